This is an optimization exercise on Yosys and OpenROAD, whose aim is small area, a short achievable clock period and few clock cycles per item, not a production implementation.
Where RTL was checked, it was by simulation tests only, not by an equivalence proof against the original.
Order is by start time. A run may have started before the one above it ended, and the first run may already hold edits.
The series may have gaps, and a smaller design here may also do less where the tests do not look.
For runs 1 to 14, 20, 29 and 31, only the layout was checked, not whether the RTL still works.
Power figures rest on the tool's default switching activity, not on a simulated workload.

==> flow/run.sh <==
#!/bin/bash
# synth_recipe.tcl (not shown) runs the flow's synth.tcl, then flattens the netlist and writes it again
# the make line also repeats each setting of config.mk as NAME=value (left out here)
make -C /OpenROAD-flow-scripts/flow DESIGN_CONFIG=/design/flow/config.mk WORK_HOME=/design/flow/orfs CLKGATE_MAP_FILE= SYNTH_SCRIPT=/design/flow/synth_recipe.tcl finish
==> flow/config.mk <==
export PLATFORM = sky130hd
export DESIGN_NAME = plc_blk_codec
export DESIGN_NICKNAME = plc_blk_codec
export VERILOG_FILES = /design/flow/design.v
export SDC_FILE = /design/flow/constraint.sdc
export NUM_CORES = 4
export LEC_CHECK = 0
export CAP_MARGIN = 20
export CORE_MARGIN = 2
export CORE_UTILIZATION = 40
export PLACE_DENSITY = 0.6
export SLEW_MARGIN = 20
==> flow/constraint.sdc <==
create_clock -name core_clock -period 5.0 [get_ports {clk}]
set_input_delay 1.0000 -clock core_clock [delete_from_list [all_inputs] [get_ports {clk}]]
set_output_delay 1.0000 -clock core_clock [all_outputs]
set_load 0.01 [all_outputs]
==> flow/design.v <==
module plc_crc32_byte (
    input  wire [31:0] crc_in,
    input  wire [7:0]  data,
    output reg  [31:0] crc_out
);
    integer i;
    always @* begin
        crc_out = crc_in ^ {24'd0, data};
        for (i = 0; i < 8; i = i + 1) begin
            if (crc_out[0])
                crc_out = (crc_out >> 1) ^ 32'hEDB88320;
            else
                crc_out = crc_out >> 1;
        end
    end
endmodule
module plc_blk_tx (
    input  wire        clk,
    input  wire        rst,
    input  wire        cmd_valid,
    output wire        cmd_ready,
    input  wire [15:0] cmd_ssn,
    input  wire [8:0]  cmd_boff,
    input  wire        cmd_bflag,
    input  wire        cmd_long,
    input  wire        in_valid,
    output wire        in_ready,
    input  wire [31:0] in_data,
    output reg         out_valid,
    input  wire        out_ready,
    output reg  [31:0] out_data,
    output reg         out_last
);
    localparam S_IDLE = 3'd0;
    localparam S_CRC  = 3'd1;   
    localparam S_IN   = 3'd2;   
    localparam S_TAIL = 3'd3;   
    reg [2:0]  state;
    reg [31:0] wbuf;
    reg [1:0]  bsel;
    reg [7:0]  words_left;
    reg [31:0] crc;
    wire [31:0] crc_next;
    reg  [7:0]  cur_byte;
    always @* begin
        case (bsel)
            2'd0: cur_byte = wbuf[7:0];
            2'd1: cur_byte = wbuf[15:8];
            2'd2: cur_byte = wbuf[23:16];
            default: cur_byte = wbuf[31:24];
        endcase
    end
    plc_crc32_byte u_crc (.crc_in(crc), .data(cur_byte), .crc_out(crc_next));
    wire [31:0] hdr = {3'b000, 1'b0, cmd_bflag, 1'b0, 1'b1,
                       (cmd_bflag ? cmd_boff : 9'd0), cmd_ssn};
    wire out_fire = out_valid && out_ready;
    wire out_free = !out_valid || out_ready;
    assign cmd_ready = (state == S_IDLE) && out_free;
    assign in_ready  = (state == S_IN) && out_free;
    always @(posedge clk) begin
        if (rst) begin
            state      <= S_IDLE;
            out_valid  <= 1'b0;
            out_data   <= 32'd0;
            out_last   <= 1'b0;
            wbuf       <= 32'd0;
            bsel       <= 2'd0;
            words_left <= 8'd0;
            crc        <= 32'hFFFFFFFF;
        end else begin
            if (out_fire)
                out_valid <= 1'b0;
            case (state)
                S_IDLE: begin
                    if (cmd_valid && cmd_ready) begin
                        wbuf       <= hdr;
                        out_valid  <= 1'b1;
                        out_data   <= hdr;
                        out_last   <= 1'b0;
                        crc        <= 32'hFFFFFFFF;
                        bsel       <= 2'd0;
                        words_left <= cmd_long ? 8'd128 : 8'd32;
                        state      <= S_CRC;
                    end
                end
                S_CRC: begin
                    crc  <= crc_next;
                    bsel <= bsel + 2'd1;
                    if (bsel == 2'd3)
                        state <= (words_left == 8'd0) ? S_TAIL : S_IN;
                end
                S_IN: begin
                    if (in_valid && in_ready) begin
                        wbuf       <= in_data;
                        out_valid  <= 1'b1;
                        out_data   <= in_data;
                        out_last   <= 1'b0;
                        bsel       <= 2'd0;
                        words_left <= words_left - 8'd1;
                        state      <= S_CRC;
                    end
                end
                S_TAIL: begin
                    if (out_free) begin
                        out_valid <= 1'b1;
                        out_data  <= ~crc;
                        out_last  <= 1'b1;
                        state     <= S_IDLE;
                    end
                end
                default: state <= S_IDLE;
            endcase
        end
    end
endmodule
module plc_blk_rx (
    input  wire        clk,
    input  wire        rst,
    input  wire        in_valid,
    output wire        in_ready,
    input  wire [31:0] in_data,
    input  wire        in_long,
    output reg         res_valid,
    input  wire        res_ready,
    output reg         res_ok,
    output reg         res_fmterr,
    output reg  [31:0] res_hdr
);
    localparam S_HDR = 3'd0;   
    localparam S_CRC = 3'd1;   
    localparam S_IN  = 3'd2;   
    localparam S_CHK = 3'd3;   
    localparam S_RES = 3'd4;   
    reg [2:0]  state;
    reg [31:0] wbuf;
    reg [1:0]  bsel;
    reg [7:0]  words_left;
    reg        blong;
    reg [31:0] crc;
    wire [31:0] crc_next;
    reg  [7:0]  cur_byte;
    always @* begin
        case (bsel)
            2'd0: cur_byte = wbuf[7:0];
            2'd1: cur_byte = wbuf[15:8];
            2'd2: cur_byte = wbuf[23:16];
            default: cur_byte = wbuf[31:24];
        endcase
    end
    plc_crc32_byte u_crc (.crc_in(crc), .data(cur_byte), .crc_out(crc_next));
    assign in_ready = (state == S_HDR) || (state == S_IN) || (state == S_CHK);
    wire fire = in_valid && in_ready;
    always @(posedge clk) begin
        if (rst) begin
            state      <= S_HDR;
            res_valid  <= 1'b0;
            res_ok     <= 1'b0;
            res_fmterr <= 1'b0;
            res_hdr    <= 32'd0;
            wbuf       <= 32'd0;
            bsel       <= 2'd0;
            words_left <= 8'd0;
            blong      <= 1'b0;
            crc        <= 32'hFFFFFFFF;
        end else begin
            case (state)
                S_HDR: begin
                    if (fire) begin
                        wbuf       <= in_data;
                        res_hdr    <= in_data;
                        blong      <= in_long;
                        crc        <= 32'hFFFFFFFF;
                        bsel       <= 2'd0;
                        words_left <= in_long ? 8'd128 : 8'd32;
                        state      <= S_CRC;
                    end
                end
                S_CRC: begin
                    crc  <= crc_next;
                    bsel <= bsel + 2'd1;
                    if (bsel == 2'd3)
                        state <= (words_left == 8'd0) ? S_CHK : S_IN;
                end
                S_IN: begin
                    if (fire) begin
                        wbuf       <= in_data;
                        bsel       <= 2'd0;
                        words_left <= words_left - 8'd1;
                        state      <= S_CRC;
                    end
                end
                S_CHK: begin
                    if (fire) begin
                        res_valid  <= 1'b1;
                        res_ok     <= (in_data == ~crc);
                        res_fmterr <= res_hdr[27] &&
                                      (blong ? 1'b0 : (res_hdr[24:16] >= 9'd128));
                        state      <= S_RES;
                    end
                end
                S_RES: begin
                    if (res_ready) begin
                        res_valid <= 1'b0;
                        state     <= S_HDR;
                    end
                end
                default: state <= S_HDR;
            endcase
        end
    end
endmodule
module plc_blk_codec (
    input  wire        clk,
    input  wire        rst,
    input  wire        tx_cmd_valid,
    output wire        tx_cmd_ready,
    input  wire [15:0] tx_cmd_ssn,
    input  wire [8:0]  tx_cmd_boff,
    input  wire        tx_cmd_bflag,
    input  wire        tx_cmd_long,
    input  wire        tx_in_valid,
    output wire        tx_in_ready,
    input  wire [31:0] tx_in_data,
    output wire        tx_out_valid,
    input  wire        tx_out_ready,
    output wire [31:0] tx_out_data,
    output wire        tx_out_last,
    input  wire        rx_in_valid,
    output wire        rx_in_ready,
    input  wire [31:0] rx_in_data,
    input  wire        rx_in_long,
    output wire        rx_res_valid,
    input  wire        rx_res_ready,
    output wire        rx_res_ok,
    output wire        rx_res_fmterr,
    output wire [31:0] rx_res_hdr
);
    plc_blk_tx u_tx (
        .clk(clk), .rst(rst),
        .cmd_valid(tx_cmd_valid), .cmd_ready(tx_cmd_ready),
        .cmd_ssn(tx_cmd_ssn), .cmd_boff(tx_cmd_boff),
        .cmd_bflag(tx_cmd_bflag), .cmd_long(tx_cmd_long),
        .in_valid(tx_in_valid), .in_ready(tx_in_ready), .in_data(tx_in_data),
        .out_valid(tx_out_valid), .out_ready(tx_out_ready),
        .out_data(tx_out_data), .out_last(tx_out_last)
    );
    plc_blk_rx u_rx (
        .clk(clk), .rst(rst),
        .in_valid(rx_in_valid), .in_ready(rx_in_ready),
        .in_data(rx_in_data), .in_long(rx_in_long),
        .res_valid(rx_res_valid), .res_ready(rx_res_ready),
        .res_ok(rx_res_ok), .res_fmterr(rx_res_fmterr), .res_hdr(rx_res_hdr)
    );
endmodule
==> flow_summary.yaml, run 1 <==
drt:
  wirelength_um: 34200
  first_iter_violations: 983
  postRouteAntennaNets: 0
  drc_errors: 0
  viasPerCell: 5.29
  vias: 9842
  wl_per_cell_um: 18.4
  drtPass1Iterations: 6
timing:
  rsz0062_at_grt: "false"
  holdWs_ns: 0.455
  fin_skew_ns: 0.0116
  slew_viol_final: 0
  finalSetupTns_ns: 0
  slew_headroom: 0.314
  hold_viol: 0
  fin_crit_sh: 0.671
  fin_ws_ns: 1.64
  tightest_slew_ns: 1.03
  fmaxAchievable_mhz: 298
  min_period_ns: 3.36
  finalSetupViolations: 0
global_routing:
  grt_overflow: 0
  grt_pass1_vias: 9320
  grt_max_degree: 100
  grt.total_usage: 0.230
  grt_pass1_wl_um: 53400
  antenna_found_initial: 1
hold_path:
  hp-class: "flop to flop"
synthesis:
  synth_seq_cells: 223
  synth_enable_flop_cells: 0
  synth_ff_type: "dfxtp_1"
  async_flop_share: 0
  synth_cell_types: 44
  netlist_instances: 1342
  yosysMostFrequentCell: "dfxtp_1"
  synth_area_leader_cell: "dfxtp_1"
  synthTopCellsByArea: "dfxtp_1 40%, xnor2_1 11%, a21oi_1 7.2%"
  yosysTopAreaCellShare: 0.399
  syn-mean-instance-area_um2: 8.33
  synth_area_um2: 11200
  ys_seq_area_frac: 0.399
  synth_common_cells: "223 x dfxtp_1, 196 x nand2_1, 160 x a21oi_1, 135 x xnor2_1, 128 x nor2_1"
  synth_warnings: 3
final_layout:
  num-fill-cells: 2671
  drive_gt1_frac: 0.0668
  final_nets: 1574
  finish.instance_area_um2: 14000
  utilization: 0.507
  area_delta_synth_final_pct: 25.2
power:
  peakVddDrop_mv: 0.261
  combinationalPowerShare: 0.356
  swShare: 0.337
  cellLeakagePower_nw: 5.09
  seq_power_share: 0.348
  power_density_nw_per_um2: 453
  power.internal_mw: 4.21
  switching_power_mw: 2.14
  power.clock.fraction: 0.296
clocking:
  clkSlewWorstSetupHoldPaths_ns: 0.06
  cts_hold_buf: 0
  cts_sinks: 223
  cts_max_level: 1
  cts_setup_buffers: 0
  numCtsBuffers: 26
  post_cts_resized: 0
  cts_root_buf: "clkbuf_16"
  cts_tree: "built"
  clockBufferDepth: 3
  clk_latency_ns: 0.53
critical_path:
  regToRegStartpoint: "u_rx.bsel[0]$_SDFFE_PP0P_"
  crit_start: "tx_out_ready"
  endpoint: "tx_cmd_ready"
  startpoint_type: "primary input"
  reg2reg_to: "u_rx.crc[24]$_SDFFE_PP1P_"
  crit_required_ns: 4.00
  cp_max_fo: 6
  crit_path_end_kind: "output port"
  rrSetupSlack_ns: 1.87
  cp.arrival_ns: 2.36
  crit_type: "primary input to output port"
  r2r_cells: 10
placed_design:
  portBuffers: 170
  dpl_cell_area_um2: 13100
  gp_congestion: 0.851
  dp_hpwl_um: 24200
  post-place-ws_ns: 1.66
floorplan:
  initial_core_util: 0.405
  dieWidth_um: 171
  die_h_um: 171
  num_rows: 61
  core_area_um2: 27600
  ios: 171
  die_area_um2: 29300
outcome:
  status: "timing/DRC/antenna clean"
flow_run:
  maxCapViolations: 0
power by group through the flow:
stage	Combinational, mW	Sequential [mW]	Clock (mW)
6_report	2.26	2.21	1.88
5_1_grt	2.46	2.23	1.99
4_1_cts	2.26	2.21	1.91
3_5_place_dp	2.24	2.24	0
3_3_place_gp	2.23	2.24	0
2_1_floorplan	1.74	2.19	0
critical path, stage by stage:
cell and delay, ns:
clkdlybuf4s50_1 0.47, nor2b_1 0.10, nor3_1 0.21, clkdlybuf4s50_1 0.58
per-stage QoR:
| stage | power [mW] | cells |
|---|---|---|
| after global placement | 4.47 | 1813 |
| after floorplan | 3.92 | 1342 |
| after global routing | 6.69 | 1860 |
| final | 6.34 | 1860 |
| after CTS | 6.37 | 1859 |
| after detailed placement | 4.48 | 1813 |
routing by layer:
layer | part of all wire | global-route usage | up-vias
met2 | 0.43 | 0.348 | 311
met5 | 0 | 0 | -
met1 | 0.49 | 0.346 | 4691
met3 | 0.059 | 0.0308 | 45
met4 | 0.019 | 0.0553 | 0
li1 | - | - | 4795
kinds of logic after synthesis:
logic type      after synthesis  share of synthesized area
compound gates              296                      0.162
xor+xnor                    184                      0.168
fa+ha+maj                    12                     0.0134
buf+inv                     146                     0.0501
flops                       223                      0.399
mux                          40                     0.0358
simple gates                441                      0.171
worst min-delay path by stage:
stage                                              from  depth (start not counted)                            end
after global placement       u_rx.wbuf[15]$_SDFFE_PP0P_                          2     u_rx.wbuf[15]$_SDFFE_PP0P_
final                      u_rx.res_hdr[0]$_SDFFE_PP0P_                          2   u_rx.res_hdr[0]$_SDFFE_PP0P_
after detailed placement  u_rx.res_hdr[12]$_SDFFE_PP0P_                          2  u_rx.res_hdr[12]$_SDFFE_PP0P_
after floorplan              u_rx.wbuf[10]$_SDFFE_PP0P_                          2     u_rx.wbuf[10]$_SDFFE_PP0P_
after global routing         u_rx.wbuf[30]$_SDFFE_PP0P_                          2     u_rx.wbuf[30]$_SDFFE_PP0P_
after CTS                    u_rx.wbuf[19]$_SDFFE_PP0P_                          2     u_rx.wbuf[19]$_SDFFE_PP0P_
placed cells by master (no fill, tap or decap), types with 3 or more instances in the layout:
| cell | instances |
|---|---|
| dfxtp_1 | 221 |
| nand2_1 | 196 |
| clkdlybuf4s50_1 | 169 |
| a21oi_1 | 160 |
| xnor2_1 | 135 |
| nor2_1 | 127 |
| inv_1 | 53 |
| o22ai_1 | 42 |
| nand2b_1 | 41 |
| mux2i_1 | 40 |
| a211oi_1 | 30 |
| clkbuf_16 | 27 |
| a311oi_1 | 25 |
| nor3_1 | 23 |
| xor2_1 | 22 |
| xnor2_2 | 19 |
| a222oi_1 | 16 |
| buf_4 | 16 |
| ha_1 | 12 |
| nor4_1 | 11 |
| nand3_1 | 11 |
| o21ai_0 | 10 |
| clkbuf_8 | 9 |
| or2_2 | 8 |
| xnor2_4 | 6 |
| clkbuf_1 | 6 |
| nor2b_1 | 4 |
| or3_1 | 3 |
| a22oi_1 | 3 |
| and3_1 | 3 |
| clkinv_2 | 3 |
registers in the layout (all words and copies together), names as in the netlist, 2 cells and up:
name and count:
u_rx.bsel 2, u_rx.crc 32, u_rx.res_hdr 32, u_rx.state 3, u_rx.wbuf 32, u_rx.words_left 8
u_tx.bsel 2, u_tx.crc 32, u_tx.out_data 32, u_tx.state 2, u_tx.wbuf 32, u_tx.words_left 8
area by class of cell:
cell class | count | area (µm²) | share of cell area
Tap cell | 378 | 473 | 0.0338
Multi-Input combinational cell | 973 | 6190 | 0.442
Antenna cell | 1 | 2.50 | 0.000179
Clock inverter | 4 | 26.3 | 0.00188
Clock buffer | 42 | 822 | 0.0587
Timing Repair Buffer | 186 | 1820 | 0.130
Sequential cell | 223 | 4470 | 0.319
Inverter | 53 | 199 | 0.0142
==> run 2: changes to the inputs <==
==> flow/design.v (replaced) <==
module plc_crc32_word (
    input  wire [31:0] x,
    output reg  [31:0] y
);
    integer i;
    always @* begin
        y = x;
        for (i = 0; i < 32; i = i + 1) begin
            if (y[0])
                y = (y >> 1) ^ 32'hEDB88320;
            else
                y = y >> 1;
        end
    end
endmodule
module plc_blk_tx (
    input  wire        clk,
    input  wire        rst,
    input  wire        cmd_valid,
    output wire        cmd_ready,
    input  wire [15:0] cmd_ssn,
    input  wire [8:0]  cmd_boff,
    input  wire        cmd_bflag,
    input  wire        cmd_long,
    input  wire        in_valid,
    output wire        in_ready,
    input  wire [31:0] in_data,
    output reg         out_valid,
    input  wire        out_ready,
    output reg  [31:0] out_data,
    output reg         out_last
);
    localparam P_CMD  = 2'd0;   
    localparam P_BODY = 2'd1;   
    localparam P_TAIL = 2'd2;   
    reg [1:0]  phase;
    reg [6:0]  cnt;         
    reg [31:0] x;           
    reg [31:0] s_data;      
    reg        s_valid;
    reg        cmd_rdy;
    reg        in_rdy;
    wire [31:0] mx;
    plc_crc32_word u_crc (.x(x), .y(mx));
    wire [31:0] hdr = {3'b000, 1'b0, cmd_bflag, 1'b0, 1'b1,
                       (cmd_bflag ? cmd_boff : 9'd0), cmd_ssn};
    assign cmd_ready = cmd_rdy;
    assign in_ready  = in_rdy;
    wire cmd_fire = cmd_valid && cmd_rdy;
    wire in_fire  = in_valid && in_rdy;
    wire acc      = cmd_fire || in_fire;
    wire [31:0] acc_word = in_rdy ? in_data : hdr;
    wire r_free = !out_valid || out_ready;
    wire tail_go = (phase == P_TAIL) && !s_valid && r_free;
    reg  [1:0] phase_n;
    reg        s_valid_n;
    always @* begin
        phase_n = phase;
        if (cmd_fire)
            phase_n = P_BODY;
        else if (in_fire && cnt == 7'd0)
            phase_n = P_TAIL;
        else if (tail_go)
            phase_n = P_CMD;
        s_valid_n = s_valid ? !r_free : (acc && !r_free);
    end
    always @(posedge clk) begin
        if (rst) begin
            phase     <= P_CMD;
            cnt       <= 7'd0;
            x         <= 32'd0;
            s_data    <= 32'd0;
            s_valid   <= 1'b0;
            cmd_rdy   <= 1'b1;
            in_rdy    <= 1'b0;
            out_valid <= 1'b0;
            out_data  <= 32'd0;
            out_last  <= 1'b0;
        end else begin
            phase   <= phase_n;
            s_valid <= s_valid_n;
            cmd_rdy <= (phase_n == P_CMD) && !s_valid_n;
            in_rdy  <= (phase_n == P_BODY) && !s_valid_n;
            if (cmd_fire)
                cnt <= cmd_long ? 7'd127 : 7'd31;
            else if (in_fire)
                cnt <= cnt - 7'd1;
            if (acc)
                x <= (in_rdy ? mx : 32'hFFFFFFFF) ^ acc_word;
            if (acc && !r_free)
                s_data <= acc_word;
            if (r_free) begin
                if (s_valid) begin
                    out_valid <= 1'b1;
                    out_data  <= s_data;
                    out_last  <= 1'b0;
                end else if (acc) begin
                    out_valid <= 1'b1;
                    out_data  <= acc_word;
                    out_last  <= 1'b0;
                end else if (phase == P_TAIL) begin
                    out_valid <= 1'b1;
                    out_data  <= ~mx;
                    out_last  <= 1'b1;
                end else begin
                    out_valid <= 1'b0;
                end
            end
        end
    end
endmodule
module plc_blk_rx (
    input  wire        clk,
    input  wire        rst,
    input  wire        in_valid,
    output wire        in_ready,
    input  wire [31:0] in_data,
    input  wire        in_long,
    output reg         res_valid,
    input  wire        res_ready,
    output reg         res_ok,
    output reg         res_fmterr,
    output reg  [31:0] res_hdr
);
    reg        hdr_ph;      
    reg [7:0]  cnt;         
    reg [31:0] x;           
    reg        blong;
    reg        hdr_pend;    
    reg        in_rdy;
    wire [31:0] mx;
    plc_crc32_word u_crc (.x(x), .y(mx));
    assign in_ready = in_rdy;
    wire fire     = in_valid && in_rdy;
    wire hdr_fire = fire && hdr_ph;
    wire chk_fire = fire && !hdr_ph && (cnt == 8'd0);
    wire slot_free = !res_valid || res_ready;
    wire hdr_take  = (hdr_fire || hdr_pend) && slot_free;
    wire hdr_ph_n    = hdr_fire ? 1'b0 : (chk_fire ? 1'b1 : hdr_ph);
    wire [7:0] cnt_n = hdr_fire ? (in_long ? 8'd128 : 8'd32) :
                       (fire ? cnt - 8'd1 : cnt);
    wire hdr_pend_n  = (hdr_fire || hdr_pend) && !slot_free;
    wire res_valid_n = chk_fire || (res_valid && !res_ready);
    always @(posedge clk) begin
        if (rst) begin
            hdr_ph     <= 1'b1;
            cnt        <= 8'd0;
            x          <= 32'd0;
            blong      <= 1'b0;
            hdr_pend   <= 1'b0;
            in_rdy     <= 1'b1;
            res_valid  <= 1'b0;
            res_ok     <= 1'b0;
            res_fmterr <= 1'b0;
            res_hdr    <= 32'd0;
        end else begin
            hdr_ph    <= hdr_ph_n;
            cnt       <= cnt_n;
            hdr_pend  <= hdr_pend_n;
            res_valid <= res_valid_n;
            in_rdy    <= !hdr_pend_n &&
                         !(res_valid_n && !hdr_ph_n && cnt_n == 8'd0);
            if (fire)
                x <= (hdr_ph ? 32'hFFFFFFFF : mx) ^ in_data;
            if (hdr_fire)
                blong <= in_long;
            if (hdr_take)
                res_hdr <= hdr_pend ? ~x : in_data;
            if (chk_fire) begin
                res_ok     <= &(mx ^ in_data);
                res_fmterr <= res_hdr[27] && !blong &&
                              (res_hdr[24] || res_hdr[23]);
            end
        end
    end
endmodule
module plc_blk_codec (
    input  wire        clk,
    input  wire        rst,
    input  wire        tx_cmd_valid,
    output wire        tx_cmd_ready,
    input  wire [15:0] tx_cmd_ssn,
    input  wire [8:0]  tx_cmd_boff,
    input  wire        tx_cmd_bflag,
    input  wire        tx_cmd_long,
    input  wire        tx_in_valid,
    output wire        tx_in_ready,
    input  wire [31:0] tx_in_data,
    output wire        tx_out_valid,
    input  wire        tx_out_ready,
    output wire [31:0] tx_out_data,
    output wire        tx_out_last,
    input  wire        rx_in_valid,
    output wire        rx_in_ready,
    input  wire [31:0] rx_in_data,
    input  wire        rx_in_long,
    output wire        rx_res_valid,
    input  wire        rx_res_ready,
    output wire        rx_res_ok,
    output wire        rx_res_fmterr,
    output wire [31:0] rx_res_hdr
);
    plc_blk_tx u_tx (
        .clk(clk), .rst(rst),
        .cmd_valid(tx_cmd_valid), .cmd_ready(tx_cmd_ready),
        .cmd_ssn(tx_cmd_ssn), .cmd_boff(tx_cmd_boff),
        .cmd_bflag(tx_cmd_bflag), .cmd_long(tx_cmd_long),
        .in_valid(tx_in_valid), .in_ready(tx_in_ready), .in_data(tx_in_data),
        .out_valid(tx_out_valid), .out_ready(tx_out_ready),
        .out_data(tx_out_data), .out_last(tx_out_last)
    );
    plc_blk_rx u_rx (
        .clk(clk), .rst(rst),
        .in_valid(rx_in_valid), .in_ready(rx_in_ready),
        .in_data(rx_in_data), .in_long(rx_in_long),
        .res_valid(rx_res_valid), .res_ready(rx_res_ready),
        .res_ok(rx_res_ok), .res_fmterr(rx_res_fmterr), .res_hdr(rx_res_hdr)
    );
endmodule
==> run 2 against run 1 <==
Sequential share of layout area is 11 points lower. Core utilization decreased by 2.8 points. Die area is 35% higher. Wire length up 46%. Clock skew grew 0.0054 ns. Still clean. Critical path depth up 6. Hold slack gained 0.0060 ns. Flip-flop and latch count shrank 34. Register-to-register slack got worse by 1.6 ns. Non-clock buffer count is 26 higher. Synthesized area up 36%.
==> flow_summary.yaml, run 2 <==
critical_path:
  cp_max_fo: 8
  regToRegStartpoint: "u_rx.x[9]$_SDFFE_PP0P_"
  path_cells: "xor3_1 > xnor2_1 > xnor3_2 > xor2_4 > xnor3_1 > xor2_1 > or4b_1 > nor4_1 > o2111ai_1 > o31ai_2"
  crit_start: "u_rx.x[9]$_SDFFE_PP0P_"
  critical-path-top-delay-family: "XOR/XNOR gates"
  crit_path_end_kind: "flop"
  crit_type: "flop to flop"
  worst-path-buf-inv: 0
  startpoint_type: "flop"
  cp.arrival_ns: 5.07
  cpPeakStageDelay_ns: 0.63
  slowest_stage: "dfxtp_1"
  crit_required_ns: 5.38
flow_run:
  maxCapViolations: 0
synthesis:
  yosysTopAreaCellShare: 0.249
  synth_enable_flop_cells: 0
  ys_seq_area_frac: 0.249
  synth_common_cells: "283 x xnor2_1, 189 x dfxtp_1, 150 x nor2_1, 105 x nand2_1, 103 x xor2_1"
  synthTopCellsByArea: "dfxtp_1 25%, xnor2_1 16%, xnor3_1 14%"
  synth_seq_cells: 189
  netlist_instances: 1625
  synth_area_um2: 15200
  synth_ff_type: "dfxtp_1"
  synth_warnings: 3
  synth_area_leader_cell: "dfxtp_1"
  async_flop_share: 0
  syn-mean-instance-area_um2: 9.35
  synth_cell_types: 61
  yosysMostFrequentCell: "xnor2_1"
drt:
  postRouteAntennaNets: 0
  wl_per_cell_um: 22.0
  drc_errors: 0
  wirelength_um: 49800
  first_iter_violations: 908
  vias: 12000
  drtPass1Iterations: 5
  viasPerCell: 5.31
floorplan:
  core_area_um2: 37600
  ios: 171
  initial_core_util: 0.404
  die_area_um2: 39600
  num_rows: 71
  die_h_um: 199
  dieWidth_um: 199
timing:
  hold_viol: 0
  holdWs_ns: 0.461
  slew_headroom: 0.341
  fin_ws_ns: 0.304
  fin_crit_sh: 0.939
  fmaxAchievable_mhz: 213
  min_period_ns: 4.70
  fin_skew_ns: 0.0170
  finalSetupViolations: 0
  slew_viol_final: 0
  tightest_slew_ns: 0.989
  finalSetupTns_ns: 0
  rsz0062_at_grt: "false"
final_layout:
  final_cell_mix: "283 x xnor2_1, 187 x dfxtp_1, 169 x clkdlybuf4s50_1"
  num-fill-cells: 3667
  seqCellArea_um2: 3790
  final_common_cell: "xnor2_1"
  finish.instance_area_um2: 18000
  area_delta_synth_final_pct: 18.2
  final_nets: 1838
  multi_input_area_um2: 10800
  drive_gt1_frac: 0.0692
clocking:
  cts_hold_buf: 0
  cts_root_buf: "clkbuf_16"
  clk_latency_ns: 0.46
  cts_setup_buffers: 0
  cts_sinks: 189
  clkSlewWorstSetupHoldPaths_ns: 0.08
  cts_tree: "built"
  clockBufferDepth: 2
  numCtsBuffers: 17
  cts_max_level: 4
  post_cts_resized: 0
outcome:
  status: "timing/DRC/antenna clean"
global_routing:
  grt.total_usage: 0.258
  grt_util_met1: 0.339
  antenna_found_initial: 2
  grt_max_degree: 117
  grt_overflow: 0
  met2_usage: 0.432
  grt_pass1_wl_um: 75300
  gr-usage-met3: 0.0434
  busiest_layer: "met2"
  grt_pass1_vias: 11800
placed_design:
  gp_congestion: 0.938
  portBuffers: 170
  post-place-ws_ns: 0.407
  dpl_cell_area_um2: 17400
  dp_hpwl_um: 38100
hold_path:
  hold_start: "u_tx.s_data[30]$_SDFFE_PP0P_"
  hp-class: "flop to flop"
-- run 2: changes by cell type in the layout (fill, tap and decap cells not counted), moves of 17 or more --
cell	previous run	this run
xor2_1	22	103
o22ai_1	42	0
o21ai_0	10	62
nand2_1	196	104
a21oi_1	160	101
nor2_1	127	148
xnor2_1	135	283
dfxtp_1	221	187
buf_4	16	42
nand2b_1	41	5
xnor3_1	0	97
a211oi_1	30	96
a311oi_1	25	8
-- run 2: worst paths after layout --
check / endpoint / cells past startpoint / slack (ns)
max: u_rx.res_ok$_SDFFE_PP0P_ / 10 / 0.30
min: u_tx.s_data[30]$_SDFFE_PP0P_ / 2 / 0.46
max reg2reg: u_rx.res_ok$_SDFFE_PP0P_ / 10 / 0.30
min reg2reg: u_tx.s_data[30]$_SDFFE_PP0P_ / 2 / 0.46
-- run 2: worst register-to-register path, stage by stage, from the launching register on --
cell,delay (ns)
dfxtp_1,0.63
xor3_1,0.56
xnor2_1,0.51
xnor3_2,0.42
xor2_4,0.34
xnor3_1,0.59
xor2_1,0.22
or4b_1,0.56
nor4_1,0.35
o2111ai_1,0.19
o31ai_2,0.25
-- run 2: logic make-up after synthesis --
group,count (synthesis),share of synthesized area
buffers and inverters,160,0.0428
flip-flops,189,0.249
adder cells (fa/ha/maj),2,0.00165
XOR/XNOR,534,0.433
multiplexers,53,0.0350
AND/OR/NAND/NOR,374,0.109
AO/OA/AOI/OAI,313,0.129
-- run 2: metal layers --
metal / share of wire / vias up
met5: 0.00026 / -
met4: 0.026 / 2
met3: 0.065 / 55
met2: 0.48 / 428
met1: 0.43 / 5768
li1: - / 5754
-- run 2: cell type report --
type,count,share of cell area
antenna,1,0.000139
clock buffer,18,0.0239
clock inverter,13,0.00836
inverter,41,0.00856
multi-input combinational,1276,0.600
sequential,189,0.211
tap,511,0.0356
timing repair buffer,212,0.112
-- run 2: stage by stage --
step	utilization	instances
floorplan	-	1625
global placement	0.463	2229
detailed placement	0.463	2229
CTS	0.478	2260
global route	0.478	2260
finish	0.478	2261
Power of run 2 is not shown: default switching activity piles up to over one toggle a cycle in this logic, so the estimate is an artifact.
==> run 3: changes to the inputs <==
--- a/flow/config.mk
+++ b/flow/config.mk
@@ -7,2 +7,3 @@
 export LEC_CHECK = 0
+export ABC_CLOCK_PERIOD_IN_PS = 2200
 export CAP_MARGIN = 20
@@ -11,2 +12,3 @@
 export PLACE_DENSITY = 0.6
+export SETUP_SLACK_MARGIN = 2.6
 export SLEW_MARGIN = 20
==> run 3 against run 2 <==
Still clean on timing, DRC and antenna. First-iteration DRC count grew 18%. Final cell count grew 13%. Non-clock buffer count grew 298. Die area is the same. Clock skew grew 0.0034 ns. Clock-buffer cell count grew 2. Register-to-register slack gained 0.92 ns. Sequential share of layout area shrank 4.9 points. Via count grew 16%. Design area grew 34%. Global-route usage grew 3.8 points. Highest routed layer is now met4.
==> flow_summary.yaml, run 3 <==
outcome:
  status: "timing/DRC/antenna clean"
hold_path:
  worst_hold_path.endpoint: "u_tx.out_data[30]$_SDFFE_PP0P_"
  min_path_cells: 2
  hold_start: "u_tx.out_data[30]$_SDFFE_PP0P_"
  hp-class: "flop to flop"
critical_path:
  crit_required_ns: 5.39
  crit_path_end_kind: "flop"
  crit_type: "flop to flop"
  cp_max_fo: 5
  r2r_cells: 11
  regToRegStartpoint: "u_rx.x[15]$_SDFFE_PP0P_"
  reg2reg_to: "u_rx.res_ok$_SDFFE_PP0P_"
  startpoint_type: "flop"
  cp.arrival_ns: 4.16
  rrSetupSlack_ns: 1.23
clocking:
  clkSlewWorstSetupHoldPaths_ns: 0.08
  clockBufferDepth: 2
  cts_root_buf: "clkbuf_16"
  cts_max_level: 4
  clk_latency_ns: 0.47
  cts_sinks: 189
  numCtsBuffers: 17
  cts_tree: "built"
global_routing:
  antenna_found_initial: 1
  grt.total_usage: 0.296
  grt_pass1_vias: 13500
  grt_overflow: 0
  grt_max_degree: 101
  grt_pass1_wl_um: 86000
synthesis:
  ys_seq_area_frac: 0.249
  synth_warnings: 3
  synth_area_um2: 15200
  netlist_instances: 1625
  synth_ff_type: "dfxtp_1"
  synth_seq_cells: 189
  syn-mean-instance-area_um2: 9.35
  synth_area_leader_cell: "dfxtp_1"
  synth_enable_flop_cells: 0
  yosysMostFrequentCell: "xnor2_1"
  yosysTopAreaCellShare: 0.249
  synth_cell_types: 61
  synth_common_cells: "283 x xnor2_1, 189 x dfxtp_1, 150 x nor2_1, 105 x nand2_1, 103 x xor2_1"
  synthTopCellsByArea: "dfxtp_1 25%, xnor2_1 16%, xnor3_1 14%"
  async_flop_share: 0
placed_design:
  portBuffers: 170
  dp_hpwl_um: 37500
  dpl_cell_area_um2: 18100
  gp_congestion: 0.966
timing:
  slew_viol_final: 0
  min_period_ns: 3.77
  rsz0062_at_grt: "true"
  slew_headroom: 0.407
  finalSetupTns_ns: 0
  hold_viol: 0
  tightest_slew_ns: 0.889
  fin_skew_ns: 0.0204
  fmaxAchievable_mhz: 265
  fin_crit_sh: 0.754
  finalSetupViolations: 0
drt:
  drtPass1Iterations: 5
  first_iter_violations: 1075
  wl_per_cell_um: 23.9
  drc_errors: 0
  postRouteAntennaNets: 0
  viasPerCell: 5.46
  vias: 14000
  wirelength_um: 61100
final_layout:
  drive_gt1_frac: 0.357
  final_cell_mix: "222 x buf_4, 166 x xnor2_1, 153 x dfxtp_1"
  final_nets: 2137
  final_common_cell: "buf_4"
  area_delta_synth_final_pct: 57.9
  num-fill-cells: 2848
  finish.instance_area_um2: 24000
  multi_input_area_um2: 13500
  seqCellArea_um2: 3890
  n_antenna_cell: 0
floorplan:
  ios: 171
  die_area_um2: 39600
  initial_core_util: 0.404
  die_h_um: 199
  core_area_um2: 37600
  num_rows: 71
  dieWidth_um: 199
flow_run:
  maxCapViolations: 0
## run 3: cell counts after synthesis
No cell type changed its count.
## run 3: worst max-delay path by stage
stage / depth (start not counted) / to / slack (ns) / from
after floorplan: 11 / u_rx.x[18]$_SDFFE_PP0P_ / 1.47 / u_rx.x[9]$_SDFFE_PP0P_
after global placement: 11 / u_rx.res_ok$_SDFFE_PP0P_ / 0.62 / u_rx.x[3]$_SDFFE_PP0P_
after detailed placement: 11 / u_rx.res_ok$_SDFFE_PP0P_ / 0.60 / u_rx.x[7]$_SDFFE_PP0P_
after CTS: 11 / u_rx.res_ok$_SDFFE_PP0P_ / 1.34 / u_rx.x[3]$_SDFFE_PP0P_
after global routing: 11 / u_rx.res_ok$_SDFFE_PP0P_ / 1.12 / u_rx.x[15]$_SDFFE_PP0P_
final: 11 / u_rx.res_ok$_SDFFE_PP0P_ / 1.23 / u_rx.x[15]$_SDFFE_PP0P_
## run 3: cell type report
class,count,area share
Multi-Input combinational cell,1277,0.564
Clock inverter,12,0.00516
Tap cell,511,0.0266
Clock buffer,20,0.0190
Inverter,41,0.00641
Sequential cell,189,0.162
Timing Repair Buffer,510,0.216
## run 3: cells by family (layout without fill, tap and decap cells)
group | after synthesis | after routing | share of synthesized area
buf+inv | 160 | 583 | 0.0428
fa+ha+maj | 2 | 2 | 0.00165
simple gates | 374 | 375 | 0.109
mux | 53 | 53 | 0.0350
compound gates | 313 | 313 | 0.129
flops | 189 | 189 | 0.249
xor+xnor | 534 | 534 | 0.433
## run 3: stage by stage
stage	std cells	setup WS, ns	util	hold slack, ns
floorplan	1625	1.47	-	0.432
global placement	2213	0.615	0.482	0.442
detailed placement	2213	0.596	0.482	0.446
CTS	2471	1.34	0.595	0.457
global route	2560	1.12	0.639	0.462
finish	2560	1.23	0.639	0.451
## run 3: metal layers
metal / up-vias / track usage / part of all wire
li1: 6319 / - / -
met1: 6943 / 0.370 / 0.40
met2: 565 / 0.504 / 0.48
met3: 154 / 0.0565 / 0.065
met4: 0 / 0.119 / 0.051
met5: - / 0 / 0
## run 3: critical path: stages, from the launching register on
cell and delay, ns:
dfxtp_4 0.42, xor3_2 0.52, xnor2_4 0.27, xnor3_2 0.54, xor2_4 0.23, buf_6 0.12
xnor3_2 0.29, xnor3_2 0.45, nor3_1 0.20, o22a_1 0.26, o2111ai_2 0.18, o31ai_2 0.21
## run 3: what timing repair did
item / 4_1_cts / 5_1_grt
cloned: 4 / 3
pin swaps: 151 / 125
hold buffers: 0 / 0
setup endpoints to repair: 189 / 149
setup buffers: 222 / 86
gates resized for setup: 318 / 154
Power of run 3 is left out for the same reason.
==> run 4: changes to the inputs <==
--- a/flow/config.mk
+++ b/flow/config.mk
@@ -7,3 +7,3 @@
 export LEC_CHECK = 0
-export ABC_CLOCK_PERIOD_IN_PS = 2200
+export ABC_CLOCK_PERIOD_IN_PS = 1800
 export CAP_MARGIN = 20
@@ -12,3 +12,3 @@
 export PLACE_DENSITY = 0.6
-export SETUP_SLACK_MARGIN = 2.6
+export SETUP_SLACK_MARGIN = 3.0
 export SLEW_MARGIN = 20
==> run 4 against run 3 <==
Highest routed layer is now met5. Clock skew fell by 0.0089 ns. Die area stayed put. Global-route usage up 2.1 points. Flip-flop and latch count is the same. Clock-buffer cell count shrank 1. Critical endpoint unchanged. Critical path type unchanged. Largest cell class unchanged. Synthesized cell count did not move. Synthesized area is the same. Setup slack lost 0.069 ns. Wire length is 9.1% higher. Critical path depth did not move.
==> flow_summary.yaml, run 4 <==
timing:
  fmaxAchievable_mhz: 260
  finalSetupTns_ns: 0
  slew_headroom: 0.430
  tightest_slew_ns: 0.854
  finalSetupViolations: 0
  hold_viol: 0
  slew_viol_final: 0
  fin_skew_ns: 0.0115
  holdWs_ns: 0.454
  min_period_ns: 3.84
  rsz0062_at_grt: "true"
  fin_crit_sh: 0.768
  fin_ws_ns: 1.16
synthesis:
  synth_ff_type: "dfxtp_1"
  synth_area_leader_cell: "dfxtp_1"
  synth_seq_cells: 189
  synth_area_um2: 15200
  synth_warnings: 3
  yosysTopAreaCellShare: 0.249
  yosysMostFrequentCell: "xnor2_1"
  synth_common_cells: "283 x xnor2_1, 189 x dfxtp_1, 150 x nor2_1, 105 x nand2_1, 103 x xor2_1"
  ys_seq_area_frac: 0.249
  synth_enable_flop_cells: 0
  syn-mean-instance-area_um2: 9.35
  async_flop_share: 0
  netlist_instances: 1625
  synth_cell_types: 61
  synthTopCellsByArea: "dfxtp_1 25%, xnor2_1 16%, xnor3_1 14%"
final_layout:
  drive_gt1_frac: 0.484
  n_antenna_cell: 0
  final_nets: 2189
  final_common_cell: "buf_4"
  num-fill-cells: 2743
  finish.instance_area_um2: 24900
  multi_input_area_um2: 14200
  area_delta_synth_final_pct: 63.7
  final_cell_mix: "244 x buf_4, 162 x xnor2_1, 134 x nor2_1"
  seqCellArea_um2: 3960
critical_path:
  cp.arrival_ns: 4.23
  crit_start: "u_rx.x[3]$_SDFFE_PP0P_"
  crit_type: "flop to flop"
  regToRegStartpoint: "u_rx.x[3]$_SDFFE_PP0P_"
  reg2reg_to: "u_rx.res_ok$_SDFFE_PP0P_"
  r2r_cells: 11
  rrSetupSlack_ns: 1.16
  endpoint: "u_rx.res_ok$_SDFFE_PP0P_"
  crit_path_end_kind: "flop"
  startpoint_type: "flop"
  cp_max_fo: 7
  crit_required_ns: 5.39
clocking:
  cts_tree: "built"
  cts_root_buf: "clkbuf_16"
  clk_latency_ns: 0.47
  cts_sinks: 189
  numCtsBuffers: 17
  clkSlewWorstSetupHoldPaths_ns: 0.08
  clockBufferDepth: 2
  cts_max_level: 4
global_routing:
  grt.total_usage: 0.318
  grt_overflow: 0
  grt_max_degree: 97
  antenna_found_initial: 4
  grt_pass1_wl_um: 91200
  grt_pass1_vias: 14100
floorplan:
  dieWidth_um: 199
  ios: 171
  num_rows: 71
  initial_core_util: 0.404
  core_area_um2: 37600
  die_h_um: 199
  die_area_um2: 39600
hold_path:
  hold_start: "u_tx.s_data[26]$_SDFFE_PP0P_"
  hp-class: "flop to flop"
drt:
  wirelength_um: 66700
  vias: 14600
  drc_errors: 0
  postRouteAntennaNets: 0
  wl_per_cell_um: 25.5
  first_iter_violations: 1175
  drtPass1Iterations: 5
  viasPerCell: 5.60
placed_design:
  dp_hpwl_um: 38900
  dpl_cell_area_um2: 18200
  gp_congestion: 0.927
  portBuffers: 170
  post-place-ws_ns: 0.601
flow_run:
  maxCapViolations: 0
outcome:
  status: "timing/DRC/antenna clean"
[run 4: cell counts after synthesis]
Identical to the previous run, type by type.
[run 4: how the worst min path moves through the flow]
stage	to	slack, ns	cells past startpoint
floorplan	u_rx.x[30]$_SDFFE_PP0P_	0.43	2
global placement	u_rx.x[30]$_SDFFE_PP0P_	0.44	2
detailed placement	u_rx.x[30]$_SDFFE_PP0P_	0.44	2
global route	u_tx.s_data[26]$_SDFFE_PP0P_	0.48	2
CTS	u_tx.s_data[29]$_SDFFE_PP0P_	0.45	2
finish	u_tx.s_data[26]$_SDFFE_PP0P_	0.45	2
[run 4: kinds of logic (layout without fill, tap and decap cells)]
logic type / after synthesis / in the layout / share of synthesized area
compound gates: 313 / 313 / 0.129
simple gates: 374 / 378 / 0.109
buf+inv: 160 / 632 / 0.0428
xor+xnor: 534 / 534 / 0.433
fa+ha+maj: 2 / 2 / 0.00165
mux: 53 / 53 / 0.0350
flops: 189 / 189 / 0.249
[run 4: routing by layer]
| metal | up-vias | part of all wire | global-route usage |
|---|---|---|---|
| li1 | 6431 | - | - |
| met1 | 7178 | 0.37 | 0.391 |
| met2 | 758 | 0.48 | 0.532 |
| met3 | 258 | 0.073 | 0.0568 |
| met4 | 4 | 0.069 | 0.165 |
| met5 | - | 0.00045 | 0 |
[run 4: worst max-delay path, stage by stage, from the launching register on]
cell       delay, ns
dfxtp_4         0.37
buf_12          0.14
xnor3_2         0.39
xor3_2          0.55
xnor3_2         0.32
xor2_1          0.18
xnor2_1         0.26
xnor3_1         0.31
or4b_4          0.58
nor4_4          0.32
o2111ai_2       0.17
o31ai_2         0.19
[run 4: stage by stage]
step	util	cells
final	0.662	2612
after global routing	0.662	2612
after CTS	0.603	2500
after detailed placement	0.485	2222
after global placement	0.485	2222
after floorplan	-	1625
[run 4: repair_timing]
| item | CTS | global route |
|---|---|---|
| cloned | 14 | 1 |
| resized for setup | 709 | 238 |
| pin swaps | 189 | 191 |
| setup buffers | 232 | 111 |
| hold buffers | 0 | 0 |
| setup endpoints to repair | 257 | 178 |
[run 4: area by class of cell]
type | instances | area share
Clock inverter | 13 | 0.00518
Timing Repair Buffer | 559 | 0.217
Clock buffer | 19 | 0.0182
Inverter | 41 | 0.00629
Tap cell | 511 | 0.0257
Sequential cell | 189 | 0.159
Multi-Input combinational cell | 1280 | 0.569
Power of run 4 is left out for the same reason.
==> run 5: changes to the inputs <==
--- a/flow/design.v
+++ b/flow/design.v
@@ -2,14 +2,244 @@
     input  wire [31:0] x,
-    output reg  [31:0] y
+    output wire [31:0] y
 );
-    integer i;
-    always @* begin
-        y = x;
-        for (i = 0; i < 32; i = i + 1) begin
-            if (y[0])
-                y = (y >> 1) ^ 32'hEDB88320;
-            else
-                y = y >> 1;
-        end
-    end
+    wire t32 = x[2] ^ x[7];
+    wire t33 = x[0] ^ x[22];
+    wire t34 = x[3] ^ x[5];
+    wire t35 = x[4] ^ t33;
+    wire t36 = x[1] ^ x[23];
+    wire t37 = x[10] ^ x[26];
+    wire t38 = x[11] ^ x[27];
+    wire t39 = x[17] ^ x[24];
+    wire t40 = x[6] ^ x[25];
+    wire t41 = x[14] ^ x[30];
+    wire t42 = x[12] ^ x[28];
+    wire t43 = x[13] ^ x[29];
+    wire t44 = x[19] ^ x[31];
+    wire t45 = x[8] ^ x[20];
+    wire t46 = x[9] ^ t40;
+    wire t47 = x[18] ^ x[26];
+    wire t48 = x[18] ^ x[25];
+    wire t49 = x[6] ^ x[16];
+    wire t50 = x[3] ^ x[21];
+    wire t51 = x[8] ^ t34;
+    wire t52 = x[9] ^ t32;
+    wire t53 = x[15] ^ t41;
+    wire t54 = t36 ^ t37;
+    wire t55 = x[5] ^ x[12];
+    wire t56 = t39 ^ t43;
+    wire t57 = x[0] ^ t42;
+    wire t58 = t32 ^ t45;
+    wire t59 = x[4] ^ x[24];
+    wire t60 = x[7] ^ t38;
+    wire t61 = x[21] ^ t51;
+    wire t62 = x[30] ^ t38;
+    wire t63 = x[13] ^ t35;
+    wire t64 = x[19] ^ x[22];
+    wire t65 = t48 ^ t53;
+    wire t66 = x[23] ^ t49;
+    wire t67 = x[2] ^ x[29];
+    wire t68 = x[30] ^ t47;
+    wire t69 = x[16] ^ t43;
+    wire t70 = x[27] ^ t44;
+    wire t71 = x[15] ^ x[28];
+    wire t72 = t39 ^ t61;
+    wire t73 = x[31] ^ t33;
+    wire t74 = x[1] ^ x[11];
+    wire t75 = x[15] ^ x[17];
+    wire t76 = t52 ^ t66;
+    wire t77 = t40 ^ t44;
+    wire t78 = t41 ^ t70;
+    wire t79 = x[24] ^ t50;
+    wire t80 = x[20] ^ t57;
+    wire t81 = x[2] ^ t35;
+    wire t82 = x[14] ^ t52;
+    wire t83 = x[14] ^ x[23];
+    wire t84 = t55 ^ t58;
+    wire t85 = x[20] ^ t59;
+    wire t86 = t46 ^ t54;
+    wire t87 = x[7] ^ t65;
+    wire t88 = t35 ^ t49;
+    wire t89 = t50 ^ t56;
+    wire t90 = x[31] ^ t79;
+    wire t91 = t37 ^ t48;
+    wire t92 = t46 ^ t57;
+    wire t93 = x[13] ^ t60;
+    wire t94 = x[16] ^ x[25];
+    wire t95 = t39 ^ t67;
+    wire t96 = t32 ^ t77;
+    wire t97 = t69 ^ t80;
+    wire t98 = x[10] ^ t51;
+    wire t99 = t71 ^ t76;
+    wire t100 = x[27] ^ t64;
+    wire t101 = x[7] ^ x[29];
+    wire t102 = x[3] ^ x[26];
+    wire t103 = t36 ^ t102;
+    wire t104 = t58 ^ t103;
+    wire t105 = t88 ^ t104;
+    wire t106 = x[4] ^ x[27];
+    wire t107 = t36 ^ t106;
+    wire t108 = t52 ^ t107;
+    wire t109 = t108 ^ t72;
+    wire t110 = x[18] ^ x[24];
+    wire t111 = x[28] ^ t110;
+    wire t112 = t46 ^ t111;
+    wire t113 = t81 ^ t98;
+    wire t114 = t112 ^ t113;
+    wire t115 = x[4] ^ x[11];
+    wire t116 = x[19] ^ t34;
+    wire t117 = t101 ^ t115;
+    wire t118 = t116 ^ t117;
+    wire t119 = t86 ^ t118;
+    wire t120 = x[6] ^ t37;
+    wire t121 = t59 ^ t62;
+    wire t122 = t120 ^ t84;
+    wire t123 = t121 ^ t122;
+    wire t124 = x[31] ^ t61;
+    wire t125 = t92 ^ t93;
+    wire t126 = t124 ^ t125;
+    wire t127 = x[2] ^ x[3];
+    wire t128 = x[9] ^ x[10];
+    wire t129 = t83 ^ t127;
+    wire t130 = t128 ^ t129;
+    wire t131 = t130 ^ t97;
+    wire t132 = x[4] ^ x[10];
+    wire t133 = t74 ^ t132;
+    wire t134 = t53 ^ t133;
+    wire t135 = t89 ^ t134;
+    wire t136 = x[11] ^ x[16];
+    wire t137 = x[31] ^ t55;
+    wire t138 = t136 ^ t137;
+    wire t139 = t65 ^ t81;
+    wire t140 = t138 ^ t139;
+    wire t141 = t44 ^ t75;
+    wire t142 = t141 ^ t63;
+    wire t143 = t84 ^ t142;
+    wire t144 = x[5] ^ x[21];
+    wire t145 = t47 ^ t144;
+    wire t146 = t145 ^ t63;
+    wire t147 = t82 ^ t146;
+    wire t148 = x[6] ^ x[14];
+    wire t149 = x[15] ^ t36;
+    wire t150 = t148 ^ t100;
+    wire t151 = t149 ^ t98;
+    wire t152 = t150 ^ t151;
+    wire t153 = x[11] ^ t85;
+    wire t154 = t153 ^ t99;
+    wire t155 = x[0] ^ x[10];
+    wire t156 = x[12] ^ t94;
+    wire t157 = t101 ^ t155;
+    wire t158 = t156 ^ t157;
+    wire t159 = t158 ^ t72;
+    wire t160 = x[8] ^ x[17];
+    wire t161 = t74 ^ t160;
+    wire t162 = t46 ^ t68;
+    wire t163 = t161 ^ t63;
+    wire t164 = t162 ^ t163;
+    wire t165 = x[18] ^ t55;
+    wire t166 = t54 ^ t70;
+    wire t167 = t165 ^ t82;
+    wire t168 = t166 ^ t167;
+    wire t169 = x[16] ^ t59;
+    wire t170 = t64 ^ t71;
+    wire t171 = t54 ^ t169;
+    wire t172 = t170 ^ t93;
+    wire t173 = t171 ^ t172;
+    wire t174 = x[5] ^ t38;
+    wire t175 = t42 ^ t45;
+    wire t176 = t83 ^ t94;
+    wire t177 = t95 ^ t174;
+    wire t178 = t175 ^ t176;
+    wire t179 = t177 ^ t178;
+    wire t180 = x[15] ^ t68;
+    wire t181 = t89 ^ t92;
+    wire t182 = t180 ^ t181;
+    wire t183 = x[1] ^ x[7];
+    wire t184 = t183 ^ t35;
+    wire t185 = t69 ^ t91;
+    wire t186 = t78 ^ t184;
+    wire t187 = t185 ^ t186;
+    wire t188 = x[17] ^ x[28];
+    wire t189 = t34 ^ t44;
+    wire t190 = t188 ^ t53;
+    wire t191 = t60 ^ t189;
+    wire t192 = t88 ^ t190;
+    wire t193 = t191 ^ t192;
+    wire t194 = t34 ^ t42;
+    wire t195 = t47 ^ t67;
+    wire t196 = t75 ^ t73;
+    wire t197 = t194 ^ t195;
+    wire t198 = t196 ^ t197;
+    wire t199 = t43 ^ t58;
+    wire t200 = t68 ^ t100;
+    wire t201 = t199 ^ t200;
+    wire t202 = x[0] ^ x[9];
+    wire t203 = x[23] ^ x[28];
+    wire t204 = t45 ^ t50;
+    wire t205 = t202 ^ t203;
+    wire t206 = t204 ^ t205;
+    wire t207 = t78 ^ t206;
+    wire t208 = x[8] ^ x[29];
+    wire t209 = t37 ^ t208;
+    wire t210 = t209 ^ t90;
+    wire t211 = t99 ^ t210;
+    wire t212 = x[20] ^ t62;
+    wire t213 = t95 ^ t86;
+    wire t214 = t212 ^ t213;
+    wire t215 = t32 ^ t42;
+    wire t216 = t62 ^ t91;
+    wire t217 = t215 ^ t90;
+    wire t218 = t216 ^ t217;
+    wire t219 = t36 ^ t38;
+    wire t220 = t219 ^ t96;
+    wire t221 = t97 ^ t220;
+    wire t222 = x[21] ^ t41;
+    wire t223 = t42 ^ t35;
+    wire t224 = t56 ^ t66;
+    wire t225 = t222 ^ t223;
+    wire t226 = t224 ^ t225;
+    wire t227 = x[5] ^ t36;
+    wire t228 = t56 ^ t73;
+    wire t229 = t227 ^ t228;
+    wire t230 = t87 ^ t229;
+    wire t231 = x[3] ^ x[22];
+    wire t232 = t44 ^ t231;
+    wire t233 = t85 ^ t232;
+    wire t234 = t233 ^ t87;
+    wire t235 = x[1] ^ x[15];
+    wire t236 = x[21] ^ t33;
+    wire t237 = t34 ^ t235;
+    wire t238 = t236 ^ t237;
+    wire t239 = t96 ^ t238;
+    assign y[0] = t105;
+    assign y[1] = t109;
+    assign y[2] = t114;
+    assign y[3] = t119;
+    assign y[4] = t123;
+    assign y[5] = t126;
+    assign y[6] = t131;
+    assign y[7] = t135;
+    assign y[8] = t140;
+    assign y[9] = t143;
+    assign y[10] = t147;
+    assign y[11] = t152;
+    assign y[12] = t154;
+    assign y[13] = t159;
+    assign y[14] = t164;
+    assign y[15] = t168;
+    assign y[16] = t173;
+    assign y[17] = t179;
+    assign y[18] = t182;
+    assign y[19] = t187;
+    assign y[20] = t193;
+    assign y[21] = t198;
+    assign y[22] = t201;
+    assign y[23] = t207;
+    assign y[24] = t211;
+    assign y[25] = t214;
+    assign y[26] = t218;
+    assign y[27] = t221;
+    assign y[28] = t226;
+    assign y[29] = t230;
+    assign y[30] = t234;
+    assign y[31] = t239;
 endmodule
@@ -70,4 +300,2 @@
             cnt       <= 7'd0;
-            x         <= 32'd0;
-            s_data    <= 32'd0;
             s_valid   <= 1'b0;
@@ -76,3 +304,2 @@
             out_valid <= 1'b0;
-            out_data  <= 32'd0;
             out_last  <= 1'b0;
@@ -87,22 +314,5 @@
                 cnt <= cnt - 7'd1;
-            if (acc)
-                x <= (in_rdy ? mx : 32'hFFFFFFFF) ^ acc_word;
-            if (acc && !r_free)
-                s_data <= acc_word;
             if (r_free) begin
-                if (s_valid) begin
-                    out_valid <= 1'b1;
-                    out_data  <= s_data;
-                    out_last  <= 1'b0;
-                end else if (acc) begin
-                    out_valid <= 1'b1;
-                    out_data  <= acc_word;
-                    out_last  <= 1'b0;
-                end else if (phase == P_TAIL) begin
-                    out_valid <= 1'b1;
-                    out_data  <= ~mx;
-                    out_last  <= 1'b1;
-                end else begin
-                    out_valid <= 1'b0;
-                end
+                out_valid <= s_valid || acc || (phase == P_TAIL);
+                out_last  <= !s_valid && !acc && (phase == P_TAIL);
             end
@@ -110,2 +320,10 @@
     end
+    always @(posedge clk) begin
+        if (acc)
+            x <= (in_rdy ? mx : 32'hFFFFFFFF) ^ acc_word;
+        if (acc && !r_free)
+            s_data <= acc_word;
+        if (r_free)
+            out_data <= s_valid ? s_data : (acc ? acc_word : ~mx);
+    end
 endmodule
@@ -143,2 +361,9 @@
     wire res_valid_n = chk_fire || (res_valid && !res_ready);
+    wire [31:0] xn = (hdr_ph ? 32'hFFFFFFFF : mx) ^ in_data;
+    always @(posedge clk) begin
+        if (fire)
+            x <= xn;
+        if (hdr_take)
+            res_hdr <= hdr_pend ? ~x : in_data;
+    end
     always @(posedge clk) begin
@@ -147,3 +372,2 @@
             cnt        <= 8'd0;
-            x          <= 32'd0;
             blong      <= 1'b0;
@@ -154,3 +378,2 @@
             res_fmterr <= 1'b0;
-            res_hdr    <= 32'd0;
         end else begin
@@ -162,10 +385,6 @@
                          !(res_valid_n && !hdr_ph_n && cnt_n == 8'd0);
-            if (fire)
-                x <= (hdr_ph ? 32'hFFFFFFFF : mx) ^ in_data;
             if (hdr_fire)
                 blong <= in_long;
-            if (hdr_take)
-                res_hdr <= hdr_pend ? ~x : in_data;
             if (chk_fire) begin
-                res_ok     <= &(mx ^ in_data);
+                res_ok     <= &xn;
                 res_fmterr <= res_hdr[27] && !blong &&
--- a/flow/config.mk
+++ b/flow/config.mk
@@ -7,3 +7,2 @@
 export LEC_CHECK = 0
-export ABC_CLOCK_PERIOD_IN_PS = 1800
 export CAP_MARGIN = 20
@@ -12,3 +11,2 @@
 export PLACE_DENSITY = 0.6
-export SETUP_SLACK_MARGIN = 3.0
 export SLEW_MARGIN = 20
==> run 5 against run 4 <==
Still clean on timing, DRC and antenna. Maximum frequency is 16% higher. Flip-flop and latch count stayed put. Global-route usage is 12 points lower. Clock skew is 0.0082 ns higher. Critical path type unchanged.
==> flow_summary.yaml, run 5 <==
outcome:
  status: "timing/DRC/antenna clean"
clocking:
  cts_setup_buffers: 0
  numCtsBuffers: 17
  cts_max_level: 4
  cts_root_buf: "clkbuf_16"
  clockBufferDepth: 2
  cts_tree: "built"
  cts_hold_buf: 0
  clkSlewWorstSetupHoldPaths_ns: 0.09
  clk_latency_ns: 0.46
  post_cts_resized: 0
  cts_sinks: 189
critical_path:
  cp.arrival_ns: 3.69
  crit_path_end_kind: "flop"
  path_depth: 8
  startpoint_type: "flop"
  path_cells: "xnor3_1 > xnor2_1 > xnor3_1 > nor2_1 > xnor2_1 > and4_2 > nand4_1 > o41ai_2"
  crit_type: "flop to flop"
  slowest_stage: "edfxtp_1"
  crit_required_ns: 5.37
  reg2reg_to: "u_rx.res_ok$_SDFFE_PP0P_"
  cp_max_fo: 8
  rrSetupSlack_ns: 1.68
  regToRegStartpoint: "u_rx.x[2]$_DFFE_PP_"
  cpPeakStageDelay_ns: 0.74
  critical-path-top-delay-family: "XOR/XNOR gates"
  r2r_cells: 8
  worst-path-buf-inv: 0
timing:
  fin_crit_sh: 0.664
  fmaxAchievable_mhz: 301
  holdWs_ns: 0.462
  slew_viol_final: 0
  fin_skew_ns: 0.0197
  tightest_slew_ns: 1.10
  min_period_ns: 3.32
  finalSetupViolations: 0
  rsz0062_at_grt: "false"
  finalSetupTns_ns: 0
  slew_headroom: 0.268
  hold_viol: 0
placed_design:
  portBuffers: 170
  gp_congestion: 0.893
  dp_hpwl_um: 24900
  place_inst: 1667
global_routing:
  grt_overflow: 0
  grt_pass1_vias: 8403
  antenna_found_initial: 0
  grt_max_degree: 63
  grt.total_usage: 0.202
  grt_pass1_wl_um: 50400
final_layout:
  final_cell_mix: "290 x xnor2_1, 170 x clkdlybuf4s50_1, 160 x edfxtp_1"
  final_nets: 1353
  final_common_cell: "xnor2_1"
  n_antenna_cell: 0
  seqCellArea_um2: 5390
  drive_gt1_frac: 0.0617
  area_delta_synth_final_pct: 19.7
  utilization: 0.489
  num-fill-cells: 2848
  final_cells: 1699
  multi_input_area_um2: 6970
drt:
  drc_errors: 0
  wirelength_um: 33400
  wl_per_cell_um: 19.6
  drtPass1Iterations: 5
  vias: 8199
  viasPerCell: 4.83
  first_iter_violations: 521
  postRouteAntennaNets: 0
synthesis:
  synth_area_leader_cell: "edfxtp_1"
  synth_common_cells: "290 x xnor2_1, 160 x edfxtp_1, 77 x xor2_1, 73 x nand2_1, 68 x inv_1"
  synth_area_um2: 13000
  yosysMostFrequentCell: "xnor2_1"
  syn-mean-instance-area_um2: 11.5
  synth_ff_type: "edfxtp_1"
  synth_warnings: 2
  synthTopCellsByArea: "edfxtp_1 37%, xnor2_1 20%, xnor3_1 8.1%"
  ys_seq_area_frac: 0.414
  yosysTopAreaCellShare: 0.370
  synth_enable_flop_cells: 160
  synth_seq_cells: 189
  async_flop_share: 0
  netlist_instances: 1126
  synth_cell_types: 54
flow_run:
  maxCapViolations: 0
floorplan:
  die_h_um: 184
  initial_core_util: 0.409
  die_area_um2: 33900
  num_rows: 65
  dieWidth_um: 184
  core_area_um2: 31800
  ios: 171
hold_path:
  hp-class: "flop to flop"
  min_path_cells: 2
  worst_hold_path.endpoint: "u_tx.out_last$_SDFFE_PP0N_"
  hold_start: "u_tx.out_last$_SDFFE_PP0N_"
-- run 5: changes by cell type after synthesis, moves of 32 or more --
cell and delta:
o21ai_0 -34, a211oi_1 -84, nand2_1 -32, dfxtp_1 -160
xnor3_1 -50, clkbuf_1 -43, edfxtp_1 +160, nor2_1 -94
a21oi_1 -69
-- run 5: layout make-up --
| class | count | area share |
|---|---|---|
| Clock buffer | 19 | 0.0306 |
| Clock inverter | 13 | 0.00845 |
| Inverter | 68 | 0.0164 |
| Multi-Input combinational cell | 793 | 0.448 |
| Sequential cell | 189 | 0.346 |
| Tap cell | 435 | 0.0350 |
| Timing Repair Buffer | 182 | 0.115 |
-- run 5: metal layers --
layer,global-route usage,wire [µm],part of all wire
met1,0.259,14900,0.45
met2,0.354,16800,0.50
met4,0.0464,428,0.013
met5,0,0,0
met3,0.0360,1280,0.038
-- run 5: logic make-up (layout without fill, tap and decap cells) --
kind of cell / Yosys count / in the layout / synth area share
xor gates and xnor gates: 439 / 439 / 0.370
and+or+nand+nor: 191 / 191 / 0.0679
DFF: 189 / 189 / 0.414
buffers and inverters: 144 / 282 / 0.0499
AOI/OAI and AO/OA: 93 / 93 / 0.0432
muxes: 67 / 67 / 0.0519
adders and majority gates: 3 / 3 / 0.00289
-- run 5: worst max path at each step --
stage	from	endpoint	slack (ns)
final	u_rx.x[2]$_DFFE_PP_	u_rx.res_ok$_SDFFE_PP0P_	1.68
after global routing	u_rx.x[25]$_DFFE_PP_	u_rx.res_ok$_SDFFE_PP0P_	1.54
after CTS	u_rx.x[7]$_DFFE_PP_	u_rx.res_ok$_SDFFE_PP0P_	1.66
after detailed placement	tx_cmd_valid	u_tx.out_data[5]$_DFFE_PN_	1.64
after global placement	tx_cmd_valid	u_tx.out_data[28]$_DFFE_PN_	1.71
after floorplan	tx_out_ready	u_tx.s_data[0]$_DFFE_PP_	1.39
-- run 5: per-stage QoR --
| stage | setup slack, ns | area [µm²] |
|---|---|---|
| after floorplan | 1.39 | 13000 |
| after global placement | 1.71 | 14900 |
| after detailed placement | 1.64 | 14900 |
| after CTS | 1.66 | 15600 |
| after global routing | 1.54 | 15600 |
| final | 1.68 | 15600 |
-- run 5: worst min-delay path, cell delays in order (launching register included) --
cell and delay (ns):
dfxtp_1 0.32, nand2_1 0.05, a21oi_1 0.05
Power of run 5 is left out for the same reason.
==> run 6: changes to the inputs <==
--- a/flow/config.mk
+++ b/flow/config.mk
@@ -11,2 +11,3 @@
 export PLACE_DENSITY = 0.6
+export SETUP_SLACK_MARGIN = 2.5
 export SLEW_MARGIN = 20
==> run 6 against run 5 <==
Wire length is 10% higher. Setup slack better by 0.36 ns. Global-route usage is 1.9 points higher. Non-clock buffer count is 113 higher. Synthesized cell count stayed put. Synthesized area stayed put. Clock skew is 0.0062 ns lower. Still clean on timing, DRC and antenna. Critical path depth stayed put.
==> flow_summary.yaml, run 6 <==
outcome:
  status: "timing/DRC/antenna clean"
drt:
  drtPass1Iterations: 5
  wl_met1_um: 16800
  postRouteAntennaNets: 0
  vias: 8939
  top_layer_used: "met4"
  dr_wl_met2_um: 16600
  first_iter_violations: 557
  dr_wl_met3_um: 2500
  wirelength_um: 36700
  viasPerCell: 4.93
  drc_errors: 0
  wl_per_cell_um: 20.2
synthesis:
  synthAdderAreaFrac: 0.00289
  synth_area_leader_cell: "edfxtp_1"
  synth_ff_type: "edfxtp_1"
  synth_enable_flop_cells: 160
  yosysMostFrequentCell: "xnor2_1"
  netlist_instances: 1126
  synth_mux_area_frac: 0.0519
  ys_seq_area_frac: 0.414
  yosys.area_share.simple: 0.0679
  yosysTopAreaCellShare: 0.370
  async_flop_share: 0
  synth_xor_area_frac: 0.370
  synth_compound_area_frac: 0.0432
  syn-mean-instance-area_um2: 11.5
  synth_common_cells: "290 x xnor2_1, 160 x edfxtp_1, 77 x xor2_1, 73 x nand2_1, 68 x inv_1"
  synthTopCellsByArea: "edfxtp_1 37%, xnor2_1 20%, xnor3_1 8.1%"
  synth_warnings: 2
  synth_seq_cells: 189
  synth_cell_types: 54
  synth_comb_area_leader: "XOR/XNOR gates"
  synth_area_um2: 13000
timing:
  slew_viol_final: 0
  rsz0062_at_grt: "true"
  min_period_ns: 2.96
  hold_viol: 0
  slew_headroom: 0.276
  holdWs_ns: 0.466
  finalSetupTns_ns: 0
  finalSetupViolations: 0
  fin_skew_ns: 0.0135
  fmaxAchievable_mhz: 338
  tightest_slew_ns: 1.09
  fin_crit_sh: 0.592
global_routing:
  grt.total_usage: 0.221
  grt_overflow: 0
  grt_max_degree: 64
  antenna_found_initial: 0
  grt_pass1_wl_um: 54600
  grt_pass1_vias: 8876
critical_path:
  rrSetupSlack_ns: 2.04
  cp.arrival_ns: 3.32
  crit_path_end_kind: "flop"
  slowest_stage: "or4b_4"
  reg2reg_to: "u_rx.res_ok$_SDFFE_PP0P_"
  crit_type: "flop to flop"
  crit_required_ns: 5.36
  regToRegStartpoint: "u_rx.x[0]$_DFFE_PP_"
  cp_max_fo: 4
  endpoint: "u_rx.res_ok$_SDFFE_PP0P_"
  startpoint_type: "flop"
  r2r_cells: 8
  crit_top_cell: "xnor2_2"
  crit_start: "u_rx.x[0]$_DFFE_PP_"
  cpPeakStageDelay_ns: 0.58
  path_cells: "xnor2_2 > xor3_4 > xnor3_1 > nor2_2 > xnor2_2 > nand4_1 > or4b_4 > o41ai_2"
final_layout:
  final_nets: 1468
  final_common_cell: "xnor2_1"
  drive_gt1_frac: 0.200
  n_antenna_cell: 0
  area_delta_synth_final_pct: 33.0
  final_cell_mix: "241 x xnor2_1, 168 x clkdlybuf4s50_1, 160 x edfxtp_1"
clocking:
  cts_max_level: 4
  cts_sinks: 189
  cts_hold_buf: 0
  cts_root_buf: "clkbuf_16"
  clockBufferDepth: 2
  clkSlewWorstSetupHoldPaths_ns: 0.08
  numCtsBuffers: 17
  clk_latency_ns: 0.46
  cts_tree: "built"
floorplan:
  core_area_um2: 31800
  num_rows: 65
  die_h_um: 184
  initial_core_util: 0.409
  dieWidth_um: 184
  ios: 171
  die_area_um2: 33900
flow_run:
  maxCapViolations: 0
placed_design:
  portBuffers: 170
  gp_congestion: 0.920
  dp_hpwl_um: 25000
hold_path:
  hp-class: "flop to flop"
[run 6: cell counts after synthesis]
Identical to the previous run, type by type.
[run 6: cell families (layout without fill, tap and decap cells)]
kind of cell,count (synthesis),in the layout
xor+xnor,439,439
flops,189,189
fa+ha+maj,3,3
simple gates,191,193
compound gates,93,93
buf+inv,144,395
mux,67,67
[run 6: what timing repair did]
item	in CTS	in global routing
pin swaps	24	8
setup buffers	89	27
gates cloned	2	0
endpoints found under the setup margin	128	55
resized for setup	74	39
[run 6: worst min-delay path by stage]
stage	from	to	slack [ns]	cells past startpoint
after global routing	u_tx.out_last$_SDFFE_PP0N_	u_tx.out_last$_SDFFE_PP0N_	0.48	2
after floorplan	u_rx.blong$_SDFFE_PP0P_	u_rx.blong$_SDFFE_PP0P_	0.46	2
after detailed placement	u_tx.out_last$_SDFFE_PP0N_	u_tx.out_last$_SDFFE_PP0N_	0.46	2
after CTS	u_tx.out_last$_SDFFE_PP0N_	u_tx.out_last$_SDFFE_PP0N_	0.47	2
after global placement	u_tx.out_last$_SDFFE_PP0N_	u_tx.out_last$_SDFFE_PP0N_	0.45	2
final	u_tx.out_last$_SDFFE_PP0N_	u_tx.out_last$_SDFFE_PP0N_	0.47	2
[run 6: critical path, delay by kind of cell, from the launching register on]
kind                      cells  cell delay (ns)
AOI/OAI and AO/OA             1             0.22
and+or+nand+nor               3             0.88
DFF                           1             0.52
xor gates and xnor gates      4             1.24
[run 6: through the flow]
stage | area (µm²) | utilization | setup slack, ns | instances
after floorplan | 13100 | - | 2.28 | 1126
after global placement | 15000 | 0.471 | 1.72 | 1664
after detailed placement | 15000 | 0.471 | 1.68 | 1664
after CTS | 16800 | 0.528 | 2.10 | 1787
after global routing | 17300 | 0.544 | 1.93 | 1814
final | 17300 | 0.544 | 2.04 | 1814
[run 6: layout make-up]
type / count / area (µm²)
Inverter: 68 / 263
Fill cell: 2715 / 14500
Multi-Input combinational cell: 795 / 7750
Timing Repair Buffer: 295 / 2740
Clock inverter: 13 / 126
Tap cell: 435 / 544
Clock buffer: 19 / 464
Sequential cell: 189 / 5390
[run 6: routing by layer]
| layer | global-route usage | up-vias |
|---|---|---|
| met1 | 0.309 | 4358 |
| met3 | 0.0510 | 52 |
| met2 | 0.340 | 304 |
| met4 | 0.0675 | 0 |
| li1 | - | 4225 |
| met5 | 0 | - |
Power of run 6 is left out for the same reason.
==> run 7: changes to the inputs <==
--- a/flow/design.v
+++ b/flow/design.v
@@ -346,2 +346,3 @@
     reg        blong;
+    reg        chk_d;       
     reg        hdr_pend;    
@@ -354,3 +355,3 @@
     wire chk_fire = fire && !hdr_ph && (cnt == 8'd0);
-    wire slot_free = !res_valid || res_ready;
+    wire slot_free = !chk_d && (!res_valid || res_ready);
     wire hdr_take  = (hdr_fire || hdr_pend) && slot_free;
@@ -360,7 +361,6 @@
     wire hdr_pend_n  = (hdr_fire || hdr_pend) && !slot_free;
-    wire res_valid_n = chk_fire || (res_valid && !res_ready);
-    wire [31:0] xn = (hdr_ph ? 32'hFFFFFFFF : mx) ^ in_data;
+    wire res_valid_n = chk_d || (res_valid && !res_ready);
     always @(posedge clk) begin
         if (fire)
-            x <= xn;
+            x <= (hdr_ph ? 32'hFFFFFFFF : mx) ^ in_data;
         if (hdr_take)
@@ -373,2 +373,3 @@
             blong      <= 1'b0;
+            chk_d      <= 1'b0;
             hdr_pend   <= 1'b0;
@@ -381,2 +382,3 @@
             cnt       <= cnt_n;
+            chk_d     <= chk_fire;
             hdr_pend  <= hdr_pend_n;
@@ -384,7 +386,7 @@
             in_rdy    <= !hdr_pend_n &&
-                         !(res_valid_n && !hdr_ph_n && cnt_n == 8'd0);
+                         !((res_valid_n || chk_fire) && !hdr_ph_n && cnt_n == 8'd0);
             if (hdr_fire)
                 blong <= in_long;
-            if (chk_fire) begin
-                res_ok     <= &xn;
+            if (chk_d) begin
+                res_ok     <= &x;
                 res_fmterr <= res_hdr[27] && !blong &&
--- a/flow/config.mk
+++ b/flow/config.mk
@@ -11,3 +11,3 @@
 export PLACE_DENSITY = 0.6
-export SETUP_SLACK_MARGIN = 2.5
+export SETUP_SLACK_MARGIN = 2.0
 export SLEW_MARGIN = 20
==> run 7 against run 6 <==
Clock-buffer cell count rose by 3. Wire length fell by 8.5%. Die area rose by 4.2%. Critical path depth fell by 1. Highest routed layer unchanged.
==> flow_summary.yaml, run 7 <==
drt:
  wl_per_cell_um: 20.3
  drtPass1Iterations: 4
  vias: 8232
  wirelength_um: 33600
  drc_errors: 0
  viasPerCell: 4.97
  postRouteAntennaNets: 0
  first_iter_violations: 455
floorplan:
  num_rows: 67
  core_area_um2: 33400
  die_area_um2: 35400
  die_h_um: 188
  dieWidth_um: 188
  initial_core_util: 0.405
  ios: 171
synthesis:
  ys_seq_area_frac: 0.399
  synth_cell_types: 54
  syn-mean-instance-area_um2: 12.5
  synthTopCellsByArea: "edfxtp_1 35%, xnor3_1 17%, xnor2_1 12%"
  yosysTopAreaCellShare: 0.355
  synth_warnings: 2
  async_flop_share: 0
  synth_enable_flop_cells: 160
  netlist_instances: 1085
  synth_area_leader_cell: "edfxtp_1"
  synth_common_cells: "181 x xnor2_1, 160 x edfxtp_1, 104 x xnor3_1, 75 x inv_1, 72 x mux2i_1"
  synth_seq_cells: 190
  synth_ff_type: "edfxtp_1"
  yosysMostFrequentCell: "xnor2_1"
  synth_area_um2: 13500
clocking:
  cts_max_level: 4
  clockBufferDepth: 2
  numCtsBuffers: 17
  clk_latency_ns: 0.45
  cts_root_buf: "clkbuf_16"
  cts_tree: "built"
  cts_sinks: 190
  clkSlewWorstSetupHoldPaths_ns: 0.07
timing:
  slew_viol_final: 0
  slew_headroom: 0.541
  fmaxAchievable_mhz: 360
  fin_crit_sh: 0.556
  hold_viol: 0
  tightest_slew_ns: 0.685
  finalSetupTns_ns: 0
  fin_skew_ns: 0.0147
  min_period_ns: 2.78
  finalSetupViolations: 0
  rsz0062_at_grt: "false"
final_layout:
  final_cell_mix: "181 x xnor2_1, 170 x clkdlybuf4s50_1, 160 x edfxtp_1"
  area_delta_synth_final_pct: 19.2
  num-fill-cells: 2981
  n_antenna_cell: 0
  final_common_cell: "xnor2_1"
  drive_gt1_frac: 0.0529
  final_nets: 1299
global_routing:
  grt_pass1_wl_um: 51900
  grt_overflow: 0
  grt_max_degree: 54
  antenna_found_initial: 0
  grt.total_usage: 0.195
  grt_pass1_vias: 8466
critical_path:
  startpoint_type: "primary input"
  cpPeakStageDelay_ns: 0.55
  cp.arrival_ns: 2.95
  r2r_cells: 5
  path_cells: "clkdlybuf4s50_1 > nand2_1 > and2_4 > inv_1 > buf_6 > o21ai_0 > o21ai_0"
  cp_max_fo: 44
  crit_type: "primary input to flop"
  slowest_stage: "and2_4"
  crit_path_end_kind: "flop"
  crit_top_cell: "o21ai_0"
  crit_required_ns: 5.17
outcome:
  status: "timing/DRC/antenna clean"
placed_design:
  dp_hpwl_um: 24600
  portBuffers: 170
  gp_congestion: 0.889
hold_path:
  min_path_cells: 2
  hp-class: "flop to flop"
flow_run:
  maxCapViolations: 0
run 7: cells by family after synthesis:
group / count (synthesis) / synth area share
compound gates: 91 / 0.0425
xor+xnor: 386 / 0.388
fa+ha+maj: 4 / 0.00369
buf+inv: 163 / 0.0495
flops: 190 / 0.399
mux: 73 / 0.0540
simple gates: 178 / 0.0629
run 7: final cells by class:
type	instances	area (µm²)	share of cell area
sequential	190	5410	0.335
inverter	75	282	0.0174
multi-input combinational	732	7500	0.464
clock buffer	22	454	0.0281
clock inverter	10	139	0.00860
timing repair buffer	180	1810	0.112
tap	448	561	0.0347
run 7: through the flow:
stage | area, µm² | utilization | setup WS, ns | hold WS (ns) | std cells
3_3_place_gp | 15500 | 0.464 | 1.40 | 0.444 | 1623
5_1_grt | 16200 | 0.483 | 2.04 | 0.487 | 1657
3_5_place_dp | 15500 | 0.464 | 1.33 | 0.453 | 1624
4_1_cts | 16100 | 0.482 | 2.08 | 0.462 | 1656
6_report | 16200 | 0.483 | 2.22 | 0.462 | 1657
2_1_floorplan | 13600 | - | 2.28 | 0.456 | 1085
run 7: repair_timing:
action,CTS,global route
setup buffers,0,0
hold buffers,0,0
pin swaps,1,1
setup endpoints to repair,38,3
resized for setup,1,1
run 7: path summary, 6_finish.rpt:
path | end | from | slack [ns]
max | u_tx.out_data[7]$_DFFE_PN_ | tx_cmd_valid | 2.22
min | u_tx.out_last$_SDFFE_PP0N_ | u_tx.out_last$_SDFFE_PP0N_ | 0.46
max reg2reg | u_rx.x[24]$_DFFE_PP_ | u_rx.x[7]$_DFFE_PP_ | 2.32
min reg2reg | u_tx.out_last$_SDFFE_PP0N_ | u_tx.out_last$_SDFFE_PP0N_ | 0.46
run 7: worst max-delay path, delay by kind of cell:
kind | cells | cell delay [ns]
simple gates | 2 | 0.81
buf+inv | 3 | 0.83
compound gates | 2 | 0.28
run 7: layer usage:
metal	wire [µm]	GRT usage	up-vias
met5	0	0	-
met4	491	0.0545	0
met3	1870	0.0408	30
met2	15600	0.307	214
met1	15600	0.273	4077
li1	-	-	3911
Power of run 7 is left out for the same reason.
==> run 8: changes to the inputs <==
--- a/flow/config.mk
+++ b/flow/config.mk
@@ -11,3 +11,3 @@
 export PLACE_DENSITY = 0.6
-export SETUP_SLACK_MARGIN = 2.0
+export SETUP_SLACK_MARGIN = 3.0
 export SLEW_MARGIN = 20
==> run 8 against run 7 <==
Setup slack improved by 0.47 ns. Maximum frequency is 21% higher. Clock skew about the same. Clock-buffer cell count shrank 5. Register-to-register slack gained 0.37 ns. Synthesized area unchanged. Core utilization up 13 points. Critical path depth shrank 1. Final cell count up 18%. Die area unchanged. Non-clock buffer count up 301. Critical endpoint is now u_tx.out_data[8]$_DFFE_PN_. Highest routed layer is now met5.
==> flow_summary.yaml, run 8 <==
final_layout:
  utilization: 0.610
  final_cell_mix: "201 x buf_4, 160 x edfxtp_1, 107 x xnor2_1"
  final_nets: 1605
  drive_gt1_frac: 0.429
  num-fill-cells: 2458
  multi_input_area_um2: 9220
  seqCellArea_um2: 5420
  final_common_cell: "buf_4"
  area_delta_synth_final_pct: 50.7
  finish.instance_area_um2: 20400
timing:
  min_period_ns: 2.31
  fin_ws_ns: 2.69
  slew_headroom: 0.516
  fin_skew_ns: 0.0150
  finalSetupViolations: 0
  fmaxAchievable_mhz: 434
  rsz0062_at_grt: "true"
  hold_viol: 0
  tightest_slew_ns: 0.727
  finalSetupTns_ns: 0
  fin_crit_sh: 0.461
  slew_viol_final: 0
clocking:
  cts_hold_buf: 0
  clk_latency_ns: 0.47
  cts_root_buf: "clkbuf_16"
  cts_max_level: 4
  clkSlewWorstSetupHoldPaths_ns: 0.08
  cts_sinks: 190
  numCtsBuffers: 17
  clockBufferDepth: 2
  cts_tree: "built"
synthesis:
  synth_cell_types: 54
  synth_ff_type: "edfxtp_1"
  synth_enable_flop_cells: 160
  syn-mean-instance-area_um2: 12.5
  yosysTopAreaCellShare: 0.355
  async_flop_share: 0
  synth_area_leader_cell: "edfxtp_1"
  synth_common_cells: "181 x xnor2_1, 160 x edfxtp_1, 104 x xnor3_1, 75 x inv_1, 72 x mux2i_1"
  yosysMostFrequentCell: "xnor2_1"
  synth_warnings: 2
  synth_area_um2: 13500
  netlist_instances: 1085
  ys_seq_area_frac: 0.399
  synth_seq_cells: 190
  synthTopCellsByArea: "edfxtp_1 35%, xnor3_1 17%, xnor2_1 12%"
floorplan:
  die_h_um: 188
  die_area_um2: 35400
  dieWidth_um: 188
  num_rows: 67
  ios: 171
  core_area_um2: 33400
  initial_core_util: 0.405
critical_path:
  cp_max_fo: 3
  slowest_stage: "xnor3_1"
  crit_top_cell: "xnor3_1"
  crit_start: "u_tx.x[2]$_DFFE_PN_"
  cpPeakStageDelay_ns: 0.44
  r2r_cells: 6
  startpoint_type: "flop"
  regToRegStartpoint: "u_tx.x[2]$_DFFE_PN_"
  endpoint: "u_tx.out_data[8]$_DFFE_PN_"
  reg2reg_to: "u_tx.out_data[8]$_DFFE_PN_"
  crit_path_end_kind: "flop"
  path_cells: "buf_6 > xnor3_1 > xnor3_1 > xor3_2 > a211oi_2 > a21oi_1"
  crit_required_ns: 5.19
  rrSetupSlack_ns: 2.69
  cp.arrival_ns: 2.49
  crit_type: "flop to flop"
drt:
  vias: 9911
  drtPass1Iterations: 5
  drc_errors: 0
  wl_per_cell_um: 22.2
  viasPerCell: 5.05
  postRouteAntennaNets: 0
  wirelength_um: 43500
  first_iter_violations: 683
placed_design:
  portBuffers: 170
  post-place-ws_ns: 1.58
  dp_hpwl_um: 25300
  dpl_cell_area_um2: 15900
  gp_congestion: 0.913
global_routing:
  grt_pass1_vias: 9868
  grt_overflow: 0
  grt.total_usage: 0.239
  grt_pass1_wl_um: 62000
  grt_max_degree: 63
  antenna_found_initial: 3
flow_run:
  maxCapViolations: 0
hold_path:
  min_path_cells: 2
  hp-class: "flop to flop"
outcome:
  status: "timing/DRC/antenna clean"
[run 8: kinds of logic (layout without fill, tap and decap cells)]
group	Yosys count	count (layout)	synth area share
xor+xnor	386	386	0.388
flops	190	190	0.399
simple gates	178	182	0.0629
buf+inv	163	588	0.0495
compound gates	91	91	0.0425
mux	73	73	0.0540
fa+ha+maj	4	4	0.00369
other cells	0	1	0
[run 8: layer usage]
layer / part of all wire / vias to the layer above / GRT usage
met5: 0.00030 / - / 0
met4: 0.028 / 2 / 0.0833
met3: 0.078 / 73 / 0.0552
met2: 0.48 / 416 / 0.378
met1: 0.42 / 4886 / 0.324
li1: - / 4534 / -
[run 8: how the worst min path moves through the flow]
stage,to,slack [ns],from
floorplan,u_rx.blong$_SDFFE_PP0P_,0.46,u_rx.blong$_SDFFE_PP0P_
global placement,u_tx.out_last$_SDFFE_PP0N_,0.45,u_tx.out_last$_SDFFE_PP0N_
detailed placement,u_tx.out_last$_SDFFE_PP0N_,0.45,u_tx.out_last$_SDFFE_PP0N_
CTS,u_tx.out_last$_SDFFE_PP0N_,0.47,u_tx.out_last$_SDFFE_PP0N_
global route,u_rx.res_fmterr$_SDFFE_PP0P_,0.49,u_rx.res_fmterr$_SDFFE_PP0P_
finish,u_tx.out_last$_SDFFE_PP0N_,0.46,u_tx.out_last$_SDFFE_PP0N_
[run 8: cell type report]
cell class,count,share of cell area
well taps,448,0.0275
repair buffers,481,0.213
flip-flops and latches,190,0.266
clock inverters,14,0.00656
repair inverters,1,0.000368
multi-input cells,736,0.451
inverters,75,0.0148
diodes,1,0.000123
clock buffers,17,0.0208
[run 8: what timing repair did]
item                       in CTS  in global routing
setup endpoints to repair     346                206
gates cloned                    7                  2
resized for setup             491                140
pin swaps                     126                100
setup buffers                 241                 57
[run 8: per-stage QoR]
| stage | cells | hold WS (ns) |
|---|---|---|
| finish | 1963 | 0.464 |
| global route | 1963 | 0.490 |
| CTS | 1903 | 0.466 |
| detailed placement | 1624 | 0.455 |
| global placement | 1624 | 0.451 |
| floorplan | 1085 | 0.457 |
[run 8: critical path, delay by kind of cell (launching register included)]
| kind | cells | cell delay [ns] |
|---|---|---|
| buffers and inverters | 1 | 0.16 |
| AO/OA/AOI/OAI | 2 | 0.30 |
| XOR/XNOR | 3 | 1.16 |
| flip-flops | 1 | 0.42 |
Power of run 8 is left out for the same reason.
==> run 9: changes to the inputs <==
==> flow/flow/run.sh (new file) <==
#!/bin/bash
# Standard ORFS layout with a few extra ORFS settings passed to make.
set -euo pipefail
bash standard.sh BUFFER_PORTS_ARGS=-buffer_cell\ sky130_fd_sc_hd__buf_2 finish > standard.log 2>&1
==> flow/standard.sh (new file) <==
#!/bin/bash
# synth_recipe.tcl (not shown) runs the flow's synth.tcl, then flattens the netlist and writes it again
# the make line also repeats each setting of config.mk as NAME=value (left out here)
make -C /OpenROAD-flow-scripts/flow DESIGN_CONFIG=/design/flow/config.mk WORK_HOME=/design/flow/orfs CLKGATE_MAP_FILE= SYNTH_SCRIPT=/design/flow/synth_recipe.tcl "${@:-finish}"
--- a/flow/config.mk
+++ b/flow/config.mk
@@ -11,3 +11,3 @@
 export PLACE_DENSITY = 0.6
-export SETUP_SLACK_MARGIN = 3.0
+export SETUP_SLACK_MARGIN = 2.0
 export SLEW_MARGIN = 20
removed: flow/run.sh
==> run 9 against run 8 <==
Critical endpoint is now u_tx.out_data[10]$_DFFE_PN_. Still clean on timing, DRC and antenna. Flip-flop and latch count is the same. Critical path type unchanged. Largest cell class unchanged. Maximum frequency shrank 16%. Final cell count down 16%. Setup slack worse by 0.43 ns.
==> flow_summary.yaml, run 9 <==
outcome:
  status: "timing/DRC/antenna clean"
floorplan:
  core_area_um2: 33400
  die_area_um2: 35400
  num_rows: 67
  die_h_um: 188
  dieWidth_um: 188
  initial_core_util: 0.405
  ios: 171
synthesis:
  yosysTopAreaCellShare: 0.355
  ys_seq_area_frac: 0.399
  yosysMostFrequentCell: "xnor2_1"
  synth_ff_type: "edfxtp_1"
  synthTopCellsByArea: "edfxtp_1 35%, xnor3_1 17%, xnor2_1 12%"
  synth_enable_flop_cells: 160
  synth_cell_types: 54
  netlist_instances: 1085
  synth_area_leader_cell: "edfxtp_1"
  synth_warnings: 2
  async_flop_share: 0
  synth_seq_cells: 190
  synth_common_cells: "181 x xnor2_1, 160 x edfxtp_1, 104 x xnor3_1, 75 x inv_1, 72 x mux2i_1"
  syn-mean-instance-area_um2: 12.5
  synth_area_um2: 13500
hold_path:
  hold_start: "u_tx.out_last$_SDFFE_PP0N_"
  hp-class: "flop to flop"
clocking:
  cts_root_buf: "clkbuf_16"
  cts_tree: "built"
  cts_sinks: 190
  clkSlewWorstSetupHoldPaths_ns: 0.08
  clk_latency_ns: 0.46
  cts_setup_buffers: 0
  numCtsBuffers: 17
  clockBufferDepth: 2
  cts_max_level: 4
critical_path:
  path_cells: "xnor3_2 > xnor2_1 > xnor3_1 > a211oi_1 > a21oi_1"
  cpPeakStageDelay_ns: 0.61
  slowest_stage: "edfxtp_1"
  cp_max_fo: 6
  cp.arrival_ns: 2.92
  worst-path-buf-inv: 0
  crit_required_ns: 5.19
  startpoint_type: "flop"
  crit_type: "flop to flop"
  regToRegStartpoint: "u_tx.x[7]$_DFFE_PN_"
  crit_path_end_kind: "flop"
  crit_start: "u_tx.x[7]$_DFFE_PN_"
  critical-path-top-delay-family: "XOR/XNOR gates"
final_layout:
  finish.instance_area_um2: 15200
  area_delta_synth_final_pct: 12.4
  drive_gt1_frac: 0.194
  final_cells: 1657
  final_common_cell: "xnor2_1"
  final_nets: 1299
  n_antenna_cell: 0
  final_cell_mix: "181 x xnor2_1, 170 x buf_2, 160 x edfxtp_1"
placed_design:
  portBuffers: 170
  gp_congestion: 0.908
  place_inst: 1625
  dp_hpwl_um: 23900
  dpl_cell_area_um2: 14700
timing:
  hold_viol: 0
  min_period_ns: 2.73
  fin_skew_ns: 0.0145
  finalSetupTns_ns: 0
  fin_crit_sh: 0.546
  slew_viol_final: 0
  fmaxAchievable_mhz: 366
  holdWs_ns: 0.472
  finalSetupViolations: 0
  tightest_slew_ns: 1.05
  slew_headroom: 0.297
  rsz0062_at_grt: "false"
global_routing:
  grt.total_usage: 0.190
  grt_overflow: 0
  grt_pass1_vias: 8380
  antenna_found_initial: 1
  grt_pass1_wl_um: 50400
  grt_max_degree: 46
drt:
  first_iter_violations: 616
  drc_errors: 0
  wl_per_cell_um: 19.7
  viasPerCell: 4.98
  postRouteAntennaNets: 0
  vias: 8255
  drtPass1Iterations: 5
  wirelength_um: 32600
flow_run:
  maxCapViolations: 0
[run 9: cell counts after synthesis]
Identical to the previous run, type by type.
[run 9: path summary, 6_finish.rpt]
check / to / slack, ns / cells after the start
max: u_tx.out_data[10]$_DFFE_PN_ / 2.27 / 5
min: u_tx.out_last$_SDFFE_PP0N_ / 0.47 / 2
max reg2reg: u_tx.out_data[10]$_DFFE_PN_ / 2.27 / 5
min reg2reg: u_tx.out_last$_SDFFE_PP0N_ / 0.47 / 2
[run 9: layout make-up]
type	instances	area (µm²)
clock inverters	13	129
multi-input cells	732	7490
inverters	75	282
fillers	3043	18200
well taps	448	561
clock buffers	19	433
flip-flops and latches	190	5410
repair buffers	180	926
[run 9: stage by stage]
step,setup WS [ns],util
after floorplan,2.28,-
after global placement,1.58,0.439
after detailed placement,1.52,0.439
after CTS,2.01,0.455
after global routing,2.03,0.455
final,2.27,0.455
[run 9: worst min-delay path: stages, from the launching register on]
cell and delay, ns:
dfxtp_1 0.32, nand2_1 0.05, a21oi_1 0.05
[run 9: logic make-up (layout without fill, tap and decap cells)]
group	count (synthesis)	after routing	share of synthesized area
buf+inv	163	287	0.0495
flops	190	190	0.399
simple gates	178	178	0.0629
xor+xnor	386	386	0.388
compound gates	91	91	0.0425
fa+ha+maj	4	4	0.00369
mux	73	73	0.0540
[run 9: layer usage]
| metal | track usage | up-vias | routed length (µm) |
|---|---|---|---|
| li1 | - | 3909 | - |
| met1 | 0.261 | 4087 | 15100 |
| met2 | 0.308 | 230 | 15500 |
| met3 | 0.0359 | 27 | 1640 |
| met4 | 0.0515 | 2 | 431 |
| met5 | 0 | - | 12 |
[run 9: timing repair]
item | in CTS | in global routing
endpoints found under the hold margin | 0 | 0
gates resized for setup | 0 | 1
hold buffers | 0 | 0
endpoints found under the setup margin | 0 | 7
Power of run 9 is left out for the same reason.
==> run 10: changes to the inputs <==
--- a/flow/config.mk
+++ b/flow/config.mk
@@ -11,3 +11,3 @@
 export PLACE_DENSITY = 0.6
-export SETUP_SLACK_MARGIN = 2.0
+export SETUP_SLACK_MARGIN = 2.6
 export SLEW_MARGIN = 20
==> run 10 against run 9 <==
Clock-buffer cell count stayed put. Still clean on timing, DRC and antenna. Register-to-register slack better by 0.30 ns. Global-route usage up 0.66 points. Synthesized area stayed put. Largest cell class unchanged. Final cell count increased by 6.4%. Via count up 5.7%. Hold slack got worse by 0.0065 ns. Synthesized cell count stayed put. Setup slack gained 0.30 ns.
==> flow_summary.yaml, run 10 <==
outcome:
  status: "timing/DRC/antenna clean"
clocking:
  clkSlewWorstSetupHoldPaths_ns: 0.08
  cts_max_level: 4
  cts_hold_buf: 0
  cts_tree: "built"
  clk_latency_ns: 0.45
  numCtsBuffers: 17
  clockBufferDepth: 2
  cts_root_buf: "clkbuf_16"
  cts_sinks: 190
critical_path:
  crit_type: "flop to flop"
  critical-path-top-delay-family: "XOR/XNOR gates"
  reg2reg_to: "u_tx.out_data[8]$_DFFE_PN_"
  cp.arrival_ns: 2.60
  slowest_stage: "edfxtp_1"
  cp_max_fo: 4
  rrSetupSlack_ns: 2.57
  startpoint_type: "flop"
  crit_path_end_kind: "flop"
  r2r_cells: 5
  worst-path-buf-inv: 0
  crit_top_cell: "xnor3_1"
  cpPeakStageDelay_ns: 0.50
  path_cells: "xnor3_1 > xnor3_1 > xor3_1 > a211oi_2 > a21oi_1"
  crit_required_ns: 5.17
  regToRegStartpoint: "u_tx.x[31]$_DFFE_PN_"
flow_run:
  maxCapViolations: 0
drt:
  postRouteAntennaNets: 0
  dr_wl_met2_um: 16700
  vias: 8723
  dr_wl_met3_um: 2270
  wirelength_um: 35200
  viasPerCell: 4.95
  drc_errors: 0
  first_iter_violations: 633
  wl_per_cell_um: 20.0
  drtPass1Iterations: 7
  top_layer_used: "met5"
  wl_met1_um: 15800
timing:
  finalSetupTns_ns: 0
  tightest_slew_ns: 0.800
  slew_viol_final: 0
  rsz0062_at_grt: "true"
  holdWs_ns: 0.465
  fin_crit_sh: 0.486
  slew_headroom: 0.466
  finalSetupViolations: 0
  fmaxAchievable_mhz: 412
  fin_ws_ns: 2.57
  min_period_ns: 2.43
  hold_viol: 0
  fin_skew_ns: 0.0142
floorplan:
  die_area_um2: 35400
  dieWidth_um: 188
  core_area_um2: 33400
  ios: 171
  die_h_um: 188
  num_rows: 67
  initial_core_util: 0.405
final_layout:
  multi_input_area_um2: 7880
  seqCellArea_um2: 5410
  final_common_cell: "buf_2"
  drive_gt1_frac: 0.291
  final_nets: 1404
  final_cell_mix: "170 x buf_2, 161 x xnor2_1, 160 x edfxtp_1"
  num-fill-cells: 3000
  area_delta_synth_final_pct: 21.3
hold_path:
  min_path_cells: 2
  worst_hold_path.endpoint: "u_tx.out_last$_SDFFE_PP0N_"
  hold_start: "u_tx.out_last$_SDFFE_PP0N_"
  hp-class: "flop to flop"
synthesis:
  synth_seq_cells: 190
  yosysMostFrequentCell: "xnor2_1"
  synth_ff_type: "edfxtp_1"
  netlist_instances: 1085
  synth_area_leader_cell: "edfxtp_1"
  yosysTopAreaCellShare: 0.355
  synth_area_um2: 13500
  async_flop_share: 0
  synth_common_cells: "181 x xnor2_1, 160 x edfxtp_1, 104 x xnor3_1, 75 x inv_1, 72 x mux2i_1"
  ys_seq_area_frac: 0.399
  synthTopCellsByArea: "edfxtp_1 35%, xnor3_1 17%, xnor2_1 12%"
  synth_enable_flop_cells: 160
  syn-mean-instance-area_um2: 12.5
  synth_warnings: 2
  synth_cell_types: 54
global_routing:
  grt_pass1_vias: 8385
  grt_overflow: 0
  grt_max_degree: 67
  grt.total_usage: 0.197
  grt_pass1_wl_um: 51600
  antenna_found_initial: 2
placed_design:
  portBuffers: 170
  dp_hpwl_um: 24200
  post-place-ws_ns: 1.73
  gp_congestion: 0.908
run 10: cell counts after synthesis:
No cell type changed its count.
run 10: how the worst max path moves through the flow:
stage | endpoint | from | cells after the start
after floorplan | u_tx.s_data[0]$_DFFE_PP_ | tx_out_ready | 3
after global placement | u_tx.s_data[6]$_DFFE_PP_ | tx_cmd_valid | 5
after detailed placement | u_tx.s_data[6]$_DFFE_PP_ | tx_cmd_valid | 5
after CTS | u_tx.out_data[3]$_DFFE_PN_ | u_tx.x[25]$_DFFE_PN_ | 5
after global routing | u_rx.in_rdy$_SDFF_PP1_ | rx_in_valid | 6
final | u_tx.out_data[8]$_DFFE_PN_ | u_tx.x[31]$_DFFE_PN_ | 5
run 10: cell type report:
| cell class | instances | share of cell area |
|---|---|---|
| inverters | 75 | 0.0178 |
| flip-flops and latches | 190 | 0.329 |
| multi-input cells | 734 | 0.480 |
| repair buffers | 283 | 0.104 |
| diodes | 1 | 0.000152 |
| well taps | 448 | 0.0341 |
| clock inverters | 13 | 0.00853 |
| clock buffers | 19 | 0.0263 |
run 10: timing repair:
action                                  4_1_cts  5_1_grt
endpoints found under the setup margin      120       72
gates cloned                                  1        1
setup buffers                                35       68
resized for setup                            28       27
pin swaps                                     8       17
run 10: metrics by stage:
stage | std cells | instance area (µm²) | util
floorplan | 1085 | 13600 | -
global placement | 1625 | 14700 | 0.439
detailed placement | 1625 | 14700 | 0.439
CTS | 1693 | 15700 | 0.470
global route | 1762 | 16400 | 0.491
finish | 1763 | 16400 | 0.491
run 10: cell families (layout without fill, tap and decap cells):
| family | count (synthesis) | count (layout) | share of synthesized area |
|---|---|---|---|
| muxes | 73 | 73 | 0.0540 |
| buffers and inverters | 163 | 390 | 0.0495 |
| AOI/OAI and AO/OA | 91 | 91 | 0.0425 |
| DFF | 190 | 190 | 0.399 |
| and+or+nand+nor | 178 | 180 | 0.0629 |
| adders and majority gates | 4 | 4 | 0.00369 |
| other | 0 | 1 | 0 |
| xor gates and xnor gates | 386 | 386 | 0.388 |
run 10: routing by layer:
| metal | track usage | vias up |
|---|---|---|
| met1 | 0.271 | 4278 |
| li1 | - | 4126 |
| met4 | 0.0475 | 2 |
| met3 | 0.0425 | 33 |
| met2 | 0.316 | 284 |
| met5 | 0 | - |
run 10: worst reg2reg max path, stage by stage (launching register included):
cell and delay (ns):
edfxtp_1 0.50, xnor3_1 0.49, xnor3_1 0.46, xor3_1 0.44
a211oi_2 0.20, a21oi_1 0.06
Power of run 10 is left out for the same reason.
==> run 11: changes to the inputs <==
--- a/flow/flow/run.sh
+++ b/flow/flow/run.sh
@@ -3,2 +3,5 @@
 set -euo pipefail
+# keep three-input XOR cells out of the mapping: two-input XORs are smaller
+# and faster for the CRC networks
+echo 'export DONT_USE_CELLS = sky130_fd_sc_hd__xor3_1 sky130_fd_sc_hd__xor3_2 sky130_fd_sc_hd__xor3_4 sky130_fd_sc_hd__xnor3_1 sky130_fd_sc_hd__xnor3_2 sky130_fd_sc_hd__xnor3_4' >> config.mk
 bash standard.sh BUFFER_PORTS_ARGS=-buffer_cell\ sky130_fd_sc_hd__buf_2 finish > standard.log 2>&1
--- a/flow/config.mk
+++ b/flow/config.mk
@@ -13 +13,2 @@
 export SLEW_MARGIN = 20
+export DONT_USE_CELLS = sky130_fd_sc_hd__xor3_1 sky130_fd_sc_hd__xor3_2 sky130_fd_sc_hd__xor3_4 sky130_fd_sc_hd__xnor3_1 sky130_fd_sc_hd__xnor3_2 sky130_fd_sc_hd__xnor3_4
==> run 11 against run 10 <==
Via count rose by 2.8%. Flip-flop and latch count stayed put. Critical path depth grew 1. Still clean. Setup slack gained 0.066 ns. Highest routed layer unchanged. Register-to-register slack improved by 0.07 ns. Design area shrank 4.9%. First-iteration DRC count is 17% lower. Die area shrank 3.6%. Maximum frequency up 2.8%. Final cell count rose by 4.5%. Synthesized area down 3.6%.
==> flow_summary.yaml, run 11 <==
flow_run:
  maxCapViolations: 0
timing:
  fin_crit_sh: 0.472
  slew_headroom: 0.424
  slew_viol_final: 0
  fin_ws_ns: 2.64
  fin_skew_ns: 0.0133
  finalSetupViolations: 0
  rsz0062_at_grt: "true"
  finalSetupTns_ns: 0
  fmaxAchievable_mhz: 423
  tightest_slew_ns: 0.860
  hold_viol: 0
  min_period_ns: 2.36
synthesis:
  synth_mux_area_frac: 0.0721
  async_flop_share: 0
  ys_seq_area_frac: 0.414
  yosysTopAreaCellShare: 0.368
  synth_compound_area_frac: 0.0496
  yosysMostFrequentCell: "xnor2_1"
  synth_seq_cells: 190
  synth_ff_type: "edfxtp_1"
  synth_warnings: 2
  netlist_instances: 1221
  syn-mean-instance-area_um2: 10.7
  yosys.area_share.simple: 0.0753
  synth_area_um2: 13100
  synth_xor_area_frac: 0.334
  synthAdderAreaFrac: 0.00383
  synth_area_leader_cell: "edfxtp_1"
  synth_comb_area_leader: "XOR/XNOR gates"
  synth_enable_flop_cells: 160
  synthTopCellsByArea: "edfxtp_1 37%, xnor2_1 25%, mux2i_1 7.2%"
  synth_common_cells: "373 x xnor2_1, 160 x edfxtp_1, 94 x mux2i_1, 70 x inv_1, 66 x xor2_1"
  synth_cell_types: 52
critical_path:
  crit_path_end_kind: "flop"
  regToRegStartpoint: "u_tx.x[11]$_DFFE_PN_"
  crit_start: "u_tx.x[11]$_DFFE_PN_"
  r2r_cells: 6
  crit_type: "flop to flop"
  startpoint_type: "flop"
  rrSetupSlack_ns: 2.64
  slowest_stage: "edfxtp_1"
  cpPeakStageDelay_ns: 0.59
  cp.arrival_ns: 2.56
  crit_required_ns: 5.20
  crit_top_cell: "xnor2_1"
  cp_max_fo: 5
  reg2reg_to: "u_tx.x[16]$_DFFE_PN_"
  path_cells: "xnor2_4 > xnor2_1 > xnor2_1 > xnor2_1 > mux2i_1 > xnor2_1"
final_layout:
  num-fill-cells: 3046
  final_common_cell: "xnor2_1"
  multi_input_area_um2: 7460
  final_cell_mix: "336 x xnor2_1, 170 x buf_2, 160 x edfxtp_1"
  utilization: 0.483
  drive_gt1_frac: 0.251
  final_nets: 1488
  seqCellArea_um2: 5410
  area_delta_synth_final_pct: 19.7
  finish.instance_area_um2: 15600
clocking:
  clk_latency_ns: 0.45
  cts_sinks: 190
  cts_max_level: 4
  numCtsBuffers: 17
  cts_root_buf: "clkbuf_16"
  clockBufferDepth: 2
  clkSlewWorstSetupHoldPaths_ns: 0.07
  cts_tree: "built"
hold_path:
  hp-class: "flop to flop"
  hold_start: "u_rx.blong$_SDFFE_PP0P_"
  min_path_cells: 2
  worst_hold_path.endpoint: "u_rx.blong$_SDFFE_PP0P_"
global_routing:
  grt_overflow: 0
  grt.total_usage: 0.199
  grt_max_degree: 59
  antenna_found_initial: 4
  grt_pass1_vias: 8396
  grt_pass1_wl_um: 50400
drt:
  wl_per_cell_um: 18.4
  first_iter_violations: 523
  drtPass1Iterations: 5
  wirelength_um: 33900
  postRouteAntennaNets: 0
  vias: 8968
  viasPerCell: 4.87
  drc_errors: 0
placed_design:
  portBuffers: 170
  gp_congestion: 0.910
  dpl_cell_area_um2: 14200
  dp_hpwl_um: 24000
  post-place-ws_ns: 1.61
floorplan:
  num_rows: 66
  core_area_um2: 32400
  ios: 171
  die_h_um: 185
  dieWidth_um: 185
  die_area_um2: 34100
  initial_core_util: 0.403
outcome:
  status: "timing/DRC/antenna clean"
[run 11: cell count changes after synthesis, sizes merged, moves of 7 or more]
cell | previous run | this run
xnor2 | 190 | 400
xnor3 | 106 | 0
mux2i | 72 | 94
xor3 | 22 | 0
a21oi | 29 | 39
buf | 42 | 50
clkbuf | 46 | 39
[run 11: logic make-up (layout without fill, tap and decap cells)]
logic type | Yosys count | in the layout
flops | 190 | 190
buf+inv | 160 | 336
fa+ha+maj | 4 | 4
compound gates | 103 | 103
other cells | 0 | 3
xor+xnor | 467 | 467
mux | 94 | 94
simple gates | 203 | 204
[run 11: worst max path at each step]
stage	end	depth (start not counted)
2_1_floorplan	u_tx.s_data[0]$_DFFE_PP_	3
3_3_place_gp	u_tx.out_data[18]$_DFFE_PN_	6
3_5_place_dp	u_tx.in_rdy$_SDFF_PP0_	7
4_1_cts	u_tx.x[9]$_DFFE_PN_	6
5_1_grt	u_tx.out_data[24]$_DFFE_PN_	6
6_report	u_tx.x[16]$_DFFE_PN_	6
[run 11: timing repair]
item / CTS / global route
setup buffers: 8 / 45
cloned: 2 / 0
gates resized for setup: 32 / 29
pin swaps: 3 / 4
hold buffers: 0 / 0
setup endpoints to repair: 99 / 87
[run 11: metal layers]
| metal | up-vias | global-route usage | share of wire |
|---|---|---|---|
| met5 | - | 0 | 0.00056 |
| li1 | 4365 | - | - |
| met4 | 4 | 0.0486 | 0.011 |
| met2 | 239 | 0.304 | 0.45 |
| met3 | 30 | 0.0415 | 0.053 |
| met1 | 4330 | 0.289 | 0.48 |
[run 11: per-stage QoR]
step           hold WS (ns)  instances
3_5_place_dp          0.464       1753
2_1_floorplan         0.450       1221
6_report              0.476       1843
4_1_cts               0.478       1795
5_1_grt               0.503       1842
3_3_place_gp          0.457       1753
[run 11: final cells by class]
class | instances | share of cell area
repair buffers | 232 | 0.0860
repair inverters | 1 | 0.000320
inverters | 71 | 0.0178
clock buffers | 18 | 0.0288
flip-flops and latches | 190 | 0.346
diodes | 3 | 0.000480
multi-input cells | 872 | 0.477
clock inverters | 14 | 0.00824
well taps | 442 | 0.0354
[run 11: worst max-delay path, delay by kind of cell, from the launching register on]
family | cells | cell delay [ns]
multiplexers | 1 | 0.30
XOR/XNOR | 5 | 1.21
flip-flops | 1 | 0.59
Power of run 11 is left out for the same reason.
==> run 12: changes to the inputs <==
--- a/flow/config.mk
+++ b/flow/config.mk
@@ -9,4 +9,4 @@
 export CORE_MARGIN = 2
-export CORE_UTILIZATION = 40
-export PLACE_DENSITY = 0.6
+export CORE_UTILIZATION = 60
+export PLACE_DENSITY = 0.75
 export SETUP_SLACK_MARGIN = 2.6
==> run 12 against run 11 <==
Register-to-register slack got worse by 0.04 ns. Die area decreased by 33%. Setup slack got worse by 0.037 ns. Final cell count decreased by 9.6%. Critical endpoint is now u_tx.x[6]$_DFFE_PN_. Still clean. Hold slack got worse by 0.0058 ns. Highest routed layer is now met4. Critical path depth unchanged. Wire length decreased by 1.3%.
==> flow_summary.yaml, run 12 <==
synthesis:
  synthTopCellsByArea: "edfxtp_1 37%, xnor2_1 25%, mux2i_1 7.2%"
  synthAdderAreaFrac: 0.00383
  async_flop_share: 0
  synth_ff_type: "edfxtp_1"
  synth_area_leader_cell: "edfxtp_1"
  synth_common_cells: "373 x xnor2_1, 160 x edfxtp_1, 94 x mux2i_1, 70 x inv_1, 66 x xor2_1"
  synth_comb_area_leader: "XOR/XNOR gates"
  synth_seq_cells: 190
  synth_warnings: 2
  synth_mux_area_frac: 0.0721
  synth_enable_flop_cells: 160
  yosys.area_share.simple: 0.0753
  ys_seq_area_frac: 0.414
  yosysTopAreaCellShare: 0.368
  syn-mean-instance-area_um2: 10.7
  synth_compound_area_frac: 0.0496
  synth_cell_types: 52
  synth_area_um2: 13100
  yosysMostFrequentCell: "xnor2_1"
  synth_xor_area_frac: 0.334
  netlist_instances: 1221
timing:
  finalSetupTns_ns: 0
  finalSetupViolations: 0
  slew_headroom: 0.356
  hold_viol: 0
  fin_crit_sh: 0.480
  rsz0062_at_grt: "true"
  slew_viol_final: 0
  fmaxAchievable_mhz: 417
  fin_skew_ns: 0.0142
  min_period_ns: 2.40
  fin_ws_ns: 2.60
  tightest_slew_ns: 0.960
drt:
  postRouteAntennaNets: 0
  vias: 9187
  wl_per_cell_um: 20.1
  wl_met1_um: 15000
  first_iter_violations: 841
  drc_errors: 0
  dr_wl_met2_um: 14800
  dr_wl_met3_um: 3120
  drtPass1Iterations: 5
  viasPerCell: 5.51
  top_layer_used: "met4"
  wirelength_um: 33400
floorplan:
  die_h_um: 152
  die_area_um2: 23000
  initial_core_util: 0.615
  num_rows: 53
  dieWidth_um: 152
  ios: 171
  core_area_um2: 21200
placed_design:
  portBuffers: 170
  dp_hpwl_um: 23400
  gp_congestion: 0.965
  dpl_cell_area_um2: 13900
  post-place-ws_ns: 1.38
clocking:
  clk_latency_ns: 0.45
  clkSlewWorstSetupHoldPaths_ns: 0.08
  cts_tree: "built"
  clockBufferDepth: 2
  cts_root_buf: "clkbuf_16"
  cts_sinks: 190
  numCtsBuffers: 17
  cts_max_level: 4
final_layout:
  final_common_cell: "xnor2_1"
  area_delta_synth_final_pct: 17.8
  final_nets: 1479
  finish.instance_area_um2: 15400
  final_cell_mix: "343 x xnor2_1, 170 x buf_2, 160 x edfxtp_1"
  drive_gt1_frac: 0.240
  utilization: 0.725
critical_path:
  regToRegStartpoint: "u_tx.x[3]$_DFFE_PN_"
  cpPeakStageDelay_ns: 0.61
  crit_path_end_kind: "flop"
  crit_required_ns: 5.20
  startpoint_type: "flop"
  crit_top_cell: "xnor2_1"
  endpoint: "u_tx.x[6]$_DFFE_PN_"
  reg2reg_to: "u_tx.x[6]$_DFFE_PN_"
  crit_start: "u_tx.x[3]$_DFFE_PN_"
  slowest_stage: "edfxtp_1"
  path_cells: "xnor2_1 > xnor2_1 > xnor2_1 > xnor2_1 > nand2_1 > xnor2_1"
  rrSetupSlack_ns: 2.60
  cp.arrival_ns: 2.60
  crit_type: "flop to flop"
  r2r_cells: 6
  cp_max_fo: 4
global_routing:
  antenna_found_initial: 1
  grt_pass1_vias: 8748
  grt.total_usage: 0.296
  grt_max_degree: 46
  grt_pass1_wl_um: 50400
  grt_overflow: 0
outcome:
  status: "timing/DRC/antenna clean"
hold_path:
  hp-class: "flop to flop"
flow_run:
  maxCapViolations: 0
==> run 12: cell counts after synthesis <==
Identical to the previous run, type by type.
==> run 12: worst min-delay path by stage <==
| stage | start | to | slack, ns | cells past startpoint |
|---|---|---|---|---|
| 3_3_place_gp | u_tx.out_last$_SDFFE_PP0N_ | u_tx.out_last$_SDFFE_PP0N_ | 0.45 | 2 |
| 2_1_floorplan | u_rx.blong$_SDFFE_PP0P_ | u_rx.blong$_SDFFE_PP0P_ | 0.45 | 2 |
| 4_1_cts | u_tx.out_last$_SDFFE_PP0N_ | u_tx.out_last$_SDFFE_PP0N_ | 0.47 | 2 |
| 3_5_place_dp | u_tx.out_last$_SDFFE_PP0N_ | u_tx.out_last$_SDFFE_PP0N_ | 0.45 | 2 |
| 6_report | u_tx.out_last$_SDFFE_PP0N_ | u_tx.out_last$_SDFFE_PP0N_ | 0.47 | 2 |
| 5_1_grt | u_tx.out_last$_SDFFE_PP0N_ | u_tx.out_last$_SDFFE_PP0N_ | 0.49 | 2 |
==> run 12: critical path: cells and delay by family (launching register included) <==
kind             cells  cell delay (ns)
flip-flops           1             0.61
AND/OR/NAND/NOR      1             0.12
XOR/XNOR             5             1.43
==> run 12: stage by stage <==
step           cells  hold slack, ns
3_3_place_gp    1583           0.454
4_1_cts         1631           0.468
2_1_floorplan   1221           0.450
3_5_place_dp    1583           0.447
6_report        1666           0.470
5_1_grt         1664           0.493
==> run 12: cell families after synthesis <==
logic type                 after synthesis
muxes                                   94
buffers and inverters                  160
adders and majority gates                4
xor gates and xnor gates               467
and+or+nand+nor                        203
DFF                                    190
AOI/OAI and AO/OA                      103
==> run 12: routing by layer <==
layer	GRT usage	up-vias
li1	-	4337
met1	0.446	4369
met2	0.447	439
met3	0.0518	42
met4	0.0694	0
met5	0	-
==> run 12: repair_timing <==
action,in CTS,in global routing
setup buffers,13,33
hold buffers,0,0
cloned,3,0
setup endpoints to repair,94,83
gates resized for setup,22,31
pin swaps,4,5
==> run 12: layout make-up <==
class	count	area [µm²]
inverter	71	282
fill	1550	5850
timing repair buffer	222	1280
tap	275	344
clock inverter	15	191
multi-input combinational	872	7420
sequential	190	5410
timing repair inverter	2	12.5
clock buffer	17	425
antenna	2	5.00
Power of run 12 is left out for the same reason.
==> run 13: changes to the inputs <==
--- a/flow/config.mk
+++ b/flow/config.mk
@@ -9,5 +9,5 @@
 export CORE_MARGIN = 2
-export CORE_UTILIZATION = 60
-export PLACE_DENSITY = 0.75
-export SETUP_SLACK_MARGIN = 2.6
+export CORE_UTILIZATION = 40
+export PLACE_DENSITY = 0.6
+export SETUP_SLACK_MARGIN = 3.0
 export SLEW_MARGIN = 20
==> run 13 against run 12 <==
Still clean. First-iteration DRC count increased by 5.7%. Synthesized area did not move. Core utilization decreased by 8.1 points. Die area increased by 49%. Via count grew 19%. Sequential share of layout area fell by 9.2 points. Hold slack improved by 0.0026 ns. Synthesized cell count stayed put. Design area increased by 36%. Global-route usage shrank 5.4 points. Register-to-register slack better by 0.02 ns. Critical path type unchanged. Critical endpoint is now u_tx.x[19]$_DFFE_PN_. Highest routed layer unchanged.
==> flow_summary.yaml, run 13 <==
outcome:
  status: "timing/DRC/antenna clean"
global_routing:
  grt_overflow: 0
  grt_pass1_vias: 9958
  grt.total_usage: 0.242
  grt_max_degree: 38
  antenna_found_initial: 0
  grt_pass1_wl_um: 60400
critical_path:
  rrSetupSlack_ns: 2.62
  cp_max_fo: 3
  crit_path_end_kind: "flop"
  cp.arrival_ns: 2.58
  startpoint_type: "flop"
  regToRegStartpoint: "u_tx.x[7]$_DFFE_PN_"
  worst-path-buf-inv: 3
  crit_required_ns: 5.20
  slowest_stage: "edfxtp_1"
  cpPeakStageDelay_ns: 0.52
  path_cells: "buf_6 > buf_6 > xor2_2 > xnor2_2 > xnor2_2 > buf_4 > mux2i_2 > xnor2_1"
  crit_start: "u_tx.x[7]$_DFFE_PN_"
  crit_type: "flop to flop"
  critical-path-top-delay-family: "XOR/XNOR gates"
synthesis:
  synthTopCellsByArea: "edfxtp_1 37%, xnor2_1 25%, mux2i_1 7.2%"
  synth_common_cells: "373 x xnor2_1, 160 x edfxtp_1, 94 x mux2i_1, 70 x inv_1, 66 x xor2_1"
  synth_seq_cells: 190
  synth_cell_types: 52
  ys_seq_area_frac: 0.414
  yosysMostFrequentCell: "xnor2_1"
  async_flop_share: 0
  synth_enable_flop_cells: 160
  synth_area_um2: 13100
  syn-mean-instance-area_um2: 10.7
  synth_warnings: 2
  netlist_instances: 1221
  synth_area_leader_cell: "edfxtp_1"
  yosysTopAreaCellShare: 0.368
  synth_ff_type: "edfxtp_1"
clocking:
  clockBufferDepth: 2
  cts_tree: "built"
  numCtsBuffers: 17
  cts_sinks: 190
  clkSlewWorstSetupHoldPaths_ns: 0.07
  cts_max_level: 4
  cts_hold_buf: 0
  clk_latency_ns: 0.46
  cts_root_buf: "clkbuf_16"
drt:
  top_layer_used: "met4"
  viasPerCell: 5.29
  drc_errors: 0
  dr_wl_met2_um: 23600
  dr_wl_met3_um: 3520
  first_iter_violations: 889
  drtPass1Iterations: 6
  wirelength_um: 49600
  wl_per_cell_um: 24.0
  postRouteAntennaNets: 0
  wl_met1_um: 19900
  vias: 10900
final_layout:
  final_nets: 1716
  n_antenna_cell: 0
  seqCellArea_um2: 5420
  area_delta_synth_final_pct: 59.6
  drive_gt1_frac: 0.515
  final_common_cell: "buf_4"
  finish.instance_area_um2: 20800
  multi_input_area_um2: 10400
  final_cell_mix: "193 x buf_4, 162 x buf_2, 161 x xnor2_1"
  num-fill-cells: 2257
timing:
  holdWs_ns: 0.473
  finalSetupTns_ns: 0
  slew_headroom: 0.508
  finalSetupViolations: 0
  hold_viol: 0
  slew_viol_final: 0
  tightest_slew_ns: 0.738
  fin_crit_sh: 0.476
  fin_skew_ns: 0.0156
  fmaxAchievable_mhz: 420
  min_period_ns: 2.38
  fin_ws_ns: 2.62
  rsz0062_at_grt: "true"
floorplan:
  dieWidth_um: 185
  ios: 171
  core_area_um2: 32400
  initial_core_util: 0.403
  die_area_um2: 34100
  die_h_um: 185
  num_rows: 66
hold_path:
  hp-class: "flop to flop"
  hold_start: "u_rx.res_fmterr$_SDFFE_PP0P_"
placed_design:
  dp_hpwl_um: 24000
  post-place-ws_ns: 1.75
  portBuffers: 170
  dpl_cell_area_um2: 14400
  gp_congestion: 0.914
flow_run:
  maxCapViolations: 0
[run 13: cell types whose count changed in the layout (fill, tap and decap cells not counted), moves of 23 or more]
cell,change
xnor2_1,-182
buf_4,+145
xnor2_2,+102
buf_6,+80
xnor2_4,+80
xor2_1,-33
xor2_2,+23
[run 13: logic make-up after synthesis]
group | share of synthesized area
flops | 0.414
buf+inv | 0.0515
simple gates | 0.0753
compound gates | 0.0496
mux | 0.0721
fa+ha+maj | 0.00383
xor+xnor | 0.334
[run 13: per-layer routing]
metal	global-route usage	up-vias
met5	0	-
met4	0.0832	0
met3	0.0579	164
met2	0.373	551
met1	0.332	5436
li1	-	4781
[run 13: what timing repair did]
item | 4_1_cts | 5_1_grt
endpoints found under the hold margin | 0 | 0
gates resized for setup | 230 | 257
setup buffers | 199 | 81
pin swaps | 119 | 188
gates cloned | 4 | 2
setup endpoints to repair | 243 | 187
[run 13: area by class of cell]
cell class                      count  share of cell area
Inverter                           71              0.0144
Timing Repair Buffer              456               0.171
Clock buffer                       27              0.0268
Multi-Input combinational cell    874               0.497
Clock inverter                      5             0.00288
Tap cell                          442              0.0265
Timing Repair inverter              3             0.00168
Sequential cell                   190               0.260
[run 13: worst paths after layout]
kind                                                      to  depth (start not counted)
worst min-delay path            u_rx.res_fmterr$_SDFFE_PP0P_                          2
worst min register to register  u_rx.res_fmterr$_SDFFE_PP0P_                          2
worst max-delay path                    u_tx.x[19]$_DFFE_PN_                          8
worst max register to register          u_tx.x[19]$_DFFE_PN_                          8
[run 13: worst register-to-register path, cell delays in order, from the launching register on]
cell      delay (ns)
edfxtp_1        0.52
buf_6           0.21
buf_6           0.13
xor2_2          0.17
xnor2_2         0.37
xnor2_2         0.21
buf_4           0.19
mux2i_2         0.22
xnor2_1         0.10
[run 13: stage by stage]
step           std cells  utilization
6_report            2068        0.644
5_1_grt             2068        0.644
3_5_place_dp        1750        0.444
3_3_place_gp        1750        0.444
4_1_cts             1985        0.565
2_1_floorplan       1221            -
Power of run 13 is left out for the same reason.
==> run 14: changes to the inputs <==
--- a/flow/design.v
+++ b/flow/design.v
@@ -268,6 +268,2 @@
     reg [31:0] x;           
-    reg [31:0] s_data;      
-    reg        s_valid;
-    reg        cmd_rdy;
-    reg        in_rdy;
     wire [31:0] mx;
@@ -276,22 +272,11 @@
                        (cmd_bflag ? cmd_boff : 9'd0), cmd_ssn};
-    assign cmd_ready = cmd_rdy;
-    assign in_ready  = in_rdy;
-    wire cmd_fire = cmd_valid && cmd_rdy;
-    wire in_fire  = in_valid && in_rdy;
-    wire acc      = cmd_fire || in_fire;
-    wire [31:0] acc_word = in_rdy ? in_data : hdr;
     wire r_free = !out_valid || out_ready;
-    wire tail_go = (phase == P_TAIL) && !s_valid && r_free;
-    reg  [1:0] phase_n;
-    reg        s_valid_n;
-    always @* begin
-        phase_n = phase;
-        if (cmd_fire)
-            phase_n = P_BODY;
-        else if (in_fire && cnt == 7'd0)
-            phase_n = P_TAIL;
-        else if (tail_go)
-            phase_n = P_CMD;
-        s_valid_n = s_valid ? !r_free : (acc && !r_free);
-    end
+    assign cmd_ready = (phase == P_CMD) && r_free;
+    assign in_ready  = (phase == P_BODY) && r_free;
+    wire cmd_fire = cmd_valid && cmd_ready;
+    wire in_fire  = in_valid && in_ready;
+    wire acc      = cmd_fire || in_fire;
+    wire body     = (phase == P_BODY);
+    wire tail     = (phase == P_TAIL);
+    wire [31:0] acc_word = body ? in_data : hdr;
     always @(posedge clk) begin
@@ -300,5 +285,2 @@
             cnt       <= 7'd0;
-            s_valid   <= 1'b0;
-            cmd_rdy   <= 1'b1;
-            in_rdy    <= 1'b0;
             out_valid <= 1'b0;
@@ -306,13 +288,15 @@
         end else begin
-            phase   <= phase_n;
-            s_valid <= s_valid_n;
-            cmd_rdy <= (phase_n == P_CMD) && !s_valid_n;
-            in_rdy  <= (phase_n == P_BODY) && !s_valid_n;
-            if (cmd_fire)
-                cnt <= cmd_long ? 7'd127 : 7'd31;
-            else if (in_fire)
+            if (cmd_fire) begin
+                phase <= P_BODY;
+                cnt   <= cmd_long ? 7'd127 : 7'd31;
+            end else if (in_fire) begin
+                if (cnt == 7'd0)
+                    phase <= P_TAIL;
                 cnt <= cnt - 7'd1;
+            end else if (tail && r_free) begin
+                phase <= P_CMD;
+            end
             if (r_free) begin
-                out_valid <= s_valid || acc || (phase == P_TAIL);
-                out_last  <= !s_valid && !acc && (phase == P_TAIL);
+                out_valid <= acc || tail;
+                out_last  <= tail;
             end
@@ -322,7 +306,5 @@
         if (acc)
-            x <= (in_rdy ? mx : 32'hFFFFFFFF) ^ acc_word;
-        if (acc && !r_free)
-            s_data <= acc_word;
+            x <= (body ? mx : 32'hFFFFFFFF) ^ acc_word;
         if (r_free)
-            out_data <= s_valid ? s_data : (acc ? acc_word : ~mx);
+            out_data <= tail ? ~mx : acc_word;
     end
--- a/flow/config.mk
+++ b/flow/config.mk
@@ -11,3 +11,3 @@
 export PLACE_DENSITY = 0.6
-export SETUP_SLACK_MARGIN = 3.0
+export SETUP_SLACK_MARGIN = 2.6
 export SLEW_MARGIN = 20
==> run 14 against run 13 <==
Synthesized cell count fell by 5.4%. Via count is 21% lower. Wire length fell by 31%. Critical path depth shrank 4. Non-clock buffer count decreased by 205. Hold slack got worse by 0.0048 ns. Sequential share of layout area up 4.3 points. Core utilization decreased by 14 points. Clock skew shrank 0.0013 ns. First-iteration DRC count decreased by 22%. Maximum frequency down 2.8%. Largest cell class unchanged.
==> flow_summary.yaml, run 14 <==
outcome:
  status: "timing/DRC/antenna clean"
floorplan:
  ios: 171
  die_h_um: 174
  die_area_um2: 30400
  core_area_um2: 28600
  num_rows: 62
  initial_core_util: 0.405
  dieWidth_um: 174
synthesis:
  synth_enable_flop_cells: 128
  yosysTopAreaCellShare: 0.331
  async_flop_share: 0
  syn-mean-instance-area_um2: 10.0
  ys_seq_area_frac: 0.378
  synthTopCellsByArea: "edfxtp_1 33%, xnor2_1 31%, xor2_1 5.8%"
  yosysMostFrequentCell: "xnor2_1"
  synth_ff_type: "edfxtp_1"
  synth_seq_cells: 155
  synth_warnings: 2
  synth_area_um2: 11600
  synth_area_leader_cell: "edfxtp_1"
  netlist_instances: 1155
  synth_common_cells: "407 x xnor2_1, 128 x edfxtp_1, 89 x nor2_1, 77 x xor2_1, 59 x a21oi_1"
  synth_cell_types: 47
drt:
  first_iter_violations: 690
  wl_per_cell_um: 19.7
  drc_errors: 0
  vias: 8601
  viasPerCell: 4.97
  postRouteAntennaNets: 0
  drtPass1Iterations: 5
  wirelength_um: 34100
critical_path:
  startpoint_type: "primary input"
  crit_path_end_kind: "output port"
  slowest_stage: "nor2b_4"
  crit_required_ns: 4.00
  cp_max_fo: 3
  cpPeakStageDelay_ns: 0.15
  worst-path-buf-inv: 2
  cp.arrival_ns: 1.45
  crit_type: "primary input to output port"
  critical-path-top-delay-family: "buffers and inverters"
  path_cells: "buf_6 > nor2b_4 > nor3_4 > buf_2"
flow_run:
  maxCapViolations: 0
clocking:
  numCtsBuffers: 17
  cts_hold_buf: 0
  clockBufferDepth: 2
  cts_sinks: 155
  cts_tree: "built"
  cts_max_level: 4
  cts_root_buf: "clkbuf_16"
  clkSlewWorstSetupHoldPaths_ns: 0.07
  clk_latency_ns: 0.43
timing:
  slew_viol_final: 0
  finalSetupTns_ns: 0
  hold_viol: 0
  fin_crit_sh: 0.490
  finalSetupViolations: 0
  tightest_slew_ns: 0.650
  slew_headroom: 0.567
  fin_skew_ns: 0.0142
  min_period_ns: 2.45
  fmaxAchievable_mhz: 408
  rsz0062_at_grt: "true"
placed_design:
  portBuffers: 170
  gp_congestion: 0.972
  dp_hpwl_um: 24200
global_routing:
  antenna_found_initial: 0
  grt.total_usage: 0.216
  grt_pass1_wl_um: 49600
  grt_max_degree: 82
  grt_overflow: 0
  grt_pass1_vias: 8395
final_layout:
  n_antenna_cell: 0
  final_common_cell: "xnor2_1"
  final_cell_mix: "355 x xnor2_1, 169 x buf_2, 128 x edfxtp_1"
  final_nets: 1438
  drive_gt1_frac: 0.281
  area_delta_synth_final_pct: 24.8
hold_path:
  hp-class: "flop to flop"
[run 14: changes by cell type in the layout (fill, tap and decap cells not counted), moves of 15 or more]
| cell | before | now |
|---|---|---|
| xnor2_1 | 161 | 355 |
| xnor2_4 | 97 | 15 |
| nor2_1 | 51 | 87 |
| a21oi_1 | 35 | 59 |
| xnor2_2 | 142 | 47 |
| a211oi_1 | 0 | 15 |
| xor2_1 | 32 | 70 |
| edfxtp_1 | 160 | 128 |
| mux2i_1 | 89 | 49 |
| xor2_2 | 24 | 8 |
| buf_4 | 193 | 76 |
| inv_1 | 67 | 42 |
| buf_6 | 81 | 1 |
[run 14: cells by family (layout without fill, tap and decap cells)]
kind of cell / Yosys count / in the layout / synth area share
xor gates and xnor gates: 497 / 497 / 0.385
and+or+nand+nor: 185 / 186 / 0.0701
DFF: 155 / 155 / 0.378
buffers and inverters: 136 / 327 / 0.0503
AOI/OAI and AO/OA: 121 / 121 / 0.0624
muxes: 56 / 56 / 0.0491
adders and majority gates: 5 / 5 / 0.00539
[run 14: area by class of cell]
type,count,area (µm²)
flip-flops and latches,155,4390
inverters,44,171
multi-input cells,865,7370
well taps,384,480
clock buffers,19,433
fillers,2562,14100
clock inverters,13,105
repair buffers,251,1530
[run 14: final timing paths]
kind | from | to | slack, ns | cells past startpoint
setup / recovery | tx_out_ready | tx_cmd_ready | 2.55 | 4
hold / removal | u_rx.blong$_SDFFE_PP0P_ | u_rx.blong$_SDFFE_PP0P_ | 0.47 | 2
setup reg to reg | u_tx.x[2]$_DFFE_PP_ | u_tx.x[27]$_DFFE_PP_ | 2.61 | 7
hold reg to reg | u_rx.blong$_SDFFE_PP0P_ | u_rx.blong$_SDFFE_PP0P_ | 0.47 | 2
[run 14: stage by stage]
step | instance area [µm²] | worst slack (ns) | util | hold slack [ns] | instances
4_1_cts | 13600 | 2.49 | 0.476 | 0.468 | 1664
3_5_place_dp | 12600 | 2.24 | 0.441 | 0.458 | 1624
6_report | 14500 | 2.55 | 0.506 | 0.468 | 1731
2_1_floorplan | 11700 | 2.53 | - | 0.437 | 1155
5_1_grt | 14500 | 2.52 | 0.506 | 0.493 | 1731
3_3_place_gp | 12600 | 2.28 | 0.441 | 0.446 | 1624
[run 14: worst min-delay path, cell delays in order, from the launching register on]
cell and delay (ns):
dfxtp_1 0.32, nand2_1 0.05, a21oi_1 0.05
[run 14: timing repair]
action | in CTS | in global routing
pin swaps | 2 | 10
resized for setup | 52 | 41
endpoints found under the setup margin | 94 | 112
setup buffers | 8 | 65
gates cloned | 0 | 2
[run 14: per-layer routing]
| metal | global-route usage | vias to the layer above | routed length [µm] |
|---|---|---|---|
| met5 | 0 | - | 0 |
| li1 | - | 4131 | - |
| met4 | 0.0854 | 0 | 1170 |
| met2 | 0.374 | 250 | 17100 |
| met1 | 0.270 | 4154 | 14200 |
| met3 | 0.0346 | 66 | 1610 |
Power of run 14 is left out for the same reason.
==> run 15: changes to the inputs <==
--- a/flow/design.v
+++ b/flow/design.v
@@ -262,6 +262,4 @@
 );
-    localparam P_CMD  = 2'd0;   
-    localparam P_BODY = 2'd1;   
-    localparam P_TAIL = 2'd2;   
-    reg [1:0]  phase;
+    reg        p_cmd, p_body, p_tail;
+    reg        e_cmd, e_body;
     reg [6:0]  cnt;         
@@ -273,4 +271,4 @@
     wire r_free = !out_valid || out_ready;
-    assign cmd_ready = (phase == P_CMD) && r_free;
-    assign in_ready  = (phase == P_BODY) && r_free;
+    assign cmd_ready = e_cmd || (p_cmd && out_ready);
+    assign in_ready  = e_body || (p_body && out_ready);
     wire cmd_fire = cmd_valid && cmd_ready;
@@ -278,8 +276,16 @@
     wire acc      = cmd_fire || in_fire;
-    wire body     = (phase == P_BODY);
-    wire tail     = (phase == P_TAIL);
-    wire [31:0] acc_word = body ? in_data : hdr;
+    wire tail_go  = p_tail && r_free;
+    wire last     = in_fire && (cnt == 7'd0);
+    wire [31:0] acc_word = p_body ? in_data : hdr;
+    wire p_cmd_n  = cmd_fire ? 1'b0 : (p_cmd || tail_go);
+    wire p_body_n = cmd_fire ? 1'b1 : (p_body && !last);
+    wire p_tail_n = last ? 1'b1 : (p_tail && !tail_go);
+    wire out_valid_n = r_free ? (acc || p_tail) : out_valid;
     always @(posedge clk) begin
         if (rst) begin
-            phase     <= P_CMD;
+            p_cmd     <= 1'b1;
+            p_body    <= 1'b0;
+            p_tail    <= 1'b0;
+            e_cmd     <= 1'b1;
+            e_body    <= 1'b0;
             cnt       <= 7'd0;
@@ -288,16 +294,14 @@
         end else begin
-            if (cmd_fire) begin
-                phase <= P_BODY;
-                cnt   <= cmd_long ? 7'd127 : 7'd31;
-            end else if (in_fire) begin
-                if (cnt == 7'd0)
-                    phase <= P_TAIL;
+            p_cmd     <= p_cmd_n;
+            p_body    <= p_body_n;
+            p_tail    <= p_tail_n;
+            e_cmd     <= p_cmd_n && !out_valid_n;
+            e_body    <= p_body_n && !out_valid_n;
+            out_valid <= out_valid_n;
+            if (cmd_fire)
+                cnt <= cmd_long ? 7'd127 : 7'd31;
+            else if (in_fire)
                 cnt <= cnt - 7'd1;
-            end else if (tail && r_free) begin
-                phase <= P_CMD;
-            end
-            if (r_free) begin
-                out_valid <= acc || tail;
-                out_last  <= tail;
-            end
+            if (r_free)
+                out_last <= p_tail;
         end
@@ -306,5 +310,5 @@
         if (acc)
-            x <= (body ? mx : 32'hFFFFFFFF) ^ acc_word;
+            x <= (p_body ? mx : 32'hFFFFFFFF) ^ acc_word;
         if (r_free)
-            out_data <= tail ? ~mx : acc_word;
+            out_data <= p_tail ? ~mx : acc_word;
     end
--- a/flow/config.mk
+++ b/flow/config.mk
@@ -9,5 +9,5 @@
 export CORE_MARGIN = 2
-export CORE_UTILIZATION = 40
-export PLACE_DENSITY = 0.6
-export SETUP_SLACK_MARGIN = 2.6
+export CORE_UTILIZATION = 55
+export PLACE_DENSITY = 0.75
+export SETUP_SLACK_MARGIN = 2.75
 export SLEW_MARGIN = 20
==> run 15 against run 14 <==
Still clean. First-iteration DRC count rose by 3.5%. Core utilization rose by 23 points. Design area rose by 2.4%. Wire length fell by 3.5%. Clock-buffer cell count fell by 1. Setup slack improved by 0.057 ns. Synthesized cell count fell by 6.6%. Flip-flop and latch count rose by 3. Sequential share of layout area fell by 0.30 points. Maximum frequency rose by 2.4%. Final cell count fell by 7.9%. Non-clock buffer count rose by 44. Critical endpoint is now tx_in_ready.
==> flow_summary.yaml, run 15 <==
outcome:
  status: "timing/DRC/antenna clean"
hold_path:
  hp-class: "flop to flop"
  worst_hold_path.endpoint: "u_tx.out_last$_SDFFE_PP0N_"
  min_path_cells: 2
  hold_start: "u_tx.out_last$_SDFFE_PP0N_"
final_layout:
  finish.instance_area_um2: 14800
  final_common_cell: "xnor2_1"
  drive_gt1_frac: 0.356
  final_nets: 1414
  area_delta_synth_final_pct: 30.5
  final_cell_mix: "312 x xnor2_1, 169 x buf_2, 128 x edfxtp_1"
clocking:
  cts_sinks: 158
  cts_max_level: 4
  cts_tree: "built"
  cts_hold_buf: 0
  cts_root_buf: "clkbuf_16"
  numCtsBuffers: 17
  clockBufferDepth: 2
  clkSlewWorstSetupHoldPaths_ns: 0.07
  clk_latency_ns: 0.45
synthesis:
  synthTopCellsByArea: "edfxtp_1 34%, xnor2_1 32%, dfxtp_1 5.3%"
  yosysMostFrequentCell: "xnor2_1"
  synth_enable_flop_cells: 128
  ys_seq_area_frac: 0.391
  async_flop_share: 0
  synth_seq_cells: 158
  synth_area_um2: 11400
  synth_common_cells: "409 x xnor2_1, 128 x edfxtp_1, 59 x xor2_1, 56 x a21oi_1, 47 x nor2_1"
  netlist_instances: 1079
  syn-mean-instance-area_um2: 10.5
  synth_warnings: 2
  synth_cell_types: 42
  synth_area_leader_cell: "edfxtp_1"
  yosysTopAreaCellShare: 0.339
  synth_ff_type: "edfxtp_1"
placed_design:
  gp_congestion: 0.949
  portBuffers: 170
  dp_hpwl_um: 20900
  dpl_cell_area_um2: 12200
critical_path:
  crit_required_ns: 4.00
  regToRegStartpoint: "u_tx.x[17]$_DFFE_PP_"
  r2r_cells: 8
  critical-path-top-delay-family: "buffers and inverters"
  reg2reg_to: "u_tx.x[25]$_DFFE_PP_"
  rrSetupSlack_ns: 2.64
  crit_type: "primary input to output port"
  slowest_stage: "a21o_1"
  worst-path-buf-inv: 2
  cp.arrival_ns: 1.39
  crit_path_end_kind: "output port"
  cp_max_fo: 3
  startpoint_type: "primary input"
  cpPeakStageDelay_ns: 0.16
  path_cells: "buf_8 > a21o_1 > buf_2"
drt:
  first_iter_violations: 714
  wirelength_um: 32900
  drtPass1Iterations: 5
  wl_per_cell_um: 20.6
  postRouteAntennaNets: 0
  viasPerCell: 5.45
  drc_errors: 0
  vias: 8690
flow_run:
  maxCapViolations: 0
global_routing:
  grt_pass1_wl_um: 46100
  grt_pass1_vias: 8096
  antenna_found_initial: 0
  grt_max_degree: 83
  grt_overflow: 0
  grt.total_usage: 0.279
floorplan:
  num_rows: 52
  die_h_um: 148
  initial_core_util: 0.561
  dieWidth_um: 148
  ios: 171
  core_area_um2: 20200
  die_area_um2: 21800
timing:
  slew_viol_final: 0
  fmaxAchievable_mhz: 418
  fin_crit_sh: 0.478
  slew_headroom: 0.286
  fin_skew_ns: 0.0190
  hold_viol: 0
  finalSetupViolations: 0
  rsz0062_at_grt: "true"
  tightest_slew_ns: 1.07
  finalSetupTns_ns: 0
  min_period_ns: 2.39
run 15: changes by cell type in the layout (fill, tap and decap cells not counted), moves of 14 or more:
cell / previous run / this run
buf_4: 76 / 120
nor2_1: 87 / 46
xnor2_1: 355 / 312
xnor2_2: 47 / 93
xnor2_4: 15 / 29
xor2_1: 70 / 55
run 15: final cells by class:
type / count / area, µm²
Clock inverter: 14 / 125
Timing Repair inverter: 2 / 12.5
Inverter: 43 / 169
Timing Repair Buffer: 295 / 1850
Fill cell: 1358 / 5410
Multi-Input combinational cell: 794 / 7440
Tap cell: 270 / 338
Antenna cell: 1 / 2.50
Clock buffer: 18 / 430
Sequential cell: 158 / 4450
run 15: tightest hold or removal path, cell delays in order, from the launching register on:
cell and delay, ns:
dfxtp_1 0.32, nand2_1 0.06, a21oi_1 0.05
run 15: worst max path at each step:
| stage | from | endpoint | slack [ns] | cells past startpoint |
|---|---|---|---|---|
| global placement | rx_in_valid | u_rx.in_rdy$_SDFF_PP1_ | 2.22 | 6 |
| global route | u_tx.x[17]$_DFFE_PP_ | u_tx.x[25]$_DFFE_PP_ | 2.59 | 8 |
| floorplan | tx_out_ready | u_tx.e_cmd$_SDFF_PP1_ | 2.69 | 6 |
| CTS | tx_out_ready | tx_cmd_ready | 2.59 | 3 |
| finish | tx_out_ready | tx_in_ready | 2.61 | 3 |
| detailed placement | rx_in_valid | u_rx.in_rdy$_SDFF_PP1_ | 2.12 | 6 |
run 15: cell families after synthesis:
logic type | count (synthesis) | share of synthesized area
AND/OR/NAND/NOR | 140 | 0.0564
flip-flops | 158 | 0.391
adder cells (fa/ha/maj) | 4 | 0.00441
buffers and inverters | 127 | 0.0480
AO/OA/AOI/OAI | 119 | 0.0629
multiplexers | 37 | 0.0326
XOR/XNOR | 494 | 0.404
run 15: through the flow:
step           hold slack, ns   util  instances  setup slack [ns]
2_1_floorplan           0.457      -       1079              2.69
5_1_grt                 0.495  0.732       1594              2.59
3_5_place_dp            0.464  0.605       1439              2.12
4_1_cts                 0.473  0.671       1518              2.59
3_3_place_gp            0.461  0.605       1439              2.22
6_report                0.473  0.733       1595              2.61
run 15: what timing repair did:
action	4_1_cts	5_1_grt
pin swaps	10	28
gates resized for setup	57	77
cloned	2	0
setup buffers	45	76
setup endpoints to repair	64	65
run 15: per-layer routing:
layer,share of wire,GRT usage,up-vias
met3,0.072,0.0534,83
met4,0.032,0.0933,0
li1,-,-,4018
met1,0.40,0.370,4156
met2,0.50,0.463,433
met5,0,0,-
Testbench counts for the RTL of run 15, summed over its fixed seeds: cycles 5,594, items 96.
Power of run 15 is left out for the same reason.
==> run 16: changes to the inputs <==
--- a/flow/config.mk
+++ b/flow/config.mk
@@ -9,5 +9,5 @@
 export CORE_MARGIN = 2
-export CORE_UTILIZATION = 55
-export PLACE_DENSITY = 0.75
-export SETUP_SLACK_MARGIN = 2.75
+export CORE_UTILIZATION = 40
+export PLACE_DENSITY = 0.6
+export SETUP_SLACK_MARGIN = 2.6
 export SLEW_MARGIN = 20
==> run 16 against run 15 <==
Synthesized area is the same. Die area grew 36%. First-iteration DRC count down 31%. Non-clock buffer count decreased by 91. Critical path type unchanged. Largest cell class unchanged. Highest routed layer unchanged.
==> flow_summary.yaml, run 16 <==
timing:
  slew_headroom: 0.234
  finalSetupViolations: 0
  tightest_slew_ns: 1.15
  rsz0062_at_grt: "true"
  fin_crit_sh: 0.484
  slew_viol_final: 0
  hold_viol: 0
  min_period_ns: 2.42
  fin_skew_ns: 0.0125
  fin_ws_ns: 2.58
  finalSetupTns_ns: 0
  fmaxAchievable_mhz: 413
clocking:
  clkSlewWorstSetupHoldPaths_ns: 0.07
  clockBufferDepth: 2
  cts_root_buf: "clkbuf_16"
  numCtsBuffers: 17
  cts_tree: "built"
  cts_sinks: 158
  clk_latency_ns: 0.44
  cts_hold_buf: 0
  cts_max_level: 4
global_routing:
  antenna_found_initial: 0
  grt_pass1_vias: 7879
  grt_pass1_wl_um: 45100
  grt.total_usage: 0.205
  grt_max_degree: 83
  grt_overflow: 0
critical_path:
  path_cells: "buf_8 > a21o_1 > buf_2"
  regToRegStartpoint: "u_tx.x[22]$_DFFE_PP_"
  cpPeakStageDelay_ns: 0.17
  reg2reg_to: "u_tx.x[20]$_DFFE_PP_"
  crit_required_ns: 4.00
  cp.arrival_ns: 1.42
  cp_max_fo: 3
  slowest_stage: "a21o_1"
  crit_type: "primary input to output port"
  critical-path-top-delay-family: "buffers and inverters"
  worst-path-buf-inv: 2
  startpoint_type: "primary input"
  rrSetupSlack_ns: 2.65
  r2r_cells: 7
  crit_path_end_kind: "output port"
synthesis:
  synth_seq_cells: 158
  synth_cell_types: 42
  yosysMostFrequentCell: "xnor2_1"
  synth_common_cells: "409 x xnor2_1, 128 x edfxtp_1, 59 x xor2_1, 56 x a21oi_1, 47 x nor2_1"
  synth_area_leader_cell: "edfxtp_1"
  synth_enable_flop_cells: 128
  syn-mean-instance-area_um2: 10.5
  synth_ff_type: "edfxtp_1"
  synth_warnings: 2
  synth_area_um2: 11400
  async_flop_share: 0
  synthTopCellsByArea: "edfxtp_1 34%, xnor2_1 32%, dfxtp_1 5.3%"
  yosysTopAreaCellShare: 0.339
  netlist_instances: 1079
  ys_seq_area_frac: 0.391
floorplan:
  initial_core_util: 0.408
  die_area_um2: 29800
  core_area_um2: 27900
  die_h_um: 172
  dieWidth_um: 172
  num_rows: 61
  ios: 171
outcome:
  status: "timing/DRC/antenna clean"
placed_design:
  portBuffers: 170
  gp_congestion: 0.913
  place_inst: 1547
  dp_hpwl_um: 22600
  post-place-ws_ns: 2.08
final_layout:
  drive_gt1_frac: 0.247
  final_cell_mix: "382 x xnor2_1, 168 x buf_2, 128 x edfxtp_1"
  final_cells: 1612
  n_antenna_cell: 0
  final_common_cell: "xnor2_1"
  final_nets: 1324
  utilization: 0.485
  area_delta_synth_final_pct: 19.0
hold_path:
  hold_start: "u_tx.out_last$_SDFFE_PP0N_"
  worst_hold_path.endpoint: "u_tx.out_last$_SDFFE_PP0N_"
  hp-class: "flop to flop"
  min_path_cells: 2
drt:
  drc_errors: 0
  viasPerCell: 4.92
  drtPass1Iterations: 6
  vias: 7939
  wl_per_cell_um: 19.3
  first_iter_violations: 490
  postRouteAntennaNets: 0
  wirelength_um: 31100
flow_run:
  maxCapViolations: 0
## run 16: tightest hold or removal path: cells and delay by family, from the launching register on
kind	cells	cell delay, ns
AOI/OAI and AO/OA	1	0.06
DFF	1	0.32
and+or+nand+nor	1	0.06
## run 16: kinds of logic after synthesis
logic type / count (synthesis) / synth area share
XOR/XNOR: 494 / 0.404
flip-flops: 158 / 0.391
AND/OR/NAND/NOR: 140 / 0.0564
buffers and inverters: 127 / 0.0480
AO/OA/AOI/OAI: 119 / 0.0629
multiplexers: 37 / 0.0326
adder cells (fa/ha/maj): 4 / 0.00441
## run 16: area by class of cell
type	count	area, µm²
timing repair inverter	2	12.5
clock inverter	12	96.3
fill	2590	14300
tap	378	473
inverter	43	169
sequential	158	4450
multi-input combinational	795	6710
timing repair buffer	204	1130
clock buffer	20	468
## run 16: timing repair
action                                  4_1_cts  5_1_grt
setup buffers                                 4       26
pin swaps                                     1        3
hold endpoints to repair                      0        0
gates resized for setup                      18       27
gates cloned                                  1        2
endpoints found under the setup margin       17       73
## run 16: how the worst max path moves through the flow
| stage | from | slack [ns] | depth (start not counted) | endpoint |
|---|---|---|---|---|
| 2_1_floorplan | tx_out_ready | 2.62 | 5 | u_tx.e_body$_SDFF_PP0_ |
| 4_1_cts | u_rx.x[5]$_DFFE_PP_ | 2.56 | 7 | u_rx.x[5]$_DFFE_PP_ |
| 3_3_place_gp | rx_in_valid | 2.15 | 6 | u_rx.in_rdy$_SDFF_PP1_ |
| 5_1_grt | u_rx.x[0]$_DFFE_PP_ | 2.52 | 7 | u_rx.x[9]$_DFFE_PP_ |
| 6_report | tx_out_ready | 2.58 | 3 | tx_in_ready |
| 3_5_place_dp | tx_out_ready | 2.08 | 6 | u_tx.e_body$_SDFF_PP0_ |
## run 16: stage by stage
stage	hold slack [ns]	instance area, µm²
global route	0.510	13500
finish	0.483	13500
detailed placement	0.468	12400
floorplan	0.457	11400
CTS	0.482	13100
global placement	0.473	12400
## run 16: per-layer routing
layer	track usage	up-vias	routed length [µm]
met3	0.0286	48	1200
met2	0.381	216	16500
met5	0	-	0
met4	0.0775	0	776
li1	-	3821	-
met1	0.238	3854	12600
Power of run 16 is left out for the same reason.
==> run 17: changes to the inputs <==
--- a/flow/flow/run.sh
+++ b/flow/flow/run.sh
@@ -6,2 +6,2 @@
 echo 'export DONT_USE_CELLS = sky130_fd_sc_hd__xor3_1 sky130_fd_sc_hd__xor3_2 sky130_fd_sc_hd__xor3_4 sky130_fd_sc_hd__xnor3_1 sky130_fd_sc_hd__xnor3_2 sky130_fd_sc_hd__xnor3_4' >> config.mk
-bash standard.sh BUFFER_PORTS_ARGS=-buffer_cell\ sky130_fd_sc_hd__buf_2 finish > standard.log 2>&1
+bash standard.sh BUFFER_PORTS_ARGS=-buffer_cell\ sky130_fd_sc_hd__buf_1 finish > standard.log 2>&1
--- a/flow/config.mk
+++ b/flow/config.mk
@@ -10,4 +10,5 @@
 export CORE_UTILIZATION = 40
+export CTS_CLUSTER_SIZE = 30
 export PLACE_DENSITY = 0.6
-export SETUP_SLACK_MARGIN = 2.6
+export SETUP_SLACK_MARGIN = 2.5
 export SLEW_MARGIN = 20
==> run 17 against run 16 <==
First-iteration DRC count rose by 3.9%. Still clean. Clock skew rose by 0.0025 ns. Design area fell by 4.4%. Global-route usage fell by 0.31 points. Flip-flop and latch count did not move. Maximum frequency fell by 1.1%. Register-to-register slack got worse by 0.098 ns. Sequential share of layout area rose by 1.5 points.
==> flow_summary.yaml, run 17 <==
final_layout:
  num-fill-cells: 2683
  final_nets: 1297
  final_common_cell: "xnor2_1"
  final_cell_mix: "394 x xnor2_1, 168 x buf_1, 128 x edfxtp_1"
  n_antenna_cell: 0
  area_delta_synth_final_pct: 13.8
  drive_gt1_frac: 0.0779
  multi_input_area_um2: 6530
  seqCellArea_um2: 4450
synthesis:
  synth_seq_cells: 158
  synth_cell_types: 42
  yosysMostFrequentCell: "xnor2_1"
  synthTopCellsByArea: "edfxtp_1 34%, xnor2_1 32%, dfxtp_1 5.3%"
  synth_area_um2: 11400
  synth_area_leader_cell: "edfxtp_1"
  syn-mean-instance-area_um2: 10.5
  async_flop_share: 0
  synth_warnings: 2
  synth_enable_flop_cells: 128
  yosysTopAreaCellShare: 0.339
  netlist_instances: 1079
  synth_ff_type: "edfxtp_1"
  synth_common_cells: "409 x xnor2_1, 128 x edfxtp_1, 59 x xor2_1, 56 x a21oi_1, 47 x nor2_1"
  ys_seq_area_frac: 0.391
global_routing:
  grt_pass1_vias: 7727
  busiest_layer: "met2"
  grt_util_met1: 0.234
  grt_overflow: 0
  gr-usage-met3: 0.0288
  grt_pass1_wl_um: 44400
  antenna_found_initial: 0
  grt_max_degree: 83
  met2_usage: 0.371
  grt.total_usage: 0.202
clocking:
  cts_root_buf: "clkbuf_16"
  numCtsBuffers: 17
  clockBufferDepth: 2
  cts_hold_buf: 0
  cts_max_level: 4
  clkSlewWorstSetupHoldPaths_ns: 0.07
  cts_tree: "built"
  clk_latency_ns: 0.44
  cts_sinks: 158
timing:
  slew_viol_final: 0
  rsz0062_at_grt: "true"
  tightest_slew_ns: 1.09
  finalSetupViolations: 0
  hold_viol: 0
  fin_crit_sh: 0.490
  slew_headroom: 0.274
  fin_skew_ns: 0.0150
  min_period_ns: 2.45
  finalSetupTns_ns: 0
  fmaxAchievable_mhz: 408
critical_path:
  crit_top_cell: "xnor2_1"
  r2r_cells: 7
  crit_path_end_kind: "flop"
  cp.arrival_ns: 2.59
  cpPeakStageDelay_ns: 0.59
  endpoint: "u_tx.x[20]$_DFFE_PP_"
  crit_required_ns: 5.14
  reg2reg_to: "u_tx.x[20]$_DFFE_PP_"
  path_cells: "xnor2_4 > xnor2_2 > xnor2_2 > xnor2_1 > xnor2_1 > xnor2_1 > a22oi_2"
  startpoint_type: "flop"
  cp_max_fo: 5
  crit_type: "flop to flop"
  slowest_stage: "edfxtp_1"
  rrSetupSlack_ns: 2.55
  regToRegStartpoint: "u_tx.x[0]$_DFFE_PP_"
  crit_start: "u_tx.x[0]$_DFFE_PP_"
floorplan:
  core_area_um2: 27900
  dieWidth_um: 172
  initial_core_util: 0.408
  die_area_um2: 29800
  die_h_um: 172
  ios: 171
  num_rows: 61
placed_design:
  dp_hpwl_um: 22200
  portBuffers: 170
  gp_congestion: 0.930
drt:
  postRouteAntennaNets: 0
  drtPass1Iterations: 5
  drc_errors: 0
  wirelength_um: 29400
  viasPerCell: 4.82
  vias: 7632
  first_iter_violations: 509
  wl_per_cell_um: 18.5
flow_run:
  maxCapViolations: 0
hold_path:
  hp-class: "flop to flop"
  min_path_cells: 2
outcome:
  status: "timing/DRC/antenna clean"
## run 17: cell counts after synthesis
No cell type changed its count.
## run 17: worst min path at each step
stage / start / endpoint / slack, ns
after global placement: u_tx.out_last$_SDFFE_PP0N_ / u_tx.out_last$_SDFFE_PP0N_ / 0.45
after detailed placement: u_tx.out_last$_SDFFE_PP0N_ / u_tx.out_last$_SDFFE_PP0N_ / 0.48
after global routing: u_tx.out_last$_SDFFE_PP0N_ / u_tx.out_last$_SDFFE_PP0N_ / 0.50
after floorplan: u_rx.blong$_SDFFE_PP0P_ / u_rx.blong$_SDFFE_PP0P_ / 0.46
after CTS: u_tx.out_last$_SDFFE_PP0N_ / u_tx.out_last$_SDFFE_PP0N_ / 0.49
final: u_tx.out_last$_SDFFE_PP0N_ / u_tx.out_last$_SDFFE_PP0N_ / 0.48
## run 17: metrics by stage
stage / util / std cells / setup slack (ns) / instance area (µm²) / hold slack, ns
2_1_floorplan: - / 1079 / 2.53 / 11400 / 0.457
3_3_place_gp: 0.436 / 1549 / 2.12 / 12100 / 0.447
3_5_place_dp: 0.436 / 1549 / 2.04 / 12100 / 0.478
4_1_cts: 0.458 / 1582 / 2.50 / 12800 / 0.488
5_1_grt: 0.464 / 1585 / 2.44 / 12900 / 0.502
6_report: 0.464 / 1585 / 2.55 / 12900 / 0.483
## run 17: area by class of cell
| type | count | area share |
|---|---|---|
| clock inverters | 15 | 0.0128 |
| repair inverters | 1 | 0.000387 |
| well taps | 378 | 0.0366 |
| inverters | 43 | 0.0128 |
| clock buffers | 17 | 0.0329 |
| multi-input cells | 794 | 0.505 |
| flip-flops and latches | 158 | 0.344 |
| repair buffers | 179 | 0.0548 |
## run 17: timing repair
action | CTS | global route
setup buffers | 1 | 2
gates cloned | 0 | 1
endpoints found under the setup margin | 4 | 61
resized for setup | 3 | 20
pin swaps | 0 | 2
## run 17: metal layers
layer,part of all wire,vias to the layer above
met5,0,-
met4,0.031,0
met3,0.031,41
met2,0.53,173
met1,0.41,3641
li1,-,3777
## run 17: critical path: cells and delay by family (launching register included)
family / cells / cell delay, ns
AOI/OAI and AO/OA: 1 / 0.07
xor gates and xnor gates: 6 / 1.49
DFF: 1 / 0.59
## run 17: cells by family (layout without fill, tap and decap cells)
family	Yosys count	count (layout)	share of synthesized area
xor gates and xnor gates	494	494	0.404
DFF	158	158	0.391
and+or+nand+nor	140	140	0.0564
buffers and inverters	127	255	0.0480
AOI/OAI and AO/OA	119	119	0.0629
muxes	37	37	0.0326
adders and majority gates	4	4	0.00441
Power of run 17 is left out for the same reason.
==> run 18: changes to the inputs <==
--- a/flow/config.mk
+++ b/flow/config.mk
@@ -9,5 +9,5 @@
 export CORE_MARGIN = 2
-export CORE_UTILIZATION = 40
-export CTS_CLUSTER_SIZE = 30
-export PLACE_DENSITY = 0.6
+export CORE_UTILIZATION = 50
+export CTS_CLUSTER_SIZE = 40
+export PLACE_DENSITY = 0.65
 export SETUP_SLACK_MARGIN = 2.5
==> run 18 against run 17 <==
Register-to-register slack improved by 0.03 ns. Clock-buffer cell count rose by 3. Non-clock buffer count fell by 2. Clock skew fell by 0.0018 ns. Sequential share of layout area rose by 0.45 points. Design area fell by 1.3%. Critical path depth fell by 4. Core utilization rose by 10 points. Synthesized area did not move. Maximum frequency fell by 0.24%. Synthesized cell count did not move. Largest cell class unchanged. Highest routed layer unchanged.
==> flow_summary.yaml, run 18 <==
outcome:
  status: "timing/DRC/antenna clean"
clocking:
  cts_setup_buffers: 0
  clockBufferDepth: 2
  cts_sinks: 158
  cts_hold_buf: 0
  numCtsBuffers: 17
  clk_latency_ns: 0.43
  cts_root_buf: "clkbuf_16"
  cts_max_level: 4
  clkSlewWorstSetupHoldPaths_ns: 0.07
  cts_tree: "built"
timing:
  tightest_slew_ns: 0.859
  finalSetupViolations: 0
  min_period_ns: 2.45
  slew_headroom: 0.424
  finalSetupTns_ns: 0
  fin_skew_ns: 0.0132
  hold_viol: 0
  slew_viol_final: 0
  fin_crit_sh: 0.491
  fmaxAchievable_mhz: 407
  rsz0062_at_grt: "true"
floorplan:
  core_area_um2: 22400
  ios: 171
  die_area_um2: 23900
  dieWidth_um: 155
  die_h_um: 155
  initial_core_util: 0.506
  num_rows: 55
synthesis:
  synth_warnings: 2
  synthTopCellsByArea: "edfxtp_1 34%, xnor2_1 32%, dfxtp_1 5.3%"
  synth_area_um2: 11400
  synth_area_leader_cell: "edfxtp_1"
  ys_seq_area_frac: 0.391
  yosysMostFrequentCell: "xnor2_1"
  synth_ff_type: "edfxtp_1"
  syn-mean-instance-area_um2: 10.5
  synth_seq_cells: 158
  synth_cell_types: 42
  yosysTopAreaCellShare: 0.339
  synth_enable_flop_cells: 128
  netlist_instances: 1079
  synth_common_cells: "409 x xnor2_1, 128 x edfxtp_1, 59 x xor2_1, 56 x a21oi_1, 47 x nor2_1"
  async_flop_share: 0
critical_path:
  crit_start: "tx_out_ready"
  crit_path_end_kind: "output port"
  crit_required_ns: 4.00
  reg2reg_to: "u_tx.x[20]$_DFFE_PP_"
  startpoint_type: "primary input"
  regToRegStartpoint: "u_tx.x[4]$_DFFE_PP_"
  endpoint: "tx_in_ready"
  cp_max_fo: 3
  r2r_cells: 7
  rrSetupSlack_ns: 2.58
  crit_type: "primary input to output port"
  cp.arrival_ns: 1.45
placed_design:
  gp_congestion: 0.960
  dp_hpwl_um: 21400
  portBuffers: 170
global_routing:
  grt_pass1_vias: 7769
  antenna_found_initial: 0
  grt_overflow: 0
  grt.total_usage: 0.241
  grt_max_degree: 83
  grt_pass1_wl_um: 43400
drt:
  wirelength_um: 28400
  viasPerCell: 5.24
  postRouteAntennaNets: 0
  wl_per_cell_um: 19.1
  drtPass1Iterations: 5
  drc_errors: 0
  first_iter_violations: 441
  vias: 7807
final_layout:
  final_cell_mix: "395 x xnor2_1, 170 x buf_1, 128 x edfxtp_1"
  area_delta_synth_final_pct: 12.3
  final_common_cell: "xnor2_1"
  drive_gt1_frac: 0.0739
  final_nets: 1295
  n_antenna_cell: 0
hold_path:
  hp-class: "flop to flop"
flow_run:
  maxCapViolations: 0
[run 18: cell counts after synthesis]
No cell type changed its count.
[run 18: timing repair]
item	in CTS	in global routing
endpoints found under the setup margin	1	55
cloned	0	1
gates resized for setup	1	16
[run 18: kinds of logic after synthesis]
group                      share of synthesized area
muxes                                         0.0326
buffers and inverters                         0.0480
and+or+nand+nor                               0.0564
adders and majority gates                    0.00441
AOI/OAI and AO/OA                             0.0629
DFF                                            0.391
xor gates and xnor gates                       0.404
[run 18: through the flow]
step	hold WS, ns	instance area, µm²	setup WS (ns)	utilization	std cells
2_1_floorplan	0.457	11400	2.53	-	1079
3_3_place_gp	0.445	12000	2.13	0.536	1457
3_5_place_dp	0.453	12000	2.05	0.536	1457
4_1_cts	0.464	12600	2.52	0.563	1489
5_1_grt	0.497	12800	2.47	0.568	1490
6_report	0.466	12800	2.55	0.568	1490
[run 18: worst max-delay path, cell delays in order]
cell and delay, ns:
buf_1 0.12, a21o_1 0.17, buf_1 0.17
[run 18: per-layer routing]
metal / part of all wire / track usage / up-vias
met3: 0.041 / 0.0431 / 61
li1: - / - / 3766
met1: 0.40 / 0.283 / 3754
met5: 0 / 0 / -
met2: 0.53 / 0.438 / 226
met4: 0.031 / 0.0891 / 0
[run 18: layout make-up]
class	instances	area, µm²
timing repair buffer	177	691
clock inverter	12	105
sequential	158	4450
timing repair inverter	1	5.00
fill	2003	9680
clock buffer	20	489
inverter	43	165
tap	285	357
multi-input combinational	794	6490
[run 18: worst min-delay path by stage]
stage	from	endpoint	slack [ns]	cells past startpoint
after floorplan	u_rx.blong$_SDFFE_PP0P_	u_rx.blong$_SDFFE_PP0P_	0.46	2
after global placement	u_tx.out_last$_SDFFE_PP0N_	u_tx.out_last$_SDFFE_PP0N_	0.45	2
after detailed placement	u_tx.out_last$_SDFFE_PP0N_	u_tx.out_last$_SDFFE_PP0N_	0.45	2
after CTS	u_tx.out_last$_SDFFE_PP0N_	u_tx.out_last$_SDFFE_PP0N_	0.46	2
after global routing	u_tx.out_last$_SDFFE_PP0N_	u_tx.out_last$_SDFFE_PP0N_	0.50	2
final	u_tx.out_last$_SDFFE_PP0N_	u_tx.out_last$_SDFFE_PP0N_	0.47	2
Power of run 18 is left out for the same reason.
==> run 19: changes to the inputs <==
--- a/flow/design.v
+++ b/flow/design.v
@@ -328,2 +328,3 @@
 );
+    localparam [31:0] K = 32'hDEBB20E3;   
     reg        hdr_ph;      
@@ -332,4 +333,5 @@
     reg        blong;
+    reg        hraw;        
+    reg        hcp;         
     reg        chk_d;       
-    reg        hdr_pend;    
     reg        in_rdy;
@@ -341,4 +343,4 @@
     wire chk_fire = fire && !hdr_ph && (cnt == 8'd0);
-    wire slot_free = !chk_d && (!res_valid || res_ready);
-    wire hdr_take  = (hdr_fire || hdr_pend) && slot_free;
+    wire slot_free = !res_valid || res_ready;
+    wire copy      = hcp && slot_free;
     wire hdr_ph_n    = hdr_fire ? 1'b0 : (chk_fire ? 1'b1 : hdr_ph);
@@ -346,9 +348,10 @@
                        (fire ? cnt - 8'd1 : cnt);
-    wire hdr_pend_n  = (hdr_fire || hdr_pend) && !slot_free;
+    wire hcp_n       = hdr_fire || (hcp && !slot_free);
     wire res_valid_n = chk_d || (res_valid && !res_ready);
+    wire [31:0] w = in_data ^ (hraw ? K : 32'd0);
     always @(posedge clk) begin
         if (fire)
-            x <= (hdr_ph ? 32'hFFFFFFFF : mx) ^ in_data;
-        if (hdr_take)
-            res_hdr <= hdr_pend ? ~x : in_data;
+            x <= (hdr_ph ? 32'd0 : mx) ^ w;
+        if (copy)
+            res_hdr <= x;
     end
@@ -359,4 +362,5 @@
             blong      <= 1'b0;
+            hraw       <= 1'b0;
+            hcp        <= 1'b0;
             chk_d      <= 1'b0;
-            hdr_pend   <= 1'b0;
             in_rdy     <= 1'b1;
@@ -368,6 +372,8 @@
             cnt       <= cnt_n;
+            hcp       <= hcp_n;
             chk_d     <= chk_fire;
-            hdr_pend  <= hdr_pend_n;
             res_valid <= res_valid_n;
-            in_rdy    <= !hdr_pend_n &&
+            if (fire)
+                hraw <= hdr_ph;
+            in_rdy    <= !(hcp_n && res_valid_n) &&
                          !((res_valid_n || chk_fire) && !hdr_ph_n && cnt_n == 8'd0);
--- a/flow/config.mk
+++ b/flow/config.mk
@@ -9,5 +9,5 @@
 export CORE_MARGIN = 2
-export CORE_UTILIZATION = 50
-export CTS_CLUSTER_SIZE = 40
-export PLACE_DENSITY = 0.65
+export CORE_UTILIZATION = 40
+export CTS_CLUSTER_SIZE = 30
+export PLACE_DENSITY = 0.6
 export SETUP_SLACK_MARGIN = 2.5
==> run 19 against run 18 <==
First-iteration DRC count rose by 14%. Still clean. Wire length rose by 3.5%. Clock skew rose by 0.00090 ns.
==> flow_summary.yaml, run 19 <==
floorplan:
  num_rows: 61
  dieWidth_um: 173
  core_area_um2: 27900
  die_area_um2: 29800
  die_h_um: 173
  initial_core_util: 0.407
  ios: 171
synthesis:
  ys_seq_area_frac: 0.392
  synth_ff_type: "edfxtp_1"
  async_flop_share: 0
  synth_cell_types: 43
  synth_seq_cells: 159
  synth_warnings: 2
  yosysMostFrequentCell: "xnor2_1"
  synthTopCellsByArea: "edfxtp_1 34%, xnor2_1 32%, dfxtp_1 5.5%"
  synth_area_leader_cell: "edfxtp_1"
  netlist_instances: 1040
  yosysTopAreaCellShare: 0.338
  synth_common_cells: "412 x xnor2_1, 128 x edfxtp_1, 65 x xor2_1, 55 x a21oi_1, 49 x nor2_1"
  synth_enable_flop_cells: 128
  syn-mean-instance-area_um2: 10.9
  synth_area_um2: 11400
final_layout:
  final_common_cell: "xnor2_1"
  area_delta_synth_final_pct: 13.6
  utilization: 0.463
  final_cell_mix: "402 x xnor2_1, 170 x buf_1, 128 x edfxtp_1"
  n_antenna_cell: 0
  final_nets: 1271
  num-fill-cells: 2694
  drive_gt1_frac: 0.102
  seqCellArea_um2: 4470
  final_cells: 1559
  multi_input_area_um2: 6560
critical_path:
  r2r_cells: 6
  slowest_stage: "edfxtp_1"
  startpoint_type: "flop"
  reg2reg_to: "u_tx.x[21]$_DFFE_PP_"
  cp_max_fo: 6
  crit_path_end_kind: "flop"
  path_cells: "xnor2_2 > xnor2_1 > xnor2_1 > xnor2_1 > xor2_1 > a22oi_1"
  crit_top_cell: "xnor2_1"
  endpoint: "u_tx.x[21]$_DFFE_PP_"
  crit_start: "u_tx.x[5]$_DFFE_PP_"
  cp.arrival_ns: 2.65
  regToRegStartpoint: "u_tx.x[5]$_DFFE_PP_"
  crit_type: "flop to flop"
  rrSetupSlack_ns: 2.52
  cpPeakStageDelay_ns: 0.62
  crit_required_ns: 5.17
drt:
  viasPerCell: 4.86
  drc_errors: 0
  postRouteAntennaNets: 0
  vias: 7582
  wirelength_um: 29400
  first_iter_violations: 501
  drtPass1Iterations: 5
  wl_per_cell_um: 18.9
clocking:
  cts_hold_buf: 0
  cts_max_level: 4
  cts_sinks: 159
  clkSlewWorstSetupHoldPaths_ns: 0.07
  clockBufferDepth: 2
  cts_tree: "built"
  clk_latency_ns: 0.43
  numCtsBuffers: 17
  cts_root_buf: "clkbuf_16"
placed_design:
  place_inst: 1512
  post-place-ws_ns: 1.87
  gp_congestion: 0.926
  portBuffers: 170
  dp_hpwl_um: 21600
timing:
  slew_viol_final: 0
  fin_crit_sh: 0.496
  slew_headroom: 0.375
  rsz0062_at_grt: "true"
  fin_ws_ns: 2.52
  hold_viol: 0
  min_period_ns: 2.48
  fin_skew_ns: 0.0141
  finalSetupViolations: 0
  tightest_slew_ns: 0.932
  finalSetupTns_ns: 0
  fmaxAchievable_mhz: 403
flow_run:
  maxCapViolations: 0
global_routing:
  antenna_found_initial: 0
  grt_pass1_wl_um: 44600
  grt_pass1_vias: 7576
  grt.total_usage: 0.197
  grt_overflow: 0
  grt_max_degree: 56
hold_path:
  hp-class: "flop to flop"
outcome:
  status: "timing/DRC/antenna clean"
[run 19: per-layer routing]
metal  vias to the layer above  track usage  share of wire
met5                         -            0              0
met4                         0       0.0561          0.020
met3                        45       0.0409          0.044
met2                       205        0.360           0.53
met1                      3650        0.235           0.41
li1                       3682            -              -
[run 19: timing repair]
action	4_1_cts	5_1_grt
setup endpoints to repair	7	18
gates resized for setup	2	11
pin swaps	0	2
cloned	1	0
setup buffers	0	14
[run 19: how the worst min path moves through the flow]
| stage | from | end | slack, ns | depth (start not counted) |
|---|---|---|---|---|
| 6_report | u_rx.blong$_SDFFE_PP0P_ | u_rx.blong$_SDFFE_PP0P_ | 0.47 | 2 |
| 5_1_grt | u_rx.blong$_SDFFE_PP0P_ | u_rx.blong$_SDFFE_PP0P_ | 0.49 | 2 |
| 4_1_cts | u_rx.blong$_SDFFE_PP0P_ | u_rx.blong$_SDFFE_PP0P_ | 0.47 | 2 |
| 3_5_place_dp | u_rx.blong$_SDFFE_PP0P_ | u_rx.blong$_SDFFE_PP0P_ | 0.46 | 2 |
| 3_3_place_gp | u_tx.out_last$_SDFFE_PP0N_ | u_tx.out_last$_SDFFE_PP0N_ | 0.45 | 2 |
| 2_1_floorplan | u_rx.x[10]$_DFFE_PP_ | u_rx.res_hdr[10]$_DFFE_PP_ | 0.42 | 0 |
[run 19: stage by stage]
step,hold WS (ns),instance area [µm²]
finish,0.466,12900
CTS,0.465,12700
global placement,0.449,12100
detailed placement,0.455,12100
floorplan,0.421,11400
global route,0.493,12900
[run 19: kinds of logic (layout without fill, tap and decap cells)]
family          Yosys count  count (layout)  synth area share
xor+xnor                521             521             0.438
simple gates            148             148            0.0602
compound gates          109             109            0.0581
fa+ha+maj                 4               4           0.00440
buf+inv                  92             233            0.0410
flops                   159             159             0.392
mux                       7               7           0.00616
[run 19: critical path: cells and delay by family (launching register included)]
| family | cells | cell delay [ns] |
|---|---|---|
| xor+xnor | 5 | 1.52 |
| flops | 1 | 0.62 |
| compound gates | 1 | 0.08 |
[run 19: cell type report]
type,count,share of cell area
inverters,9,0.00290
clock buffers,18,0.0340
flip-flops and latches,159,0.346
repair buffers,191,0.0631
repair inverters,1,0.000387
well taps,378,0.0366
clock inverters,14,0.0106
multi-input cells,789,0.507
Testbench counts for the RTL of run 19, summed over its fixed seeds: cycles 5,594, items 96.
Power of run 19 is left out for the same reason.
==> run 20: changes to the inputs <==
==> flow/design.v (replaced) <==
module plc_crc32_word (
    input  wire [31:0] x,
    output wire [31:0] y
);
    wire t32 = x[0] ^ x[22];
    wire t33 = x[2] ^ x[7];
    wire t34 = x[3] ^ x[21];
    wire t35 = x[4] ^ t32;
    wire t36 = x[1] ^ x[23];
    wire t37 = x[17] ^ x[29];
    wire t38 = x[24] ^ x[25];
    wire t39 = x[14] ^ x[30];
    wire t40 = x[19] ^ x[27];
    wire t41 = x[15] ^ x[31];
    wire t42 = x[10] ^ x[26];
    wire t43 = x[5] ^ x[12];
    wire t44 = x[6] ^ x[11];
    wire t45 = x[16] ^ x[28];
    wire t46 = x[8] ^ t33;
    wire t47 = x[13] ^ x[18];
    wire t48 = x[4] ^ x[24];
    wire t49 = x[23] ^ t45;
    wire t50 = x[9] ^ t44;
    wire t51 = t37 ^ t38;
    wire t52 = x[0] ^ t34;
    wire t53 = x[31] ^ t40;
    wire t54 = t36 ^ t42;
    wire t55 = t39 ^ t41;
    wire t56 = x[3] ^ x[5];
    wire t57 = x[20] ^ t46;
    wire t58 = x[26] ^ t47;
    wire t59 = x[16] ^ t35;
    wire t60 = x[1] ^ x[25];
    wire t61 = x[15] ^ t48;
    wire t62 = x[30] ^ t58;
    wire t63 = x[9] ^ x[28];
    wire t64 = x[18] ^ t43;
    wire t65 = x[8] ^ t43;
    wire t66 = x[18] ^ t38;
    wire t67 = x[7] ^ t55;
    wire t68 = x[9] ^ x[14];
    wire t69 = x[12] ^ x[13];
    wire t70 = x[17] ^ t35;
    wire t71 = x[2] ^ x[20];
    wire t72 = x[27] ^ x[30];
    wire t73 = x[22] ^ t40;
    wire t74 = t51 ^ t71;
    wire t75 = x[21] ^ t35;
    wire t76 = t34 ^ t41;
    wire t77 = x[7] ^ t54;
    wire t78 = x[6] ^ x[24];
    wire t79 = x[20] ^ t53;
    wire t80 = x[28] ^ x[31];
    wire t81 = x[5] ^ t33;
    wire t82 = x[6] ^ t36;
    wire t83 = t49 ^ t78;
    wire t84 = x[8] ^ t56;
    wire t85 = x[3] ^ x[26];
    wire t86 = x[0] ^ x[29];
    wire t87 = t43 ^ t57;
    wire t88 = x[11] ^ x[13];
    wire t89 = x[5] ^ t36;
    wire t90 = x[6] ^ t63;
    wire t91 = x[7] ^ t52;
    wire t92 = t42 ^ t72;
    wire t93 = x[25] ^ t50;
    wire t94 = t69 ^ t86;
    wire t95 = t37 ^ t39;
    wire t96 = x[27] ^ t65;
    wire t97 = x[2] ^ t64;
    wire t98 = x[10] ^ t84;
    wire t99 = t61 ^ t88;
    wire t100 = t44 ^ t45;
    wire t101 = x[9] ^ t46;
    wire t102 = x[4] ^ x[19];
    wire t103 = x[29] ^ t42;
    wire t104 = t85 ^ t82;
    wire t105 = t57 ^ t59;
    wire t106 = t104 ^ t105;
    wire t107 = x[17] ^ x[27];
    wire t108 = t34 ^ t48;
    wire t109 = t107 ^ t89;
    wire t110 = t108 ^ t101;
    wire t111 = t109 ^ t110;
    wire t112 = x[2] ^ t35;
    wire t113 = t66 ^ t90;
    wire t114 = t98 ^ t112;
    wire t115 = t113 ^ t114;
    wire t116 = x[29] ^ t56;
    wire t117 = t102 ^ t116;
    wire t118 = t77 ^ t93;
    wire t119 = t117 ^ t118;
    wire t120 = t44 ^ t48;
    wire t121 = t92 ^ t120;
    wire t122 = t121 ^ t87;
    wire t123 = x[13] ^ t80;
    wire t124 = t123 ^ t91;
    wire t125 = t93 ^ t96;
    wire t126 = t124 ^ t125;
    wire t127 = x[3] ^ x[10];
    wire t128 = t68 ^ t71;
    wire t129 = t127 ^ t49;
    wire t130 = t94 ^ t128;
    wire t131 = t129 ^ t130;
    wire t132 = x[1] ^ x[10];
    wire t133 = t34 ^ t132;
    wire t134 = t95 ^ t133;
    wire t135 = t99 ^ t134;
    wire t136 = x[11] ^ x[25];
    wire t137 = t136 ^ t55;
    wire t138 = t59 ^ t97;
    wire t139 = t137 ^ t138;
    wire t140 = x[13] ^ x[19];
    wire t141 = t41 ^ t140;
    wire t142 = t141 ^ t70;
    wire t143 = t87 ^ t142;
    wire t144 = t68 ^ t58;
    wire t145 = t81 ^ t75;
    wire t146 = t144 ^ t145;
    wire t147 = x[14] ^ x[15];
    wire t148 = t147 ^ t73;
    wire t149 = t82 ^ t98;
    wire t150 = t148 ^ t149;
    wire t151 = x[20] ^ t33;
    wire t152 = t49 ^ t50;
    wire t153 = t61 ^ t151;
    wire t154 = t152 ^ t153;
    wire t155 = x[10] ^ x[16];
    wire t156 = t155 ^ t51;
    wire t157 = t65 ^ t91;
    wire t158 = t156 ^ t157;
    wire t159 = x[8] ^ t60;
    wire t160 = t50 ^ t159;
    wire t161 = t62 ^ t70;
    wire t162 = t160 ^ t161;
    wire t163 = t33 ^ t68;
    wire t164 = t53 ^ t54;
    wire t165 = t64 ^ t163;
    wire t166 = t164 ^ t165;
    wire t167 = t45 ^ t73;
    wire t168 = t77 ^ t99;
    wire t169 = t167 ^ t168;
    wire t170 = x[11] ^ x[14];
    wire t171 = t170 ^ t49;
    wire t172 = t74 ^ t96;
    wire t173 = t171 ^ t172;
    wire t174 = x[12] ^ x[15];
    wire t175 = t174 ^ t51;
    wire t176 = t52 ^ t90;
    wire t177 = t62 ^ t175;
    wire t178 = t176 ^ t177;
    wire t179 = x[7] ^ t39;
    wire t180 = t47 ^ t60;
    wire t181 = t53 ^ t103;
    wire t182 = t179 ^ t180;
    wire t183 = t59 ^ t181;
    wire t184 = t182 ^ t183;
    wire t185 = t40 ^ t56;
    wire t186 = t100 ^ t185;
    wire t187 = t67 ^ t70;
    wire t188 = t186 ^ t187;
    wire t189 = x[28] ^ t32;
    wire t190 = t37 ^ t41;
    wire t191 = t85 ^ t189;
    wire t192 = t190 ^ t97;
    wire t193 = t191 ^ t192;
    wire t194 = x[29] ^ t73;
    wire t195 = t57 ^ t62;
    wire t196 = t194 ^ t195;
    wire t197 = x[8] ^ x[23];
    wire t198 = t39 ^ t63;
    wire t199 = t197 ^ t52;
    wire t200 = t198 ^ t79;
    wire t201 = t199 ^ t200;
    wire t202 = t76 ^ t103;
    wire t203 = t83 ^ t101;
    wire t204 = t202 ^ t203;
    wire t205 = t72 ^ t50;
    wire t206 = t54 ^ t74;
    wire t207 = t205 ^ t206;
    wire t208 = x[11] ^ x[12];
    wire t209 = t33 ^ t34;
    wire t210 = t80 ^ t208;
    wire t211 = t66 ^ t92;
    wire t212 = t209 ^ t210;
    wire t213 = t211 ^ t212;
    wire t214 = x[25] ^ t33;
    wire t215 = t36 ^ t94;
    wire t216 = t100 ^ t214;
    wire t217 = t79 ^ t215;
    wire t218 = t216 ^ t217;
    wire t219 = t69 ^ t95;
    wire t220 = t75 ^ t83;
    wire t221 = t219 ^ t220;
    wire t222 = t32 ^ t47;
    wire t223 = t51 ^ t89;
    wire t224 = t222 ^ t67;
    wire t225 = t223 ^ t224;
    wire t226 = x[3] ^ x[20];
    wire t227 = x[22] ^ t102;
    wire t228 = t226 ^ t66;
    wire t229 = t227 ^ t67;
    wire t230 = t228 ^ t229;
    wire t231 = x[6] ^ x[19];
    wire t232 = t32 ^ t60;
    wire t233 = t231 ^ t76;
    wire t234 = t81 ^ t232;
    wire t235 = t233 ^ t234;
    assign y[0] = t106;
    assign y[1] = t111;
    assign y[2] = t115;
    assign y[3] = t119;
    assign y[4] = t122;
    assign y[5] = t126;
    assign y[6] = t131;
    assign y[7] = t135;
    assign y[8] = t139;
    assign y[9] = t143;
    assign y[10] = t146;
    assign y[11] = t150;
    assign y[12] = t154;
    assign y[13] = t158;
    assign y[14] = t162;
    assign y[15] = t166;
    assign y[16] = t169;
    assign y[17] = t173;
    assign y[18] = t178;
    assign y[19] = t184;
    assign y[20] = t188;
    assign y[21] = t193;
    assign y[22] = t196;
    assign y[23] = t201;
    assign y[24] = t204;
    assign y[25] = t207;
    assign y[26] = t213;
    assign y[27] = t218;
    assign y[28] = t221;
    assign y[29] = t225;
    assign y[30] = t230;
    assign y[31] = t235;
endmodule
module plc_blk_tx (
    input  wire        clk,
    input  wire        rst,
    input  wire        cmd_valid,
    output wire        cmd_ready,
    input  wire [15:0] cmd_ssn,
    input  wire [8:0]  cmd_boff,
    input  wire        cmd_bflag,
    input  wire        cmd_long,
    input  wire        in_valid,
    output wire        in_ready,
    input  wire [31:0] in_data,
    output reg         out_valid,
    input  wire        out_ready,
    output reg  [31:0] out_data,
    output reg         out_last
);
    reg        p_cmd, p_body, p_tail;
    reg        e_cmd, e_body;
    reg [6:0]  cnt;         
    reg [31:0] x;           
    wire [31:0] mx;
    plc_crc32_word u_crc (.x(x), .y(mx));
    wire [31:0] hdr = {3'b000, 1'b0, cmd_bflag, 1'b0, 1'b1,
                       (cmd_bflag ? cmd_boff : 9'd0), cmd_ssn};
    wire r_free = !out_valid || out_ready;
    assign cmd_ready = e_cmd || (p_cmd && out_ready);
    assign in_ready  = e_body || (p_body && out_ready);
    wire cmd_fire = cmd_valid && cmd_ready;
    wire in_fire  = in_valid && in_ready;
    wire acc      = cmd_fire || in_fire;
    wire tail_go  = p_tail && r_free;
    wire last     = in_fire && (cnt == 7'd0);
    wire [31:0] acc_word = p_body ? in_data : hdr;
    wire p_cmd_n  = cmd_fire ? 1'b0 : (p_cmd || tail_go);
    wire p_body_n = cmd_fire ? 1'b1 : (p_body && !last);
    wire p_tail_n = last ? 1'b1 : (p_tail && !tail_go);
    wire out_valid_n = r_free ? (acc || p_tail) : out_valid;
    always @(posedge clk) begin
        if (rst) begin
            p_cmd     <= 1'b1;
            p_body    <= 1'b0;
            p_tail    <= 1'b0;
            e_cmd     <= 1'b1;
            e_body    <= 1'b0;
            cnt       <= 7'd0;
            out_valid <= 1'b0;
            out_last  <= 1'b0;
        end else begin
            p_cmd     <= p_cmd_n;
            p_body    <= p_body_n;
            p_tail    <= p_tail_n;
            e_cmd     <= p_cmd_n && !out_valid_n;
            e_body    <= p_body_n && !out_valid_n;
            out_valid <= out_valid_n;
            if (cmd_fire)
                cnt <= cmd_long ? 7'd127 : 7'd31;
            else if (in_fire)
                cnt <= cnt - 7'd1;
            if (r_free)
                out_last <= p_tail;
        end
    end
    always @(posedge clk) begin
        if (acc)
            x <= (p_body ? mx : 32'hFFFFFFFF) ^ acc_word;
        if (r_free)
            out_data <= p_tail ? ~mx : acc_word;
    end
endmodule
module plc_blk_rx (
    input  wire        clk,
    input  wire        rst,
    input  wire        in_valid,
    output wire        in_ready,
    input  wire [31:0] in_data,
    input  wire        in_long,
    output reg         res_valid,
    input  wire        res_ready,
    output reg         res_ok,
    output reg         res_fmterr,
    output reg  [31:0] res_hdr
);
    localparam [31:0] K = 32'hDEBB20E3;   
    reg        hdr_ph;      
    reg [7:0]  cnt;         
    reg [31:0] x;           
    reg        blong;
    reg        hraw;        
    reg        hcp;         
    reg        chk_d;       
    reg        in_rdy;
    wire [31:0] mx;
    plc_crc32_word u_crc (.x(x), .y(mx));
    assign in_ready = in_rdy;
    wire fire     = in_valid && in_rdy;
    wire hdr_fire = fire && hdr_ph;
    wire chk_fire = fire && !hdr_ph && (cnt == 8'd0);
    wire slot_free = !res_valid || res_ready;
    wire copy      = hcp && slot_free;
    wire hdr_ph_n    = hdr_fire ? 1'b0 : (chk_fire ? 1'b1 : hdr_ph);
    wire [7:0] cnt_n = hdr_fire ? (in_long ? 8'd128 : 8'd32) :
                       (fire ? cnt - 8'd1 : cnt);
    wire hcp_n       = hdr_fire || (hcp && !slot_free);
    wire res_valid_n = chk_d || (res_valid && !res_ready);
    wire [31:0] w = in_data ^ (hraw ? K : 32'd0);
    always @(posedge clk) begin
        if (fire)
            x <= (hdr_ph ? 32'd0 : mx) ^ w;
        if (copy)
            res_hdr <= x;
    end
    always @(posedge clk) begin
        if (rst) begin
            hdr_ph     <= 1'b1;
            cnt        <= 8'd0;
            blong      <= 1'b0;
            hraw       <= 1'b0;
            hcp        <= 1'b0;
            chk_d      <= 1'b0;
            in_rdy     <= 1'b1;
            res_valid  <= 1'b0;
            res_ok     <= 1'b0;
            res_fmterr <= 1'b0;
        end else begin
            hdr_ph    <= hdr_ph_n;
            cnt       <= cnt_n;
            hcp       <= hcp_n;
            chk_d     <= chk_fire;
            res_valid <= res_valid_n;
            if (fire)
                hraw <= hdr_ph;
            in_rdy    <= !(hcp_n && res_valid_n) &&
                         !((res_valid_n || chk_fire) && !hdr_ph_n && cnt_n == 8'd0);
            if (hdr_fire)
                blong <= in_long;
            if (chk_d) begin
                res_ok     <= &x;
                res_fmterr <= res_hdr[27] && !blong &&
                              (res_hdr[24] || res_hdr[23]);
            end
        end
    end
endmodule
module plc_blk_codec (
    input  wire        clk,
    input  wire        rst,
    input  wire        tx_cmd_valid,
    output wire        tx_cmd_ready,
    input  wire [15:0] tx_cmd_ssn,
    input  wire [8:0]  tx_cmd_boff,
    input  wire        tx_cmd_bflag,
    input  wire        tx_cmd_long,
    input  wire        tx_in_valid,
    output wire        tx_in_ready,
    input  wire [31:0] tx_in_data,
    output wire        tx_out_valid,
    input  wire        tx_out_ready,
    output wire [31:0] tx_out_data,
    output wire        tx_out_last,
    input  wire        rx_in_valid,
    output wire        rx_in_ready,
    input  wire [31:0] rx_in_data,
    input  wire        rx_in_long,
    output wire        rx_res_valid,
    input  wire        rx_res_ready,
    output wire        rx_res_ok,
    output wire        rx_res_fmterr,
    output wire [31:0] rx_res_hdr
);
    plc_blk_tx u_tx (
        .clk(clk), .rst(rst),
        .cmd_valid(tx_cmd_valid), .cmd_ready(tx_cmd_ready),
        .cmd_ssn(tx_cmd_ssn), .cmd_boff(tx_cmd_boff),
        .cmd_bflag(tx_cmd_bflag), .cmd_long(tx_cmd_long),
        .in_valid(tx_in_valid), .in_ready(tx_in_ready), .in_data(tx_in_data),
        .out_valid(tx_out_valid), .out_ready(tx_out_ready),
        .out_data(tx_out_data), .out_last(tx_out_last)
    );
    plc_blk_rx u_rx (
        .clk(clk), .rst(rst),
        .in_valid(rx_in_valid), .in_ready(rx_in_ready),
        .in_data(rx_in_data), .in_long(rx_in_long),
        .res_valid(rx_res_valid), .res_ready(rx_res_ready),
        .res_ok(rx_res_ok), .res_fmterr(rx_res_fmterr), .res_hdr(rx_res_hdr)
    );
endmodule
--- a/flow/config.mk
+++ b/flow/config.mk
@@ -9,5 +9,6 @@
 export CORE_MARGIN = 2
-export CORE_UTILIZATION = 40
+export CORE_UTILIZATION = 65
+export CTS_BUF_LIST = sky130_fd_sc_hd__clkbuf_4 sky130_fd_sc_hd__clkbuf_8
 export CTS_CLUSTER_SIZE = 30
-export PLACE_DENSITY = 0.6
+export PLACE_DENSITY = 0.8
 export SETUP_SLACK_MARGIN = 2.5
==> run 20 against run 19 <==
Still clean. Synthesized area decreased by 4.1%. Die area decreased by 40%. Core utilization increased by 29 points. Sequential share of layout area increased by 1.3 points. Hold slack got worse by 0.0052 ns. Global-route usage increased by 12 points. Critical endpoint is now u_tx.x[9]$_DFFE_PP_.
==> flow_summary.yaml, run 20 <==
synthesis:
  yosysTopAreaCellShare: 0.352
  synth_ff_type: "edfxtp_1"
  synth_enable_flop_cells: 128
  synth_cell_types: 47
  synth_warnings: 2
  yosysMostFrequentCell: "xnor2_1"
  netlist_instances: 1016
  async_flop_share: 0
  synthTopCellsByArea: "edfxtp_1 35%, xnor2_1 34%, dfxtp_1 5.7%"
  syn-mean-instance-area_um2: 10.7
  ys_seq_area_frac: 0.409
  synth_area_um2: 10900
  synth_area_leader_cell: "edfxtp_1"
  synth_common_cells: "421 x xnor2_1, 128 x edfxtp_1, 65 x xor2_1, 57 x a21oi_1, 55 x nor2_1"
  synth_seq_cells: 159
floorplan:
  ios: 171
  num_rows: 47
  die_h_um: 134
  initial_core_util: 0.660
  dieWidth_um: 134
  die_area_um2: 17800
  core_area_um2: 16500
placed_design:
  gp_congestion: 0.958
  portBuffers: 170
  dp_hpwl_um: 20400
final_layout:
  drive_gt1_frac: 0.0999
  final_cell_mix: "389 x xnor2_1, 169 x buf_1, 128 x edfxtp_1"
  seqCellArea_um2: 4470
  n_antenna_cell: 0
  area_delta_synth_final_pct: 14.4
  multi_input_area_um2: 6460
  final_common_cell: "xnor2_1"
  num-fill-cells: 1221
  final_nets: 1263
critical_path:
  reg2reg_to: "u_tx.x[9]$_DFFE_PP_"
  crit_top_cell: "xnor2_1"
  cpPeakStageDelay_ns: 0.62
  crit_type: "flop to flop"
  crit_required_ns: 5.21
  slowest_stage: "edfxtp_1"
  startpoint_type: "flop"
  worst-path-buf-inv: 0
  regToRegStartpoint: "u_tx.x[12]$_DFFE_PP_"
  rrSetupSlack_ns: 2.46
  path_cells: "xnor2_2 > xnor2_2 > xnor2_1 > xnor2_1 > xnor2_1 > xor2_1 > a21oi_1"
  crit_path_end_kind: "flop"
  r2r_cells: 7
  cp.arrival_ns: 2.75
  critical-path-top-delay-family: "XOR/XNOR gates"
  cp_max_fo: 6
clocking:
  cts_max_level: 4
  cts_sinks: 159
  cts_tree: "built"
  clk_latency_ns: 0.47
  cts_root_buf: "clkbuf_8"
  clkSlewWorstSetupHoldPaths_ns: 0.10
  cts_hold_buf: 0
  clockBufferDepth: 2
  numCtsBuffers: 17
hold_path:
  hp-class: "flop to flop"
  hold_start: "u_rx.blong$_SDFFE_PP0P_"
  min_path_cells: 2
  worst_hold_path.endpoint: "u_rx.blong$_SDFFE_PP0P_"
global_routing:
  grt_max_degree: 66
  antenna_found_initial: 0
  grt_overflow: 0
  grt.total_usage: 0.313
  grt_pass1_vias: 7798
  grt_pass1_wl_um: 42100
timing:
  finalSetupTns_ns: 0
  slew_viol_final: 0
  finalSetupViolations: 0
  rsz0062_at_grt: "true"
  fin_crit_sh: 0.507
  min_period_ns: 2.54
  fmaxAchievable_mhz: 394
  tightest_slew_ns: 0.671
  fin_skew_ns: 0.0193
  hold_viol: 0
  slew_headroom: 0.553
drt:
  viasPerCell: 5.58
  drc_errors: 0
  vias: 7763
  first_iter_violations: 484
  wl_per_cell_um: 20.2
  wirelength_um: 28000
  drtPass1Iterations: 5
  postRouteAntennaNets: 0
outcome:
  status: "timing/DRC/antenna clean"
flow_run:
  maxCapViolations: 0
==> run 20: metal layers <==
metal | GRT usage | up-vias | share of wire
li1 | - | 3657 | -
met4 | 0.108 | 0 | 0.030
met5 | 0 | - | 0
met3 | 0.0487 | 72 | 0.053
met2 | 0.582 | 301 | 0.54
met1 | 0.368 | 3733 | 0.38
==> run 20: worst max-delay path by stage <==
stage                                 from                      to  slack, ns  depth (start not counted)
CTS                 u_tx.p_body$_SDFF_PP0_             tx_in_ready       2.45                          2
global placement              tx_out_ready  u_tx.e_body$_SDFF_PP0_       2.13                          6
detailed placement            tx_out_ready  u_tx.e_body$_SDFF_PP0_       2.08                          6
global route          u_tx.x[12]$_DFFE_PP_     u_tx.x[9]$_DFFE_PP_       2.38                          7
floorplan                     tx_out_ready  u_tx.e_body$_SDFF_PP0_       2.58                          5
finish                u_tx.x[12]$_DFFE_PP_     u_tx.x[9]$_DFFE_PP_       2.46                          7
==> run 20: worst reg2reg max path, delay by kind of cell (launching register included) <==
kind	cells	cell delay, ns
xor gates and xnor gates	6	1.58
DFF	1	0.62
AOI/OAI and AO/OA	1	0.08
==> run 20: cell type report <==
class | count | share of cell area
clock buffers | 19 | 0.0210
inverters | 7 | 0.00311
repair buffers | 192 | 0.0661
multi-input cells | 781 | 0.518
well taps | 220 | 0.0221
flip-flops and latches | 159 | 0.358
clock inverters | 13 | 0.0117
==> run 20: timing repair <==
| action | 4_1_cts | 5_1_grt |
|---|---|---|
| setup endpoints to repair | 23 | 35 |
| resized for setup | 16 | 30 |
| pin swaps | 0 | 1 |
| setup buffers | 0 | 17 |
==> run 20: kinds of logic after synthesis <==
group / synth area share
AO/OA/AOI/OAI: 0.0631
XOR/XNOR: 0.420
adder cells (fa/ha/maj): 0.00688
buffers and inverters: 0.0299
flip-flops: 0.409
multiplexers: 0.00550
AND/OR/NAND/NOR: 0.0660
==> run 20: stage by stage <==
stage | std cells | hold WS (ns) | setup WS, ns | instance area (µm²) | utilization
after global placement | 1342 | 0.444 | 2.13 | 11600 | 0.701
final | 1391 | 0.460 | 2.46 | 12500 | 0.755
after CTS | 1374 | 0.462 | 2.45 | 12100 | 0.732
after detailed placement | 1342 | 0.448 | 2.08 | 11600 | 0.701
after floorplan | 1016 | 0.421 | 2.58 | 10900 | -
after global routing | 1391 | 0.490 | 2.38 | 12500 | 0.755
Power of run 20 is left out for the same reason.
==> run 21: changes to the inputs <==
==> flow/design.v: back to that of run 19 <==
==> run 21 against run 20 <==
Maximum frequency grew 2.8%. First-iteration DRC count up 2.9%. Clock skew increased by 0.0050 ns. Global-route usage fell by 0.94 points. Hold slack improved by 0.014 ns. Critical path depth shrank 4. Die area rose by 4.2%.
==> flow_summary.yaml, run 21 <==
synthesis:
  synth_common_cells: "412 x xnor2_1, 128 x edfxtp_1, 65 x xor2_1, 55 x a21oi_1, 49 x nor2_1"
  yosysTopAreaCellShare: 0.338
  yosysMostFrequentCell: "xnor2_1"
  synthTopCellsByArea: "edfxtp_1 34%, xnor2_1 32%, dfxtp_1 5.5%"
  synth_seq_cells: 159
  synth_ff_type: "edfxtp_1"
  synth_area_um2: 11400
  synth_area_leader_cell: "edfxtp_1"
  ys_seq_area_frac: 0.392
  syn-mean-instance-area_um2: 10.9
  netlist_instances: 1040
  synth_cell_types: 43
  synth_enable_flop_cells: 128
  synth_warnings: 2
  async_flop_share: 0
global_routing:
  grt_max_degree: 66
  grt_pass1_vias: 7786
  antenna_found_initial: 0
  grt_overflow: 0
  grt.total_usage: 0.304
  grt_pass1_wl_um: 42100
clocking:
  cts_tree: "built"
  numCtsBuffers: 17
  cts_sinks: 159
  clk_latency_ns: 0.48
  clkSlewWorstSetupHoldPaths_ns: 0.10
  cts_max_level: 4
  clockBufferDepth: 2
  cts_root_buf: "clkbuf_8"
  cts_hold_buf: 0
floorplan:
  initial_core_util: 0.660
  die_h_um: 136
  ios: 171
  core_area_um2: 17200
  num_rows: 48
  die_area_um2: 18600
  dieWidth_um: 136
critical_path:
  startpoint_type: "primary input"
  cp.arrival_ns: 1.47
  crit_path_end_kind: "output port"
  cpPeakStageDelay_ns: 0.19
  slowest_stage: "a21o_1"
  rrSetupSlack_ns: 2.56
  path_cells: "buf_1 > a21o_1 > clkbuf_2"
  crit_required_ns: 4.00
  cp_max_fo: 3
  crit_type: "primary input to output port"
final_layout:
  final_nets: 1263
  finish.instance_area_um2: 12500
  final_common_cell: "xnor2_1"
  final_cells: 1398
  final_cell_mix: "406 x xnor2_1, 168 x buf_1, 128 x edfxtp_1"
  area_delta_synth_final_pct: 10.1
  n_antenna_cell: 0
  drive_gt1_frac: 0.0929
drt:
  wl_per_cell_um: 19.8
  vias: 7709
  drc_errors: 0
  first_iter_violations: 498
  postRouteAntennaNets: 0
  drtPass1Iterations: 5
  viasPerCell: 5.51
  wirelength_um: 27700
timing:
  hold_viol: 0
  fmaxAchievable_mhz: 405
  min_period_ns: 2.47
  rsz0062_at_grt: "true"
  finalSetupTns_ns: 0
  slew_viol_final: 0
  finalSetupViolations: 0
  fin_crit_sh: 0.493
  tightest_slew_ns: 0.998
  slew_headroom: 0.333
  fin_skew_ns: 0.0243
placed_design:
  place_inst: 1357
  dp_hpwl_um: 20200
  gp_congestion: 0.957
  dpl_cell_area_um2: 11900
  portBuffers: 170
outcome:
  status: "timing/DRC/antenna clean"
hold_path:
  hp-class: "flop to flop"
flow_run:
  maxCapViolations: 0
run 21: area by class of cell:
type                    count  area [µm²]
multi-input cells         789        6540
fillers                  1263        4700
flip-flops and latches    159        4470
repair buffers            183         756
well taps                 225         282
clock buffers              17         234
clock inverters            15         215
inverters                   9        37.5
repair inverters            1        5.00
run 21: cells by family (layout without fill, tap and decap cells):
logic type / count (synthesis) / in the layout / synth area share
XOR/XNOR: 521 / 521 / 0.438
adder cells (fa/ha/maj): 4 / 4 / 0.00440
flip-flops: 159 / 159 / 0.392
AO/OA/AOI/OAI: 109 / 109 / 0.0581
multiplexers: 7 / 7 / 0.00616
AND/OR/NAND/NOR: 148 / 148 / 0.0602
buffers and inverters: 92 / 225 / 0.0410
run 21: worst max-delay path, delay by kind of cell:
kind	cells	cell delay [ns]
AO/OA/AOI/OAI	1	0.19
buffers and inverters	2	0.28
run 21: per-stage QoR:
step           setup WS (ns)  utilization  hold slack (ns)
2_1_floorplan           2.49            -            0.421
6_report                2.53        0.727            0.474
4_1_cts                 2.45        0.718            0.476
3_5_place_dp            1.83        0.692            0.461
3_3_place_gp            1.96        0.692            0.446
5_1_grt                 2.44        0.727            0.483
run 21: final timing paths:
kind                                                 start                    endpoint  cells after the start
worst max-delay path                          tx_out_ready                 tx_in_ready                      3
worst min-delay path            u_tx.out_last$_SDFFE_PP0N_  u_tx.out_last$_SDFFE_PP0N_                      2
worst max register to register         u_tx.x[2]$_DFFE_PP_        u_tx.x[24]$_DFFE_PP_                      7
worst min register to register  u_tx.out_last$_SDFFE_PP0N_  u_tx.out_last$_SDFFE_PP0N_                      2
run 21: what timing repair did:
action | 4_1_cts | 5_1_grt
setup endpoints to repair | 4 | 17
setup buffers | 0 | 8
gates cloned | 1 | 0
resized for setup | 1 | 10
pin swaps | 0 | 0
run 21: routing by layer:
layer  up-vias  track usage  part of all wire
li1       3657            -                 -
met1      3729        0.346              0.38
met2       264        0.558              0.54
met3        59       0.0518             0.045
met4         0        0.130             0.034
met5         -            0                 0
Testbench counts for the RTL of run 21, summed over its fixed seeds: cycles 5,594, items 96.
Power of run 21 is left out for the same reason.
==> run 22: changes to the inputs <==
--- a/flow/config.mk
+++ b/flow/config.mk
@@ -9,6 +9,6 @@
 export CORE_MARGIN = 2
-export CORE_UTILIZATION = 65
+export CORE_UTILIZATION = 40
 export CTS_BUF_LIST = sky130_fd_sc_hd__clkbuf_4 sky130_fd_sc_hd__clkbuf_8
 export CTS_CLUSTER_SIZE = 30
-export PLACE_DENSITY = 0.8
+export PLACE_DENSITY = 0.6
 export SETUP_SLACK_MARGIN = 2.5
==> run 22 against run 21 <==
Maximum frequency shrank 0.13%. Register-to-register slack is essentially flat. Hold slack lost 0.0082 ns. Setup slack lost 0.0031 ns. Die area grew 60%. Highest routed layer unchanged.
==> flow_summary.yaml, run 22 <==
drt:
  wl_per_cell_um: 18.8
  vias: 7561
  wirelength_um: 29400
  drtPass1Iterations: 5
  dr_wl_met2_um: 15500
  top_layer_used: "met4"
  drc_errors: 0
  viasPerCell: 4.83
  wl_met1_um: 12100
  first_iter_violations: 521
  dr_wl_met3_um: 1300
  postRouteAntennaNets: 0
critical_path:
  cp_max_fo: 3
  critical-path-top-delay-family: "buffers and inverters"
  crit_type: "primary input to output port"
  reg2reg_to: "u_tx.x[21]$_DFFE_PP_"
  crit_required_ns: 4.00
  crit_top_cell: "buf_1"
  regToRegStartpoint: "u_tx.x[5]$_DFFE_PP_"
  r2r_cells: 6
  path_cells: "buf_1 > a21o_1 > buf_1"
  crit_path_end_kind: "output port"
  cpPeakStageDelay_ns: 0.18
  slowest_stage: "a21o_1"
  cp.arrival_ns: 1.47
  rrSetupSlack_ns: 2.56
  startpoint_type: "primary input"
  worst-path-buf-inv: 2
timing:
  tightest_slew_ns: 0.947
  rsz0062_at_grt: "true"
  slew_headroom: 0.365
  fin_crit_sh: 0.494
  slew_viol_final: 0
  finalSetupViolations: 0
  finalSetupTns_ns: 0
  fin_skew_ns: 0.0219
  min_period_ns: 2.47
  hold_viol: 0
  fmaxAchievable_mhz: 405
clocking:
  cts_tree: "built"
  clk_latency_ns: 0.47
  cts_sinks: 159
  clkSlewWorstSetupHoldPaths_ns: 0.09
  cts_max_level: 4
  numCtsBuffers: 17
  cts_root_buf: "clkbuf_8"
  clockBufferDepth: 2
synthesis:
  syn-mean-instance-area_um2: 10.9
  yosysMostFrequentCell: "xnor2_1"
  synth_mux_area_frac: 0.00616
  async_flop_share: 0
  synth_warnings: 2
  synth_comb_area_leader: "XOR/XNOR gates"
  yosys.area_share.simple: 0.0602
  yosysTopAreaCellShare: 0.338
  synth_compound_area_frac: 0.0582
  synth_xor_area_frac: 0.438
  synth_cell_types: 43
  synth_enable_flop_cells: 128
  netlist_instances: 1040
  synth_area_leader_cell: "edfxtp_1"
  synth_ff_type: "edfxtp_1"
  ys_seq_area_frac: 0.392
  synth_common_cells: "412 x xnor2_1, 128 x edfxtp_1, 65 x xor2_1, 55 x a21oi_1, 49 x nor2_1"
  synth_area_um2: 11400
  synth_seq_cells: 159
  synthTopCellsByArea: "edfxtp_1 34%, xnor2_1 32%, dfxtp_1 5.5%"
  synthAdderAreaFrac: 0.00440
global_routing:
  antenna_found_initial: 0
  grt_pass1_wl_um: 44500
  grt_max_degree: 56
  grt.total_usage: 0.196
  grt_pass1_vias: 7533
  grt_overflow: 0
final_layout:
  final_cell_mix: "402 x xnor2_1, 170 x buf_1, 128 x edfxtp_1"
  n_antenna_cell: 0
  final_common_cell: "xnor2_1"
  drive_gt1_frac: 0.107
  area_delta_synth_final_pct: 12.5
  final_nets: 1278
floorplan:
  num_rows: 61
  ios: 171
  core_area_um2: 27900
  die_area_um2: 29800
  initial_core_util: 0.407
  dieWidth_um: 173
  die_h_um: 173
hold_path:
  hp-class: "flop to flop"
  min_path_cells: 2
  hold_start: "u_rx.blong$_SDFFE_PP0P_"
  worst_hold_path.endpoint: "u_rx.blong$_SDFFE_PP0P_"
placed_design:
  dp_hpwl_um: 21600
  gp_congestion: 0.926
  portBuffers: 170
flow_run:
  maxCapViolations: 0
outcome:
  status: "timing/DRC/antenna clean"
==> run 22: tightest hold or removal path, delay by kind of cell, from the launching register on <==
family	cells	cell delay (ns)
AOI/OAI and AO/OA	1	0.05
DFF	1	0.32
and+or+nand+nor	1	0.05
==> run 22: per-layer routing <==
| metal | track usage | vias up |
|---|---|---|
| met2 | 0.357 | 200 |
| met5 | 0 | - |
| met3 | 0.0385 | 38 |
| met1 | 0.234 | 3634 |
| li1 | - | 3689 |
| met4 | 0.0590 | 0 |
==> run 22: worst max-delay path by stage <==
stage / from / end / depth (start not counted)
floorplan: rx_in_valid / u_rx.in_rdy$_SDFF_PP1_ / 8
global placement: rx_in_valid / u_rx.in_rdy$_SDFF_PP1_ / 8
detailed placement: rx_in_valid / u_rx.in_rdy$_SDFF_PP1_ / 8
CTS: u_tx.p_body$_SDFF_PP0_ / tx_in_ready / 2
global route: u_tx.x[5]$_DFFE_PP_ / u_tx.x[20]$_DFFE_PP_ / 7
finish: tx_out_ready / tx_in_ready / 3
==> run 22: kinds of logic after synthesis <==
group	Yosys count
buffers and inverters	92
and+or+nand+nor	148
AOI/OAI and AO/OA	109
xor gates and xnor gates	521
muxes	7
DFF	159
adders and majority gates	4
==> run 22: timing repair <==
item	4_1_cts	5_1_grt
cloned	1	0
endpoints found under the setup margin	6	22
gates resized for setup	2	12
pin swaps	0	1
setup buffers	0	21
hold buffers	0	0
==> run 22: layout make-up <==
| cell class | count | area, µm² |
|---|---|---|
| fillers | 2701 | 15100 |
| multi-input cells | 789 | 6570 |
| flip-flops and latches | 159 | 4470 |
| repair buffers | 198 | 868 |
| well taps | 378 | 473 |
| clock buffers | 18 | 248 |
| clock inverters | 14 | 138 |
| inverters | 9 | 37.5 |
| repair inverters | 1 | 5.00 |
==> run 22: stage by stage <==
| stage | std cells | hold WS [ns] | utilization | instance area, µm² | worst slack [ns] |
|---|---|---|---|---|---|
| finish | 1566 | 0.466 | 0.458 | 12800 | 2.53 |
| global route | 1566 | 0.497 | 0.458 | 12800 | 2.43 |
| CTS | 1545 | 0.469 | 0.449 | 12500 | 2.41 |
| detailed placement | 1512 | 0.455 | 0.434 | 12100 | 1.87 |
| global placement | 1512 | 0.449 | 0.434 | 12100 | 1.95 |
| floorplan | 1040 | 0.421 | - | 11400 | 2.49 |
Power of run 22 is left out for the same reason.
==> run 23: changes to the inputs <==
--- a/flow/config.mk
+++ b/flow/config.mk
@@ -13,3 +13,3 @@
 export PLACE_DENSITY = 0.6
-export SETUP_SLACK_MARGIN = 2.5
+export SETUP_SLACK_MARGIN = 2.65
 export SLEW_MARGIN = 20
==> run 23 against run 22 <==
Still clean on timing, DRC and antenna. Die area unchanged. Non-clock buffer count rose by 56. Global-route usage is 0.46 points higher. Core utilization increased by 3.2 points. Wire length is 3.8% higher. Critical path depth is the same. Synthesized cell count is the same. Critical path type unchanged. Critical endpoint is now tx_cmd_ready. Highest routed layer unchanged.
==> flow_summary.yaml, run 23 <==
outcome:
  status: "timing/DRC/antenna clean"
drt:
  viasPerCell: 4.88
  drtPass1Iterations: 5
  drc_errors: 0
  postRouteAntennaNets: 0
  wl_per_cell_um: 18.8
  vias: 7920
  wirelength_um: 30600
  first_iter_violations: 656
clocking:
  cts_sinks: 159
  cts_root_buf: "clkbuf_8"
  clkSlewWorstSetupHoldPaths_ns: 0.09
  clk_latency_ns: 0.49
  cts_tree: "built"
  numCtsBuffers: 17
  cts_max_level: 4
  clockBufferDepth: 2
  cts_hold_buf: 0
global_routing:
  grt_overflow: 0
  grt.total_usage: 0.201
  grt_pass1_wl_um: 45400
  grt_max_degree: 83
  antenna_found_initial: 1
  grt_pass1_vias: 7599
synthesis:
  synth_warnings: 2
  syn-mean-instance-area_um2: 10.9
  synth_cell_types: 43
  synth_area_leader_cell: "edfxtp_1"
  yosysMostFrequentCell: "xnor2_1"
  synthTopCellsByArea: "edfxtp_1 34%, xnor2_1 32%, dfxtp_1 5.5%"
  yosysTopAreaCellShare: 0.338
  synth_seq_cells: 159
  synth_area_um2: 11400
  synth_ff_type: "edfxtp_1"
  netlist_instances: 1040
  async_flop_share: 0
  ys_seq_area_frac: 0.392
  synth_enable_flop_cells: 128
  synth_common_cells: "412 x xnor2_1, 128 x edfxtp_1, 65 x xor2_1, 55 x a21oi_1, 49 x nor2_1"
final_layout:
  final_cell_mix: "375 x xnor2_1, 168 x buf_1, 128 x edfxtp_1"
  area_delta_synth_final_pct: 20.4
  final_common_cell: "xnor2_1"
  finish.instance_area_um2: 13700
  drive_gt1_frac: 0.174
  num-fill-cells: 2559
  final_nets: 1335
floorplan:
  dieWidth_um: 173
  die_area_um2: 29800
  die_h_um: 173
  num_rows: 61
  ios: 171
  core_area_um2: 27900
  initial_core_util: 0.407
timing:
  min_period_ns: 2.40
  fin_skew_ns: 0.0191
  tightest_slew_ns: 0.991
  holdWs_ns: 0.488
  slew_headroom: 0.336
  slew_viol_final: 0
  rsz0062_at_grt: "true"
  fin_crit_sh: 0.480
  hold_viol: 0
  finalSetupViolations: 0
  fmaxAchievable_mhz: 416
  finalSetupTns_ns: 0
critical_path:
  rrSetupSlack_ns: 2.66
  r2r_cells: 7
  crit_type: "primary input to output port"
  critical-path-top-delay-family: "buffers and inverters"
  slowest_stage: "a21o_1"
  cp_max_fo: 3
  reg2reg_to: "u_tx.x[24]$_DFFE_PP_"
  endpoint: "tx_cmd_ready"
  crit_start: "tx_out_ready"
  worst-path-buf-inv: 2
  path_cells: "buf_8 > a21o_1 > buf_1"
  path_depth: 3
  cp.arrival_ns: 1.40
  crit_required_ns: 4.00
  startpoint_type: "primary input"
  regToRegStartpoint: "u_tx.x[15]$_DFFE_PP_"
  crit_path_end_kind: "output port"
  cpPeakStageDelay_ns: 0.17
placed_design:
  portBuffers: 170
  dpl_cell_area_um2: 12200
  gp_congestion: 0.918
  dp_hpwl_um: 21400
hold_path:
  hp-class: "flop to flop"
flow_run:
  maxCapViolations: 0
==> run 23: changes by cell type in the layout (fill, tap and decap cells not counted), sizes merged <==
cell / change
buf: +56
bufinv: +2
clkinv: +2
clkinvlp: +3
diode: +1
inv: -6
==> run 23: how the worst min path moves through the flow <==
stage	end	slack (ns)	cells after the start	startpoint
6_report	u_rx.blong$_SDFFE_PP0P_	0.49	2	u_rx.blong$_SDFFE_PP0P_
3_5_place_dp	u_rx.blong$_SDFFE_PP0P_	0.47	2	u_rx.blong$_SDFFE_PP0P_
4_1_cts	u_rx.blong$_SDFFE_PP0P_	0.49	2	u_rx.blong$_SDFFE_PP0P_
5_1_grt	u_tx.out_last$_SDFFE_PP0N_	0.52	2	u_tx.out_last$_SDFFE_PP0N_
3_3_place_gp	u_rx.blong$_SDFFE_PP0P_	0.45	2	u_rx.blong$_SDFFE_PP0P_
2_1_floorplan	u_rx.res_hdr[10]$_DFFE_PP_	0.42	0	u_rx.x[10]$_DFFE_PP_
==> run 23: layer usage <==
layer	wire [µm]	global-route usage	up-vias
met4	695	0.0696	0
met2	15100	0.338	255
met5	0	0	-
met3	1710	0.0367	51
li1	-	-	3793
met1	13000	0.261	3821
==> run 23: through the flow <==
| stage | cells | util | worst slack, ns |
|---|---|---|---|
| after detailed placement | 1511 | 0.435 | 1.87 |
| after floorplan | 1040 | - | 2.52 |
| after global routing | 1624 | 0.491 | 2.57 |
| final | 1624 | 0.491 | 2.60 |
| after CTS | 1564 | 0.462 | 2.59 |
| after global placement | 1511 | 0.435 | 1.99 |
==> run 23: layout make-up <==
class                           instances  area (µm²)  share of cell area
Antenna cell                            1        2.50            0.000183
Clock buffer                           18         241              0.0176
Clock inverter                         14         174              0.0127
Inverter                                9        41.3             0.00301
Multi-Input combinational cell        789        6960               0.508
Sequential cell                       159        4470               0.326
Tap cell                              378         473              0.0345
Timing Repair Buffer                  254        1330              0.0972
Timing Repair inverter                  2        12.5            0.000913
==> run 23: kinds of logic (layout without fill, tap and decap cells) <==
group | after synthesis | count (layout) | synth area share
xor gates and xnor gates | 521 | 521 | 0.438
DFF | 159 | 159 | 0.392
and+or+nand+nor | 148 | 148 | 0.0602
AOI/OAI and AO/OA | 109 | 109 | 0.0581
buffers and inverters | 92 | 297 | 0.0410
muxes | 7 | 7 | 0.00616
adders and majority gates | 4 | 4 | 0.00440
other | 0 | 1 | 0
==> run 23: what timing repair did <==
item / CTS / global route
cloned: 2 / 0
gates resized for setup: 23 / 37
pin swaps: 4 / 6
setup endpoints to repair: 33 / 56
setup buffers: 19 / 59
==> run 23: worst min-delay path, stage by stage, from the launching register on <==
cell	delay, ns
dfxtp_1	0.33
nand2_1	0.06
a21oi_1	0.06
Power of run 23 is left out for the same reason.
==> run 24: changes to the inputs <==
--- a/flow/config.mk
+++ b/flow/config.mk
@@ -13,3 +13,3 @@
 export PLACE_DENSITY = 0.6
-export SETUP_SLACK_MARGIN = 2.65
+export SETUP_SLACK_MARGIN = 2.35
 export SLEW_MARGIN = 20
==> run 24 against run 23 <==
Clock-buffer cell count rose by 1. Largest cell class unchanged. Hold slack got worse by 0.022 ns. Maximum frequency fell by 2.5%. Global-route usage fell by 0.38 points. Synthesized cell count did not move. Via count fell by 6.4%. Setup slack got worse by 0.061 ns. Clock skew rose by 0.0022 ns. Non-clock buffer count fell by 76. Wire length fell by 5.0%. Die area did not move.
==> flow_summary.yaml, run 24 <==
synthesis:
  synth_area_um2: 11400
  synth_warnings: 2
  synth_ff_type: "edfxtp_1"
  yosysTopAreaCellShare: 0.338
  synth_cell_types: 43
  ys_seq_area_frac: 0.392
  synth_common_cells: "412 x xnor2_1, 128 x edfxtp_1, 65 x xor2_1, 55 x a21oi_1, 49 x nor2_1"
  netlist_instances: 1040
  syn-mean-instance-area_um2: 10.9
  synth_area_leader_cell: "edfxtp_1"
  async_flop_share: 0
  synthTopCellsByArea: "edfxtp_1 34%, xnor2_1 32%, dfxtp_1 5.5%"
  yosysMostFrequentCell: "xnor2_1"
  synth_enable_flop_cells: 128
  synth_seq_cells: 159
clocking:
  cts_setup_buffers: 0
  cts_root_buf: "clkbuf_8"
  cts_hold_buf: 0
  cts_tree: "built"
  post_cts_resized: 1
  cts_max_level: 4
  clkSlewWorstSetupHoldPaths_ns: 0.09
  numCtsBuffers: 17
  clk_latency_ns: 0.46
  cts_sinks: 159
  clockBufferDepth: 2
critical_path:
  cpPeakStageDelay_ns: 0.64
  r2r_cells: 7
  crit_path_end_kind: "output port"
  crit_required_ns: 4.00
  startpoint_type: "flop"
  crit_type: "flop to output port"
  path_cells: "a21o_1 > buf_1"
  cp_max_fo: 44
  cp.arrival_ns: 1.46
  slowest_stage: "dfxtp_4"
timing:
  rsz0062_at_grt: "false"
  fin_skew_ns: 0.0212
  finalSetupViolations: 0
  tightest_slew_ns: 1.04
  min_period_ns: 2.46
  slew_viol_final: 0
  fin_crit_sh: 0.493
  hold_viol: 0
  finalSetupTns_ns: 0
  fmaxAchievable_mhz: 406
  slew_headroom: 0.308
drt:
  wirelength_um: 29000
  first_iter_violations: 570
  vias: 7417
  viasPerCell: 4.80
  drc_errors: 0
  drtPass1Iterations: 7
  postRouteAntennaNets: 0
  wl_per_cell_um: 18.8
global_routing:
  grt_pass1_wl_um: 45000
  grt_overflow: 0
  grt.total_usage: 0.197
  antenna_found_initial: 0
  grt_pass1_vias: 7722
  grt_max_degree: 62
floorplan:
  num_rows: 61
  die_area_um2: 29800
  ios: 171
  core_area_um2: 27900
  die_h_um: 173
  dieWidth_um: 173
  initial_core_util: 0.407
final_layout:
  n_antenna_cell: 0
  area_delta_synth_final_pct: 10.0
  final_cell_mix: "412 x xnor2_1, 170 x buf_1, 128 x edfxtp_1"
  num-fill-cells: 2733
  final_nets: 1257
  drive_gt1_frac: 0.0780
  final_common_cell: "xnor2_1"
flow_run:
  maxCapViolations: 0
placed_design:
  dp_hpwl_um: 21800
  gp_congestion: 0.916
  portBuffers: 170
hold_path:
  min_path_cells: 2
  hp-class: "flop to flop"
outcome:
  status: "timing/DRC/antenna clean"
-- run 24: cell counts after synthesis --
No cell type changed its count.
-- run 24: per-stage QoR --
step                worst slack, ns  instances  cell area [µm²]  hold slack [ns]  utilization
global placement               2.15       1513            12100            0.447        0.434
global route                   2.39       1545            12500            0.492        0.448
finish                         2.54       1545            12500            0.466        0.448
floorplan                      2.38       1040            11400            0.421            -
detailed placement             2.09       1513            12100            0.453        0.434
CTS                            2.49       1545            12500            0.465        0.448
-- run 24: logic make-up after synthesis --
group	after synthesis	share of synthesized area
simple gates	148	0.0602
mux	7	0.00616
flops	159	0.392
buf+inv	92	0.0410
compound gates	109	0.0581
xor+xnor	521	0.438
fa+ha+maj	4	0.00440
-- run 24: final timing paths --
check	from	endpoint	slack, ns
max	u_tx.p_body$_SDFF_PP0_	tx_in_ready	2.54
min	u_rx.blong$_SDFFE_PP0P_	u_rx.blong$_SDFFE_PP0P_	0.47
max reg2reg	u_tx.x[2]$_DFFE_PP_	u_tx.x[24]$_DFFE_PP_	2.56
min reg2reg	u_rx.blong$_SDFFE_PP0P_	u_rx.blong$_SDFFE_PP0P_	0.47
-- run 24: final cells by class --
type                       count  area [µm²]  share of cell area
clock buffer                  19         249              0.0199
clock inverter                13         136              0.0109
inverter                       9        33.8             0.00270
multi-input combinational    789        6460               0.516
sequential                   159        4470               0.357
tap                          378         473              0.0378
timing repair buffer         178         698              0.0558
-- run 24: worst max-delay path, delay by kind of cell, from the launching register on --
kind,cells,cell delay (ns)
compound gates,1,0.21
flops,1,0.64
buf+inv,1,0.16
-- run 24: layer usage --
layer / global-route usage / vias up / routed length [µm]
li1: - / 3639 / -
met1: 0.240 / 3548 / 12300
met2: 0.357 / 190 / 15100
met3: 0.0310 / 40 / 939
met4: 0.0621 / 0 / 641
met5: 0 / - / 0
Power of run 24 is left out for the same reason.
==> run 25: changes to the inputs <==
--- a/flow/design.v
+++ b/flow/design.v
@@ -336,7 +336,8 @@
     reg        chk_d;       
-    reg        in_rdy;
+    reg        in_rdy;      
+    reg        in_rdy_rr;   
     wire [31:0] mx;
     plc_crc32_word u_crc (.x(x), .y(mx));
-    assign in_ready = in_rdy;
-    wire fire     = in_valid && in_rdy;
+    assign in_ready = in_rdy || (in_rdy_rr && res_ready);
+    wire fire     = in_valid && in_ready;
     wire hdr_fire = fire && hdr_ph;
@@ -366,2 +367,3 @@
             in_rdy     <= 1'b1;
+            in_rdy_rr  <= 1'b0;
             res_valid  <= 1'b0;
@@ -379,2 +381,3 @@
                          !((res_valid_n || chk_fire) && !hdr_ph_n && cnt_n == 8'd0);
+            in_rdy_rr <= hcp_n && res_valid_n;
             if (hdr_fire)
--- a/flow/config.mk
+++ b/flow/config.mk
@@ -13,3 +13,3 @@
 export PLACE_DENSITY = 0.6
-export SETUP_SLACK_MARGIN = 2.35
+export SETUP_SLACK_MARGIN = 2.5
 export SLEW_MARGIN = 20
==> run 25 against run 24 <==
Still clean. Final cell count is the same. First-iteration DRC count grew 16%. Synthesized area shrank 3.9%. Sequential share of layout area shrank 0.56 points.
==> flow_summary.yaml, run 25 <==
outcome:
  status: "timing/DRC/antenna clean"
drt:
  postRouteAntennaNets: 0
  drtPass1Iterations: 5
  vias: 7730
  first_iter_violations: 662
  viasPerCell: 5.00
  drc_errors: 0
  wirelength_um: 29000
  wl_per_cell_um: 18.8
synthesis:
  synth_ff_type: "edfxtp_1"
  synth_enable_flop_cells: 128
  async_flop_share: 0
  synth_area_leader_cell: "edfxtp_1"
  synth_area_um2: 10900
  synth_seq_cells: 160
  synth_warnings: 2
  synth_cell_types: 41
  yosysMostFrequentCell: "xnor2_1"
  ys_seq_area_frac: 0.410
  syn-mean-instance-area_um2: 10.6
  netlist_instances: 1032
  synthTopCellsByArea: "edfxtp_1 35%, xnor2_1 33%, dfxtp_1 5.9%"
  yosysTopAreaCellShare: 0.351
  synth_common_cells: "413 x xnor2_1, 128 x edfxtp_1, 71 x xor2_1, 67 x a21oi_1, 58 x nor2_1"
timing:
  tightest_slew_ns: 0.968
  finalSetupViolations: 0
  slew_headroom: 0.354
  fin_ws_ns: 2.55
  hold_viol: 0
  rsz0062_at_grt: "true"
  fmaxAchievable_mhz: 407
  fin_skew_ns: 0.0249
  slew_viol_final: 0
  finalSetupTns_ns: 0
  fin_crit_sh: 0.491
  min_period_ns: 2.45
global_routing:
  grt_overflow: 0
  gr-usage-met3: 0.0294
  grt_pass1_wl_um: 43800
  grt_max_degree: 55
  grt_pass1_vias: 7485
  busiest_layer: "met2"
  grt.total_usage: 0.202
  antenna_found_initial: 0
  grt_util_met1: 0.283
  met2_usage: 0.327
final_layout:
  drive_gt1_frac: 0.110
  n_antenna_cell: 0
  area_delta_synth_final_pct: 16.9
  final_nets: 1294
  final_common_cell: "xnor2_1"
  utilization: 0.476
  final_cell_mix: "383 x xnor2_1, 170 x buf_1, 128 x edfxtp_1"
clocking:
  clk_latency_ns: 0.48
  cts_sinks: 160
  numCtsBuffers: 17
  clkSlewWorstSetupHoldPaths_ns: 0.10
  cts_max_level: 4
  cts_root_buf: "clkbuf_8"
  clockBufferDepth: 2
  cts_hold_buf: 0
  cts_tree: "built"
floorplan:
  die_area_um2: 28700
  ios: 171
  initial_core_util: 0.407
  num_rows: 60
  core_area_um2: 26900
  die_h_um: 169
  dieWidth_um: 169
flow_run:
  maxCapViolations: 0
critical_path:
  cp_max_fo: 2
  crit_type: "primary input to output port"
  crit_required_ns: 4.00
  cp.arrival_ns: 1.45
  crit_path_end_kind: "output port"
  startpoint_type: "primary input"
hold_path:
  hp-class: "flop to flop"
placed_design:
  gp_congestion: 0.909
  portBuffers: 170
  dp_hpwl_um: 21000
  post-place-ws_ns: 1.91
[run 25: cell types whose count changed in the layout (fill, tap and decap cells not counted), sizes merged, moves of 3 or more]
cell / delta
a21oi: +12
mux2i: -7
nor2b: +4
nand2: -11
nor2: +9
inv: +3
o21ai: +4
xnor2: -27
nand3: +8
xor2: +8
buf: +32
[run 25: path summary, 6_finish.rpt]
| check | endpoint | start | cells past startpoint | slack, ns |
|---|---|---|---|---|
| setup / recovery | rx_in_ready | rx_res_ready | 3 | 2.55 |
| hold / removal | u_tx.out_last$_SDFFE_PP0N_ | u_tx.out_last$_SDFFE_PP0N_ | 2 | 0.47 |
| setup reg to reg | u_rx.x[15]$_DFFE_PN_ | u_rx.x[7]$_DFFE_PN_ | 7 | 2.60 |
| hold reg to reg | u_tx.out_last$_SDFFE_PP0N_ | u_tx.out_last$_SDFFE_PP0N_ | 2 | 0.47 |
[run 25: metal layers]
metal	part of all wire	vias up
li1	-	3748
met1	0.46	3699
met2	0.47	241
met3	0.047	42
met4	0.016	0
met5	0	-
[run 25: kinds of logic (layout without fill, tap and decap cells)]
kind of cell             Yosys count  count (layout)  synth area share
AO/OA/AOI/OAI                    126             126            0.0678
XOR/XNOR                         502             502             0.416
adder cells (fa/ha/maj)            4               4           0.00458
buffers and inverters             81             253            0.0323
flip-flops                       160             160             0.410
AND/OR/NAND/NOR                  159             159            0.0689
[run 25: worst max-delay path: stages]
cell and delay (ns):
buf_1 0.09, a21o_4 0.21, buf_1 0.15
[run 25: through the flow]
step,cell area (µm²),hold WS [ns],std cells
2_1_floorplan,11000,0.421,1032
3_3_place_gp,11800,0.450,1478
3_5_place_dp,11800,0.455,1478
4_1_cts,12300,0.472,1513
5_1_grt,12800,0.488,1545
6_report,12800,0.468,1545
[run 25: final cells by class]
class / instances / area, µm²
Multi-Input combinational cell: 791 / 6460
Tap cell: 341 / 427
Sequential cell: 160 / 4490
Clock inverter: 12 / 123
Timing Repair inverter: 1 / 7.51
Timing Repair Buffer: 210 / 951
Inverter: 10 / 41.3
Clock buffer: 20 / 275
Fill cell: 2525 / 14100
[run 25: timing repair]
action                     CTS  global route
pin swaps                    0             1
setup buffers                2            32
setup endpoints to repair   32            54
resized for setup           19            24
gates cloned                 1             0
Testbench counts for the RTL of run 25, summed over its fixed seeds: cycles 5,579, items 96.
Power of run 25 is left out for the same reason.
==> run 26: changes to the inputs <==
--- a/flow/config.mk
+++ b/flow/config.mk
@@ -13,3 +13,3 @@
 export PLACE_DENSITY = 0.6
-export SETUP_SLACK_MARGIN = 2.5
+export SETUP_SLACK_MARGIN = 2.2
 export SLEW_MARGIN = 20
==> run 26 against run 25 <==
Global-route usage fell by 0.25 points. Clock skew increased by 0.0039 ns. Critical endpoint is now u_tx.x[9]$_DFFE_PP_. Hold slack gained 0.0050 ns. Synthesized area did not move. Largest cell class unchanged. Die area did not move. Flip-flop and latch count did not move. Register-to-register slack got worse by 0.27 ns. Via count decreased by 2.1%. Wire length fell by 2.3%. First-iteration DRC count fell by 13%. Critical path depth is 4 higher. Maximum frequency decreased by 8.0%.
==> flow_summary.yaml, run 26 <==
synthesis:
  yosysMostFrequentCell: "xnor2_1"
  synth_ff_type: "edfxtp_1"
  syn-mean-instance-area_um2: 10.6
  synth_area_um2: 10900
  synth_area_leader_cell: "edfxtp_1"
  async_flop_share: 0
  synth_enable_flop_cells: 128
  synth_cell_types: 41
  synthTopCellsByArea: "edfxtp_1 35%, xnor2_1 33%, dfxtp_1 5.9%"
  netlist_instances: 1032
  yosysTopAreaCellShare: 0.351
  synth_common_cells: "413 x xnor2_1, 128 x edfxtp_1, 71 x xor2_1, 67 x a21oi_1, 58 x nor2_1"
  synth_seq_cells: 160
  synth_warnings: 2
  ys_seq_area_frac: 0.410
clocking:
  clkSlewWorstSetupHoldPaths_ns: 0.09
  clockBufferDepth: 2
  numCtsBuffers: 17
  cts_root_buf: "clkbuf_8"
  cts_sinks: 160
  cts_max_level: 4
  cts_tree: "built"
  clk_latency_ns: 0.48
timing:
  fin_skew_ns: 0.0288
  rsz0062_at_grt: "false"
  finalSetupViolations: 0
  finalSetupTns_ns: 0
  hold_viol: 0
  slew_viol_final: 0
  min_period_ns: 2.67
  fmaxAchievable_mhz: 375
  fin_crit_sh: 0.534
  slew_headroom: 0.277
  tightest_slew_ns: 1.08
hold_path:
  min_path_cells: 2
  worst_hold_path.endpoint: "u_rx.blong$_SDFFE_PP0N_"
  hp-class: "flop to flop"
  hold_start: "u_rx.blong$_SDFFE_PP0N_"
critical_path:
  startpoint_type: "flop"
  reg2reg_to: "u_tx.x[9]$_DFFE_PP_"
  slowest_stage: "edfxtp_1"
  crit_required_ns: 5.17
  crit_path_end_kind: "flop"
  cp_max_fo: 4
  cpPeakStageDelay_ns: 0.58
  regToRegStartpoint: "u_tx.x[8]$_DFFE_PP_"
  cp.arrival_ns: 2.84
  path_cells: "xnor2_2 > xnor2_2 > xnor2_1 > xnor2_1 > xnor2_1 > xnor2_1 > a21oi_1"
  crit_top_cell: "xnor2_1"
  rrSetupSlack_ns: 2.33
  r2r_cells: 7
  crit_type: "flop to flop"
drt:
  viasPerCell: 5.00
  drtPass1Iterations: 5
  postRouteAntennaNets: 0
  first_iter_violations: 574
  wirelength_um: 28300
  vias: 7569
  wl_per_cell_um: 18.7
  drc_errors: 0
final_layout:
  multi_input_area_um2: 6110
  n_antenna_cell: 0
  num-fill-cells: 2577
  final_cell_mix: "412 x xnor2_1, 170 x buf_1, 128 x edfxtp_1"
  area_delta_synth_final_pct: 11.2
  drive_gt1_frac: 0.0571
  seqCellArea_um2: 4490
  final_common_cell: "xnor2_1"
  final_nets: 1263
global_routing:
  grt_pass1_vias: 7656
  grt.total_usage: 0.200
  grt_pass1_wl_um: 43200
  grt_max_degree: 61
  grt_overflow: 0
  antenna_found_initial: 0
floorplan:
  core_area_um2: 26900
  num_rows: 60
  initial_core_util: 0.407
  ios: 171
  dieWidth_um: 169
  die_h_um: 169
  die_area_um2: 28700
placed_design:
  dp_hpwl_um: 21000
  gp_congestion: 0.900
  portBuffers: 170
outcome:
  status: "timing/DRC/antenna clean"
flow_run:
  maxCapViolations: 0
## run 26: cell counts after synthesis
No cell type changed its count.
## run 26: timing repair
item	CTS	global route
hold buffers	0	0
setup endpoints to repair	6	3
gates resized for setup	1	1
setup buffers	0	3
cloned	1	0
## run 26: area by class of cell
type	count	area share
timing repair inverter	1	0.000617
multi-input combinational	791	0.503
inverter	10	0.00340
timing repair buffer	179	0.0580
clock buffer	17	0.0192
sequential	160	0.369
clock inverter	15	0.0117
tap	341	0.0351
## run 26: kinds of logic after synthesis
| family | synth area share |
|---|---|
| XOR/XNOR | 0.416 |
| adder cells (fa/ha/maj) | 0.00458 |
| buffers and inverters | 0.0323 |
| AND/OR/NAND/NOR | 0.0689 |
| AO/OA/AOI/OAI | 0.0678 |
| flip-flops | 0.410 |
## run 26: how the worst max path moves through the flow
stage                                    start                endpoint  cells past startpoint
after global routing      u_rx.x[11]$_DFFE_PN_     u_rx.x[4]$_DFFE_PN_                      7
after detailed placement          rx_res_ready  u_rx.in_rdy$_SDFF_PP1_                      8
after floorplan                   rx_res_ready  u_rx.in_rdy$_SDFF_PP1_                      7
after global placement            rx_res_ready  u_rx.in_rdy$_SDFF_PP1_                      8
after CTS                         rx_res_ready  u_rx.in_rdy$_SDFF_PP1_                      8
final                      u_tx.x[8]$_DFFE_PP_     u_tx.x[9]$_DFFE_PP_                      7
## run 26: critical path: cells and delay by family (launching register included)
family | cells | cell delay (ns)
AOI/OAI and AO/OA | 1 | 0.10
DFF | 1 | 0.58
xor gates and xnor gates | 6 | 1.69
## run 26: per-stage QoR
stage / instances / worst slack (ns) / cell area (µm²) / hold slack (ns) / util
final: 1514 / 2.33 / 12200 / 0.473 / 0.452
after global routing: 1514 / 2.22 / 12200 / 0.516 / 0.452
after CTS: 1511 / 2.07 / 12100 / 0.469 / 0.451
after detailed placement: 1478 / 1.34 / 11700 / 0.455 / 0.437
after global placement: 1478 / 1.38 / 11700 / 0.457 / 0.437
after floorplan: 1032 / 2.25 / 10900 / 0.421 / -
## run 26: routing by layer
layer	track usage	vias up	wire length, µm
li1	-	3670	-
met1	0.268	3620	12800
met2	0.328	233	13500
met3	0.0347	46	1430
met4	0.0669	0	629
met5	0	-	0
Power of run 26 is left out for the same reason.
==> run 27: changes to the inputs <==
--- a/flow/config.mk
+++ b/flow/config.mk
@@ -9,7 +9,7 @@
 export CORE_MARGIN = 2
-export CORE_UTILIZATION = 40
+export CORE_UTILIZATION = 60
 export CTS_BUF_LIST = sky130_fd_sc_hd__clkbuf_4 sky130_fd_sc_hd__clkbuf_8
-export CTS_CLUSTER_SIZE = 30
-export PLACE_DENSITY = 0.6
-export SETUP_SLACK_MARGIN = 2.2
+export CTS_CLUSTER_SIZE = 20
+export PLACE_DENSITY = 0.75
+export SETUP_SLACK_MARGIN = 2.35
 export SLEW_MARGIN = 20
==> run 27 against run 26 <==
Non-clock buffer count is 2 higher. First-iteration DRC count increased by 14%. Flip-flop and latch count stayed put. Hold slack better by 0.0086 ns. Setup slack gained 0.057 ns. Critical path type unchanged. Critical endpoint is now u_rx.x[20]$_DFFE_PN_. Highest routed layer is now met5.
==> flow_summary.yaml, run 27 <==
outcome:
  status: "timing/DRC/antenna clean"
timing:
  slew_headroom: 0.294
  fin_crit_sh: 0.522
  hold_viol: 0
  slew_viol_final: 0
  finalSetupTns_ns: 0
  tightest_slew_ns: 1.06
  fmaxAchievable_mhz: 383
  rsz0062_at_grt: "true"
  fin_skew_ns: 0.0191
  min_period_ns: 2.61
  finalSetupViolations: 0
floorplan:
  die_area_um2: 19300
  num_rows: 49
  initial_core_util: 0.611
  core_area_um2: 17900
  dieWidth_um: 139
  die_h_um: 139
  ios: 171
synthesis:
  yosysTopAreaCellShare: 0.351
  synth_area_um2: 10900
  yosysMostFrequentCell: "xnor2_1"
  synth_seq_cells: 160
  async_flop_share: 0
  synth_area_leader_cell: "edfxtp_1"
  synth_common_cells: "413 x xnor2_1, 128 x edfxtp_1, 71 x xor2_1, 67 x a21oi_1, 58 x nor2_1"
  synth_cell_types: 41
  synth_ff_type: "edfxtp_1"
  synth_warnings: 2
  netlist_instances: 1032
  synth_enable_flop_cells: 128
  ys_seq_area_frac: 0.410
  syn-mean-instance-area_um2: 10.6
  synthTopCellsByArea: "edfxtp_1 35%, xnor2_1 33%, dfxtp_1 5.9%"
global_routing:
  grt_pass1_vias: 7355
  antenna_found_initial: 3
  grt_pass1_wl_um: 41300
  grt.total_usage: 0.279
  grt_max_degree: 83
  grt_overflow: 0
drt:
  viasPerCell: 5.41
  vias: 7602
  drtPass1Iterations: 5
  wirelength_um: 27200
  postRouteAntennaNets: 0
  drc_errors: 0
  first_iter_violations: 654
  wl_per_cell_um: 19.3
placed_design:
  dp_hpwl_um: 20100
  gp_congestion: 0.970
  portBuffers: 170
critical_path:
  r2r_cells: 7
  rrSetupSlack_ns: 2.39
  critical-path-top-delay-family: "XOR/XNOR gates"
  crit_top_cell: "xnor2_1"
  cp_max_fo: 6
  slowest_stage: "edfxtp_1"
  reg2reg_to: "u_rx.x[20]$_DFFE_PN_"
  path_depth: 7
  crit_start: "u_rx.x[0]$_DFFE_PN_"
  path_cells: "xnor2_2 > xnor2_1 > xnor2_1 > xnor2_2 > xnor2_1 > nor2_1 > xnor2_1"
  crit_required_ns: 5.24
  cp.arrival_ns: 2.85
  crit_type: "flop to flop"
  endpoint: "u_rx.x[20]$_DFFE_PN_"
  crit_path_end_kind: "flop"
  worst-path-buf-inv: 0
  cpPeakStageDelay_ns: 0.59
  startpoint_type: "flop"
  regToRegStartpoint: "u_rx.x[0]$_DFFE_PN_"
final_layout:
  multi_input_area_um2: 6240
  final_cell_mix: "401 x xnor2_1, 170 x buf_1, 128 x edfxtp_1"
  num-fill-cells: 1453
  area_delta_synth_final_pct: 11.5
  final_common_cell: "xnor2_1"
  drive_gt1_frac: 0.0715
  seqCellArea_um2: 4490
  final_nets: 1265
clocking:
  cts_sinks: 160
  clockBufferDepth: 2
  cts_tree: "built"
  cts_max_level: 4
  clkSlewWorstSetupHoldPaths_ns: 0.09
  cts_root_buf: "clkbuf_8"
  clk_latency_ns: 0.49
  numCtsBuffers: 17
  cts_hold_buf: 0
hold_path:
  hp-class: "flop to flop"
  min_path_cells: 2
flow_run:
  maxCapViolations: 0
## run 27: cell count changes in the layout (fill, tap and decap cells not counted), moves of 3 or more
cell | previous run | this run
xnor2_1 | 412 | 401
xnor2_2 | 14 | 22
inv_8 | 2 | 5
xnor2_4 | 2 | 5
## run 27: metal layers
metal,part of all wire,global-route usage,up-vias,routed length [µm]
met5,0.00041,0,-,11
met4,0.013,0.0723,2,354
met3,0.084,0.0611,30,2290
met2,0.42,0.395,298,11400
met1,0.48,0.434,3594,13100
li1,-,-,3678,-
## run 27: layout make-up
| cell class | instances | area share |
|---|---|---|
| multi-input cells | 791 | 0.512 |
| flip-flops and latches | 160 | 0.368 |
| repair buffers | 181 | 0.0591 |
| well taps | 229 | 0.0235 |
| clock buffers | 17 | 0.0192 |
| clock inverters | 15 | 0.0138 |
| inverters | 10 | 0.00339 |
| repair inverters | 1 | 0.000411 |
| diodes | 2 | 0.000411 |
## run 27: through the flow
step,setup slack [ns],cell area [µm²],util,hold WS [ns],std cells
2_1_floorplan,2.40,11000,-,0.421,1032
3_3_place_gp,1.89,11600,0.649,0.452,1367
3_5_place_dp,1.78,11600,0.649,0.465,1367
4_1_cts,2.39,12000,0.673,0.482,1400
5_1_grt,2.29,12200,0.681,0.513,1404
6_report,2.39,12200,0.681,0.481,1406
## run 27: how the worst min path moves through the flow
stage          slack (ns)                         end                  startpoint
2_1_floorplan        0.42   u_rx.res_hdr[0]$_DFFE_PP_         u_rx.x[0]$_DFFE_PN_
3_3_place_gp         0.45     u_rx.blong$_SDFFE_PP0N_     u_rx.blong$_SDFFE_PP0N_
3_5_place_dp         0.46  u_tx.out_last$_SDFFE_PP0N_  u_tx.out_last$_SDFFE_PP0N_
4_1_cts              0.48  u_tx.out_last$_SDFFE_PP0N_  u_tx.out_last$_SDFFE_PP0N_
5_1_grt              0.51  u_tx.out_last$_SDFFE_PP0N_  u_tx.out_last$_SDFFE_PP0N_
6_report             0.48  u_tx.out_last$_SDFFE_PP0N_  u_tx.out_last$_SDFFE_PP0N_
## run 27: cells by family after synthesis
group / count (synthesis) / share of synthesized area
XOR/XNOR: 502 / 0.416
AO/OA/AOI/OAI: 126 / 0.0678
buffers and inverters: 81 / 0.0323
flip-flops: 160 / 0.410
adder cells (fa/ha/maj): 4 / 0.00458
AND/OR/NAND/NOR: 159 / 0.0689
## run 27: timing repair
action                                  CTS  global route
endpoints found under the setup margin    5            16
resized for setup                         3            13
gates cloned                              1             0
setup buffers                             0             4
pin swaps                                 0             0
## run 27: worst reg2reg max path, cell delays in order (launching register included)
cell	delay [ns]
edfxtp_1	0.59
xnor2_2	0.35
xnor2_1	0.22
xnor2_1	0.40
xnor2_2	0.18
xnor2_1	0.39
nor2_1	0.10
xnor2_1	0.14
Power of run 27 is left out for the same reason.
==> run 28: changes to the inputs <==
--- a/flow/config.mk
+++ b/flow/config.mk
@@ -9,7 +9,7 @@
 export CORE_MARGIN = 2
-export CORE_UTILIZATION = 60
+export CORE_UTILIZATION = 50
 export CTS_BUF_LIST = sky130_fd_sc_hd__clkbuf_4 sky130_fd_sc_hd__clkbuf_8
 export CTS_CLUSTER_SIZE = 20
-export PLACE_DENSITY = 0.75
-export SETUP_SLACK_MARGIN = 2.35
+export PLACE_DENSITY = 0.7
+export SETUP_SLACK_MARGIN = 2.45
 export SLEW_MARGIN = 20
==> run 28 against run 27 <==
Still clean on timing, DRC and antenna. Setup slack improved by 0.16 ns. Core utilization decreased by 10 points. Register-to-register slack improved by 0.17 ns. Sequential share of layout area decreased by 0.93 points. Design area is 2.6% higher. Via count is 0.64% higher. Hold slack lost 0.0077 ns. Global-route usage is 4.3 points lower. Synthesized cell count did not move. Clock skew down 0.0070 ns. Critical endpoint is now tx_in_ready. Largest cell class unchanged.
==> flow_summary.yaml, run 28 <==
hold_path:
  hold_start: "u_tx.out_last$_SDFFE_PP0N_"
  min_path_cells: 2
  worst_hold_path.endpoint: "u_tx.out_last$_SDFFE_PP0N_"
  hp-class: "flop to flop"
floorplan:
  dieWidth_um: 152
  core_area_um2: 21600
  ios: 171
  die_area_um2: 23100
  initial_core_util: 0.506
  die_h_um: 152
  num_rows: 54
placed_design:
  portBuffers: 170
  gp_congestion: 0.970
  dp_hpwl_um: 20100
global_routing:
  gr-usage-met3: 0.0562
  grt.total_usage: 0.236
  grt_pass1_wl_um: 42100
  met2_usage: 0.353
  grt_pass1_vias: 7244
  grt_max_degree: 83
  grt_util_met1: 0.351
  busiest_layer: "met2"
  antenna_found_initial: 1
  grt_overflow: 0
clocking:
  cts_hold_buf: 0
  cts_root_buf: "clkbuf_8"
  numCtsBuffers: 17
  clkSlewWorstSetupHoldPaths_ns: 0.10
  cts_tree: "built"
  cts_sinks: 160
  cts_max_level: 4
  clockBufferDepth: 2
  clk_latency_ns: 0.47
drt:
  vias: 7651
  wirelength_um: 27500
  first_iter_violations: 570
  wl_per_cell_um: 18.9
  drc_errors: 0
  postRouteAntennaNets: 0
  viasPerCell: 5.25
  drtPass1Iterations: 5
synthesis:
  syn-mean-instance-area_um2: 10.6
  async_flop_share: 0
  synthTopCellsByArea: "edfxtp_1 35%, xnor2_1 33%, dfxtp_1 5.9%"
  synth_warnings: 2
  synth_common_cells: "413 x xnor2_1, 128 x edfxtp_1, 71 x xor2_1, 67 x a21oi_1, 58 x nor2_1"
  yosysMostFrequentCell: "xnor2_1"
  netlist_instances: 1032
  ys_seq_area_frac: 0.410
  synth_seq_cells: 160
  synth_cell_types: 41
  yosysTopAreaCellShare: 0.351
  synth_area_um2: 10900
  synth_enable_flop_cells: 128
  synth_area_leader_cell: "edfxtp_1"
  synth_ff_type: "edfxtp_1"
final_layout:
  utilization: 0.579
  final_nets: 1266
  final_cell_mix: "385 x xnor2_1, 170 x buf_1, 128 x edfxtp_1"
  drive_gt1_frac: 0.0876
  final_common_cell: "xnor2_1"
  area_delta_synth_final_pct: 14.4
timing:
  finalSetupTns_ns: 0
  min_period_ns: 2.45
  tightest_slew_ns: 0.871
  slew_headroom: 0.416
  fin_skew_ns: 0.0120
  fmaxAchievable_mhz: 409
  hold_viol: 0
  fin_crit_sh: 0.489
  finalSetupViolations: 0
  slew_viol_final: 0
  rsz0062_at_grt: "true"
critical_path:
  crit_required_ns: 4.00
  cp.arrival_ns: 1.45
  startpoint_type: "primary input"
  rrSetupSlack_ns: 2.56
  r2r_cells: 7
  crit_type: "primary input to output port"
  regToRegStartpoint: "u_tx.x[27]$_DFFE_PP_"
  cp_max_fo: 3
  crit_path_end_kind: "output port"
  reg2reg_to: "u_tx.x[4]$_DFFE_PP_"
outcome:
  status: "timing/DRC/antenna clean"
flow_run:
  maxCapViolations: 0
==> run 28: worst max path at each step <==
stage,start,endpoint,cells after the start
2_1_floorplan,rx_res_ready,u_rx.in_rdy$_SDFF_PP1_,7
3_3_place_gp,rx_res_ready,u_rx.in_rdy$_SDFF_PP1_,8
3_5_place_dp,rx_res_ready,u_rx.in_rdy$_SDFF_PP1_,8
4_1_cts,u_tx.x[3]$_DFFE_PP_,u_tx.x[5]$_DFFE_PP_,7
5_1_grt,u_tx.x[19]$_DFFE_PP_,u_tx.x[19]$_DFFE_PP_,7
6_report,tx_out_ready,tx_in_ready,3
==> run 28: what timing repair did <==
item | CTS | global route
cloned | 1 | 0
setup buffers | 2 | 3
resized for setup | 10 | 27
endpoints found under the setup margin | 13 | 27
==> run 28: critical path, stage by stage <==
cell and delay [ns]:
buf_1 0.12, a21o_1 0.16, buf_1 0.16
==> run 28: area by class of cell <==
cell class                 instances  area, µm²
antenna                            1       2.50
multi-input combinational        791       6430
sequential                       160       4490
timing repair inverter             1       5.00
inverter                          10       41.3
clock buffer                      17        234
tap                              280        350
clock inverter                    15        215
timing repair buffer             182        741
fill                            1852       9110
==> run 28: cells by family (layout without fill, tap and decap cells) <==
kind of cell | Yosys count | count (layout) | synth area share
xor gates and xnor gates | 502 | 502 | 0.416
DFF | 160 | 160 | 0.410
and+or+nand+nor | 159 | 159 | 0.0689
AOI/OAI and AO/OA | 126 | 126 | 0.0678
buffers and inverters | 81 | 225 | 0.0323
adders and majority gates | 4 | 4 | 0.00458
other | 0 | 1 | 0
==> run 28: per-stage QoR <==
stage | area [µm²] | setup slack [ns] | hold slack, ns | std cells
3_5_place_dp | 11700 | 1.88 | 0.457 | 1418
3_3_place_gp | 11700 | 1.94 | 0.447 | 1418
4_1_cts | 12200 | 2.45 | 0.475 | 1453
5_1_grt | 12500 | 2.43 | 0.486 | 1456
6_report | 12500 | 2.55 | 0.474 | 1457
2_1_floorplan | 11000 | 2.45 | 0.421 | 1032
==> run 28: metal layers <==
| metal | share of wire | wire [µm] |
|---|---|---|
| met1 | 0.47 | 13000 |
| met2 | 0.45 | 12300 |
| met3 | 0.069 | 1890 |
| met4 | 0.012 | 322 |
| met5 | 0 | 0 |
Power of run 28 is left out for the same reason.
==> run 29: changes to the inputs <==
==> flow/design.v (replaced) <==
module plc_crc32_word (
    input  wire [31:0] x,
    output wire [31:0] y
);
    wire t32 = x[0] ^ x[22];
    wire t33 = x[2] ^ x[7];
    wire t34 = x[3] ^ x[21];
    wire t35 = x[4] ^ t32;
    wire t36 = x[1] ^ x[23];
    wire t37 = x[11] ^ x[27];
    wire t38 = x[5] ^ x[31];
    wire t39 = x[24] ^ x[29];
    wire t40 = x[16] ^ x[28];
    wire t41 = x[6] ^ x[25];
    wire t42 = x[10] ^ x[26];
    wire t43 = x[14] ^ x[30];
    wire t44 = x[17] ^ t39;
    wire t45 = x[12] ^ x[13];
    wire t46 = x[8] ^ x[9];
    wire t47 = x[15] ^ x[19];
    wire t48 = x[20] ^ t33;
    wire t49 = x[18] ^ x[25];
    wire t50 = x[23] ^ t40;
    wire t51 = x[18] ^ x[26];
    wire t52 = x[4] ^ x[24];
    wire t53 = x[0] ^ t34;
    wire t54 = x[19] ^ x[27];
    wire t55 = t36 ^ t42;
    wire t56 = t33 ^ t34;
    wire t57 = x[8] ^ t48;
    wire t58 = t35 ^ t43;
    wire t59 = x[9] ^ x[14];
    wire t60 = x[28] ^ t53;
    wire t61 = x[2] ^ x[20];
    wire t62 = x[12] ^ t38;
    wire t63 = x[7] ^ t38;
    wire t64 = x[30] ^ t51;
    wire t65 = x[12] ^ t37;
    wire t66 = t41 ^ t46;
    wire t67 = t37 ^ t40;
    wire t68 = x[22] ^ t47;
    wire t69 = x[6] ^ t50;
    wire t70 = x[5] ^ x[10];
    wire t71 = x[3] ^ x[6];
    wire t72 = x[1] ^ x[13];
    wire t73 = x[3] ^ x[29];
    wire t74 = x[9] ^ t41;
    wire t75 = x[31] ^ t49;
    wire t76 = x[15] ^ t44;
    wire t77 = x[7] ^ t55;
    wire t78 = x[15] ^ t62;
    wire t79 = x[17] ^ t47;
    wire t80 = t46 ^ t56;
    wire t81 = t50 ^ t61;
    wire t82 = x[4] ^ x[11];
    wire t83 = x[30] ^ t42;
    wire t84 = x[8] ^ x[14];
    wire t85 = x[7] ^ t75;
    wire t86 = x[2] ^ x[28];
    wire t87 = t43 ^ t76;
    wire t88 = t33 ^ t59;
    wire t89 = x[27] ^ t36;
    wire t90 = x[20] ^ t43;
    wire t91 = x[25] ^ t44;
    wire t92 = t45 ^ t60;
    wire t93 = x[16] ^ t58;
    wire t94 = x[5] ^ t52;
    wire t95 = t52 ^ t68;
    wire t96 = t65 ^ t83;
    wire t97 = x[29] ^ t54;
    wire t98 = x[0] ^ t45;
    wire t99 = x[15] ^ t69;
    wire t100 = t35 ^ t66;
    wire t101 = t35 ^ t57;
    wire t102 = x[16] ^ x[26];
    wire t103 = t36 ^ t71;
    wire t104 = t102 ^ t103;
    wire t105 = t104 ^ t101;
    wire t106 = x[17] ^ t89;
    wire t107 = t94 ^ t80;
    wire t108 = t106 ^ t107;
    wire t109 = x[3] ^ x[18];
    wire t110 = x[24] ^ t70;
    wire t111 = t86 ^ t109;
    wire t112 = t110 ^ t111;
    wire t113 = t100 ^ t112;
    wire t114 = x[5] ^ x[19];
    wire t115 = t73 ^ t82;
    wire t116 = t114 ^ t74;
    wire t117 = t115 ^ t77;
    wire t118 = t116 ^ t117;
    wire t119 = x[6] ^ t94;
    wire t120 = t57 ^ t96;
    wire t121 = t119 ^ t120;
    wire t122 = t37 ^ t63;
    wire t123 = t66 ^ t122;
    wire t124 = t92 ^ t123;
    wire t125 = x[10] ^ t59;
    wire t126 = t73 ^ t98;
    wire t127 = t125 ^ t81;
    wire t128 = t126 ^ t127;
    wire t129 = x[10] ^ t34;
    wire t130 = t72 ^ t82;
    wire t131 = t129 ^ t130;
    wire t132 = t131 ^ t87;
    wire t133 = x[2] ^ x[11];
    wire t134 = t49 ^ t133;
    wire t135 = t134 ^ t78;
    wire t136 = t93 ^ t135;
    wire t137 = t38 ^ t45;
    wire t138 = t79 ^ t137;
    wire t139 = t138 ^ t101;
    wire t140 = x[5] ^ x[13];
    wire t141 = x[21] ^ t51;
    wire t142 = t140 ^ t35;
    wire t143 = t88 ^ t141;
    wire t144 = t142 ^ t143;
    wire t145 = t70 ^ t71;
    wire t146 = t84 ^ t68;
    wire t147 = t89 ^ t145;
    wire t148 = t146 ^ t147;
    wire t149 = x[9] ^ x[11];
    wire t150 = t52 ^ t149;
    wire t151 = t48 ^ t150;
    wire t152 = t151 ^ t99;
    wire t153 = x[7] ^ x[8];
    wire t154 = x[12] ^ x[16];
    wire t155 = t70 ^ t153;
    wire t156 = t154 ^ t53;
    wire t157 = t155 ^ t91;
    wire t158 = t156 ^ t157;
    wire t159 = x[11] ^ x[17];
    wire t160 = t72 ^ t159;
    wire t161 = t64 ^ t160;
    wire t162 = t100 ^ t161;
    wire t163 = x[18] ^ t54;
    wire t164 = t55 ^ t62;
    wire t165 = t88 ^ t163;
    wire t166 = t164 ^ t165;
    wire t167 = x[13] ^ t67;
    wire t168 = t77 ^ t95;
    wire t169 = t167 ^ t168;
    wire t170 = x[5] ^ t84;
    wire t171 = t65 ^ t170;
    wire t172 = t81 ^ t91;
    wire t173 = t171 ^ t172;
    wire t174 = t64 ^ t74;
    wire t175 = t76 ^ t174;
    wire t176 = t92 ^ t175;
    wire t177 = t42 ^ t72;
    wire t178 = t97 ^ t177;
    wire t179 = t85 ^ t178;
    wire t180 = t93 ^ t179;
    wire t181 = t71 ^ t63;
    wire t182 = t67 ^ t79;
    wire t183 = t58 ^ t181;
    wire t184 = t182 ^ t183;
    wire t185 = x[17] ^ t32;
    wire t186 = t51 ^ t73;
    wire t187 = t86 ^ t185;
    wire t188 = t186 ^ t78;
    wire t189 = t187 ^ t188;
    wire t190 = x[13] ^ x[22];
    wire t191 = t190 ^ t64;
    wire t192 = t97 ^ t57;
    wire t193 = t191 ^ t192;
    wire t194 = x[23] ^ x[31];
    wire t195 = t46 ^ t54;
    wire t196 = t194 ^ t90;
    wire t197 = t195 ^ t60;
    wire t198 = t196 ^ t197;
    wire t199 = x[31] ^ t39;
    wire t200 = t42 ^ t199;
    wire t201 = t80 ^ t200;
    wire t202 = t99 ^ t201;
    wire t203 = x[30] ^ t37;
    wire t204 = t61 ^ t44;
    wire t205 = t55 ^ t74;
    wire t206 = t203 ^ t204;
    wire t207 = t205 ^ t206;
    wire t208 = x[24] ^ x[28];
    wire t209 = t208 ^ t56;
    wire t210 = t75 ^ t96;
    wire t211 = t209 ^ t210;
    wire t212 = x[19] ^ x[29];
    wire t213 = x[31] ^ t36;
    wire t214 = t41 ^ t212;
    wire t215 = t48 ^ t67;
    wire t216 = t98 ^ t213;
    wire t217 = t214 ^ t215;
    wire t218 = t216 ^ t217;
    wire t219 = x[21] ^ t45;
    wire t220 = t44 ^ t219;
    wire t221 = t58 ^ t69;
    wire t222 = t220 ^ t221;
    wire t223 = x[13] ^ t32;
    wire t224 = t36 ^ t49;
    wire t225 = t63 ^ t223;
    wire t226 = t224 ^ t225;
    wire t227 = t87 ^ t226;
    wire t228 = x[3] ^ t90;
    wire t229 = t85 ^ t95;
    wire t230 = t228 ^ t229;
    wire t231 = x[1] ^ t32;
    wire t232 = t38 ^ t41;
    wire t233 = t47 ^ t56;
    wire t234 = t231 ^ t232;
    wire t235 = t233 ^ t234;
    assign y[0] = t105;
    assign y[1] = t108;
    assign y[2] = t113;
    assign y[3] = t118;
    assign y[4] = t121;
    assign y[5] = t124;
    assign y[6] = t128;
    assign y[7] = t132;
    assign y[8] = t136;
    assign y[9] = t139;
    assign y[10] = t144;
    assign y[11] = t148;
    assign y[12] = t152;
    assign y[13] = t158;
    assign y[14] = t162;
    assign y[15] = t166;
    assign y[16] = t169;
    assign y[17] = t173;
    assign y[18] = t176;
    assign y[19] = t180;
    assign y[20] = t184;
    assign y[21] = t189;
    assign y[22] = t193;
    assign y[23] = t198;
    assign y[24] = t202;
    assign y[25] = t207;
    assign y[26] = t211;
    assign y[27] = t218;
    assign y[28] = t222;
    assign y[29] = t227;
    assign y[30] = t230;
    assign y[31] = t235;
endmodule
module plc_blk_tx (
    input  wire        clk,
    input  wire        rst,
    input  wire        cmd_valid,
    output wire        cmd_ready,
    input  wire [15:0] cmd_ssn,
    input  wire [8:0]  cmd_boff,
    input  wire        cmd_bflag,
    input  wire        cmd_long,
    input  wire        in_valid,
    output wire        in_ready,
    input  wire [31:0] in_data,
    output reg         out_valid,
    input  wire        out_ready,
    output reg  [31:0] out_data,
    output reg         out_last
);
    reg        p_cmd, p_body, p_tail;
    reg        e_cmd, e_body;
    reg [6:0]  cnt;         
    reg [31:0] x;           
    wire [31:0] mx;
    plc_crc32_word u_crc (.x(x), .y(mx));
    wire [31:0] hdr = {3'b000, 1'b0, cmd_bflag, 1'b0, 1'b1,
                       (cmd_bflag ? cmd_boff : 9'd0), cmd_ssn};
    wire r_free = !out_valid || out_ready;
    assign cmd_ready = e_cmd || (p_cmd && out_ready);
    assign in_ready  = e_body || (p_body && out_ready);
    wire cmd_fire = cmd_valid && cmd_ready;
    wire in_fire  = in_valid && in_ready;
    wire acc      = cmd_fire || in_fire;
    wire tail_go  = p_tail && r_free;
    wire last     = in_fire && (cnt == 7'd0);
    wire [31:0] acc_word = p_body ? in_data : hdr;
    wire p_cmd_n  = cmd_fire ? 1'b0 : (p_cmd || tail_go);
    wire p_body_n = cmd_fire ? 1'b1 : (p_body && !last);
    wire p_tail_n = last ? 1'b1 : (p_tail && !tail_go);
    wire out_valid_n = r_free ? (acc || p_tail) : out_valid;
    always @(posedge clk) begin
        if (rst) begin
            p_cmd     <= 1'b1;
            p_body    <= 1'b0;
            p_tail    <= 1'b0;
            e_cmd     <= 1'b1;
            e_body    <= 1'b0;
            cnt       <= 7'd0;
            out_valid <= 1'b0;
            out_last  <= 1'b0;
        end else begin
            p_cmd     <= p_cmd_n;
            p_body    <= p_body_n;
            p_tail    <= p_tail_n;
            e_cmd     <= p_cmd_n && !out_valid_n;
            e_body    <= p_body_n && !out_valid_n;
            out_valid <= out_valid_n;
            if (cmd_fire)
                cnt <= cmd_long ? 7'd127 : 7'd31;
            else if (in_fire)
                cnt <= cnt - 7'd1;
            if (r_free)
                out_last <= p_tail;
        end
    end
    always @(posedge clk) begin
        if (acc)
            x <= (p_body ? mx : 32'hFFFFFFFF) ^ acc_word;
        if (r_free)
            out_data <= p_tail ? ~mx : acc_word;
    end
endmodule
module plc_blk_rx (
    input  wire        clk,
    input  wire        rst,
    input  wire        in_valid,
    output wire        in_ready,
    input  wire [31:0] in_data,
    input  wire        in_long,
    output reg         res_valid,
    input  wire        res_ready,
    output reg         res_ok,
    output reg         res_fmterr,
    output reg  [31:0] res_hdr
);
    localparam [31:0] K = 32'hDEBB20E3;   
    reg        hdr_ph;      
    reg [7:0]  cnt;         
    reg [31:0] x;           
    reg        blong;
    reg        hraw;        
    reg        hcp;         
    reg        chk_d;       
    reg        in_rdy;      
    reg        in_rdy_rr;   
    wire [31:0] mx;
    plc_crc32_word u_crc (.x(x), .y(mx));
    assign in_ready = in_rdy || (in_rdy_rr && res_ready);
    wire fire     = in_valid && in_ready;
    wire hdr_fire = fire && hdr_ph;
    wire chk_fire = fire && !hdr_ph && (cnt == 8'd0);
    wire slot_free = !res_valid || res_ready;
    wire copy      = hcp && slot_free;
    wire hdr_ph_n    = hdr_fire ? 1'b0 : (chk_fire ? 1'b1 : hdr_ph);
    wire [7:0] cnt_n = hdr_fire ? (in_long ? 8'd128 : 8'd32) :
                       (fire ? cnt - 8'd1 : cnt);
    wire hcp_n       = hdr_fire || (hcp && !slot_free);
    wire res_valid_n = chk_d || (res_valid && !res_ready);
    wire [31:0] w = in_data ^ (hraw ? K : 32'd0);
    always @(posedge clk) begin
        if (fire)
            x <= (hdr_ph ? 32'd0 : mx) ^ w;
        if (copy)
            res_hdr <= x;
    end
    always @(posedge clk) begin
        if (rst) begin
            hdr_ph     <= 1'b1;
            cnt        <= 8'd0;
            blong      <= 1'b0;
            hraw       <= 1'b0;
            hcp        <= 1'b0;
            chk_d      <= 1'b0;
            in_rdy     <= 1'b1;
            in_rdy_rr  <= 1'b0;
            res_valid  <= 1'b0;
            res_ok     <= 1'b0;
            res_fmterr <= 1'b0;
        end else begin
            hdr_ph    <= hdr_ph_n;
            cnt       <= cnt_n;
            hcp       <= hcp_n;
            chk_d     <= chk_fire;
            res_valid <= res_valid_n;
            if (fire)
                hraw <= hdr_ph;
            in_rdy    <= !(hcp_n && res_valid_n) &&
                         !((res_valid_n || chk_fire) && !hdr_ph_n && cnt_n == 8'd0);
            in_rdy_rr <= hcp_n && res_valid_n;
            if (hdr_fire)
                blong <= in_long;
            if (chk_d) begin
                res_ok     <= &x;
                res_fmterr <= res_hdr[27] && !blong &&
                              (res_hdr[24] || res_hdr[23]);
            end
        end
    end
endmodule
module plc_blk_codec (
    input  wire        clk,
    input  wire        rst,
    input  wire        tx_cmd_valid,
    output wire        tx_cmd_ready,
    input  wire [15:0] tx_cmd_ssn,
    input  wire [8:0]  tx_cmd_boff,
    input  wire        tx_cmd_bflag,
    input  wire        tx_cmd_long,
    input  wire        tx_in_valid,
    output wire        tx_in_ready,
    input  wire [31:0] tx_in_data,
    output wire        tx_out_valid,
    input  wire        tx_out_ready,
    output wire [31:0] tx_out_data,
    output wire        tx_out_last,
    input  wire        rx_in_valid,
    output wire        rx_in_ready,
    input  wire [31:0] rx_in_data,
    input  wire        rx_in_long,
    output wire        rx_res_valid,
    input  wire        rx_res_ready,
    output wire        rx_res_ok,
    output wire        rx_res_fmterr,
    output wire [31:0] rx_res_hdr
);
    plc_blk_tx u_tx (
        .clk(clk), .rst(rst),
        .cmd_valid(tx_cmd_valid), .cmd_ready(tx_cmd_ready),
        .cmd_ssn(tx_cmd_ssn), .cmd_boff(tx_cmd_boff),
        .cmd_bflag(tx_cmd_bflag), .cmd_long(tx_cmd_long),
        .in_valid(tx_in_valid), .in_ready(tx_in_ready), .in_data(tx_in_data),
        .out_valid(tx_out_valid), .out_ready(tx_out_ready),
        .out_data(tx_out_data), .out_last(tx_out_last)
    );
    plc_blk_rx u_rx (
        .clk(clk), .rst(rst),
        .in_valid(rx_in_valid), .in_ready(rx_in_ready),
        .in_data(rx_in_data), .in_long(rx_in_long),
        .res_valid(rx_res_valid), .res_ready(rx_res_ready),
        .res_ok(rx_res_ok), .res_fmterr(rx_res_fmterr), .res_hdr(rx_res_hdr)
    );
endmodule
==> run 29 against run 28 <==
Via count rose by 0.99%. Core utilization down 0.85 points. Non-clock buffer count increased by 13. Die area grew 2.4%. Critical path type unchanged. Wire length is 2.0% higher. Largest cell class unchanged. Clock-buffer cell count grew 2. Still clean. Maximum frequency fell by 2.8%. Synthesized cell count unchanged. Setup slack worse by 0.070 ns.
==> flow_summary.yaml, run 29 <==
final_layout:
  n_antenna_cell: 0
  num-fill-cells: 1917
  utilization: 0.570
  final_cell_mix: "393 x xnor2_1, 168 x buf_1, 128 x edfxtp_1"
  finish.instance_area_um2: 12500
  area_delta_synth_final_pct: 11.4
  final_common_cell: "xnor2_1"
  final_nets: 1282
  drive_gt1_frac: 0.0932
synthesis:
  yosysTopAreaCellShare: 0.343
  synthTopCellsByArea: "edfxtp_1 34%, xnor2_1 31%, dfxtp_1 5.7%"
  ys_seq_area_frac: 0.400
  synth_compound_area_frac: 0.0652
  synth_enable_flop_cells: 128
  yosys.area_share.simple: 0.0669
  netlist_instances: 1032
  synth_area_leader_cell: "edfxtp_1"
  synth_common_cells: "400 x xnor2_1, 128 x edfxtp_1, 67 x xor2_1, 62 x nor2_1, 58 x a21oi_1"
  yosysMostFrequentCell: "xnor2_1"
  synth_ff_type: "edfxtp_1"
  async_flop_share: 0
  synthAdderAreaFrac: 0.00558
  synth_xor_area_frac: 0.425
  synth_warnings: 2
  synth_seq_cells: 160
  syn-mean-instance-area_um2: 10.9
  synth_comb_area_leader: "XOR/XNOR gates"
  synth_cell_types: 46
  synth_area_um2: 11200
  synth_mux_area_frac: 0.00268
drt:
  vias: 7727
  drtPass1Iterations: 5
  drc_errors: 0
  postRouteAntennaNets: 0
  first_iter_violations: 580
  viasPerCell: 5.25
  wl_per_cell_um: 19.1
  wirelength_um: 28100
placed_design:
  dpl_cell_area_um2: 11900
  dp_hpwl_um: 21100
  gp_congestion: 0.989
  portBuffers: 170
timing:
  holdWs_ns: 0.484
  finalSetupViolations: 0
  min_period_ns: 2.52
  slew_headroom: 0.412
  rsz0062_at_grt: "false"
  fin_crit_sh: 0.503
  finalSetupTns_ns: 0
  fmaxAchievable_mhz: 397
  fin_skew_ns: 0.0175
  slew_viol_final: 0
  hold_viol: 0
  tightest_slew_ns: 0.877
clocking:
  cts_root_buf: "clkbuf_8"
  numCtsBuffers: 17
  cts_sinks: 160
  clockBufferDepth: 2
  cts_max_level: 4
  clk_latency_ns: 0.47
  clkSlewWorstSetupHoldPaths_ns: 0.09
  cts_tree: "built"
critical_path:
  crit_required_ns: 4.00
  rrSetupSlack_ns: 2.54
  cp.arrival_ns: 1.52
  crit_type: "primary input to output port"
  crit_path_end_kind: "output port"
  r2r_cells: 7
  cp_max_fo: 3
  startpoint_type: "primary input"
floorplan:
  core_area_um2: 21900
  num_rows: 54
  die_area_um2: 23600
  initial_core_util: 0.512
  ios: 171
  die_h_um: 154
  dieWidth_um: 154
outcome:
  status: "timing/DRC/antenna clean"
global_routing:
  grt_pass1_vias: 7569
  grt.total_usage: 0.240
  grt_pass1_wl_um: 43300
  antenna_found_initial: 0
  grt_max_degree: 83
  grt_overflow: 0
hold_path:
  min_path_cells: 2
  hp-class: "flop to flop"
flow_run:
  maxCapViolations: 0
[run 29: area by class of cell]
class                      instances  area [µm²]  area share
inverter                          10        41.3     0.00331
tap                              280         350      0.0281
clock inverter                    13         115     0.00922
timing repair buffer             195         828      0.0664
sequential                       160        4490       0.360
clock buffer                      19         249      0.0199
timing repair inverter             1        5.00    0.000401
multi-input combinational        793        6400       0.513
[run 29: path summary, 6_finish.rpt]
path / startpoint / endpoint
worst max-delay path: tx_out_ready / tx_in_ready
worst min-delay path: u_rx.blong$_SDFFE_PP0N_ / u_rx.blong$_SDFFE_PP0N_
worst max register to register: u_rx.x[22]$_DFFE_PN_ / u_rx.x[28]$_DFFE_PN_
worst min register to register: u_rx.blong$_SDFFE_PP0N_ / u_rx.blong$_SDFFE_PP0N_
[run 29: metal layers]
layer	vias up	track usage	wire length, µm
met3	36	0.0485	2020
met2	284	0.370	12900
met1	3703	0.344	12700
met5	-	0	0
li1	3704	-	-
met4	0	0.0686	442
[run 29: worst max-delay path, cell delays in order]
cell and delay, ns:
buf_1 0.18, a21o_1 0.19, buf_2 0.15
[run 29: cell families after synthesis]
group | after synthesis
simple gates | 163
compound gates | 121
fa+ha+maj | 5
xor+xnor | 501
mux | 3
flops | 160
buf+inv | 79
[run 29: timing repair]
item	4_1_cts	5_1_grt
gates cloned	1	0
setup buffers	0	18
gates resized for setup	2	8
hold buffers	0	0
pin swaps	0	2
setup endpoints to repair	3	14
[run 29: stage by stage]
step | setup WS, ns | std cells
floorplan | 2.45 | 1032
finish | 2.48 | 1471
detailed placement | 1.84 | 1420
CTS | 2.46 | 1453
global route | 2.45 | 1471
global placement | 1.96 | 1420
Power of run 29 is left out for the same reason.
==> run 30: changes to the inputs <==
==> flow/design.v: back to that of run 25 <==
--- a/flow/config.mk
+++ b/flow/config.mk
@@ -9,6 +9,6 @@
 export CORE_MARGIN = 2
-export CORE_UTILIZATION = 50
+export CORE_UTILIZATION = 60
 export CTS_BUF_LIST = sky130_fd_sc_hd__clkbuf_4 sky130_fd_sc_hd__clkbuf_8
 export CTS_CLUSTER_SIZE = 20
-export PLACE_DENSITY = 0.7
+export PLACE_DENSITY = 0.75
 export SETUP_SLACK_MARGIN = 2.45
==> run 30 against run 29 <==
Sequential share of layout area is 0.26 points higher. Still clean on timing, DRC and antenna. Synthesized cell count stayed put. Critical path depth is 4 higher. Hold slack worse by 0.012 ns. Global-route usage is 4.4 points higher. Core utilization is 12 points higher. Final cell count is 4.1% lower. Die area is 18% lower. Wire length is 1.7% lower. Register-to-register slack worse by 0.07 ns. Synthesized area is 2.4% lower. Clock skew is 0.0052 ns lower. Largest cell class unchanged.
==> flow_summary.yaml, run 30 <==
synthesis:
  netlist_instances: 1032
  synth_area_leader_cell: "edfxtp_1"
  synth_warnings: 2
  synthTopCellsByArea: "edfxtp_1 35%, xnor2_1 33%, dfxtp_1 5.9%"
  syn-mean-instance-area_um2: 10.6
  async_flop_share: 0
  synth_area_um2: 10900
  synth_enable_flop_cells: 128
  ys_seq_area_frac: 0.410
  yosysMostFrequentCell: "xnor2_1"
  synth_seq_cells: 160
  yosysTopAreaCellShare: 0.351
  synth_cell_types: 41
  synth_common_cells: "413 x xnor2_1, 128 x edfxtp_1, 71 x xor2_1, 67 x a21oi_1, 58 x nor2_1"
  synth_ff_type: "edfxtp_1"
timing:
  hold_viol: 0
  fin_crit_sh: 0.506
  min_period_ns: 2.53
  slew_viol_final: 0
  fin_skew_ns: 0.0123
  fmaxAchievable_mhz: 395
  finalSetupTns_ns: 0
  tightest_slew_ns: 0.904
  finalSetupViolations: 0
  slew_headroom: 0.394
  rsz0062_at_grt: "true"
outcome:
  status: "timing/DRC/antenna clean"
critical_path:
  crit_required_ns: 5.24
  path_cells: "xnor2_1 > xnor2_1 > xnor2_1 > xnor2_1 > xnor2_1 > nor2_1 > xnor2_1"
  crit_top_cell: "xnor2_1"
  cpPeakStageDelay_ns: 0.60
  cp_max_fo: 7
  slowest_stage: "edfxtp_1"
  cp.arrival_ns: 2.77
  startpoint_type: "flop"
  crit_path_end_kind: "flop"
  crit_type: "flop to flop"
drt:
  wl_per_cell_um: 19.6
  first_iter_violations: 611
  vias: 7753
  postRouteAntennaNets: 0
  drtPass1Iterations: 5
  viasPerCell: 5.50
  drc_errors: 0
  wirelength_um: 27600
clocking:
  cts_tree: "built"
  cts_root_buf: "clkbuf_8"
  cts_sinks: 160
  cts_hold_buf: 0
  clk_latency_ns: 0.47
  cts_max_level: 4
  clockBufferDepth: 2
  clkSlewWorstSetupHoldPaths_ns: 0.10
  numCtsBuffers: 17
final_layout:
  final_cell_mix: "387 x xnor2_1, 170 x buf_1, 128 x edfxtp_1"
  utilization: 0.692
  drive_gt1_frac: 0.0881
  final_common_cell: "xnor2_1"
  final_cells: 1410
  final_nets: 1270
  area_delta_synth_final_pct: 13.3
global_routing:
  grt_pass1_vias: 7390
  grt.total_usage: 0.284
  grt_pass1_wl_um: 42000
  antenna_found_initial: 2
  grt_max_degree: 83
  grt_overflow: 0
placed_design:
  dp_hpwl_um: 20300
  gp_congestion: 0.985
  portBuffers: 170
  place_inst: 1367
hold_path:
  hp-class: "flop to flop"
floorplan:
  num_rows: 49
  initial_core_util: 0.611
  die_h_um: 139
  core_area_um2: 17900
  die_area_um2: 19300
  ios: 171
  dieWidth_um: 139
flow_run:
  maxCapViolations: 0
[run 30: worst max-delay path, delay by kind of cell, from the launching register on]
family | cells | cell delay [ns]
xor+xnor | 6 | 1.61
simple gates | 1 | 0.07
flops | 1 | 0.60
[run 30: worst paths after layout]
check                             start                    endpoint  slack, ns  cells after the start
max                 u_rx.x[5]$_DFFE_PN_         u_rx.x[5]$_DFFE_PN_       2.47                      7
min          u_tx.out_last$_SDFFE_PP0N_  u_tx.out_last$_SDFFE_PP0N_       0.47                      2
min reg2reg  u_tx.out_last$_SDFFE_PP0N_  u_tx.out_last$_SDFFE_PP0N_       0.47                      2
max reg2reg         u_rx.x[5]$_DFFE_PN_         u_rx.x[5]$_DFFE_PN_       2.47                      7
[run 30: cell families after synthesis]
kind of cell,count (synthesis),synth area share
compound gates,126,0.0678
xor+xnor,502,0.416
fa+ha+maj,4,0.00458
buf+inv,81,0.0323
flops,160,0.410
simple gates,159,0.0689
[run 30: final cells by class]
type | count | area [µm²]
flip-flops and latches | 160 | 4490
multi-input cells | 791 | 6440
clock inverters | 14 | 124
clock buffers | 18 | 241
fillers | 1437 | 5510
repair buffers | 186 | 758
well taps | 229 | 287
repair inverters | 1 | 5.00
inverters | 10 | 41.3
diodes | 1 | 2.50
[run 30: routing by layer]
metal / vias to the layer above / global-route usage / wire length [µm]
met5: - / 0 / 13
met4: 2 / 0.0564 / 219
met3: 24 / 0.0756 / 2630
met2: 346 / 0.396 / 11600
met1: 3689 / 0.445 / 13100
li1: 3692 / - / -
[run 30: per-stage QoR]
step	hold slack [ns]	cell area [µm²]	setup slack, ns
floorplan	0.421	11000	2.45
global placement	0.452	11600	1.93
detailed placement	0.456	11600	1.85
CTS	0.473	12100	2.45
global route	0.497	12400	2.33
finish	0.472	12400	2.47
[run 30: timing repair]
action                                  in CTS  in global routing
endpoints found under the hold margin        0                  0
resized for setup                           10                 28
endpoints found under the setup margin      16                 27
cloned                                       1                  0
setup buffers                                2                  7
Testbench counts for the RTL of run 30, summed over its fixed seeds: cycles 5,579, items 96.
Power of run 30 is left out for the same reason.
==> run 31: changes to the inputs <==
==> flow/design.v: back to that of run 29 <==
--- a/flow/config.mk
+++ b/flow/config.mk
@@ -9,6 +9,7 @@
 export CORE_MARGIN = 2
-export CORE_UTILIZATION = 60
+export CORE_UTILIZATION = 50
 export CTS_BUF_LIST = sky130_fd_sc_hd__clkbuf_4 sky130_fd_sc_hd__clkbuf_8
 export CTS_CLUSTER_SIZE = 20
-export PLACE_DENSITY = 0.75
+export GPL_ROUTABILITY_DRIVEN = 0
+export PLACE_DENSITY = 0.7
 export SETUP_SLACK_MARGIN = 2.45
==> run 31 against run 30 <==
Clock skew up 0.0062 ns. Die area grew 22%. Wire length rose by 1.6%. Via count is 1.6% higher. Clock-buffer cell count is 1 lower. Final cell count increased by 3.8%. First-iteration DRC count up 11%. Global-route usage decreased by 4.9 points. Synthesized area increased by 2.4%. Setup slack gained 0.036 ns. Highest routed layer unchanged. Non-clock buffer count is the same. Critical path depth decreased by 4.
==> flow_summary.yaml, run 31 <==
synthesis:
  async_flop_share: 0
  synth_warnings: 2
  synthTopCellsByArea: "edfxtp_1 34%, xnor2_1 31%, dfxtp_1 5.7%"
  synth_area_leader_cell: "edfxtp_1"
  synth_enable_flop_cells: 128
  synth_area_um2: 11200
  syn-mean-instance-area_um2: 10.9
  yosysTopAreaCellShare: 0.343
  synth_common_cells: "400 x xnor2_1, 128 x edfxtp_1, 67 x xor2_1, 62 x nor2_1, 58 x a21oi_1"
  ys_seq_area_frac: 0.400
  synth_ff_type: "edfxtp_1"
  synth_seq_cells: 160
  synth_cell_types: 46
  yosysMostFrequentCell: "xnor2_1"
  netlist_instances: 1032
final_layout:
  final_nets: 1273
  final_cells: 1463
  drive_gt1_frac: 0.0880
  final_cell_mix: "392 x xnor2_1, 167 x buf_1, 128 x edfxtp_1"
  area_delta_synth_final_pct: 11.7
  num-fill-cells: 1916
  seqCellArea_um2: 4490
  multi_input_area_um2: 6420
  final_common_cell: "xnor2_1"
critical_path:
  crit_type: "primary input to output port"
  r2r_cells: 7
  worst-path-buf-inv: 2
  startpoint_type: "primary input"
  critical-path-top-delay-family: "buffers and inverters"
  cp.arrival_ns: 1.50
  cp_max_fo: 3
  path_depth: 3
  crit_required_ns: 4.00
  rrSetupSlack_ns: 2.51
  cpPeakStageDelay_ns: 0.22
  slowest_stage: "a21o_1"
  crit_path_end_kind: "output port"
  path_cells: "clkbuf_2 > a21o_1 > buf_2"
floorplan:
  die_area_um2: 23600
  num_rows: 54
  ios: 171
  core_area_um2: 21900
  dieWidth_um: 154
  die_h_um: 154
  initial_core_util: 0.512
hold_path:
  hp-class: "flop to flop"
  min_path_cells: 2
drt:
  drc_errors: 0
  viasPerCell: 5.38
  wl_per_cell_um: 19.2
  first_iter_violations: 679
  wl_met1_um: 12500
  dr_wl_met3_um: 2130
  wirelength_um: 28000
  dr_wl_met2_um: 12700
  postRouteAntennaNets: 0
  drtPass1Iterations: 5
  vias: 7874
  top_layer_used: "met5"
global_routing:
  grt_pass1_wl_um: 42700
  antenna_found_initial: 2
  grt_overflow: 0
  grt.total_usage: 0.236
  grt_pass1_vias: 7534
  grt_max_degree: 83
clocking:
  clockBufferDepth: 2
  cts_max_level: 4
  numCtsBuffers: 17
  clk_latency_ns: 0.47
  cts_hold_buf: 0
  cts_sinks: 160
  clkSlewWorstSetupHoldPaths_ns: 0.09
  cts_root_buf: "clkbuf_8"
  cts_tree: "built"
timing:
  finalSetupTns_ns: 0
  slew_viol_final: 0
  hold_viol: 0
  slew_headroom: 0.374
  fin_skew_ns: 0.0185
  finalSetupViolations: 0
  fin_crit_sh: 0.499
  min_period_ns: 2.50
  tightest_slew_ns: 0.934
  fmaxAchievable_mhz: 401
  rsz0062_at_grt: "true"
placed_design:
  place_inst: 1421
  dp_hpwl_um: 20800
  portBuffers: 170
outcome:
  status: "timing/DRC/antenna clean"
flow_run:
  maxCapViolations: 0
[run 31: cell types whose count changed in the layout (fill, tap and decap cells not counted), moves of 4 or more]
cell / delta
a21oi_1: -9
nand2_1: +6
xnor2_1: +5
bufinv_16: +4
nor2_1: +4
[run 31: worst paths after layout]
path / startpoint / end
max: tx_out_ready / tx_in_ready
min: u_rx.hraw$_SDFFE_PP0N_ / u_rx.hraw$_SDFFE_PP0N_
max reg2reg: u_rx.x[11]$_DFFE_PN_ / u_rx.x[20]$_DFFE_PN_
min reg2reg: u_rx.hraw$_SDFFE_PP0N_ / u_rx.hraw$_SDFFE_PP0N_
[run 31: logic make-up after synthesis]
family | Yosys count | share of synthesized area
flops | 160 | 0.400
fa+ha+maj | 5 | 0.00558
xor+xnor | 501 | 0.425
simple gates | 163 | 0.0669
compound gates | 121 | 0.0652
mux | 3 | 0.00268
buf+inv | 79 | 0.0347
[run 31: stage by stage]
step | util | worst slack, ns | cell area, µm² | hold slack [ns]
final | 0.572 | 2.50 | 12500 | 0.469
after detailed placement | 0.545 | 1.83 | 11900 | 0.456
after CTS | 0.565 | 2.47 | 12400 | 0.468
after global routing | 0.572 | 2.38 | 12500 | 0.505
after global placement | 0.545 | 1.99 | 11900 | 0.456
after floorplan | - | 2.45 | 11200 | 0.421
[run 31: worst register-to-register path, cell delays in order (launching register included)]
cell      delay [ns]
edfxtp_1        0.59
xnor2_2         0.31
xnor2_1         0.49
xnor2_1         0.17
xnor2_1         0.32
xnor2_1         0.17
nor2_1          0.07
xnor2_1         0.14
[run 31: layout make-up]
type,count,area share
Antenna cell,1,0.000200
Timing Repair Buffer,186,0.0609
Inverter,10,0.00330
Timing Repair inverter,1,0.000400
Tap cell,280,0.0280
Multi-Input combinational cell,793,0.513
Sequential cell,160,0.359
Clock buffer,17,0.0187
Clock inverter,15,0.0168
[run 31: what timing repair did]
item | in CTS | in global routing
setup buffers | 0 | 8
setup endpoints to repair | 3 | 17
resized for setup | 2 | 11
gates cloned | 1 | 0
[run 31: routing by layer]
layer  up-vias  global-route usage
met5         -                   0
met4         2              0.0799
met3        51              0.0437
met2       332               0.367
met1      3796               0.331
li1       3693                   -
Power of run 31 is left out for the same reason.
==> run 32: changes to the inputs <==
==> flow/design.v (replaced) <==
module plc_crc32_word (
    input  wire [31:0] x,
    input  wire [31:0] d,
    output wire [31:0] y
);
    wire t64 = x[2] ^ x[7];
    wire t65 = x[0] ^ x[22];
    wire t66 = x[3] ^ x[21];
    wire t67 = x[1] ^ x[23];
    wire t68 = x[4] ^ t65;
    wire t69 = x[15] ^ x[31];
    wire t70 = x[24] ^ x[29];
    wire t71 = x[6] ^ x[9];
    wire t72 = x[5] ^ x[8];
    wire t73 = x[11] ^ x[25];
    wire t74 = x[10] ^ x[26];
    wire t75 = x[19] ^ x[27];
    wire t76 = x[12] ^ x[28];
    wire t77 = x[14] ^ x[30];
    wire t78 = x[17] ^ t70;
    wire t79 = x[20] ^ t64;
    wire t80 = x[13] ^ x[18];
    wire t81 = x[4] ^ x[24];
    wire t82 = x[5] ^ t69;
    wire t83 = x[16] ^ x[23];
    wire t84 = x[7] ^ t77;
    wire t85 = x[27] ^ t72;
    wire t86 = x[31] ^ t75;
    wire t87 = x[0] ^ t66;
    wire t88 = x[16] ^ t68;
    wire t89 = t67 ^ t74;
    wire t90 = t64 ^ t66;
    wire t91 = t73 ^ t76;
    wire t92 = x[26] ^ t80;
    wire t93 = x[30] ^ t92;
    wire t94 = x[22] ^ t75;
    wire t95 = x[3] ^ x[6];
    wire t96 = x[3] ^ x[18];
    wire t97 = x[11] ^ t81;
    wire t98 = t71 ^ t73;
    wire t99 = x[25] ^ t78;
    wire t100 = t65 ^ t82;
    wire t101 = x[28] ^ t71;
    wire t102 = x[9] ^ x[14];
    wire t103 = x[2] ^ x[20];
    wire t104 = x[10] ^ t72;
    wire t105 = t64 ^ t102;
    wire t106 = t77 ^ t78;
    wire t107 = t76 ^ t83;
    wire t108 = t71 ^ t87;
    wire t109 = x[13] ^ t91;
    wire t110 = t80 ^ t84;
    wire t111 = t88 ^ t95;
    wire t112 = x[17] ^ t68;
    wire t113 = t74 ^ t90;
    wire t114 = x[27] ^ x[30];
    wire t115 = x[15] ^ t94;
    wire t116 = t83 ^ t101;
    wire t117 = t89 ^ t98;
    wire t118 = x[3] ^ x[29];
    wire t119 = x[8] ^ t93;
    wire t120 = x[10] ^ x[13];
    wire t121 = x[12] ^ x[18];
    wire t122 = t78 ^ t103;
    wire t123 = x[29] ^ t86;
    wire t124 = t79 ^ t97;
    wire t125 = x[19] ^ t69;
    wire t126 = x[7] ^ x[16];
    wire t127 = x[21] ^ t68;
    wire t128 = x[2] ^ t96;
    wire t129 = t67 ^ t79;
    wire t130 = x[5] ^ t105;
    wire t131 = x[1] ^ x[25];
    wire t132 = x[8] ^ x[26];
    wire t133 = d[0] ^ t132;
    wire t134 = t133 ^ t129;
    wire t135 = t111 ^ t134;
    wire t136 = x[9] ^ x[17];
    wire t137 = d[1] ^ t67;
    wire t138 = t81 ^ t136;
    wire t139 = t85 ^ t90;
    wire t140 = t137 ^ t138;
    wire t141 = t139 ^ t140;
    wire t142 = x[24] ^ x[25];
    wire t143 = d[2] ^ t142;
    wire t144 = t68 ^ t101;
    wire t145 = t104 ^ t128;
    wire t146 = t143 ^ t144;
    wire t147 = t145 ^ t146;
    wire t148 = x[4] ^ x[5];
    wire t149 = x[7] ^ x[19];
    wire t150 = d[3] ^ t118;
    wire t151 = t148 ^ t149;
    wire t152 = t150 ^ t151;
    wire t153 = t117 ^ t152;
    wire t154 = x[6] ^ x[12];
    wire t155 = x[30] ^ d[4];
    wire t156 = t74 ^ t154;
    wire t157 = t155 ^ t85;
    wire t158 = t156 ^ t124;
    wire t159 = t157 ^ t158;
    wire t160 = x[7] ^ x[31];
    wire t161 = d[5] ^ t160;
    wire t162 = t85 ^ t161;
    wire t163 = t108 ^ t109;
    wire t164 = t162 ^ t163;
    wire t165 = x[0] ^ d[6];
    wire t166 = t102 ^ t103;
    wire t167 = t118 ^ t120;
    wire t168 = t165 ^ t107;
    wire t169 = t166 ^ t167;
    wire t170 = t168 ^ t169;
    wire t171 = x[1] ^ x[4];
    wire t172 = x[11] ^ x[15];
    wire t173 = d[7] ^ t66;
    wire t174 = t120 ^ t171;
    wire t175 = t172 ^ t173;
    wire t176 = t174 ^ t106;
    wire t177 = t175 ^ t176;
    wire t178 = x[2] ^ d[8];
    wire t179 = t73 ^ t77;
    wire t180 = t121 ^ t178;
    wire t181 = t82 ^ t179;
    wire t182 = t180 ^ t88;
    wire t183 = t181 ^ t182;
    wire t184 = x[12] ^ x[13];
    wire t185 = d[9] ^ t72;
    wire t186 = t184 ^ t79;
    wire t187 = t125 ^ t185;
    wire t188 = t112 ^ t186;
    wire t189 = t187 ^ t188;
    wire t190 = d[10] ^ t92;
    wire t191 = t127 ^ t130;
    wire t192 = t190 ^ t191;
    wire t193 = x[14] ^ d[11];
    wire t194 = t67 ^ t95;
    wire t195 = t193 ^ t104;
    wire t196 = t194 ^ t115;
    wire t197 = t195 ^ t196;
    wire t198 = x[15] ^ d[12];
    wire t199 = t198 ^ t116;
    wire t200 = t124 ^ t199;
    wire t201 = x[12] ^ d[13];
    wire t202 = t126 ^ t201;
    wire t203 = t87 ^ t104;
    wire t204 = t202 ^ t99;
    wire t205 = t203 ^ t204;
    wire t206 = x[1] ^ d[14];
    wire t207 = t206 ^ t98;
    wire t208 = t112 ^ t207;
    wire t209 = t119 ^ t208;
    wire t210 = d[15] ^ t121;
    wire t211 = t86 ^ t89;
    wire t212 = t210 ^ t130;
    wire t213 = t211 ^ t212;
    wire t214 = x[13] ^ x[28];
    wire t215 = d[16] ^ t126;
    wire t216 = t214 ^ t89;
    wire t217 = t97 ^ t215;
    wire t218 = t115 ^ t216;
    wire t219 = t217 ^ t218;
    wire t220 = x[14] ^ d[17];
    wire t221 = t83 ^ t220;
    wire t222 = t85 ^ t91;
    wire t223 = t221 ^ t122;
    wire t224 = t222 ^ t223;
    wire t225 = x[15] ^ d[18];
    wire t226 = t76 ^ t225;
    wire t227 = t226 ^ t93;
    wire t228 = t99 ^ t108;
    wire t229 = t227 ^ t228;
    wire t230 = d[19] ^ t74;
    wire t231 = t131 ^ t230;
    wire t232 = t88 ^ t110;
    wire t233 = t123 ^ t231;
    wire t234 = t232 ^ t233;
    wire t235 = x[11] ^ x[17];
    wire t236 = x[28] ^ d[20];
    wire t237 = t75 ^ t235;
    wire t238 = t236 ^ t82;
    wire t239 = t84 ^ t237;
    wire t240 = t238 ^ t239;
    wire t241 = t111 ^ t240;
    wire t242 = x[17] ^ x[26];
    wire t243 = x[29] ^ d[21];
    wire t244 = t76 ^ t242;
    wire t245 = t243 ^ t128;
    wire t246 = t244 ^ t100;
    wire t247 = t245 ^ t246;
    wire t248 = x[29] ^ d[22];
    wire t249 = t248 ^ t79;
    wire t250 = t94 ^ t249;
    wire t251 = t119 ^ t250;
    wire t252 = x[8] ^ x[9];
    wire t253 = x[20] ^ x[23];
    wire t254 = x[28] ^ d[23];
    wire t255 = t77 ^ t252;
    wire t256 = t253 ^ t254;
    wire t257 = t86 ^ t87;
    wire t258 = t255 ^ t256;
    wire t259 = t257 ^ t258;
    wire t260 = x[8] ^ d[24];
    wire t261 = t69 ^ t70;
    wire t262 = t260 ^ t261;
    wire t263 = t113 ^ t116;
    wire t264 = t262 ^ t263;
    wire t265 = d[25] ^ t114;
    wire t266 = t265 ^ t117;
    wire t267 = t122 ^ t266;
    wire t268 = x[18] ^ x[24];
    wire t269 = x[31] ^ d[26];
    wire t270 = t114 ^ t268;
    wire t271 = t269 ^ t91;
    wire t272 = t270 ^ t113;
    wire t273 = t271 ^ t272;
    wire t274 = x[0] ^ x[6];
    wire t275 = x[16] ^ d[27];
    wire t276 = t274 ^ t275;
    wire t277 = t276 ^ t109;
    wire t278 = t123 ^ t129;
    wire t279 = t277 ^ t278;
    wire t280 = x[6] ^ x[13];
    wire t281 = d[28] ^ t280;
    wire t282 = t107 ^ t281;
    wire t283 = t106 ^ t127;
    wire t284 = t282 ^ t283;
    wire t285 = d[29] ^ t67;
    wire t286 = t285 ^ t99;
    wire t287 = t100 ^ t110;
    wire t288 = t286 ^ t287;
    wire t289 = x[20] ^ x[22];
    wire t290 = x[25] ^ d[30];
    wire t291 = t81 ^ t96;
    wire t292 = t289 ^ t290;
    wire t293 = t84 ^ t125;
    wire t294 = t291 ^ t292;
    wire t295 = t293 ^ t294;
    wire t296 = x[6] ^ x[19];
    wire t297 = d[31] ^ t131;
    wire t298 = t296 ^ t90;
    wire t299 = t297 ^ t100;
    wire t300 = t298 ^ t299;
    assign y[0] = t135;
    assign y[1] = t141;
    assign y[2] = t147;
    assign y[3] = t153;
    assign y[4] = t159;
    assign y[5] = t164;
    assign y[6] = t170;
    assign y[7] = t177;
    assign y[8] = t183;
    assign y[9] = t189;
    assign y[10] = t192;
    assign y[11] = t197;
    assign y[12] = t200;
    assign y[13] = t205;
    assign y[14] = t209;
    assign y[15] = t213;
    assign y[16] = t219;
    assign y[17] = t224;
    assign y[18] = t229;
    assign y[19] = t234;
    assign y[20] = t241;
    assign y[21] = t247;
    assign y[22] = t251;
    assign y[23] = t259;
    assign y[24] = t264;
    assign y[25] = t267;
    assign y[26] = t273;
    assign y[27] = t279;
    assign y[28] = t284;
    assign y[29] = t288;
    assign y[30] = t295;
    assign y[31] = t300;
endmodule
module plc_blk_tx (
    input  wire        clk,
    input  wire        rst,
    input  wire        cmd_valid,
    output wire        cmd_ready,
    input  wire [15:0] cmd_ssn,
    input  wire [8:0]  cmd_boff,
    input  wire        cmd_bflag,
    input  wire        cmd_long,
    input  wire        in_valid,
    output wire        in_ready,
    input  wire [31:0] in_data,
    output reg         out_valid,
    input  wire        out_ready,
    output reg  [31:0] out_data,
    output reg         out_last
);
    reg        p_cmd, p_body, p_tail;
    reg        e_cmd, e_body;
    reg [6:0]  cnt;         
    reg [31:0] x;           
    wire [31:0] hdr = {3'b000, 1'b0, cmd_bflag, 1'b0, 1'b1,
                       (cmd_bflag ? cmd_boff : 9'd0), cmd_ssn};
    wire r_free = !out_valid || out_ready;
    assign cmd_ready = e_cmd || (p_cmd && out_ready);
    assign in_ready  = e_body || (p_body && out_ready);
    wire cmd_fire = cmd_valid && cmd_ready;
    wire in_fire  = in_valid && in_ready;
    wire acc      = cmd_fire || in_fire;
    wire tail_go  = p_tail && r_free;
    wire last     = in_fire && (cnt == 7'd0);
    wire [31:0] acc_word = p_body ? in_data : hdr;
    wire [31:0] crc_d = p_body ? in_data : (p_tail ? 32'hFFFFFFFF : ~hdr);
    wire [31:0] y;          
    plc_crc32_word u_crc (.x(x), .d(crc_d), .y(y));
    wire p_cmd_n  = cmd_fire ? 1'b0 : (p_cmd || tail_go);
    wire p_body_n = cmd_fire ? 1'b1 : (p_body && !last);
    wire p_tail_n = last ? 1'b1 : (p_tail && !tail_go);
    wire out_valid_n = r_free ? (acc || p_tail) : out_valid;
    always @(posedge clk) begin
        if (rst) begin
            p_cmd     <= 1'b1;
            p_body    <= 1'b0;
            p_tail    <= 1'b0;
            e_cmd     <= 1'b1;
            e_body    <= 1'b0;
            cnt       <= 7'd0;
            out_valid <= 1'b0;
            out_last  <= 1'b0;
        end else begin
            p_cmd     <= p_cmd_n;
            p_body    <= p_body_n;
            p_tail    <= p_tail_n;
            e_cmd     <= p_cmd_n && !out_valid_n;
            e_body    <= p_body_n && !out_valid_n;
            out_valid <= out_valid_n;
            if (cmd_fire)
                cnt <= cmd_long ? 7'd127 : 7'd31;
            else if (in_fire)
                cnt <= cnt - 7'd1;
            if (r_free)
                out_last <= p_tail;
        end
    end
    always @(posedge clk) begin
        if (rst || tail_go)
            x <= 32'd0;
        else if (acc)
            x <= y;
    end
    always @(posedge clk) begin
        if (r_free)
            out_data <= p_tail ? y : acc_word;
    end
endmodule
module plc_blk_rx (
    input  wire        clk,
    input  wire        rst,
    input  wire        in_valid,
    output wire        in_ready,
    input  wire [31:0] in_data,
    input  wire        in_long,
    output reg         res_valid,
    input  wire        res_ready,
    output reg         res_ok,
    output reg         res_fmterr,
    output reg  [31:0] res_hdr
);
    localparam [31:0] K = 32'hDEBB20E3;   
    reg        hdr_ph;      
    reg [7:0]  cnt;         
    reg [31:0] x;           
    reg        blong;
    reg        hraw;        
    reg        hcp;         
    reg        chk_d;       
    reg        in_rdy;      
    reg        in_rdy_rr;   
    assign in_ready = in_rdy || (in_rdy_rr && res_ready);
    wire fire     = in_valid && in_ready;
    wire hdr_fire = fire && hdr_ph;
    wire chk_fire = fire && !hdr_ph && (cnt == 8'd0);
    wire slot_free = !res_valid || res_ready;
    wire copy      = hcp && slot_free;
    wire hdr_ph_n    = hdr_fire ? 1'b0 : (chk_fire ? 1'b1 : hdr_ph);
    wire [7:0] cnt_n = hdr_fire ? (in_long ? 8'd128 : 8'd32) :
                       (fire ? cnt - 8'd1 : cnt);
    wire hcp_n       = hdr_fire || (hcp && !slot_free);
    wire res_valid_n = chk_d || (res_valid && !res_ready);
    wire [31:0] w = in_data ^ (hraw ? K : 32'd0);
    wire [31:0] xm = x & {32{!hdr_ph}};
    wire [31:0] y;
    plc_crc32_word u_crc (.x(xm), .d(w), .y(y));
    always @(posedge clk) begin
        if (fire)
            x <= y;
        if (copy)
            res_hdr <= x;
    end
    always @(posedge clk) begin
        if (rst) begin
            hdr_ph     <= 1'b1;
            cnt        <= 8'd0;
            blong      <= 1'b0;
            hraw       <= 1'b0;
            hcp        <= 1'b0;
            chk_d      <= 1'b0;
            in_rdy     <= 1'b1;
            in_rdy_rr  <= 1'b0;
            res_valid  <= 1'b0;
            res_ok     <= 1'b0;
            res_fmterr <= 1'b0;
        end else begin
            hdr_ph    <= hdr_ph_n;
            cnt       <= cnt_n;
            hcp       <= hcp_n;
            chk_d     <= chk_fire;
            res_valid <= res_valid_n;
            if (fire)
                hraw <= hdr_ph;
            in_rdy    <= !(hcp_n && res_valid_n) &&
                         !((res_valid_n || chk_fire) && !hdr_ph_n && cnt_n == 8'd0);
            in_rdy_rr <= hcp_n && res_valid_n;
            if (hdr_fire)
                blong <= in_long;
            if (chk_d) begin
                res_ok     <= &x;
                res_fmterr <= res_hdr[27] && !blong &&
                              (res_hdr[24] || res_hdr[23]);
            end
        end
    end
endmodule
module plc_blk_codec (
    input  wire        clk,
    input  wire        rst,
    input  wire        tx_cmd_valid,
    output wire        tx_cmd_ready,
    input  wire [15:0] tx_cmd_ssn,
    input  wire [8:0]  tx_cmd_boff,
    input  wire        tx_cmd_bflag,
    input  wire        tx_cmd_long,
    input  wire        tx_in_valid,
    output wire        tx_in_ready,
    input  wire [31:0] tx_in_data,
    output wire        tx_out_valid,
    input  wire        tx_out_ready,
    output wire [31:0] tx_out_data,
    output wire        tx_out_last,
    input  wire        rx_in_valid,
    output wire        rx_in_ready,
    input  wire [31:0] rx_in_data,
    input  wire        rx_in_long,
    output wire        rx_res_valid,
    input  wire        rx_res_ready,
    output wire        rx_res_ok,
    output wire        rx_res_fmterr,
    output wire [31:0] rx_res_hdr
);
    plc_blk_tx u_tx (
        .clk(clk), .rst(rst),
        .cmd_valid(tx_cmd_valid), .cmd_ready(tx_cmd_ready),
        .cmd_ssn(tx_cmd_ssn), .cmd_boff(tx_cmd_boff),
        .cmd_bflag(tx_cmd_bflag), .cmd_long(tx_cmd_long),
        .in_valid(tx_in_valid), .in_ready(tx_in_ready), .in_data(tx_in_data),
        .out_valid(tx_out_valid), .out_ready(tx_out_ready),
        .out_data(tx_out_data), .out_last(tx_out_last)
    );
    plc_blk_rx u_rx (
        .clk(clk), .rst(rst),
        .in_valid(rx_in_valid), .in_ready(rx_in_ready),
        .in_data(rx_in_data), .in_long(rx_in_long),
        .res_valid(rx_res_valid), .res_ready(rx_res_ready),
        .res_ok(rx_res_ok), .res_fmterr(rx_res_fmterr), .res_hdr(rx_res_hdr)
    );
endmodule
--- a/flow/config.mk
+++ b/flow/config.mk
@@ -12,3 +12,2 @@
 export CTS_CLUSTER_SIZE = 20
-export GPL_ROUTABILITY_DRIVEN = 0
 export PLACE_DENSITY = 0.7
==> run 32 against run 31 <==
Critical path depth stayed put. Global-route usage increased by 1.6 points. Critical endpoint unchanged. Design area down 0.34%. Register-to-register slack improved by 0.03 ns. Core utilization shrank 1.7 points. Still clean on timing, DRC and antenna. Setup slack improved by 0.038 ns. Final cell count grew 7.5%. Non-clock buffer count down 8. Critical path type unchanged. Synthesized cell count rose by 13%.
==> flow_summary.yaml, run 32 <==
critical_path:
  crit_path_end_kind: "output port"
  crit_required_ns: 4.00
  cp_max_fo: 3
  startpoint_type: "primary input"
  cp.arrival_ns: 1.46
  crit_type: "primary input to output port"
floorplan:
  ios: 171
  dieWidth_um: 155
  initial_core_util: 0.505
  die_area_um2: 23900
  die_h_um: 155
  num_rows: 55
  core_area_um2: 22500
drt:
  first_iter_violations: 822
  viasPerCell: 5.36
  drc_errors: 0
  vias: 8434
  drtPass1Iterations: 5
  wirelength_um: 29500
  postRouteAntennaNets: 0
  wl_per_cell_um: 18.8
hold_path:
  hp-class: "flop to flop"
synthesis:
  ys_seq_area_frac: 0.366
  synth_common_cells: "402 x xnor2_1, 101 x nor2_1, 96 x edfxtp_1, 89 x nand2_1, 65 x xor2_1"
  synth_enable_flop_cells: 96
  synth_ff_type: "edfxtp_1"
  synth_cell_types: 56
  yosysMostFrequentCell: "xnor2_1"
  synth_warnings: 2
  yosysTopAreaCellShare: 0.310
  netlist_instances: 1166
  synth_area_leader_cell: "xnor2_1"
  synthTopCellsByArea: "xnor2_1 31%, edfxtp_1 25%, dfxtp_1 11%"
  synth_seq_cells: 160
  synth_area_um2: 11400
  syn-mean-instance-area_um2: 9.75
  async_flop_share: 0
global_routing:
  grt_max_degree: 59
  antenna_found_initial: 0
  grt_overflow: 0
  grt.total_usage: 0.251
  grt_pass1_vias: 8117
  grt_pass1_wl_um: 46000
clocking:
  cts_tree: "built"
  clkSlewWorstSetupHoldPaths_ns: 0.09
  cts_hold_buf: 0
  clk_latency_ns: 0.47
  cts_sinks: 160
  cts_max_level: 4
  numCtsBuffers: 17
  clockBufferDepth: 2
  cts_root_buf: "clkbuf_8"
timing:
  fin_skew_ns: 0.0178
  finalSetupViolations: 0
  tightest_slew_ns: 0.792
  slew_headroom: 0.471
  fin_crit_sh: 0.492
  fmaxAchievable_mhz: 407
  fin_ws_ns: 2.54
  rsz0062_at_grt: "false"
  min_period_ns: 2.46
  hold_viol: 0
  finalSetupTns_ns: 0
  slew_viol_final: 0
final_layout:
  seqCellArea_um2: 4170
  drive_gt1_frac: 0.0691
  multi_input_area_um2: 6740
  final_cell_mix: "400 x xnor2_1, 170 x buf_1, 99 x nor2_1"
  final_nets: 1377
  final_common_cell: "xnor2_1"
  area_delta_synth_final_pct: 9.76
  num-fill-cells: 2061
  n_antenna_cell: 0
placed_design:
  post-place-ws_ns: 1.56
  gp_congestion: 0.943
  portBuffers: 170
  dp_hpwl_um: 21800
outcome:
  status: "timing/DRC/antenna clean"
flow_run:
  maxCapViolations: 0
[run 32: changes by cell type after synthesis, moves of 7 or more]
| cell | change |
|---|---|
| nand2_1 | +50 |
| nor2_1 | +39 |
| dfxtp_1 | +32 |
| edfxtp_1 | -32 |
| o21ai_0 | +26 |
| buf_2 | +18 |
| a2bb2oi_1 | +13 |
| mux2i_1 | +12 |
| a21oi_1 | -10 |
| a221oi_1 | -7 |
| xnor2_2 | -7 |
[run 32: layout make-up]
type / count / share of cell area
multi-input combinational: 907 / 0.540
sequential: 160 / 0.334
timing repair buffer: 178 / 0.0563
tap: 285 / 0.0286
clock buffer: 20 / 0.0211
clock inverter: 12 / 0.0147
inverter: 10 / 0.00451
timing repair inverter: 1 / 0.000401
[run 32: logic make-up after synthesis]
logic type | Yosys count | synth area share
AO/OA/AOI/OAI | 148 | 0.0787
XOR/XNOR | 490 | 0.398
adder cells (fa/ha/maj) | 3 | 0.00330
buffers and inverters | 99 | 0.0436
flip-flops | 160 | 0.366
multiplexers | 15 | 0.0132
AND/OR/NAND/NOR | 251 | 0.0969
[run 32: timing repair]
| item | 4_1_cts | 5_1_grt |
|---|---|---|
| resized for setup | 6 | 4 |
| setup buffers | 2 | 0 |
| cloned | 1 | 0 |
| endpoints found under the setup margin | 69 | 10 |
[run 32: final timing paths]
| path | from | to | slack, ns | cells past startpoint |
|---|---|---|---|---|
| min | u_rx.blong$_SDFFE_PP0N_ | u_rx.blong$_SDFFE_PP0N_ | 0.47 | 2 |
| max reg2reg | u_tx.x[7]$_SDFFE_PP0P_ | u_tx.out_data[1]$_DFFE_PN_ | 2.54 | 6 |
| max | tx_out_ready | tx_in_ready | 2.54 | 3 |
| min reg2reg | u_rx.blong$_SDFFE_PP0N_ | u_rx.blong$_SDFFE_PP0N_ | 0.47 | 2 |
[run 32: critical path: stages]
cell	delay [ns]
buf_1	0.13
a21o_1	0.17
buf_1	0.16
[run 32: through the flow]
| step | hold slack [ns] | utilization | cells | instance area, µm² |
|---|---|---|---|---|
| finish | 0.466 | 0.554 | 1573 | 12500 |
| global placement | 0.450 | 0.532 | 1538 | 12000 |
| global route | 0.495 | 0.554 | 1573 | 12500 |
| detailed placement | 0.451 | 0.532 | 1538 | 12000 |
| floorplan | 0.421 | - | 1166 | 11400 |
| CTS | 0.465 | 0.553 | 1573 | 12400 |
[run 32: routing by layer]
metal	share of wire	GRT usage
met4	0.033	0.0983
met5	0	0
met1	0.44	0.343
met2	0.46	0.401
met3	0.070	0.0417
Testbench counts for the RTL of run 32, summed over its fixed seeds: cycles 5,579, items 96.
Power of run 32 is not shown: the default activity estimate is doubtful for this run.
==> run 33: changes to the inputs <==
--- a/flow/config.mk
+++ b/flow/config.mk
@@ -13,3 +13,3 @@
 export PLACE_DENSITY = 0.7
-export SETUP_SLACK_MARGIN = 2.45
+export SETUP_SLACK_MARGIN = 2.65
 export SLEW_MARGIN = 20
==> run 33 against run 32 <==
Critical path type unchanged. Synthesized cell count is the same. Core utilization up 0.63 points. Non-clock buffer count up 7.
==> flow_summary.yaml, run 33 <==
critical_path:
  worst-path-buf-inv: 2
  r2r_cells: 7
  cpPeakStageDelay_ns: 0.17
  crit_path_end_kind: "output port"
  reg2reg_to: "u_tx.out_data[24]$_DFFE_PN_"
  slowest_stage: "a21o_1"
  rrSetupSlack_ns: 2.66
  cp.arrival_ns: 1.41
  cp_max_fo: 3
  crit_required_ns: 4.00
  critical-path-top-delay-family: "buffers and inverters"
  crit_start: "tx_out_ready"
  startpoint_type: "primary input"
  regToRegStartpoint: "u_tx.x[6]$_SDFFE_PP0P_"
  path_cells: "buf_8 > a21o_1 > buf_2"
  crit_type: "primary input to output port"
clocking:
  cts_hold_buf: 0
  cts_sinks: 160
  numCtsBuffers: 17
  clk_latency_ns: 0.47
  cts_root_buf: "clkbuf_8"
  cts_tree: "built"
  clockBufferDepth: 2
  clkSlewWorstSetupHoldPaths_ns: 0.09
  cts_max_level: 4
timing:
  fin_skew_ns: 0.0204
  rsz0062_at_grt: "true"
  min_period_ns: 2.41
  fmaxAchievable_mhz: 415
  fin_crit_sh: 0.482
  tightest_slew_ns: 0.872
  finalSetupViolations: 0
  finalSetupTns_ns: 0
  slew_viol_final: 0
  hold_viol: 0
  slew_headroom: 0.415
global_routing:
  grt_max_degree: 48
  antenna_found_initial: 0
  grt_pass1_wl_um: 45600
  grt_pass1_vias: 8090
  grt.total_usage: 0.247
  grt_overflow: 0
placed_design:
  dp_hpwl_um: 21400
  place_inst: 1538
  portBuffers: 170
  gp_congestion: 0.963
hold_path:
  hold_start: "u_rx.blong$_SDFFE_PP0N_"
  worst_hold_path.endpoint: "u_rx.blong$_SDFFE_PP0N_"
  min_path_cells: 2
  hp-class: "flop to flop"
final_layout:
  area_delta_synth_final_pct: 11.0
  num-fill-cells: 1991
  utilization: 0.561
  n_antenna_cell: 0
  final_cell_mix: "388 x xnor2_1, 166 x buf_1, 99 x nor2_1"
  final_common_cell: "xnor2_1"
  final_nets: 1384
  drive_gt1_frac: 0.0903
  final_cells: 1580
floorplan:
  die_area_um2: 23900
  initial_core_util: 0.505
  core_area_um2: 22500
  num_rows: 55
  die_h_um: 155
  ios: 171
  dieWidth_um: 155
synthesis:
  synth_cell_types: 56
  ys_seq_area_frac: 0.366
  synth_enable_flop_cells: 96
  yosysMostFrequentCell: "xnor2_1"
  netlist_instances: 1166
  yosysTopAreaCellShare: 0.310
  syn-mean-instance-area_um2: 9.75
  synth_seq_cells: 160
  synth_common_cells: "402 x xnor2_1, 101 x nor2_1, 96 x edfxtp_1, 89 x nand2_1, 65 x xor2_1"
  synth_area_um2: 11400
  synth_ff_type: "edfxtp_1"
  async_flop_share: 0
  synthTopCellsByArea: "xnor2_1 31%, edfxtp_1 25%, dfxtp_1 11%"
  synth_area_leader_cell: "xnor2_1"
  synth_warnings: 2
drt:
  first_iter_violations: 732
  drc_errors: 0
  drtPass1Iterations: 5
  vias: 8478
  wirelength_um: 29300
  postRouteAntennaNets: 0
  wl_per_cell_um: 18.5
  viasPerCell: 5.37
flow_run:
  maxCapViolations: 0
outcome:
  status: "timing/DRC/antenna clean"
==> run 33: kinds of logic after synthesis <==
| family | share of synthesized area |
|---|---|
| flip-flops | 0.366 |
| adder cells (fa/ha/maj) | 0.00330 |
| AND/OR/NAND/NOR | 0.0969 |
| multiplexers | 0.0132 |
| buffers and inverters | 0.0436 |
| XOR/XNOR | 0.398 |
| AO/OA/AOI/OAI | 0.0787 |
==> run 33: metal layers <==
| layer | GRT usage | part of all wire | up-vias | routed length, µm |
|---|---|---|---|---|
| met5 | 0 | 0 | - | 0 |
| met4 | 0.0802 | 0.025 | 0 | 740 |
| met3 | 0.0462 | 0.077 | 66 | 2270 |
| met2 | 0.396 | 0.46 | 379 | 13500 |
| met1 | 0.338 | 0.44 | 3986 | 12800 |
| li1 | - | - | 4047 | - |
==> run 33: how the worst max path moves through the flow <==
stage                                        endpoint  cells past startpoint
after floorplan               u_tx.x[13]$_SDFFE_PP0P_                      6
after global placement          u_tx.e_cmd$_SDFF_PP1_                      7
after CTS                                 tx_in_ready                      3
final                                     tx_in_ready                      3
after global routing      u_tx.out_data[24]$_DFFE_PN_                      7
after detailed placement        u_tx.e_cmd$_SDFF_PP1_                      7
==> run 33: cell type report <==
class                   instances  area (µm²)  share of cell area
flip-flops and latches        160        4170               0.331
well taps                     285         357              0.0283
multi-input cells             907        6900               0.547
inverters                      10        48.8             0.00387
repair buffers                185         786              0.0623
repair inverters                1        5.00            0.000397
clock inverters                12        83.8             0.00665
clock buffers                  20         263              0.0208
==> run 33: timing repair <==
action                     4_1_cts  5_1_grt
gates resized for setup         20       20
setup endpoints to repair       83       48
gates cloned                     1        0
pin swaps                        0        2
setup buffers                    0        9
==> run 33: worst reg2reg max path, cell delays in order (launching register included) <==
cell and delay (ns):
dfxtp_1 0.69, xnor2_2 0.21, xnor2_1 0.18, xnor2_1 0.44, xnor2_1 0.18, xnor2_1 0.17, a22oi_1 0.17, nand2_1 0.07
==> run 33: through the flow <==
step / worst slack, ns / hold slack (ns) / area (µm²)
floorplan: 2.54 / 0.421 / 11400
detailed placement: 1.73 / 0.452 / 12000
global route: 2.57 / 0.516 / 12600
CTS: 2.56 / 0.466 / 12400
global placement: 1.81 / 0.456 / 12000
finish: 2.59 / 0.467 / 12600
Power of run 33 is not shown: the default activity estimate is doubtful for this run.
==> run 34: changes to the inputs <==
--- a/flow/config.mk
+++ b/flow/config.mk
@@ -13,3 +13,3 @@
 export PLACE_DENSITY = 0.7
-export SETUP_SLACK_MARGIN = 2.65
+export SETUP_SLACK_MARGIN = 2.8
 export SLEW_MARGIN = 20
==> run 34 against run 33 <==
Still clean. Synthesized area stayed put. Hold slack worse by 0.0012 ns. Core utilization increased by 3.5 points. Non-clock buffer count is 54 higher. First-iteration DRC count up 10%. Synthesized cell count did not move. Clock skew fell by 0.0041 ns. Flip-flop and latch count stayed put. Global-route usage rose by 0.36 points. Highest routed layer unchanged.
==> flow_summary.yaml, run 34 <==
outcome:
  status: "timing/DRC/antenna clean"
clocking:
  cts_root_buf: "clkbuf_8"
  numCtsBuffers: 17
  cts_sinks: 160
  cts_tree: "built"
  clockBufferDepth: 2
  cts_max_level: 4
  clk_latency_ns: 0.46
  clkSlewWorstSetupHoldPaths_ns: 0.09
global_routing:
  grt_overflow: 0
  grt_pass1_wl_um: 45900
  grt_max_degree: 41
  antenna_found_initial: 0
  grt.total_usage: 0.251
  grt_pass1_vias: 8272
final_layout:
  final_nets: 1438
  final_cell_mix: "361 x xnor2_1, 166 x buf_1, 99 x nor2_1"
  drive_gt1_frac: 0.165
  seqCellArea_um2: 4190
  final_common_cell: "xnor2_1"
  n_antenna_cell: 0
  finish.instance_area_um2: 13400
  num-fill-cells: 1940
  multi_input_area_um2: 7220
  area_delta_synth_final_pct: 18.0
critical_path:
  crit_required_ns: 4.00
  regToRegStartpoint: "u_rx.x[29]$_DFFE_PN_"
  crit_type: "primary input to output port"
  cp_max_fo: 2
  cp.arrival_ns: 1.40
  endpoint: "rx_in_ready"
  crit_start: "rx_res_ready"
  crit_path_end_kind: "output port"
  reg2reg_to: "u_rx.x[29]$_DFFE_PN_"
  rrSetupSlack_ns: 2.78
  startpoint_type: "primary input"
  r2r_cells: 6
timing:
  slew_headroom: 0.375
  hold_viol: 0
  finalSetupViolations: 0
  fin_skew_ns: 0.0163
  fin_crit_sh: 0.480
  slew_viol_final: 0
  fmaxAchievable_mhz: 417
  tightest_slew_ns: 0.936
  fin_ws_ns: 2.60
  holdWs_ns: 0.465
  min_period_ns: 2.40
  finalSetupTns_ns: 0
  rsz0062_at_grt: "true"
floorplan:
  core_area_um2: 22500
  dieWidth_um: 155
  die_h_um: 155
  die_area_um2: 23900
  ios: 171
  num_rows: 55
  initial_core_util: 0.505
synthesis:
  yosysMostFrequentCell: "xnor2_1"
  synth_common_cells: "402 x xnor2_1, 101 x nor2_1, 96 x edfxtp_1, 89 x nand2_1, 65 x xor2_1"
  synth_seq_cells: 160
  async_flop_share: 0
  yosysTopAreaCellShare: 0.310
  synth_cell_types: 56
  syn-mean-instance-area_um2: 9.75
  synth_ff_type: "edfxtp_1"
  synth_enable_flop_cells: 96
  synthTopCellsByArea: "xnor2_1 31%, edfxtp_1 25%, dfxtp_1 11%"
  synth_area_um2: 11400
  netlist_instances: 1166
  synth_warnings: 2
  synth_area_leader_cell: "xnor2_1"
  ys_seq_area_frac: 0.366
placed_design:
  gp_congestion: 0.951
  dp_hpwl_um: 21700
  post-place-ws_ns: 1.58
  portBuffers: 170
  dpl_cell_area_um2: 12100
flow_run:
  maxCapViolations: 0
drt:
  first_iter_violations: 806
  viasPerCell: 5.32
  wl_per_cell_um: 18.9
  drc_errors: 0
  vias: 8698
  drtPass1Iterations: 5
  postRouteAntennaNets: 0
  wirelength_um: 30900
hold_path:
  hp-class: "flop to flop"
[run 34: changes by cell type in the layout (fill, tap and decap cells not counted), moves of 5 or more]
cell and change:
buf_4 +53, o21ai_1 +11, xnor2_4 +5, dfxtp_2 +15, xnor2_1 -27, dfxtp_1 -15, a21oi_1 -10, xnor2_2 +22
a21oi_2 +10, o21ai_0 -11
[run 34: worst min-delay path by stage]
stage                                       endpoint  depth (start not counted)  slack, ns                startpoint
after floorplan           u_rx.res_hdr[12]$_DFFE_PP_                          0       0.42      u_rx.x[12]$_DFFE_PN_
after global placement       u_rx.blong$_SDFFE_PP0N_                          2       0.45   u_rx.blong$_SDFFE_PP0N_
after detailed placement     u_rx.blong$_SDFFE_PP0N_                          2       0.46   u_rx.blong$_SDFFE_PP0N_
after CTS                    u_rx.blong$_SDFFE_PP0N_                          2       0.47   u_rx.blong$_SDFFE_PP0N_
after global routing         u_rx.blong$_SDFFE_PP0N_                          2       0.49   u_rx.blong$_SDFFE_PP0N_
final                       u_rx.res_ok$_SDFFE_PP0P_                          2       0.47  u_rx.res_ok$_SDFFE_PP0P_
[run 34: layer usage]
| metal | vias to the layer above | GRT usage | share of wire |
|---|---|---|---|
| met5 | - | 0 | 0 |
| met4 | 0 | 0.0661 | 0.023 |
| met3 | 60 | 0.0597 | 0.078 |
| met2 | 360 | 0.403 | 0.46 |
| met1 | 4131 | 0.340 | 0.44 |
| li1 | 4147 | - | - |
[run 34: stage by stage]
step	util	cells
after floorplan	-	1166
after global placement	0.536	1540
after detailed placement	0.536	1540
after CTS	0.567	1588
after global routing	0.596	1634
final	0.596	1634
[run 34: critical path, cell delays in order]
cell	delay (ns)
buf_1	0.09
a21o_1	0.17
buf_2	0.14
[run 34: logic make-up (layout without fill, tap and decap cells)]
| kind of cell | count (synthesis) | after routing | share of synthesized area |
|---|---|---|---|
| buf+inv | 99 | 282 | 0.0436 |
| simple gates | 251 | 251 | 0.0969 |
| fa+ha+maj | 3 | 3 | 0.00330 |
| xor+xnor | 490 | 490 | 0.398 |
| compound gates | 148 | 148 | 0.0787 |
| mux | 15 | 15 | 0.0132 |
| flops | 160 | 160 | 0.366 |
[run 34: cell type report]
cell class,count,area share
clock inverters,14,0.0102
flip-flops and latches,160,0.313
clock buffers,18,0.0180
inverters,10,0.00457
repair inverters,1,0.000560
well taps,285,0.0266
multi-input cells,907,0.538
repair buffers,239,0.0894
[run 34: timing repair]
item | in CTS | in global routing
gates cloned | 1 | 0
gates resized for setup | 41 | 52
endpoints found under the hold margin | 0 | 0
pin swaps | 2 | 3
setup buffers | 15 | 46
hold buffers | 0 | 0
endpoints found under the setup margin | 93 | 95
Power of run 34 is not shown: the default activity estimate is doubtful for this run.
==> run 35: changes to the inputs <==
--- a/flow/config.mk
+++ b/flow/config.mk
@@ -9,7 +9,7 @@
 export CORE_MARGIN = 2
-export CORE_UTILIZATION = 50
+export CORE_UTILIZATION = 60
 export CTS_BUF_LIST = sky130_fd_sc_hd__clkbuf_4 sky130_fd_sc_hd__clkbuf_8
 export CTS_CLUSTER_SIZE = 20
-export PLACE_DENSITY = 0.7
-export SETUP_SLACK_MARGIN = 2.8
+export PLACE_DENSITY = 0.75
+export SETUP_SLACK_MARGIN = 2.65
 export SLEW_MARGIN = 20
==> run 35 against run 34 <==
Still clean. Wire length shrank 4.2%. Maximum frequency is 0.48% lower. Register-to-register slack worse by 0.08 ns. Hold slack better by 0.012 ns. Critical path type unchanged. Critical endpoint unchanged. Largest cell class unchanged.
==> flow_summary.yaml, run 35 <==
outcome:
  status: "timing/DRC/antenna clean"
global_routing:
  grt_util_met1: 0.395
  busiest_layer: "met2"
  grt_pass1_wl_um: 45100
  gr-usage-met3: 0.0449
  grt.total_usage: 0.293
  met2_usage: 0.473
  grt_pass1_vias: 8341
  antenna_found_initial: 0
  grt_overflow: 0
  grt_max_degree: 41
floorplan:
  core_area_um2: 18600
  ios: 171
  die_h_um: 142
  dieWidth_um: 142
  initial_core_util: 0.610
  num_rows: 50
  die_area_um2: 20100
timing:
  rsz0062_at_grt: "true"
  fin_crit_sh: 0.482
  fmaxAchievable_mhz: 415
  finalSetupTns_ns: 0
  fin_ws_ns: 2.59
  slew_headroom: 0.383
  hold_viol: 0
  fin_skew_ns: 0.0156
  min_period_ns: 2.41
  slew_viol_final: 0
  finalSetupViolations: 0
  holdWs_ns: 0.477
  tightest_slew_ns: 0.920
clocking:
  numCtsBuffers: 17
  cts_root_buf: "clkbuf_8"
  cts_sinks: 160
  clkSlewWorstSetupHoldPaths_ns: 0.08
  clockBufferDepth: 2
  cts_tree: "built"
  cts_max_level: 4
  clk_latency_ns: 0.48
placed_design:
  dpl_cell_area_um2: 11900
  portBuffers: 170
  post-place-ws_ns: 1.76
  dp_hpwl_um: 21500
  gp_congestion: 0.977
synthesis:
  synth_warnings: 2
  synth_cell_types: 56
  netlist_instances: 1166
  syn-mean-instance-area_um2: 9.75
  synth_ff_type: "edfxtp_1"
  synth_common_cells: "402 x xnor2_1, 101 x nor2_1, 96 x edfxtp_1, 89 x nand2_1, 65 x xor2_1"
  synth_area_leader_cell: "xnor2_1"
  synth_seq_cells: 160
  ys_seq_area_frac: 0.366
  synthTopCellsByArea: "xnor2_1 31%, edfxtp_1 25%, dfxtp_1 11%"
  synth_enable_flop_cells: 96
  yosysTopAreaCellShare: 0.310
  async_flop_share: 0
  synth_area_um2: 11400
  yosysMostFrequentCell: "xnor2_1"
critical_path:
  crit_type: "primary input to output port"
  startpoint_type: "primary input"
  regToRegStartpoint: "u_rx.x[6]$_DFFE_PN_"
  crit_path_end_kind: "output port"
  rrSetupSlack_ns: 2.70
  reg2reg_to: "u_rx.x[0]$_DFFE_PN_"
  r2r_cells: 6
  cp_max_fo: 2
  cp.arrival_ns: 1.41
  crit_required_ns: 4.00
drt:
  drc_errors: 0
  postRouteAntennaNets: 0
  vias: 8683
  wl_per_cell_um: 19.3
  first_iter_violations: 818
  viasPerCell: 5.65
  drtPass1Iterations: 5
  wirelength_um: 29600
final_layout:
  multi_input_area_um2: 6860
  finish.instance_area_um2: 12600
  final_common_cell: "xnor2_1"
  seqCellArea_um2: 4180
  final_nets: 1393
  drive_gt1_frac: 0.0997
  num-fill-cells: 1477
  final_cell_mix: "389 x xnor2_1, 165 x buf_1, 99 x nor2_1"
  n_antenna_cell: 0
  area_delta_synth_final_pct: 11.2
hold_path:
  worst_hold_path.endpoint: "u_rx.blong$_SDFFE_PP0N_"
  hp-class: "flop to flop"
  hold_start: "u_rx.blong$_SDFFE_PP0N_"
  min_path_cells: 2
flow_run:
  maxCapViolations: 0
## run 35: cell counts after synthesis
No cell type changed its count.
## run 35: timing repair
item                                    CTS  global route
hold buffers                              0             0
gates resized for setup                  22            19
gates cloned                              1             0
hold endpoints to repair                  0             0
endpoints found under the setup margin   83            45
setup buffers                             6            12
pin swaps                                 2             1
## run 35: cell type report
cell class / count / area share
repair inverters: 1 / 0.000396
multi-input cells: 907 / 0.543
clock buffers: 24 / 0.0242
repair buffers: 194 / 0.0681
clock inverters: 8 / 0.00634
inverters: 10 / 0.00465
flip-flops and latches: 160 / 0.331
well taps: 234 / 0.0232
## run 35: cells by family after synthesis
logic type | count (synthesis) | synth area share
xor+xnor | 490 | 0.398
simple gates | 251 | 0.0969
flops | 160 | 0.366
compound gates | 148 | 0.0787
buf+inv | 99 | 0.0436
mux | 15 | 0.0132
fa+ha+maj | 3 | 0.00330
## run 35: routing by layer
metal,share of wire,vias up
li1,-,4048
met3,0.078,93
met5,0,-
met2,0.46,421
met4,0.038,0
met1,0.42,4121
## run 35: worst max-delay path by stage
stage	start	cells after the start	slack (ns)	endpoint
2_1_floorplan	tx_out_ready	6	2.54	u_tx.x[13]$_SDFFE_PP0P_
3_3_place_gp	u_tx.p_body$_SDFF_PP0_	6	1.84	u_tx.out_data[18]$_DFFE_PN_
3_5_place_dp	tx_out_ready	7	1.76	u_tx.e_cmd$_SDFF_PP1_
4_1_cts	rx_res_ready	3	2.61	rx_in_ready
5_1_grt	rx_res_ready	3	2.58	rx_in_ready
6_report	rx_res_ready	3	2.59	rx_in_ready
## run 35: critical path: stages
cell    delay [ns]
buf_6         0.09
a21o_1        0.18
buf_2         0.14
## run 35: through the flow
stage	cells	util
finish	1538	0.678
global route	1538	0.678
CTS	1526	0.667
detailed placement	1487	0.639
global placement	1487	0.639
floorplan	1166	-
Power of run 35 is not shown: the default activity estimate is doubtful for this run.
==> run 36: changes to the inputs <==
--- a/flow/flow/run.sh
+++ b/flow/flow/run.sh
@@ -6,2 +6,2 @@
 echo 'export DONT_USE_CELLS = sky130_fd_sc_hd__xor3_1 sky130_fd_sc_hd__xor3_2 sky130_fd_sc_hd__xor3_4 sky130_fd_sc_hd__xnor3_1 sky130_fd_sc_hd__xnor3_2 sky130_fd_sc_hd__xnor3_4' >> config.mk
-bash standard.sh BUFFER_PORTS_ARGS=-buffer_cell\ sky130_fd_sc_hd__buf_1 finish > standard.log 2>&1
+bash standard.sh BUFFER_PORTS_ARGS=-buffer_cell\ sky130_fd_sc_hd__buf_1 RECOVER_POWER=100 finish > standard.log 2>&1
--- a/flow/config.mk
+++ b/flow/config.mk
@@ -9,6 +9,6 @@
 export CORE_MARGIN = 2
-export CORE_UTILIZATION = 60
+export CORE_UTILIZATION = 50
 export CTS_BUF_LIST = sky130_fd_sc_hd__clkbuf_4 sky130_fd_sc_hd__clkbuf_8
 export CTS_CLUSTER_SIZE = 20
-export PLACE_DENSITY = 0.75
+export PLACE_DENSITY = 0.7
 export SETUP_SLACK_MARGIN = 2.65
==> run 36 against run 35 <==
Now fails the layout checks on capacitance limit, slew limit. First-iteration DRC count fell by 16%. Global-route usage fell by 4.6 points. Register-to-register slack got worse by 1.1 ns. Non-clock buffer count fell by 9. Via count fell by 3.5%. Core utilization fell by 13 points. Clock skew rose by 0.0060 ns. Synthesized area did not move. Critical path type is now flop to flop. Critical endpoint is now u_tx.out_data[26]$_DFFE_PN_.
==> flow_summary.yaml, run 36 <==
clocking:
  clkSlewWorstSetupHoldPaths_ns: 0.09
  clk_latency_ns: 0.47
  cts_hold_buf: 0
  cts_max_level: 4
  numCtsBuffers: 17
  cts_root_buf: "clkbuf_8"
  cts_tree: "built"
  clockBufferDepth: 2
  cts_sinks: 160
critical_path:
  cp_max_fo: 24
  crit_type: "flop to flop"
  cp.arrival_ns: 3.65
  crit_path_end_kind: "flop"
  crit_required_ns: 5.22
  startpoint_type: "flop"
placed_design:
  portBuffers: 170
  dp_hpwl_um: 21400
  gp_congestion: 0.963
  post-place-ws_ns: 1.73
final_layout:
  drive_gt1_frac: 0.0664
  final_common_cell: "xnor2_1"
  final_cell_mix: "397 x xnor2_1, 165 x buf_1, 104 x nor2_1"
  seqCellArea_um2: 4170
  num-fill-cells: 2027
  final_nets: 1384
  n_antenna_cell: 0
  area_delta_synth_final_pct: 9.39
  multi_input_area_um2: 6760
timing:
  tightest_slew_ns: 1.82
  slew_viol_final: 58
  fin_crit_sh: 0.686
  finalSetupTns_ns: 0
  hold_viol: 0
  fin_skew_ns: 0.0216
  fin_ws_ns: 1.57
  min_period_ns: 3.43
  slew_headroom: -0.215
  rsz0062_at_grt: "true"
  finalSetupViolations: 0
  fmaxAchievable_mhz: 292
synthesis:
  netlist_instances: 1166
  async_flop_share: 0
  syn-mean-instance-area_um2: 9.75
  synthTopCellsByArea: "xnor2_1 31%, edfxtp_1 25%, dfxtp_1 11%"
  ys_seq_area_frac: 0.366
  yosysMostFrequentCell: "xnor2_1"
  synth_area_leader_cell: "xnor2_1"
  synth_warnings: 2
  synth_area_um2: 11400
  yosysTopAreaCellShare: 0.310
  synth_enable_flop_cells: 96
  synth_seq_cells: 160
  synth_common_cells: "402 x xnor2_1, 101 x nor2_1, 96 x edfxtp_1, 89 x nand2_1, 65 x xor2_1"
  synth_ff_type: "edfxtp_1"
  synth_cell_types: 56
global_routing:
  grt_util_met1: 0.338
  gr-usage-met3: 0.0462
  grt.total_usage: 0.247
  antenna_found_initial: 0
  grt_pass1_vias: 8090
  grt_pass1_wl_um: 45600
  met2_usage: 0.396
  grt_overflow: 0
  grt_max_degree: 48
  busiest_layer: "met2"
floorplan:
  die_area_um2: 23900
  die_h_um: 155
  dieWidth_um: 155
  core_area_um2: 22500
  initial_core_util: 0.505
  num_rows: 55
  ios: 171
outcome:
  so_faults: "capacitance limit, slew limit"
  status: "complete, but fails checks"
flow_run:
  maxCapViolations: 2
drt:
  wl_per_cell_um: 18.5
  first_iter_violations: 684
  drtPass1Iterations: 5
  vias: 8381
  wirelength_um: 29200
  drc_errors: 0
  viasPerCell: 5.30
  postRouteAntennaNets: 0
hold_path:
  hp-class: "flop to flop"
## run 36: cells by family after synthesis
kind of cell | share of synthesized area
adder cells (fa/ha/maj) | 0.00330
AO/OA/AOI/OAI | 0.0787
multiplexers | 0.0132
flip-flops | 0.366
buffers and inverters | 0.0436
AND/OR/NAND/NOR | 0.0969
XOR/XNOR | 0.398
## run 36: area by class of cell
type	count	area share
clock buffers	20	0.0211
clock inverters	12	0.00674
inverters	10	0.00362
multi-input cells	907	0.543
flip-flops and latches	160	0.335
well taps	285	0.0287
repair buffers	185	0.0605
repair inverters	1	0.000403
## run 36: path summary, 6_finish.rpt
check | slack [ns] | startpoint | to | cells after the start
max reg2reg | 1.57 | u_tx.p_body$_SDFF_PP0_ | u_tx.out_data[26]$_DFFE_PN_ | 7
min | 0.47 | u_rx.blong$_SDFFE_PP0N_ | u_rx.blong$_SDFFE_PP0N_ | 2
max | 1.57 | u_tx.p_body$_SDFF_PP0_ | u_tx.out_data[26]$_DFFE_PN_ | 7
min reg2reg | 0.47 | u_rx.blong$_SDFFE_PP0N_ | u_rx.blong$_SDFFE_PP0N_ | 2
## run 36: what timing repair did
| item | CTS | global route |
|---|---|---|
| endpoints found under the hold margin | 0 | 0 |
| gates resized for setup | 20 | 20 |
| gates cloned | 1 | 0 |
| pin swaps | 0 | 2 |
| setup buffers | 0 | 9 |
| endpoints found under the setup margin | 83 | 48 |
## run 36: layer usage
metal,share of wire,wire length (µm)
met1,0.44,12900
met3,0.074,2170
met2,0.46,13300
met4,0.025,740
met5,0,0
## run 36: per-stage QoR
stage | instance area, µm² | utilization | std cells | hold slack, ns
3_3_place_gp | 12000 | 0.532 | 1538 | 0.456
5_1_grt | 12400 | 0.552 | 1580 | 0.516
6_report | 12400 | 0.552 | 1580 | 0.467
4_1_cts | 12400 | 0.552 | 1571 | 0.466
2_1_floorplan | 11400 | - | 1166 | 0.421
3_5_place_dp | 12000 | 0.532 | 1538 | 0.452
## run 36: worst max-delay path, cell delays in order, from the launching register on
cell,delay (ns)
dfxtp_1,0.74
clkbuf_1,1.21
nand2b_1,0.23
xnor2_1,0.21
xnor2_1,0.22
xnor2_1,0.12
xnor2_1,0.20
a22o_1,0.23
Power of run 36 is not shown: the default activity estimate is doubtful for this run.
==> run 37: changes to the inputs <==
--- a/flow/flow/run.sh
+++ b/flow/flow/run.sh
@@ -6,2 +6,2 @@
 echo 'export DONT_USE_CELLS = sky130_fd_sc_hd__xor3_1 sky130_fd_sc_hd__xor3_2 sky130_fd_sc_hd__xor3_4 sky130_fd_sc_hd__xnor3_1 sky130_fd_sc_hd__xnor3_2 sky130_fd_sc_hd__xnor3_4' >> config.mk
-bash standard.sh BUFFER_PORTS_ARGS=-buffer_cell\ sky130_fd_sc_hd__buf_1 RECOVER_POWER=100 finish > standard.log 2>&1
+bash standard.sh BUFFER_PORTS_ARGS=-buffer_cell\ sky130_fd_sc_hd__buf_1 REMOVE_ABC_BUFFERS=1 finish > standard.log 2>&1
==> run 37 against run 36 <==
Now clean on timing, DRC and antenna. Synthesized cell count unchanged. Critical path depth decreased by 4. Core utilization rose by 1.4 points. Clock-buffer cell count decreased by 3. Sequential share of layout area decreased by 0.79 points. Register-to-register slack better by 1.1 ns. Design area increased by 2.6%. Flip-flop and latch count unchanged. Setup slack better by 1.0 ns. Final cell count increased by 0.63%. Maximum frequency rose by 43%. Die area stayed put. Largest cell class unchanged.
==> flow_summary.yaml, run 37 <==
outcome:
  status: "timing/DRC/antenna clean"
drt:
  dr_wl_met3_um: 1600
  drtPass1Iterations: 5
  drc_errors: 0
  dr_wl_met2_um: 15300
  top_layer_used: "met4"
  postRouteAntennaNets: 0
  viasPerCell: 5.35
  wirelength_um: 30400
  wl_met1_um: 12400
  wl_per_cell_um: 19.1
  first_iter_violations: 693
  vias: 8504
floorplan:
  core_area_um2: 22500
  die_h_um: 155
  dieWidth_um: 155
  die_area_um2: 23900
  ios: 171
  num_rows: 55
  initial_core_util: 0.505
global_routing:
  grt.total_usage: 0.256
  grt_pass1_vias: 8298
  grt_overflow: 0
  antenna_found_initial: 0
  grt_pass1_wl_um: 46700
  grt_max_degree: 58
synthesis:
  syn-mean-instance-area_um2: 9.75
  async_flop_share: 0
  synth_enable_flop_cells: 96
  synth_warnings: 2
  netlist_instances: 1166
  synth_cell_types: 56
  yosysMostFrequentCell: "xnor2_1"
  synth_seq_cells: 160
  yosysTopAreaCellShare: 0.310
  synth_ff_type: "edfxtp_1"
  ys_seq_area_frac: 0.366
  synth_common_cells: "402 x xnor2_1, 101 x nor2_1, 96 x edfxtp_1, 89 x nand2_1, 65 x xor2_1"
  synth_area_leader_cell: "xnor2_1"
  synth_area_um2: 11400
  synthTopCellsByArea: "xnor2_1 31%, edfxtp_1 25%, dfxtp_1 11%"
final_layout:
  final_nets: 1394
  final_cell_mix: "385 x xnor2_1, 165 x buf_1, 99 x nor2_1"
  drive_gt1_frac: 0.0989
  area_delta_synth_final_pct: 12.2
  n_antenna_cell: 0
  final_cells: 1590
  final_common_cell: "xnor2_1"
  num-fill-cells: 1997
timing:
  finalSetupTns_ns: 0
  slew_headroom: 0.523
  slew_viol_final: 0
  fmaxAchievable_mhz: 418
  rsz0062_at_grt: "true"
  min_period_ns: 2.39
  fin_crit_sh: 0.478
  holdWs_ns: 0.485
  fin_skew_ns: 0.0165
  tightest_slew_ns: 0.715
  hold_viol: 0
  finalSetupViolations: 0
critical_path:
  cpPeakStageDelay_ns: 0.16
  path_depth: 3
  critical-path-top-delay-family: "buffers and inverters"
  startpoint_type: "primary input"
  worst-path-buf-inv: 2
  rrSetupSlack_ns: 2.64
  regToRegStartpoint: "u_tx.x[29]$_SDFFE_PP0P_"
  slowest_stage: "a21o_1"
  r2r_cells: 6
  cp_max_fo: 3
  crit_type: "primary input to output port"
  path_cells: "buf_6 > a21o_1 > buf_2"
  crit_required_ns: 4.00
  cp.arrival_ns: 1.39
  reg2reg_to: "u_tx.out_data[18]$_DFFE_PN_"
  crit_path_end_kind: "output port"
clocking:
  cts_root_buf: "clkbuf_8"
  cts_hold_buf: 0
  cts_sinks: 160
  cts_max_level: 4
  clkSlewWorstSetupHoldPaths_ns: 0.09
  clk_latency_ns: 0.49
  cts_tree: "built"
  numCtsBuffers: 17
  clockBufferDepth: 2
hold_path:
  worst_hold_path.endpoint: "u_rx.blong$_SDFFE_PP0N_"
  hold_start: "u_rx.blong$_SDFFE_PP0N_"
  hp-class: "flop to flop"
  min_path_cells: 2
flow_run:
  maxCapViolations: 0
placed_design:
  dp_hpwl_um: 22100
  place_inst: 1543
  gp_congestion: 0.966
  portBuffers: 170
[run 37: cell counts after synthesis]
No cell type changed its count.
[run 37: worst max path at each step]
stage / startpoint / end
floorplan: rx_res_ready / u_rx.hdr_ph$_SDFF_PP1_
global placement: rx_res_ready / u_rx.x[0]$_DFFE_PN_
detailed placement: rx_res_ready / u_rx.x[0]$_DFFE_PN_
CTS: u_tx.p_body$_SDFF_PP0_ / u_tx.out_data[18]$_DFFE_PN_
global route: u_tx.x[29]$_SDFFE_PP0P_ / u_tx.out_data[18]$_DFFE_PN_
finish: tx_out_ready / tx_in_ready
[run 37: final cells by class]
cell class	count	area [µm²]	share of cell area
Clock buffer	17	234	0.0183
Clock inverter	15	150	0.0118
Inverter	10	45.0	0.00353
Multi-Input combinational cell	907	6870	0.539
Sequential cell	160	4180	0.328
Tap cell	285	357	0.0280
Timing Repair Buffer	196	916	0.0718
[run 37: kinds of logic (layout without fill, tap and decap cells)]
logic type                 Yosys count  count (layout)  share of synthesized area
DFF                                160             160                      0.366
xor gates and xnor gates           490             490                      0.398
buffers and inverters               99             238                     0.0436
muxes                               15              15                     0.0132
and+or+nand+nor                    251             251                     0.0969
adders and majority gates            3               3                    0.00330
AOI/OAI and AO/OA                  148             148                     0.0787
[run 37: per-layer routing]
layer	GRT usage	vias up
met2	0.444	321
met5	0	-
met3	0.0364	69
met1	0.319	4061
li1	-	4053
met4	0.110	0
[run 37: per-stage QoR]
step	instance area, µm²	setup WS, ns	util
floorplan	10900	1.87	-
global placement	12000	1.69	0.533
detailed placement	12000	1.61	0.533
CTS	12500	2.59	0.557
global route	12800	2.53	0.567
finish	12800	2.61	0.567
[run 37: timing repair]
item / 4_1_cts / 5_1_grt
pin swaps: 2 / 1
gates resized for setup: 25 / 22
cloned: 1 / 0
setup endpoints to repair: 127 / 52
setup buffers: 4 / 10
[run 37: worst min-delay path, cell delays in order, from the launching register on]
cell and delay (ns):
dfxtp_1 0.33, nand2_1 0.05, a21oi_1 0.06
Power of run 37 is not shown: the default activity estimate is doubtful for this run.
==> run 38: changes to the inputs <==
--- a/flow/flow/run.sh
+++ b/flow/flow/run.sh
@@ -6,2 +6,2 @@
 echo 'export DONT_USE_CELLS = sky130_fd_sc_hd__xor3_1 sky130_fd_sc_hd__xor3_2 sky130_fd_sc_hd__xor3_4 sky130_fd_sc_hd__xnor3_1 sky130_fd_sc_hd__xnor3_2 sky130_fd_sc_hd__xnor3_4' >> config.mk
-bash standard.sh BUFFER_PORTS_ARGS=-buffer_cell\ sky130_fd_sc_hd__buf_1 REMOVE_ABC_BUFFERS=1 finish > standard.log 2>&1
+bash standard.sh POST_FLOORPLAN_TCL=$PWD/flow/downsize.tcl BUFFER_PORTS_ARGS=-buffer_cell\ sky130_fd_sc_hd__buf_1 REMOVE_ABC_BUFFERS=1 finish > standard.log 2>&1
==> flow/flow/downsize.tcl (new file) <==
# After floorplanning: put every XOR/XNOR cell back to its smallest size.
# Synthesis upsizes some of them without wire information; the timing
# repairs after placement and clock tree upsize again where it is needed.
set n 0
foreach inst [[ord::get_db_block] getInsts] {
  set m [[$inst getMaster] getName]
  if {[regexp {^(sky130_fd_sc_hd__x(n)?or2)_[24]$} $m -> base]} {
    replace_cell [$inst getName] ${base}_1
    incr n
  }
}
puts "downsize.tcl: resized $n XOR cells to size 1"
==> run 38 against run 37 <==
Synthesized area unchanged. Non-clock buffer count unchanged. Global-route usage decreased by 0.45 points. First-iteration DRC count increased by 14%. Maximum frequency decreased by 2.3%. Critical endpoint is now u_tx.out_data[30]$_DFFE_PN_. Die area unchanged. Clock-buffer cell count increased by 1. Highest routed layer unchanged.
==> flow_summary.yaml, run 38 <==
outcome:
  status: "timing/DRC/antenna clean"
floorplan:
  die_h_um: 155
  num_rows: 55
  dieWidth_um: 155
  die_area_um2: 23900
  initial_core_util: 0.505
  ios: 171
  core_area_um2: 22500
synthesis:
  ys_seq_area_frac: 0.366
  synth_cell_types: 56
  synth_xor_area_frac: 0.398
  synth_common_cells: "402 x xnor2_1, 101 x nor2_1, 96 x edfxtp_1, 89 x nand2_1, 65 x xor2_1"
  netlist_instances: 1166
  yosys.area_share.simple: 0.0969
  synth_mux_area_frac: 0.0132
  yosysMostFrequentCell: "xnor2_1"
  synth_enable_flop_cells: 96
  synth_seq_cells: 160
  synth_ff_type: "edfxtp_1"
  yosysTopAreaCellShare: 0.310
  synthAdderAreaFrac: 0.00330
  synthTopCellsByArea: "xnor2_1 31%, edfxtp_1 25%, dfxtp_1 11%"
  synth_area_um2: 11400
  synth_warnings: 2
  synth_area_leader_cell: "xnor2_1"
  async_flop_share: 0
  syn-mean-instance-area_um2: 9.75
  synth_compound_area_frac: 0.0787
  synth_comb_area_leader: "XOR/XNOR gates"
final_layout:
  area_delta_synth_final_pct: 11.0
  seqCellArea_um2: 4180
  num-fill-cells: 2032
  utilization: 0.560
  final_nets: 1394
  final_cells: 1590
  final_cell_mix: "396 x xnor2_1, 165 x buf_1, 99 x nor2_1"
  final_common_cell: "xnor2_1"
  n_antenna_cell: 0
  drive_gt1_frac: 0.0881
  multi_input_area_um2: 6750
global_routing:
  grt_pass1_vias: 8341
  grt.total_usage: 0.251
  grt_util_met1: 0.306
  grt_max_degree: 37
  grt_overflow: 0
  antenna_found_initial: 0
  gr-usage-met3: 0.0389
  busiest_layer: "met2"
  met2_usage: 0.446
  grt_pass1_wl_um: 46200
timing:
  finalSetupTns_ns: 0
  rsz0062_at_grt: "true"
  min_period_ns: 2.45
  slew_headroom: 0.460
  holdWs_ns: 0.478
  fin_skew_ns: 0.0246
  finalSetupViolations: 0
  slew_viol_final: 0
  fin_crit_sh: 0.490
  hold_viol: 0
  fmaxAchievable_mhz: 408
  tightest_slew_ns: 0.804
critical_path:
  cp_max_fo: 6
  crit_path_end_kind: "flop"
  startpoint_type: "flop"
  rrSetupSlack_ns: 2.55
  regToRegStartpoint: "u_tx.x[7]$_SDFFE_PP0P_"
  crit_type: "flop to flop"
  cp.arrival_ns: 2.67
  crit_required_ns: 5.22
  reg2reg_to: "u_tx.out_data[30]$_DFFE_PN_"
  r2r_cells: 6
placed_design:
  portBuffers: 170
  dp_hpwl_um: 21500
  place_inst: 1540
  gp_congestion: 0.957
drt:
  wl_per_cell_um: 18.8
  viasPerCell: 5.32
  postRouteAntennaNets: 0
  drc_errors: 0
  wirelength_um: 29900
  drtPass1Iterations: 5
  first_iter_violations: 789
  vias: 8458
clocking:
  clk_latency_ns: 0.49
  cts_max_level: 4
  cts_root_buf: "clkbuf_8"
  clockBufferDepth: 2
  clkSlewWorstSetupHoldPaths_ns: 0.09
  cts_sinks: 160
  cts_tree: "built"
  numCtsBuffers: 17
hold_path:
  min_path_cells: 2
  worst_hold_path.endpoint: "u_rx.blong$_SDFFE_PP0N_"
  hold_start: "u_rx.blong$_SDFFE_PP0N_"
  hp-class: "flop to flop"
flow_run:
  maxCapViolations: 0
## run 38: layout make-up
cell class / instances / area share
Timing Repair Buffer: 196 / 0.0721
Sequential cell: 160 / 0.331
Clock buffer: 18 / 0.0192
Tap cell: 285 / 0.0283
Clock inverter: 14 / 0.0103
Inverter: 10 / 0.00347
Multi-Input combinational cell: 907 / 0.535
## run 38: through the flow
step | instance area (µm²) | worst slack, ns
6_report | 12600 | 2.55
5_1_grt | 12600 | 2.50
4_1_cts | 12400 | 2.59
3_5_place_dp | 11700 | 1.61
3_3_place_gp | 11700 | 1.66
2_1_floorplan | 10900 | 1.87
## run 38: critical path: stages (launching register included)
cell	delay [ns]
dfxtp_1	0.58
xnor2_1	0.18
xnor2_1	0.67
xnor2_1	0.18
xnor2_1	0.17
xnor2_1	0.17
a22o_1	0.24
## run 38: how the worst max path moves through the flow
stage | start | endpoint | depth (start not counted)
floorplan | rx_res_ready | u_rx.hdr_ph$_SDFF_PP1_ | 5
global placement | rx_res_ready | u_rx.blong$_SDFFE_PP0N_ | 8
detailed placement | rx_res_ready | u_rx.blong$_SDFFE_PP0N_ | 8
CTS | rx_res_ready | rx_in_ready | 3
global route | u_tx.x[7]$_SDFFE_PP0P_ | u_tx.out_data[26]$_DFFE_PN_ | 6
finish | u_tx.x[7]$_SDFFE_PP0P_ | u_tx.out_data[30]$_DFFE_PN_ | 6
## run 38: timing repair
| action | CTS | global route |
|---|---|---|
| hold endpoints to repair | 0 | 0 |
| gates cloned | 1 | 0 |
| pin swaps | 1 | 1 |
| hold buffers | 0 | 0 |
| setup buffers | 4 | 13 |
| gates resized for setup | 38 | 22 |
| endpoints found under the setup margin | 132 | 43 |
## run 38: per-layer routing
metal / vias to the layer above / part of all wire
li1: 4051 / -
met1: 4013 / 0.41
met2: 317 / 0.51
met3: 77 / 0.058
met4: 0 / 0.029
met5: - / 0
## run 38: cells by family after synthesis
group / after synthesis
buffers and inverters: 99
xor gates and xnor gates: 490
AOI/OAI and AO/OA: 148
DFF: 160
adders and majority gates: 3
and+or+nand+nor: 251
muxes: 15
Power of run 38 is not shown: the default activity estimate is doubtful for this run.
==> run 39: changes to the inputs <==
==> flow/flow/run.sh (replaced) <==
#!/bin/bash
# Standard ORFS layout with a few extra ORFS settings passed to make.
set -euo pipefail
# keep three-input XOR cells out of the mapping: two-input XORs are smaller
# and faster for the CRC networks
echo 'export DONT_USE_CELLS = sky130_fd_sc_hd__xor3_1 sky130_fd_sc_hd__xor3_2 sky130_fd_sc_hd__xor3_4 sky130_fd_sc_hd__xnor3_1 sky130_fd_sc_hd__xnor3_2 sky130_fd_sc_hd__xnor3_4' >> config.mk
bash standard.sh BUFFER_PORTS_ARGS=-buffer_cell\ sky130_fd_sc_hd__buf_1 finish > standard.log 2>&1
--- a/flow/config.mk
+++ b/flow/config.mk
@@ -10,4 +10,5 @@
 export CORE_UTILIZATION = 50
-export CTS_BUF_LIST = sky130_fd_sc_hd__clkbuf_4 sky130_fd_sc_hd__clkbuf_8
-export CTS_CLUSTER_SIZE = 20
+export CTS_BUF_LIST = sky130_fd_sc_hd__clkbuf_8 sky130_fd_sc_hd__clkbuf_16
+export CTS_CLUSTER_DIAMETER = 400
+export CTS_CLUSTER_SIZE = 50
 export PLACE_DENSITY = 0.7
removed: flow/flow/downsize.tcl
==> run 39 against run 38 <==
Critical path depth fell by 3. Clock-buffer cell count did not move. Setup slack better by 0.018 ns. Maximum frequency grew 0.76%. Register-to-register slack improved by 0.19 ns. Die area stayed put. Flip-flop and latch count did not move. Via count is 0.22% higher. Design area grew 1.8%. First-iteration DRC count is 7.1% lower. Wire length decreased by 1.2%. Critical endpoint is now tx_in_ready. Largest cell class unchanged.
==> flow_summary.yaml, run 39 <==
global_routing:
  grt.total_usage: 0.249
  gr-usage-met3: 0.0462
  met2_usage: 0.398
  grt_overflow: 0
  antenna_found_initial: 0
  grt_pass1_wl_um: 46000
  grt_util_met1: 0.340
  busiest_layer: "met2"
  grt_max_degree: 48
  grt_pass1_vias: 8195
synthesis:
  syn-mean-instance-area_um2: 9.75
  synth_seq_cells: 160
  yosysMostFrequentCell: "xnor2_1"
  yosysTopAreaCellShare: 0.310
  synth_common_cells: "402 x xnor2_1, 101 x nor2_1, 96 x edfxtp_1, 89 x nand2_1, 65 x xor2_1"
  synth_area_um2: 11400
  ys_seq_area_frac: 0.366
  synth_warnings: 2
  synth_area_leader_cell: "xnor2_1"
  synth_ff_type: "edfxtp_1"
  synth_enable_flop_cells: 96
  netlist_instances: 1166
  synthTopCellsByArea: "xnor2_1 31%, edfxtp_1 25%, dfxtp_1 11%"
  synth_cell_types: 56
  async_flop_share: 0
clocking:
  cts_tree: "built"
  numCtsBuffers: 17
  cts_root_buf: "clkbuf_16"
  clk_latency_ns: 0.44
  cts_sinks: 160
  cts_max_level: 4
  clkSlewWorstSetupHoldPaths_ns: 0.07
  cts_hold_buf: 0
  clockBufferDepth: 2
critical_path:
  cp.arrival_ns: 1.43
  startpoint_type: "primary input"
  crit_required_ns: 4.00
  r2r_cells: 7
  crit_path_end_kind: "output port"
  reg2reg_to: "u_tx.out_data[26]$_DFFE_PN_"
  crit_start: "tx_out_ready"
  rrSetupSlack_ns: 2.74
  cp_max_fo: 3
  crit_type: "primary input to output port"
  endpoint: "tx_in_ready"
  regToRegStartpoint: "u_tx.p_body$_SDFF_PP0_"
final_layout:
  final_common_cell: "xnor2_1"
  num-fill-cells: 1947
  final_nets: 1390
  drive_gt1_frac: 0.0938
  n_antenna_cell: 0
  area_delta_synth_final_pct: 12.9
  seqCellArea_um2: 4170
  final_cell_mix: "388 x xnor2_1, 166 x buf_1, 99 x nor2_1"
  multi_input_area_um2: 6890
placed_design:
  post-place-ws_ns: 1.73
  portBuffers: 170
  gp_congestion: 0.963
  dp_hpwl_um: 21400
timing:
  fin_crit_sh: 0.486
  finalSetupViolations: 0
  fmaxAchievable_mhz: 412
  finalSetupTns_ns: 0
  hold_viol: 0
  slew_headroom: 0.418
  holdWs_ns: 0.463
  min_period_ns: 2.43
  fin_skew_ns: 0.0147
  tightest_slew_ns: 0.869
  fin_ws_ns: 2.57
  slew_viol_final: 0
  rsz0062_at_grt: "true"
drt:
  postRouteAntennaNets: 0
  viasPerCell: 5.34
  drc_errors: 0
  wirelength_um: 29600
  drtPass1Iterations: 5
  wl_per_cell_um: 18.6
  vias: 8477
  first_iter_violations: 733
hold_path:
  min_path_cells: 2
  hp-class: "flop to flop"
floorplan:
  dieWidth_um: 155
  core_area_um2: 22500
  die_h_um: 155
  ios: 171
  num_rows: 55
  die_area_um2: 23900
  initial_core_util: 0.505
flow_run:
  maxCapViolations: 0
outcome:
  status: "timing/DRC/antenna clean"
-- run 39: routing by layer --
metal / wire [µm] / part of all wire
met5: 0 / 0
met4: 754 / 0.026
met3: 2380 / 0.080
met2: 13600 / 0.46
met1: 12800 / 0.43
-- run 39: final cells by class --
class	instances	area share
tap	285	0.0278
timing repair buffer	191	0.0647
multi-input combinational	907	0.537
sequential	160	0.325
timing repair inverter	1	0.000390
clock buffer	18	0.0342
inverter	10	0.00400
clock inverter	14	0.00712
-- run 39: critical path, cell delays in order --
cell,delay [ns]
buf_8,0.10
a21o_1,0.19
buf_2,0.14
-- run 39: how the worst min path moves through the flow --
stage | startpoint | endpoint | slack (ns)
CTS | u_rx.blong$_SDFFE_PP0N_ | u_rx.blong$_SDFFE_PP0N_ | 0.46
global route | u_rx.blong$_SDFFE_PP0N_ | u_rx.blong$_SDFFE_PP0N_ | 0.51
finish | u_rx.blong$_SDFFE_PP0N_ | u_rx.blong$_SDFFE_PP0N_ | 0.46
detailed placement | u_rx.blong$_SDFFE_PP0N_ | u_rx.blong$_SDFFE_PP0N_ | 0.45
floorplan | u_rx.x[12]$_DFFE_PN_ | u_rx.res_hdr[12]$_DFFE_PP_ | 0.42
global placement | u_rx.blong$_SDFFE_PP0N_ | u_rx.blong$_SDFFE_PP0N_ | 0.46
-- run 39: metrics by stage --
| stage | cells | util | instance area, µm² |
|---|---|---|---|
| 2_1_floorplan | 1166 | - | 11400 |
| 3_3_place_gp | 1538 | 0.532 | 12000 |
| 3_5_place_dp | 1538 | 0.532 | 12000 |
| 4_1_cts | 1576 | 0.562 | 12600 |
| 5_1_grt | 1586 | 0.570 | 12800 |
| 6_report | 1586 | 0.570 | 12800 |
-- run 39: logic make-up after synthesis --
logic type	Yosys count	synth area share
adder cells (fa/ha/maj)	3	0.00330
XOR/XNOR	490	0.398
AO/OA/AOI/OAI	148	0.0787
multiplexers	15	0.0132
AND/OR/NAND/NOR	251	0.0969
flip-flops	160	0.366
buffers and inverters	99	0.0436
-- run 39: timing repair --
item | 4_1_cts | 5_1_grt
pin swaps | 0 | 2
resized for setup | 20 | 21
setup buffers | 5 | 10
setup endpoints to repair | 84 | 33
cloned | 1 | 0
Power of run 39 is not shown: the default activity estimate is doubtful for this run.
==> run 40: changes to the inputs <==
--- a/flow/config.mk
+++ b/flow/config.mk
@@ -10,7 +10,6 @@
 export CORE_UTILIZATION = 50
-export CTS_BUF_LIST = sky130_fd_sc_hd__clkbuf_8 sky130_fd_sc_hd__clkbuf_16
-export CTS_CLUSTER_DIAMETER = 400
-export CTS_CLUSTER_SIZE = 50
+export CTS_BUF_LIST = sky130_fd_sc_hd__clkbuf_4 sky130_fd_sc_hd__clkbuf_8
+export CTS_CLUSTER_SIZE = 20
 export PLACE_DENSITY = 0.7
-export SETUP_SLACK_MARGIN = 2.65
+export SETUP_SLACK_MARGIN = 2.58
 export SLEW_MARGIN = 20
==> run 40 against run 39 <==
Clock skew up 0.0039 ns. Setup slack better by 0.038 ns. Global-route usage about the same. Non-clock buffer count down 4. Maximum frequency up 1.6%. Wire length up 0.16%. Die area unchanged. First-iteration DRC count down 2.0%. Critical endpoint is now rx_in_ready. Largest cell class unchanged.
==> flow_summary.yaml, run 40 <==
clocking:
  cts_sinks: 160
  cts_tree: "built"
  cts_max_level: 4
  cts_hold_buf: 0
  clockBufferDepth: 2
  clkSlewWorstSetupHoldPaths_ns: 0.09
  clk_latency_ns: 0.46
  cts_root_buf: "clkbuf_8"
  numCtsBuffers: 17
flow_run:
  maxCapViolations: 0
drt:
  drc_errors: 0
  first_iter_violations: 718
  wl_per_cell_um: 18.7
  drtPass1Iterations: 5
  viasPerCell: 5.31
  wirelength_um: 29600
  vias: 8395
  postRouteAntennaNets: 0
timing:
  tightest_slew_ns: 0.929
  min_period_ns: 2.39
  hold_viol: 0
  fmaxAchievable_mhz: 418
  slew_viol_final: 0
  finalSetupViolations: 0
  rsz0062_at_grt: "true"
  finalSetupTns_ns: 0
  fin_skew_ns: 0.0185
  slew_headroom: 0.377
  fin_crit_sh: 0.478
final_layout:
  area_delta_synth_final_pct: 11.3
  drive_gt1_frac: 0.0848
  final_common_cell: "xnor2_1"
  n_antenna_cell: 0
  final_nets: 1386
  num-fill-cells: 2003
  final_cell_mix: "395 x xnor2_1, 168 x buf_1, 100 x nor2_1"
floorplan:
  initial_core_util: 0.505
  ios: 171
  core_area_um2: 22500
  die_h_um: 155
  num_rows: 55
  dieWidth_um: 155
  die_area_um2: 23900
critical_path:
  crit_type: "primary input to output port"
  crit_required_ns: 4.00
  cp_max_fo: 2
  crit_path_end_kind: "output port"
  regToRegStartpoint: "u_tx.x[7]$_SDFFE_PP0P_"
  rrSetupSlack_ns: 2.61
  cp.arrival_ns: 1.39
  startpoint_type: "primary input"
  crit_start: "rx_res_ready"
global_routing:
  grt_overflow: 0
  grt_pass1_vias: 8141
  antenna_found_initial: 0
  grt_pass1_wl_um: 45800
  grt.total_usage: 0.249
  grt_max_degree: 47
synthesis:
  syn-mean-instance-area_um2: 9.75
  synth_area_leader_cell: "xnor2_1"
  synth_seq_cells: 160
  synth_common_cells: "402 x xnor2_1, 101 x nor2_1, 96 x edfxtp_1, 89 x nand2_1, 65 x xor2_1"
  yosysTopAreaCellShare: 0.310
  ys_seq_area_frac: 0.366
  netlist_instances: 1166
  async_flop_share: 0
  yosysMostFrequentCell: "xnor2_1"
  synth_ff_type: "edfxtp_1"
  synth_enable_flop_cells: 96
  synth_cell_types: 56
  synthTopCellsByArea: "xnor2_1 31%, edfxtp_1 25%, dfxtp_1 11%"
  synth_warnings: 2
  synth_area_um2: 11400
hold_path:
  hp-class: "flop to flop"
  hold_start: "u_rx.blong$_SDFFE_PP0N_"
placed_design:
  portBuffers: 170
  dp_hpwl_um: 21400
  gp_congestion: 0.943
outcome:
  status: "timing/DRC/antenna clean"
[run 40: cell type report]
cell class | count | area, µm² | area share
Clock inverter | 10 | 185 | 0.0146
Sequential cell | 160 | 4170 | 0.330
Tap cell | 285 | 357 | 0.0282
Timing Repair inverter | 1 | 5.00 | 0.000396
Clock buffer | 22 | 272 | 0.0215
Multi-Input combinational cell | 907 | 6810 | 0.539
Timing Repair Buffer | 187 | 791 | 0.0625
Inverter | 10 | 56.3 | 0.00445
[run 40: worst max-delay path, stage by stage]
cell	delay, ns
buf_1	0.09
a21o_1	0.14
buf_1	0.15
[run 40: through the flow]
step | setup slack [ns] | hold slack [ns] | utilization | cell area, µm² | instances
2_1_floorplan | 2.56 | 0.421 | - | 11400 | 1166
3_3_place_gp | 1.80 | 0.450 | 0.533 | 12000 | 1538
3_5_place_dp | 1.70 | 0.455 | 0.533 | 12000 | 1538
4_1_cts | 2.48 | 0.468 | 0.555 | 12500 | 1572
5_1_grt | 2.58 | 0.499 | 0.562 | 12700 | 1582
6_report | 2.61 | 0.466 | 0.562 | 12700 | 1582
[run 40: layer usage]
layer | up-vias | share of wire | global-route usage
li1 | 4030 | - | -
met3 | 56 | 0.071 | 0.0434
met2 | 347 | 0.46 | 0.403
met5 | - | 0 | 0
met1 | 3962 | 0.44 | 0.337
met4 | 0 | 0.025 | 0.0873
[run 40: cells by family after synthesis]
group | Yosys count | synth area share
xor gates and xnor gates | 490 | 0.398
and+or+nand+nor | 251 | 0.0969
DFF | 160 | 0.366
AOI/OAI and AO/OA | 148 | 0.0787
buffers and inverters | 99 | 0.0436
muxes | 15 | 0.0132
adders and majority gates | 3 | 0.00330
[run 40: repair_timing]
action | 4_1_cts | 5_1_grt
cloned | 1 | 0
setup buffers | 1 | 10
gates resized for setup | 11 | 14
setup endpoints to repair | 73 | 28
pin swaps | 1 | 0
[run 40: path summary, 6_finish.rpt]
| kind | endpoint | depth (start not counted) |
|---|---|---|
| worst max register to register | u_tx.out_data[1]$_DFFE_PN_ | 6 |
| worst min register to register | u_rx.blong$_SDFFE_PP0N_ | 2 |
| worst max-delay path | rx_in_ready | 3 |
| worst min-delay path | u_rx.blong$_SDFFE_PP0N_ | 2 |
Power of run 40 is not shown: the default activity estimate is doubtful for this run.
==> run 41: changes to the inputs <==
==> flow/flow/run.sh (replaced) <==
#!/bin/bash
# Standard ORFS layout with a few extra ORFS settings passed to make.
set -euo pipefail
# keep three-input XOR cells out of the mapping: two-input XORs are smaller
# and faster for the CRC networks; and map AND-OR logic with inverting gates
# only, which are faster on the short paths from ready inputs to ready outputs
echo 'export DONT_USE_CELLS = sky130_fd_sc_hd__xor3_1 sky130_fd_sc_hd__xor3_2 sky130_fd_sc_hd__xor3_4 sky130_fd_sc_hd__xnor3_1 sky130_fd_sc_hd__xnor3_2 sky130_fd_sc_hd__xnor3_4 sky130_fd_sc_hd__a21o_0 sky130_fd_sc_hd__a21o_1 sky130_fd_sc_hd__a21o_2 sky130_fd_sc_hd__a21o_4 sky130_fd_sc_hd__o21a_0 sky130_fd_sc_hd__o21a_1 sky130_fd_sc_hd__o21a_2 sky130_fd_sc_hd__o21a_4 sky130_fd_sc_hd__a22o_0 sky130_fd_sc_hd__a22o_1 sky130_fd_sc_hd__a22o_2 sky130_fd_sc_hd__a22o_4 sky130_fd_sc_hd__o22a_0 sky130_fd_sc_hd__o22a_1 sky130_fd_sc_hd__o22a_2 sky130_fd_sc_hd__o22a_4 sky130_fd_sc_hd__a21bo_0 sky130_fd_sc_hd__a21bo_1 sky130_fd_sc_hd__a21bo_2 sky130_fd_sc_hd__a21bo_4 sky130_fd_sc_hd__o21ba_0 sky130_fd_sc_hd__o21ba_1 sky130_fd_sc_hd__o21ba_2 sky130_fd_sc_hd__o21ba_4 sky130_fd_sc_hd__a211o_0 sky130_fd_sc_hd__a211o_1 sky130_fd_sc_hd__a211o_2 sky130_fd_sc_hd__a211o_4 sky130_fd_sc_hd__o211a_0 sky130_fd_sc_hd__o211a_1 sky130_fd_sc_hd__o211a_2 sky130_fd_sc_hd__o211a_4 sky130_fd_sc_hd__a31o_0 sky130_fd_sc_hd__a31o_1 sky130_fd_sc_hd__a31o_2 sky130_fd_sc_hd__a31o_4 sky130_fd_sc_hd__o31a_0 sky130_fd_sc_hd__o31a_1 sky130_fd_sc_hd__o31a_2 sky130_fd_sc_hd__o31a_4 sky130_fd_sc_hd__and2_0 sky130_fd_sc_hd__and2_1 sky130_fd_sc_hd__and2_2 sky130_fd_sc_hd__and2_4 sky130_fd_sc_hd__or2_0 sky130_fd_sc_hd__or2_1 sky130_fd_sc_hd__or2_2 sky130_fd_sc_hd__or2_4' >> config.mk
bash standard.sh BUFFER_PORTS_ARGS=-buffer_cell\ sky130_fd_sc_hd__buf_1 finish > standard.log 2>&1
--- a/flow/config.mk
+++ b/flow/config.mk
@@ -13,4 +13,4 @@
 export PLACE_DENSITY = 0.7
-export SETUP_SLACK_MARGIN = 2.58
+export SETUP_SLACK_MARGIN = 2.65
 export SLEW_MARGIN = 20
-export DONT_USE_CELLS = sky130_fd_sc_hd__xor3_1 sky130_fd_sc_hd__xor3_2 sky130_fd_sc_hd__xor3_4 sky130_fd_sc_hd__xnor3_1 sky130_fd_sc_hd__xnor3_2 sky130_fd_sc_hd__xnor3_4
+export DONT_USE_CELLS = sky130_fd_sc_hd__xor3_1 sky130_fd_sc_hd__xor3_2 sky130_fd_sc_hd__xor3_4 sky130_fd_sc_hd__xnor3_1 sky130_fd_sc_hd__xnor3_2 sky130_fd_sc_hd__xnor3_4 sky130_fd_sc_hd__a21o_0 sky130_fd_sc_hd__a21o_1 sky130_fd_sc_hd__a21o_2 sky130_fd_sc_hd__a21o_4 sky130_fd_sc_hd__o21a_0 sky130_fd_sc_hd__o21a_1 sky130_fd_sc_hd__o21a_2 sky130_fd_sc_hd__o21a_4 sky130_fd_sc_hd__a22o_0 sky130_fd_sc_hd__a22o_1 sky130_fd_sc_hd__a22o_2 sky130_fd_sc_hd__a22o_4 sky130_fd_sc_hd__o22a_0 sky130_fd_sc_hd__o22a_1 sky130_fd_sc_hd__o22a_2 sky130_fd_sc_hd__o22a_4 sky130_fd_sc_hd__a21bo_0 sky130_fd_sc_hd__a21bo_1 sky130_fd_sc_hd__a21bo_2 sky130_fd_sc_hd__a21bo_4 sky130_fd_sc_hd__o21ba_0 sky130_fd_sc_hd__o21ba_1 sky130_fd_sc_hd__o21ba_2 sky130_fd_sc_hd__o21ba_4 sky130_fd_sc_hd__a211o_0 sky130_fd_sc_hd__a211o_1 sky130_fd_sc_hd__a211o_2 sky130_fd_sc_hd__a211o_4 sky130_fd_sc_hd__o211a_0 sky130_fd_sc_hd__o211a_1 sky130_fd_sc_hd__o211a_2 sky130_fd_sc_hd__o211a_4 sky130_fd_sc_hd__a31o_0 sky130_fd_sc_hd__a31o_1 sky130_fd_sc_hd__a31o_2 sky130_fd_sc_hd__a31o_4 sky130_fd_sc_hd__o31a_0 sky130_fd_sc_hd__o31a_1 sky130_fd_sc_hd__o31a_2 sky130_fd_sc_hd__o31a_4 sky130_fd_sc_hd__and2_0 sky130_fd_sc_hd__and2_1 sky130_fd_sc_hd__and2_2 sky130_fd_sc_hd__and2_4 sky130_fd_sc_hd__or2_0 sky130_fd_sc_hd__or2_1 sky130_fd_sc_hd__or2_2 sky130_fd_sc_hd__or2_4
==> run 41 against run 40 <==
Still clean. Design area grew 2.0%. Clock skew grew 0.0026 ns. Core utilization grew 1.1 points. Via count grew 0.92%. Hold slack gained 0.011 ns. Global-route usage grew 0.087 points. First-iteration DRC count grew 5.7%. Setup slack lost 0.044 ns. Synthesized area grew 0.36%. Die area grew 0.35%. Wire length grew 1.2%. Critical path depth grew 1. Critical path type unchanged. Largest cell class unchanged.
==> flow_summary.yaml, run 41 <==
drt:
  wl_met1_um: 12800
  wirelength_um: 30000
  drtPass1Iterations: 5
  dr_wl_met2_um: 14200
  viasPerCell: 5.28
  wl_per_cell_um: 18.7
  dr_wl_met3_um: 2030
  postRouteAntennaNets: 0
  drc_errors: 0
  first_iter_violations: 759
  vias: 8472
  top_layer_used: "met4"
final_layout:
  final_nets: 1410
  area_delta_synth_final_pct: 13.2
  drive_gt1_frac: 0.108
  final_common_cell: "xnor2_1"
  num-fill-cells: 1986
  n_antenna_cell: 0
  final_cell_mix: "390 x xnor2_1, 165 x buf_1, 103 x nor2_1"
clocking:
  cts_root_buf: "clkbuf_8"
  clkSlewWorstSetupHoldPaths_ns: 0.08
  clockBufferDepth: 2
  clk_latency_ns: 0.47
  numCtsBuffers: 17
  cts_max_level: 4
  cts_sinks: 160
  cts_tree: "built"
critical_path:
  crit_type: "primary input to output port"
  critical-path-top-delay-family: "buffers and inverters"
  startpoint_type: "primary input"
  crit_path_end_kind: "output port"
  crit_required_ns: 4.00
  path_cells: "buf_12 > a21oi_4 > inv_2 > buf_6"
  cp.arrival_ns: 1.44
  worst-path-buf-inv: 3
  cpPeakStageDelay_ns: 0.14
  cp_max_fo: 3
  slowest_stage: "a21oi_4"
timing:
  fmaxAchievable_mhz: 411
  finalSetupTns_ns: 0
  slew_headroom: 0.494
  rsz0062_at_grt: "true"
  min_period_ns: 2.44
  finalSetupViolations: 0
  fin_skew_ns: 0.0212
  hold_viol: 0
  fin_crit_sh: 0.487
  slew_viol_final: 0
  tightest_slew_ns: 0.754
synthesis:
  synth_area_um2: 11400
  ys_seq_area_frac: 0.365
  synth_common_cells: "409 x xnor2_1, 106 x nor2_1, 103 x nand2_1, 96 x edfxtp_1, 64 x dfxtp_1"
  synth_enable_flop_cells: 96
  synth_cell_types: 47
  netlist_instances: 1184
  synth_warnings: 2
  yosysTopAreaCellShare: 0.314
  synth_area_leader_cell: "xnor2_1"
  synth_ff_type: "edfxtp_1"
  async_flop_share: 0
  synthTopCellsByArea: "xnor2_1 31%, edfxtp_1 25%, dfxtp_1 11%"
  yosysMostFrequentCell: "xnor2_1"
  syn-mean-instance-area_um2: 9.63
  synth_seq_cells: 160
floorplan:
  ios: 171
  die_area_um2: 24000
  die_h_um: 155
  dieWidth_um: 155
  core_area_um2: 22500
  initial_core_util: 0.507
  num_rows: 55
placed_design:
  dp_hpwl_um: 21700
  gp_congestion: 0.930
  portBuffers: 170
hold_path:
  hp-class: "flop to flop"
global_routing:
  grt_max_degree: 48
  grt_pass1_wl_um: 46000
  antenna_found_initial: 0
  grt_pass1_vias: 8321
  grt.total_usage: 0.250
  grt_overflow: 0
flow_run:
  maxCapViolations: 0
outcome:
  status: "timing/DRC/antenna clean"
## run 41: changes by cell type after synthesis, sizes merged, moves of 5 or more
cell / delta
nand2: +14
nor3: +13
o21ai: -13
inv: +6
a22o: -5
## run 41: stage by stage
stage,instances,hold slack [ns],setup slack (ns),utilization,area [µm²]
detailed placement,1557,0.466,1.84,0.538,12100
floorplan,1184,0.421,2.52,-,11500
finish,1606,0.477,2.56,0.574,12900
global route,1606,0.504,2.55,0.574,12900
global placement,1557,0.450,1.90,0.538,12100
CTS,1594,0.483,2.39,0.561,12600
## run 41: final timing paths
path	from	end	slack [ns]	cells after the start
setup / recovery	tx_out_ready	tx_cmd_ready	2.56	4
hold reg to reg	u_tx.out_last$_SDFFE_PP0N_	u_tx.out_last$_SDFFE_PP0N_	0.48	2
setup reg to reg	u_tx.x[13]$_SDFFE_PP0P_	u_tx.out_data[7]$_DFFE_PN_	2.72	6
hold / removal	u_tx.out_last$_SDFFE_PP0N_	u_tx.out_last$_SDFFE_PP0N_	0.48	2
## run 41: final cells by class
type,instances,area [µm²],share of cell area
multi-input cells,920,7030,0.544
flip-flops and latches,160,4180,0.324
repair buffers,192,870,0.0674
well taps,285,357,0.0276
clock buffers,20,256,0.0199
clock inverters,12,133,0.0103
inverters,14,63.8,0.00494
repair inverters,3,20.0,0.00155
## run 41: kinds of logic (layout without fill, tap and decap cells)
family / Yosys count / count (layout) / synth area share
AOI/OAI and AO/OA: 130 / 130 / 0.0680
xor gates and xnor gates: 491 / 491 / 0.396
adders and majority gates: 3 / 3 / 0.00329
buffers and inverters: 104 / 241 / 0.0457
DFF: 160 / 160 / 0.365
muxes: 16 / 16 / 0.0140
and+or+nand+nor: 280 / 280 / 0.107
## run 41: repair_timing
| action | in CTS | in global routing |
|---|---|---|
| hold buffers | 0 | 0 |
| gates resized for setup | 26 | 29 |
| setup buffers | 2 | 12 |
| cloned | 3 | 0 |
| endpoints found under the setup margin | 78 | 79 |
| pin swaps | 1 | 3 |
## run 41: per-layer routing
| metal | up-vias | global-route usage |
|---|---|---|
| met5 | - | 0 |
| met4 | 0 | 0.0979 |
| met3 | 70 | 0.0457 |
| met2 | 348 | 0.417 |
| met1 | 3968 | 0.322 |
| li1 | 4086 | - |
## run 41: tightest hold or removal path, stage by stage, from the launching register on
cell and delay [ns]:
dfxtp_1 0.32, nand2_1 0.05, a21oi_1 0.06
Power of run 41 is not shown: the default activity estimate is doubtful for this run.

==> what the ideal ports hide <==
The flow's constraints put no driver on any port. The routed layouts listed below were extracted and timed again, unchanged, in two steps. Step 1 (the two cells are an assumption about what drives the block):
set clk [get_ports {clk}]
set_driving_cell -lib_cell sky130_fd_sc_hd__clkbuf_16 $clk
set_driving_cell -lib_cell sky130_fd_sc_hd__buf_2 [delete_from_list [all_inputs] $clk]
Step 2 times the ports against the registers' clock, not the clock port: input delays grow and output delays shrink by t, the midpoint of the rising clock arrivals with the driver on. Three values: ideal ports, drivers, drivers and shift; two values: the first two.
run | t (ns) | slack for setup (ns) | worst setup path at the end | worst data-port slew with drivers (ns) | cell pins on the clock port's net
run 1 | 0.573 | 1.643 / 1.617 / 1.617 | input to output | 0.09 | 1
run 2 | 0.508 | 0.304 / 0.304 / 0.304 | register to register | 0.10 | 1
run 3 | 0.518 | 1.228 / 1.228 / 0.887 | input to register | 0.07 | 1
run 4 | 0.522 | 1.159 / 1.159 / 0.872 | input to register | 0.08 | 1
run 5 | 0.503 | 1.680 / 1.680 / 1.635 | input to register | 0.05 | 1
run 6 | 0.508 | 2.042 / 2.042 / 2.036 | input to register | 0.05 | 1
run 7 | 0.489 | 2.220 / 2.245 / 1.756 | input to register | 0.07 | 1
run 8 | 0.512 | 2.694 / 2.694 / 2.444 | input to register | 0.10 | 1
run 9 | 0.499 | 2.268 / 2.268 / 1.842 | input to register | 0.06 | 1
run 10 | 0.490 | 2.572 / 2.572 / 2.163 | input to register | 0.07 | 1
run 11 | 0.499 | 2.638 / 2.638 / 2.318 | input to register | 0.07 | 1
run 12 | 0.492 | 2.600 / 2.600 / 2.295 | input to register | 0.07 | 1
run 13 | 0.508 | 2.619 / 2.619 / 2.386 | input to register | 0.06 | 1
run 14 | 0.473 | 2.551 / 2.521 / 2.276 | input to register | 0.07 | 1
run 15 | 0.488 | 2.608 / 2.561 / 2.317 | input to register | 0.06 | 1
run 16 | 0.481 | 2.578 / 2.532 / 2.235 | input to register | 0.06 | 1
run 17 | 0.475 | 2.552 / 2.548 / 2.282 | input to register | 0.05 | 1
run 18 | 0.472 | 2.546 / 2.519 / 2.193 | input to register | 0.07 | 1
run 19 | 0.471 | 2.518 / 2.508 / 2.277 | input to register | 0.07 | 1
run 20 | 0.505 | 2.464 / 2.464 / 2.177 | input to register | 0.04 | 1
run 21 | 0.512 | 2.534 / 2.512 / 2.193 | input to register | 0.07 | 1
run 22 | 0.504 | 2.531 / 2.508 / 2.147 | input to register | 0.07 | 1
run 23 | 0.526 | 2.598 / 2.557 / 2.283 | input to register | 0.07 | 1
run 24 | 0.494 | 2.537 / 2.495 / 2.116 | input to register | 0.07 | 1
run 25 | 0.504 | 2.545 / 2.493 / 2.252 | input to register | 0.08 | 1
run 26 | 0.506 | 2.332 / 2.332 / 2.034 | input to register | 0.08 | 1
run 27 | 0.522 | 2.390 / 2.390 / 1.967 | input to register | 0.09 | 1
run 28 | 0.510 | 2.554 / 2.532 / 2.180 | input to register | 0.08 | 1
run 29 | 0.504 | 2.484 / 2.463 / 2.201 | input to register | 0.06 | 1
run 30 | 0.502 | 2.468 / 2.468 / 2.154 | input to register | 0.08 | 1
run 31 | 0.505 | 2.503 / 2.479 / 2.130 | input to register | 0.08 | 1
run 32 | 0.498 | 2.541 / 2.519 / 2.159 | input to register | 0.04 | 1
run 33 | 0.504 | 2.592 / 2.554 / 2.276 | input to register | 0.05 | 1
run 34 | 0.496 | 2.602 / 2.561 / 2.336 | input to register | 0.07 | 1
run 35 | 0.507 | 2.590 / 2.559 / 2.168 | input to register | 0.05 | 1
run 36 | 0.503 | 1.572 / 1.572 / 1.572 | register to register | 0.06 | 1
run 37 | 0.527 | 2.609 / 2.575 / 2.234 | input to register | 0.08 | 1
run 38 | 0.516 | 2.552 / 2.543 / 2.317 | input to register | 0.06 | 1
run 39 | 0.477 | 2.570 / 2.532 / 2.354 | input to register | 0.06 | 1
run 40 | 0.490 | 2.608 / 2.580 / 2.295 | input to register | 0.04 | 1
run 41 | 0.506 | 2.564 / 2.518 / 2.238 | input to register | 0.06 | 1
For run 7, which loses most, drivers alone change the setup slack by +0.025 ns; drivers and shift together by -0.464 ns.
